This is an optimization exercise on Yosys and OpenROAD, whose aim is small area, a short achievable clock period and few clock cycles per item, not a production implementation. The RTL was checked by simulation tests, not by an equivalence proof against the original design. The runs stand in the order in which they began. Some may have run side by side, so a run need not build on the results above it, and the first need not be the original design. The series may have gaps, and a smaller design here may also do less where the tests do not look.

==> flow/design.v <==
module mnet_crc_step (
    input  wire [15:0] crc_in,
    input  wire [7:0]  data,
    output reg  [15:0] crc_out
);
    integer i;
    always @(*) begin
        crc_out = crc_in ^ {data, 8'h00};
        for (i = 0; i < 8; i = i + 1) begin
            if (crc_out[15])
                crc_out = {crc_out[14:0], 1'b0} ^ 16'h1021;
            else
                crc_out = {crc_out[14:0], 1'b0};
        end
    end
endmodule
module mnet_rxv (
    input  wire        clk,
    input  wire        rst,
    input  wire        key_wr,
    input  wire [2:0]  key_len,
    input  wire [47:0] key_data,
    input  wire        line_rx_valid,
    output wire        line_rx_ready,
    input  wire [7:0]  line_rx_data,
    input  wire        rx_obf,
    output reg         resp_valid,
    input  wire        resp_ready,
    output reg  [7:0]  resp_data,
    output reg         resp_last
);
    localparam P_HUNT = 3'd0,
               P_BODY = 3'd1,
               P_TERM = 3'd2,
               P_STAT = 3'd3,
               P_DATA = 3'd4;
    localparam ST_OK          = 8'h00,
               ST_BAD_FRAMING = 8'h02,
               ST_BAD_CRC     = 8'h03;
    reg [47:0] key;
    reg [2:0]  klen;
    always @(posedge clk) begin
        if (rst) begin
            key  <= 48'h0;
            klen <= 3'd0;
        end else if (key_wr && key_len >= 3'd3 && key_len <= 3'd6) begin
            klen <= key_len;
            case (key_len)
                3'd3:    key <= {24'h0, key_data[23:0]};
                3'd4:    key <= {16'h0, key_data[31:0]};
                3'd5:    key <= {8'h0,  key_data[39:0]};
                default: key <= key_data;
            endcase
        end
    end
    reg [7:0] buffer [0:259];
    reg [2:0]  phase;
    reg        esc;
    reg [8:0]  cnt;       
    reg [7:0]  len;
    reg [15:0] crc;
    reg        obf;
    reg [7:0]  prev;
    reg [2:0]  ki;
    reg [7:0]  status;
    reg [8:0]  rptr;      
    reg [7:0] key_byte;
    always @(*) begin
        case (ki)
            3'd0:    key_byte = key[7:0];
            3'd1:    key_byte = key[15:8];
            3'd2:    key_byte = key[23:16];
            3'd3:    key_byte = key[31:24];
            3'd4:    key_byte = key[39:32];
            default: key_byte = key[47:40];
        endcase
    end
    wire [15:0] crc_next;
    mnet_crc_step u_crc (.crc_in(crc), .data(line_rx_data), .crc_out(crc_next));
    assign line_rx_ready = (phase == P_HUNT) || (phase == P_BODY) || (phase == P_TERM);
    wire take = line_rx_valid && line_rx_ready;
    wire in_payload = (cnt >= 9'd5) && (cnt < 9'd5 + {1'b0, len});
    wire [7:0] body_byte = (in_payload && obf) ? (line_rx_data ^ key_byte ^ prev) : line_rx_data;
    wire send = !resp_valid || resp_ready;    
    always @(posedge clk) begin
        if (take && phase == P_BODY && !(esc ? (line_rx_data != 8'hFF) : (line_rx_data == 8'hFF))
            && cnt < 9'd260)
            buffer[cnt] <= body_byte;
    end
    always @(posedge clk) begin
        if (rst) begin
            phase      <= P_HUNT;
            esc        <= 1'b0;
            resp_valid <= 1'b0;
            resp_last  <= 1'b0;
        end else begin
            if (resp_valid && resp_ready)
                resp_valid <= 1'b0;
            case (phase)
                P_HUNT: begin
                    if (take && line_rx_data == 8'h01) begin
                        phase <= P_BODY;
                        esc   <= 1'b0;
                        cnt   <= 9'd0;
                        len   <= 8'd0;
                        crc   <= 16'h0000;
                        obf   <= rx_obf && (klen != 3'd0);
                        prev  <= 8'h00;
                        ki    <= 3'd0;
                    end
                end
                P_BODY: begin
                    if (take) begin
                        if (!esc && line_rx_data == 8'hFF) begin
                            esc <= 1'b1;
                        end else if (esc && line_rx_data != 8'hFF) begin
                            status <= ST_BAD_FRAMING;
                            phase  <= P_STAT;
                        end else begin
                            esc <= 1'b0;
                            crc <= crc_next;
                            cnt <= cnt + 9'd1;
                            if (in_payload) begin
                                prev <= line_rx_data;
                                ki   <= (ki == klen - 3'd1) ? 3'd0 : ki + 3'd1;
                            end
                            if (cnt == 9'd4)
                                len <= line_rx_data;
                            if (cnt >= 9'd5 && cnt == 9'd6 + {1'b0, len})
                                phase <= P_TERM;
                        end
                    end
                end
                P_TERM: begin
                    if (take) begin
                        status <= (line_rx_data == 8'h04) ?
                                  ((crc == 16'h0000) ? ST_OK : ST_BAD_CRC) : ST_BAD_FRAMING;
                        phase  <= P_STAT;
                    end
                end
                P_STAT: begin
                    if (send) begin
                        resp_valid <= 1'b1;
                        resp_data  <= status;
                        resp_last  <= (status != ST_OK);
                        rptr       <= 9'd0;
                        phase      <= (status == ST_OK) ? P_DATA : P_HUNT;
                    end
                end
                default: begin  
                    if (send) begin
                        resp_valid <= 1'b1;
                        resp_data  <= buffer[rptr];
                        resp_last  <= (rptr == 9'd4 + {1'b0, len});
                        rptr       <= rptr + 9'd1;
                        if (rptr == 9'd4 + {1'b0, len})
                            phase <= P_HUNT;
                    end
                end
            endcase
        end
    end
endmodule
==> flow/run.sh <==
#!/bin/bash
# synth_recipe.tcl (not shown) runs the flow's synth.tcl, then flattens the netlist and writes it again
# the make line also repeats each setting of config.mk as NAME=value (left out here)
make -C /OpenROAD-flow-scripts/flow DESIGN_CONFIG=/design/flow/config.mk WORK_HOME=/design/flow/orfs CLKGATE_MAP_FILE= SYNTH_SCRIPT=/design/flow/synth_recipe.tcl finish
==> flow/config.mk <==
export PLATFORM = sky130hd
export DESIGN_NAME = mnet_rxv
export DESIGN_NICKNAME = mnet_rxv
export VERILOG_FILES = /design/flow/design.v
export SDC_FILE = /design/flow/constraint.sdc
export NUM_CORES = 4
export LEC_CHECK = 0
export CAP_MARGIN = 20
export CORE_MARGIN = 2
export CORE_UTILIZATION = 40
export SLEW_MARGIN = 20
==> flow/constraint.sdc <==
create_clock -name core_clock -period 5.0 [get_ports {clk}]
set_input_delay 1.0000 -clock core_clock [delete_from_list [all_inputs] [get_ports {clk}]]
set_output_delay 1.0000 -clock core_clock [all_outputs]
set_load 0.01 [all_outputs]
==> key figures, run 1 <==
Run status
  • Status: no timing/DRC/antenna violations

Setup path
  • Worst Reg-to-Reg Cells: 10
  • Critical Path Source Type: primary input
  • Cell Chain, Critical Path: clkdlybuf4s50_1 > nand4_1 > or2_2 > inv_1 > ha_1 > nand3_1 > nor4_1 > nand2_1 > nor2_1 > buf_4
  • Worst reg-to-reg setup slack: 0.90 ns
  • Worst path slowest cell: nand2_1
  • Crit-path max cell delay: 0.71 ns
  • Crit Path Category: primary input to flop
  • Worst endpoint data arrival time: 4.74 ns
  • CP top delay family: simple AND/OR/NAND/NOR gates
  • Maximum net fanout on the critical path: 13
  • Required @ worst endpoint: 5.56 ns
  • Worst R2R End: resp_data[7]$_SDFFCE_PP0P_
  • Crit path capture type: flop
  • Buf+Inv Stages, Crit Path: 3

Final layout
  • Fin area: 101,600 sq um
  • Proportion of layout cells with a drive suffix above 1: 25.82%
  • Fin nets: 4,996
  • Finished Core Util: 46.79%
  • Synth-to-Final Area Change: 16.26%
  • Fill count: 17.95k

Clock network
  • CTS Buf Count: 220
  • Hold-fix buffers at CTS: 0
  • Clock latency (worst-skew pair): 0.87 ns
  • CTS sink cnt: 2,210
  • Postcts setup bufs: 0
  • Resize count post-CTS: 0
  • H-tree levels: 4
  • Root Buffer: clkbuf_16
  • CTS tree: done
  • Bufs on Longest Clock Path: 3
  • Clock slew at reported path FFs: 0.06 ns

STA
  • Final setup vio count: 0
  • Fmax: 0.2392 GHz
  • Fraction of the cycle the final worst path needs: 83.60%
  • Setup TNS: 0 ns
  • Worst clock skew: 0.03176 ns
  • Hold Vio Cnt, Final: 0
  • Final Max Tran Viols: 0
  • Slew @ Worst Pin: 1.090 ns
  • Fin crit period: 4.180 ns
  • RSZ-0062 raised after global routing: false
  • Fin Hold WS: 0.4500 ns
  • Slew headroom: 27.20%

Logic synthesis
  • Post-synthesis cell count: 4,464
  • Post-synth ARST share: 0%
  • Seq/Total Area, Yosys: 75.17%
  • Syn Area/Cell: 19.58 sq um
  • Syn. warnings: 2
  • Net Count, Synth: 4,557
  • Biggest area consumer among synthesized cells: edfxtp_1
  • Register bit total from synthesis: 2,210
  • Synth Cell Area: 87,410 sq um
  • Post-synth cell types: 64
  • Post-synth top area share: 73.65%
  • Main synth FF type: edfxtp_1
  • Top post-synthesis cells by area: edfxtp_1 74%, mux4_2 12%, mux2i_1 1.8%
  • Number of flops mapped to enable cells by yosys: 2,144

GRT
  • First-pass GRT wire length: 326,000 um
  • Total GRT Usage: 20.13%
  • GRT overflow: 0
  • Vias in the first global route: 45.64k
  • Largest net degree at the start of global routing: 125
  • Initial antenna violation count: 7

Place
  • Placed inst area: 94,460 sq um
  • Port bufs: 75
  • Detailed placer's ending HPWL: 143,900 um
  • GP Congestion: 0.8552

Drt
  • Routed len/inst: 28.40 um
  • ANT nets after route: 0
  • Drt via density: 5.714
  • Detailed-route via count: 45.40k
  • DRC viols: 0
  • Drt first pass iters: 6
  • Routed WL: 225,700 um
  • Initial DRC Count: 5,725

Floorplan
  • Area of the die: 222,300 sq um
  • Die X-Extent: 471.5 um
  • Starting Density: 40.25%
  • Die Y: 471.5 um
  • Core Area: 217,200 sq um
  • Row count: 171
  • I/O Pins: 76

Min path
  • Hold_sp: key[44]$_SDFFE_PP0P_
  • Hold Path Class: flop to flop
  • Hold Crit Endpoint: key[44]$_SDFFE_PP0P_
  • WHS Path Cells: 2

Job
  • Max_cap viols: 0
[metrics by stage]
stage / setup WS, ns / std cells
after global placement: 0.1304 / 7535
after detailed placement: 0.1144 / 7535
after CTS: 0.7870 / 7944
after floorplan: -0.2971 / 4464
after global routing: 0.6356 / 7945
final: 0.8200 / 7946
[logic make-up (layout without fill, tap and decap cells)]
| kind of cell | Yosys count | count (layout) | synth area share [%] |
|---|---|---|---|
| flip-flops | 2210 | 2210 | 75.17 |
| other | 0 | 2 | 0 |
| adder cells (fa/ha/maj) | 28 | 28 | 0.4008 |
| XOR/XNOR | 84 | 84 | 0.8417 |
| AO/OA/AOI/OAI | 418 | 418 | 3.148 |
| buffers and inverters | 298 | 924 | 1.589 |
| AND/OR/NAND/NOR | 715 | 715 | 3.634 |
| multiplexers | 711 | 711 | 15.22 |
[registers in the layout, summed over array words and instances (netlist names), named ones only]
signal,flops
buffer,2080
key,48
crc,16
cnt,9
rptr,9
len,8
prev,8
resp_data,8
ki,3
klen,3
phase,3
status,2
esc,1
obf,1
resp_last,1
resp_valid,1
[cells in the final DEF, fill, tap and decap left out, types with 30 or more instances in the layout]
master / instances
clkinv_1: 56
clkbuf_16: 223
and2_1: 47
nor2_1: 342
o21ai_0: 33
dfxtp_1: 60
clkdlybuf4s50_1: 74
nand3_1: 59
a22oi_1: 101
clkbuf_1: 47
a21oi_1: 111
mux4_2: 479
edfxtp_1: 2144
xor2_1: 30
nand2_1: 130
buf_4: 366
a211oi_1: 54
o22ai_1: 51
mux2_2: 64
mux2i_1: 161
buf_12: 49
xnor2_1: 46
[metal layers]
layer	vias up	part of all wire (%)	GRT usage, %
li1	19090	-	-
met1	24058	43	29.31
met2	1939	47	31.34
met3	317	8.0	3.378
met4	0	2.5	5.682
met5	-	0	0
[cell usage after synthesis, drive strengths merged, types with 51 or more instances]
cell type	n
edfxtp	2144
mux4	486
nor2	354
mux2i	161
clkbuf	154
nand2	138
buf	119
a21oi	111
a22oi	101
dfxtp	66
mux2	64
nand3	61
a211oi	54
o22ai	51
[worst max path at each step]
stage / cells after the start / to / from
global placement: 11 / buffer[70][1]$_DFFE_PP_ / line_rx_data[1]
CTS: 9 / resp_data[0]$_DFFE_PP_ / flop
finish: 10 / buffer[67][7]$_DFFE_PP_ / line_rx_data[1]
floorplan: 11 / buffer[0][1]$_DFFE_PP_ / len[1]$_DFFE_PP_
global route: 9 / resp_data[0]$_DFFE_PP_ / flop
detailed placement: 10 / buffer[67][6]$_DFFE_PP_ / line_rx_data[1]
[worst min-delay path, cell delays in order (launching register included)]
cell,delay (ns)
dfxtp_1,0.30
nand2_1,0.05
a21oi_1,0.05
[layout make-up]
type / count / area [sq um] / area share [%]
tap: 2854 / 3571 / 3.514
clock buffer: 273 / 5798 / 5.706
sequential: 2210 / 65720 / 64.67
timing repair buffer: 490 / 4474 / 4.403
inverter: 25 / 101.3 / 0.09973
clock inverter: 136 / 1360 / 1.338
antenna: 2 / 5.005 / 0.004925
multi-input combinational: 1956 / 20590 / 20.27
Testbench counts, summed over its fixed seeds: cycles 26,980, items 192.
Power of run 1 is not shown: the default activity estimate is doubtful for this run.
==> run 2, diff against run 1 <==
==> flow/design.v (replaced) <==
module mnet_crc_step (
    input  wire [15:0] crc_in,
    input  wire [7:0]  data,
    output reg  [15:0] crc_out
);
    integer i;
    always @(*) begin
        crc_out = crc_in ^ {data, 8'h00};
        for (i = 0; i < 8; i = i + 1) begin
            if (crc_out[15])
                crc_out = {crc_out[14:0], 1'b0} ^ 16'h1021;
            else
                crc_out = {crc_out[14:0], 1'b0};
        end
    end
endmodule
module mnet_rxv (
    input  wire        clk,
    input  wire        rst,
    input  wire        key_wr,
    input  wire [2:0]  key_len,
    input  wire [47:0] key_data,
    input  wire        line_rx_valid,
    output wire        line_rx_ready,
    input  wire [7:0]  line_rx_data,
    input  wire        rx_obf,
    output wire        resp_valid,
    input  wire        resp_ready,
    output wire [7:0]  resp_data,
    output wire        resp_last
);
    localparam W  = 10;           
    localparam S  = 26;           
    localparam QD = 8;            
    localparam QA = 3;            
    localparam P_HUNT = 3'd0,
               P_HDR  = 3'd1,
               P_PAY  = 3'd2,
               P_CRC1 = 3'd3,
               P_CRC2 = 3'd4,
               P_TERM = 3'd5;
    localparam Q_OK    = 2'd0,
               Q_CRC   = 2'd1,    
               Q_BADW  = 2'd2,    
               Q_BAD0  = 2'd3;    
    reg [47:0] key;
    reg [2:0]  klen;
    always @(posedge clk) begin
        if (rst) begin
            klen <= 3'd0;
        end else if (key_wr && key_len >= 3'd3 && key_len <= 3'd6) begin
            klen <= key_len;
            key  <= key_data;
        end
    end
    reg       rdy_q;
    reg       i_v, s_v;
    reg [7:0] i_d, s_d;
    reg       i_o, s_o;
    wire      acc = line_rx_valid && rdy_q;
    wire      consume;
    assign line_rx_ready = rdy_q;
    always @(posedge clk) begin
        if (rst) begin
            i_v   <= 1'b0;
            s_v   <= 1'b0;
            rdy_q <= 1'b0;
        end else begin
            if (!i_v || consume) begin
                if (s_v) begin
                    i_d <= s_d; i_o <= s_o;
                    s_v <= acc;
                    i_v <= 1'b1;
                end else begin
                    i_v <= acc;
                end
                if (!s_v) begin
                    i_d <= line_rx_data; i_o <= rx_obf;
                end
            end else begin
                if (acc) s_v <= 1'b1;
            end
            if (acc && (s_v || (i_v && !consume))) begin
                s_d <= line_rx_data; s_o <= rx_obf;
            end
            rdy_q <= !((s_v && !(consume || !i_v)) || (acc && i_v && !consume) || (acc && s_v));
        end
    end
    reg [8*W-1:0] f_d [0:S-1];
    reg [S-1:0]   f_v;
    reg [S-1:0]   f_l;            
    wire          pop;            
    wire [S-1:0]  hole;           
    wire [S-1:0]  mv;             
    genvar gi, gl;
    generate
        for (gl = 0; gl <= 5; gl = gl + 1) begin : lvl
            wire [S-1:0] o;
        end
        for (gi = 0; gi < S; gi = gi + 1) begin : l0
            assign lvl[0].o[gi] = (gi == S-1) ? 1'b0 : !f_v[gi+1];
        end
        for (gl = 1; gl <= 5; gl = gl + 1) begin : lvls
            for (gi = 0; gi < S; gi = gi + 1) begin : b
                if (gi + (1 << (gl-1)) < S)
                    assign lvl[gl].o[gi] = lvl[gl-1].o[gi] | lvl[gl-1].o[gi + (1 << (gl-1))];
                else
                    assign lvl[gl].o[gi] = lvl[gl-1].o[gi];
            end
        end
    endgenerate
    assign hole = lvl[5].o;
    generate
        for (gi = 0; gi < S-1; gi = gi + 1) begin : mvs
            assign mv[gi] = f_v[gi] && (hole[gi] || pop);
        end
    endgenerate
    assign mv[S-1] = pop;
    reg [2:0]  phase;
    reg        esc;
    reg [2:0]  hc;        
    reg [7:0]  rem;       
    reg [15:0] crc;
    reg        obf;
    reg [7:0]  prev;
    reg [2:0]  ki;
    reg [W-1:0] lane;     
    reg        stored;    
    reg        sdone;     
    reg [7:0] key_byte;
    always @(*) begin
        case (ki)
            3'd0:    key_byte = key[7:0];
            3'd1:    key_byte = key[15:8];
            3'd2:    key_byte = key[23:16];
            3'd3:    key_byte = key[31:24];
            3'd4:    key_byte = key[39:32];
            default: key_byte = key[47:40];
        endcase
    end
    wire [15:0] crc_next;
    mnet_crc_step u_crc (.crc_in(crc), .data(i_d), .crc_out(crc_next));
    reg [1:0]  sq [0:QD-1];
    reg [QA:0] sq_wp, sq_rp;
    wire       sq_full  = (sq_wp[QA] != sq_rp[QA]) && (sq_wp[QA-1:0] == sq_rp[QA-1:0]);
    wire       sq_empty = (sq_wp == sq_rp);
    wire is_ff   = (i_d == 8'hFF);
    wire in_body = (phase != P_HUNT) && (phase != P_TERM);
    wire esc_start = in_body && !esc && is_ff;
    wire lone_esc  = in_body && esc && !is_ff;
    wire body_byte = in_body && !esc_start && !lone_esc;
    wire store     = body_byte && (phase == P_HDR || phase == P_PAY);
    wire last_st   = store && ((phase == P_HDR) ? (hc == 3'd4 && i_d == 8'h00)
                                                : (rem == 8'd1));
    wire term_end  = (phase == P_TERM);
    wire fr_end    = term_end || lone_esc;
    wire f0_free   = !f_v[0] || mv[0];
    wire need_term = lone_esc && stored && !sdone;
    wire can = !((store || need_term) && !f0_free) && !(fr_end && sq_full);
    assign consume = i_v && can;
    wire [7:0] pay_x = (obf && phase == P_PAY) ? (i_d ^ key_byte ^ prev) : i_d;
    wire       wr    = consume && store;
    wire       wdone = wr && (lane[W-1] || last_st);
    wire [1:0] st_code = lone_esc ? (stored ? Q_BADW : Q_BAD0)
                       : (i_d != 8'h04) ? ((stored) ? Q_BADW : Q_BAD0)
                       : (crc == 16'h0000) ? Q_OK : Q_CRC;
    always @(posedge clk) begin
        if (rst) begin
            phase <= P_HUNT;
            esc   <= 1'b0;
            sq_wp <= {(QA+1){1'b0}};
        end else if (consume) begin
            case (phase)
                P_HUNT: begin
                    if (i_d == 8'h01) begin
                        phase  <= P_HDR;
                        esc    <= 1'b0;
                        hc     <= 3'd0;
                        crc    <= 16'h0000;
                        obf    <= i_o && (klen != 3'd0);
                        prev   <= 8'h00;
                        ki     <= 3'd0;
                        lane   <= {{(W-1){1'b0}}, 1'b1};
                        stored <= 1'b0;
                        sdone  <= 1'b0;
                    end
                end
                P_TERM: begin
                    phase <= P_HUNT;
                end
                default: begin
                    if (esc_start) begin
                        esc <= 1'b1;
                    end else if (lone_esc) begin
                        phase <= P_HUNT;
                    end else begin
                        esc <= 1'b0;
                        crc <= crc_next;
                        case (phase)
                            P_HDR: begin
                                hc <= hc + 3'd1;
                                if (hc == 3'd4) begin
                                    rem   <= i_d;
                                    phase <= (i_d == 8'h00) ? P_CRC1 : P_PAY;
                                end
                            end
                            P_PAY: begin
                                rem  <= rem - 8'd1;
                                prev <= i_d;
                                ki   <= (ki == klen - 3'd1) ? 3'd0 : ki + 3'd1;
                                if (rem == 8'd1) phase <= P_CRC1;
                            end
                            P_CRC1: phase <= P_CRC2;
                            default: phase <= P_TERM;
                        endcase
                    end
                end
            endcase
            if (store) begin
                stored <= 1'b1;
                lane   <= wdone ? {{(W-1){1'b0}}, 1'b1} : {lane[W-2:0], 1'b0};
                if (last_st) sdone <= 1'b1;
            end
            if (fr_end) begin
                sq[sq_wp[QA-1:0]] <= st_code;
                sq_wp <= sq_wp + 1'b1;
            end
        end
    end
    wire f0_push = (wdone || (consume && need_term));
    integer k;
    always @(posedge clk) begin
        for (k = 0; k < W; k = k + 1)
            if (wr && lane[k]) f_d[0][8*k +: 8] <= pay_x;
    end
    generate
        for (gi = 1; gi < S; gi = gi + 1) begin : stg
            always @(posedge clk) begin
                if (mv[gi-1]) f_d[gi] <= f_d[gi-1];
            end
        end
    endgenerate
    always @(posedge clk) begin
        if (rst) begin
            f_v <= {S{1'b0}};
        end else begin
            f_v[0] <= f0_push || (f_v[0] && !mv[0]);
            for (k = 1; k < S; k = k + 1)
                f_v[k] <= mv[k-1] || (f_v[k] && !mv[k]);
        end
    end
    always @(posedge clk) begin
        if (f0_push) f_l[0] <= last_st || need_term;
        for (k = 1; k < S; k = k + 1)
            if (mv[k-1]) f_l[k] <= f_l[k-1];
    end
    localparam R_IDLE = 2'd0, R_DATA = 2'd1, R_DROP = 2'd2;
    reg [1:0]   rs;
    reg [W-1:0] rl;         
    reg [2:0]   rhc;        
    reg [7:0]   rrem;       
    wire [8*W-1:0] head = f_d[S-1];
    wire        head_v = f_v[S-1];
    wire        head_l = f_l[S-1];
    reg [7:0] hbyte;
    always @(*) begin
        hbyte = 8'h00;
        for (k = 0; k < W; k = k + 1)
            if (rl[k]) hbyte = hbyte | head[8*k +: 8];
    end
    reg       o_v, o_l, k_v, k_l, space;
    reg [7:0] o_d, k_d;
    assign resp_valid = o_v;
    assign resp_data  = o_d;
    assign resp_last  = o_l;
    wire [1:0] sq_head = sq[sq_rp[QA-1:0]];
    wire       r_stat  = (rs == R_IDLE) && !sq_empty && space;
    wire       r_data  = (rs == R_DATA) && head_v && space;
    wire       hdr_len = (rhc == 3'd4);
    wire       d_last  = hdr_len ? (hbyte == 8'h00) : (rhc == 3'd5 && rrem == 8'd1);
    assign pop = (r_data && (rl[W-1] || d_last)) || ((rs == R_DROP) && head_v);
    wire       e_v = r_stat || r_data;
    wire [7:0] e_d = r_stat ? ((sq_head == Q_OK) ? 8'h00 :
                               (sq_head == Q_CRC) ? 8'h03 : 8'h02) : hbyte;
    wire       e_l = r_stat ? (sq_head != Q_OK) : d_last;
    always @(posedge clk) begin
        if (rst) begin
            rs    <= R_IDLE;
            sq_rp <= {(QA+1){1'b0}};
        end else begin
            if (r_stat) begin
                sq_rp <= sq_rp + 1'b1;
                rl    <= {{(W-1){1'b0}}, 1'b1};
                rhc   <= 3'd0;
                rs    <= (sq_head == Q_OK) ? R_DATA : (sq_head == Q_BAD0) ? R_IDLE : R_DROP;
            end
            if (r_data) begin
                rl <= (rl[W-1] || d_last) ? {{(W-1){1'b0}}, 1'b1} : {rl[W-2:0], 1'b0};
                if (rhc != 3'd5) rhc <= rhc + 3'd1;
                if (hdr_len) rrem <= hbyte;
                else if (rhc == 3'd5) rrem <= rrem - 8'd1;
                if (d_last) rs <= R_IDLE;
            end
            if (rs == R_DROP && head_v && head_l)
                rs <= R_IDLE;
        end
    end
    always @(posedge clk) begin
        if (rst) begin
            o_v   <= 1'b0;
            k_v   <= 1'b0;
            space <= 1'b0;
        end else begin
            if (!o_v || resp_ready) begin
                if (k_v) begin
                    o_d <= k_d; o_l <= k_l; o_v <= 1'b1;
                    if (e_v) begin k_d <= e_d; k_l <= e_l; end
                    k_v <= e_v;
                end else begin
                    o_d <= e_d; o_l <= e_l; o_v <= e_v;
                end
                space <= 1'b1;
            end else begin
                if (e_v) begin k_d <= e_d; k_l <= e_l; k_v <= 1'b1; end
                space <= !(k_v || e_v);
            end
        end
    end
endmodule
--- a/flow/config.mk
+++ b/flow/config.mk
@@ -7,5 +7,5 @@
 export LEC_CHECK = 0
 export CAP_MARGIN = 20
 export CORE_MARGIN = 2
-export CORE_UTILIZATION = 40
+export CORE_UTILIZATION = 60
 export SLEW_MARGIN = 20
==> key figures, run 2 <==
Final layout
  • Proportion of layout cells with a drive suffix above 1: 14.92%
  • Largest register FFs: 2,080
  • Top reg by flops: f_d
  • Synth-to-Final Area Change: 15.36%
  • Fin nets: 3,533
  • Diode count: 0
  • Commonest non-fill, non-tap cell in the layout: edfxtp_1
  • Finished Core Util: 69.92%
  • Most frequent cells in the layout: 2,278 x edfxtp_1, 217 x clkbuf_16, 136 x buf_4, 76 x nor2_1, 74 x clkdlybuf4s50_1
  • Fin area: 85,330 sq um

Logic synthesis
  • Commonest cells in the netlist: 2,278 x edfxtp_1, 76 x nor2_1, 70 x nand2_1
  • Most frequent cell after synthesis: edfxtp_1
  • Main synth FF type: edfxtp_1
  • Post-synthesis cell count: 3,039
  • Syn Area/Cell: 24.34 sq um
  • Synth Cell Area: 73,970 sq um
  • Top post-synthesis cells by area: edfxtp_1 92%, dfxtp_1 1.4%, xnor2_1 0.52%
  • Biggest area consumer among synthesized cells: edfxtp_1
  • Number of flops mapped to enable cells by yosys: 2,278
  • Register bit total from synthesis: 2,330
  • Post-synth cell types: 70
  • Post-synth ARST share: 0%
  • Syn. warnings: 3
  • Post-synth top area share: 92.48%
  • Seq/Total Area, Yosys: 93.89%
  • Net Count, Synth: 3,124

Setup path
  • Required @ worst endpoint: 5.41 ns
  • Maximum net fanout on the critical path: 15
  • Worst endpoint data arrival time: 4.42 ns
  • Critical Path Source Type: flop
  • Crit path capture type: flop
  • Crit Path Category: flop to flop
  • R2r startpoint: rhc[0]$_DFFE_PN_
  • Setup crit start: rhc[0]$_DFFE_PN_

STA
  • Fin crit period: 4.008 ns
  • RSZ-0062 raised after global routing: false
  • Final Max Tran Viols: 0
  • Fin worst setup slack: 0.9920 ns
  • Hold Vio Cnt, Final: 0
  • Slew headroom: 33.51%
  • Worst clock skew: 0.03631 ns
  • Fin Hold WS: 0.3976 ns
  • Final setup vio count: 0
  • Fraction of the cycle the final worst path needs: 80.16%
  • Fmax: 0.2495 GHz
  • Slew @ Worst Pin: 0.9936 ns

Clock network
  • Resize count post-CTS: 0
  • Clock latency (worst-skew pair): 0.79 ns
  • CTS tree: done
  • Bufs on Longest Clock Path: 3
  • H-tree levels: 4
  • CTS Buf Count: 212
  • Root Buffer: clkbuf_16
  • CTS sink cnt: 2,330
  • Hold-fix buffers at CTS: 0
  • Clock slew at reported path FFs: 0.06 ns
  • Postcts setup bufs: 0

Floorplan
  • Row count: 128
  • I/O Pins: 76
  • Die Y: 355.1 um
  • Die X-Extent: 355.1 um
  • Area of the die: 126,100 sq um
  • Core Area: 122,000 sq um
  • Starting Density: 60.61%

GRT
  • GRT overflow: 0
  • Largest net degree at the start of global routing: 82
  • Total GRT Usage: 15.68%
  • Initial antenna violation count: 0
  • Vias in the first global route: 27.77k
  • First-pass GRT wire length: 151,600 um

Place
  • Detailed placer's ending HPWL: 63,160 um
  • Port bufs: 75
  • Placed inst area: 78,440 sq um
  • DP Worst Slack: 1.062 ns
  • GP Congestion: 0.9114

Drt
  • DRC viols: 0
  • Drt first pass iters: 6
  • Routed WL: 95,740 um
  • Detailed-route via count: 27.02k
  • Routed len/inst: 18.23 um
  • Drt via density: 5.145
  • Initial DRC Count: 1,966
  • ANT nets after route: 0

Min path
  • Hold_sp: f_d[18][58]$_DFFE_PP_
  • Hold Path Class: flop to flop

Job
  • Max_cap viols: 0

Run status
  • Status: no timing/DRC/antenna violations
run 2: path summary, 6_finish.rpt:
path	end	slack, ns	cells after the start
worst max-delay path	prev[1]$_SDFFCE_PP0P_	0.99	9
worst min-delay path	f_d[19][58]$_DFFE_PP_	0.40	0
worst max register to register	prev[1]$_SDFFCE_PP0P_	0.99	9
worst min register to register	f_d[19][58]$_DFFE_PP_	0.40	0
run 2: final cells by class:
type	instances	area [sq um]
clock buffer	268	5642
fill	7347	36710
clock inverter	125	1215
inverter	39	146.4
multi-input combinational	623	4473
sequential	2330	69450
tap	1625	2033
timing repair buffer	242	2374
run 2: kinds of logic after synthesis:
logic type	count (synthesis)	share of synthesized area, %
DFF	2330	93.89
and+or+nand+nor	312	2.164
AOI/OAI and AO/OA	194	1.844
buffers and inverters	86	0.4669
xor gates and xnor gates	68	0.8052
muxes	29	0.4939
adders and majority gates	20	0.3383
run 2: through the flow:
step	cells	TNS (ns)
6_report	5252	0
5_1_grt	5252	0
4_1_cts	5250	0
3_5_place_dp	4857	0
3_3_place_gp	4857	0
2_1_floorplan	3039	-1167.21
run 2: worst max-delay path, cell delays in order (launching register included):
cell and delay, ns:
edfxtp_1 0.47, inv_1 0.12, ha_1 0.20, nand2_1 0.33, nor3_1 0.35, nand4_1 0.22, o21ai_1 0.59, a21bo_2 0.34
nand3_1 0.23, nor3_2 0.76
run 2: metal layers:
metal	track usage, %	share of wire (%)
met1	19.32	40
met4	7.898	4.3
met3	3.421	4.5
met5	0	0
met2	26.48	51
Testbench counts for the RTL of run 2, summed over its fixed seeds: cycles 16,113, items 192.
Power of run 2 is not shown: the default activity estimate is doubtful for this run.
==> run 3, diff against run 2 <==
--- a/flow/design.v
+++ b/flow/design.v
@@ -111,10 +111,11 @@
     endgenerate
     assign hole = lvl[5].o;
     generate
-        for (gi = 0; gi < S-1; gi = gi + 1) begin : mvs
-            assign mv[gi] = f_v[gi] && (hole[gi] || pop);
+        for (gi = 0; gi < S-2; gi = gi + 1) begin : mvs
+            assign mv[gi] = f_v[gi] && hole[gi];
         end
     endgenerate
+    assign mv[S-2] = f_v[S-2] && (!f_v[S-1] || pop);
     assign mv[S-1] = pop;
     reg [2:0]  phase;
     reg        esc;
@@ -154,7 +155,7 @@
                                                 : (rem == 8'd1));
     wire term_end  = (phase == P_TERM);
     wire fr_end    = term_end || lone_esc;
-    wire f0_free   = !f_v[0] || mv[0];
+    wire f0_free   = !f_v[0] || hole[0];
     wire need_term = lone_esc && stored && !sdone;
     wire can = !((store || need_term) && !f0_free) && !(fr_end && sq_full);
     assign consume = i_v && can;
@@ -259,6 +260,7 @@
     reg [W-1:0] rl;         
     reg [2:0]   rhc;        
     reg [7:0]   rrem;       
+    reg         rrem1;      
     wire [8*W-1:0] head = f_d[S-1];
     wire        head_v = f_v[S-1];
     wire        head_l = f_l[S-1];
@@ -277,7 +279,8 @@
     wire       r_stat  = (rs == R_IDLE) && !sq_empty && space;
     wire       r_data  = (rs == R_DATA) && head_v && space;
     wire       hdr_len = (rhc == 3'd4);
-    wire       d_last  = hdr_len ? (hbyte == 8'h00) : (rhc == 3'd5 && rrem == 8'd1);
+    wire [7:0] hlen    = head[39:32];    
+    wire       d_last  = hdr_len ? (hlen == 8'h00) : (rhc == 3'd5 && rrem1);
     assign pop = (r_data && (rl[W-1] || d_last)) || ((rs == R_DROP) && head_v);
     wire       e_v = r_stat || r_data;
     wire [7:0] e_d = r_stat ? ((sq_head == Q_OK) ? 8'h00 :
@@ -297,8 +300,13 @@
             if (r_data) begin
                 rl <= (rl[W-1] || d_last) ? {{(W-1){1'b0}}, 1'b1} : {rl[W-2:0], 1'b0};
                 if (rhc != 3'd5) rhc <= rhc + 3'd1;
-                if (hdr_len) rrem <= hbyte;
-                else if (rhc == 3'd5) rrem <= rrem - 8'd1;
+                if (hdr_len) begin
+                    rrem  <= hlen;
+                    rrem1 <= (hlen == 8'd1);
+                end else if (rhc == 3'd5) begin
+                    rrem  <= rrem - 8'd1;
+                    rrem1 <= (rrem == 8'd2);
+                end
                 if (d_last) rs <= R_IDLE;
             end
             if (rs == R_DROP && head_v && head_l)
--- a/flow/config.mk
+++ b/flow/config.mk
@@ -5,7 +5,9 @@
 export SDC_FILE = /design/flow/constraint.sdc
 export NUM_CORES = 4
 export LEC_CHECK = 0
+export ABC_CLOCK_PERIOD_IN_PS = 2500
 export CAP_MARGIN = 20
 export CORE_MARGIN = 2
 export CORE_UTILIZATION = 60
+export SETUP_SLACK_MARGIN = 2.5
 export SLEW_MARGIN = 20
==> key figures, run 3 <==
Place
  • Port bufs: 75
  • GP Congestion: 0.8312
  • Detailed placer's ending HPWL: 56,660 um

Floorplan
  • I/O Pins: 76
  • Die Y: 355.2 um
  • Core Area: 122,000 sq um
  • Die X-Extent: 355.2 um
  • Starting Density: 60.63%
  • Row count: 128
  • Area of the die: 126,100 sq um

Logic synthesis
  • Post-synthesis cell count: 3,036
  • Syn. warnings: 3
  • Post-synth top area share: 92.49%
  • Post-synth ARST share: 0%
  • Post-synth cell types: 72
  • Synth Cell Area: 73,990 sq um
  • Net Count, Synth: 3,121
  • Biggest area consumer among synthesized cells: edfxtp_1
  • Syn Area/Cell: 24.37 sq um
  • Top post-synthesis cells by area: edfxtp_1 92%, dfxtp_1 1.4%, xnor2_1 0.58%
  • Seq/Total Area, Yosys: 93.89%
  • Register bit total from synthesis: 2,331
  • Number of flops mapped to enable cells by yosys: 2,279
  • Main synth FF type: edfxtp_1
  • Commonest cells in the netlist: 2,279 x edfxtp_1, 79 x nor2_1, 59 x nand2_1
  • Most frequent cell after synthesis: edfxtp_1

Final layout
  • Fin nets: 3,504
  • Most frequent cells in the layout: 2,279 x edfxtp_1, 225 x clkbuf_16, 83 x buf_4, 74 x nor2_1, 63 x clkdlybuf4s50_1
  • Multi-input logic area: 5055 sq um
  • Proportion of layout cells with a drive suffix above 1: 16.37%
  • Largest register FFs: 2,080
  • Top reg by flops: f_d
  • FF+latch area: 69,510 sq um
  • Fill count: 7,281
  • Synth-to-Final Area Change: 15.91%
  • Diode count: 0
  • Commonest non-fill, non-tap cell in the layout: edfxtp_1

Setup path
  • Crit Path Category: flop to flop
  • Crit path capture type: flop
  • R2r startpoint: i_d[7]$_DFFE_PP_
  • Setup crit start: i_d[7]$_DFFE_PP_
  • Required @ worst endpoint: 5.50 ns
  • Maximum net fanout on the critical path: 5
  • Critical Path Source Type: flop
  • Worst endpoint data arrival time: 3.14 ns

STA
  • Fin crit period: 2.641 ns
  • Slew headroom: 31.77%
  • RSZ-0062 raised after global routing: true
  • Final setup vio count: 0
  • Worst clock skew: 0.02647 ns
  • Hold Vio Cnt, Final: 0
  • Final Max Tran Viols: 0
  • Slew @ Worst Pin: 1.023 ns
  • Fmax: 0.3786 GHz
  • Setup TNS: 0 ns
  • Fraction of the cycle the final worst path needs: 52.83%

GRT
  • Vias in the first global route: 26.92k
  • Grt peak-use layer: met2
  • Largest net degree at the start of global routing: 82
  • Met3 GRT Util: 3.487%
  • GRT overflow: 0
  • Met1 usage: 19.12%
  • Initial antenna violation count: 1
  • Met2 Track Usage GR: 24.49%
  • Total GRT Usage: 14.97%
  • First-pass GRT wire length: 146,600 um

Clock network
  • Bufs on Longest Clock Path: 3
  • CTS Buf Count: 212
  • Root Buffer: clkbuf_16
  • Clock slew at reported path FFs: 0.06 ns
  • H-tree levels: 4
  • Clock latency (worst-skew pair): 0.81 ns
  • CTS tree: done
  • CTS sink cnt: 2,331

Drt
  • Drt via density: 5.188
  • DRC viols: 0
  • ANT nets after route: 0
  • Initial DRC Count: 1,762
  • Drt first pass iters: 5
  • Routed len/inst: 17.98 um
  • Routed WL: 93,820 um
  • Detailed-route via count: 27.06k

Run status
  • Status: no timing/DRC/antenna violations

Min path
  • Hold Path Class: flop to flop
  • Hold_sp: f_d[11][76]$_DFFE_PP_

Job
  • Max_cap viols: 0
-- run 3: changes by cell type in the layout (fill, tap and decap cells not counted), moves of 14 or more --
cell	delta
buf_6	+17
buf_4	-53
a22oi_1	+20
nor2b_1	-15
and3_1	+16
dfxtp_1	-14
nand2_1	-14
-- run 3: layout make-up --
cell class                      count  area share (%)
Multi-Input combinational cell    613           5.894
Clock inverter                    121           1.138
Sequential cell                  2331           81.04
Timing Repair Buffer              222           2.912
Tap cell                         1625           2.371
Inverter                           39          0.1751
Clock buffer                      266           6.471
-- run 3: worst paths after layout --
kind / cells past startpoint / slack, ns / end
setup / recovery: 7 / 2.36 / prev[6]$_SDFFCE_PP0P_
setup reg to reg: 7 / 2.36 / prev[6]$_SDFFCE_PP0P_
hold reg to reg: 0 / 0.40 / f_d[12][76]$_DFFE_PP_
hold / removal: 0 / 0.40 / f_d[12][76]$_DFFE_PP_
-- run 3: per-stage QoR --
stage	cells	instance area, sq um	hold WS, ns	setup slack (ns)	utilization, %
2_1_floorplan	3036	74350	0.4003	1.784	-
3_3_place_gp	4725	77220	0.4001	1.476	63.28
3_5_place_dp	4725	77230	0.4045	1.292	63.28
4_1_cts	5153	84650	0.3947	2.453	69.37
5_1_grt	5217	85770	0.4097	2.285	70.28
6_report	5217	85770	0.3999	2.359	70.28
-- run 3: worst max-delay path, stage by stage (launching register included) --
cell	delay, ns
edfxtp_1	0.45
nand4_1	0.23
o211ai_1	0.38
a31o_4	0.31
o211a_4	0.22
nand4b_1	0.22
nor3_2	0.30
buf_2	0.22
-- run 3: cells by family (layout without fill, tap and decap cells) --
kind of cell	after synthesis	count (layout)	share of synthesized area [%]
AND/OR/NAND/NOR	311	311	2.181
AO/OA/AOI/OAI	183	184	1.750
adder cells (fa/ha/maj)	21	21	0.3517
multiplexers	28	28	0.4785
buffers and inverters	93	648	0.5275
flip-flops	2331	2331	93.89
XOR/XNOR	69	69	0.8167
-- run 3: what timing repair did --
item	4_1_cts	5_1_grt
setup endpoints to repair	1542	1428
gates cloned	2	24
gates resized for setup	102	88
hold endpoints to repair	0	0
hold buffers	0	0
pin swaps	19	19
setup buffers	39	40
-- run 3: layer usage --
metal  vias up  part of all wire, %
li1      12901                    -
met1     13289                   41
met2       619                   51
met3       255                  4.8
met4         0                  4.0
met5         -                    0
Testbench counts for the RTL of run 3, summed over its fixed seeds: cycles 16,122, items 192.
Power of run 3 is not shown: the default activity estimate is doubtful for this run.
==> run 4, diff against run 3 <==
--- a/flow/design.v
+++ b/flow/design.v
@@ -260,7 +260,8 @@
     reg [W-1:0] rl;         
     reg [2:0]   rhc;        
     reg [7:0]   rrem;       
-    reg         rrem1;      
+    reg         dl;         
+    reg         dp;         
     wire [8*W-1:0] head = f_d[S-1];
     wire        head_v = f_v[S-1];
     wire        head_l = f_l[S-1];
@@ -278,14 +279,15 @@
     wire [1:0] sq_head = sq[sq_rp[QA-1:0]];
     wire       r_stat  = (rs == R_IDLE) && !sq_empty && space;
     wire       r_data  = (rs == R_DATA) && head_v && space;
-    wire       hdr_len = (rhc == 3'd4);
     wire [7:0] hlen    = head[39:32];    
-    wire       d_last  = hdr_len ? (hlen == 8'h00) : (rhc == 3'd5 && rrem1);
-    assign pop = (r_data && (rl[W-1] || d_last)) || ((rs == R_DROP) && head_v);
+    wire       dl_next = (rhc == 3'd3) ? (hlen == 8'h00) :
+                         (rhc == 3'd4) ? (hlen == 8'h01) :
+                         (rhc == 3'd5) ? (rrem == 8'h02) : 1'b0;
+    assign pop = (r_data && dp) || ((rs == R_DROP) && head_v);
     wire       e_v = r_stat || r_data;
     wire [7:0] e_d = r_stat ? ((sq_head == Q_OK) ? 8'h00 :
                                (sq_head == Q_CRC) ? 8'h03 : 8'h02) : hbyte;
-    wire       e_l = r_stat ? (sq_head != Q_OK) : d_last;
+    wire       e_l = r_stat ? (sq_head != Q_OK) : dl;
     always @(posedge clk) begin
         if (rst) begin
             rs    <= R_IDLE;
@@ -295,19 +297,18 @@
                 sq_rp <= sq_rp + 1'b1;
                 rl    <= {{(W-1){1'b0}}, 1'b1};
                 rhc   <= 3'd0;
+                dl    <= 1'b0;
+                dp    <= 1'b0;
                 rs    <= (sq_head == Q_OK) ? R_DATA : (sq_head == Q_BAD0) ? R_IDLE : R_DROP;
             end
             if (r_data) begin
-                rl <= (rl[W-1] || d_last) ? {{(W-1){1'b0}}, 1'b1} : {rl[W-2:0], 1'b0};
+                rl <= dp ? {{(W-1){1'b0}}, 1'b1} : {rl[W-2:0], 1'b0};
                 if (rhc != 3'd5) rhc <= rhc + 3'd1;
-                if (hdr_len) begin
-                    rrem  <= hlen;
-                    rrem1 <= (hlen == 8'd1);
-                end else if (rhc == 3'd5) begin
-                    rrem  <= rrem - 8'd1;
-                    rrem1 <= (rrem == 8'd2);
-                end
-                if (d_last) rs <= R_IDLE;
+                if (rhc == 3'd4) rrem <= hlen;
+                else if (rhc == 3'd5) rrem <= rrem - 8'd1;
+                dl <= dl_next;
+                dp <= dl_next || (!dp && rl[W-2]);
+                if (dl) rs <= R_IDLE;
             end
             if (rs == R_DROP && head_v && head_l)
                 rs <= R_IDLE;
==> flow/config.mk (replaced) <==
export PLATFORM = sky130hd
export DESIGN_NAME = mnet_rxv
export DESIGN_NICKNAME = mnet_rxv
export VERILOG_FILES = /design/flow/design.v
export SDC_FILE = /design/flow/constraint.sdc
export NUM_CORES = 4
export LEC_CHECK = 0
export ABC_CLOCK_PERIOD_IN_PS = 2200
export CAP_MARGIN = 20
export CORE_MARGIN = 2
export CORE_UTILIZATION = 65
export SETUP_SLACK_MARGIN = 2.8
export SLEW_MARGIN = 20
==> key figures, run 4 <==
Run status
  • Status: no timing/DRC/antenna violations

Final layout
  • FF+latch area: 69,560 sq um
  • Post-Layout Cell Count: 5,159
  • Fin area: 86,890 sq um
  • Proportion of layout cells with a drive suffix above 1: 19.96%
  • Top reg by flops: f_d
  • Finished Core Util: 77.02%
  • Largest register FFs: 2,080
  • Most frequent cells in the layout: 2,280 x edfxtp_1, 225 x clkbuf_16, 104 x buf_4, 63 x clkdlybuf4s50_1, 58 x nor2_1
  • Synth-to-Final Area Change: 17.22%
  • Fill count: 5,818
  • Commonest non-fill, non-tap cell in the layout: edfxtp_1
  • Multi-input logic area: 5487 sq um
  • Fin nets: 3,568

Logic synthesis
  • Main synth FF type: edfxtp_1
  • Commonest cells in the netlist: 2,280 x edfxtp_1, 69 x nor2_1, 58 x nand2_1
  • Post-synth top area share: 92.37%
  • Top post-synthesis cells by area: edfxtp_1 92%, dfxtp_1 1.4%, xnor2_1 0.60%
  • Syn. warnings: 3
  • Post-synth cell types: 70
  • Synth Cell Area: 74,120 sq um
  • Post-synthesis cell count: 3,042
  • Post-synth ARST share: 0%
  • Register bit total from synthesis: 2,332
  • Net Count, Synth: 3,128
  • Seq/Total Area, Yosys: 93.77%
  • Biggest area consumer among synthesized cells: edfxtp_1
  • Syn Area/Cell: 24.37 sq um
  • Number of flops mapped to enable cells by yosys: 2,280
  • Most frequent cell after synthesis: edfxtp_1

Place
  • Post-Place Cells: 4,605
  • Placed inst area: 77,130 sq um
  • GP Congestion: 0.8170
  • Port bufs: 75
  • Detailed placer's ending HPWL: 58,820 um

GRT
  • Initial antenna violation count: 0
  • Vias in the first global route: 28.44k
  • Total GRT Usage: 17.61%
  • First-pass GRT wire length: 157,300 um
  • GRT overflow: 0
  • Largest net degree at the start of global routing: 82

Setup path
  • Maximum net fanout on the critical path: 11
  • Buf+Inv Stages, Crit Path: 5
  • Cell Chain, Critical Path: buf_6 > and4_4 > nand4_1 > a311o_2 > buf_6 > o211a_4 > buf_12 > buf_12 > nand2_8 > a21oi_2 > buf_6
  • Required @ worst endpoint: 5.51 ns
  • Worst Reg-to-Reg Cells: 11
  • Critical Path Source Type: flop
  • CP top delay family: compound AO/OA/AOI/OAI gates
  • CP Depth: 11
  • CP most frequent cell: buf_6
  • Crit-path max cell delay: 0.41 ns
  • Worst endpoint data arrival time: 3.02 ns
  • Crit Path Category: flop to flop
  • Crit path capture type: flop
  • Worst path slowest cell: edfxtp_1

Clock network
  • H-tree levels: 4
  • CTS tree: done
  • Bufs on Longest Clock Path: 3
  • CTS sink cnt: 2,332
  • CTS Buf Count: 208
  • Clock slew at reported path FFs: 0.06 ns
  • Root Buffer: clkbuf_16
  • Clock latency (worst-skew pair): 0.79 ns

Floorplan
  • Core Area: 112,800 sq um
  • Starting Density: 65.71%
  • Area of the die: 116,800 sq um
  • Die X-Extent: 341.7 um
  • I/O Pins: 76
  • Row count: 123
  • Die Y: 341.7 um

Drt
  • Drt via density: 5.332
  • Routed WL: 104,000 um
  • Routed len/inst: 20.15 um
  • ANT nets after route: 0
  • Initial DRC Count: 1,974
  • DRC viols: 0
  • Detailed-route via count: 27.51k
  • Drt first pass iters: 5

STA
  • Slew @ Worst Pin: 1.000 ns
  • Slew headroom: 33.07%
  • Worst clock skew: 0.04171 ns
  • Fraction of the cycle the final worst path needs: 50.28%
  • Final Max Tran Viols: 0
  • Hold Vio Cnt, Final: 0
  • Fmax: 0.3978 GHz
  • Final setup vio count: 0
  • RSZ-0062 raised after global routing: true
  • Fin crit period: 2.514 ns
  • Setup TNS: 0 ns

Min path
  • Hold Path Class: flop to flop
  • WHS Path Cells: 0

Job
  • Max_cap viols: 0
[run 4: cell count changes after synthesis, moves of 4 or more]
cell | previous run | this run
nand2b_1 | 6 | 2
nor2_1 | 79 | 69
clkbuf_1 | 45 | 35
o21ai_0 | 15 | 24
nor4b_1 | 0 | 4
inv_1 | 37 | 41
buf_2 | 3 | 9
nor3_1 | 26 | 21
[run 4: layout make-up]
| cell class | count | area share (%) |
|---|---|---|
| diodes | 1 | 0.002880 |
| clock buffers | 254 | 6.385 |
| clock inverters | 132 | 1.295 |
| inverters | 42 | 0.2002 |
| multi-input cells | 618 | 6.314 |
| flip-flops and latches | 2332 | 80.05 |
| well taps | 1500 | 2.160 |
| repair buffers | 280 | 3.591 |
[run 4: worst paths after layout]
check                                      startpoint                     to  slack (ns)
worst max-delay path                 i_d[4]$_DFFE_PP_   stored$_SDFFCE_PP1P_        2.49
worst min-delay path            f_d[16][19]$_DFFE_PP_  f_d[17][19]$_DFFE_PP_        0.40
worst max register to register       i_d[4]$_DFFE_PP_   stored$_SDFFCE_PP1P_        2.49
worst min register to register  f_d[16][19]$_DFFE_PP_  f_d[17][19]$_DFFE_PP_        0.40
[run 4: per-stage QoR]
step                      setup WS, ns  hold WS (ns)
after floorplan                  1.986        0.4003
after global placement           1.491        0.4002
after detailed placement         1.341        0.4045
after CTS                        2.588        0.3858
after global routing             2.423        0.4012
final                            2.486        0.3965
[run 4: cell families after synthesis]
group | count (synthesis) | synth area share (%)
xor gates and xnor gates | 70 | 0.8271
AOI/OAI and AO/OA | 197 | 1.882
DFF | 2332 | 93.77
adders and majority gates | 21 | 0.3545
buffers and inverters | 95 | 0.5672
and+or+nand+nor | 300 | 2.134
muxes | 27 | 0.4642
[run 4: what timing repair did]
item                                     CTS  global route
pin swaps                                 57            44
cloned                                     4            18
gates resized for setup                  253           125
hold buffers                               0             0
endpoints found under the setup margin  1668          1613
setup buffers                             89            56
[run 4: routing by layer]
layer  global-route usage [%]  share of wire (%)  vias to the layer above
li1                         -                  -                    13046
met1                    22.34                 39                    13662
met2                    30.53                 53                      576
met3                    3.361                4.6                      223
met4                    6.727                3.2                        0
met5                        0                  0                        -
Testbench counts for the RTL of run 4, summed over its fixed seeds: cycles 16,122, items 192.
Power of run 4 is not shown: the default activity estimate is doubtful for this run.
==> run 5, diff against run 4 <==
--- a/flow/design.v
+++ b/flow/design.v
@@ -33,16 +33,12 @@
     localparam S  = 26;           
     localparam QD = 8;            
     localparam QA = 3;            
-    localparam P_HUNT = 3'd0,
-               P_HDR  = 3'd1,
-               P_PAY  = 3'd2,
-               P_CRC1 = 3'd3,
-               P_CRC2 = 3'd4,
-               P_TERM = 3'd5;
     localparam Q_OK    = 2'd0,
                Q_CRC   = 2'd1,    
                Q_BADW  = 2'd2,    
                Q_BAD0  = 2'd3;    
+    integer k;
+    genvar gi, gl;
     reg [47:0] key;
     reg [2:0]  klen;
     always @(posedge clk) begin
@@ -57,9 +53,12 @@
     reg       i_v, s_v;
     reg [7:0] i_d, s_d;
     reg       i_o, s_o;
+    reg       i_ff, i_01, i_04, i_00;
     wire      acc = line_rx_valid && rdy_q;
     wire      consume;
     assign line_rx_ready = rdy_q;
+    wire [7:0] n_d = s_v ? s_d : line_rx_data;
+    wire       n_o = s_v ? s_o : rx_obf;
     always @(posedge clk) begin
         if (rst) begin
             i_v   <= 1'b0;
@@ -67,16 +66,14 @@
             rdy_q <= 1'b0;
         end else begin
             if (!i_v || consume) begin
-                if (s_v) begin
-                    i_d <= s_d; i_o <= s_o;
-                    s_v <= acc;
-                    i_v <= 1'b1;
-                end else begin
-                    i_v <= acc;
-                end
-                if (!s_v) begin
-                    i_d <= line_rx_data; i_o <= rx_obf;
-                end
+                i_d  <= n_d;
+                i_o  <= n_o;
+                i_ff <= (n_d == 8'hFF);
+                i_01 <= (n_d == 8'h01);
+                i_04 <= (n_d == 8'h04);
+                i_00 <= (n_d == 8'h00);
+                i_v  <= s_v || acc;
+                s_v  <= s_v && acc;
             end else begin
                 if (acc) s_v <= 1'b1;
             end
@@ -89,16 +86,29 @@
     reg [8*W-1:0] f_d [0:S-1];
     reg [S-1:0]   f_v;
     reg [S-1:0]   f_l;            
+    reg [S-1:0]   hole;           
     wire          pop;            
-    wire [S-1:0]  hole;           
     wire [S-1:0]  mv;             
-    genvar gi, gl;
+    wire [S-1:0]  f_vn;           
+    generate
+        for (gi = 0; gi < S-2; gi = gi + 1) begin : mvs
+            assign mv[gi] = f_v[gi] && hole[gi];
+        end
+    endgenerate
+    assign mv[S-2] = f_v[S-2] && (!f_v[S-1] || pop);
+    assign mv[S-1] = pop;
+    assign f_vn[0] = 1'b1;
+    generate
+        for (gi = 1; gi < S; gi = gi + 1) begin : fvn
+            assign f_vn[gi] = mv[gi-1] || (f_v[gi] && !mv[gi]);
+        end
+    endgenerate
     generate
         for (gl = 0; gl <= 5; gl = gl + 1) begin : lvl
             wire [S-1:0] o;
         end
         for (gi = 0; gi < S; gi = gi + 1) begin : l0
-            assign lvl[0].o[gi] = (gi == S-1) ? 1'b0 : !f_v[gi+1];
+            assign lvl[0].o[gi] = (gi == S-1) ? 1'b0 : !f_vn[gi+1];
         end
         for (gl = 1; gl <= 5; gl = gl + 1) begin : lvls
             for (gi = 0; gi < S; gi = gi + 1) begin : b
@@ -109,34 +119,28 @@
             end
         end
     endgenerate
-    assign hole = lvl[5].o;
-    generate
-        for (gi = 0; gi < S-2; gi = gi + 1) begin : mvs
-            assign mv[gi] = f_v[gi] && hole[gi];
-        end
-    endgenerate
-    assign mv[S-2] = f_v[S-2] && (!f_v[S-1] || pop);
-    assign mv[S-1] = pop;
-    reg [2:0]  phase;
+    reg        p_hunt, p_hdr, p_pay, p_crc1, p_crc2, p_term;
     reg        esc;
-    reg [2:0]  hc;        
+    reg [4:0]  hc;        
     reg [7:0]  rem;       
+    reg        rem1;      
     reg [15:0] crc;
     reg        obf;
-    reg [7:0]  prev;
     reg [2:0]  ki;
+    reg [7:0]  kx;        
     reg [W-1:0] lane;     
     reg        stored;    
     reg        sdone;     
-    reg [7:0] key_byte;
+    wire [2:0] ki_n = (ki == klen - 3'd1) ? 3'd0 : ki + 3'd1;
+    reg  [7:0] key_n;
     always @(*) begin
-        case (ki)
-            3'd0:    key_byte = key[7:0];
-            3'd1:    key_byte = key[15:8];
-            3'd2:    key_byte = key[23:16];
-            3'd3:    key_byte = key[31:24];
-            3'd4:    key_byte = key[39:32];
-            default: key_byte = key[47:40];
+        case (ki_n)
+            3'd0:    key_n = key[7:0];
+            3'd1:    key_n = key[15:8];
+            3'd2:    key_n = key[23:16];
+            3'd3:    key_n = key[31:24];
+            3'd4:    key_n = key[39:32];
+            default: key_n = key[47:40];
         endcase
     end
     wire [15:0] crc_next;
@@ -145,81 +149,92 @@
     reg [QA:0] sq_wp, sq_rp;
     wire       sq_full  = (sq_wp[QA] != sq_rp[QA]) && (sq_wp[QA-1:0] == sq_rp[QA-1:0]);
     wire       sq_empty = (sq_wp == sq_rp);
-    wire is_ff   = (i_d == 8'hFF);
-    wire in_body = (phase != P_HUNT) && (phase != P_TERM);
-    wire esc_start = in_body && !esc && is_ff;
-    wire lone_esc  = in_body && esc && !is_ff;
-    wire body_byte = in_body && !esc_start && !lone_esc;
-    wire store     = body_byte && (phase == P_HDR || phase == P_PAY);
-    wire last_st   = store && ((phase == P_HDR) ? (hc == 3'd4 && i_d == 8'h00)
-                                                : (rem == 8'd1));
-    wire term_end  = (phase == P_TERM);
-    wire fr_end    = term_end || lone_esc;
+    wire in_body   = p_hdr || p_pay || p_crc1 || p_crc2;
+    wire body_ok   = esc ? i_ff : !i_ff;             
+    wire esc_start = in_body && !esc && i_ff;
+    wire lone_esc  = in_body && esc && !i_ff;
+    wire body_byte = in_body && body_ok;
+    wire store     = (p_hdr || p_pay) && body_ok;
+    wire last_st   = p_hdr ? (hc[4] && i_00) : rem1;   
+    wire fr_end    = p_term || lone_esc;
     wire f0_free   = !f_v[0] || hole[0];
     wire need_term = lone_esc && stored && !sdone;
     wire can = !((store || need_term) && !f0_free) && !(fr_end && sq_full);
     assign consume = i_v && can;
-    wire [7:0] pay_x = (obf && phase == P_PAY) ? (i_d ^ key_byte ^ prev) : i_d;
+    wire [7:0] pay_x = (obf && p_pay) ? (i_d ^ kx) : i_d;
     wire       wr    = consume && store;
     wire       wdone = wr && (lane[W-1] || last_st);
     wire [1:0] st_code = lone_esc ? (stored ? Q_BADW : Q_BAD0)
-                       : (i_d != 8'h04) ? ((stored) ? Q_BADW : Q_BAD0)
+                       : !i_04 ? (stored ? Q_BADW : Q_BAD0)
                        : (crc == 16'h0000) ? Q_OK : Q_CRC;
     always @(posedge clk) begin
         if (rst) begin
-            phase <= P_HUNT;
-            esc   <= 1'b0;
-            sq_wp <= {(QA+1){1'b0}};
+            p_hunt <= 1'b1;
+            p_hdr  <= 1'b0;
+            p_pay  <= 1'b0;
+            p_crc1 <= 1'b0;
+            p_crc2 <= 1'b0;
+            p_term <= 1'b0;
+            esc    <= 1'b0;
+            sq_wp  <= {(QA+1){1'b0}};
         end else if (consume) begin
-            case (phase)
-                P_HUNT: begin
-                    if (i_d == 8'h01) begin
-                        phase  <= P_HDR;
-                        esc    <= 1'b0;
-                        hc     <= 3'd0;
-                        crc    <= 16'h0000;
-                        obf    <= i_o && (klen != 3'd0);
-                        prev   <= 8'h00;
-                        ki     <= 3'd0;
-                        lane   <= {{(W-1){1'b0}}, 1'b1};
-                        stored <= 1'b0;
-                        sdone  <= 1'b0;
+            if (p_hunt && i_01) begin
+                p_hunt <= 1'b0;
+                p_hdr  <= 1'b1;
+                esc    <= 1'b0;
+                hc     <= 5'b00001;
+                crc    <= 16'h0000;
+                obf    <= i_o && (klen != 3'd0);
+                ki     <= 3'd0;
+                kx     <= key[7:0];
+                lane   <= {{(W-1){1'b0}}, 1'b1};
+                stored <= 1'b0;
+                sdone  <= 1'b0;
+            end
+            if (p_term || lone_esc) begin
+                p_term <= 1'b0;
+                p_hdr  <= 1'b0;
+                p_pay  <= 1'b0;
+                p_crc1 <= 1'b0;
+                p_crc2 <= 1'b0;
+                p_hunt <= 1'b1;
+            end
+            if (esc_start) esc <= 1'b1;
+            if (body_byte) begin
+                esc <= 1'b0;
+                crc <= crc_next;
+                if (p_hdr) begin
+                    hc <= {hc[3:0], 1'b0};
+                    if (hc[4]) begin
+                        rem    <= i_d;
+                        rem1   <= (i_d == 8'h01);
+                        p_hdr  <= 1'b0;
+                        p_pay  <= !i_00;
+                        p_crc1 <= i_00;
                     end
                 end
-                P_TERM: begin
-                    phase <= P_HUNT;
-                end
-                default: begin
-                    if (esc_start) begin
-                        esc <= 1'b1;
-                    end else if (lone_esc) begin
-                        phase <= P_HUNT;
-                    end else begin
-                        esc <= 1'b0;
-                        crc <= crc_next;
-                        case (phase)
-                            P_HDR: begin
-                                hc <= hc + 3'd1;
-                                if (hc == 3'd4) begin
-                                    rem   <= i_d;
-                                    phase <= (i_d == 8'h00) ? P_CRC1 : P_PAY;
-                                end
-                            end
-                            P_PAY: begin
-                                rem  <= rem - 8'd1;
-                                prev <= i_d;
-                                ki   <= (ki == klen - 3'd1) ? 3'd0 : ki + 3'd1;
-                                if (rem == 8'd1) phase <= P_CRC1;
-                            end
-                            P_CRC1: phase <= P_CRC2;
-                            default: phase <= P_TERM;
-                        endcase
+                if (p_pay) begin
+                    rem  <= rem - 8'd1;
+                    rem1 <= (rem == 8'd2);
+                    ki   <= ki_n;
+                    kx   <= key_n ^ i_d;
+                    if (rem1) begin
+                        p_pay  <= 1'b0;
+                        p_crc1 <= 1'b1;
                     end
                 end
-            endcase
+                if (p_crc1) begin
+                    p_crc1 <= 1'b0;
+                    p_crc2 <= 1'b1;
+                end
+                if (p_crc2) begin
+                    p_crc2 <= 1'b0;
+                    p_term <= 1'b1;
+                end
+            end
             if (store) begin
                 stored <= 1'b1;
-                lane   <= wdone ? {{(W-1){1'b0}}, 1'b1} : {lane[W-2:0], 1'b0};
+                lane   <= (lane[W-1] || last_st) ? {{(W-1){1'b0}}, 1'b1} : {lane[W-2:0], 1'b0};
                 if (last_st) sdone <= 1'b1;
             end
             if (fr_end) begin
@@ -229,7 +244,6 @@
         end
     end
     wire f0_push = (wdone || (consume && need_term));
-    integer k;
     always @(posedge clk) begin
         for (k = 0; k < W; k = k + 1)
             if (wr && lane[k]) f_d[0][8*k +: 8] <= pay_x;
@@ -243,11 +257,12 @@
     endgenerate
     always @(posedge clk) begin
         if (rst) begin
-            f_v <= {S{1'b0}};
+            f_v  <= {S{1'b0}};
+            hole <= {1'b0, {(S-1){1'b1}}};
         end else begin
-            f_v[0] <= f0_push || (f_v[0] && !mv[0]);
-            for (k = 1; k < S; k = k + 1)
-                f_v[k] <= mv[k-1] || (f_v[k] && !mv[k]);
+            f_v[0]    <= f0_push || (f_v[0] && !mv[0]);
+            f_v[S-1:1] <= f_vn[S-1:1];
+            hole      <= lvl[5].o;
         end
     end
     always @(posedge clk) begin
==> key figures, run 5 <==
Logic synthesis
  • Register bit total from synthesis: 2,366
  • Top post-synthesis cells by area: edfxtp_1 91%, dfxtp_1 2.1%, a21oi_1 0.52%
  • Main synth FF type: edfxtp_1
  • Seq/Total Area, Yosys: 93.23%
  • Number of flops mapped to enable cells by yosys: 2,287
  • Post-synth ARST share: 0%
  • Biggest area consumer among synthesized cells: edfxtp_1
  • Syn. warnings: 3
  • Post-synth top area share: 91.13%
  • Syn Area/Cell: 23.51 sq um
  • Net Count, Synth: 3,286
  • Most frequent cell after synthesis: edfxtp_1
  • Post-synth cell types: 67
  • Synth Cell Area: 75,360 sq um
  • Post-synthesis cell count: 3,206
  • Commonest cells in the netlist: 2,287 x edfxtp_1, 104 x nand2_1, 94 x nor2_1

Min path
  • Hold Path Class: flop to flop

Final layout
  • Proportion of layout cells with a drive suffix above 1: 16.82%
  • Commonest non-fill, non-tap cell in the layout: edfxtp_1
  • Diode count: 0
  • Largest register FFs: 2,080
  • Synth-to-Final Area Change: 15.15%
  • Most frequent cells in the layout: 2,287 x edfxtp_1, 217 x clkbuf_16, 97 x nand2_1, 83 x nor2_1, 83 x buf_4
  • Fin nets: 3,643
  • Top reg by flops: f_d

Clock network
  • Clock slew at reported path FFs: 0.06 ns
  • H-tree levels: 4
  • CTS tree: done
  • CTS Buf Count: 211
  • Hold-fix buffers at CTS: 0
  • Clock latency (worst-skew pair): 0.79 ns
  • CTS sink cnt: 2,366
  • Root Buffer: clkbuf_16
  • Bufs on Longest Clock Path: 3

Floorplan
  • Core Area: 114,700 sq um
  • Row count: 124
  • Area of the die: 118,700 sq um
  • I/O Pins: 76
  • Die Y: 344.5 um
  • Starting Density: 65.73%
  • Die X-Extent: 344.5 um

Setup path
  • Setup crit start: p_crc1$_SDFFE_PP0P_
  • Crit path to: lane[0]$_SDFFCE_PN1P_
  • R2r startpoint: p_crc1$_SDFFE_PP0P_
  • Required @ worst endpoint: 5.49 ns
  • CP top delay family: simple AND/OR/NAND/NOR gates
  • Crit Path Category: flop to flop
  • Crit path capture type: flop
  • Buf+Inv Stages, Crit Path: 2
  • Critical Path Source Type: flop
  • Maximum net fanout on the critical path: 11
  • Crit-path max cell delay: 0.57 ns
  • Worst path slowest cell: or4_4
  • Worst Reg-to-Reg Cells: 7
  • Cell Chain, Critical Path: or4_4 > a32oi_4 > o221ai_4 > nand2b_4 > buf_4 > a21oi_4 > buf_12
  • Worst R2R End: lane[0]$_SDFFCE_PN1P_
  • CP Depth: 7
  • Worst reg-to-reg setup slack: 2.63 ns
  • Worst endpoint data arrival time: 2.86 ns

STA
  • Final Max Tran Viols: 0
  • Hold Vio Cnt, Final: 0
  • Final setup vio count: 0
  • Worst clock skew: 0.02173 ns
  • Fraction of the cycle the final worst path needs: 47.31%
  • Fmax: 0.4228 GHz
  • Slew @ Worst Pin: 1.045 ns
  • RSZ-0062 raised after global routing: true
  • Fin crit period: 2.365 ns
  • Slew headroom: 30.35%
  • Setup TNS: 0 ns

GRT
  • Total GRT Usage: 18.17%
  • Vias in the first global route: 29.38k
  • First-pass GRT wire length: 163,700 um
  • Initial antenna violation count: 1
  • GRT overflow: 0
  • Largest net degree at the start of global routing: 81

Drt
  • Routed len/inst: 19.62 um
  • ANT nets after route: 0
  • Detailed-route via count: 28.20k
  • DRC viols: 0
  • Routed WL: 103,200 um
  • Drt via density: 5.363
  • Initial DRC Count: 2,092
  • Drt first pass iters: 5

Place
  • Detailed placer's ending HPWL: 59,840 um
  • Port bufs: 75
  • GP Congestion: 0.8319

Job
  • Max_cap viols: 0

Run status
  • Status: no timing/DRC/antenna violations
[run 5: area by class of cell]
| class | count | area (sq um) |
|---|---|---|
| Sequential cell | 2366 | 70300 |
| Timing Repair Buffer | 189 | 1807 |
| Clock buffer | 264 | 5625 |
| Multi-Input combinational cell | 739 | 5612 |
| Fill cell | 5993 | 27880 |
| Timing Repair inverter | 1 | 5.005 |
| Tap cell | 1512 | 1892 |
| Clock inverter | 131 | 1311 |
| Inverter | 55 | 229.0 |
[run 5: repair_timing]
item,4_1_cts,5_1_grt
setup endpoints to repair,330,542
resized for setup,185,75
gates cloned,4,4
hold endpoints to repair,0,0
setup buffers,43,23
pin swaps,30,38
[run 5: kinds of logic after synthesis]
logic type               Yosys count  synth area share, %
XOR/XNOR                          65               0.7737
buffers and inverters            104               0.5313
adder cells (fa/ha/maj)           16               0.2640
flip-flops                      2366                93.23
AO/OA/AOI/OAI                    221                1.911
AND/OR/NAND/NOR                  390                2.612
multiplexers                      44               0.6807
[run 5: worst min-delay path by stage]
stage,from,endpoint,slack (ns),depth (start not counted)
final,f_d[18][73]$_DFFE_PP_,f_d[19][73]$_DFFE_PP_,0.41,0
after detailed placement,f_d[9][10]$_DFFE_PP_,f_d[10][10]$_DFFE_PP_,0.40,0
after global routing,f_d[3][34]$_DFFE_PP_,f_d[4][34]$_DFFE_PP_,0.41,0
after floorplan,f_d[9][0]$_DFFE_PP_,f_d[10][0]$_DFFE_PP_,0.40,0
after CTS,f_d[4][39]$_DFFE_PP_,f_d[5][39]$_DFFE_PP_,0.41,0
after global placement,f_d[19][37]$_DFFE_PP_,f_d[20][37]$_DFFE_PP_,0.40,0
[run 5: metal layers]
| layer | up-vias | GRT usage (%) | part of all wire, % |
|---|---|---|---|
| met5 | - | 0 | 0.019 |
| met4 | 2 | 6.839 | 2.9 |
| met3 | 227 | 3.522 | 4.2 |
| met2 | 612 | 30.78 | 53 |
| li1 | 13379 | - | - |
| met1 | 13975 | 23.74 | 40 |
[run 5: stage by stage]
step / std cells / util [%] / hold WS, ns / cell area [sq um] / worst slack, ns
6_report: 5257 / 75.69 / 0.4057 / 86780 / 2.635
5_1_grt: 5257 / 75.69 / 0.4117 / 86780 / 2.606
4_1_cts: 5230 / 75.27 / 0.4053 / 86300 / 2.628
3_5_place_dp: 4788 / 68.28 / 0.4045 / 78290 / 1.684
3_3_place_gp: 4788 / 68.28 / 0.4003 / 78290 / 1.900
2_1_floorplan: 3206 / - / 0.4003 / 75550 / 2.121
Testbench counts for the RTL of run 5, summed over its fixed seeds: cycles 16,122, items 192.
Power of run 5 is not shown: the default activity estimate is doubtful for this run.
==> run 6, diff against run 5 <==
==> flow/design.v (replaced) <==
module mnet_crc_step (
    input  wire [15:0] crc_in,
    input  wire [7:0]  data,
    output reg  [15:0] crc_out
);
    integer i;
    always @(*) begin
        crc_out = crc_in ^ {data, 8'h00};
        for (i = 0; i < 8; i = i + 1) begin
            if (crc_out[15])
                crc_out = {crc_out[14:0], 1'b0} ^ 16'h1021;
            else
                crc_out = {crc_out[14:0], 1'b0};
        end
    end
endmodule
module mnet_rxv (
    input  wire        clk,
    input  wire        rst,
    input  wire        key_wr,
    input  wire [2:0]  key_len,
    input  wire [47:0] key_data,
    input  wire        line_rx_valid,
    output wire        line_rx_ready,
    input  wire [7:0]  line_rx_data,
    input  wire        rx_obf,
    output wire        resp_valid,
    input  wire        resp_ready,
    output wire [7:0]  resp_data,
    output wire        resp_last
);
    localparam NB = 16;           
    localparam NS = 17;           
    localparam QD = 8;            
    localparam QA = 3;            
    localparam Q_OK  = 2'd0,
               Q_CRC = 2'd1,
               Q_BAD = 2'd2;
    integer k;
    genvar gb;
    reg [47:0] key;
    reg [2:0]  klen;
    always @(posedge clk) begin
        if (rst) begin
            klen <= 3'd0;
        end else if (key_wr && key_len >= 3'd3 && key_len <= 3'd6) begin
            klen <= key_len;
            key  <= key_data;
        end
    end
    reg       rdy_q;
    reg       i_v, s_v;
    reg [7:0] i_d, s_d;
    reg       i_o, s_o;
    reg       i_ff, i_01, i_04, i_00;
    wire      acc = line_rx_valid && rdy_q;
    wire      consume;
    assign line_rx_ready = rdy_q;
    wire [7:0] n_d = s_v ? s_d : line_rx_data;
    wire       n_o = s_v ? s_o : rx_obf;
    always @(posedge clk) begin
        if (rst) begin
            i_v   <= 1'b0;
            s_v   <= 1'b0;
            rdy_q <= 1'b0;
        end else begin
            if (!i_v || consume) begin
                i_d  <= n_d;
                i_o  <= n_o;
                i_ff <= (n_d == 8'hFF);
                i_01 <= (n_d == 8'h01);
                i_04 <= (n_d == 8'h04);
                i_00 <= (n_d == 8'h00);
                i_v  <= s_v || acc;
                s_v  <= s_v && acc;
            end else begin
                if (acc) s_v <= 1'b1;
            end
            if (acc && (s_v || (i_v && !consume))) begin
                s_d <= line_rx_data; s_o <= rx_obf;
            end
            rdy_q <= !((s_v && !(consume || !i_v)) || (acc && i_v && !consume) || (acc && s_v));
        end
    end
    reg [8:0] wc, cm, rc;
    reg [4:0] wr17, cm17, rc17;
    reg [4:0] ph;                 
    reg       room;               
    function [4:0] inc17(input [4:0] x);
        inc17 = (x == 5'd16) ? 5'd0 : x + 5'd1;
    endfunction
    reg [7:0]    wb [0:NB-1];
    reg [NB-1:0] wb_v;
    wire [7:0]   rout [0:NB-1];   
    wire [5:0] dns = {1'b0, wr17} - {1'b0, ph} - 6'd1;
    wire [4:0] dn  = dns[5] ? dns[4:0] + 5'd17 : dns[4:0];
    reg  [3:0] wbk;
    reg        wsel;
    wire       we  = wsel && wb_v[wbk];
    wire [7:0] wbd = wb[wbk];
    generate
        for (gb = 0; gb < NB; gb = gb + 1) begin : bank
            reg [8*NS-1:0] r;
            always @(posedge clk) begin
                r <= {r[8*NS-9:0], (we && wbk == gb) ? wbd : r[8*NS-1 -: 8]};
            end
            assign rout[gb] = r[8*NS-1 -: 8];
        end
    endgenerate
    reg        p_hunt, p_hdr, p_pay, p_crc1, p_crc2, p_term;
    reg        esc;
    reg [4:0]  hc;        
    reg [7:0]  rem;       
    reg        rem1;      
    reg [15:0] crc;
    reg        crc0;      
    reg        obf;
    reg [2:0]  ki;
    reg [7:0]  kx;        
    wire [2:0] ki_n = (ki == klen - 3'd1) ? 3'd0 : ki + 3'd1;
    reg  [7:0] key_n;
    always @(*) begin
        case (ki_n)
            3'd0:    key_n = key[7:0];
            3'd1:    key_n = key[15:8];
            3'd2:    key_n = key[23:16];
            3'd3:    key_n = key[31:24];
            3'd4:    key_n = key[39:32];
            default: key_n = key[47:40];
        endcase
    end
    wire [15:0] crc_next;
    mnet_crc_step u_crc (.crc_in(crc), .data(i_d), .crc_out(crc_next));
    reg [1:0]  sq [0:QD-1];
    reg [QA:0] sq_wp, sq_rp;
    wire       sq_full  = (sq_wp[QA] != sq_rp[QA]) && (sq_wp[QA-1:0] == sq_rp[QA-1:0]);
    wire       sq_empty = (sq_wp == sq_rp);
    wire in_body   = p_hdr || p_pay || p_crc1 || p_crc2;
    wire body_ok   = esc ? i_ff : !i_ff;             
    wire esc_start = in_body && !esc && i_ff;
    wire lone_esc  = in_body && esc && !i_ff;
    wire body_byte = in_body && body_ok;
    wire store     = (p_hdr || p_pay) && body_ok;
    wire start     = p_hunt && i_01;
    wire fr_end    = p_term || lone_esc;
    wire good_end  = p_term && i_04 && crc0;
    wire bad_end   = fr_end && !good_end;
    wire wb_free   = !wb_v[wc[3:0]];
    wire can = !((store || start) && !(wb_free && room)) && !(fr_end && sq_full)
               && !(bad_end && (wb_v != {NB{1'b0}}));
    assign consume = i_v && can;
    wire [7:0] pay_x = (obf && p_pay) ? (i_d ^ kx) : i_d;
    wire       wr    = consume && store;
    wire [1:0] st_code = good_end ? Q_OK : (p_term && i_04) ? Q_CRC : Q_BAD;
    always @(posedge clk) begin
        if (rst) begin
            p_hunt <= 1'b1;
            p_hdr  <= 1'b0;
            p_pay  <= 1'b0;
            p_crc1 <= 1'b0;
            p_crc2 <= 1'b0;
            p_term <= 1'b0;
            esc    <= 1'b0;
            sq_wp  <= {(QA+1){1'b0}};
        end else if (consume) begin
            if (p_hunt && i_01) begin
                p_hunt <= 1'b0;
                p_hdr  <= 1'b1;
                esc    <= 1'b0;
                hc     <= 5'b00001;
                crc    <= 16'h0000;
                crc0   <= 1'b1;
                obf    <= i_o && (klen != 3'd0);
                ki     <= 3'd0;
                kx     <= key[7:0];
            end
            if (p_term || lone_esc) begin
                p_term <= 1'b0;
                p_hdr  <= 1'b0;
                p_pay  <= 1'b0;
                p_crc1 <= 1'b0;
                p_crc2 <= 1'b0;
                p_hunt <= 1'b1;
            end
            if (esc_start) esc <= 1'b1;
            if (body_byte) begin
                esc <= 1'b0;
                crc <= crc_next;
                crc0 <= (crc_next == 16'h0000);
                if (p_hdr) begin
                    hc <= {hc[3:0], 1'b0};
                    if (hc[4]) begin
                        rem    <= i_d;
                        rem1   <= (i_d == 8'h01);
                        p_hdr  <= 1'b0;
                        p_pay  <= !i_00;
                        p_crc1 <= i_00;
                    end
                end
                if (p_pay) begin
                    rem  <= rem - 8'd1;
                    rem1 <= (rem == 8'd2);
                    ki   <= ki_n;
                    kx   <= key_n ^ i_d;
                    if (rem1) begin
                        p_pay  <= 1'b0;
                        p_crc1 <= 1'b1;
                    end
                end
                if (p_crc1) begin
                    p_crc1 <= 1'b0;
                    p_crc2 <= 1'b1;
                end
                if (p_crc2) begin
                    p_crc2 <= 1'b0;
                    p_term <= 1'b1;
                end
            end
            if (fr_end) begin
                sq[sq_wp[QA-1:0]] <= st_code;
                sq_wp <= sq_wp + 1'b1;
            end
        end
    end
    always @(posedge clk) begin
        if (rst) begin
            wc   <= 9'd0;
            wr17 <= 5'd0;
            cm   <= 9'd0;
            cm17 <= 5'd0;
            ph   <= 5'd0;
            room <= 1'b0;
            wb_v <= {NB{1'b0}};
            wsel <= 1'b0;
        end else begin
            ph   <= inc17(ph);
            room <= ((wc - rc) < 9'd270);
            wbk  <= wc[3:0] - dn[3:0];
            wsel <= (dn == 5'd0) ? wr : (dn == 5'd16) ? !wr : 1'b1;
            if (we) wb_v[wbk] <= 1'b0;
            if (consume && (store || start)) begin
                wc   <= wc + 9'd1;
                wr17 <= inc17(wr17);
            end
            if (wr) begin
                wb[wc[3:0]]   <= pay_x;
                wb_v[wc[3:0]] <= 1'b1;
            end
            if (consume && good_end) begin
                cm   <= wc;
                cm17 <= wr17;
            end
            if (consume && bad_end) begin
                wc   <= cm;
                wr17 <= cm17;
            end
        end
    end
    localparam R_IDLE = 1'b0, R_DATA = 1'b1;
    reg         rs;
    reg [2:0]   rhc;        
    reg [7:0]   rrem;       
    reg         rrem1;      
    wire        at_rc = (ph == rc17);
    wire        byp   = we && (wbk == rc[3:0]);
    wire [7:0]  rbyte = byp ? wbd : rout[rc[3:0]];
    reg       o_v, o_l, k_v, k_l, space;
    reg [7:0] o_d, k_d;
    assign resp_valid = o_v;
    assign resp_data  = o_d;
    assign resp_last  = o_l;
    wire [1:0] sq_head = sq[sq_rp[QA-1:0]];
    wire       r_stat  = (rs == R_IDLE) && !sq_empty && space;
    wire       r_data  = (rs == R_DATA) && at_rc && space;
    wire       hdr_len = (rhc == 3'd4);
    wire       d_last  = hdr_len ? (rbyte == 8'h00) : (rhc == 3'd5 && rrem1);
    wire       e_v = r_stat || r_data;
    wire [7:0] e_d = r_stat ? ((sq_head == Q_OK) ? 8'h00 :
                               (sq_head == Q_CRC) ? 8'h03 : 8'h02) : rbyte;
    wire       e_l = r_stat ? (sq_head != Q_OK) : d_last;
    always @(posedge clk) begin
        if (rst) begin
            rs    <= R_IDLE;
            sq_rp <= {(QA+1){1'b0}};
            rc    <= 9'd0;
            rc17  <= 5'd0;
        end else begin
            if (r_stat) begin
                sq_rp <= sq_rp + 1'b1;
                rhc   <= 3'd0;
                if (sq_head == Q_OK) begin
                    rs   <= R_DATA;
                    rc   <= rc + 9'd1;
                    rc17 <= inc17(rc17);
                end
            end
            if (r_data) begin
                rc   <= rc + 9'd1;
                rc17 <= inc17(rc17);
                if (rhc != 3'd5) rhc <= rhc + 3'd1;
                if (hdr_len) begin
                    rrem  <= rbyte;
                    rrem1 <= (rbyte == 8'd1);
                end else if (rhc == 3'd5) begin
                    rrem  <= rrem - 8'd1;
                    rrem1 <= (rrem == 8'd2);
                end
                if (d_last) rs <= R_IDLE;
            end
        end
    end
    always @(posedge clk) begin
        if (rst) begin
            o_v   <= 1'b0;
            k_v   <= 1'b0;
            space <= 1'b0;
        end else begin
            if (!o_v || resp_ready) begin
                if (k_v) begin
                    o_d <= k_d; o_l <= k_l; o_v <= 1'b1;
                    if (e_v) begin k_d <= e_d; k_l <= e_l; end
                    k_v <= e_v;
                end else begin
                    o_d <= e_d; o_l <= e_l; o_v <= e_v;
                end
                space <= 1'b1;
            end else begin
                if (e_v) begin k_d <= e_d; k_l <= e_l; k_v <= 1'b1; end
                space <= !(k_v || e_v);
            end
        end
    end
endmodule
==> key figures, run 6 <==
Logic synthesis
  • Syn Area/Cell: 16.17 sq um
  • Post-synth top area share: 70.75%
  • Commonest cells in the netlist: 2,273 x dfxtp_1, 291 x edfxtp_1, 178 x nand2_1
  • Syn. warnings: 2
  • Post-synth ARST share: 0%
  • Net Count, Synth: 4,095
  • Top post-synthesis cells by area: dfxtp_1 71%, edfxtp_1 14%, mux2_2 2.7%
  • Register bit total from synthesis: 2,564
  • Biggest area consumer among synthesized cells: dfxtp_1
  • Number of flops mapped to enable cells by yosys: 291
  • Most frequent cell after synthesis: dfxtp_1
  • Synth Cell Area: 64,310 sq um
  • Seq/Total Area, Yosys: 84.34%
  • Post-synthesis cell count: 3,977
  • Main synth FF type: dfxtp_1
  • Post-synth cell types: 80

Clock network
  • H-tree levels: 4
  • Clock latency (worst-skew pair): 0.81 ns
  • Root Buffer: clkbuf_16
  • CTS tree: done
  • CTS sink cnt: 2,564
  • CTS Buf Count: 212
  • Bufs on Longest Clock Path: 3
  • Clock slew at reported path FFs: 0.10 ns
  • Hold-fix buffers at CTS: 0

Floorplan
  • I/O Pins: 76
  • Core Area: 98,280 sq um
  • Starting Density: 65.44%
  • Die X-Extent: 318.6 um
  • Area of the die: 101,500 sq um
  • Row count: 115
  • Die Y: 318.6 um

Place
  • Detailed placer's ending HPWL: 75,380 um
  • GP Congestion: 0.8378
  • Port bufs: 75

Setup path
  • Worst endpoint data arrival time: 3.80 ns
  • Critical Path Source Type: flop
  • Worst reg-to-reg setup slack: 1.85 ns
  • Crit path capture type: flop
  • Setup crit start: wr17[0]$_SDFFE_PP0P_
  • R2r startpoint: wr17[0]$_SDFFE_PP0P_
  • Maximum net fanout on the critical path: 5
  • Crit Path Category: flop to flop
  • Worst Reg-to-Reg Cells: 14
  • Required @ worst endpoint: 5.65 ns

STA
  • Fmax: 0.3172 GHz
  • Worst clock skew: 0.05171 ns
  • Fraction of the cycle the final worst path needs: 63.06%
  • Final setup vio count: 0
  • Fin crit period: 3.153 ns
  • RSZ-0062 raised after global routing: true
  • Setup TNS: 0 ns
  • Hold Vio Cnt, Final: 0
  • Slew headroom: 36.76%
  • Final Max Tran Viols: 0
  • Slew @ Worst Pin: 0.9463 ns

Min path
  • Hold Path Class: flop to flop

GRT
  • Vias in the first global route: 33.76k
  • Total GRT Usage: 28.51%
  • First-pass GRT wire length: 214,500 um
  • GRT overflow: 0
  • Initial antenna violation count: 13
  • Largest net degree at the start of global routing: 65

Drt
  • Detailed-route via count: 31.86k
  • Drt first pass iters: 7
  • Routed WL: 146,700 um
  • DRC viols: 0
  • Routed len/inst: 24.90 um
  • ANT nets after route: 0
  • Drt via density: 5.405
  • Initial DRC Count: 2,995

Job
  • Max_cap viols: 0

Final layout
  • Fill count: 4,565
  • Largest register FFs: 2,176
  • Most frequent cells in the layout: 2,250 x dfxtp_1, 291 x edfxtp_1, 225 x clkbuf_16, 138 x nand2_1, 130 x nor2_1
  • Top reg by flops: bank.r
  • Proportion of layout cells with a drive suffix above 1: 25.28%
  • Synth-to-Final Area Change: 23.60%
  • Fin nets: 4,540
  • FF+latch area: 54,300 sq um
  • Commonest non-fill, non-tap cell in the layout: dfxtp_1
  • Multi-input logic area: 11,970 sq um

Run status
  • Status: no timing/DRC/antenna violations
[run 6: cell type report]
type / count / share of cell area, %
clock buffer: 308 / 7.988
sequential: 2564 / 68.31
tap: 1287 / 2.026
clock inverter: 88 / 1.434
multi-input combinational: 1253 / 15.06
inverter: 59 / 0.3290
timing repair buffer: 332 / 4.843
antenna: 3 / 0.009444
[run 6: worst max-delay path, cell delays in order (launching register included)]
cell     delay [ns]
dfxtp_2        0.41
ha_4           0.16
inv_2          0.04
fa_1           0.56
inv_2          0.07
ha_4           0.21
mux2_4         0.27
inv_2          0.07
ha_4           0.18
a21o_1         0.16
a21oi_2        0.14
xnor2_1        0.09
xnor2_1        0.25
xnor2_2        0.15
mux2_4         0.27
[run 6: per-stage QoR]
| stage | worst slack (ns) | hold WS [ns] | utilization [%] | std cells | instance area [sq um] |
|---|---|---|---|---|---|
| after global placement | 1.350 | 0.3095 | 68.53 | 5259 | 67350 |
| after CTS | 1.907 | 0.2989 | 79.45 | 5827 | 78080 |
| after detailed placement | 1.189 | 0.3121 | 68.53 | 5259 | 67350 |
| after global routing | 1.735 | 0.3078 | 80.88 | 5891 | 79480 |
| final | 1.847 | 0.3033 | 80.88 | 5894 | 79490 |
| after floorplan | 2.122 | 0.3096 | - | 3977 | 65370 |
[run 6: how the worst min path moves through the flow]
stage | startpoint | to | slack (ns) | depth (start not counted)
5_1_grt | bank[2].r[108]$_DFF_P_ | bank[2].r[116]$_DFF_P_ | 0.31 | 0
2_1_floorplan | bank[0].r[92]$_DFF_P_ | bank[0].r[100]$_DFF_P_ | 0.31 | 0
6_report | bank[14].r[98]$_DFF_P_ | bank[14].r[106]$_DFF_P_ | 0.30 | 0
4_1_cts | bank[3].r[4]$_DFF_P_ | bank[3].r[12]$_DFF_P_ | 0.30 | 0
3_5_place_dp | bank[11].r[52]$_DFF_P_ | bank[11].r[60]$_DFF_P_ | 0.31 | 0
3_3_place_gp | bank[11].r[66]$_DFF_P_ | bank[11].r[74]$_DFF_P_ | 0.31 | 0
[run 6: what timing repair did]
action,CTS,global route
gates cloned,11,3
setup endpoints to repair,623,605
pin swaps,129,100
gates resized for setup,397,196
setup buffers,161,61
[run 6: cells by family after synthesis]
| group | synth area share (%) |
|---|---|
| flip-flops | 84.34 |
| adder cells (fa/ha/maj) | 1.066 |
| AND/OR/NAND/NOR | 3.751 |
| multiplexers | 4.792 |
| XOR/XNOR | 1.498 |
| AO/OA/AOI/OAI | 3.498 |
| buffers and inverters | 1.054 |
[run 6: routing by layer]
| layer | routed length (um) | share of wire (%) | GRT usage, % | up-vias |
|---|---|---|---|---|
| met5 | 0 | 0 | 0 | - |
| met4 | 5304 | 3.6 | 10.48 | 0 |
| met3 | 8370 | 5.7 | 4.693 | 338 |
| met2 | 71230 | 49 | 47.51 | 1239 |
| met1 | 61830 | 42 | 37.95 | 15903 |
| li1 | - | - | - | 14375 |
Testbench counts for the RTL of run 6, summed over its fixed seeds: cycles 16,123, items 192.
Power of run 6 is not shown: the default activity estimate is doubtful for this run.
==> run 7, diff against run 6 <==
--- a/flow/design.v
+++ b/flow/design.v
@@ -83,7 +83,7 @@
         end
     end
     reg [8:0] wc, cm, rc;
-    reg [4:0] wr17, cm17, rc17;
+    reg [4:0] rc17;
     reg [4:0] ph;                 
     reg       room;               
     function [4:0] inc17(input [4:0] x);
@@ -92,11 +92,9 @@
     reg [7:0]    wb [0:NB-1];
     reg [NB-1:0] wb_v;
     wire [7:0]   rout [0:NB-1];   
-    wire [5:0] dns = {1'b0, wr17} - {1'b0, ph} - 6'd1;
-    wire [4:0] dn  = dns[5] ? dns[4:0] + 5'd17 : dns[4:0];
-    reg  [3:0] wbk;
-    reg        wsel;
-    wire       we  = wsel && wb_v[wbk];
+    reg  [4:0] wd, cd;
+    reg  [3:0] wbk, cbk;
+    wire       we  = (wd != 5'd0) && wb_v[wbk];
     wire [7:0] wbd = wb[wbk];
     generate
         for (gb = 0; gb < NB; gb = gb + 1) begin : bank
@@ -108,6 +106,8 @@
         end
     endgenerate
     reg        p_hunt, p_hdr, p_pay, p_crc1, p_crc2, p_term;
+    reg        p_body;    
+    reg        p_st;      
     reg        esc;
     reg [4:0]  hc;        
     reg [7:0]  rem;       
@@ -133,19 +133,19 @@
     mnet_crc_step u_crc (.crc_in(crc), .data(i_d), .crc_out(crc_next));
     reg [1:0]  sq [0:QD-1];
     reg [QA:0] sq_wp, sq_rp;
-    wire       sq_full  = (sq_wp[QA] != sq_rp[QA]) && (sq_wp[QA-1:0] == sq_rp[QA-1:0]);
+    reg        sq_full;
     wire       sq_empty = (sq_wp == sq_rp);
-    wire in_body   = p_hdr || p_pay || p_crc1 || p_crc2;
+    wire in_body   = p_body;
     wire body_ok   = esc ? i_ff : !i_ff;             
     wire esc_start = in_body && !esc && i_ff;
     wire lone_esc  = in_body && esc && !i_ff;
     wire body_byte = in_body && body_ok;
-    wire store     = (p_hdr || p_pay) && body_ok;
+    wire store     = p_st && body_ok;
     wire start     = p_hunt && i_01;
     wire fr_end    = p_term || lone_esc;
     wire good_end  = p_term && i_04 && crc0;
     wire bad_end   = fr_end && !good_end;
-    wire wb_free   = !wb_v[wc[3:0]];
+    reg  wb_free;         
     wire can = !((store || start) && !(wb_free && room)) && !(fr_end && sq_full)
                && !(bad_end && (wb_v != {NB{1'b0}}));
     assign consume = i_v && can;
@@ -160,12 +160,16 @@
             p_crc1 <= 1'b0;
             p_crc2 <= 1'b0;
             p_term <= 1'b0;
+            p_body <= 1'b0;
+            p_st   <= 1'b0;
             esc    <= 1'b0;
             sq_wp  <= {(QA+1){1'b0}};
         end else if (consume) begin
             if (p_hunt && i_01) begin
                 p_hunt <= 1'b0;
                 p_hdr  <= 1'b1;
+                p_body <= 1'b1;
+                p_st   <= 1'b1;
                 esc    <= 1'b0;
                 hc     <= 5'b00001;
                 crc    <= 16'h0000;
@@ -180,6 +184,8 @@
                 p_pay  <= 1'b0;
                 p_crc1 <= 1'b0;
                 p_crc2 <= 1'b0;
+                p_body <= 1'b0;
+                p_st   <= 1'b0;
                 p_hunt <= 1'b1;
             end
             if (esc_start) esc <= 1'b1;
@@ -195,6 +201,7 @@
                         p_hdr  <= 1'b0;
                         p_pay  <= !i_00;
                         p_crc1 <= i_00;
+                        p_st   <= !i_00;
                     end
                 end
                 if (p_pay) begin
@@ -205,6 +212,7 @@
                     if (rem1) begin
                         p_pay  <= 1'b0;
                         p_crc1 <= 1'b1;
+                        p_st   <= 1'b0;
                     end
                 end
                 if (p_crc1) begin
@@ -214,6 +222,7 @@
                 if (p_crc2) begin
                     p_crc2 <= 1'b0;
                     p_term <= 1'b1;
+                    p_body <= 1'b0;
                 end
             end
             if (fr_end) begin
@@ -222,37 +231,60 @@
             end
         end
     end
+    wire       sq_push = consume && fr_end;
+    wire       sq_pop;
+    wire [QA:0] sq_wpn = sq_wp + sq_push;
+    wire [QA:0] sq_rpn = sq_rp + sq_pop;
+    always @(posedge clk) begin
+        if (rst) sq_full <= 1'b0;
+        else     sq_full <= (sq_wpn[QA] != sq_rpn[QA]) && (sq_wpn[QA-1:0] == sq_rpn[QA-1:0]);
+    end
+    wire [3:0] wc1  = wc[3:0] + 4'd1;
+    wire       wf_a = !(wb_v[wc[3:0]] && !(we && wbk == wc[3:0]));
+    wire       wf_b = !(wb_v[wc1] && !(we && wbk == wc1));
+    always @(posedge clk) begin
+        if (rst)                    wb_free <= 1'b1;
+        else if (consume && bad_end) wb_free <= 1'b1;
+        else if (consume && (store || start)) wb_free <= wf_b;
+        else                        wb_free <= wf_a;
+    end
     always @(posedge clk) begin
         if (rst) begin
             wc   <= 9'd0;
-            wr17 <= 5'd0;
             cm   <= 9'd0;
-            cm17 <= 5'd0;
             ph   <= 5'd0;
+            wd   <= 5'd0;
+            wbk  <= 4'd0;
+            cd   <= 5'd0;
+            cbk  <= 4'd0;
             room <= 1'b0;
             wb_v <= {NB{1'b0}};
-            wsel <= 1'b0;
         end else begin
             ph   <= inc17(ph);
             room <= ((wc - rc) < 9'd270);
-            wbk  <= wc[3:0] - dn[3:0];
-            wsel <= (dn == 5'd0) ? wr : (dn == 5'd16) ? !wr : 1'b1;
             if (we) wb_v[wbk] <= 1'b0;
             if (consume && (store || start)) begin
                 wc   <= wc + 9'd1;
-                wr17 <= inc17(wr17);
+                wbk  <= wbk + 4'd1;
+            end else begin
+                wd   <= (wd == 5'd0) ? 5'd16 : wd - 5'd1;
+                if (wd != 5'd0) wbk <= wbk + 4'd1;
             end
+            cd <= (cd == 5'd0) ? 5'd16 : cd - 5'd1;
+            if (cd != 5'd0) cbk <= cbk + 4'd1;
             if (wr) begin
                 wb[wc[3:0]]   <= pay_x;
                 wb_v[wc[3:0]] <= 1'b1;
             end
             if (consume && good_end) begin
                 cm   <= wc;
-                cm17 <= wr17;
+                cd   <= (wd == 5'd0) ? 5'd16 : wd - 5'd1;
+                cbk  <= (wd != 5'd0) ? wbk + 4'd1 : wbk;
             end
             if (consume && bad_end) begin
                 wc   <= cm;
-                wr17 <= cm17;
+                wd   <= (cd == 5'd0) ? 5'd16 : cd - 5'd1;
+                wbk  <= (cd != 5'd0) ? cbk + 4'd1 : cbk;
             end
         end
     end
@@ -271,6 +303,7 @@
     assign resp_last  = o_l;
     wire [1:0] sq_head = sq[sq_rp[QA-1:0]];
     wire       r_stat  = (rs == R_IDLE) && !sq_empty && space;
+    assign     sq_pop  = r_stat;
     wire       r_data  = (rs == R_DATA) && at_rc && space;
     wire       hdr_len = (rhc == 3'd4);
     wire       d_last  = hdr_len ? (rbyte == 8'h00) : (rhc == 3'd5 && rrem1);
==> key figures, run 7 <==
Min path
  • WHS Path Cells: 0
  • Hold_sp: bank[14].r[12]$_DFF_P_
  • Hold Path Class: flop to flop

Drt
  • Routed len/inst: 21.72 um
  • Drt first pass iters: 5
  • Detailed-route via count: 32.14k
  • DRC viols: 0
  • ANT nets after route: 0
  • Routed WL: 132,200 um
  • Drt via density: 5.281
  • Initial DRC Count: 2,429

STA
  • Slew headroom: 26.71%
  • Final setup vio count: 0
  • Fmax: 0.3389 GHz
  • Final Max Tran Viols: 0
  • Setup TNS: 0 ns
  • Fin crit period: 2.950 ns
  • Worst clock skew: 0.05852 ns
  • Slew @ Worst Pin: 1.099 ns
  • Fin worst setup slack: 2.050 ns
  • Fraction of the cycle the final worst path needs: 59.01%
  • RSZ-0062 raised after global routing: true
  • Hold Vio Cnt, Final: 0

Logic synthesis
  • Number of flops mapped to enable cells by yosys: 287
  • Seq/Total Area, Yosys: 83.88%
  • Post-synth ARST share: 0%
  • Post-synth top area share: 70.56%
  • Most frequent cell after synthesis: dfxtp_1
  • Biggest area consumer among synthesized cells: dfxtp_1
  • Post-synthesis cell count: 4,095
  • Post-synth cell types: 82
  • Main synth FF type: dfxtp_1
  • Syn Area/Cell: 15.80 sq um
  • Net Count, Synth: 4,207
  • Register bit total from synthesis: 2,567
  • Syn. warnings: 2
  • Commonest cells in the netlist: 2,280 x dfxtp_1, 287 x edfxtp_1, 234 x nand2_1
  • Synth Cell Area: 64,690 sq um
  • Top post-synthesis cells by area: dfxtp_1 71%, edfxtp_1 13%, mux2_2 2.2%

Setup path
  • Required @ worst endpoint: 5.51 ns
  • Setup crit start: rc[0]$_SDFFE_PP0P_
  • Worst endpoint data arrival time: 3.46 ns
  • Crit path capture type: flop
  • Worst reg-to-reg setup slack: 2.05 ns
  • R2r startpoint: rc[0]$_SDFFE_PP0P_
  • Crit Path Category: flop to flop
  • Maximum net fanout on the critical path: 12
  • Critical Path Source Type: flop
  • Worst Reg-to-Reg Cells: 12

Floorplan
  • Die Y: 319.5 um
  • Row count: 115
  • Die X-Extent: 319.5 um
  • I/O Pins: 76
  • Starting Density: 65.64%
  • Area of the die: 102,100 sq um
  • Core Area: 98,560 sq um

Final layout
  • Fin nets: 4,723
  • Synth-to-Final Area Change: 25.06%
  • Proportion of layout cells with a drive suffix above 1: 27.18%
  • Top reg by flops: bank.r
  • Most frequent cells in the layout: 2,249 x dfxtp_1, 287 x edfxtp_1, 226 x clkbuf_16, 167 x nand2_1, 140 x buf_4
  • Largest register FFs: 2,176
  • Commonest non-fill, non-tap cell in the layout: dfxtp_1

Place
  • Port bufs: 75
  • GP Congestion: 0.8165
  • DP Worst Slack: 1.391 ns
  • Detailed placer's ending HPWL: 67,290 um

GRT
  • Total GRT Usage: 24.72%
  • GRT overflow: 0
  • Vias in the first global route: 31.82k
  • First-pass GRT wire length: 188,600 um
  • Largest net degree at the start of global routing: 80
  • Initial antenna violation count: 9

Clock network
  • Clock slew at reported path FFs: 0.07 ns
  • Hold-fix buffers at CTS: 0
  • Root Buffer: clkbuf_16
  • Bufs on Longest Clock Path: 3
  • H-tree levels: 4
  • Clock latency (worst-skew pair): 0.81 ns
  • CTS sink cnt: 2,567
  • CTS Buf Count: 217
  • CTS tree: done

Job
  • Max_cap viols: 0

Run status
  • Status: no timing/DRC/antenna violations
==> run 7: cell types whose count changed after synthesis, sizes merged, moves of 9 or more <==
cell / before / now
a211oi: 9 / 24
a21oi: 79 / 91
a222oi: 17 / 4
a31o: 0 / 9
clkbuf: 65 / 83
mux2: 158 / 128
nand2: 179 / 235
nor2: 161 / 174
nor3: 27 / 43
o21ai: 57 / 87
xnor2: 73 / 92
==> run 7: layout make-up <==
type                       instances  area (sq um)
multi-input combinational       1369         12840
inverter                          55         242.7
clock inverter                    81         863.3
antenna                            4         10.01
clock buffer                     321          6396
sequential                      2567         54330
fill                            4797         17660
tap                             1287          1610
timing repair buffer             401          4613
==> run 7: worst paths after layout <==
| path | end |
|---|---|
| worst min-delay path | bank[14].r[20]$_DFF_P_ |
| worst max-delay path | o_l$_DFFE_PP_ |
| worst min register to register | bank[14].r[20]$_DFF_P_ |
| worst max register to register | o_l$_DFFE_PP_ |
==> run 7: critical path, stage by stage (launching register included) <==
cell and delay [ns]:
dfxtp_4 0.38, inv_4 0.09, ha_4 0.28, buf_12 0.18, buf_16 0.18, nand2_1 0.12
a32oi_4 0.44, a221oi_2 0.13, a21oi_2 0.22, nor3_2 0.06, nor4bb_4 0.16, o21ai_2 0.30
a21oi_1 0.12
==> run 7: cell families after synthesis <==
logic type	Yosys count	synth area share, %
buffers and inverters	172	1.079
adders and majority gates	48	0.9361
xor gates and xnor gates	135	1.828
and+or+nand+nor	611	4.292
AOI/OAI and AO/OA	360	3.667
DFF	2567	83.88
muxes	202	4.321
==> run 7: through the flow <==
step	hold WS (ns)	cells	area, sq um	util, %
floorplan	0.3096	4095	65550	-
global placement	0.3095	5369	67400	68.39
detailed placement	0.3121	5369	67400	68.39
CTS	0.2787	6005	78850	80.00
global route	0.2905	6082	80900	82.07
finish	0.2867	6085	80900	82.08
==> run 7: layer usage <==
| layer | GRT usage, % | routed length, um |
|---|---|---|
| met1 | 34.72 | 58430 |
| met2 | 37.71 | 58870 |
| met3 | 4.629 | 7761 |
| met4 | 11.39 | 7096 |
| met5 | 0 | 0 |
==> run 7: repair_timing <==
item / 4_1_cts / 5_1_grt
setup endpoints to repair: 517 / 518
setup buffers: 219 / 65
resized for setup: 487 / 313
cloned: 15 / 11
pin swaps: 139 / 133
Testbench counts for the RTL of run 7, summed over its fixed seeds: cycles 16,123, items 192.
Power of run 7 is not shown: the default activity estimate is doubtful for this run.
==> run 8, diff against run 7 <==
--- a/flow/config.mk
+++ b/flow/config.mk
@@ -9,5 +9,6 @@
 export CAP_MARGIN = 20
 export CORE_MARGIN = 2
 export CORE_UTILIZATION = 65
+export CTS_BUF_LIST = sky130_fd_sc_hd__clkbuf_8
 export SETUP_SLACK_MARGIN = 2.8
 export SLEW_MARGIN = 20
==> key figures, run 8 <==
Logic synthesis
  • Net Count, Synth: 4,207
  • Xor/xnor share of the synthesized area: 1.828%
  • Syn. warnings: 2
  • Post-synth top area share: 70.56%
  • Post-synthesis cell count: 4,095
  • Top post-synthesis cells by area: dfxtp_1 71%, edfxtp_1 13%, mux2_2 2.2%
  • Most frequent cell after synthesis: dfxtp_1
  • Main synth FF type: dfxtp_1
  • Compound-Gate Fraction of Synth Area: 3.667%
  • Commonest cells in the netlist: 2,280 x dfxtp_1, 287 x edfxtp_1, 234 x nand2_1
  • Biggest area consumer among synthesized cells: dfxtp_1
  • Simple logic cell fraction of the synthesized area: 4.292%
  • Post-synth ARST share: 0%
  • Syn Area/Cell: 15.80 sq um
  • Post-synth cell types: 82
  • Adder-cell share of the synthesized area: 0.9361%
  • Register bit total from synthesis: 2,567
  • Seq/Total Area, Yosys: 83.88%
  • Number of flops mapped to enable cells by yosys: 287
  • Largest family of logic cells by synthesized area: multiplexers
  • Post-synthesis mux area share: 4.321%
  • Synth Cell Area: 64,690 sq um

STA
  • Fmax: 0.3325 GHz
  • Final Max Tran Viols: 0
  • Final setup vio count: 0
  • Slew @ Worst Pin: 1.160 ns
  • Hold Vio Cnt, Final: 0
  • Fin crit period: 3.008 ns
  • Fraction of the cycle the final worst path needs: 60.16%
  • Worst clock skew: 0.09668 ns
  • RSZ-0062 raised after global routing: true
  • Slew headroom: 22.70%
  • Setup TNS: 0 ns

Final layout
  • Synth-to-Final Area Change: 24.88%
  • Proportion of layout cells with a drive suffix above 1: 29.00%
  • Commonest non-fill, non-tap cell in the layout: dfxtp_1
  • Most frequent cells in the layout: 2,253 x dfxtp_1, 444 x clkbuf_8, 287 x edfxtp_1, 164 x nand2_1, 154 x inv_1
  • Fin nets: 4,887
  • Largest register FFs: 2,176
  • Top reg by flops: bank.r

GRT
  • Initial antenna violation count: 6
  • Largest net degree at the start of global routing: 80
  • Total GRT Usage: 24.43%
  • GRT overflow: 0
  • First-pass GRT wire length: 187,000 um
  • Vias in the first global route: 32.36k

Clock network
  • Root Buffer: clkbuf_8
  • CTS Buf Count: 370
  • CTS sink cnt: 2,567
  • H-tree levels: 5
  • Clock slew at reported path FFs: 0.06 ns
  • Hold-fix buffers at CTS: 0
  • Clock latency (worst-skew pair): 0.98 ns
  • CTS tree: done
  • Bufs on Longest Clock Path: 4

Setup path
  • Maximum net fanout on the critical path: 5
  • Worst Reg-to-Reg Cells: 9
  • R2r startpoint: wbk[0]$_SDFF_PP0_
  • Required @ worst endpoint: 5.76 ns
  • Setup crit start: wbk[0]$_SDFF_PP0_
  • Critical Path Source Type: flop
  • Crit Path Category: flop to flop
  • Crit path capture type: flop
  • Worst endpoint data arrival time: 3.77 ns

Floorplan
  • Die X-Extent: 319.5 um
  • Core Area: 98,560 sq um
  • Area of the die: 102,100 sq um
  • Die Y: 319.5 um
  • Row count: 115
  • I/O Pins: 76
  • Starting Density: 65.64%

Drt
  • Routed WL: 129,900 um
  • Drt via density: 5.160
  • Initial DRC Count: 2,268
  • ANT nets after route: 0
  • Drt first pass iters: 8
  • DRC viols: 0
  • Detailed-route via count: 32.60k
  • Routed len/inst: 20.56 um

Place
  • GP Congestion: 0.8165
  • Detailed placer's ending HPWL: 67,290 um
  • Port bufs: 75

Min path
  • Hold Path Class: flop to flop
  • WHS Path Cells: 0
  • Hold_sp: bank[7].r[25]$_DFF_P_

Job
  • Max_cap viols: 0

Run status
  • Status: no timing/DRC/antenna violations
run 8: cell types whose count changed in the layout (fill, tap and decap cells not counted), moves of 14 or more:
cell	delta
clkinv_1	+14
clkbuf_16	-222
clkinv_2	-15
clkbuf_1	-51
inv_1	+113
clkbuf_8	+395
run 8: worst paths after layout:
kind	end	slack [ns]
worst max register to register	k_l$_DFFE_PP_	1.99
worst max-delay path	k_l$_DFFE_PP_	1.99
worst min-delay path	bank[7].r[33]$_DFF_P_	0.26
worst min register to register	bank[7].r[33]$_DFF_P_	0.26
run 8: per-layer routing:
metal	track usage, %	part of all wire [%]	wire [um]
met1	34.27	44	57700
met3	5.129	5.9	7708
met5	0	0	0
met2	37.00	45	59030
met4	11.02	4.2	5439
run 8: metrics by stage:
step / instance area (sq um) / hold slack [ns] / cells / setup slack [ns] / utilization, %
2_1_floorplan: 65550 / 0.3096 / 4095 / 2.099 / -
3_3_place_gp: 67400 / 0.3095 / 5369 / 1.433 / 68.39
3_5_place_dp: 67400 / 0.3121 / 5369 / 1.391 / 68.39
4_1_cts: 78790 / 0.2423 / 6230 / 2.058 / 79.94
5_1_grt: 80770 / 0.2669 / 6313 / 1.936 / 81.95
6_report: 80790 / 0.2582 / 6318 / 1.992 / 81.96
run 8: final cells by class:
class | count | area [sq um]
fillers | 4960 | 17780
diodes | 6 | 15.01
clock buffers | 444 | 6111
multi-input cells | 1366 | 12690
well taps | 1287 | 1610
inverters | 55 | 242.7
clock inverters | 178 | 950.9
repair buffers | 415 | 4840
flip-flops and latches | 2567 | 54330
run 8: what timing repair did:
action                                  in CTS  in global routing
gates resized for setup                    480                297
cloned                                      18                  7
pin swaps                                  131                142
endpoints found under the setup margin     516                498
setup buffers                              221                 75
run 8: worst max-delay path, cell delays in order, from the launching register on:
cell	delay (ns)
dfxtp_4	0.44
buf_12	0.13
buf_16	0.11
mux4_2	0.50
a22oi_2	0.26
nand2_2	0.18
or4_4	0.58
nor4_4	0.31
o21ai_2	0.16
a21boi_1	0.16
run 8: cells by family after synthesis:
logic type,count (synthesis)
AOI/OAI and AO/OA,360
xor gates and xnor gates,135
adders and majority gates,48
buffers and inverters,172
DFF,2567
muxes,202
and+or+nand+nor,611
Power of run 8 is not shown: the default activity estimate is doubtful for this run.
==> run 9, diff against run 8 <==
--- a/flow/design.v
+++ b/flow/design.v
@@ -89,13 +89,17 @@
     function [4:0] inc17(input [4:0] x);
         inc17 = (x == 5'd16) ? 5'd0 : x + 5'd1;
     endfunction
-    reg [7:0]    wb [0:NB-1];
-    reg [NB-1:0] wb_v;
-    wire [7:0]   rout [0:NB-1];   
-    reg  [4:0] wd, cd;
-    reg  [3:0] wbk, cbk;
-    wire       we  = (wd != 5'd0) && wb_v[wbk];
+    function [4:0] dec17(input [4:0] x);
+        dec17 = (x == 5'd0) ? 5'd16 : x - 5'd1;
+    endfunction
+    reg [7:0]  wb [0:NB-1];
+    reg [4:0]  np;                
+    reg [3:0]  wbk;
+    reg [4:0]  dd;
+    reg [4:0]  wd, cd;            
+    wire       we  = (dd == 5'd0) && (np != 5'd0);
     wire [7:0] wbd = wb[wbk];
+    wire [7:0] rout [0:NB-1];     
     generate
         for (gb = 0; gb < NB; gb = gb + 1) begin : bank
             reg [8*NS-1:0] r;
@@ -147,7 +151,7 @@
     wire bad_end   = fr_end && !good_end;
     reg  wb_free;         
     wire can = !((store || start) && !(wb_free && room)) && !(fr_end && sq_full)
-               && !(bad_end && (wb_v != {NB{1'b0}}));
+               && !(bad_end && (np != 5'd0));
     assign consume = i_v && can;
     wire [7:0] pay_x = (obf && p_pay) ? (i_d ^ kx) : i_d;
     wire       wr    = consume && store;
@@ -239,102 +243,108 @@
         if (rst) sq_full <= 1'b0;
         else     sq_full <= (sq_wpn[QA] != sq_rpn[QA]) && (sq_wpn[QA-1:0] == sq_rpn[QA-1:0]);
     end
-    wire [3:0] wc1  = wc[3:0] + 4'd1;
-    wire       wf_a = !(wb_v[wc[3:0]] && !(we && wbk == wc[3:0]));
-    wire       wf_b = !(wb_v[wc1] && !(we && wbk == wc1));
+    wire       inc  = consume && (store || start);
+    wire [4:0] np_k = np - {4'd0, we};
     always @(posedge clk) begin
-        if (rst)                    wb_free <= 1'b1;
-        else if (consume && bad_end) wb_free <= 1'b1;
-        else if (consume && (store || start)) wb_free <= wf_b;
-        else                        wb_free <= wf_a;
+        if (rst)      wb_free <= 1'b1;
+        else if (inc) wb_free <= (np_k < 5'd15);
+        else          wb_free <= (np_k < 5'd16);
     end
     always @(posedge clk) begin
         if (rst) begin
             wc   <= 9'd0;
             cm   <= 9'd0;
             ph   <= 5'd0;
-            wd   <= 5'd0;
+            np   <= 5'd0;
             wbk  <= 4'd0;
+            dd   <= 5'd0;
+            wd   <= 5'd0;
             cd   <= 5'd0;
-            cbk  <= 4'd0;
             room <= 1'b0;
-            wb_v <= {NB{1'b0}};
         end else begin
             ph   <= inc17(ph);
             room <= ((wc - rc) < 9'd270);
-            if (we) wb_v[wbk] <= 1'b0;
-            if (consume && (store || start)) begin
-                wc   <= wc + 9'd1;
-                wbk  <= wbk + 4'd1;
+            np   <= np_k + {4'd0, inc};
+            if (we) wbk <= wbk + 4'd1;
+            else    dd  <= dec17(dd);
+            cd <= dec17(cd);
+            if (inc) begin
+                wb[wc[3:0]] <= pay_x;
+                wc <= wc + 9'd1;
             end else begin
-                wd   <= (wd == 5'd0) ? 5'd16 : wd - 5'd1;
-                if (wd != 5'd0) wbk <= wbk + 4'd1;
-            end
-            cd <= (cd == 5'd0) ? 5'd16 : cd - 5'd1;
-            if (cd != 5'd0) cbk <= cbk + 4'd1;
-            if (wr) begin
-                wb[wc[3:0]]   <= pay_x;
-                wb_v[wc[3:0]] <= 1'b1;
+                wd <= dec17(wd);
             end
             if (consume && good_end) begin
-                cm   <= wc;
-                cd   <= (wd == 5'd0) ? 5'd16 : wd - 5'd1;
-                cbk  <= (wd != 5'd0) ? wbk + 4'd1 : wbk;
+                cm <= wc;
+                cd <= dec17(wd);
             end
             if (consume && bad_end) begin
-                wc   <= cm;
-                wd   <= (cd == 5'd0) ? 5'd16 : cd - 5'd1;
-                wbk  <= (cd != 5'd0) ? cbk + 4'd1 : cbk;
+                wc  <= cm;
+                wd  <= dec17(cd);
+                wbk <= cm[3:0];
+                dd  <= dec17(cd);
             end
         end
     end
     localparam R_IDLE = 1'b0, R_DATA = 1'b1;
     reg         rs;
     reg [2:0]   rhc;        
+    reg [7:0]   rlen;       
     reg [7:0]   rrem;       
     reg         rrem1;      
+    reg         space;      
+    reg         rq_v, rq_l, rq_h4;
+    reg  [7:0]  rq_d;
+    wire        rq_z = (rq_d == 8'h00);
+    wire        len_end = rq_v && rq_h4 && rq_z;
+    wire [7:0]  len_now = (rq_v && rq_h4) ? rq_d : rlen;
     wire        at_rc = (ph == rc17);
     wire        byp   = we && (wbk == rc[3:0]);
     wire [7:0]  rbyte = byp ? wbd : rout[rc[3:0]];
-    reg       o_v, o_l, k_v, k_l, space;
-    reg [7:0] o_d, k_d;
+    reg       o_v, o_l, k_v, k_l, k2_v, k2_l;
+    reg [7:0] o_d, k_d, k2_d;
     assign resp_valid = o_v;
     assign resp_data  = o_d;
     assign resp_last  = o_l;
     wire [1:0] sq_head = sq[sq_rp[QA-1:0]];
-    wire       r_stat  = (rs == R_IDLE) && !sq_empty && space;
+    wire       r_stat  = ((rs == R_IDLE) || len_end) && !sq_empty && space;
+    wire       r_data  = (rs == R_DATA) && at_rc && space && !len_end;
     assign     sq_pop  = r_stat;
-    wire       r_data  = (rs == R_DATA) && at_rc && space;
-    wire       hdr_len = (rhc == 3'd4);
-    wire       d_last  = hdr_len ? (rbyte == 8'h00) : (rhc == 3'd5 && rrem1);
-    wire       e_v = r_stat || r_data;
-    wire [7:0] e_d = r_stat ? ((sq_head == Q_OK) ? 8'h00 :
-                               (sq_head == Q_CRC) ? 8'h03 : 8'h02) : rbyte;
-    wire       e_l = r_stat ? (sq_head != Q_OK) : d_last;
+    wire       d_last  = (rhc == 3'd5) ? (len_now == 8'd1) : (rhc == 3'd6) && rrem1;
     always @(posedge clk) begin
         if (rst) begin
             rs    <= R_IDLE;
             sq_rp <= {(QA+1){1'b0}};
             rc    <= 9'd0;
             rc17  <= 5'd0;
+            rq_v  <= 1'b0;
         end else begin
+            rq_v <= r_stat || r_data;
+            if (len_end) rs <= R_IDLE;
             if (r_stat) begin
                 sq_rp <= sq_rp + 1'b1;
                 rhc   <= 3'd0;
+                rq_d  <= (sq_head == Q_OK) ? 8'h00 : (sq_head == Q_CRC) ? 8'h03 : 8'h02;
+                rq_l  <= (sq_head != Q_OK);
+                rq_h4 <= 1'b0;
                 if (sq_head == Q_OK) begin
                     rs   <= R_DATA;
                     rc   <= rc + 9'd1;
                     rc17 <= inc17(rc17);
                 end
             end
+            if (rq_v && rq_h4) rlen <= rq_d;
             if (r_data) begin
-                rc   <= rc + 9'd1;
-                rc17 <= inc17(rc17);
-                if (rhc != 3'd5) rhc <= rhc + 3'd1;
-                if (hdr_len) begin
-                    rrem  <= rbyte;
-                    rrem1 <= (rbyte == 8'd1);
-                end else if (rhc == 3'd5) begin
+                rc    <= rc + 9'd1;
+                rc17  <= inc17(rc17);
+                rq_d  <= rbyte;
+                rq_l  <= d_last;
+                rq_h4 <= (rhc == 3'd4);
+                if (rhc != 3'd6) rhc <= rhc + 3'd1;
+                if (rhc == 3'd5) begin
+                    rrem  <= len_now - 8'd1;
+                    rrem1 <= (len_now == 8'd2);
+                end else if (rhc == 3'd6) begin
                     rrem  <= rrem - 8'd1;
                     rrem1 <= (rrem == 8'd2);
                 end
@@ -342,25 +352,36 @@
             end
         end
     end
+    wire       q_v = rq_v;
+    wire [7:0] q_d = rq_d;
+    wire       q_l = rq_h4 ? rq_z : rq_l;
+    wire       drain = o_v && resp_ready;
+    wire       s0v = drain ? k_v  : o_v;
+    wire       s1v = drain ? k2_v : k_v;
+    wire       s2v = drain ? 1'b0 : k2_v;
+    wire [7:0] s0d = drain ? k_d  : o_d;
+    wire       s0l = drain ? k_l  : o_l;
+    wire [7:0] s1d = drain ? k2_d : k_d;
+    wire       s1l = drain ? k2_l : k_l;
+    wire       nq_o = s0v || q_v;
+    wire       n_k = s1v || (s0v && q_v);
+    wire       n_k2 = s2v || (s1v && q_v);
     always @(posedge clk) begin
         if (rst) begin
             o_v   <= 1'b0;
             k_v   <= 1'b0;
+            k2_v  <= 1'b0;
             space <= 1'b0;
         end else begin
-            if (!o_v || resp_ready) begin
-                if (k_v) begin
-                    o_d <= k_d; o_l <= k_l; o_v <= 1'b1;
-                    if (e_v) begin k_d <= e_d; k_l <= e_l; end
-                    k_v <= e_v;
-                end else begin
-                    o_d <= e_d; o_l <= e_l; o_v <= e_v;
-                end
-                space <= 1'b1;
-            end else begin
-                if (e_v) begin k_d <= e_d; k_l <= e_l; k_v <= 1'b1; end
-                space <= !(k_v || e_v);
-            end
+            o_v  <= nq_o;
+            k_v  <= n_k;
+            k2_v <= n_k2;
+            if (s0v)      begin o_d <= s0d; o_l <= s0l; end
+            else if (q_v) begin o_d <= q_d; o_l <= q_l; end
+            if (s1v)      begin k_d <= s1d; k_l <= s1l; end
+            else if (q_v) begin k_d <= q_d; k_l <= q_l; end
+            if (!s2v && q_v) begin k2_d <= q_d; k2_l <= q_l; end
+            space <= ({2'b0, nq_o} + {2'b0, n_k} + {2'b0, n_k2} + {2'b0, r_stat || r_data}) <= 3'd2;
         end
     end
 endmodule
--- a/flow/config.mk
+++ b/flow/config.mk
@@ -9,6 +9,5 @@
 export CAP_MARGIN = 20
 export CORE_MARGIN = 2
 export CORE_UTILIZATION = 65
-export CTS_BUF_LIST = sky130_fd_sc_hd__clkbuf_8
 export SETUP_SLACK_MARGIN = 2.8
 export SLEW_MARGIN = 20
==> key figures, run 9 <==
Run status
  • Status: no timing/DRC/antenna violations

Floorplan
  • Row count: 116
  • Die Y: 320.5 um
  • I/O Pins: 76
  • Area of the die: 102,700 sq um
  • Die X-Extent: 320.5 um
  • Starting Density: 65.32%
  • Core Area: 99,710 sq um

Setup path
  • Crit path capture type: flop
  • Required @ worst endpoint: 5.61 ns
  • Worst endpoint data arrival time: 3.40 ns
  • Maximum net fanout on the critical path: 3
  • Critical Path Source Type: flop
  • Crit Path Category: flop to flop

GRT
  • Total GRT Usage: 23.88%
  • Vias in the first global route: 31.54k
  • Initial antenna violation count: 3
  • Largest net degree at the start of global routing: 82
  • First-pass GRT wire length: 185,500 um
  • GRT overflow: 0

Drt
  • Drt first pass iters: 5
  • DRC viols: 0
  • Detailed-route via count: 30.45k
  • Met1 Wirelength: 55,010 um
  • Met3 routed WL: 5494 um
  • ANT nets after route: 0
  • Metal2 WL: 58,390 um
  • Initial DRC Count: 2,143
  • Top layer in use: met4
  • Drt via density: 5.167
  • Routed WL: 123,300 um
  • Routed len/inst: 20.92 um

Logic synthesis
  • Post-synthesis cell count: 3,994
  • Syn Area/Cell: 16.31 sq um
  • Most frequent cell after synthesis: dfxtp_1
  • Register bit total from synthesis: 2,590
  • Number of flops mapped to enable cells by yosys: 314
  • Syn. warnings: 2
  • Seq/Total Area, Yosys: 84.44%
  • Post-synth ARST share: 0%
  • Biggest area consumer among synthesized cells: dfxtp_1
  • Post-synth top area share: 69.96%
  • Post-synth cell types: 79
  • Top post-synthesis cells by area: dfxtp_1 70%, edfxtp_1 14%, mux2_2 2.8%
  • Commonest cells in the netlist: 2,276 x dfxtp_1, 314 x edfxtp_1, 161 x mux2_2
  • Synth Cell Area: 65,130 sq um
  • Main synth FF type: dfxtp_1
  • Net Count, Synth: 4,113

Final layout
  • Proportion of layout cells with a drive suffix above 1: 22.02%
  • Fin nets: 4,532
  • Largest register FFs: 2,176
  • Synth-to-Final Area Change: 21.11%
  • Commonest non-fill, non-tap cell in the layout: dfxtp_1
  • Top reg by flops: bank.r
  • Diode count: 0
  • Most frequent cells in the layout: 2,255 x dfxtp_1, 314 x edfxtp_1, 228 x clkbuf_16, 147 x nand2_1, 140 x mux2_2

STA
  • Worst clock skew: 0.05120 ns
  • Fmax: 0.3588 GHz
  • Fin crit period: 2.787 ns
  • Fraction of the cycle the final worst path needs: 55.73%
  • Final Max Tran Viols: 0
  • Setup TNS: 0 ns
  • Hold Vio Cnt, Final: 0
  • Slew @ Worst Pin: 0.9016 ns
  • Fin Hold WS: 0.2790 ns
  • RSZ-0062 raised after global routing: true
  • Final setup vio count: 0
  • Slew headroom: 39.89%

Clock network
  • Clock latency (worst-skew pair): 0.80 ns
  • Hold-fix buffers at CTS: 0
  • CTS sink cnt: 2,590
  • CTS Buf Count: 219
  • Clock slew at reported path FFs: 0.07 ns
  • Root Buffer: clkbuf_16
  • Bufs on Longest Clock Path: 3
  • H-tree levels: 4
  • CTS tree: done

Place
  • Detailed placer's ending HPWL: 67,890 um
  • GP Congestion: 0.7787
  • Port bufs: 75

Job
  • Max_cap viols: 0

Min path
  • Hold Path Class: flop to flop
[run 9: layout make-up]
type	count	area, sq um
Sequential cell	2590	55040
Fill cell	5214	20830
Multi-Input combinational cell	1240	11260
Clock buffer	328	6396
Timing Repair Buffer	288	3128
Tap cell	1298	1624
Clock inverter	75	1087
Inverter	73	330.3
Timing Repair inverter	1	8.758
[run 9: worst paths after layout]
check / start / to / slack, ns / depth (start not counted)
worst max-delay path: rq_d[7]$_SDFFCE_PP0P_ / space$_SDFF_PP0_ / 2.21 / 12
worst min-delay path: bank[0].r[40]$_DFF_P_ / bank[0].r[48]$_DFF_P_ / 0.28 / 0
worst max register to register: rq_d[7]$_SDFFCE_PP0P_ / space$_SDFF_PP0_ / 2.21 / 12
worst min register to register: bank[0].r[40]$_DFF_P_ / bank[0].r[48]$_DFF_P_ / 0.28 / 0
[run 9: cell families (layout without fill, tap and decap cells)]
group	count (synthesis)	in the layout	synth area share, %
flip-flops	2590	2590	84.44
XOR/XNOR	116	116	1.581
AO/OA/AOI/OAI	283	286	2.989
multiplexers	253	253	5.082
adder cells (fa/ha/maj)	54	54	1.060
buffers and inverters	170	765	1.051
AND/OR/NAND/NOR	528	531	3.796
[run 9: worst max-delay path: stages, from the launching register on]
cell      delay, ns
edfxtp_1       0.51
nor4_4         0.35
a31oi_4        0.14
or2_4          0.28
inv_4          0.07
nor2_4         0.04
fa_1           0.49
inv_2          0.05
ha_4           0.16
ha_4           0.20
nor3b_2        0.15
nor2_1         0.11
nor2_1         0.06
[run 9: per-stage QoR]
step	util, %	std cells	setup WS (ns)	instance area (sq um)
final	79.11	5893	2.213	78880
after global routing	79.11	5893	2.092	78880
after CTS	77.96	5839	2.243	77740
after detailed placement	67.80	5291	1.100	67600
after global placement	67.78	5291	1.067	67590
after floorplan	-	3994	2.120	65600
[run 9: what timing repair did]
action,4_1_cts,5_1_grt
pin swaps,81,83
setup endpoints to repair,590,555
setup buffers,137,46
gates cloned,8,8
gates resized for setup,299,145
[run 9: layer usage]
metal  vias to the layer above  global-route usage, %
li1                      14395                      -
met2                       795                  38.55
met5                         -                      0
met4                         0                  8.764
met1                     15026                  32.66
met3                       235                  4.268
Testbench counts for the RTL of run 9, summed over its fixed seeds: cycles 16,131, items 192.
Power of run 9 is not shown: the default activity estimate is doubtful for this run.
==> run 10, diff against run 9 <==
--- a/flow/config.mk
+++ b/flow/config.mk
@@ -9,5 +9,7 @@
 export CAP_MARGIN = 20
 export CORE_MARGIN = 2
 export CORE_UTILIZATION = 65
+export CTS_CLUSTER_DIAMETER = 100
+export CTS_CLUSTER_SIZE = 32
 export SETUP_SLACK_MARGIN = 2.8
 export SLEW_MARGIN = 20
==> key figures, run 10 <==
Setup path
  • Maximum net fanout on the critical path: 3
  • Crit Path Category: flop to flop
  • Worst endpoint data arrival time: 3.38 ns
  • Crit path capture type: flop
  • Crit-path max cell delay: 0.54 ns
  • Worst path slowest cell: edfxtp_1
  • Critical Path Source Type: flop
  • Required @ worst endpoint: 5.58 ns
  • Cell Chain, Critical Path: nor4_4 > a31oi_4 > or2_4 > inv_4 > nor2_4 > fa_1 > inv_2 > ha_4 > ha_4 > nor3b_4 > nor2_1 > nor2_1
  • CP top delay family: simple AND/OR/NAND/NOR gates
  • R2r startpoint: rq_d[7]$_SDFFCE_PP0P_
  • Buf+Inv Stages, Crit Path: 2
  • Setup crit start: rq_d[7]$_SDFFCE_PP0P_

Drt
  • Initial DRC Count: 2,030
  • Drt first pass iters: 6
  • Routed len/inst: 20.16 um
  • Detailed-route via count: 29.07k
  • DRC viols: 0
  • Drt via density: 5.199
  • Routed WL: 112,700 um
  • ANT nets after route: 0

Final layout
  • Top reg by flops: bank.r
  • Most frequent cells in the layout: 2,257 x dfxtp_1, 314 x edfxtp_1, 147 x nand2_1, 141 x mux2_2, 129 x nor2_1
  • Commonest non-fill, non-tap cell in the layout: dfxtp_1
  • Fill count: 6,146
  • Largest register FFs: 2,176
  • Fin nets: 4,389
  • Proportion of layout cells with a drive suffix above 1: 17.30%
  • Finished Core Util: 73.79%
  • Synth-to-Final Area Change: 12.98%

Place
  • GP Congestion: 0.7787
  • Detailed placer's ending HPWL: 67,890 um
  • Port bufs: 75

Logic synthesis
  • Post-synth ARST share: 0%
  • Commonest cells in the netlist: 2,276 x dfxtp_1, 314 x edfxtp_1, 161 x mux2_2
  • Post-synth top area share: 69.96%
  • Most frequent cell after synthesis: dfxtp_1
  • Post-synthesis cell count: 3,994
  • Post-synth cell types: 79
  • Main synth FF type: dfxtp_1
  • Syn Area/Cell: 16.31 sq um
  • Seq/Total Area, Yosys: 84.44%
  • Syn. warnings: 2
  • Biggest area consumer among synthesized cells: dfxtp_1
  • Net Count, Synth: 4,113
  • Register bit total from synthesis: 2,590
  • Synth Cell Area: 65,130 sq um
  • Number of flops mapped to enable cells by yosys: 314
  • Top post-synthesis cells by area: dfxtp_1 70%, edfxtp_1 14%, mux2_2 2.8%

STA
  • Worst clock skew: 0.02805 ns
  • Hold Vio Cnt, Final: 0
  • Slew headroom: 39.22%
  • Setup TNS: 0 ns
  • Final setup vio count: 0
  • RSZ-0062 raised after global routing: true
  • Fraction of the cycle the final worst path needs: 55.94%
  • Fin crit period: 2.797 ns
  • Slew @ Worst Pin: 0.9117 ns
  • Fmax: 0.3575 GHz
  • Final Max Tran Viols: 0
  • Fin Hold WS: 0.3209 ns

GRT
  • Total GRT Usage: 21.65%
  • Initial antenna violation count: 2
  • Vias in the first global route: 28.92k
  • First-pass GRT wire length: 169,600 um
  • GRT overflow: 0
  • Largest net degree at the start of global routing: 82

Clock network
  • Bufs on Longest Clock Path: 3
  • CTS tree: done
  • H-tree levels: 3
  • CTS Buf Count: 91
  • Clock slew at reported path FFs: 0.12 ns
  • Root Buffer: clkbuf_16
  • CTS sink cnt: 2,590
  • Clock latency (worst-skew pair): 0.72 ns

Run status
  • Status: no timing/DRC/antenna violations

Min path
  • Hold Path Class: flop to flop
  • Hold_sp: bank[0].r[40]$_DFF_P_

Floorplan
  • Starting Density: 65.32%
  • Core Area: 99,710 sq um
  • Die X-Extent: 320.5 um
  • I/O Pins: 76
  • Area of the die: 102,700 sq um
  • Row count: 116
  • Die Y: 320.5 um

Job
  • Max_cap viols: 0
[run 10: cell count changes in the layout (fill, tap and decap cells not counted), moves of 21 or more]
cell	delta
bufinv_16	-21
clkbuf_8	-40
clkinv_2	-32
clkbuf_16	-132
buf_6	-23
clkbuf_1	-51
[run 10: layout make-up]
class | instances | area, sq um | area share [%]
sequential | 2590 | 55040 | 74.80
timing repair inverter | 1 | 8.758 | 0.01190
timing repair buffer | 273 | 3024 | 4.110
clock inverter | 9 | 147.6 | 0.2007
multi-input combinational | 1240 | 11070 | 15.05
tap | 1298 | 1624 | 2.207
inverter | 73 | 330.3 | 0.4489
clock buffer | 104 | 2326 | 3.161
antenna | 3 | 7.507 | 0.01020
[run 10: worst paths after layout]
| path | end | slack, ns | depth (start not counted) |
|---|---|---|---|
| max | space$_SDFF_PP0_ | 2.20 | 12 |
| min | bank[0].r[48]$_DFF_P_ | 0.32 | 0 |
| max reg2reg | space$_SDFF_PP0_ | 2.20 | 12 |
| min reg2reg | bank[0].r[48]$_DFF_P_ | 0.32 | 0 |
[run 10: worst reg2reg max path: stages (launching register included)]
cell,delay (ns)
edfxtp_1,0.54
nor4_4,0.36
a31oi_4,0.14
or2_4,0.28
inv_4,0.07
nor2_4,0.04
fa_1,0.52
inv_2,0.05
ha_4,0.16
ha_4,0.20
nor3b_4,0.14
nor2_1,0.11
nor2_1,0.06
[run 10: what timing repair did]
| item | 4_1_cts | 5_1_grt |
|---|---|---|
| resized for setup | 272 | 110 |
| setup endpoints to repair | 592 | 590 |
| pin swaps | 60 | 54 |
| setup buffers | 115 | 54 |
| cloned | 9 | 6 |
| hold buffers | 0 | 0 |
[run 10: cells by family after synthesis]
kind of cell    Yosys count  share of synthesized area, %
compound gates          283                         2.989
xor+xnor                116                         1.581
fa+ha+maj                54                         1.060
buf+inv                 170                         1.051
flops                  2590                         84.44
mux                     253                         5.082
simple gates            528                         3.796
[run 10: per-stage QoR]
stage | instances | setup WS, ns | cell area [sq um]
after global placement | 5291 | 1.067 | 67590
after CTS | 5528 | 2.204 | 72460
after floorplan | 3994 | 2.120 | 65600
final | 5591 | 2.203 | 73580
after detailed placement | 5291 | 1.100 | 67600
after global routing | 5589 | 2.102 | 73570
[run 10: metal layers]
layer / global-route usage (%) / wire length, um / up-vias
li1: - / - / 13942
met1: 31.66 / 52900 / 14301
met2: 33.96 / 51640 / 630
met3: 2.696 / 4129 / 192
met4: 7.188 / 4040 / 0
met5: 0 / 0 / -
Power of run 10 is not shown: the default activity estimate is doubtful for this run.
==> run 11, diff against run 10 <==
--- a/flow/design.v
+++ b/flow/design.v
@@ -83,7 +83,8 @@
         end
     end
     reg [8:0] wc, cm, rc;
-    reg [4:0] rc17;
+    reg [4:0] rdd;                
+    reg       at_rc;              
     reg [4:0] ph;                 
     reg       room;               
     function [4:0] inc17(input [4:0] x);
@@ -95,16 +96,27 @@
     reg [7:0]  wb [0:NB-1];
     reg [4:0]  np;                
     reg [3:0]  wbk;
+    reg [NB-1:0] woh;             
     reg [4:0]  dd;
     reg [4:0]  wd, cd;            
     wire       we  = (dd == 5'd0) && (np != 5'd0);
-    wire [7:0] wbd = wb[wbk];
     wire [7:0] rout [0:NB-1];     
+    reg  [NB-1:0] roh;            
+    reg  [7:0] wbd, rring;
+    integer b;
+    always @(*) begin
+        wbd   = 8'h00;
+        rring = 8'h00;
+        for (b = 0; b < NB; b = b + 1) begin
+            wbd   = wbd   | (wb[b]   & {8{woh[b]}});
+            rring = rring | (rout[b] & {8{roh[b]}});
+        end
+    end
     generate
         for (gb = 0; gb < NB; gb = gb + 1) begin : bank
             reg [8*NS-1:0] r;
             always @(posedge clk) begin
-                r <= {r[8*NS-9:0], (we && wbk == gb) ? wbd : r[8*NS-1 -: 8]};
+                r <= {r[8*NS-9:0], (we && woh[gb]) ? wbd : r[8*NS-1 -: 8]};
             end
             assign rout[gb] = r[8*NS-1 -: 8];
         end
@@ -257,6 +269,7 @@
             ph   <= 5'd0;
             np   <= 5'd0;
             wbk  <= 4'd0;
+            woh  <= {{(NB-1){1'b0}}, 1'b1};
             dd   <= 5'd0;
             wd   <= 5'd0;
             cd   <= 5'd0;
@@ -265,7 +278,10 @@
             ph   <= inc17(ph);
             room <= ((wc - rc) < 9'd270);
             np   <= np_k + {4'd0, inc};
-            if (we) wbk <= wbk + 4'd1;
+            if (we) begin
+                wbk <= wbk + 4'd1;
+                woh <= {woh[NB-2:0], woh[NB-1]};
+            end
             else    dd  <= dec17(dd);
             cd <= dec17(cd);
             if (inc) begin
@@ -282,6 +298,7 @@
                 wc  <= cm;
                 wd  <= dec17(cd);
                 wbk <= cm[3:0];
+                woh <= {{(NB-1){1'b0}}, 1'b1} << cm[3:0];
                 dd  <= dec17(cd);
             end
         end
@@ -296,11 +313,10 @@
     reg         rq_v, rq_l, rq_h4;
     reg  [7:0]  rq_d;
     wire        rq_z = (rq_d == 8'h00);
-    wire        len_end = rq_v && rq_h4 && rq_z;
+    reg         len_end;    
     wire [7:0]  len_now = (rq_v && rq_h4) ? rq_d : rlen;
-    wire        at_rc = (ph == rc17);
     wire        byp   = we && (wbk == rc[3:0]);
-    wire [7:0]  rbyte = byp ? wbd : rout[rc[3:0]];
+    wire [7:0]  rbyte = byp ? wbd : rring;
     reg       o_v, o_l, k_v, k_l, k2_v, k2_l;
     reg [7:0] o_d, k_d, k2_d;
     assign resp_valid = o_v;
@@ -316,10 +332,18 @@
             rs    <= R_IDLE;
             sq_rp <= {(QA+1){1'b0}};
             rc    <= 9'd0;
-            rc17  <= 5'd0;
+            rdd   <= 5'd0;
+            at_rc <= 1'b1;
+            roh   <= {{(NB-1){1'b0}}, 1'b1};
             rq_v  <= 1'b0;
+            len_end <= 1'b0;
         end else begin
             rq_v <= r_stat || r_data;
+            len_end <= r_data && (rhc == 3'd4) && (rbyte == 8'h00);
+            if (!(r_data || (r_stat && sq_head == Q_OK))) begin
+                rdd   <= dec17(rdd);
+                at_rc <= (rdd == 5'd1);
+            end
             if (len_end) rs <= R_IDLE;
             if (r_stat) begin
                 sq_rp <= sq_rp + 1'b1;
@@ -330,13 +354,13 @@
                 if (sq_head == Q_OK) begin
                     rs   <= R_DATA;
                     rc   <= rc + 9'd1;
-                    rc17 <= inc17(rc17);
+                    roh  <= {roh[NB-2:0], roh[NB-1]};
                 end
             end
             if (rq_v && rq_h4) rlen <= rq_d;
             if (r_data) begin
                 rc    <= rc + 9'd1;
-                rc17  <= inc17(rc17);
+                roh   <= {roh[NB-2:0], roh[NB-1]};
                 rq_d  <= rbyte;
                 rq_l  <= d_last;
                 rq_h4 <= (rhc == 3'd4);
@@ -366,6 +390,7 @@
     wire       nq_o = s0v || q_v;
     wire       n_k = s1v || (s0v && q_v);
     wire       n_k2 = s2v || (s1v && q_v);
+    wire [2:0] cnt = {2'b0, o_v} + {2'b0, k_v} + {2'b0, k2_v} + {2'b0, rq_v} + {2'b0, r_stat || r_data};
     always @(posedge clk) begin
         if (rst) begin
             o_v   <= 1'b0;
@@ -381,7 +406,7 @@
             if (s1v)      begin k_d <= s1d; k_l <= s1l; end
             else if (q_v) begin k_d <= q_d; k_l <= q_l; end
             if (!s2v && q_v) begin k2_d <= q_d; k2_l <= q_l; end
-            space <= ({2'b0, nq_o} + {2'b0, n_k} + {2'b0, n_k2} + {2'b0, r_stat || r_data}) <= 3'd2;
+            space <= drain ? (cnt <= 3'd3) : (cnt <= 3'd2);
         end
     end
 endmodule
--- a/flow/config.mk
+++ b/flow/config.mk
@@ -9,7 +9,7 @@
 export CAP_MARGIN = 20
 export CORE_MARGIN = 2
 export CORE_UTILIZATION = 65
-export CTS_CLUSTER_DIAMETER = 100
-export CTS_CLUSTER_SIZE = 32
+export CTS_CLUSTER_DIAMETER = 90
+export CTS_CLUSTER_SIZE = 26
 export SETUP_SLACK_MARGIN = 2.8
 export SLEW_MARGIN = 20
==> key figures, run 11 <==
Run status
  • Status: no timing/DRC/antenna violations

GRT
  • Vias in the first global route: 28.99k
  • Total GRT Usage: 21.94%
  • First-pass GRT wire length: 169,800 um
  • Largest net degree at the start of global routing: 56
  • Initial antenna violation count: 3
  • GRT overflow: 0

Logic synthesis
  • Commonest cells in the netlist: 2,301 x dfxtp_1, 314 x edfxtp_1, 301 x nand2_1
  • Net Count, Synth: 4,360
  • Syn Area/Cell: 15.32 sq um
  • Main synth FF type: dfxtp_1
  • Most frequent cell after synthesis: dfxtp_1
  • Register bit total from synthesis: 2,615
  • Post-synth cell types: 78
  • Post-synthesis cell count: 4,250
  • Post-synth ARST share: 0%
  • Seq/Total Area, Yosys: 85.24%
  • Number of flops mapped to enable cells by yosys: 314
  • Synth Cell Area: 65,100 sq um
  • Top post-synthesis cells by area: dfxtp_1 71%, edfxtp_1 14%, nand2_1 1.7%
  • Biggest area consumer among synthesized cells: dfxtp_1
  • Post-synth top area share: 70.75%
  • Syn. warnings: 2

STA
  • Slew @ Worst Pin: 0.8446 ns
  • Setup TNS: 0 ns
  • RSZ-0062 raised after global routing: true
  • Final setup vio count: 0
  • Worst clock skew: 0.03729 ns
  • Final Max Tran Viols: 0
  • Hold Vio Cnt, Final: 0
  • Fin worst setup slack: 2.365 ns
  • Slew headroom: 43.61%
  • Fraction of the cycle the final worst path needs: 52.70%
  • Fin crit period: 2.635 ns
  • Fmax: 0.3795 GHz

Clock network
  • CTS tree: done
  • Clock latency (worst-skew pair): 0.74 ns
  • CTS Buf Count: 111
  • CTS sink cnt: 2,615
  • Hold-fix buffers at CTS: 0
  • H-tree levels: 3
  • Root Buffer: clkbuf_16
  • Bufs on Longest Clock Path: 3
  • Clock slew at reported path FFs: 0.10 ns

Final layout
  • Proportion of layout cells with a drive suffix above 1: 14.54%
  • Fin area: 74,330 sq um
  • Synth-to-Final Area Change: 14.17%
  • Most frequent cells in the layout: 2,270 x dfxtp_1, 314 x edfxtp_1, 262 x nand2_1, 148 x o21ai_0, 134 x nor2_1
  • Largest register FFs: 2,176
  • Top reg by flops: bank.r
  • Fin nets: 4,627
  • Commonest non-fill, non-tap cell in the layout: dfxtp_1

Setup path
  • Worst Reg-to-Reg Cells: 12
  • Crit-path max cell delay: 0.57 ns
  • Crit path capture type: flop
  • Required @ worst endpoint: 5.68 ns
  • CP most frequent cell: buf_6
  • Cell Chain, Critical Path: or4_4 > buf_6 > o21ai_4 > buf_6 > buf_6 > buf_6 > buf_8 > nor2_4 > buf_12 > mux2i_2 > nor4_1 > and3_1
  • Crit Path Category: flop to flop
  • Worst path slowest cell: or4_4
  • Worst endpoint data arrival time: 3.32 ns
  • Critical Path Source Type: flop
  • Maximum net fanout on the critical path: 8

Floorplan
  • Die X-Extent: 320.5 um
  • Die Y: 320.5 um
  • Row count: 116
  • Area of the die: 102,700 sq um
  • Core Area: 99,710 sq um
  • I/O Pins: 76
  • Starting Density: 65.29%

Place
  • Port bufs: 75
  • Detailed placer's ending HPWL: 71,080 um
  • DP Worst Slack: 1.909 ns
  • Placed inst area: 67,750 sq um
  • GP Congestion: 0.8228

Drt
  • Drt via density: 5.225
  • Routed len/inst: 19.93 um
  • Initial DRC Count: 2,561
  • ANT nets after route: 0
  • Drt first pass iters: 6
  • DRC viols: 0
  • Detailed-route via count: 30.55k
  • Routed WL: 116,500 um

Min path
  • Hold Path Class: flop to flop
  • WHS Path Cells: 0

Job
  • Max_cap viols: 0
run 11: per-stage QoR:
step | hold slack (ns) | utilization [%] | instances
final | 0.3081 | 74.55 | 5846
after global routing | 0.3182 | 74.54 | 5844
after CTS | 0.3091 | 72.65 | 5762
after detailed placement | 0.3121 | 67.94 | 5526
after global placement | 0.3095 | 67.94 | 5526
after floorplan | 0.3096 | - | 4250
run 11: path summary, 6_finish.rpt:
| check | from | to | slack (ns) |
|---|---|---|---|
| max | np[3]$_SDFF_PP0_ | len_end$_SDFF_PP0_ | 2.36 |
| min | bank[11].r[113]$_DFF_P_ | bank[11].r[121]$_DFF_P_ | 0.31 |
| max reg2reg | np[3]$_SDFF_PP0_ | len_end$_SDFF_PP0_ | 2.36 |
| min reg2reg | bank[11].r[113]$_DFF_P_ | bank[11].r[121]$_DFF_P_ | 0.31 |
run 11: cell type report:
cell class                      instances  area [sq um]
Timing Repair Buffer                  274          3062
Timing Repair inverter                  2         50.05
Sequential cell                      2615         55550
Clock buffer                          131          2895
Multi-Input combinational cell       1449         10730
Antenna cell                            3         7.507
Fill cell                            6190         25380
Clock inverter                         10         131.4
Tap cell                             1298          1624
Inverter                               64         275.3
run 11: kinds of logic after synthesis:
| kind of cell | after synthesis | share of synthesized area, % |
|---|---|---|
| AOI/OAI and AO/OA | 513 | 5.062 |
| xor gates and xnor gates | 107 | 1.472 |
| adders and majority gates | 46 | 0.9148 |
| buffers and inverters | 193 | 1.147 |
| DFF | 2615 | 85.24 |
| muxes | 64 | 1.111 |
| and+or+nand+nor | 712 | 5.056 |
run 11: metal layers:
layer  part of all wire, %  up-vias  global-route usage [%]
met5                     0        -                       0
met4                   3.0        0                   7.157
met3                   5.2      214                   3.700
met2                    44      814                   33.16
met1                    47    14760                   32.59
li1                      -    14760                       -
run 11: timing repair:
action	CTS	global route
gates cloned	4	17
gates resized for setup	220	254
setup buffers	91	64
pin swaps	68	104
endpoints found under the setup margin	500	499
run 11: critical path, delay by kind of cell (launching register included):
kind,cells,cell delay [ns]
AOI/OAI and AO/OA,1,0.24
buffers and inverters,6,0.71
DFF,1,0.35
muxes,1,0.17
and+or+nand+nor,4,1.13
Testbench counts for the RTL of run 11, summed over its fixed seeds: cycles 16,131, items 192.
Power of run 11 is not shown: the default activity estimate is doubtful for this run.
==> run 12, diff against run 11 <==
--- a/flow/design.v
+++ b/flow/design.v
@@ -99,7 +99,8 @@
     reg [NB-1:0] woh;             
     reg [4:0]  dd;
     reg [4:0]  wd, cd;            
-    wire       we  = (dd == 5'd0) && (np != 5'd0);
+    reg        we;                
+    reg        npnz, np1;         
     wire [7:0] rout [0:NB-1];     
     reg  [NB-1:0] roh;            
     reg  [7:0] wbd, rring;
@@ -163,7 +164,7 @@
     wire bad_end   = fr_end && !good_end;
     reg  wb_free;         
     wire can = !((store || start) && !(wb_free && room)) && !(fr_end && sq_full)
-               && !(bad_end && (np != 5'd0));
+               && !(bad_end && npnz);
     assign consume = i_v && can;
     wire [7:0] pay_x = (obf && p_pay) ? (i_d ^ kx) : i_d;
     wire       wr    = consume && store;
@@ -268,6 +269,9 @@
             cm   <= 9'd0;
             ph   <= 5'd0;
             np   <= 5'd0;
+            npnz <= 1'b0;
+            np1  <= 1'b0;
+            we   <= 1'b0;
             wbk  <= 4'd0;
             woh  <= {{(NB-1){1'b0}}, 1'b1};
             dd   <= 5'd0;
@@ -278,6 +282,9 @@
             ph   <= inc17(ph);
             room <= ((wc - rc) < 9'd270);
             np   <= np_k + {4'd0, inc};
+            npnz <= inc ? 1'b1 : (np_k != 5'd0);
+            np1  <= inc ? (np_k == 5'd0) : (np_k == 5'd1);
+            we   <= we ? (inc || !np1) : ((dd == 5'd1) && (inc || npnz));
             if (we) begin
                 wbk <= wbk + 4'd1;
                 woh <= {woh[NB-2:0], woh[NB-1]};
==> key figures, run 12 <==
Setup path
  • Worst endpoint data arrival time: 2.82 ns
  • Critical Path Source Type: flop
  • Maximum net fanout on the critical path: 8
  • Crit path capture type: flop
  • Required @ worst endpoint: 5.44 ns
  • Crit Path Category: flop to flop

Clock network
  • Root Buffer: clkbuf_16
  • CTS sink cnt: 2,618
  • Bufs on Longest Clock Path: 3
  • H-tree levels: 3
  • Clock latency (worst-skew pair): 0.74 ns
  • Hold-fix buffers at CTS: 0
  • CTS Buf Count: 111
  • Clock slew at reported path FFs: 0.10 ns
  • CTS tree: done

Logic synthesis
  • Most frequent cell after synthesis: dfxtp_1
  • Seq/Total Area, Yosys: 84.83%
  • Syn. warnings: 2
  • Syn Area/Cell: 15.36 sq um
  • Post-synth ARST share: 0%
  • Number of flops mapped to enable cells by yosys: 314
  • Register bit total from synthesis: 2,618
  • Main synth FF type: dfxtp_1
  • Net Count, Synth: 4,374
  • Top post-synthesis cells by area: dfxtp_1 70%, edfxtp_1 14%, a21oi_1 1.7%
  • Post-synthesis cell count: 4,263
  • Synth Cell Area: 65,490 sq um
  • Post-synth top area share: 70.43%
  • Biggest area consumer among synthesized cells: dfxtp_1
  • Commonest cells in the netlist: 2,304 x dfxtp_1, 314 x edfxtp_1, 254 x nor2_1
  • Post-synth cell types: 83

STA
  • Fmax: 0.4200 GHz
  • Setup TNS: 0 ns
  • Worst clock skew: 0.03330 ns
  • Slew @ Worst Pin: 1.104 ns
  • Fraction of the cycle the final worst path needs: 47.62%
  • Final Max Tran Viols: 0
  • Fin crit period: 2.381 ns
  • RSZ-0062 raised after global routing: true
  • Hold Vio Cnt, Final: 0
  • Final setup vio count: 0
  • Slew headroom: 26.41%

GRT
  • Largest net degree at the start of global routing: 59
  • Initial antenna violation count: 2
  • Total GRT Usage: 21.56%
  • Vias in the first global route: 28.09k
  • First-pass GRT wire length: 167,400 um
  • GRT overflow: 0

Run status
  • Status: no timing/DRC/antenna violations

Final layout
  • Post-Layout Cell Count: 5,765
  • Synth-to-Final Area Change: 11.66%
  • Commonest non-fill, non-tap cell in the layout: dfxtp_1
  • Top reg by flops: bank.r
  • Proportion of layout cells with a drive suffix above 1: 11.78%
  • Fin nets: 4,550
  • Most frequent cells in the layout: 2,268 x dfxtp_1, 314 x edfxtp_1, 225 x nor2_1, 220 x a21oi_1, 143 x nand2_1
  • Fill count: 6,336
  • Diode count: 0
  • Largest register FFs: 2,176

Drt
  • Detailed-route via count: 29.84k
  • Routed WL: 112,100 um
  • Drt via density: 5.175
  • Drt first pass iters: 5
  • Initial DRC Count: 2,413
  • DRC viols: 0
  • ANT nets after route: 0
  • Routed len/inst: 19.45 um

Floorplan
  • Row count: 116
  • Die Y: 321.4 um
  • Area of the die: 103,300 sq um
  • Core Area: 100,000 sq um
  • Die X-Extent: 321.4 um
  • Starting Density: 65.49%
  • I/O Pins: 76

Min path
  • Hold Path Class: flop to flop

Place
  • GP Congestion: 0.8369
  • Port bufs: 75
  • Detailed placer's ending HPWL: 71,090 um
  • Post-Place Cells: 5,516

Job
  • Max_cap viols: 0
## run 12: cell count changes after synthesis, sizes merged, moves of 16 or more
cell and delta:
o21ai -156, nand2 -151, a21oi +148, nor2 +90, a211oi +29, a22oi -23
and2 +22, clkbuf +18, a22o +16
## run 12: path summary, 6_finish.rpt
check,end,slack [ns],cells after the start,start
worst max-delay path,wb[3][1]$_DFFE_PP_,2.62,9,i_ff$_DFFE_PP_
worst min-delay path,bank[10].r[106]$_DFF_P_,0.32,0,bank[10].r[98]$_DFF_P_
worst max register to register,wb[3][1]$_DFFE_PP_,2.62,9,i_ff$_DFFE_PP_
worst min register to register,bank[10].r[106]$_DFF_P_,0.32,0,bank[10].r[98]$_DFF_P_
## run 12: timing repair
item	4_1_cts	5_1_grt
cloned	0	5
pin swaps	55	75
gates resized for setup	180	144
setup buffers	65	38
endpoints found under the setup margin	406	336
## run 12: cell families (layout without fill, tap and decap cells)
logic type / count (synthesis) / in the layout / share of synthesized area [%]
fa+ha+maj: 47 / 47 / 0.9285
compound gates: 524 / 525 / 5.365
mux: 57 / 57 / 1.011
xor+xnor: 121 / 121 / 1.675
simple gates: 676 / 676 / 4.864
buf+inv: 220 / 423 / 1.332
flops: 2618 / 2618 / 84.83
## run 12: final cells by class
cell class	instances	area [sq um]	share of cell area, %
tap	1298	1624	2.221
multi-input combinational	1426	10300	14.08
timing repair buffer	214	2266	3.099
clock buffer	131	2895	3.959
sequential	2618	55630	76.07
clock inverter	10	151.4	0.2070
inverter	68	266.5	0.3644
## run 12: critical path, stage by stage, from the launching register on
cell and delay [ns]:
edfxtp_1 0.51, xnor2_2 0.27, a21o_4 0.20, buf_12 0.11, o2111ai_4 0.18, nor2_4 0.17, buf_12 0.17, nand2_8 0.09
nor3_4 0.20, buf_12 0.18
## run 12: routing by layer
layer | part of all wire (%) | up-vias | global-route usage [%]
met5 | 0 | - | 0
met4 | 2.8 | 0 | 6.345
met3 | 4.3 | 183 | 2.689
met2 | 43 | 641 | 31.58
met1 | 50 | 14423 | 33.85
li1 | - | 14588 | -
## run 12: per-stage QoR
stage	area, sq um	setup WS [ns]	hold WS (ns)	utilization (%)
2_1_floorplan	65860	1.955	0.3096	-
5_1_grt	73130	2.512	0.3190	73.13
4_1_cts	72110	2.647	0.3119	72.11
3_5_place_dp	67820	1.905	0.3121	67.82
3_3_place_gp	67790	1.952	0.3095	67.79
6_report	73130	2.619	0.3152	73.13
Testbench counts for the RTL of run 12, summed over its fixed seeds: cycles 16,131, items 192.
Power of run 12 is not shown: the default activity estimate is doubtful for this run.
==> run 13, diff against run 12 <==
==> flow/config.mk (replaced) <==
export PLATFORM = sky130hd
export DESIGN_NAME = mnet_rxv
export DESIGN_NICKNAME = mnet_rxv
export VERILOG_FILES = /design/flow/design.v
export SDC_FILE = /design/flow/constraint.sdc
export NUM_CORES = 4
export LEC_CHECK = 0
export ABC_CLOCK_PERIOD_IN_PS = 2400
export CAP_MARGIN = 20
export CORE_MARGIN = 2
export CORE_UTILIZATION = 65
export CTS_CLUSTER_DIAMETER = 90
export CTS_CLUSTER_SIZE = 26
export SETUP_SLACK_MARGIN = 2.6
export SLEW_MARGIN = 20
==> key figures, run 13 <==
Clock network
  • H-tree levels: 3
  • Root Buffer: clkbuf_16
  • CTS sink cnt: 2,618
  • Hold-fix buffers at CTS: 0
  • Clock slew at reported path FFs: 0.10 ns
  • CTS Buf Count: 111
  • Clock latency (worst-skew pair): 0.74 ns
  • CTS tree: done
  • Bufs on Longest Clock Path: 3

STA
  • Hold Vio Cnt, Final: 0
  • Final Max Tran Viols: 0
  • Final setup vio count: 0
  • Setup TNS: 0 ns
  • Fraction of the cycle the final worst path needs: 47.95%
  • RSZ-0062 raised after global routing: true
  • Slew headroom: 29.95%
  • Slew @ Worst Pin: 1.051 ns
  • Fin Hold WS: 0.3077 ns
  • Fin crit period: 2.397 ns
  • Worst clock skew: 0.03221 ns
  • Fmax: 0.4171 GHz

Final layout
  • Most frequent cells in the layout: 2,288 x dfxtp_1, 314 x edfxtp_1, 237 x nor2_1, 223 x a21oi_1, 145 x nand2_1
  • Synth-to-Final Area Change: 9.184%
  • Largest register FFs: 2,176
  • Post-Layout Cell Count: 5,692
  • Fin nets: 4,476
  • Commonest non-fill, non-tap cell in the layout: dfxtp_1
  • Fill count: 6,531
  • Diode count: 0
  • Multi-input logic area: 9689 sq um
  • Top reg by flops: bank.r
  • Proportion of layout cells with a drive suffix above 1: 8.330%
  • FF+latch area: 55,590 sq um
  • Finished Core Util: 71.51%

Drt
  • Drt via density: 5.194
  • Routed WL: 110,300 um
  • Drt first pass iters: 5
  • Routed len/inst: 19.39 um
  • Detailed-route via count: 29.56k
  • ANT nets after route: 0
  • Initial DRC Count: 2,163
  • DRC viols: 0

Logic synthesis
  • Commonest cells in the netlist: 2,304 x dfxtp_1, 314 x edfxtp_1, 254 x nor2_1
  • Syn Area/Cell: 15.36 sq um
  • Most frequent cell after synthesis: dfxtp_1
  • Register bit total from synthesis: 2,618
  • Post-synthesis cell count: 4,263
  • Net Count, Synth: 4,374
  • Post-synth ARST share: 0%
  • Synth Cell Area: 65,490 sq um
  • Seq/Total Area, Yosys: 84.83%
  • Biggest area consumer among synthesized cells: dfxtp_1
  • Main synth FF type: dfxtp_1
  • Top post-synthesis cells by area: dfxtp_1 70%, edfxtp_1 14%, a21oi_1 1.7%
  • Number of flops mapped to enable cells by yosys: 314
  • Post-synth top area share: 70.43%
  • Post-synth cell types: 83
  • Syn. warnings: 2

Setup path
  • Worst endpoint data arrival time: 2.98 ns
  • Crit-path max cell delay: 0.50 ns
  • Maximum net fanout on the critical path: 6
  • Buf+Inv Stages, Crit Path: 2
  • Cell Chain, Critical Path: xor2_1 > o41a_1 > a21oi_4 > inv_1 > fa_2 > inv_1 > ha_1 > nand2b_1 > a21oi_1 > a21oi_1 > nor2_1
  • Crit path capture type: flop
  • Critical Path Source Type: flop
  • CP top delay family: compound AO/OA/AOI/OAI gates
  • Worst path slowest cell: o41a_1
  • Required @ worst endpoint: 5.58 ns
  • Crit Path Category: flop to flop

GRT
  • Largest net degree at the start of global routing: 91
  • Initial antenna violation count: 2
  • Vias in the first global route: 28.04k
  • Total GRT Usage: 21.48%
  • GRT overflow: 0
  • First-pass GRT wire length: 166,300 um

Floorplan
  • I/O Pins: 76
  • Die X-Extent: 321.4 um
  • Area of the die: 103,300 sq um
  • Starting Density: 65.49%
  • Core Area: 100,000 sq um
  • Row count: 116
  • Die Y: 321.4 um

Min path
  • Hold Path Class: flop to flop

Job
  • Max_cap viols: 0

Place
  • GP Congestion: 0.8570
  • Detailed placer's ending HPWL: 72,480 um
  • Port bufs: 75
  • Post-Place Cells: 5,511

Run status
  • Status: no timing/DRC/antenna violations
[run 13: area by class of cell]
class,instances,share of cell area (%)
Clock buffer,132,4.059
Inverter,68,0.3692
Sequential cell,2618,77.74
Tap cell,1298,2.271
Timing Repair Buffer,141,1.790
Multi-Input combinational cell,1425,13.55
Clock inverter,10,0.2205
[run 13: routing by layer]
metal  share of wire [%]  vias to the layer above  GRT usage (%)  routed length [um]
met2                  43                      716          31.66               47220
met4                 2.8                        2          6.615                3104
met1                  49                    14223          32.72               54080
met3                 5.4                      191          3.721                5931
li1                    -                    14432              -                   -
met5              0.0082                        -              0                   9
[run 13: repair_timing]
item                                   in CTS  in global routing
setup endpoints to repair                 349                276
pin swaps                                  21                 12
resized for setup                         122                 48
endpoints found under the hold margin       0                  0
setup buffers                              28                 11
[run 13: logic make-up after synthesis]
logic type      Yosys count  share of synthesized area [%]
mux                      57                          1.011
simple gates            676                          4.864
fa+ha+maj                47                         0.9285
xor+xnor                121                          1.675
buf+inv                 220                          1.332
compound gates          524                          5.365
flops                  2618                          84.83
[run 13: worst paths after layout]
path / depth (start not counted) / startpoint / slack [ns] / to
worst max-delay path: 11 / sq_rp[1]$_SDFFE_PP0P_ / 2.60 / space$_SDFF_PP0_
worst min-delay path: 0 / bank[12].r[45]$_DFF_P_ / 0.31 / bank[12].r[53]$_DFF_P_
worst max register to register: 11 / sq_rp[1]$_SDFFE_PP0P_ / 2.60 / space$_SDFF_PP0_
worst min register to register: 0 / bank[12].r[45]$_DFF_P_ / 0.31 / bank[12].r[53]$_DFF_P_
[run 13: through the flow]
stage	instance area [sq um]	setup slack, ns
2_1_floorplan	65600	1.955
3_3_place_gp	67590	1.668
3_5_place_dp	67590	1.617
4_1_cts	71220	2.581
5_1_grt	71510	2.490
6_report	71510	2.603
Power of run 13 is not shown: the default activity estimate is doubtful for this run.
==> run 14, diff against run 13 <==
--- a/flow/design.v
+++ b/flow/design.v
@@ -313,19 +313,15 @@
     localparam R_IDLE = 1'b0, R_DATA = 1'b1;
     reg         rs;
     reg [2:0]   rhc;        
-    reg [7:0]   rlen;       
     reg [7:0]   rrem;       
     reg         rrem1;      
     reg         space;      
-    reg         rq_v, rq_l, rq_h4;
-    reg  [7:0]  rq_d;
-    wire        rq_z = (rq_d == 8'h00);
     reg         len_end;    
-    wire [7:0]  len_now = (rq_v && rq_h4) ? rq_d : rlen;
     wire        byp   = we && (wbk == rc[3:0]);
     wire [7:0]  rbyte = byp ? wbd : rring;
-    reg       o_v, o_l, k_v, k_l, k2_v, k2_l;
-    reg [7:0] o_d, k_d, k2_d;
+    wire        rzero = (rbyte == 8'h00);
+    reg       o_v, o_l, k_v, k_l;
+    reg [7:0] o_d, k_d;
     assign resp_valid = o_v;
     assign resp_data  = o_d;
     assign resp_last  = o_l;
@@ -333,20 +329,18 @@
     wire       r_stat  = ((rs == R_IDLE) || len_end) && !sq_empty && space;
     wire       r_data  = (rs == R_DATA) && at_rc && space && !len_end;
     assign     sq_pop  = r_stat;
-    wire       d_last  = (rhc == 3'd5) ? (len_now == 8'd1) : (rhc == 3'd6) && rrem1;
+    wire       d_last  = (rhc == 3'd4) ? rzero : (rhc == 3'd5) && rrem1;
     always @(posedge clk) begin
         if (rst) begin
-            rs    <= R_IDLE;
-            sq_rp <= {(QA+1){1'b0}};
-            rc    <= 9'd0;
-            rdd   <= 5'd0;
-            at_rc <= 1'b1;
-            roh   <= {{(NB-1){1'b0}}, 1'b1};
-            rq_v  <= 1'b0;
+            rs      <= R_IDLE;
+            sq_rp   <= {(QA+1){1'b0}};
+            rc      <= 9'd0;
+            rdd     <= 5'd0;
+            at_rc   <= 1'b1;
+            roh     <= {{(NB-1){1'b0}}, 1'b1};
             len_end <= 1'b0;
         end else begin
-            rq_v <= r_stat || r_data;
-            len_end <= r_data && (rhc == 3'd4) && (rbyte == 8'h00);
+            len_end <= r_data && (rhc == 3'd4) && rzero;
             if (!(r_data || (r_stat && sq_head == Q_OK))) begin
                 rdd   <= dec17(rdd);
                 at_rc <= (rdd == 5'd1);
@@ -355,65 +349,50 @@
             if (r_stat) begin
                 sq_rp <= sq_rp + 1'b1;
                 rhc   <= 3'd0;
-                rq_d  <= (sq_head == Q_OK) ? 8'h00 : (sq_head == Q_CRC) ? 8'h03 : 8'h02;
-                rq_l  <= (sq_head != Q_OK);
-                rq_h4 <= 1'b0;
                 if (sq_head == Q_OK) begin
-                    rs   <= R_DATA;
-                    rc   <= rc + 9'd1;
-                    roh  <= {roh[NB-2:0], roh[NB-1]};
+                    rs  <= R_DATA;
+                    rc  <= rc + 9'd1;
+                    roh <= {roh[NB-2:0], roh[NB-1]};
                 end
             end
-            if (rq_v && rq_h4) rlen <= rq_d;
             if (r_data) begin
-                rc    <= rc + 9'd1;
-                roh   <= {roh[NB-2:0], roh[NB-1]};
-                rq_d  <= rbyte;
-                rq_l  <= d_last;
-                rq_h4 <= (rhc == 3'd4);
-                if (rhc != 3'd6) rhc <= rhc + 3'd1;
-                if (rhc == 3'd5) begin
-                    rrem  <= len_now - 8'd1;
-                    rrem1 <= (len_now == 8'd2);
-                end else if (rhc == 3'd6) begin
+                rc  <= rc + 9'd1;
+                roh <= {roh[NB-2:0], roh[NB-1]};
+                if (rhc != 3'd5) rhc <= rhc + 3'd1;
+                if (rhc == 3'd4) begin
+                    rrem  <= rbyte;
+                    rrem1 <= (rbyte == 8'h01);
+                end else begin
                     rrem  <= rrem - 8'd1;
                     rrem1 <= (rrem == 8'd2);
                 end
-                if (d_last) rs <= R_IDLE;
+                if (rhc == 3'd5 && rrem1) rs <= R_IDLE;
             end
         end
     end
-    wire       q_v = rq_v;
-    wire [7:0] q_d = rq_d;
-    wire       q_l = rq_h4 ? rq_z : rq_l;
+    wire       q_v = r_stat || r_data;
+    wire [7:0] q_d = r_stat ? ((sq_head == Q_OK) ? 8'h00 : (sq_head == Q_CRC) ? 8'h03 : 8'h02)
+                           : rbyte;
+    wire       q_l = r_stat ? (sq_head != Q_OK) : d_last;
     wire       drain = o_v && resp_ready;
-    wire       s0v = drain ? k_v  : o_v;
-    wire       s1v = drain ? k2_v : k_v;
-    wire       s2v = drain ? 1'b0 : k2_v;
-    wire [7:0] s0d = drain ? k_d  : o_d;
-    wire       s0l = drain ? k_l  : o_l;
-    wire [7:0] s1d = drain ? k2_d : k_d;
-    wire       s1l = drain ? k2_l : k_l;
+    wire       s0v = drain ? k_v : o_v;
+    wire       s1v = drain ? 1'b0 : k_v;
+    wire [7:0] s0d = drain ? k_d : o_d;
+    wire       s0l = drain ? k_l : o_l;
     wire       nq_o = s0v || q_v;
     wire       n_k = s1v || (s0v && q_v);
-    wire       n_k2 = s2v || (s1v && q_v);
-    wire [2:0] cnt = {2'b0, o_v} + {2'b0, k_v} + {2'b0, k2_v} + {2'b0, rq_v} + {2'b0, r_stat || r_data};
     always @(posedge clk) begin
         if (rst) begin
             o_v   <= 1'b0;
             k_v   <= 1'b0;
-            k2_v  <= 1'b0;
             space <= 1'b0;
         end else begin
-            o_v  <= nq_o;
-            k_v  <= n_k;
-            k2_v <= n_k2;
+            o_v <= nq_o;
+            k_v <= n_k;
             if (s0v)      begin o_d <= s0d; o_l <= s0l; end
             else if (q_v) begin o_d <= q_d; o_l <= q_l; end
-            if (s1v)      begin k_d <= s1d; k_l <= s1l; end
-            else if (q_v) begin k_d <= q_d; k_l <= q_l; end
-            if (!s2v && q_v) begin k2_d <= q_d; k2_l <= q_l; end
-            space <= drain ? (cnt <= 3'd3) : (cnt <= 3'd2);
+            if (!s1v && q_v) begin k_d <= q_d; k_l <= q_l; end
+            space <= !n_k;
         end
     end
 endmodule
==> flow/config.mk (replaced) <==
export PLATFORM = sky130hd
export DESIGN_NAME = mnet_rxv
export DESIGN_NICKNAME = mnet_rxv
export VERILOG_FILES = /design/flow/design.v
export SDC_FILE = /design/flow/constraint.sdc
export NUM_CORES = 4
export LEC_CHECK = 0
export ABC_CLOCK_PERIOD_IN_PS = 2200
export CAP_MARGIN = 20
export CORE_MARGIN = 2
export CORE_UTILIZATION = 65
export CTS_CLUSTER_DIAMETER = 90
export CTS_CLUSTER_SIZE = 26
export SETUP_SLACK_MARGIN = 2.8
export SLEW_MARGIN = 20
==> key figures, run 14 <==
Logic synthesis
  • Compound-Gate Fraction of Synth Area: 5.071%
  • Post-synth cell types: 64
  • Post-synth top area share: 72.26%
  • Simple logic cell fraction of the synthesized area: 4.838%
  • Most frequent cell after synthesis: dfxtp_1
  • Post-synthesis cell count: 4,167
  • Syn. warnings: 2
  • Adder-cell share of the synthesized area: 0.7965%
  • Register bit total from synthesis: 2,589
  • Xor/xnor share of the synthesized area: 1.626%
  • Post-synth ARST share: 0%
  • Seq/Total Area, Yosys: 85.77%
  • Biggest area consumer among synthesized cells: dfxtp_1
  • Net Count, Synth: 4,272
  • Number of flops mapped to enable cells by yosys: 287
  • Synth Cell Area: 63,780 sq um
  • Syn Area/Cell: 15.31 sq um
  • Largest family of logic cells by synthesized area: compound AO/OA/AOI/OAI gates
  • Commonest cells in the netlist: 2,302 x dfxtp_1, 287 x edfxtp_1, 264 x nor2_1
  • Post-synthesis mux area share: 0.7062%
  • Top post-synthesis cells by area: dfxtp_1 72%, edfxtp_1 14%, a21oi_1 1.9%
  • Main synth FF type: dfxtp_1

Setup path
  • Worst path slowest cell: edfxtp_1
  • Crit path capture type: flop
  • Crit-path max cell delay: 0.47 ns
  • CP top delay family: simple AND/OR/NAND/NOR gates
  • Worst endpoint data arrival time: 2.86 ns
  • Cell Chain, Critical Path: nand3_4 > a21oi_4 > o221ai_4 > buf_12 > nand2b_4 > nor2_4 > nand2_4 > nor3_4 > buf_6
  • Critical Path Source Type: flop
  • Worst reg-to-reg setup slack: 2.59 ns
  • Required @ worst endpoint: 5.45 ns
  • Crit Path Category: flop to flop
  • Buf+Inv Stages, Crit Path: 2
  • Maximum net fanout on the critical path: 7

Drt
  • Routed len/inst: 20.19 um
  • Detailed-route via count: 29.41k
  • Routed WL: 114,300 um
  • DRC viols: 0
  • Drt via density: 5.197
  • Drt first pass iters: 6
  • Initial DRC Count: 2,424
  • ANT nets after route: 0

STA
  • Final setup vio count: 0
  • Final Max Tran Viols: 0
  • Setup TNS: 0 ns
  • Fin crit period: 2.414 ns
  • Hold Vio Cnt, Final: 0
  • Fmax: 0.4143 GHz
  • RSZ-0062 raised after global routing: true
  • Fraction of the cycle the final worst path needs: 48.28%
  • Slew headroom: 24.98%
  • Slew @ Worst Pin: 1.125 ns
  • Worst clock skew: 0.05224 ns

Floorplan
  • Die X-Extent: 317.2 um
  • Starting Density: 65.76%
  • Core Area: 96,990 sq um
  • Die Y: 317.2 um
  • Row count: 114
  • I/O Pins: 76
  • Area of the die: 100,600 sq um

Clock network
  • Clock slew at reported path FFs: 0.11 ns
  • Clock latency (worst-skew pair): 0.74 ns
  • CTS tree: done
  • Hold-fix buffers at CTS: 0
  • CTS Buf Count: 109
  • Bufs on Longest Clock Path: 3
  • Root Buffer: clkbuf_16
  • CTS sink cnt: 2,589
  • H-tree levels: 3

Final layout
  • Multi-input logic area: 9693 sq um
  • Fill count: 6,139
  • Largest register FFs: 2,176
  • Commonest non-fill, non-tap cell in the layout: dfxtp_1
  • Top reg by flops: bank.r
  • Most frequent cells in the layout: 2,255 x dfxtp_1, 287 x edfxtp_1, 241 x nor2_1, 237 x a21oi_1, 164 x nand2_1
  • Proportion of layout cells with a drive suffix above 1: 12.30%
  • Fin nets: 4,462
  • Synth-to-Final Area Change: 12.07%
  • FF+latch area: 54,810 sq um

GRT
  • GRT overflow: 0
  • Largest net degree at the start of global routing: 59
  • Initial antenna violation count: 3
  • First-pass GRT wire length: 168,500 um
  • Total GRT Usage: 22.56%
  • Vias in the first global route: 27.75k

Place
  • Port bufs: 75
  • GP Congestion: 0.8968
  • Detailed placer's ending HPWL: 72,430 um

Min path
  • Hold Path Class: flop to flop

Job
  • Max_cap viols: 0

Run status
  • Status: no timing/DRC/antenna violations
run 14: worst paths after layout:
path | endpoint | cells after the start | from
worst min-delay path | bank[10].r[64]$_DFF_P_ | 0 | bank[10].r[56]$_DFF_P_
worst max-delay path | wb[3][5]$_DFFE_PP_ | 9 | crc0$_SDFFCE_PN1P_
worst min register to register | bank[10].r[64]$_DFF_P_ | 0 | bank[10].r[56]$_DFF_P_
worst max register to register | wb[3][5]$_DFFE_PP_ | 9 | crc0$_SDFFCE_PN1P_
run 14: per-layer routing:
layer  track usage (%)  vias to the layer above  part of all wire [%]
met5                 0                        -                     0
met1             33.16                    14196                    47
li1                  -                    14185                     -
met3             3.502                      227                   5.0
met4             9.251                        0                   4.5
met2             33.85                      801                    43
run 14: layout make-up:
type / instances / area share [%]
clock inverter: 6 / 0.1225
multi-input combinational: 1383 / 13.56
inverter: 48 / 0.2643
clock buffer: 129 / 3.965
tap: 1276 / 2.233
antenna: 2 / 0.007002
timing repair buffer: 226 / 3.165
sequential: 2589 / 76.68
run 14: per-stage QoR:
| step | area (sq um) | utilization (%) | hold WS (ns) | cells | setup slack (ns) |
|---|---|---|---|---|---|
| 2_1_floorplan | 64150 | - | 0.3096 | 4167 | 2.096 |
| 3_3_place_gp | 66150 | 68.21 | 0.3095 | 5400 | 1.791 |
| 3_5_place_dp | 66150 | 68.21 | 0.3121 | 5400 | 1.742 |
| 4_1_cts | 70440 | 72.63 | 0.2917 | 5607 | 2.589 |
| 5_1_grt | 71480 | 73.69 | 0.3040 | 5657 | 2.460 |
| 6_report | 71480 | 73.70 | 0.2844 | 5659 | 2.586 |
run 14: kinds of logic (layout without fill, tap and decap cells):
family	after synthesis	in the layout
flops	2589	2589
simple gates	671	675
compound gates	514	514
buf+inv	199	409
xor+xnor	116	116
fa+ha+maj	40	40
mux	38	38
other cells	0	2
run 14: worst reg2reg max path, cell delays in order, from the launching register on:
cell and delay [ns]:
edfxtp_1 0.47, nand3_4 0.16, a21oi_4 0.21, o221ai_4 0.16, buf_12 0.17, nand2b_4 0.16, nor2_4 0.30, nand2_4 0.16
nor3_4 0.19, buf_6 0.16
run 14: timing repair:
action	4_1_cts	5_1_grt
cloned	3	3
setup buffers	69	47
pin swaps	48	74
gates resized for setup	201	146
setup endpoints to repair	538	352
Testbench counts for the RTL of run 14, summed over its fixed seeds: cycles 16,123, items 192.
Power of run 14 is not shown: the default activity estimate is doubtful for this run.
==> run 15, diff against run 14 <==
--- a/flow/design.v
+++ b/flow/design.v
@@ -250,11 +250,13 @@
     end
     wire       sq_push = consume && fr_end;
     wire       sq_pop;
-    wire [QA:0] sq_wpn = sq_wp + sq_push;
+    wire [QA:0] sq_wp1 = sq_wp + 1'b1;
     wire [QA:0] sq_rpn = sq_rp + sq_pop;
+    wire        sqf_p  = (sq_wp1[QA] != sq_rpn[QA]) && (sq_wp1[QA-1:0] == sq_rpn[QA-1:0]);
+    wire        sqf_n  = (sq_wp[QA] != sq_rpn[QA]) && (sq_wp[QA-1:0] == sq_rpn[QA-1:0]);
     always @(posedge clk) begin
         if (rst) sq_full <= 1'b0;
-        else     sq_full <= (sq_wpn[QA] != sq_rpn[QA]) && (sq_wpn[QA-1:0] == sq_rpn[QA-1:0]);
+        else     sq_full <= sq_push ? sqf_p : sqf_n;
     end
     wire       inc  = consume && (store || start);
     wire [4:0] np_k = np - {4'd0, we};
@@ -291,8 +293,8 @@
             end
             else    dd  <= dec17(dd);
             cd <= dec17(cd);
+            if (wb_free) wb[wc[3:0]] <= pay_x;
             if (inc) begin
-                wb[wc[3:0]] <= pay_x;
                 wc <= wc + 9'd1;
             end else begin
                 wd <= dec17(wd);
@@ -392,7 +394,7 @@
             if (s0v)      begin o_d <= s0d; o_l <= s0l; end
             else if (q_v) begin o_d <= q_d; o_l <= q_l; end
             if (!s1v && q_v) begin k_d <= q_d; k_l <= q_l; end
-            space <= !n_k;
+            space <= drain ? !(k_v && q_v) : !(k_v || (o_v && q_v));
         end
     end
 endmodule
==> flow/config.mk (replaced) <==
export PLATFORM = sky130hd
export DESIGN_NAME = mnet_rxv
export DESIGN_NICKNAME = mnet_rxv
export VERILOG_FILES = /design/flow/design.v
export SDC_FILE = /design/flow/constraint.sdc
export NUM_CORES = 4
export LEC_CHECK = 0
export ABC_CLOCK_PERIOD_IN_PS = 2400
export CAP_MARGIN = 20
export CORE_MARGIN = 2
export CORE_UTILIZATION = 65
export CTS_CLUSTER_DIAMETER = 90
export CTS_CLUSTER_SIZE = 26
export SETUP_SLACK_MARGIN = 2.6
export SLEW_MARGIN = 20
==> key figures, run 15 <==
Clock network
  • CTS sink cnt: 2,589
  • Bufs on Longest Clock Path: 3
  • Root Buffer: clkbuf_16
  • H-tree levels: 3
  • Clock latency (worst-skew pair): 0.74 ns
  • CTS tree: done
  • Hold-fix buffers at CTS: 0
  • Clock slew at reported path FFs: 0.11 ns
  • CTS Buf Count: 110

Final layout
  • Diode count: 0
  • Commonest non-fill, non-tap cell in the layout: dfxtp_1
  • Fill count: 6,311
  • Top reg by flops: bank.r
  • Multi-input logic area: 9251 sq um
  • Largest register FFs: 2,176
  • FF+latch area: 54,790 sq um
  • Proportion of layout cells with a drive suffix above 1: 9.049%
  • Most frequent cells in the layout: 2,263 x dfxtp_1, 287 x edfxtp_1, 254 x nor2_1, 250 x a21oi_1, 188 x nand2_1
  • Fin nets: 4,408
  • Synth-to-Final Area Change: 10.00%

Floorplan
  • Area of the die: 100,800 sq um
  • I/O Pins: 76
  • Starting Density: 65.84%
  • Row count: 114
  • Die Y: 317.5 um
  • Core Area: 96,990 sq um
  • Die X-Extent: 317.5 um

Drt
  • Routed len/inst: 19.40 um
  • Initial DRC Count: 2,148
  • Drt via density: 5.141
  • Drt first pass iters: 7
  • ANT nets after route: 0
  • DRC viols: 0
  • Detailed-route via count: 28.83k
  • Routed WL: 108,800 um

Setup path
  • Crit path capture type: flop
  • Setup crit start: woh[9]$_SDFFE_PP0P_
  • Buf+Inv Stages, Crit Path: 0
  • Worst reg-to-reg setup slack: 2.65 ns
  • Crit path to: o_l$_DFFE_PP_
  • Critical Path Source Type: flop
  • R2r startpoint: woh[9]$_SDFFE_PP0P_
  • Worst Reg-to-Reg Cells: 7
  • Worst endpoint data arrival time: 2.93 ns
  • Required @ worst endpoint: 5.57 ns
  • CP Depth: 7
  • CP top delay family: compound AO/OA/AOI/OAI gates
  • Cell Chain, Critical Path: a22o_1 > a221oi_4 > and4_4 > mux2i_2 > nor4_4 > a41oi_2 > o31ai_1
  • Maximum net fanout on the critical path: 10
  • Worst path slowest cell: dfxtp_2
  • Crit Path Category: flop to flop
  • Worst R2R End: o_l$_DFFE_PP_
  • Crit-path max cell delay: 0.45 ns

Logic synthesis
  • Commonest cells in the netlist: 2,302 x dfxtp_1, 287 x edfxtp_1, 262 x nor2_1
  • Post-synth ARST share: 0%
  • Post-synthesis cell count: 4,187
  • Biggest area consumer among synthesized cells: dfxtp_1
  • Most frequent cell after synthesis: dfxtp_1
  • Main synth FF type: dfxtp_1
  • Syn Area/Cell: 15.25 sq um
  • Post-synth cell types: 71
  • Syn. warnings: 2
  • Net Count, Synth: 4,290
  • Register bit total from synthesis: 2,589
  • Post-synth top area share: 72.16%
  • Synth Cell Area: 63,860 sq um
  • Seq/Total Area, Yosys: 85.65%
  • Number of flops mapped to enable cells by yosys: 287
  • Top post-synthesis cells by area: dfxtp_1 72%, edfxtp_1 13%, a21oi_1 2.0%

Place
  • Detailed placer's ending HPWL: 69,410 um
  • Port bufs: 75
  • GP Congestion: 0.8408

GRT
  • Vias in the first global route: 27.57k
  • First-pass GRT wire length: 162,700 um
  • Largest net degree at the start of global routing: 75
  • Total GRT Usage: 21.42%
  • GRT overflow: 0
  • Initial antenna violation count: 0

STA
  • Hold Vio Cnt, Final: 0
  • Final setup vio count: 0
  • Fin crit period: 2.355 ns
  • Slew headroom: 23.00%
  • Fraction of the cycle the final worst path needs: 47.09%
  • Setup TNS: 0 ns
  • Fmax: 0.4247 GHz
  • RSZ-0062 raised after global routing: true
  • Worst clock skew: 0.03295 ns
  • Final Max Tran Viols: 0
  • Slew @ Worst Pin: 1.155 ns

Job
  • Max_cap viols: 0

Run status
  • Status: no timing/DRC/antenna violations

Min path
  • Hold Path Class: flop to flop
-- run 15: cell families (layout without fill, tap and decap cells) --
group,Yosys count,after routing,synth area share [%]
AOI/OAI and AO/OA,525,525,5.204
DFF,2589,2589,85.65
buffers and inverters,197,339,1.191
adders and majority gates,38,38,0.7562
xor gates and xnor gates,115,115,1.599
muxes,34,34,0.6289
and+or+nand+nor,689,692,4.967
-- run 15: worst register-to-register path: cells and delay by family (launching register included) --
| family | cells | cell delay [ns] |
|---|---|---|
| AOI/OAI and AO/OA | 4 | 0.99 |
| DFF | 1 | 0.45 |
| muxes | 1 | 0.14 |
| and+or+nand+nor | 2 | 0.63 |
-- run 15: layer usage --
| metal | GRT usage (%) | routed length, um | vias to the layer above |
|---|---|---|---|
| met5 | 0 | 0 | - |
| met4 | 7.333 | 3522 | 0 |
| met3 | 3.367 | 5169 | 194 |
| met2 | 32.65 | 47980 | 633 |
| met1 | 31.66 | 52140 | 13898 |
| li1 | - | - | 14107 |
-- run 15: through the flow --
stage                     utilization (%)  instance area (sq um)  hold WS (ns)  cells  setup WS [ns]
after global routing                72.43                  70250        0.3034   5608          2.543
after global placement              68.03                  65990        0.3095   5418          1.820
final                               72.43                  70250        0.3085   5608          2.645
after detailed placement            68.04                  65990        0.3121   5418          1.812
after floorplan                         -                  64020        0.3096   4187          2.096
after CTS                           71.82                  69660        0.3017   5583          2.584
-- run 15: how the worst min path moves through the flow --
stage / slack, ns / cells after the start / start / endpoint
final: 0.31 / 0 / bank[12].r[52]$_DFF_P_ / bank[12].r[60]$_DFF_P_
after floorplan: 0.31 / 0 / bank[0].r[92]$_DFF_P_ / bank[0].r[100]$_DFF_P_
after global placement: 0.31 / 0 / bank[14].r[77]$_DFF_P_ / bank[14].r[85]$_DFF_P_
after global routing: 0.30 / 0 / bank[15].r[5]$_DFF_P_ / bank[15].r[13]$_DFF_P_
after CTS: 0.30 / 0 / bank[5].r[102]$_DFF_P_ / bank[5].r[110]$_DFF_P_
after detailed placement: 0.31 / 0 / bank[11].r[14]$_DFF_P_ / bank[11].r[22]$_DFF_P_
-- run 15: cell type report --
class / instances / share of cell area [%]
clock buffer: 128 / 4.045
clock inverter: 11 / 0.2582
inverter: 46 / 0.2778
multi-input combinational: 1404 / 13.17
sequential: 2589 / 77.99
tap: 1276 / 2.273
timing repair buffer: 153 / 1.982
timing repair inverter: 1 / 0.007124
-- run 15: what timing repair did --
item	CTS	global route
gates cloned	2	2
setup buffers	24	23
resized for setup	155	93
pin swaps	15	34
setup endpoints to repair	247	151
Testbench counts for the RTL of run 15, summed over its fixed seeds: cycles 16,123, items 192.
Power of run 15 is not shown: the default activity estimate is doubtful for this run.
==> run 16, diff against run 15 <==
==> flow/config.mk (replaced) <==
export PLATFORM = sky130hd
export DESIGN_NAME = mnet_rxv
export DESIGN_NICKNAME = mnet_rxv
export VERILOG_FILES = /design/flow/design.v
export SDC_FILE = /design/flow/constraint.sdc
export NUM_CORES = 4
export LEC_CHECK = 0
export ABC_CLOCK_PERIOD_IN_PS = 2250
export CAP_MARGIN = 20
export CORE_MARGIN = 2
export CORE_UTILIZATION = 65
export CTS_CLUSTER_DIAMETER = 90
export CTS_CLUSTER_SIZE = 26
export SETUP_SLACK_MARGIN = 2.75
export SLEW_MARGIN = 20
==> key figures, run 16 <==
Drt
  • Top layer in use: met4
  • Initial DRC Count: 2,210
  • Drt via density: 5.151
  • Drt first pass iters: 5
  • Detailed-route via count: 29.20k
  • Routed WL: 110,200 um
  • ANT nets after route: 0
  • Routed len/inst: 19.44 um
  • Met3 routed WL: 5938 um
  • Met1 Wirelength: 52,530 um
  • Metal2 WL: 48,710 um
  • DRC viols: 0

GRT
  • Largest net degree at the start of global routing: 50
  • Initial antenna violation count: 1
  • Total GRT Usage: 21.71%
  • GRT overflow: 0
  • Vias in the first global route: 27.77k
  • First-pass GRT wire length: 165,500 um

STA
  • Setup TNS: 0 ns
  • Final Max Tran Viols: 0
  • Fin crit period: 2.371 ns
  • Fin Hold WS: 0.3046 ns
  • Worst clock skew: 0.03914 ns
  • Slew @ Worst Pin: 1.083 ns
  • Fin worst setup slack: 2.629 ns
  • Slew headroom: 27.81%
  • Final setup vio count: 0
  • Hold Vio Cnt, Final: 0
  • Fraction of the cycle the final worst path needs: 47.41%
  • RSZ-0062 raised after global routing: true
  • Fmax: 0.4218 GHz

Logic synthesis
  • Register bit total from synthesis: 2,589
  • Number of flops mapped to enable cells by yosys: 287
  • Post-synth top area share: 72.16%
  • Net Count, Synth: 4,290
  • Biggest area consumer among synthesized cells: dfxtp_1
  • Post-synth ARST share: 0%
  • Syn. warnings: 2
  • Post-synthesis cell count: 4,187
  • Syn Area/Cell: 15.25 sq um
  • Main synth FF type: dfxtp_1
  • Seq/Total Area, Yosys: 85.65%
  • Commonest cells in the netlist: 2,302 x dfxtp_1, 287 x edfxtp_1, 262 x nor2_1
  • Most frequent cell after synthesis: dfxtp_1
  • Synth Cell Area: 63,860 sq um
  • Post-synth cell types: 71
  • Top post-synthesis cells by area: dfxtp_1 72%, edfxtp_1 13%, a21oi_1 2.0%

Final layout
  • Proportion of layout cells with a drive suffix above 1: 11.55%
  • Synth-to-Final Area Change: 11.42%
  • Largest register FFs: 2,176
  • Post-Layout Cell Count: 5,669
  • Most frequent cells in the layout: 2,255 x dfxtp_1, 287 x edfxtp_1, 247 x a21oi_1, 245 x nor2_1, 182 x nand2_1
  • Top reg by flops: bank.r
  • Commonest non-fill, non-tap cell in the layout: dfxtp_1
  • Fin nets: 4,468

Job
  • Max_cap viols: 0

Clock network
  • Root Buffer: clkbuf_16
  • Hold-fix buffers at CTS: 0
  • CTS sink cnt: 2,589
  • H-tree levels: 3
  • Clock latency (worst-skew pair): 0.75 ns
  • CTS Buf Count: 109
  • Clock slew at reported path FFs: 0.11 ns
  • Bufs on Longest Clock Path: 3
  • CTS tree: done

Floorplan
  • Area of the die: 100,800 sq um
  • Starting Density: 65.84%
  • Row count: 114
  • Die Y: 317.5 um
  • Die X-Extent: 317.5 um
  • Core Area: 96,990 sq um
  • I/O Pins: 76

Min path
  • Hold Path Class: flop to flop

Setup path
  • Required @ worst endpoint: 5.43 ns
  • Crit path capture type: flop
  • Worst endpoint data arrival time: 2.81 ns
  • Critical Path Source Type: flop
  • Maximum net fanout on the critical path: 4
  • Crit Path Category: flop to flop

Place
  • Detailed placer's ending HPWL: 70,290 um
  • DP Worst Slack: 1.607 ns
  • GP Congestion: 0.8649
  • Port bufs: 75
  • Post-Place Cells: 5,419

Run status
  • Status: no timing/DRC/antenna violations
==> run 16: layer usage <==
layer / GRT usage (%) / vias up
met4: 6.317 / 0
met3: 3.621 / 185
met2: 33.20 / 716
met5: 0 / -
li1: - / 14243
met1: 32.32 / 14056
==> run 16: timing repair <==
item                                    CTS  global route
pin swaps                                32            61
gates cloned                              2             4
gates resized for setup                 221           129
setup buffers                            55            50
endpoints found under the setup margin  321           228
==> run 16: per-stage QoR <==
step / utilization, % / area (sq um)
2_1_floorplan: - / 64120
5_1_grt: 73.36 / 71150
3_5_place_dp: 68.14 / 66090
4_1_cts: 72.35 / 70170
3_3_place_gp: 68.14 / 66090
6_report: 73.36 / 71150
==> run 16: worst paths after layout <==
check,from,end,slack (ns),cells past startpoint
setup / recovery,i_ff$_DFFE_PP_,sq[0][0]$_DFFE_PP_,2.63,9
hold / removal,bank[5].r[94]$_DFF_P_,bank[5].r[102]$_DFF_P_,0.30,0
setup reg to reg,i_ff$_DFFE_PP_,sq[0][0]$_DFFE_PP_,2.63,9
hold reg to reg,bank[5].r[94]$_DFF_P_,bank[5].r[102]$_DFF_P_,0.30,0
==> run 16: area by class of cell <==
| class | instances | area [sq um] |
|---|---|---|
| multi-input cells | 1406 | 9628 |
| inverters | 46 | 195.2 |
| clock inverters | 10 | 156.4 |
| flip-flops and latches | 2589 | 54800 |
| fillers | 6278 | 25840 |
| repair buffers | 213 | 1967 |
| well taps | 1276 | 1597 |
| clock buffers | 127 | 2805 |
| diodes | 2 | 5.005 |
==> run 16: worst max-delay path, stage by stage, from the launching register on <==
cell      delay (ns)
edfxtp_1        0.49
xnor2_2         0.21
a21oi_4         0.20
buf_6           0.14
buf_6           0.10
o22ai_4         0.09
nor2_4          0.18
nand2_4         0.09
or3_4           0.40
nor3_4          0.16
==> run 16: kinds of logic after synthesis <==
logic type | count (synthesis) | synth area share [%]
buffers and inverters | 197 | 1.191
XOR/XNOR | 115 | 1.599
multiplexers | 34 | 0.6289
AND/OR/NAND/NOR | 689 | 4.967
flip-flops | 2589 | 85.65
AO/OA/AOI/OAI | 525 | 5.204
adder cells (fa/ha/maj) | 38 | 0.7562
Power of run 16 is not shown: the default activity estimate is doubtful for this run.
==> run 17, diff against run 16 <==
==> flow/config.mk (replaced) <==
export PLATFORM = sky130hd
export DESIGN_NAME = mnet_rxv
export DESIGN_NICKNAME = mnet_rxv
export VERILOG_FILES = /design/flow/design.v
export SDC_FILE = /design/flow/constraint.sdc
export NUM_CORES = 4
export LEC_CHECK = 0
export ABC_CLOCK_PERIOD_IN_PS = 2400
export CAP_MARGIN = 20
export CORE_MARGIN = 2
export CORE_UTILIZATION = 65
export CTS_CLUSTER_DIAMETER = 95
export CTS_CLUSTER_SIZE = 28
export SETUP_SLACK_MARGIN = 2.7
export SLEW_MARGIN = 20
==> key figures, run 17 <==
Run status
  • Status: no timing/DRC/antenna violations

STA
  • Fin crit period: 2.343 ns
  • Hold Vio Cnt, Final: 0
  • RSZ-0062 raised after global routing: true
  • Worst clock skew: 0.02963 ns
  • Setup TNS: 0 ns
  • Slew @ Worst Pin: 1.083 ns
  • Final setup vio count: 0
  • Fmax: 0.4269 GHz
  • Slew headroom: 27.80%
  • Final Max Tran Viols: 0
  • Fraction of the cycle the final worst path needs: 46.85%

Floorplan
  • Die Y: 317.5 um
  • I/O Pins: 76
  • Starting Density: 65.84%
  • Core Area: 96,990 sq um
  • Area of the die: 100,800 sq um
  • Row count: 114
  • Die X-Extent: 317.5 um

Place
  • Detailed placer's ending HPWL: 69,430 um
  • Placed inst area: 66,040 sq um
  • Post-Place Cells: 5,421
  • GP Congestion: 0.8984
  • Port bufs: 75

Setup path
  • Worst Reg-to-Reg Cells: 9
  • Maximum net fanout on the critical path: 6
  • Worst reg-to-reg setup slack: 2.66 ns
  • Crit Path Category: flop to flop
  • R2r startpoint: woh[6]$_SDFFE_PP0P_
  • Setup crit start: woh[6]$_SDFFE_PP0P_
  • Required @ worst endpoint: 5.54 ns
  • CP Depth: 9
  • Worst endpoint data arrival time: 2.89 ns
  • Crit-path max cell delay: 0.40 ns
  • Crit path to: o_l$_DFFE_PP_
  • Crit path capture type: flop
  • Worst path slowest cell: dfxtp_4
  • Critical Path Source Type: flop
  • Cell Chain, Critical Path: buf_2 > a22o_1 > a221oi_1 > and4_1 > buf_12 > mux2i_2 > nor2_2 > a41oi_2 > o31ai_1
  • Worst R2R End: o_l$_DFFE_PP_
  • Buf+Inv Stages, Crit Path: 2
  • CP top delay family: compound AO/OA/AOI/OAI gates

Logic synthesis
  • Main synth FF type: dfxtp_1
  • Synth Cell Area: 63,860 sq um
  • Post-synth top area share: 72.16%
  • Top post-synthesis cells by area: dfxtp_1 72%, edfxtp_1 13%, a21oi_1 2.0%
  • Number of flops mapped to enable cells by yosys: 287
  • Post-synthesis cell count: 4,187
  • Post-synth ARST share: 0%
  • Seq/Total Area, Yosys: 85.65%
  • Register bit total from synthesis: 2,589
  • Syn. warnings: 2
  • Commonest cells in the netlist: 2,302 x dfxtp_1, 287 x edfxtp_1, 262 x nor2_1
  • Syn Area/Cell: 15.25 sq um
  • Most frequent cell after synthesis: dfxtp_1
  • Net Count, Synth: 4,290
  • Biggest area consumer among synthesized cells: dfxtp_1
  • Post-synth cell types: 71

Job
  • Max_cap viols: 0

Clock network
  • Clock slew at reported path FFs: 0.10 ns
  • CTS tree: done
  • CTS Buf Count: 102
  • H-tree levels: 3
  • Root Buffer: clkbuf_16
  • Hold-fix buffers at CTS: 0
  • Clock latency (worst-skew pair): 0.73 ns
  • Bufs on Longest Clock Path: 3
  • CTS sink cnt: 2,589

Final layout
  • Top reg by flops: bank.r
  • Proportion of layout cells with a drive suffix above 1: 10.58%
  • Largest register FFs: 2,176
  • Finished Core Util: 72.77%
  • Post-Layout Cell Count: 5,632
  • Synth-to-Final Area Change: 10.52%
  • Most frequent cells in the layout: 2,256 x dfxtp_1, 287 x edfxtp_1, 249 x nor2_1, 244 x a21oi_1, 183 x nand2_1
  • Fin nets: 4,434
  • Diode count: 0
  • Fin area: 70,580 sq um
  • Commonest non-fill, non-tap cell in the layout: dfxtp_1

Min path
  • Hold Path Class: flop to flop

Drt
  • Initial DRC Count: 2,121
  • Routed len/inst: 19.28 um
  • Drt first pass iters: 6
  • DRC viols: 0
  • Drt via density: 5.148
  • ANT nets after route: 0
  • Routed WL: 108,600 um
  • Detailed-route via count: 28.99k

GRT
  • Largest net degree at the start of global routing: 68
  • Initial antenna violation count: 0
  • Vias in the first global route: 27.39k
  • GRT overflow: 0
  • Total GRT Usage: 21.39%
  • First-pass GRT wire length: 162,100 um
[run 17: worst register-to-register path, stage by stage, from the launching register on]
cell      delay (ns)
dfxtp_4         0.40
buf_2           0.20
a22o_1          0.22
a221oi_1        0.24
and4_1          0.28
buf_12          0.12
mux2i_2         0.11
nor2_2          0.20
a41oi_2         0.15
o31ai_1         0.25
[run 17: cell type report]
cell class | instances | area (sq um)
timing repair inverter | 1 | 5.005
fill | 6300 | 26410
tap | 1276 | 1597
timing repair buffer | 184 | 1639
clock buffer | 121 | 2709
multi-input combinational | 1407 | 9499
inverter | 46 | 197.7
sequential | 2589 | 54820
clock inverter | 8 | 118.9
[run 17: layer usage]
| metal | share of wire (%) | GRT usage, % | vias to the layer above |
|---|---|---|---|
| met2 | 44 | 32.28 | 737 |
| met3 | 6.0 | 4.550 | 211 |
| met5 | 0 | 0 | - |
| met4 | 3.4 | 7.450 | 0 |
| li1 | - | - | 14173 |
| met1 | 47 | 31.02 | 13871 |
[run 17: cell families after synthesis]
family	after synthesis	share of synthesized area [%]
xor+xnor	115	1.599
buf+inv	197	1.191
flops	2589	85.65
simple gates	689	4.967
compound gates	525	5.204
mux	34	0.6289
fa+ha+maj	38	0.7562
[run 17: per-stage QoR]
step	hold WS (ns)	setup WS, ns
floorplan	0.3096	2.096
global placement	0.3095	1.715
detailed placement	0.3121	1.656
CTS	0.3140	2.656
global route	0.3290	2.571
finish	0.3162	2.657
[run 17: worst min-delay path by stage]
stage	end	cells past startpoint	start	slack [ns]
after floorplan	bank[0].r[100]$_DFF_P_	0	bank[0].r[92]$_DFF_P_	0.31
after global placement	bank[3].r[63]$_DFF_P_	0	bank[3].r[55]$_DFF_P_	0.31
after detailed placement	bank[10].r[126]$_DFF_P_	0	bank[10].r[118]$_DFF_P_	0.31
after CTS	bank[12].r[39]$_DFF_P_	0	bank[12].r[31]$_DFF_P_	0.31
after global routing	bank[15].r[129]$_DFF_P_	0	bank[15].r[121]$_DFF_P_	0.33
final	bank[2].r[58]$_DFF_P_	0	bank[2].r[50]$_DFF_P_	0.32
[run 17: timing repair]
| item | in CTS | in global routing |
|---|---|---|
| resized for setup | 220 | 102 |
| endpoints found under the setup margin | 243 | 161 |
| pin swaps | 38 | 49 |
| cloned | 4 | 3 |
| setup buffers | 45 | 30 |
Power of run 17 is not shown: the default activity estimate is doubtful for this run.
==> run 18, diff against run 17 <==
--- a/flow/design.v
+++ b/flow/design.v
@@ -151,7 +151,8 @@
     reg [1:0]  sq [0:QD-1];
     reg [QA:0] sq_wp, sq_rp;
     reg        sq_full;
-    wire       sq_empty = (sq_wp == sq_rp);
+    reg        sq_ne;         
+    reg  [1:0] sq_head;       
     wire in_body   = p_body;
     wire body_ok   = esc ? i_ff : !i_ff;             
     wire esc_start = in_body && !esc && i_ff;
@@ -243,7 +244,6 @@
                 end
             end
             if (fr_end) begin
-                sq[sq_wp[QA-1:0]] <= st_code;
                 sq_wp <= sq_wp + 1'b1;
             end
         end
@@ -258,6 +258,14 @@
         if (rst) sq_full <= 1'b0;
         else     sq_full <= sq_push ? sqf_p : sqf_n;
     end
+    always @(posedge clk) begin
+        if (!sq_full) sq[sq_wp[QA-1:0]] <= st_code;
+    end
+    always @(posedge clk) begin
+        if (rst) sq_ne <= 1'b0;
+        else     sq_ne <= sq_push || (sq_wp != sq_rpn);
+        sq_head <= (sq_rpn == sq_wp) ? st_code : sq[sq_rpn[QA-1:0]];
+    end
     wire       inc  = consume && (store || start);
     wire [4:0] np_k = np - {4'd0, we};
     always @(posedge clk) begin
@@ -283,7 +291,7 @@
         end else begin
             ph   <= inc17(ph);
             room <= ((wc - rc) < 9'd270);
-            np   <= np_k + {4'd0, inc};
+            np   <= inc ? np_k + 5'd1 : np_k;
             npnz <= inc ? 1'b1 : (np_k != 5'd0);
             np1  <= inc ? (np_k == 5'd0) : (np_k == 5'd1);
             we   <= we ? (inc || !np1) : ((dd == 5'd1) && (inc || npnz));
@@ -327,8 +335,7 @@
     assign resp_valid = o_v;
     assign resp_data  = o_d;
     assign resp_last  = o_l;
-    wire [1:0] sq_head = sq[sq_rp[QA-1:0]];
-    wire       r_stat  = ((rs == R_IDLE) || len_end) && !sq_empty && space;
+    wire       r_stat  = ((rs == R_IDLE) || len_end) && sq_ne && space;
     wire       r_data  = (rs == R_DATA) && at_rc && space && !len_end;
     assign     sq_pop  = r_stat;
     wire       d_last  = (rhc == 3'd4) ? rzero : (rhc == 3'd5) && rrem1;
--- a/flow/config.mk
+++ b/flow/config.mk
@@ -9,7 +9,7 @@
 export CAP_MARGIN = 20
 export CORE_MARGIN = 2
 export CORE_UTILIZATION = 65
-export CTS_CLUSTER_DIAMETER = 95
-export CTS_CLUSTER_SIZE = 28
+export CTS_CLUSTER_DIAMETER = 90
+export CTS_CLUSTER_SIZE = 26
 export SETUP_SLACK_MARGIN = 2.7
 export SLEW_MARGIN = 20
==> key figures, run 18 <==
Run status
  • Status: no timing/DRC/antenna violations

GRT
  • Total GRT Usage: 21.24%
  • First-pass GRT wire length: 161,500 um
  • Largest net degree at the start of global routing: 63
  • Vias in the first global route: 27.12k
  • Initial antenna violation count: 5
  • GRT overflow: 0

STA
  • Final setup vio count: 0
  • Hold Vio Cnt, Final: 0
  • Worst clock skew: 0.03541 ns
  • Fin crit period: 2.345 ns
  • Fin worst setup slack: 2.655 ns
  • Final Max Tran Viols: 0
  • RSZ-0062 raised after global routing: true
  • Fmax: 0.4264 GHz
  • Slew headroom: 27.92%
  • Slew @ Worst Pin: 1.081 ns
  • Setup TNS: 0 ns
  • Fraction of the cycle the final worst path needs: 46.91%

Final layout
  • Fin nets: 4,387
  • Fin area: 70,070 sq um
  • Top reg by flops: bank.r
  • Fill count: 6,457
  • Most frequent cells in the layout: 2,272 x dfxtp_1, 287 x edfxtp_1, 245 x a21oi_1, 240 x nor2_1, 178 x nand2_1
  • Commonest non-fill, non-tap cell in the layout: dfxtp_1
  • Synth-to-Final Area Change: 9.554%
  • Largest register FFs: 2,176
  • Proportion of layout cells with a drive suffix above 1: 8.907%

Setup path
  • Buf+Inv Stages, Crit Path: 1
  • Worst path slowest cell: edfxtp_1
  • Required @ worst endpoint: 4.00 ns
  • Crit Path Category: flop to output pin
  • Crit path capture type: output pin
  • Crit-path max cell delay: 0.45 ns
  • Critical Path Source Type: flop
  • R2r startpoint: wb[13][6]$_DFFE_PP_
  • Worst reg-to-reg setup slack: 2.70 ns
  • Worst R2R End: o_d[6]$_DFFE_PP_
  • Maximum net fanout on the critical path: 1
  • Cell Chain, Critical Path: buf_6
  • CP top delay family: flip-flops
  • Worst endpoint data arrival time: 1.35 ns
  • Worst Reg-to-Reg Cells: 7

Place
  • Placed inst area: 65,890 sq um
  • DP Worst Slack: 1.572 ns
  • Port bufs: 75
  • Detailed placer's ending HPWL: 69,250 um
  • GP Congestion: 0.8336

Job
  • Max_cap viols: 0

Logic synthesis
  • Commonest cells in the netlist: 2,302 x dfxtp_1, 287 x edfxtp_1, 252 x a21oi_1
  • Most frequent cell after synthesis: dfxtp_1
  • Post-synth top area share: 72.05%
  • Post-synthesis cell count: 4,160
  • Net Count, Synth: 4,264
  • Syn. warnings: 2
  • Seq/Total Area, Yosys: 85.53%
  • Top post-synthesis cells by area: dfxtp_1 72%, edfxtp_1 13%, a21oi_1 2.0%
  • Syn Area/Cell: 15.38 sq um
  • Synth Cell Area: 63,960 sq um
  • Post-synth ARST share: 0%
  • Biggest area consumer among synthesized cells: dfxtp_1
  • Register bit total from synthesis: 2,589
  • Main synth FF type: dfxtp_1
  • Post-synth cell types: 77
  • Number of flops mapped to enable cells by yosys: 287

Clock network
  • Clock latency (worst-skew pair): 0.75 ns
  • Hold-fix buffers at CTS: 0
  • Root Buffer: clkbuf_16
  • CTS tree: done
  • CTS Buf Count: 109
  • Bufs on Longest Clock Path: 3
  • H-tree levels: 3
  • CTS sink cnt: 2,589
  • Clock slew at reported path FFs: 0.11 ns

Min path
  • Hold Crit Endpoint: bank[0].r[134]$_DFF_P_
  • WHS Path Cells: 0
  • Hold Path Class: flop to flop
  • Hold_sp: bank[0].r[126]$_DFF_P_

Drt
  • Detailed-route via count: 28.53k
  • DRC viols: 0
  • Drt first pass iters: 5
  • Drt via density: 5.093
  • Routed len/inst: 19.27 um
  • ANT nets after route: 0
  • Routed WL: 107,900 um
  • Initial DRC Count: 1,827

Floorplan
  • I/O Pins: 76
  • Die X-Extent: 317.7 um
  • Core Area: 97,990 sq um
  • Starting Density: 65.27%
  • Area of the die: 100,900 sq um
  • Die Y: 317.7 um
  • Row count: 115
==> run 18: cell type report <==
type	count	area (sq um)	area share, %
flip-flops and latches	2589	54760	78.15
multi-input cells	1370	8967	12.80
clock buffers	130	2828	4.035
well taps	1287	1610	2.298
repair buffers	167	1551	2.214
inverters	45	180.2	0.2571
clock inverters	9	158.9	0.2268
diodes	3	7.507	0.01071
repair inverters	1	5.005	0.007142
==> run 18: worst max-delay path by stage <==
stage                                    from              endpoint  slack, ns  cells past startpoint
after global placement                    rst       kx[6]$_DFFE_PP_       1.61                      4
final                           o_l$_DFFE_PP_             resp_last       2.65                      1
after global routing      woh[4]$_SDFFE_PP0P_         o_l$_DFFE_PP_       2.59                      8
after detailed placement                  rst  crc[0]$_SDFFCE_PN0P_       1.57                      4
after CTS                    o_d[2]$_DFFE_PP_          resp_data[2]       2.62                      1
after floorplan                           rst      key[0]$_DFFE_PP_       2.10                      3
==> run 18: logic make-up after synthesis <==
| logic type | Yosys count | synth area share, % |
|---|---|---|
| DFF | 2589 | 85.53 |
| and+or+nand+nor | 647 | 4.601 |
| AOI/OAI and AO/OA | 531 | 5.339 |
| buffers and inverters | 203 | 1.461 |
| xor gates and xnor gates | 113 | 1.592 |
| adders and majority gates | 39 | 0.7747 |
| muxes | 38 | 0.7062 |
==> run 18: repair_timing <==
action / in CTS / in global routing
cloned: 2 / 3
setup buffers: 20 / 38
setup endpoints to repair: 247 / 132
gates resized for setup: 157 / 58
pin swaps: 17 / 25
==> run 18: per-stage QoR <==
| step | utilization (%) | instances | hold WS (ns) |
|---|---|---|---|
| floorplan | - | 4160 | 0.3096 |
| global placement | 67.23 | 5396 | 0.3095 |
| detailed placement | 67.24 | 5396 | 0.3121 |
| CTS | 70.90 | 5557 | 0.3156 |
| global route | 71.50 | 5598 | 0.3154 |
| finish | 71.51 | 5601 | 0.3170 |
==> run 18: per-layer routing <==
layer  routed length [um]  global-route usage [%]  vias up
met5                   13                       0        -
met4                 3726                   7.820        2
met1                53010                   31.87    13699
li1                     -                       -    14047
met3                 4652                   3.108      174
met2                46540                   31.76      605
==> run 18: worst reg2reg max path: stages (launching register included) <==
cell	delay, ns
edfxtp_1	0.42
a22o_1	0.24
a221oi_2	0.26
and4_4	0.29
buf_12	0.18
mux2i_2	0.17
and2_1	0.22
mux2_2	0.27
Testbench counts for the RTL of run 18, summed over its fixed seeds: cycles 16,123, items 192.
Power of run 18 is not shown: the default activity estimate is doubtful for this run.
==> run 19, diff against run 18 <==
--- a/flow/config.mk
+++ b/flow/config.mk
@@ -8,7 +8,7 @@
 export ABC_CLOCK_PERIOD_IN_PS = 2400
 export CAP_MARGIN = 20
 export CORE_MARGIN = 2
-export CORE_UTILIZATION = 65
+export CORE_UTILIZATION = 70
 export CTS_CLUSTER_DIAMETER = 90
 export CTS_CLUSTER_SIZE = 26
 export SETUP_SLACK_MARGIN = 2.7
==> key figures, run 19 <==
Final layout
  • Fin area: 69,800 sq um
  • Proportion of layout cells with a drive suffix above 1: 8.911%
  • Post-Layout Cell Count: 5,472
  • Finished Core Util: 77.31%
  • Fill count: 5,033
  • Top reg by flops: bank.r
  • Most frequent cells in the layout: 2,267 x dfxtp_1, 287 x edfxtp_1, 246 x a21oi_1, 237 x nor2_1, 178 x nand2_1
  • Synth-to-Final Area Change: 9.132%
  • Fin nets: 4,365
  • Commonest non-fill, non-tap cell in the layout: dfxtp_1
  • Largest register FFs: 2,176

Logic synthesis
  • Seq/Total Area, Yosys: 85.53%
  • Most frequent cell after synthesis: dfxtp_1
  • Post-synth ARST share: 0%
  • Biggest area consumer among synthesized cells: dfxtp_1
  • Post-synth cell types: 77
  • Top post-synthesis cells by area: dfxtp_1 72%, edfxtp_1 13%, a21oi_1 2.0%
  • Net Count, Synth: 4,264
  • Syn Area/Cell: 15.38 sq um
  • Post-synthesis cell count: 4,160
  • Main synth FF type: dfxtp_1
  • Register bit total from synthesis: 2,589
  • Commonest cells in the netlist: 2,302 x dfxtp_1, 287 x edfxtp_1, 252 x a21oi_1
  • Synth Cell Area: 63,960 sq um
  • Post-synth top area share: 72.05%
  • Number of flops mapped to enable cells by yosys: 287
  • Syn. warnings: 2

GRT
  • Total GRT Usage: 25.75%
  • Vias in the first global route: 29.73k
  • GRT overflow: 0
  • First-pass GRT wire length: 180,000 um
  • Largest net degree at the start of global routing: 63
  • Initial antenna violation count: 2

Setup path
  • Buf+Inv Stages, Crit Path: 1
  • CP top delay family: flip-flops
  • Worst endpoint data arrival time: 1.46 ns
  • Critical Path Source Type: flop
  • R2r startpoint: we$_SDFF_PP0_
  • Crit Path Category: flop to output pin
  • Setup crit start: o_d[3]$_DFFE_PP_
  • Required @ worst endpoint: 4.00 ns
  • Cell Chain, Critical Path: buf_2
  • Worst path slowest cell: edfxtp_1
  • Maximum net fanout on the critical path: 1
  • Crit-path max cell delay: 0.53 ns
  • Crit path capture type: output pin

Place
  • Port bufs: 75
  • Post-Place Cells: 5,280
  • Detailed placer's ending HPWL: 71,370 um
  • GP Congestion: 0.8926
  • Placed inst area: 65,730 sq um

STA
  • Setup TNS: 0 ns
  • Worst clock skew: 0.04404 ns
  • Final setup vio count: 0
  • Hold Vio Cnt, Final: 0
  • RSZ-0062 raised after global routing: true
  • Fmax: 0.4061 GHz
  • Slew @ Worst Pin: 1.176 ns
  • Fraction of the cycle the final worst path needs: 49.25%
  • Final Max Tran Viols: 0
  • Slew headroom: 21.58%
  • Fin crit period: 2.463 ns

Min path
  • Hold Path Class: flop to flop
  • Hold_sp: bank[11].r[120]$_DFF_P_

Floorplan
  • Starting Density: 70.84%
  • Die Y: 306.3 um
  • Die X-Extent: 306.3 um
  • Row count: 110
  • I/O Pins: 76
  • Core Area: 90,290 sq um
  • Area of the die: 93,800 sq um

Clock network
  • Hold-fix buffers at CTS: 0
  • CTS Buf Count: 109
  • CTS sink cnt: 2,589
  • Clock latency (worst-skew pair): 0.75 ns
  • Bufs on Longest Clock Path: 3
  • Clock slew at reported path FFs: 0.10 ns
  • CTS tree: done
  • Root Buffer: clkbuf_16
  • H-tree levels: 3

Drt
  • Initial DRC Count: 2,343
  • Drt first pass iters: 5
  • Drt via density: 5.426
  • Routed WL: 120,400 um
  • DRC viols: 0
  • ANT nets after route: 0
  • Routed len/inst: 22.00 um
  • Detailed-route via count: 29.69k

Run status
  • Status: no timing/DRC/antenna violations

Job
  • Max_cap viols: 0
[run 19: cell counts after synthesis]
No cell type changed its count.
[run 19: through the flow]
stage	hold slack [ns]	setup WS, ns
3_5_place_dp	0.3121	1.708
6_report	0.2988	2.537
3_3_place_gp	0.3095	1.800
4_1_cts	0.3023	2.520
5_1_grt	0.3033	2.517
2_1_floorplan	0.3096	2.098
[run 19: layer usage]
layer,vias to the layer above,GRT usage (%),part of all wire [%]
met2,937,40.59,46
li1,14038,-,-
met3,229,3.878,5.4
met4,0,8.926,3.6
met1,14486,36.94,45
met5,-,0,0
[run 19: layout make-up]
class / count / area, sq um / area share (%)
clock inverter: 9 / 146.4 / 0.2097
timing repair buffer: 146 / 1331 / 1.907
antenna: 9 / 22.52 / 0.03227
multi-input combinational: 1370 / 9085 / 13.02
sequential: 2589 / 54770 / 78.46
tap: 1176 / 1471 / 2.108
clock buffer: 128 / 2799 / 4.010
inverter: 45 / 176.4 / 0.2527
[run 19: final timing paths]
check | endpoint | slack (ns) | cells after the start
worst max-delay path | resp_data[3] | 2.54 | 1
worst min-delay path | bank[11].r[128]$_DFF_P_ | 0.30 | 0
worst max register to register | bank[14].r[6]$_DFF_P_ | 2.63 | 5
worst min register to register | bank[11].r[128]$_DFF_P_ | 0.30 | 0
[run 19: logic make-up (layout without fill, tap and decap cells)]
logic type | after synthesis | count (layout) | synth area share (%)
compound gates | 531 | 531 | 5.339
fa+ha+maj | 39 | 39 | 0.7747
simple gates | 647 | 649 | 4.601
buf+inv | 203 | 328 | 1.461
xor+xnor | 113 | 113 | 1.592
mux | 38 | 38 | 0.7062
flops | 2589 | 2589 | 85.53
other cells | 0 | 9 | 0
[run 19: timing repair]
| action | CTS | global route |
|---|---|---|
| pin swaps | 15 | 19 |
| setup endpoints to repair | 328 | 231 |
| resized for setup | 153 | 70 |
| setup buffers | 16 | 27 |
| cloned | 1 | 2 |
Power of run 19 is not shown: the default activity estimate is doubtful for this run.
==> run 20, diff against run 19 <==
--- a/flow/config.mk
+++ b/flow/config.mk
@@ -8,8 +8,8 @@
 export ABC_CLOCK_PERIOD_IN_PS = 2400
 export CAP_MARGIN = 20
 export CORE_MARGIN = 2
-export CORE_UTILIZATION = 70
-export CTS_CLUSTER_DIAMETER = 90
-export CTS_CLUSTER_SIZE = 26
+export CORE_UTILIZATION = 65
+export CTS_CLUSTER_DIAMETER = 100
+export CTS_CLUSTER_SIZE = 30
 export SETUP_SLACK_MARGIN = 2.7
 export SLEW_MARGIN = 20
==> key figures, run 20 <==
Floorplan
  • Row count: 115
  • Die Y: 317.7 um
  • Area of the die: 100,900 sq um
  • I/O Pins: 76
  • Die X-Extent: 317.7 um
  • Starting Density: 65.27%
  • Core Area: 97,990 sq um

Setup path
  • Buf+Inv Stages, Crit Path: 1
  • Required @ worst endpoint: 4.00 ns
  • Crit-path max cell delay: 0.45 ns
  • Crit Path Category: flop to output pin
  • Worst path slowest cell: edfxtp_1
  • Cell Chain, Critical Path: buf_6
  • R2r startpoint: woh[13]$_SDFFE_PP0P_
  • Maximum net fanout on the critical path: 1
  • Worst reg-to-reg setup slack: 2.72 ns
  • Worst endpoint data arrival time: 1.33 ns
  • Crit path capture type: output pin
  • CP top delay family: flip-flops
  • Critical Path Source Type: flop
  • Setup crit start: o_l$_DFFE_PP_

STA
  • Fin crit period: 2.328 ns
  • Worst clock skew: 0.03893 ns
  • RSZ-0062 raised after global routing: true
  • Setup TNS: 0 ns
  • Final Max Tran Viols: 0
  • Fraction of the cycle the final worst path needs: 46.57%
  • Final setup vio count: 0
  • Slew headroom: 28.78%
  • Fmax: 0.4295 GHz
  • Hold Vio Cnt, Final: 0
  • Slew @ Worst Pin: 1.068 ns

Logic synthesis
  • Main synth FF type: dfxtp_1
  • Most frequent cell after synthesis: dfxtp_1
  • Commonest cells in the netlist: 2,302 x dfxtp_1, 287 x edfxtp_1, 252 x a21oi_1
  • Post-synthesis cell count: 4,160
  • Post-synth ARST share: 0%
  • Number of flops mapped to enable cells by yosys: 287
  • Biggest area consumer among synthesized cells: dfxtp_1
  • Post-synth cell types: 77
  • Post-synth top area share: 72.05%
  • Syn. warnings: 2
  • Syn Area/Cell: 15.38 sq um
  • Register bit total from synthesis: 2,589
  • Seq/Total Area, Yosys: 85.53%
  • Top post-synthesis cells by area: dfxtp_1 72%, edfxtp_1 13%, a21oi_1 2.0%
  • Net Count, Synth: 4,264
  • Synth Cell Area: 63,960 sq um

Drt
  • DRC viols: 0
  • Routed len/inst: 19.26 um
  • Initial DRC Count: 1,894
  • Drt first pass iters: 7
  • Detailed-route via count: 28.44k
  • ANT nets after route: 0
  • Drt via density: 5.094
  • Routed WL: 107,500 um

Clock network
  • Bufs on Longest Clock Path: 3
  • CTS Buf Count: 96
  • H-tree levels: 3
  • Clock slew at reported path FFs: 0.12 ns
  • Clock latency (worst-skew pair): 0.73 ns
  • CTS sink cnt: 2,589
  • Root Buffer: clkbuf_16
  • CTS tree: done
  • Hold-fix buffers at CTS: 0

Place
  • Detailed placer's ending HPWL: 69,250 um
  • GP Congestion: 0.8336
  • Port bufs: 75

GRT
  • First-pass GRT wire length: 161,400 um
  • GRT overflow: 0
  • Total GRT Usage: 21.21%
  • Initial antenna violation count: 7
  • Vias in the first global route: 27.02k
  • Largest net degree at the start of global routing: 63

Final layout
  • Top reg by flops: bank.r
  • Fin nets: 4,374
  • Proportion of layout cells with a drive suffix above 1: 8.919%
  • Synth-to-Final Area Change: 9.137%
  • Commonest non-fill, non-tap cell in the layout: dfxtp_1
  • Largest register FFs: 2,176
  • Most frequent cells in the layout: 2,269 x dfxtp_1, 287 x edfxtp_1, 246 x a21oi_1, 236 x nor2_1, 178 x nand2_1

Min path
  • Hold Path Class: flop to flop
  • Hold_sp: bank[14].r[109]$_DFF_P_

Run status
  • Status: no timing/DRC/antenna violations

Job
  • Max_cap viols: 0
run 20: cell counts after synthesis:
Identical to the previous run, type by type.
run 20: what timing repair did:
item / 4_1_cts / 5_1_grt
setup buffers: 21 / 39
setup endpoints to repair: 247 / 154
resized for setup: 160 / 90
pin swaps: 15 / 51
gates cloned: 2 / 1
run 20: routing by layer:
metal	track usage (%)	part of all wire, %
met3	3.267	4.4
met4	8.042	3.9
met1	31.69	49
met5	0	0.012
met2	31.61	43
run 20: cell families after synthesis:
kind of cell,share of synthesized area (%)
AO/OA/AOI/OAI,5.339
XOR/XNOR,1.592
multiplexers,0.7062
adder cells (fa/ha/maj),0.7747
AND/OR/NAND/NOR,4.601
flip-flops,85.53
buffers and inverters,1.461
run 20: final timing paths:
kind,depth (start not counted),to
max,1,resp_last
min,0,bank[14].r[117]$_DFF_P_
max reg2reg,7,o_d[6]$_DFFE_PP_
min reg2reg,0,bank[14].r[117]$_DFF_P_
run 20: final cells by class:
class	count	area [sq um]
Fill cell	6486	28180
Antenna cell	2	5.005
Sequential cell	2589	54780
Clock buffer	116	2520
Timing Repair inverter	1	5.005
Inverter	45	180.2
Clock inverter	6	101.3
Multi-Input combinational cell	1369	9061
Timing Repair Buffer	168	1545
Tap cell	1287	1610
run 20: metrics by stage:
step	util [%]	setup slack, ns	std cells	cell area, sq um	hold WS (ns)
detailed placement	67.24	1.572	5396	65890	0.3121
floorplan	-	2.098	4160	64060	0.3096
finish	71.24	2.672	5583	69800	0.2978
CTS	70.56	2.633	5541	69140	0.3125
global route	71.23	2.608	5581	69800	0.3284
global placement	67.23	1.607	5396	65880	0.3095
Power of run 20 is not shown: the default activity estimate is doubtful for this run.
==> run 21, diff against run 20 <==
--- a/flow/design.v
+++ b/flow/design.v
@@ -102,24 +102,36 @@
     reg        we;                
     reg        npnz, np1;         
     wire [7:0] rout [0:NB-1];     
+    wire [7:0] rnext [0:NB-1];    
     reg  [NB-1:0] roh;            
-    reg  [7:0] wbd, rring;
+    wire [NB-1:0] woh_n, roh_n;   
+    wire [NB-1:0] wcoh;           
+    reg  [7:0] wbn, rrn;          
+    reg  [7:0] wbd, rring;        
+    wire       wb_free;
+    wire [7:0] pay_x;
     integer b;
     always @(*) begin
-        wbd   = 8'h00;
-        rring = 8'h00;
+        wbn = 8'h00;
+        rrn = 8'h00;
         for (b = 0; b < NB; b = b + 1) begin
-            wbd   = wbd   | (wb[b]   & {8{woh[b]}});
-            rring = rring | (rout[b] & {8{roh[b]}});
+            wbn = wbn | (wb[b]    & {8{woh_n[b]}});
+            rrn = rrn | (rnext[b] & {8{roh_n[b]}});
         end
     end
+    always @(posedge clk) begin
+        wbd   <= (wb_free && ((woh_n & wcoh) != {NB{1'b0}})) ? pay_x : wbn;
+        rring <= rrn;
+    end
     generate
         for (gb = 0; gb < NB; gb = gb + 1) begin : bank
             reg [8*NS-1:0] r;
             always @(posedge clk) begin
                 r <= {r[8*NS-9:0], (we && woh[gb]) ? wbd : r[8*NS-1 -: 8]};
             end
-            assign rout[gb] = r[8*NS-1 -: 8];
+            assign rout[gb]  = r[8*NS-1 -: 8];
+            assign rnext[gb] = r[8*NS-9 -: 8];
+            assign wcoh[gb]  = (wc[3:0] == gb);
         end
     endgenerate
     reg        p_hunt, p_hdr, p_pay, p_crc1, p_crc2, p_term;
@@ -163,11 +175,12 @@
     wire fr_end    = p_term || lone_esc;
     wire good_end  = p_term && i_04 && crc0;
     wire bad_end   = fr_end && !good_end;
-    reg  wb_free;         
+    reg  wb_free_q;       
+    assign wb_free = wb_free_q;
     wire can = !((store || start) && !(wb_free && room)) && !(fr_end && sq_full)
                && !(bad_end && npnz);
     assign consume = i_v && can;
-    wire [7:0] pay_x = (obf && p_pay) ? (i_d ^ kx) : i_d;
+    assign pay_x = (obf && p_pay) ? (i_d ^ kx) : i_d;
     wire       wr    = consume && store;
     wire [1:0] st_code = good_end ? Q_OK : (p_term && i_04) ? Q_CRC : Q_BAD;
     always @(posedge clk) begin
@@ -269,10 +282,14 @@
     wire       inc  = consume && (store || start);
     wire [4:0] np_k = np - {4'd0, we};
     always @(posedge clk) begin
-        if (rst)      wb_free <= 1'b1;
-        else if (inc) wb_free <= (np_k < 5'd15);
-        else          wb_free <= (np_k < 5'd16);
+        if (rst)      wb_free_q <= 1'b1;
+        else if (inc) wb_free_q <= (np_k < 5'd15);
+        else          wb_free_q <= (np_k < 5'd16);
     end
+    assign woh_n = rst ? {{(NB-1){1'b0}}, 1'b1}
+                 : (consume && bad_end) ? ({{(NB-1){1'b0}}, 1'b1} << cm[3:0])
+                 : we ? {woh[NB-2:0], woh[NB-1]} : woh;
+    always @(posedge clk) woh <= woh_n;
     always @(posedge clk) begin
         if (rst) begin
             wc   <= 9'd0;
@@ -283,7 +300,6 @@
             np1  <= 1'b0;
             we   <= 1'b0;
             wbk  <= 4'd0;
-            woh  <= {{(NB-1){1'b0}}, 1'b1};
             dd   <= 5'd0;
             wd   <= 5'd0;
             cd   <= 5'd0;
@@ -297,7 +313,6 @@
             we   <= we ? (inc || !np1) : ((dd == 5'd1) && (inc || npnz));
             if (we) begin
                 wbk <= wbk + 4'd1;
-                woh <= {woh[NB-2:0], woh[NB-1]};
             end
             else    dd  <= dec17(dd);
             cd <= dec17(cd);
@@ -315,7 +330,6 @@
                 wc  <= cm;
                 wd  <= dec17(cd);
                 wbk <= cm[3:0];
-                woh <= {{(NB-1){1'b0}}, 1'b1} << cm[3:0];
                 dd  <= dec17(cd);
             end
         end
@@ -336,6 +350,9 @@
     assign resp_data  = o_d;
     assign resp_last  = o_l;
     wire       r_stat  = ((rs == R_IDLE) || len_end) && sq_ne && space;
+    assign roh_n = rst ? {{(NB-1){1'b0}}, 1'b1}
+                 : (r_data || (r_stat && sq_head == Q_OK)) ? {roh[NB-2:0], roh[NB-1]} : roh;
+    always @(posedge clk) roh <= roh_n;
     wire       r_data  = (rs == R_DATA) && at_rc && space && !len_end;
     assign     sq_pop  = r_stat;
     wire       d_last  = (rhc == 3'd4) ? rzero : (rhc == 3'd5) && rrem1;
@@ -346,7 +363,6 @@
             rc      <= 9'd0;
             rdd     <= 5'd0;
             at_rc   <= 1'b1;
-            roh     <= {{(NB-1){1'b0}}, 1'b1};
             len_end <= 1'b0;
         end else begin
             len_end <= r_data && (rhc == 3'd4) && rzero;
@@ -361,12 +377,10 @@
                 if (sq_head == Q_OK) begin
                     rs  <= R_DATA;
                     rc  <= rc + 9'd1;
-                    roh <= {roh[NB-2:0], roh[NB-1]};
                 end
             end
             if (r_data) begin
                 rc  <= rc + 9'd1;
-                roh <= {roh[NB-2:0], roh[NB-1]};
                 if (rhc != 3'd5) rhc <= rhc + 3'd1;
                 if (rhc == 3'd4) begin
                     rrem  <= rbyte;
==> key figures, run 21 <==
Run status
  • Status: no timing/DRC/antenna violations

Final layout
  • Synth-to-Final Area Change: 11.15%
  • Largest register FFs: 2,176
  • Commonest non-fill, non-tap cell in the layout: dfxtp_1
  • Fin nets: 4,364
  • Top reg by flops: bank.r
  • Fill count: 6,236
  • Proportion of layout cells with a drive suffix above 1: 14.56%
  • Most frequent cells in the layout: 2,297 x dfxtp_1, 287 x edfxtp_1, 193 x nand2_1, 138 x mux2_2, 113 x nor2_1
  • Finished Core Util: 73.07%

GRT
  • GRT overflow: 0
  • Largest net degree at the start of global routing: 51
  • First-pass GRT wire length: 171,800 um
  • Initial antenna violation count: 7
  • Vias in the first global route: 27.66k
  • Total GRT Usage: 22.51%

Setup path
  • Worst path slowest cell: nor3_1
  • Required @ worst endpoint: 5.61 ns
  • Buf+Inv Stages, Crit Path: 3
  • Worst endpoint data arrival time: 3.25 ns
  • Crit-path max cell delay: 0.60 ns
  • Maximum net fanout on the critical path: 51
  • Crit path capture type: flop
  • Crit Path Category: primary input to flop
  • Critical Path Source Type: primary input
  • CP top delay family: simple AND/OR/NAND/NOR gates
  • Worst reg-to-reg setup slack: 2.39 ns
  • Cell Chain, Critical Path: clkbuf_8 > nor3_1 > nor4bb_1 > a41oi_1 > nand3_1 > a211oi_2 > buf_4 > buf_12 > a311oi_1 > a41oi_2

Min path
  • Hold Path Class: flop to flop

Floorplan
  • Core Area: 98,710 sq um
  • Row count: 115
  • Die Y: 320.0 um
  • I/O Pins: 76
  • Starting Density: 65.74%
  • Die X-Extent: 320.0 um
  • Area of the die: 102,400 sq um

Clock network
  • CTS tree: done
  • H-tree levels: 3
  • Clock slew at reported path FFs: 0.12 ns
  • Root Buffer: clkbuf_16
  • CTS Buf Count: 96
  • CTS sink cnt: 2,605
  • Clock latency (worst-skew pair): 0.73 ns
  • Bufs on Longest Clock Path: 3

STA
  • RSZ-0062 raised after global routing: true
  • Final setup vio count: 0
  • Setup TNS: 0 ns
  • Fin crit period: 2.644 ns
  • Worst clock skew: 0.02905 ns
  • Slew @ Worst Pin: 1.002 ns
  • Final Max Tran Viols: 0
  • Fraction of the cycle the final worst path needs: 52.87%
  • Hold Vio Cnt, Final: 0
  • Fmax: 0.3783 GHz
  • Slew headroom: 33.06%

Drt
  • ANT nets after route: 0
  • Drt via density: 5.272
  • Routed len/inst: 20.77 um
  • Drt first pass iters: 6
  • DRC viols: 0
  • Routed WL: 115,800 um
  • Detailed-route via count: 29.40k
  • Initial DRC Count: 2,513

Logic synthesis
  • Most frequent cell after synthesis: dfxtp_1
  • Number of flops mapped to enable cells by yosys: 287
  • Post-synth ARST share: 0%
  • Main synth FF type: dfxtp_1
  • Seq/Total Area, Yosys: 84.80%
  • Syn. warnings: 2
  • Net Count, Synth: 4,162
  • Synth Cell Area: 64,890 sq um
  • Register bit total from synthesis: 2,605
  • Post-synth top area share: 71.51%
  • Commonest cells in the netlist: 2,318 x dfxtp_1, 287 x edfxtp_1, 213 x nand2_1
  • Syn Area/Cell: 15.99 sq um
  • Top post-synthesis cells by area: dfxtp_1 72%, edfxtp_1 13%, mux2_2 2.4%
  • Post-synth cell types: 93
  • Biggest area consumer among synthesized cells: dfxtp_1
  • Post-synthesis cell count: 4,058

Place
  • Detailed placer's ending HPWL: 74,220 um
  • Port bufs: 75
  • GP Congestion: 0.8720

Job
  • Max_cap viols: 0
[run 21: cell count changes in the layout (fill, tap and decap cells not counted), sizes merged, moves of 18 or more]
| cell | change |
|---|---|
| buf | +27 |
| a21oi | -158 |
| a222oi | +20 |
| nor2 | -110 |
| a211oi | -18 |
| and2 | -24 |
| nand2 | +29 |
| mux2 | +122 |
[run 21: cells by family (layout without fill, tap and decap cells)]
group / count (synthesis) / count (layout) / share of synthesized area [%]
flops: 2605 / 2605 / 84.80
simple gates: 569 / 570 / 4.140
compound gates: 404 / 406 / 4.688
mux: 176 / 176 / 3.066
buf+inv: 149 / 373 / 0.9487
xor+xnor: 116 / 116 / 1.598
fa+ha+maj: 39 / 39 / 0.7636
other cells: 0 / 5 / 0
[run 21: stage by stage]
stage | hold WS (ns) | setup slack, ns | area [sq um] | instances
6_report | 0.3218 | 2.356 | 72120 | 5577
3_3_place_gp | 0.3095 | 1.335 | 67340 | 5348
4_1_cts | 0.3211 | 2.404 | 71330 | 5531
2_1_floorplan | 0.3096 | 1.532 | 65250 | 4058
5_1_grt | 0.3288 | 2.297 | 72110 | 5572
3_5_place_dp | 0.3121 | 1.293 | 67340 | 5348
[run 21: timing repair]
action / 4_1_cts / 5_1_grt
cloned: 5 / 2
setup endpoints to repair: 382 / 280
pin swaps: 38 / 56
hold endpoints to repair: 0 / 0
hold buffers: 0 / 0
setup buffers: 55 / 39
resized for setup: 221 / 92
[run 21: per-layer routing]
metal	routed length, um	share of wire [%]	track usage [%]	up-vias
met5	25	0.022	0	-
met4	2728	2.4	5.592	4
met3	6321	5.5	3.793	173
met2	49640	43	33.18	793
met1	57120	49	34.94	14299
li1	-	-	-	14135
[run 21: final cells by class]
type	instances	area, sq um	share of cell area [%]
diodes	5	12.51	0.01735
clock buffers	119	2574	3.569
clock inverters	4	85.08	0.1180
inverters	53	207.7	0.2880
multi-input cells	1307	10710	14.85
flip-flops and latches	2605	55060	76.34
well taps	1287	1610	2.233
repair buffers	196	1858	2.576
repair inverters	1	5.005	0.006940
[run 21: final timing paths]
check                                           start                    end  depth (start not counted)
worst max-delay path                              rst         wbd[1]$_DFF_P_                         10
worst min register to register  bank[1].r[59]$_DFF_P_  bank[1].r[67]$_DFF_P_                          0
worst min-delay path            bank[1].r[59]$_DFF_P_  bank[1].r[67]$_DFF_P_                          0
worst max register to register         i_ff$_DFFE_PP_         wbd[1]$_DFF_P_                         11
Testbench counts for the RTL of run 21, summed over its fixed seeds: cycles 16,123, items 192.
Power of run 21 is not shown: the default activity estimate is doubtful for this run.
==> run 22, diff against run 21 <==
==> flow/design.v: back to that of run 18 <==
--- a/flow/config.mk
+++ b/flow/config.mk
@@ -11,5 +11,5 @@
 export CORE_UTILIZATION = 65
 export CTS_CLUSTER_DIAMETER = 100
 export CTS_CLUSTER_SIZE = 30
-export SETUP_SLACK_MARGIN = 2.7
+export SETUP_SLACK_MARGIN = 2.65
 export SLEW_MARGIN = 20
==> key figures, run 22 <==
Run status
  • Status: no timing/DRC/antenna violations

Setup path
  • Buf+Inv Stages, Crit Path: 1
  • Crit-path max cell delay: 0.50 ns
  • Worst path slowest cell: edfxtp_1
  • Required @ worst endpoint: 4.00 ns
  • Critical Path Source Type: flop
  • Worst endpoint data arrival time: 1.41 ns
  • CP top delay family: flip-flops
  • Crit Path Category: flop to output pin
  • Cell Chain, Critical Path: buf_2
  • Maximum net fanout on the critical path: 1
  • Crit path capture type: output pin

Clock network
  • Clock latency (worst-skew pair): 0.74 ns
  • CTS sink cnt: 2,589
  • H-tree levels: 3
  • CTS Buf Count: 96
  • Hold-fix buffers at CTS: 0
  • Bufs on Longest Clock Path: 3
  • CTS tree: done
  • Root Buffer: clkbuf_16
  • Clock slew at reported path FFs: 0.11 ns

Final layout
  • Most frequent cells in the layout: 2,272 x dfxtp_1, 287 x edfxtp_1, 247 x a21oi_1, 240 x nor2_1, 178 x nand2_1
  • Proportion of layout cells with a drive suffix above 1: 8.277%
  • Commonest non-fill, non-tap cell in the layout: dfxtp_1
  • Fin nets: 4,366
  • Top reg by flops: bank.r
  • Synth-to-Final Area Change: 8.750%
  • Largest register FFs: 2,176

GRT
  • Vias in the first global route: 26.59k
  • Initial antenna violation count: 4
  • GRT overflow: 0
  • First-pass GRT wire length: 161,300 um
  • Total GRT Usage: 21.14%
  • Largest net degree at the start of global routing: 63

STA
  • Final Max Tran Viols: 0
  • Setup TNS: 0 ns
  • Slew @ Worst Pin: 1.050 ns
  • Slew headroom: 30.02%
  • Worst clock skew: 0.04831 ns
  • Fraction of the cycle the final worst path needs: 48.24%
  • RSZ-0062 raised after global routing: true
  • Fin crit period: 2.412 ns
  • Fmax: 0.4146 GHz
  • Final setup vio count: 0
  • Hold Vio Cnt, Final: 0

Logic synthesis
  • Post-synth top area share: 72.05%
  • Compound-Gate Fraction of Synth Area: 5.339%
  • Post-synthesis cell count: 4,160
  • Simple logic cell fraction of the synthesized area: 4.601%
  • Commonest cells in the netlist: 2,302 x dfxtp_1, 287 x edfxtp_1, 252 x a21oi_1
  • Most frequent cell after synthesis: dfxtp_1
  • Post-synth cell types: 77
  • Top post-synthesis cells by area: dfxtp_1 72%, edfxtp_1 13%, a21oi_1 2.0%
  • Largest family of logic cells by synthesized area: compound AO/OA/AOI/OAI gates
  • Seq/Total Area, Yosys: 85.53%
  • Post-synthesis mux area share: 0.7062%
  • Synth Cell Area: 63,960 sq um
  • Post-synth ARST share: 0%
  • Register bit total from synthesis: 2,589
  • Net Count, Synth: 4,264
  • Xor/xnor share of the synthesized area: 1.592%
  • Syn. warnings: 2
  • Adder-cell share of the synthesized area: 0.7747%
  • Syn Area/Cell: 15.38 sq um
  • Number of flops mapped to enable cells by yosys: 287
  • Biggest area consumer among synthesized cells: dfxtp_1
  • Main synth FF type: dfxtp_1

Drt
  • Routed len/inst: 19.34 um
  • Drt via density: 5.127
  • ANT nets after route: 0
  • Initial DRC Count: 2,093
  • Drt first pass iters: 5
  • Routed WL: 107,900 um
  • Detailed-route via count: 28.61k
  • DRC viols: 0

Floorplan
  • Core Area: 97,990 sq um
  • Row count: 115
  • Die X-Extent: 317.7 um
  • Starting Density: 65.27%
  • Die Y: 317.7 um
  • Area of the die: 100,900 sq um
  • I/O Pins: 76

Place
  • Detailed placer's ending HPWL: 69,530 um
  • Port bufs: 75
  • GP Congestion: 0.8096

Job
  • Max_cap viols: 0

Min path
  • Hold Path Class: flop to flop
[run 22: stage by stage]
stage,hold slack (ns),utilization (%),setup WS [ns],std cells,instance area (sq um)
after CTS,0.3031,70.41,2.546,5541,69000
after global routing,0.3152,70.97,2.522,5576,69550
final,0.3076,70.99,2.588,5580,69560
after floorplan,0.3096,-,2.098,4160,64040
after detailed placement,0.3121,67.23,1.546,5399,65880
after global placement,0.3095,67.22,1.635,5399,65870
[run 22: worst paths after layout]
check,startpoint,endpoint,slack (ns),cells past startpoint
worst max register to register,i_01$_DFFE_PP_,wd[4]$_SDFFE_PP0P_,2.67,7
worst max-delay path,o_d[7]$_DFFE_PP_,resp_data[7],2.59,1
worst min-delay path,bank[10].r[1]$_DFF_P_,bank[10].r[9]$_DFF_P_,0.31,0
worst min register to register,bank[10].r[1]$_DFF_P_,bank[10].r[9]$_DFF_P_,0.31,0
[run 22: final cells by class]
cell class                      count  area (sq um)
Fill cell                        6440         28430
Inverter                           45         176.4
Multi-Input combinational cell   1371          8882
Tap cell                         1287          1610
Sequential cell                  2589         54760
Timing Repair Buffer              159          1468
Clock buffer                      117          2502
Antenna cell                        4         10.01
Clock inverter                      8         145.1
[run 22: kinds of logic after synthesis]
family / count (synthesis)
multiplexers: 38
adder cells (fa/ha/maj): 39
buffers and inverters: 203
AO/OA/AOI/OAI: 531
XOR/XNOR: 113
AND/OR/NAND/NOR: 647
flip-flops: 2589
[run 22: per-layer routing]
layer | track usage (%) | part of all wire (%) | vias up
met5 | 0 | 0 | -
met4 | 5.757 | 2.1 | 0
met3 | 2.942 | 4.5 | 143
met2 | 31.96 | 44 | 645
met1 | 32.36 | 50 | 13815
li1 | - | - | 14005
[run 22: what timing repair did]
item / in CTS / in global routing
resized for setup: 134 / 64
setup buffers: 15 / 33
pin swaps: 11 / 23
gates cloned: 2 / 2
endpoints found under the setup margin: 253 / 165
Testbench counts for the RTL of run 22, summed over its fixed seeds: cycles 16,123, items 192.
Power of run 22 is not shown: the default activity estimate is doubtful for this run.
==> run 23, diff against run 22 <==
--- a/flow/config.mk
+++ b/flow/config.mk
@@ -8,8 +8,8 @@
 export ABC_CLOCK_PERIOD_IN_PS = 2400
 export CAP_MARGIN = 20
 export CORE_MARGIN = 2
-export CORE_UTILIZATION = 65
-export CTS_CLUSTER_DIAMETER = 100
+export CORE_UTILIZATION = 62
+export CTS_CLUSTER_DIAMETER = 110
 export CTS_CLUSTER_SIZE = 30
-export SETUP_SLACK_MARGIN = 2.65
+export SETUP_SLACK_MARGIN = 2.7
 export SLEW_MARGIN = 20
==> key figures, run 23 <==
GRT
  • Vias in the first global route: 26.47k
  • First-pass GRT wire length: 161,500 um
  • Total GRT Usage: 20.36%
  • Initial antenna violation count: 3
  • Largest net degree at the start of global routing: 63
  • GRT overflow: 0

Logic synthesis
  • Register bit total from synthesis: 2,589
  • Syn Area/Cell: 15.38 sq um
  • Most frequent cell after synthesis: dfxtp_1
  • Top post-synthesis cells by area: dfxtp_1 72%, edfxtp_1 13%, a21oi_1 2.0%
  • Syn. warnings: 2
  • Main synth FF type: dfxtp_1
  • Net Count, Synth: 4,264
  • Biggest area consumer among synthesized cells: dfxtp_1
  • Compound-Gate Fraction of Synth Area: 5.339%
  • Post-synth cell types: 77
  • Post-synthesis mux area share: 0.7062%
  • Largest family of logic cells by synthesized area: compound AO/OA/AOI/OAI gates
  • Post-synthesis cell count: 4,160
  • Adder-cell share of the synthesized area: 0.7747%
  • Number of flops mapped to enable cells by yosys: 287
  • Seq/Total Area, Yosys: 85.53%
  • Synth Cell Area: 63,960 sq um
  • Simple logic cell fraction of the synthesized area: 4.601%
  • Xor/xnor share of the synthesized area: 1.592%
  • Commonest cells in the netlist: 2,302 x dfxtp_1, 287 x edfxtp_1, 252 x a21oi_1
  • Post-synth top area share: 72.05%
  • Post-synth ARST share: 0%

Place
  • GP Congestion: 0.8337
  • Port bufs: 75
  • Post-Place Cells: 5,481
  • Detailed placer's ending HPWL: 71,070 um

Setup path
  • Crit path capture type: output pin
  • Required @ worst endpoint: 4.00 ns
  • Critical Path Source Type: flop
  • CP top delay family: flip-flops
  • Crit Path Category: flop to output pin
  • Maximum net fanout on the critical path: 1
  • Worst endpoint data arrival time: 1.41 ns
  • Worst path slowest cell: edfxtp_1
  • Buf+Inv Stages, Crit Path: 1
  • Cell Chain, Critical Path: buf_2
  • Crit-path max cell delay: 0.50 ns

Final layout
  • Most frequent cells in the layout: 2,269 x dfxtp_1, 287 x edfxtp_1, 245 x a21oi_1, 241 x nor2_1, 178 x nand2_1
  • Fin nets: 4,375
  • Synth-to-Final Area Change: 9.114%
  • Top reg by flops: bank.r
  • Fill count: 7,064
  • Largest register FFs: 2,176
  • Proportion of layout cells with a drive suffix above 1: 8.778%
  • Commonest non-fill, non-tap cell in the layout: dfxtp_1
  • Post-Layout Cell Count: 5,666

Job
  • Max_cap viols: 0

STA
  • Fin crit period: 2.409 ns
  • Hold Vio Cnt, Final: 0
  • Final Max Tran Viols: 0
  • Slew @ Worst Pin: 1.074 ns
  • Final setup vio count: 0
  • Slew headroom: 28.41%
  • RSZ-0062 raised after global routing: true
  • Fmax: 0.4151 GHz
  • Fraction of the cycle the final worst path needs: 48.18%
  • Setup TNS: 0 ns
  • Worst clock skew: 0.03228 ns

Floorplan
  • Die Y: 325.2 um
  • Starting Density: 62.69%
  • Core Area: 102,000 sq um
  • I/O Pins: 76
  • Row count: 117
  • Die X-Extent: 325.2 um
  • Area of the die: 105,700 sq um

Clock network
  • CTS Buf Count: 96
  • CTS sink cnt: 2,589
  • Clock slew at reported path FFs: 0.11 ns
  • Clock latency (worst-skew pair): 0.72 ns
  • CTS tree: done
  • Root Buffer: clkbuf_16
  • H-tree levels: 3
  • Bufs on Longest Clock Path: 3

Drt
  • DRC viols: 0
  • Detailed-route via count: 28.62k
  • Initial DRC Count: 2,366
  • Drt first pass iters: 6
  • ANT nets after route: 0
  • Routed len/inst: 19.17 um
  • Drt via density: 5.050
  • Routed WL: 108,600 um

Min path
  • Hold Path Class: flop to flop

Run status
  • Status: no timing/DRC/antenna violations
run 23: cells by family after synthesis:
family	Yosys count
AOI/OAI and AO/OA	531
muxes	38
adders and majority gates	39
and+or+nand+nor	647
xor gates and xnor gates	113
buffers and inverters	203
DFF	2589
run 23: worst paths after layout:
path / from / to / slack (ns) / depth (start not counted)
max: o_l$_DFFE_PP_ / resp_last / 2.59 / 1
min: bank[15].r[76]$_DFF_P_ / bank[15].r[84]$_DFF_P_ / 0.32 / 0
max reg2reg: woh[4]$_SDFFE_PP0P_ / o_d[7]$_DFFE_PP_ / 2.69 / 8
min reg2reg: bank[15].r[76]$_DFF_P_ / bank[15].r[84]$_DFF_P_ / 0.32 / 0
run 23: worst reg2reg max path: cells and delay by family, from the launching register on:
kind | cells | cell delay [ns]
compound gates | 2 | 0.50
buf+inv | 2 | 0.26
flops | 1 | 0.41
mux | 2 | 0.37
simple gates | 2 | 0.51
run 23: layout make-up:
class                      count  area (sq um)  area share, %
tap                         1368          1712          2.453
antenna                        3         7.507        0.01076
multi-input combinational   1370          8980          12.87
sequential                  2589         54770          78.48
clock inverter                 7         108.9         0.1560
timing repair buffer         169          1563          2.239
clock buffer                 115          2474          3.544
inverter                      45         176.4         0.2528
run 23: timing repair:
item / CTS / global route
pin swaps: 18 / 18
setup endpoints to repair: 229 / 169
gates cloned: 1 / 2
hold buffers: 0 / 0
setup buffers: 27 / 30
gates resized for setup: 151 / 66
run 23: metal layers:
layer	routed length, um	GRT usage (%)
met5	21	0
met4	3865	7.126
met3	5448	3.055
met2	45450	29.68
met1	53830	31.21
run 23: through the flow:
stage | hold slack (ns) | area (sq um) | utilization [%] | setup slack [ns]
4_1_cts | 0.3159 | 69230 | 67.85 | 2.565
3_5_place_dp | 0.3121 | 66020 | 64.70 | 1.841
5_1_grt | 0.3275 | 69780 | 68.39 | 2.554
3_3_place_gp | 0.3095 | 66010 | 64.70 | 1.860
6_report | 0.3222 | 69790 | 68.40 | 2.591
2_1_floorplan | 0.3096 | 64060 | - | 2.098
Power of run 23 is not shown: the default activity estimate is doubtful for this run.
==> run 24, diff against run 23 <==
--- a/flow/design.v
+++ b/flow/design.v
@@ -330,8 +330,8 @@
     wire        byp   = we && (wbk == rc[3:0]);
     wire [7:0]  rbyte = byp ? wbd : rring;
     wire        rzero = (rbyte == 8'h00);
-    reg       o_v, o_l, k_v, k_l;
-    reg [7:0] o_d, k_d;
+    reg       o_v, o_l;
+    reg [7:0] o_d;
     assign resp_valid = o_v;
     assign resp_data  = o_d;
     assign resp_last  = o_l;
@@ -383,25 +383,37 @@
     wire [7:0] q_d = r_stat ? ((sq_head == Q_OK) ? 8'h00 : (sq_head == Q_CRC) ? 8'h03 : 8'h02)
                            : rbyte;
     wire       q_l = r_stat ? (sq_head != Q_OK) : d_last;
+    reg  [7:0] e_d0, e_d1;
+    reg        e_l0, e_l1;
+    reg        e_wp, e_rp;      
+    reg        e_2;             
     wire       drain = o_v && resp_ready;
-    wire       s0v = drain ? k_v : o_v;
-    wire       s1v = drain ? 1'b0 : k_v;
-    wire [7:0] s0d = drain ? k_d : o_d;
-    wire       s0l = drain ? k_l : o_l;
-    wire       nq_o = s0v || q_v;
-    wire       n_k = s1v || (s0v && q_v);
+    wire       rp_n  = e_rp ^ drain;
+    wire [7:0] n_d0 = (q_v && !e_wp) ? q_d : e_d0;
+    wire [7:0] n_d1 = (q_v &&  e_wp) ? q_d : e_d1;
+    wire       n_l0 = (q_v && !e_wp) ? q_l : e_l0;
+    wire       n_l1 = (q_v &&  e_wp) ? q_l : e_l1;
+    wire       v_n   = q_v || (o_v && !drain) || e_2;
+    wire       two_n = (e_2 && !drain) || (q_v && o_v && !drain) || (q_v && e_2);
+    always @(posedge clk) begin
+        if (q_v && !e_wp) begin e_d0 <= q_d; e_l0 <= q_l; end
+        if (q_v &&  e_wp) begin e_d1 <= q_d; e_l1 <= q_l; end
+        o_d <= rp_n ? n_d1 : n_d0;
+        o_l <= rp_n ? n_l1 : n_l0;
+    end
     always @(posedge clk) begin
         if (rst) begin
             o_v   <= 1'b0;
-            k_v   <= 1'b0;
+            e_2   <= 1'b0;
+            e_wp  <= 1'b0;
+            e_rp  <= 1'b0;
             space <= 1'b0;
         end else begin
-            o_v <= nq_o;
-            k_v <= n_k;
-            if (s0v)      begin o_d <= s0d; o_l <= s0l; end
-            else if (q_v) begin o_d <= q_d; o_l <= q_l; end
-            if (!s1v && q_v) begin k_d <= q_d; k_l <= q_l; end
-            space <= drain ? !(k_v && q_v) : !(k_v || (o_v && q_v));
+            o_v   <= v_n;
+            e_2   <= two_n;
+            e_wp  <= e_wp ^ q_v;
+            e_rp  <= rp_n;
+            space <= !two_n;
         end
     end
 endmodule
--- a/flow/config.mk
+++ b/flow/config.mk
@@ -8,8 +8,8 @@
 export ABC_CLOCK_PERIOD_IN_PS = 2400
 export CAP_MARGIN = 20
 export CORE_MARGIN = 2
-export CORE_UTILIZATION = 62
-export CTS_CLUSTER_DIAMETER = 110
+export CORE_UTILIZATION = 65
+export CTS_CLUSTER_DIAMETER = 100
 export CTS_CLUSTER_SIZE = 30
 export SETUP_SLACK_MARGIN = 2.7
 export SLEW_MARGIN = 20
==> key figures, run 24 <==
Clock network
  • CTS sink cnt: 2,600
  • Bufs on Longest Clock Path: 3
  • Clock latency (worst-skew pair): 0.72 ns
  • Hold-fix buffers at CTS: 0
  • H-tree levels: 3
  • Root Buffer: clkbuf_16
  • CTS Buf Count: 96
  • CTS tree: done
  • Clock slew at reported path FFs: 0.12 ns

Drt
  • Metal2 WL: 47,690 um
  • Met1 Wirelength: 51,900 um
  • Met3 routed WL: 4937 um
  • Initial DRC Count: 2,272
  • Drt first pass iters: 7
  • Routed WL: 108,700 um
  • Drt via density: 5.139
  • Top layer in use: met4
  • Routed len/inst: 19.36 um
  • DRC viols: 0
  • Detailed-route via count: 28.85k
  • ANT nets after route: 0

Final layout
  • Top reg by flops: bank.r
  • Finished Core Util: 71.77%
  • Proportion of layout cells with a drive suffix above 1: 10.24%
  • Synth-to-Final Area Change: 9.822%
  • Fin nets: 4,407
  • Largest register FFs: 2,176
  • Most frequent cells in the layout: 2,283 x dfxtp_1, 269 x edfxtp_1, 251 x nor2_1, 232 x a21oi_1, 159 x nand2_1
  • Commonest non-fill, non-tap cell in the layout: dfxtp_1

Floorplan
  • Area of the die: 101,000 sq um
  • Die X-Extent: 317.9 um
  • I/O Pins: 76
  • Starting Density: 65.35%
  • Row count: 115
  • Die Y: 317.9 um
  • Core Area: 97,990 sq um

Logic synthesis
  • Main synth FF type: dfxtp_1
  • Register bit total from synthesis: 2,600
  • Number of flops mapped to enable cells by yosys: 269
  • Syn. warnings: 2
  • Commonest cells in the netlist: 2,331 x dfxtp_1, 269 x edfxtp_1, 264 x nor2_1
  • Post-synth ARST share: 0%
  • Post-synthesis cell count: 4,174
  • Net Count, Synth: 4,280
  • Most frequent cell after synthesis: dfxtp_1
  • Synth Cell Area: 64,040 sq um
  • Syn Area/Cell: 15.34 sq um
  • Biggest area consumer among synthesized cells: dfxtp_1
  • Top post-synthesis cells by area: dfxtp_1 73%, edfxtp_1 13%, a21oi_1 1.8%
  • Seq/Total Area, Yosys: 85.48%
  • Post-synth cell types: 72
  • Post-synth top area share: 72.87%

Run status
  • Status: no timing/DRC/antenna violations

Setup path
  • Worst endpoint data arrival time: 3.11 ns
  • Worst path slowest cell: dfxtp_4
  • Worst R2R End: o_l$_DFF_P_
  • Crit path capture type: flop
  • Worst Reg-to-Reg Cells: 9
  • Crit Path Category: flop to flop
  • Maximum net fanout on the critical path: 5
  • Required @ worst endpoint: 5.66 ns
  • Setup crit start: woh[1]$_SDFFE_PP0P_
  • Cell Chain, Critical Path: buf_4 > a22o_1 > a221oi_2 > and4_4 > mux2i_4 > nor4_4 > nand4_1 > o21ai_2 > mux2_2
  • Crit-path max cell delay: 0.39 ns
  • Worst reg-to-reg setup slack: 2.55 ns
  • Critical Path Source Type: flop
  • R2r startpoint: woh[1]$_SDFFE_PP0P_
  • Crit path to: o_l$_DFF_P_

GRT
  • GRT overflow: 0
  • Vias in the first global route: 27.26k
  • Total GRT Usage: 21.43%
  • Largest net degree at the start of global routing: 56
  • First-pass GRT wire length: 163,600 um
  • Initial antenna violation count: 1

Place
  • Detailed placer's ending HPWL: 68,970 um
  • Port bufs: 75
  • GP Congestion: 0.8406

Job
  • Max_cap viols: 0

STA
  • Fmax: 0.4076 GHz
  • Hold Vio Cnt, Final: 0
  • Final setup vio count: 0
  • Slew headroom: 24.59%
  • Setup TNS: 0 ns
  • Slew @ Worst Pin: 1.131 ns
  • Fin crit period: 2.453 ns
  • Final Max Tran Viols: 0
  • Fraction of the cycle the final worst path needs: 49.06%
  • Worst clock skew: 0.03190 ns
  • RSZ-0062 raised after global routing: true

Min path
  • WHS Path Cells: 0
  • Hold Path Class: flop to flop
## run 24: cell types whose count changed after synthesis, moves of 11 or more
cell and delta:
a31oi_1 -16, nand2_1 -19, inv_1 +14, nor2_1 +18, dfxtp_1 +29, a21oi_1 -16, buf_6 -11, mux2_2 +14
edfxtp_1 -18, nand3_1 -16
## run 24: cell type report
type | count | area (sq um)
clock inverters | 6 | 93.84
inverters | 58 | 232.7
repair inverters | 1 | 5.005
repair buffers | 180 | 1678
clock buffers | 116 | 2520
fillers | 6464 | 27660
flip-flops and latches | 2600 | 54840
diodes | 2 | 5.005
multi-input cells | 1364 | 9349
well taps | 1287 | 1610
## run 24: kinds of logic (layout without fill, tap and decap cells)
logic type / Yosys count / after routing / share of synthesized area, %
flops: 2600 / 2600 / 85.48
xor+xnor: 113 / 113 / 1.567
compound gates: 506 / 506 / 5.101
simple gates: 644 / 644 / 4.617
fa+ha+maj: 41 / 41 / 0.8128
buf+inv: 210 / 361 / 1.342
other cells: 0 / 2 / 0
mux: 60 / 60 / 1.077
## run 24: repair_timing
item	4_1_cts	5_1_grt
endpoints found under the setup margin	298	265
cloned	1	0
setup buffers	36	34
resized for setup	202	89
pin swaps	34	38
## run 24: worst min-delay path by stage
| stage | from | endpoint | slack [ns] |
|---|---|---|---|
| floorplan | bank[0].r[92]$_DFF_P_ | bank[0].r[100]$_DFF_P_ | 0.31 |
| global placement | bank[12].r[86]$_DFF_P_ | bank[12].r[94]$_DFF_P_ | 0.31 |
| detailed placement | bank[10].r[125]$_DFF_P_ | bank[10].r[133]$_DFF_P_ | 0.31 |
| CTS | bank[7].r[52]$_DFF_P_ | bank[7].r[60]$_DFF_P_ | 0.32 |
| global route | bank[7].r[78]$_DFF_P_ | bank[7].r[86]$_DFF_P_ | 0.33 |
| finish | bank[13].r[33]$_DFF_P_ | bank[13].r[41]$_DFF_P_ | 0.32 |
## run 24: worst max-delay path, delay by kind of cell (launching register included)
family	cells	cell delay (ns)
compound gates	3	0.68
buf+inv	1	0.15
flops	1	0.39
mux	2	0.31
simple gates	3	0.86
## run 24: stage by stage
stage,instance area [sq um],hold WS (ns),std cells,setup slack (ns)
6_report,70330,0.3153,5614,2.547
5_1_grt,70320,0.3334,5612,2.409
4_1_cts,69640,0.3187,5577,2.495
3_5_place_dp,66100,0.3121,5418,1.458
3_3_place_gp,66090,0.3096,5418,1.558
2_1_floorplan,64120,0.3096,4174,2.100
## run 24: per-layer routing
| layer | track usage [%] | up-vias |
|---|---|---|
| met4 | 8.476 | 0 |
| met3 | 2.802 | 235 |
| met1 | 31.50 | 13852 |
| met5 | 0 | - |
| li1 | - | 14080 |
| met2 | 32.71 | 682 |
Testbench counts for the RTL of run 24, summed over its fixed seeds: cycles 16,123, items 192.
Power of run 24 is not shown: the default activity estimate is doubtful for this run.
==> run 25, diff against run 24 <==
==> flow/config.mk (replaced) <==
export PLATFORM = sky130hd
export DESIGN_NAME = mnet_rxv
export DESIGN_NICKNAME = mnet_rxv
export VERILOG_FILES = /design/flow/design.v
export SDC_FILE = /design/flow/constraint.sdc
export NUM_CORES = 4
export LEC_CHECK = 0
export ABC_CLOCK_PERIOD_IN_PS = 2300
export CAP_MARGIN = 20
export CORE_MARGIN = 2
export CORE_UTILIZATION = 65
export CTS_CLUSTER_DIAMETER = 100
export CTS_CLUSTER_SIZE = 30
export SETUP_SLACK_MARGIN = 2.8
export SLEW_MARGIN = 20
==> key figures, run 25 <==
Setup path
  • CP Depth: 10
  • CP top delay family: compound AO/OA/AOI/OAI gates
  • Worst Reg-to-Reg Cells: 10
  • Critical Path Source Type: flop
  • Crit path capture type: flop
  • Worst path slowest cell: dfxtp_2
  • Maximum net fanout on the critical path: 8
  • Required @ worst endpoint: 5.48 ns
  • Worst reg-to-reg setup slack: 2.58 ns
  • Crit Path Category: flop to flop
  • Setup crit start: klen[1]$_SDFFE_PP0P_
  • Buf+Inv Stages, Crit Path: 1
  • Cell Chain, Critical Path: inv_4 > ha_4 > xor2_2 > nand3_2 > and3b_2 > a222oi_1 > o211ai_1 > xor2_1 > nand2_1 > o21ai_1
  • R2r startpoint: klen[1]$_SDFFE_PP0P_
  • Crit path to: kx[2]$_DFFE_PP_
  • Worst endpoint data arrival time: 2.90 ns
  • Worst R2R End: kx[2]$_DFFE_PP_
  • Crit-path max cell delay: 0.37 ns

Drt
  • Drt first pass iters: 5
  • Routed len/inst: 19.56 um
  • Initial DRC Count: 2,154
  • Met3 routed WL: 4671 um
  • Routed WL: 110,100 um
  • Metal2 WL: 48,460 um
  • Top layer in use: met4
  • Drt via density: 5.146
  • ANT nets after route: 0
  • DRC viols: 0
  • Detailed-route via count: 28.96k
  • Met1 Wirelength: 52,340 um

Clock network
  • CTS Buf Count: 96
  • Bufs on Longest Clock Path: 3
  • CTS tree: done
  • H-tree levels: 3
  • Clock slew at reported path FFs: 0.11 ns
  • Hold-fix buffers at CTS: 0
  • Clock latency (worst-skew pair): 0.74 ns
  • Root Buffer: clkbuf_16
  • CTS sink cnt: 2,600

Floorplan
  • Die Y: 317.9 um
  • I/O Pins: 76
  • Core Area: 97,990 sq um
  • Starting Density: 65.35%
  • Row count: 115
  • Die X-Extent: 317.9 um
  • Area of the die: 101,000 sq um

Logic synthesis
  • Post-synth cell types: 72
  • Commonest cells in the netlist: 2,331 x dfxtp_1, 269 x edfxtp_1, 264 x nor2_1
  • Biggest area consumer among synthesized cells: dfxtp_1
  • Synth Cell Area: 64,040 sq um
  • Register bit total from synthesis: 2,600
  • Post-synth ARST share: 0%
  • Top post-synthesis cells by area: dfxtp_1 73%, edfxtp_1 13%, a21oi_1 1.8%
  • Most frequent cell after synthesis: dfxtp_1
  • Seq/Total Area, Yosys: 85.48%
  • Number of flops mapped to enable cells by yosys: 269
  • Post-synthesis cell count: 4,174
  • Syn. warnings: 2
  • Main synth FF type: dfxtp_1
  • Syn Area/Cell: 15.34 sq um
  • Net Count, Synth: 4,280
  • Post-synth top area share: 72.87%

GRT
  • Largest net degree at the start of global routing: 51
  • Total GRT Usage: 21.61%
  • GRT overflow: 0
  • First-pass GRT wire length: 165,200 um
  • Initial antenna violation count: 2
  • Vias in the first global route: 27.99k

Final layout
  • Fill count: 6,381
  • Largest register FFs: 2,176
  • Commonest non-fill, non-tap cell in the layout: dfxtp_1
  • Proportion of layout cells with a drive suffix above 1: 11.54%
  • Finished Core Util: 72.11%
  • Synth-to-Final Area Change: 10.33%
  • FF+latch area: 54,860 sq um
  • Multi-input logic area: 9449 sq um
  • Post-Layout Cell Count: 5,628
  • Most frequent cells in the layout: 2,273 x dfxtp_1, 269 x edfxtp_1, 245 x nor2_1, 232 x a21oi_1, 160 x nand2_1
  • Fin nets: 4,424
  • Top reg by flops: bank.r

STA
  • Hold Vio Cnt, Final: 0
  • Fin Hold WS: 0.3183 ns
  • Fin crit period: 2.419 ns
  • Fmax: 0.4135 GHz
  • Fraction of the cycle the final worst path needs: 48.37%
  • Setup TNS: 0 ns
  • RSZ-0062 raised after global routing: true
  • Worst clock skew: 0.04099 ns
  • Slew headroom: 24.79%
  • Slew @ Worst Pin: 1.128 ns
  • Final setup vio count: 0
  • Final Max Tran Viols: 0

Place
  • Port bufs: 75
  • Post-Place Cells: 5,423
  • Detailed placer's ending HPWL: 69,870 um
  • GP Congestion: 0.8652

Min path
  • Hold Path Class: flop to flop

Run status
  • Status: no timing/DRC/antenna violations

Job
  • Max_cap viols: 0
[run 25: cell counts after synthesis]
No cell type changed its count.
[run 25: cells by family after synthesis]
group	share of synthesized area, %
fa+ha+maj	0.8128
mux	1.077
buf+inv	1.342
xor+xnor	1.567
flops	85.48
simple gates	4.617
compound gates	5.101
[run 25: worst register-to-register path, delay by kind of cell (launching register included)]
kind,cells,cell delay (ns)
AO/OA/AOI/OAI,3,0.61
AND/OR/NAND/NOR,3,0.56
flip-flops,1,0.37
XOR/XNOR,2,0.33
adder cells (fa/ha/maj),1,0.26
buffers and inverters,1,0.05
[run 25: final cells by class]
| class | count | area share [%] |
|---|---|---|
| clock inverters | 6 | 0.1222 |
| well taps | 1287 | 2.279 |
| inverters | 58 | 0.3329 |
| repair inverters | 1 | 0.007083 |
| repair buffers | 196 | 2.630 |
| diodes | 1 | 0.003542 |
| flip-flops and latches | 2600 | 77.64 |
| multi-input cells | 1365 | 13.37 |
| clock buffers | 114 | 3.616 |
[run 25: how the worst min path moves through the flow]
stage                            start                 endpoint  slack (ns)  cells after the start
4_1_cts          bank[9].r[16]$_DFF_P_    bank[9].r[24]$_DFF_P_        0.32                      0
2_1_floorplan    bank[0].r[92]$_DFF_P_   bank[0].r[100]$_DFF_P_        0.31                      0
6_report         bank[3].r[62]$_DFF_P_    bank[3].r[70]$_DFF_P_        0.32                      0
5_1_grt          bank[9].r[16]$_DFF_P_    bank[9].r[24]$_DFF_P_        0.33                      0
3_3_place_gp     bank[9].r[75]$_DFF_P_    bank[9].r[83]$_DFF_P_        0.31                      0
3_5_place_dp   bank[10].r[114]$_DFF_P_  bank[10].r[122]$_DFF_P_        0.31                      0
[run 25: routing by layer]
layer  up-vias  global-route usage (%)
met2       697                   33.16
li1      14096                       -
met5         -                       0
met3       226                   2.840
met1     13940                   31.63
met4         0                   8.423
[run 25: timing repair]
action / 4_1_cts / 5_1_grt
pin swaps: 37 / 66
gates resized for setup: 225 / 119
endpoints found under the setup margin: 309 / 252
gates cloned: 1 / 1
setup buffers: 37 / 45
[run 25: through the flow]
step                instance area [sq um]  setup WS, ns
global route                        70650         2.465
detailed placement                  66230         1.719
floorplan                           64220         2.100
global placement                    66190         1.743
CTS                                 69810         2.589
finish                              70660         2.581
Power of run 25 is not shown: the default activity estimate is doubtful for this run.
==> run 26, diff against run 25 <==
--- a/flow/design.v
+++ b/flow/design.v
@@ -102,24 +102,36 @@
     reg        we;                
     reg        npnz, np1;         
     wire [7:0] rout [0:NB-1];     
+    wire [7:0] rnext [0:NB-1];    
     reg  [NB-1:0] roh;            
-    reg  [7:0] wbd, rring;
+    wire [NB-1:0] woh_n, roh_n;   
+    wire [NB-1:0] wcoh;           
+    reg  [7:0] wbn, rrn;          
+    reg  [7:0] wbd, rring;        
+    wire       wb_free;
+    wire [7:0] pay_x;
     integer b;
     always @(*) begin
-        wbd   = 8'h00;
-        rring = 8'h00;
+        wbn = 8'h00;
+        rrn = 8'h00;
         for (b = 0; b < NB; b = b + 1) begin
-            wbd   = wbd   | (wb[b]   & {8{woh[b]}});
-            rring = rring | (rout[b] & {8{roh[b]}});
+            wbn = wbn | (wb[b]    & {8{woh_n[b]}});
+            rrn = rrn | (rnext[b] & {8{roh_n[b]}});
         end
     end
+    always @(posedge clk) begin
+        wbd   <= (wb_free && ((woh_n & wcoh) != {NB{1'b0}})) ? pay_x : wbn;
+        rring <= rrn;
+    end
     generate
         for (gb = 0; gb < NB; gb = gb + 1) begin : bank
             reg [8*NS-1:0] r;
             always @(posedge clk) begin
                 r <= {r[8*NS-9:0], (we && woh[gb]) ? wbd : r[8*NS-1 -: 8]};
             end
-            assign rout[gb] = r[8*NS-1 -: 8];
+            assign rout[gb]  = r[8*NS-1 -: 8];
+            assign rnext[gb] = r[8*NS-9 -: 8];
+            assign wcoh[gb]  = (wc[3:0] == gb);
         end
     endgenerate
     reg        p_hunt, p_hdr, p_pay, p_crc1, p_crc2, p_term;
@@ -132,7 +144,8 @@
     reg [15:0] crc;
     reg        crc0;      
     reg        obf;
-    reg [2:0]  ki;
+    reg [2:0]  ki;        
+    reg [7:0]  kn;        
     reg [7:0]  kx;        
     wire [2:0] ki_n = (ki == klen - 3'd1) ? 3'd0 : ki + 3'd1;
     reg  [7:0] key_n;
@@ -163,11 +176,12 @@
     wire fr_end    = p_term || lone_esc;
     wire good_end  = p_term && i_04 && crc0;
     wire bad_end   = fr_end && !good_end;
-    reg  wb_free;         
+    reg  wb_free_q;       
+    assign wb_free = wb_free_q;
     wire can = !((store || start) && !(wb_free && room)) && !(fr_end && sq_full)
                && !(bad_end && npnz);
     assign consume = i_v && can;
-    wire [7:0] pay_x = (obf && p_pay) ? (i_d ^ kx) : i_d;
+    assign pay_x = (obf && p_pay) ? (i_d ^ kx) : i_d;
     wire       wr    = consume && store;
     wire [1:0] st_code = good_end ? Q_OK : (p_term && i_04) ? Q_CRC : Q_BAD;
     always @(posedge clk) begin
@@ -193,7 +207,8 @@
                 crc    <= 16'h0000;
                 crc0   <= 1'b1;
                 obf    <= i_o && (klen != 3'd0);
-                ki     <= 3'd0;
+                ki     <= 3'd1;
+                kn     <= key[15:8];
                 kx     <= key[7:0];
             end
             if (p_term || lone_esc) begin
@@ -226,7 +241,8 @@
                     rem  <= rem - 8'd1;
                     rem1 <= (rem == 8'd2);
                     ki   <= ki_n;
-                    kx   <= key_n ^ i_d;
+                    kn   <= key_n;
+                    kx   <= kn ^ i_d;
                     if (rem1) begin
                         p_pay  <= 1'b0;
                         p_crc1 <= 1'b1;
@@ -269,10 +285,12 @@
     wire       inc  = consume && (store || start);
     wire [4:0] np_k = np - {4'd0, we};
     always @(posedge clk) begin
-        if (rst)      wb_free <= 1'b1;
-        else if (inc) wb_free <= (np_k < 5'd15);
-        else          wb_free <= (np_k < 5'd16);
+        if (rst)      wb_free_q <= 1'b1;
+        else if (inc) wb_free_q <= (np_k < 5'd15);
+        else          wb_free_q <= (np_k < 5'd16);
     end
+    assign woh_n = (consume && bad_end) ? ({{(NB-1){1'b0}}, 1'b1} << cm[3:0])
+                 : we ? {woh[NB-2:0], woh[NB-1]} : woh;
     always @(posedge clk) begin
         if (rst) begin
             wc   <= 9'd0;
@@ -289,6 +307,7 @@
             cd   <= 5'd0;
             room <= 1'b0;
         end else begin
+            woh  <= woh_n;
             ph   <= inc17(ph);
             room <= ((wc - rc) < 9'd270);
             np   <= inc ? np_k + 5'd1 : np_k;
@@ -297,7 +316,6 @@
             we   <= we ? (inc || !np1) : ((dd == 5'd1) && (inc || npnz));
             if (we) begin
                 wbk <= wbk + 4'd1;
-                woh <= {woh[NB-2:0], woh[NB-1]};
             end
             else    dd  <= dec17(dd);
             cd <= dec17(cd);
@@ -315,7 +333,6 @@
                 wc  <= cm;
                 wd  <= dec17(cd);
                 wbk <= cm[3:0];
-                woh <= {{(NB-1){1'b0}}, 1'b1} << cm[3:0];
                 dd  <= dec17(cd);
             end
         end
@@ -336,6 +353,7 @@
     assign resp_data  = o_d;
     assign resp_last  = o_l;
     wire       r_stat  = ((rs == R_IDLE) || len_end) && sq_ne && space;
+    assign roh_n = (r_data || (r_stat && sq_head == Q_OK)) ? {roh[NB-2:0], roh[NB-1]} : roh;
     wire       r_data  = (rs == R_DATA) && at_rc && space && !len_end;
     assign     sq_pop  = r_stat;
     wire       d_last  = (rhc == 3'd4) ? rzero : (rhc == 3'd5) && rrem1;
@@ -350,6 +368,7 @@
             len_end <= 1'b0;
         end else begin
             len_end <= r_data && (rhc == 3'd4) && rzero;
+            roh     <= roh_n;
             if (!(r_data || (r_stat && sq_head == Q_OK))) begin
                 rdd   <= dec17(rdd);
                 at_rc <= (rdd == 5'd1);
@@ -361,12 +380,10 @@
                 if (sq_head == Q_OK) begin
                     rs  <= R_DATA;
                     rc  <= rc + 9'd1;
-                    roh <= {roh[NB-2:0], roh[NB-1]};
                 end
             end
             if (r_data) begin
                 rc  <= rc + 9'd1;
-                roh <= {roh[NB-2:0], roh[NB-1]};
                 if (rhc != 3'd5) rhc <= rhc + 3'd1;
                 if (rhc == 3'd4) begin
                     rrem  <= rbyte;
==> key figures, run 26 <==
STA
  • Final setup vio count: 0
  • Final Max Tran Viols: 0
  • Worst clock skew: 0.03623 ns
  • Slew headroom: 27.96%
  • Fraction of the cycle the final worst path needs: 54.77%
  • Fin crit period: 2.738 ns
  • Hold Vio Cnt, Final: 0
  • Slew @ Worst Pin: 1.075 ns
  • Fmax: 0.3652 GHz
  • Fin worst setup slack: 2.262 ns
  • Setup TNS: 0 ns
  • RSZ-0062 raised after global routing: true

Floorplan
  • I/O Pins: 76
  • Die Y: 320.8 um
  • Row count: 116
  • Core Area: 99,860 sq um
  • Area of the die: 102,900 sq um
  • Starting Density: 65.33%
  • Die X-Extent: 320.8 um

Setup path
  • Maximum net fanout on the critical path: 8
  • Crit path capture type: flop
  • Cell Chain, Critical Path: and3b_2 > o2111ai_4 > nand2b_4 > buf_12 > mux2i_1 > buf_4 > a32oi_2 > nand3_1 > o31a_2 > buf_12 > mux2_4
  • Worst endpoint data arrival time: 3.36 ns
  • Worst path slowest cell: edfxtp_1
  • R2r startpoint: i_ff$_DFFE_PP_
  • Crit Path Category: flop to flop
  • Critical Path Source Type: flop
  • Required @ worst endpoint: 5.62 ns
  • Setup crit start: i_ff$_DFFE_PP_
  • CP top delay family: compound AO/OA/AOI/OAI gates
  • Buf+Inv Stages, Crit Path: 3
  • CP most frequent cell: buf_12
  • Crit-path max cell delay: 0.43 ns

Logic synthesis
  • Adder-cell share of the synthesized area: 0.7979%
  • Simple logic cell fraction of the synthesized area: 4.104%
  • Main synth FF type: dfxtp_1
  • Seq/Total Area, Yosys: 84.77%
  • Most frequent cell after synthesis: dfxtp_1
  • Xor/xnor share of the synthesized area: 1.571%
  • Largest family of logic cells by synthesized area: multiplexers
  • Post-synthesis cell count: 4,053
  • Synth Cell Area: 65,240 sq um
  • Commonest cells in the netlist: 2,347 x dfxtp_1, 277 x edfxtp_1, 177 x mux2_2, 177 x nand2_1, 141 x nor2_1
  • Post-synthesis mux area share: 4.191%
  • Syn. warnings: 2
  • Post-synth top area share: 72.02%
  • Post-synth ARST share: 0%
  • Number of flops mapped to enable cells by yosys: 277
  • Net Count, Synth: 4,159
  • Compound-Gate Fraction of Synth Area: 3.682%
  • Syn Area/Cell: 16.10 sq um
  • Register bit total from synthesis: 2,624
  • Post-synth cell types: 65
  • Biggest area consumer among synthesized cells: dfxtp_1
  • Top post-synthesis cells by area: dfxtp_1 72%, edfxtp_1 13%, mux2_2 3.1%

GRT
  • Initial antenna violation count: 9
  • GRT overflow: 0
  • Vias in the first global route: 28.03k
  • Grt peak-use layer: met2
  • First-pass GRT wire length: 170,600 um
  • Met2 Track Usage GR: 35.22%
  • Met1 usage: 32.82%
  • Total GRT Usage: 22.30%
  • Met3 GRT Util: 3.054%
  • Largest net degree at the start of global routing: 52

Place
  • GP Congestion: 0.8406
  • Port bufs: 75
  • Detailed placer's ending HPWL: 71,730 um
  • DP Worst Slack: 1.008 ns

Min path
  • Hold Path Class: flop to flop
  • Hold_sp: bank[15].r[75]$_DFF_P_

Drt
  • ANT nets after route: 0
  • Detailed-route via count: 29.09k
  • DRC viols: 0
  • Drt first pass iters: 8
  • Drt via density: 5.165
  • Routed WL: 115,700 um
  • Routed len/inst: 20.55 um
  • Initial DRC Count: 1,877

Final layout
  • Top reg by flops: bank.r
  • Fill count: 6,327
  • Most frequent cells in the layout: 2,318 x dfxtp_1, 277 x edfxtp_1, 173 x nand2_1, 160 x mux2_2, 118 x nor2_1
  • Fin nets: 4,411
  • Commonest non-fill, non-tap cell in the layout: dfxtp_1
  • Largest register FFs: 2,176
  • Proportion of layout cells with a drive suffix above 1: 15.75%
  • Synth-to-Final Area Change: 12.16%

Clock network
  • Root Buffer: clkbuf_16
  • CTS sink cnt: 2,624
  • Clock slew at reported path FFs: 0.12 ns
  • Clock latency (worst-skew pair): 0.74 ns
  • Hold-fix buffers at CTS: 0
  • CTS tree: done
  • H-tree levels: 3
  • CTS Buf Count: 97
  • Bufs on Longest Clock Path: 3

Job
  • Max_cap viols: 0

Run status
  • Status: no timing/DRC/antenna violations
-- run 26: changes by cell type in the layout (fill, tap and decap cells not counted), sizes merged, moves of 16 or more --
cell    change
a21oi     -176
mux2      +155
nor2      -122
buf        +37
mux2i      +25
a222oi     +24
nand4      +20
a31oi      +17
dfxtp      +16
o21ai      -16
-- run 26: worst paths after layout --
kind | depth (start not counted) | end | slack [ns]
setup reg to reg | 11 | wbd[6]$_DFF_P_ | 2.26
setup / recovery | 11 | wbd[6]$_DFF_P_ | 2.26
hold reg to reg | 0 | bank[15].r[83]$_DFF_P_ | 0.31
hold / removal | 0 | bank[15].r[83]$_DFF_P_ | 0.31
-- run 26: cell type report --
class	count	area [sq um]	share of cell area [%]
flip-flops and latches	2624	55350	75.65
multi-input cells	1295	10870	14.86
clock buffers	115	2537	3.468
repair buffers	237	2444	3.340
well taps	1298	1624	2.220
inverters	50	193.9	0.2650
clock inverters	8	137.6	0.1881
diodes	4	10.01	0.01368
-- run 26: timing repair --
action / 4_1_cts / 5_1_grt
endpoints found under the hold margin: 0 / 0
cloned: 7 / 3
setup buffers: 89 / 46
pin swaps: 45 / 58
resized for setup: 223 / 117
setup endpoints to repair: 508 / 324
-- run 26: layer usage --
metal | routed length (um) | vias to the layer above
met5 | 0 | -
met4 | 2942 | 0
met3 | 4680 | 155
met2 | 52670 | 561
met1 | 55410 | 14227
li1 | - | 14143
-- run 26: per-stage QoR --
stage	hold slack, ns	utilization [%]	cell area (sq um)	instances
floorplan	0.3096	-	65500	4053
global placement	0.3095	67.74	67640	5358
detailed placement	0.3121	67.75	67650	5359
CTS	0.3134	72.23	72120	5578
global route	0.3147	73.27	73160	5627
finish	0.3103	73.28	73170	5631
-- run 26: logic make-up (layout without fill, tap and decap cells) --
kind of cell | count (synthesis) | count (layout)
buf+inv | 140 | 410
compound gates | 324 | 324
flops | 2624 | 2624
xor+xnor | 117 | 117
fa+ha+maj | 41 | 41
simple gates | 568 | 573
other cells | 0 | 4
mux | 239 | 240
Testbench counts for the RTL of run 26, summed over its fixed seeds: cycles 16,123, items 192.
Power of run 26 is not shown: the default activity estimate is doubtful for this run.
==> run 27, diff against run 26 <==
==> flow/config.mk (replaced) <==
export PLATFORM = sky130hd
export DESIGN_NAME = mnet_rxv
export DESIGN_NICKNAME = mnet_rxv
export VERILOG_FILES = /design/flow/design.v
export SDC_FILE = /design/flow/constraint.sdc
export NUM_CORES = 4
export LEC_CHECK = 0
export ABC_CLOCK_PERIOD_IN_PS = 2400
export CAP_MARGIN = 20
export CORE_MARGIN = 2
export CORE_UTILIZATION = 65
export CTS_CLUSTER_DIAMETER = 100
export CTS_CLUSTER_SIZE = 30
export SETUP_SLACK_MARGIN = 2.7
export SLEW_MARGIN = 20
==> key figures, run 27 <==
Run status
  • Status: no timing/DRC/antenna violations

Final layout
  • Largest register FFs: 2,176
  • Top reg by flops: bank.r
  • Fin nets: 4,416
  • Synth-to-Final Area Change: 11.95%
  • Post-Layout Cell Count: 5,634
  • Proportion of layout cells with a drive suffix above 1: 15.35%
  • Commonest non-fill, non-tap cell in the layout: dfxtp_1
  • Fin area: 73,030 sq um
  • Most frequent cells in the layout: 2,323 x dfxtp_1, 277 x edfxtp_1, 175 x nand2_1, 158 x mux2_2, 121 x nor2_1

Logic synthesis
  • Biggest area consumer among synthesized cells: dfxtp_1
  • Most frequent cell after synthesis: dfxtp_1
  • Register bit total from synthesis: 2,624
  • Post-synth ARST share: 0%
  • Post-synth cell types: 65
  • Top post-synthesis cells by area: dfxtp_1 72%, edfxtp_1 13%, mux2_2 3.1%
  • Post-synthesis cell count: 4,053
  • Net Count, Synth: 4,159
  • Seq/Total Area, Yosys: 84.77%
  • Main synth FF type: dfxtp_1
  • Syn Area/Cell: 16.10 sq um
  • Number of flops mapped to enable cells by yosys: 277
  • Synth Cell Area: 65,240 sq um
  • Post-synth top area share: 72.02%
  • Commonest cells in the netlist: 2,347 x dfxtp_1, 277 x edfxtp_1, 177 x mux2_2, 177 x nand2_1, 141 x nor2_1
  • Syn. warnings: 2

GRT
  • Total GRT Usage: 22.60%
  • Met2 Track Usage GR: 35.83%
  • Vias in the first global route: 28.24k
  • First-pass GRT wire length: 172,800 um
  • Initial antenna violation count: 13
  • Met3 GRT Util: 2.896%
  • Met1 usage: 32.99%
  • GRT overflow: 0
  • Largest net degree at the start of global routing: 63
  • Grt peak-use layer: met2

Floorplan
  • Core Area: 99,860 sq um
  • Starting Density: 65.33%
  • Area of the die: 102,900 sq um
  • Die X-Extent: 320.8 um
  • I/O Pins: 76
  • Die Y: 320.8 um
  • Row count: 116

STA
  • Final Max Tran Viols: 0
  • Fin crit period: 2.777 ns
  • Hold Vio Cnt, Final: 0
  • Fin Hold WS: 0.3118 ns
  • Fraction of the cycle the final worst path needs: 55.55%
  • Worst clock skew: 0.03885 ns
  • Final setup vio count: 0
  • Fmax: 0.3601 GHz
  • Slew headroom: 25.85%
  • Slew @ Worst Pin: 1.110 ns
  • RSZ-0062 raised after global routing: true
  • Setup TNS: 0 ns

Clock network
  • Hold-fix buffers at CTS: 0
  • CTS sink cnt: 2,624
  • Clock latency (worst-skew pair): 0.74 ns
  • Clock slew at reported path FFs: 0.12 ns
  • CTS Buf Count: 97
  • CTS tree: done
  • Root Buffer: clkbuf_16
  • Bufs on Longest Clock Path: 3
  • H-tree levels: 3

Setup path
  • Crit Path Category: flop to flop
  • Cell Chain, Critical Path: and3b_2 > o2111ai_4 > nand2b_4 > buf_6 > mux2i_2 > buf_6 > a32oi_1 > a32oi_1 > o31a_1 > buf_6 > mux2_4
  • Crit path capture type: flop
  • Buf+Inv Stages, Crit Path: 3
  • Maximum net fanout on the critical path: 8
  • Worst endpoint data arrival time: 3.39 ns
  • Worst path slowest cell: dfxtp_1
  • CP most frequent cell: buf_6
  • Worst reg-to-reg setup slack: 2.22 ns
  • Crit-path max cell delay: 0.40 ns
  • Required @ worst endpoint: 5.61 ns
  • CP top delay family: compound AO/OA/AOI/OAI gates
  • Critical Path Source Type: flop

Min path
  • Hold Path Class: flop to flop

Drt
  • Initial DRC Count: 2,107
  • Routed WL: 117,400 um
  • DRC viols: 0
  • ANT nets after route: 0
  • Detailed-route via count: 29.27k
  • Routed len/inst: 20.84 um
  • Drt first pass iters: 7
  • Drt via density: 5.194

Place
  • Post-Place Cells: 5,364
  • Port bufs: 75
  • GP Congestion: 0.8423
  • Detailed placer's ending HPWL: 71,720 um
  • Placed inst area: 67,620 sq um

Job
  • Max_cap viols: 0
[run 27: cell count changes in the layout (fill, tap and decap cells not counted), sizes merged]
cell,change
mux2,+3
clkbuf,-4
clkinvlp,-1
clkinv,+1
inv,-2
buf,+6
bufbuf,+1
or2,-1
[run 27: per-layer routing]
metal	up-vias	routed length, um
li1	14157	-
met1	14335	55780
met2	601	53390
met3	172	4635
met4	0	3636
met5	-	0
[run 27: layout make-up]
cell class / instances / area (sq um)
Antenna cell: 4 / 10.01
Clock buffer: 115 / 2537
Clock inverter: 6 / 101.3
Fill cell: 6319 / 26820
Inverter: 50 / 193.9
Multi-Input combinational cell: 1297 / 10790
Sequential cell: 2624 / 55340
Tap cell: 1298 / 1624
Timing Repair Buffer: 240 / 2437
[run 27: timing repair]
item                       4_1_cts  5_1_grt
setup buffers                   85       48
resized for setup              224       98
gates cloned                    10        2
setup endpoints to repair      390      295
pin swaps                       48       50
[run 27: logic make-up (layout without fill, tap and decap cells)]
| family | count (synthesis) | in the layout | share of synthesized area, % |
|---|---|---|---|
| other | 0 | 4 | 0 |
| xor gates and xnor gates | 117 | 117 | 1.571 |
| buffers and inverters | 140 | 411 | 0.8803 |
| and+or+nand+nor | 568 | 572 | 4.104 |
| adders and majority gates | 41 | 41 | 0.7979 |
| muxes | 239 | 243 | 4.191 |
| AOI/OAI and AO/OA | 324 | 324 | 3.683 |
| DFF | 2624 | 2624 | 84.77 |
[run 27: path summary, 6_finish.rpt]
check        cells past startpoint                      to                    from
max                             11          wbd[0]$_DFF_P_     p_body$_SDFFE_PP0N_
min                              0  bank[9].r[121]$_DFF_P_  bank[9].r[113]$_DFF_P_
max reg2reg                     11          wbd[0]$_DFF_P_     p_body$_SDFFE_PP0N_
min reg2reg                      0  bank[9].r[121]$_DFF_P_  bank[9].r[113]$_DFF_P_
[run 27: per-stage QoR]
stage,setup slack [ns],util (%)
floorplan,2.097,-
global placement,1.286,67.70
detailed placement,1.237,67.71
CTS,2.255,72.13
global route,2.156,73.13
finish,2.223,73.14
Power of run 27 is not shown: the default activity estimate is doubtful for this run.
==> run 28, diff against run 27 <==
--- a/flow/design.v
+++ b/flow/design.v
@@ -105,6 +105,7 @@
     wire [7:0] rnext [0:NB-1];    
     reg  [NB-1:0] roh;            
     wire [NB-1:0] woh_n, roh_n;   
+    wire [NB-1:0] woh_s;          
     wire [NB-1:0] wcoh;           
     reg  [7:0] wbn, rrn;          
     reg  [7:0] wbd, rring;        
@@ -115,12 +116,12 @@
         wbn = 8'h00;
         rrn = 8'h00;
         for (b = 0; b < NB; b = b + 1) begin
-            wbn = wbn | (wb[b]    & {8{woh_n[b]}});
+            wbn = wbn | (wb[b]    & {8{woh_s[b]}});
             rrn = rrn | (rnext[b] & {8{roh_n[b]}});
         end
     end
     always @(posedge clk) begin
-        wbd   <= (wb_free && ((woh_n & wcoh) != {NB{1'b0}})) ? pay_x : wbn;
+        wbd   <= (wb_free && ((woh_s & wcoh) != {NB{1'b0}})) ? pay_x : wbn;
         rring <= rrn;
     end
     generate
@@ -289,8 +290,8 @@
         else if (inc) wb_free_q <= (np_k < 5'd15);
         else          wb_free_q <= (np_k < 5'd16);
     end
-    assign woh_n = (consume && bad_end) ? ({{(NB-1){1'b0}}, 1'b1} << cm[3:0])
-                 : we ? {woh[NB-2:0], woh[NB-1]} : woh;
+    assign woh_s = we ? {woh[NB-2:0], woh[NB-1]} : woh;
+    assign woh_n = (consume && bad_end) ? ({{(NB-1){1'b0}}, 1'b1} << cm[3:0]) : woh_s;
     always @(posedge clk) begin
         if (rst) begin
             wc   <= 9'd0;
==> flow/config.mk (replaced) <==
export PLATFORM = sky130hd
export DESIGN_NAME = mnet_rxv
export DESIGN_NICKNAME = mnet_rxv
export VERILOG_FILES = /design/flow/design.v
export SDC_FILE = /design/flow/constraint.sdc
export NUM_CORES = 4
export LEC_CHECK = 0
export ABC_CLOCK_PERIOD_IN_PS = 2300
export CAP_MARGIN = 20
export CORE_MARGIN = 2
export CORE_UTILIZATION = 65
export CTS_CLUSTER_DIAMETER = 100
export CTS_CLUSTER_SIZE = 30
export SETUP_SLACK_MARGIN = 2.75
export SLEW_MARGIN = 20
==> key figures, run 28 <==
Run status
  • Status: no timing/DRC/antenna violations

Logic synthesis
  • Main synth FF type: dfxtp_1
  • Adder-cell share of the synthesized area: 0.8102%
  • Largest family of logic cells by synthesized area: compound AO/OA/AOI/OAI gates
  • Commonest cells in the netlist: 2,347 x dfxtp_1, 277 x edfxtp_1, 171 x mux2_2
  • Post-synthesis cell count: 4,107
  • Register bit total from synthesis: 2,624
  • Synth Cell Area: 65,480 sq um
  • Biggest area consumer among synthesized cells: dfxtp_1
  • Seq/Total Area, Yosys: 84.46%
  • Post-synthesis mux area share: 3.896%
  • Most frequent cell after synthesis: dfxtp_1
  • Compound-Gate Fraction of Synth Area: 4.473%
  • Post-synth ARST share: 0%
  • Top post-synthesis cells by area: dfxtp_1 72%, edfxtp_1 13%, mux2_2 2.9%
  • Net Count, Synth: 4,213
  • Post-synth cell types: 71
  • Simple logic cell fraction of the synthesized area: 3.724%
  • Syn Area/Cell: 15.94 sq um
  • Number of flops mapped to enable cells by yosys: 277
  • Syn. warnings: 2
  • Post-synth top area share: 71.76%
  • Xor/xnor share of the synthesized area: 1.641%

Place
  • Placed inst area: 67,700 sq um
  • Detailed placer's ending HPWL: 72,240 um
  • DP Worst Slack: 1.695 ns
  • Port bufs: 75
  • GP Congestion: 0.9684

Final layout
  • Finished Core Util: 72.56%
  • Top reg by flops: bank.r
  • Fill count: 6,374
  • Largest register FFs: 2,176
  • Most frequent cells in the layout: 2,319 x dfxtp_1, 277 x edfxtp_1, 158 x mux2_2, 153 x nand2_1, 118 x nor2_1
  • Commonest non-fill, non-tap cell in the layout: dfxtp_1
  • Synth-to-Final Area Change: 10.83%
  • Fin area: 72,560 sq um
  • Fin nets: 4,405
  • Proportion of layout cells with a drive suffix above 1: 14.30%

STA
  • Worst clock skew: 0.03656 ns
  • Final setup vio count: 0
  • Slew @ Worst Pin: 0.8924 ns
  • Final Max Tran Viols: 0
  • Fin worst setup slack: 2.560 ns
  • Slew headroom: 40.50%
  • Fmax: 0.4099 GHz
  • Fin crit period: 2.440 ns
  • Hold Vio Cnt, Final: 0
  • Fraction of the cycle the final worst path needs: 48.80%
  • RSZ-0062 raised after global routing: true
  • Setup TNS: 0 ns

GRT
  • Vias in the first global route: 27.49k
  • First-pass GRT wire length: 167,100 um
  • Total GRT Usage: 21.84%
  • Initial antenna violation count: 7
  • GRT overflow: 0
  • Largest net degree at the start of global routing: 79

Min path
  • Hold Path Class: flop to flop
  • Hold Crit Endpoint: bank[3].r[19]$_DFF_P_
  • Hold_sp: bank[3].r[11]$_DFF_P_
  • WHS Path Cells: 0

Setup path
  • Worst R2R End: rring[5]$_DFF_P_
  • R2r startpoint: rs$_SDFF_PP0_
  • Critical Path Source Type: flop
  • Crit Path Category: flop to flop
  • Worst endpoint data arrival time: 3.02 ns
  • Crit path capture type: flop
  • Worst reg-to-reg setup slack: 2.56 ns
  • Maximum net fanout on the critical path: 6
  • Required @ worst endpoint: 5.58 ns
  • Worst Reg-to-Reg Cells: 9

Drt
  • Drt first pass iters: 5
  • ANT nets after route: 0
  • Initial DRC Count: 2,200
  • Routed len/inst: 20.20 um
  • Routed WL: 113,600 um
  • DRC viols: 0
  • Drt via density: 5.174
  • Detailed-route via count: 29.10k

Floorplan
  • Starting Density: 65.48%
  • Row count: 116
  • Core Area: 100,000 sq um
  • Die Y: 321.4 um
  • Die X-Extent: 321.4 um
  • I/O Pins: 76
  • Area of the die: 103,300 sq um

Clock network
  • Clock latency (worst-skew pair): 0.73 ns
  • Clock slew at reported path FFs: 0.11 ns
  • Bufs on Longest Clock Path: 3
  • H-tree levels: 3
  • Hold-fix buffers at CTS: 0
  • Root Buffer: clkbuf_16
  • CTS Buf Count: 97
  • CTS sink cnt: 2,624
  • CTS tree: done

Job
  • Max_cap viols: 0
==> run 28: cell count changes after synthesis, moves of 11 or more <==
cell | previous run | this run
a221oi_1 | 43 | 80
a21oi_1 | 62 | 111
a31oi_1 | 26 | 14
and2_1 | 39 | 25
and3_1 | 20 | 6
buf_1 | 5 | 16
o21ai_0 | 31 | 46
a22o_1 | 41 | 54
a22oi_1 | 25 | 37
nand2_1 | 177 | 160
a222oi_1 | 32 | 0
==> run 28: cell type report <==
| type | count | area (sq um) | area share [%] |
|---|---|---|---|
| Sequential cell | 2624 | 55360 | 76.28 |
| Multi-Input combinational cell | 1328 | 10810 | 14.90 |
| Clock buffer | 116 | 2572 | 3.545 |
| Timing Repair Buffer | 186 | 1856 | 2.557 |
| Tap cell | 1298 | 1624 | 2.238 |
| Inverter | 61 | 237.7 | 0.3276 |
| Clock inverter | 7 | 92.59 | 0.1276 |
| Timing Repair inverter | 1 | 7.507 | 0.01035 |
| Antenna cell | 3 | 7.507 | 0.01035 |
==> run 28: worst max-delay path by stage <==
stage	from	to	slack [ns]	depth (start not counted)
2_1_floorplan	key_len[1]	key[0]$_DFFE_PP_	2.21	3
3_3_place_gp	we$_SDFF_PP0_	wbd[5]$_DFF_P_	1.75	7
3_5_place_dp	we$_SDFF_PP0_	wbd[5]$_DFF_P_	1.69	7
4_1_cts	rs$_SDFF_PP0_	rring[6]$_DFF_P_	2.58	8
5_1_grt	rs$_SDFF_PP0_	rring[5]$_DFF_P_	2.53	9
6_report	rs$_SDFF_PP0_	rring[5]$_DFF_P_	2.56	9
==> run 28: cell families (layout without fill, tap and decap cells) <==
logic type / after synthesis / in the layout
other cells: 0 / 3
fa+ha+maj: 42 / 42
simple gates: 516 / 516
compound gates: 419 / 419
mux: 223 / 230
flops: 2624 / 2624
buf+inv: 162 / 371
xor+xnor: 121 / 121
==> run 28: metrics by stage <==
stage,cells,hold slack [ns]
after global placement,5394,0.3095
after floorplan,4107,0.3096
final,5624,0.3185
after detailed placement,5394,0.3121
after global routing,5621,0.3233
after CTS,5559,0.3263
==> run 28: repair_timing <==
action	4_1_cts	5_1_grt
gates cloned	8	3
pin swaps	17	25
resized for setup	226	91
setup buffers	34	59
setup endpoints to repair	440	276
==> run 28: critical path, stage by stage (launching register included) <==
cell and delay (ns):
dfxtp_2 0.36, and4b_2 0.27, a31oi_4 0.20, buf_6 0.16, buf_16 0.13, mux2_4 0.38, buf_4 0.17, a22o_1 0.19
a221oi_2 0.30, nand4_1 0.15
==> run 28: layer usage <==
metal | share of wire [%] | GRT usage (%) | vias up
met2 | 43 | 32.52 | 698
li1 | - | - | 14180
met4 | 3.2 | 6.179 | 0
met3 | 5.9 | 4.659 | 205
met1 | 48 | 32.52 | 14016
met5 | 0 | 0 | -
Testbench counts for the RTL of run 28, summed over its fixed seeds: cycles 16,123, items 192.
Power of run 28 is not shown: the default activity estimate is doubtful for this run.

==> what the ideal ports hide <==
In the flow no input, the clock included, has a driving cell. The finished layouts below were timed again as built, in two steps.
Step 1 sets driving cells, clkbuf_16 on the clock port and buf_2 on the other inputs (assumed; they add their load-dependent delay and slew).
Step 2, shift: input delay + t, output delay - t, t = (earliest + latest rising clock arrival at the registers) / 2. This alone moves slack from input paths to output paths.
Slacks: no drivers / after step 1 / after step 2; pairs: no drivers / after step 1.
run | t (ns) | setup WS [ns] | latest minus earliest clock arrival (ns) | cell pins on the clock port's net
run 1 | 0.931 | 0.820 / 0.880 / -0.051 | 0.036 / 0.036 | 1
run 2 | 0.851 | 0.992 / 0.992 / 0.992 | 0.036 / 0.037 | 1
run 3 | 0.864 | 2.359 / 2.359 / 2.004 | 0.028 / 0.028 | 1
run 4 | 0.844 | 2.486 / 2.486 / 1.837 | 0.042 / 0.042 | 1
run 5 | 0.848 | 2.635 / 2.626 / 2.082 | 0.029 / 0.028 | 1
run 6 | 0.861 | 1.847 / 1.847 / 1.847 | 0.063 / 0.063 | 1
run 7 | 0.848 | 2.050 / 2.050 / 2.050 | 0.061 / 0.060 | 1
run 8 | 0.999 | 1.992 / 1.992 / 1.992 | 0.098 / 0.098 | 1
run 9 | 0.853 | 2.213 / 2.213 / 1.431 | 0.055 / 0.055 | 1
run 10 | 0.780 | 2.203 / 2.203 / 1.842 | 0.032 / 0.032 | 1
run 11 | 0.788 | 2.365 / 2.365 / 2.073 | 0.040 / 0.039 | 1
run 12 | 0.790 | 2.619 / 2.619 / 2.131 | 0.035 / 0.035 | 1
run 13 | 0.792 | 2.603 / 2.603 / 1.912 | 0.034 / 0.035 | 1
run 14 | 0.787 | 2.586 / 2.571 / 2.022 | 0.053 / 0.052 | 1
run 15 | 0.795 | 2.645 / 2.616 / 2.011 | 0.036 / 0.036 | 1
run 16 | 0.800 | 2.629 / 2.622 / 2.087 | 0.043 / 0.043 | 1
run 17 | 0.780 | 2.657 / 2.657 / 2.137 | 0.037 / 0.037 | 1
run 18 | 0.795 | 2.655 / 2.586 / 2.061 | 0.044 / 0.045 | 1
run 19 | 0.805 | 2.537 / 2.462 / 1.993 | 0.045 / 0.045 | 1
run 20 | 0.776 | 2.672 / 2.603 / 2.062 | 0.042 / 0.043 | 1
run 21 | 0.778 | 2.356 / 2.328 / 1.550 | 0.033 / 0.033 | 1
run 22 | 0.780 | 2.588 / 2.519 / 2.033 | 0.050 / 0.049 | 1
run 23 | 0.777 | 2.591 / 2.518 / 2.089 | 0.040 / 0.040 | 1
run 24 | 0.774 | 2.547 / 2.547 / 2.083 | 0.042 / 0.041 | 1
run 25 | 0.786 | 2.581 / 2.581 / 2.161 | 0.044 / 0.045 | 1
run 26 | 0.790 | 2.262 / 2.262 / 1.792 | 0.043 / 0.042 | 1
run 27 | 0.786 | 2.223 / 2.223 / 2.045 | 0.043 / 0.043 | 1
run 28 | 0.784 | 2.560 / 2.560 / 2.104 | 0.042 / 0.041 | 1
Met with ideal ports but missed after step 2: setup timing in run 1. For run 1, which loses most, drivers alone change the setup slack by +0.060 ns; drivers and shift together by -0.871 ns.
